From an optimization exercise on the open Yosys and OpenROAD flow, aimed at small area, a short achievable clock period and few clock cycles; shortcuts taken in it are not production practice. At most, simulation tests tie the RTL to the original design; equivalence was not proved. Order is by start time. A run may have started before the one above it ended, and the first run may already hold edits. Not every run is shown, and edits may drop behaviour that the tests do not exercise. The RTL of runs 3, 5, 7, 9, 10, 12 to 17, 20 and 21 was laid out without a check of its function. Power and IR drop assume default switching activity.

`run.sh`:
```
#!/bin/bash
# synth_recipe.tcl (not shown) runs the flow's synth.tcl, then flattens the netlist and writes it again
# the make line also repeats each setting of config.mk as NAME=value (left out here)
make -C /OpenROAD-flow-scripts/flow DESIGN_CONFIG=/design/flow/config.mk WORK_HOME=/design/flow/orfs CLKGATE_MAP_FILE= SYNTH_SCRIPT=/design/flow/synth_recipe.tcl finish
```
`config.mk`:
```
export PLATFORM = sky130hd
export DESIGN_NAME = pdm_decim
export DESIGN_NICKNAME = pdm_decim
export VERILOG_FILES = /design/flow/design.v
export SDC_FILE = /design/flow/constraint.sdc
export NUM_CORES = 4
export LEC_CHECK = 0
export CAP_MARGIN = 20
export CORE_MARGIN = 2
export CORE_UTILIZATION = 40
export PLACE_DENSITY = 0.6
export SLEW_MARGIN = 20
```
`constraint.sdc`:
```
create_clock -name core_clock -period 12.0 [get_ports {clk}]
set_input_delay 2.4000 -clock core_clock [delete_from_list [all_inputs] [get_ports {clk}]]
set_output_delay 2.4000 -clock core_clock [all_outputs]
set_load 0.01 [all_outputs]
```
`design.v`:
```
module pdm_decim (
    input  wire        clk,
    input  wire        rst,         
    input  wire [2:0]  cfg_ratio,   
    input  wire [1:0]  cfg_nch,     
    input  wire        cfg_bord,    
    input  wire [7:0]  cfg_gain,    
    input  wire        in_valid,
    output wire        in_ready,
    input  wire [7:0]  in_data,
    output reg         out_valid,
    input  wire        out_ready,
    output reg  [15:0] out_data,
    output reg  [1:0]  out_chan
);
    localparam W = 23;   
    localparam S_IDLE = 3'd0;
    localparam S_BIT  = 3'd1;
    localparam S_CIC  = 3'd2;
    localparam S_SCL  = 3'd3;
    localparam S_DIV  = 3'd4;
    localparam S_HB   = 3'd5;
    localparam S_OUT  = 3'd6;
    reg [4:0] grp_bytes;    
    reg [2:0] log2_pow2;    
    reg [6:0] div_odd;      
    always @(*) begin
        case (cfg_ratio)
            3'd0: begin grp_bytes = 5'd2;  log2_pow2 = 3'd4; div_odd = 7'd1;   end
            3'd1: begin grp_bytes = 5'd3;  log2_pow2 = 3'd3; div_odd = 7'd27;  end
            3'd2: begin grp_bytes = 5'd4;  log2_pow2 = 3'd5; div_odd = 7'd1;   end
            3'd3: begin grp_bytes = 5'd6;  log2_pow2 = 3'd4; div_odd = 7'd27;  end
            3'd4: begin grp_bytes = 5'd8;  log2_pow2 = 3'd6; div_odd = 7'd1;   end
            3'd5: begin grp_bytes = 5'd10; log2_pow2 = 3'd4; div_odd = 7'd125; end
            3'd6: begin grp_bytes = 5'd16; log2_pow2 = 3'd7; div_odd = 7'd1;   end
            default: begin grp_bytes = 5'd10; log2_pow2 = 3'd4; div_odd = 7'd125; end
        endcase
    end
    wire cascade = (cfg_ratio == 3'd7);
    wire [8:0] gain_biased = {cfg_gain[7], cfg_gain} + 9'd132;    
    wire [8:0] gain_div    = gain_biased / 9'd6;
    wire [5:0] gain_q      = gain_div[5:0];                        
    wire signed [7:0] gain_exp = $signed({2'b00, gain_q}) - 8'sd22;
    wire signed [7:0] scale_exp_c = gain_exp + 8'sd12 - $signed({3'b000, log2_pow2, 1'b0})
                                    - $signed({5'b00000, log2_pow2});
    reg signed [7:0] scale_exp;
    reg        [6:0] div_odd_q;
    always @(posedge clk) begin
        scale_exp <= scale_exp_c;
        div_odd_q <= div_odd;
    end
    reg [4*W-1:0]  integ1, integ2, integ3;
    reg [4*W-1:0]  comb1, comb2, comb3;
    reg [4*W-1:0]  fir1, fir2;
    reg [4*16-1:0] hb1, hb2, hb3, hb4, hb5, hb6;
    reg [3:0]      hb_phase;
    reg [2:0]  state;
    reg [7:0]  cur_byte;
    reg [2:0]  bit_cnt;
    reg [1:0]  ch;           
    reg [4:0]  grp_cnt;      
    reg [47:0] div_rem;      
    reg [14:0] quot;
    reg [3:0]  div_step;
    reg        sat;
    assign in_ready = (state == S_IDLE);
    wire cur_bit = cfg_bord ? cur_byte[bit_cnt] : cur_byte[3'd7 - bit_cnt];
    wire [W-1:0] level = cur_bit ? {{(W-1){1'b0}}, 1'b1} : {W{1'b1}};
    wire [W-1:0] i1_cur = integ1[ch*W +: W];
    wire [W-1:0] i2_cur = integ2[ch*W +: W];
    wire [W-1:0] i3_cur = integ3[ch*W +: W];
    wire [W-1:0] i1_nxt = i1_cur + level;
    wire [W-1:0] i2_nxt = i2_cur + i1_nxt;
    wire [W-1:0] i3_nxt = i3_cur + i2_nxt;
    wire [W-1:0] cx0 = i3_cur;
    wire [W-1:0] cx1 = cx0 - comb1[ch*W +: W];
    wire [W-1:0] cx2 = cx1 - comb2[ch*W +: W];
    wire [W-1:0] cx3 = cx2 - comb3[ch*W +: W];
    wire signed [W-1:0] cn  = cx3;
    wire signed [W-1:0] f1  = fir1[ch*W +: W];
    wire signed [W-1:0] f2  = fir2[ch*W +: W];
    wire signed [26:0] fir_n = 27'sd10 * {{4{f1[W-1]}}, f1} - {{4{cn[W-1]}}, cn}
                               - {{4{f2[W-1]}}, f2};
    reg  signed [26:0] fir_q;    
    wire [26:0] fir_mag = fir_q[26] ? -fir_q : fir_q;
    wire [5:0] e_pos = (scale_exp > 8'sd23) ? 6'd23 : scale_exp[5:0];
    wire [5:0] k_neg = -scale_exp[5:0];
    wire [47:0] p_pos = ({21'd0, fir_mag} << e_pos) + {42'd0, div_odd_q[6:1]};
    wire [47:0] p_neg_num = {20'd0, fir_mag, 1'b0} + ({41'd0, div_odd_q} << k_neg);
    wire [47:0] p_neg = p_neg_num >> (k_neg + 6'd1);
    wire [47:0] p_val = scale_exp[7] ? p_neg : p_pos;
    wire [47:0] sat_lim = {26'd0, div_odd_q, 15'd0};
    wire [15:0] prim_mag = {1'b0, quot};
    wire        neg = fir_q[26];
    wire [15:0] prim = sat ? (neg ? 16'h8000 : 16'h7fff)
                           : (neg ? -prim_mag : prim_mag);
    wire signed [15:0] h2 = hb2[ch*16 +: 16];
    wire signed [15:0] h3 = hb3[ch*16 +: 16];
    wire signed [15:0] h4 = hb4[ch*16 +: 16];
    wire signed [15:0] h6 = hb6[ch*16 +: 16];
    wire signed [15:0] hp = prim;
    wire signed [22:0] hb_y = 23'sd9 * {{7{h2[15]}}, h2} + 23'sd16 * {{7{h3[15]}}, h3}
                              + 23'sd9 * {{7{h4[15]}}, h4}
                              - {{7{hp[15]}}, hp} - {{7{h6[15]}}, h6};
    wire [22:0] hb_mag = hb_y[22] ? -hb_y : hb_y;
    wire [22:0] hb_rnd = (hb_mag + 23'd16) >> 5;
    wire [15:0] hb_out = hb_y[22] ? ((hb_rnd > 23'd32768) ? 16'h8000 : -hb_rnd[15:0])
                                  : ((hb_rnd > 23'd32767) ? 16'h7fff : hb_rnd[15:0]);
    always @(posedge clk) begin
        if (rst) begin
            state     <= S_IDLE;
            cur_byte  <= 8'd0;
            bit_cnt   <= 3'd0;
            ch        <= 2'd0;
            grp_cnt   <= 5'd0;
            fir_q     <= 27'sd0;
            div_rem   <= 48'd0;
            quot      <= 15'd0;
            div_step  <= 4'd0;
            sat       <= 1'b0;
            integ1    <= 0;
            integ2    <= 0;
            integ3    <= 0;
            comb1     <= 0;
            comb2     <= 0;
            comb3     <= 0;
            fir1      <= 0;
            fir2      <= 0;
            hb1       <= 0;
            hb2       <= 0;
            hb3       <= 0;
            hb4       <= 0;
            hb5       <= 0;
            hb6       <= 0;
            hb_phase  <= 4'd0;
            out_valid <= 1'b0;
            out_data  <= 16'd0;
            out_chan  <= 2'd0;
        end else begin
            case (state)
                S_IDLE: begin
                    if (in_valid) begin
                        cur_byte <= in_data;
                        bit_cnt  <= 3'd0;
                        state    <= S_BIT;
                    end
                end
                S_BIT: begin
                    integ1[ch*W +: W] <= i1_nxt;
                    integ2[ch*W +: W] <= i2_nxt;
                    integ3[ch*W +: W] <= i3_nxt;
                    bit_cnt <= bit_cnt + 3'd1;
                    if (bit_cnt == 3'd7) begin
                        if (grp_cnt == grp_bytes - 5'd1) begin
                            state <= S_CIC;
                        end else begin
                            state <= S_IDLE;
                            if (ch == cfg_nch) begin
                                ch      <= 2'd0;
                                grp_cnt <= grp_cnt + 5'd1;
                            end else begin
                                ch <= ch + 2'd1;
                            end
                        end
                    end
                end
                S_CIC: begin
                    comb1[ch*W +: W] <= cx0;
                    comb2[ch*W +: W] <= cx1;
                    comb3[ch*W +: W] <= cx2;
                    fir1[ch*W +: W]  <= cx3;
                    fir2[ch*W +: W]  <= f1;
                    fir_q    <= fir_n;
                    state    <= S_SCL;
                end
                S_SCL: begin
                    sat      <= (p_val >= sat_lim);
                    div_rem  <= p_val;
                    quot     <= 15'd0;
                    div_step <= 4'd0;
                    state    <= S_DIV;
                end
                S_DIV: begin
                    if (!sat && div_rem >= ({41'd0, div_odd} << (4'd14 - div_step))) begin
                        div_rem <= div_rem - ({41'd0, div_odd} << (4'd14 - div_step));
                        quot[4'd14 - div_step] <= 1'b1;
                    end
                    if (div_step == 4'd14) begin
                        div_step <= 4'd0;
                        state    <= S_HB;
                    end else begin
                        div_step <= div_step + 4'd1;
                    end
                end
                S_HB: begin
                    if (ch == cfg_nch) begin
                        ch      <= 2'd0;
                        grp_cnt <= 5'd0;
                    end else begin
                        ch <= ch + 2'd1;
                    end
                    if (cascade) begin
                        hb1[ch*16 +: 16] <= prim;
                        hb2[ch*16 +: 16] <= hb1[ch*16 +: 16];
                        hb3[ch*16 +: 16] <= hb2[ch*16 +: 16];
                        hb4[ch*16 +: 16] <= hb3[ch*16 +: 16];
                        hb5[ch*16 +: 16] <= hb4[ch*16 +: 16];
                        hb6[ch*16 +: 16] <= hb5[ch*16 +: 16];
                        hb_phase[ch] <= ~hb_phase[ch];
                        if (hb_phase[ch]) begin
                            out_valid <= 1'b1;
                            out_data  <= hb_out;
                            out_chan  <= ch;
                            state     <= S_OUT;
                        end else begin
                            state     <= S_IDLE;
                        end
                    end else begin
                        out_valid <= 1'b1;
                        out_data  <= prim;
                        out_chan  <= ch;
                        state     <= S_OUT;
                    end
                end
                S_OUT: begin
                    if (out_ready) begin
                        out_valid <= 1'b0;
                        state     <= S_IDLE;
                    end
                end
                default: state <= S_IDLE;
            endcase
        end
    end
endmodule
```
==> results of run 1 <==
## placed cells by master (no fill, tap or decap), drive strengths merged, types with 60 or more instances in the layout
master / netlist / final
nor2: 1577 / 1577
dfxtp: 1270 / 1270
a22oi: 1059 / 1059
nand2: 474 / 474
a21oi: 405 / 405
inv: 391 / 402
ha: 396 / 396
o21ai: 319 / 319
mux4: 305 / 305
nand3: 224 / 224
clkbuf: 536 / 202
nor3: 188 / 188
xnor2: 185 / 185
buf: 132 / 134
fa: 122 / 122
a211oi: 98 / 98
or3: 94 / 94
xor2: 83 / 83
a21o: 80 / 80
o211ai: 79 / 79
mux2i: 60 / 60
nand2b: 60 / 60
## cells by family after synthesis
kind of cell	count (synthesis)
and+or+nand+nor	2995
AOI/OAI and AO/OA	2590
DFF	1270
buffers and inverters	1061
adders and majority gates	518
muxes	392
xor gates and xnor gates	271
## per-stage QoR
step / cells / hold slack [ps] / instance area [µm²] / utilization, % / worst slack (ps)
after floorplan: 9097 / 436.1 / 78740 / - / 1449
after global placement: 11230 / 445.2 / 81200 / 41.60 / 952.6
after detailed placement: 11230 / 448.5 / 81210 / 41.60 / 906.0
after CTS: 11490 / 456.9 / 86190 / 44.16 / 825.4
after global routing: 11491 / 473.6 / 86200 / 44.16 / 245.9
final: 11491 / 456.9 / 86200 / 44.16 / 1171
## registers in the layout (all words and copies together) (netlist names), 8 cells and up
signal     cells
comb1         92
comb2         92
comb3         92
fir1          92
fir2          92
integ1        92
integ2        92
integ3        92
hb1           64
hb2           64
hb3           64
hb4           64
hb5           64
hb6           64
div_rem       48
fir_q         27
out_data      16
quot          15
cur_byte       8
scale_exp      8
## metal layers
metal	wire length [µm]	track usage [%]
met5	7	0
met4	6477	7.250
met3	13060	2.852
met2	112700	38.47
met1	104300	30.57
## critical path, delay by kind of cell, from the launching register on
family	cells	cell delay, ps
compound gates	15	4150
xor+xnor	2	760
fa+ha+maj	5	1910
flops	1	760
mux	1	750
simple gates	11	2270
## how the worst min path moves through the flow
stage,cells past startpoint,slack (ps),endpoint
finish,2,460,cur_byte[6]$_SDFFE_PP0P_
global route,2,470,cur_byte[6]$_SDFFE_PP0P_
CTS,2,460,cur_byte[6]$_SDFFE_PP0P_
detailed placement,2,450,cur_byte[6]$_SDFFE_PP0P_
global placement,2,450,out_data[3]$_SDFFE_PP0P_
floorplan,2,440,cur_byte[7]$_SDFFE_PP0P_
## final cells by class
type,instances,area share (%)
antenna,1,0.002903
sequential,1270,29.51
timing repair buffer,177,1.748
clock inverter,58,0.9885
multi-input combinational,6766,57.44
clock buffer,202,4.793
inverter,393,1.711
tap,2624,3.809
==> results.toml, run 1 <==
[sta]
fin_skew_ps = 43.72
worstMarginPinSlew_ps = 1207
grt_setup_unrepaired = "no"
setup-tns-final_ps = 0
slew_viol_final = 0
fmax_mhz = 92.35
finalHoldViolCount = 0
setup_violations = 0
finalCriticalPeriod_ps = 10830
finalCritPeriodShare_pct = 90.24
relSlewSlack_pct = 19.55

[yosys]
yosys.area_share.simple_pct = 17.03
yosysSeqAreaShare_pct = 32.29
muxShareOfSynthArea_pct = 9.878
yosysMostFrequentCell = "nor2_1"
ys_types = 121
syn_area_um2 = 78740
synth_top_area_share_pct = 32.29
async_flop_share_pct = 0
synth.area.top_cells = "dfxtp_1 (32%), a22oi_1 (10%), mux4_2 (8.7%)"
synth_comb_area_leader = "compound AO/OA/AOI/OAI gates"
yosys-top-cells-count = "nor2_1 (1576), dfxtp_1 (1270), a22oi_1 (1059), clkbuf_1 (535), nand2_1 (474)"
yosysTopAreaCell = "dfxtp_1"
synth-edff-count = 0
synth_xor_area_share_pct = 3.078
synth_compound_area_share_pct = 23.15
avgSynthCellArea_um2 = 8.655
synth-seq-cells = 1270
synthFlopType = "dfxtp_1"
yosys_warnings = 1
syn_inst = 9097
synthAdderAreaFrac_pct = 9.395

[clock_network]
cts_inserted_buffers = 144
clockRootBuffer = "clkbuf_16"
postCtsHoldBufs = 0
cts_tree = "built"
post_cts_resized = 0
htreeDepth = 4
clk_pin_slew_worst_paths_ps = 60
clock-sinks = 1270
clock_tree.buffer_depth = 3
clk_latency_ps = 800
post_cts_buffers = 0

[setup_path]
r2r_slack_ps = 1170
cp.required_ps = 12650
crit_arrival_ps = 11480
crit_path_start = "ch[0]$_SDFFE_PP0P_"
cp-end-kind = "flip-flop"
crit_path_max_incr_delay_ps = 790
reg2reg_depth = 34
r2r-start = "ch[0]$_SDFFE_PP0P_"
cp-endpoint = "fir_q[26]$_SDFFE_PP0P_"
worstSetupPathType = "reg -> reg"
cp_max_fo = 29
cp-start-kind = "flip-flop"
cpMaxStageDelayCell = "a2111oi_0"
timing.rr.end = "fir_q[26]$_SDFFE_PP0P_"

[floorplan]
ioPinCount = 46
die_h_um = 447.7
dieArea_um2 = 200400
fp-row-count = 162
core_region_area_um2 = 195200
dieWidth_um = 447.7
start_util_pct = 40.34

[route]
vias_per_cell = 6.045
route.vias.total = 69464
wire_per_inst_um = 20.59
ant_nets = 0
drc = 0
drt_wl_total_mm = 236.6
dr.pass1.iters = 6
drtIter0Drc = 6314

[global_route]
grt_pass1_wl_mm = 375.4
antenna_found_initial = 2
grt_overflow = 0
grtUsageTotal_pct = 22.93
grt_pass1_vias = 66685
grt_max_degree = 217

[finish]
multi_input_area_um2 = 49510
fin_nets = 9296
drive_above_1_share_pct = 9.621
regArea_um2 = 25440
syn2layout_area_growth_pct = 9.482
fillers = 18836

[place]
gp_congestion = 0.9391
portBuffers = 44
dp_hpwl_mm = 153.4

[flow_run]
maxCapViolCount = 0

[worst_hold_path]
hp-class = "reg -> reg"
hold_start = "cur_byte[6]$_SDFFE_PP0P_"

[status]
status = "finished clean"
Testbench counts, summed over its fixed seeds: cycles 245,520.
Power of run 1 is not shown: the default activity estimate is doubtful for this run.
==> inputs of run 2 (changes only) <==
==> design.v (replaced) <==
module pdm_decim (
    input  wire        clk,
    input  wire        rst,         
    input  wire [2:0]  cfg_ratio,   
    input  wire [1:0]  cfg_nch,     
    input  wire        cfg_bord,    
    input  wire [7:0]  cfg_gain,    
    input  wire        in_valid,
    output reg         in_ready,
    input  wire [7:0]  in_data,
    output reg         out_valid,
    input  wire        out_ready,
    output reg  [15:0] out_data,
    output reg  [1:0]  out_chan
);
    reg [2:0] c_ratio;
    reg [1:0] c_nch;
    reg       c_bord;
    reg [7:0] c_gain;
    always @(posedge clk) begin
        c_ratio <= cfg_ratio;
        c_nch   <= cfg_nch;
        c_bord  <= cfg_bord;
        c_gain  <= cfg_gain;
    end
    reg [4:0]  dc_g;      
    reg [2:0]  dc_a;      
    reg [6:0]  dc_d;      
    reg [14:0] dc_r2;     
    always @(*) begin
        case (c_ratio)
            3'd0: begin dc_g = 5'd2;  dc_a = 3'd4; dc_d = 7'd1;   dc_r2 = 15'd256;  end
            3'd1: begin dc_g = 5'd3;  dc_a = 3'd3; dc_d = 7'd27;  dc_r2 = 15'd576;  end
            3'd2: begin dc_g = 5'd4;  dc_a = 3'd5; dc_d = 7'd1;   dc_r2 = 15'd1024; end
            3'd3: begin dc_g = 5'd6;  dc_a = 3'd4; dc_d = 7'd27;  dc_r2 = 15'd2304; end
            3'd4: begin dc_g = 5'd8;  dc_a = 3'd6; dc_d = 7'd1;   dc_r2 = 15'd4096; end
            3'd5: begin dc_g = 5'd10; dc_a = 3'd4; dc_d = 7'd125; dc_r2 = 15'd6400; end
            3'd6: begin dc_g = 5'd16; dc_a = 3'd7; dc_d = 7'd1;   dc_r2 = 15'd16384; end
            default: begin dc_g = 5'd10; dc_a = 3'd4; dc_d = 7'd125; dc_r2 = 15'd6400; end
        endcase
    end
    wire [8:0] gain_b  = {c_gain[7], c_gain} + 9'd132;           
    wire [5:0] gain_q  = gain_b / 9'd6;                           
    wire signed [7:0] s1_c = $signed({2'b00, gain_q}) - 8'sd9
                             - $signed({4'b0000, dc_a, 1'b0}) - $signed({5'b00000, dc_a});
    reg        q_casc;
    reg [6:0]  q_d;
    reg signed [7:0] q_s1;
    reg [3:0]  q_gm1;     
    always @(posedge clk) begin
        q_casc <= (c_ratio == 3'd7);
        q_d    <= dc_d;
        q_s1   <= s1_c;
        q_gm1  <= dc_g[3:0] - 4'd1;
    end
    reg frz;                  
    reg [1:0] ocnt;           
    reg [15:0] sk_data;
    reg [1:0]  sk_chan;
    reg [7:0] a_byte;
    reg       a_v;
    always @(posedge clk) begin
        if (rst) begin
            a_v <= 1'b0;
        end else if (!frz) begin
            a_v    <= in_valid & in_ready;
            a_byte <= in_data;
        end
    end
    reg [1:0] a_ch;
    reg [3:0] a_b;
    reg       a_k0;           
    reg [13:0] al0, al1;
    reg [12:0] al2;
    wire adv_a = a_v & ~frz;
    wire a_chlast = (a_ch == c_nch);
    wire a_blast  = (a_b == q_gm1);
    wire [3:0] b_nx = (adv_a & a_chlast) ? (a_blast ? 4'd0 : a_b + 4'd1) : a_b;
    wire [4:0] bb_nx = dc_g - {1'b0, b_nx};              
    wire [13:0] al0_nx = {bb_nx, 5'd0} * bb_nx + {bb_nx, 2'd0};
    wire [12:0] al2_nx = {b_nx, 5'd0} * b_nx - {b_nx, 2'd0};
    wire [14:0] al1_nx = dc_r2 - al0_nx - al2_nx;
    always @(posedge clk) begin
        al0 <= al0_nx;
        al1 <= al1_nx[13:0];
        al2 <= al2_nx;
        if (rst) begin
            a_ch <= 2'd0;
            a_b  <= 4'd0;
            a_k0 <= 1'b1;
        end else if (adv_a) begin
            a_ch <= a_chlast ? 2'd0 : a_ch + 2'd1;
            a_b  <= b_nx;
            if (a_chlast & a_blast) a_k0 <= 1'b0;
        end
    end
    wire [7:0] xb = c_bord ? a_byte : {a_byte[0], a_byte[1], a_byte[2], a_byte[3],
                                       a_byte[4], a_byte[5], a_byte[6], a_byte[7]};
    wire [3:0] p0 = xb[0] + xb[1] + xb[2] + xb[3] + xb[4] + xb[5] + xb[6] + xb[7];
    wire [4:0] p1 = xb[1] + {xb[2], 1'b0} + {xb[3], xb[3]} + {xb[4], 2'b0}
                    + {xb[5], 1'b0, xb[5]} + {xb[6], xb[6], 1'b0} + {xb[7], xb[7], xb[7]};
    wire [5:0] p2 = xb[2] + 6'd3 * xb[3] + 6'd6 * xb[4] + 6'd10 * xb[5]
                    + 6'd15 * xb[6] + 6'd21 * xb[7];
    wire signed [4:0] q0 = $signed({1'b0, p0}) * 2 - 5'sd8;
    wire signed [6:0] q1 = $signed({2'b0, p1}) * 2 - 7'sd28;
    wire signed [7:0] q2 = $signed({2'b0, p2}) * 2 - 8'sd56;
    wire [4:0] bB = dc_g - {1'b0, a_b};
    wire signed [8:0] be0 = -$signed({1'b0, bB, 3'd0});
    wire signed [8:0] be2 = $signed({2'b0, a_b, 3'd0});
    wire signed [8:0] be1 = $signed({1'b0, bB, 3'd0}) - $signed({2'b0, a_b, 3'd0});
    wire signed [19:0] d0_c = $signed({1'b0, al0}) * q0 + be0 * q1 + q2;
    wire signed [19:0] d2_c = $signed({1'b0, al2}) * q0 + be2 * q1 + q2;
    wire signed [19:0] d1_c = $signed({1'b0, al1}) * q0 + be1 * q1 - 2 * q2;
    reg signed [16:0] b_d0, b_d2;
    reg signed [17:0] b_d1;
    reg       b_v, b_last, b_m01, b_m2;
    reg [1:0] b_ch;
    always @(posedge clk) begin
        if (rst) begin
            b_v <= 1'b0;
        end else if (!frz) begin
            b_v    <= a_v;
            b_d0   <= d0_c[16:0];
            b_d1   <= d1_c[17:0];
            b_d2   <= d2_c[16:0];
            b_last <= a_blast;
            b_m01  <= a_k0 & (a_b == 4'd0);
            b_m2   <= (a_b == 4'd0);
            b_ch   <= a_ch;
        end
    end
    reg [22:0] acc0 [0:3];
    reg [22:0] acc1 [0:3];
    reg [19:0] acc2 [0:3];
    wire [22:0] r0 = b_m01 ? 23'd0 : acc0[b_ch];
    wire [22:0] r1 = b_m01 ? 23'd0 : acc1[b_ch];
    wire [19:0] r2 = b_m2  ? 20'd0 : acc2[b_ch];
    wire [22:0] s0 = r0 + {{6{b_d0[16]}}, b_d0};
    wire [22:0] sm1 = r1 + {{5{b_d1[17]}}, b_d1};
    wire [19:0] sm2 = r2 + {{3{b_d2[16]}}, b_d2};
    wire wr_c = b_v & ~frz;
    always @(posedge clk) begin
        if (wr_c) begin
            acc0[b_ch] <= b_last ? sm1 : s0;
            acc1[b_ch] <= b_last ? {{3{sm2[19]}}, sm2} : sm1;
            if (!b_last) acc2[b_ch] <= sm2;
        end
    end
    reg [22:0] c_y;
    reg        c_v;
    always @(posedge clk) begin
        if (rst) begin
            c_v <= 1'b0;
        end else if (!frz) begin
            c_v <= b_v & b_last;
            c_y <= s0;
        end
    end
    reg [22:0] fir1 [0:3];
    reg [22:0] fir2 [0:3];
    reg [1:0]  d_ch;
    reg [1:0]  d_k;           
    wire signed [22:0] f1r = (d_k == 2'd0) ? 23'sd0 : $signed(fir1[d_ch]);
    wire signed [22:0] f2r = (d_k != 2'd2) ? 23'sd0 : $signed(fir2[d_ch]);
    wire signed [26:0] n_c = 27'sd10 * f1r - f2r - $signed(c_y);
    wire adv_d = c_v & ~frz;
    always @(posedge clk) begin
        if (adv_d) begin
            fir1[d_ch] <= c_y;
            fir2[d_ch] <= f1r;
        end
        if (rst) begin
            d_ch <= 2'd0;
            d_k  <= 2'd0;
        end else if (adv_d) begin
            d_ch <= (d_ch == c_nch) ? 2'd0 : d_ch + 2'd1;
            if (d_ch == c_nch && d_k != 2'd2) d_k <= d_k + 2'd1;
        end
    end
    reg signed [26:0] d_n;
    reg               d_v;
    always @(posedge clk) begin
        if (rst) begin
            d_v <= 1'b0;
        end else if (!frz) begin
            d_v <= c_v;
            d_n <= n_c;
        end
    end
    wire        e_neg = d_n[26];
    wire [24:0] e_mag = e_neg ? (~d_n[24:0] + 25'd1) : d_n[24:0];
    reg  [24:0] e_m;
    reg         e_ng, e_v;
    always @(posedge clk) begin
        if (rst) begin
            e_v <= 1'b0;
        end else if (!frz) begin
            e_v  <= d_v;
            e_m  <= e_mag;
            e_ng <= e_neg;
        end
    end
    wire [5:0]  sl = q_s1[5:0];
    wire [5:0]  sr = -q_s1[5:0];
    wire [55:0] shl = {31'd0, e_m} << sl;
    wire [24:0] shr = e_m >> sr;
    wire        big = ~q_s1[7] & (q_s1[6:0] > 7'd22);
    wire [22:0] x_c   = q_s1[7] ? shr[22:0] : shl[22:0];
    wire        ovf_c = q_s1[7] ? (shr[24:23] != 2'd0)
                                : ((shl[55:23] != 33'd0) | (big & (e_m != 25'd0)));
    reg [22:0] f_x;
    reg        f_ovf, f_ng, f_v;
    always @(posedge clk) begin
        if (rst) begin
            f_v <= 1'b0;
        end else if (!frz) begin
            f_v   <= e_v;
            f_x   <= x_c;
            f_ovf <= ovf_c;
            f_ng  <= e_ng;
        end
    end
    function [7:0] dstep;     
        input [7:0] t;
        input [6:0] d;
        reg   [8:0] df;
        begin
            df = {1'b0, t} - {2'b0, d};
            dstep = df[8] ? {1'b0, t[6:0]} : {1'b1, df[6:0]};
        end
    endfunction
    wire [6:0]  v_rem [0:4];
    wire [15:0] v_xq  [0:4];
    wire        v_sat [0:4];
    wire        v_ng  [0:4];
    wire        v_v   [0:4];
    assign v_rem[0] = f_x[22:16];
    assign v_xq[0]  = f_x[15:0];
    assign v_sat[0] = f_ovf | (f_x[22:16] >= q_d);
    assign v_ng[0]  = f_ng;
    assign v_v[0]   = f_v;
    genvar gs;
    generate
        for (gs = 0; gs < 4; gs = gs + 1) begin : g_div
            wire [6:0]  rr0 = v_rem[gs];
            wire [15:0] xx0 = v_xq[gs];
            wire [7:0]  st0 = dstep({rr0, xx0[15]}, q_d);
            wire [7:0]  st1 = dstep({st0[6:0], xx0[14]}, q_d);
            wire [7:0]  st2 = dstep({st1[6:0], xx0[13]}, q_d);
            wire [7:0]  st3 = dstep({st2[6:0], xx0[12]}, q_d);
            reg [6:0]  p_rem;
            reg [15:0] p_xq;
            reg        p_sat, p_ng, p_v;
            always @(posedge clk) begin
                if (rst) begin
                    p_v <= 1'b0;
                end else if (!frz) begin
                    p_v   <= v_v[gs];
                    p_rem <= st3[6:0];
                    p_xq  <= {xx0[11:0], st0[7], st1[7], st2[7], st3[7]};
                    p_sat <= v_sat[gs];
                    p_ng  <= v_ng[gs];
                end
            end
            assign v_rem[gs+1] = p_rem;
            assign v_xq[gs+1]  = p_xq;
            assign v_sat[gs+1] = p_sat;
            assign v_ng[gs+1]  = p_ng;
            assign v_v[gs+1]   = p_v;
        end
    endgenerate
    wire [15:0] t_q  = v_xq[4];
    wire        t_sat = v_sat[4] | (t_q == 16'hffff);
    wire [14:0] t_r  = t_q[15:1] + {14'd0, t_q[0]};
    wire [15:0] p_c  = t_sat ? (v_ng[4] ? 16'h8000 : 16'h7fff)
                             : (v_ng[4] ? -{1'b0, t_r} : {1'b0, t_r});
    reg signed [15:0] g_p;
    reg               g_v;
    always @(posedge clk) begin
        if (rst) begin
            g_v <= 1'b0;
        end else if (!frz) begin
            g_v <= v_v[4];
            g_p <= p_c;
        end
    end
    reg [21:0] hb_u [0:3];
    reg [20:0] hb_v [0:3];
    reg [15:0] hb_w [0:3];
    reg [1:0]  h_ch;
    reg [1:0]  h_n;           
    reg        h_odd;
    wire signed [21:0] hu = (h_n != 2'd2) ? 22'sd0 : $signed(hb_u[h_ch]);
    wire signed [20:0] hv = (h_n == 2'd0) ? 21'sd0 : $signed(hb_v[h_ch]);
    wire signed [15:0] hw = (h_n != 2'd2) ? 16'sd0 : $signed(hb_w[h_ch]);
    wire signed [20:0] p9 = 21'sd9 * g_p;
    wire signed [21:0] hy = hu - g_p;
    wire adv_h = g_v & q_casc & ~frz;
    always @(posedge clk) begin
        if (adv_h) begin
            if (h_odd) begin
                hb_u[h_ch] <= hv + p9;
                hb_v[h_ch] <= p9 - hw;
                hb_w[h_ch] <= g_p;
            end else begin
                hb_v[h_ch] <= hv + 21'sd16 * g_p;
            end
        end
        if (rst) begin
            h_ch  <= 2'd0;
            h_n   <= 2'd0;
            h_odd <= 1'b0;
        end else if (adv_h) begin
            if (h_ch == c_nch) begin
                h_ch  <= 2'd0;
                h_odd <= ~h_odd;
                if (h_n != 2'd2) h_n <= h_n + 2'd1;
            end else begin
                h_ch <= h_ch + 2'd1;
            end
        end
    end
    reg signed [21:0] h_y;
    reg               h_v;
    reg [1:0]         h_c;
    always @(posedge clk) begin
        if (rst) begin
            h_v <= 1'b0;
        end else if (!frz) begin
            h_v <= g_v & q_casc & h_odd;
            h_y <= hy;
            h_c <= h_ch;
        end
    end
    wire signed [21:0] hr  = (h_y + (h_y[21] ? 22'sd15 : 22'sd16)) >>> 5;
    wire [15:0] h_res = (hr > 22'sd32767) ? 16'h7fff :
                        (hr < -22'sd32768) ? 16'h8000 : hr[15:0];
    reg [1:0] o_ch;           
    wire        r_v  = q_casc ? h_v : g_v;
    wire [15:0] r_d  = q_casc ? h_res : g_p;
    wire [1:0]  r_c  = q_casc ? h_c : o_ch;
    wire push = r_v & ~frz;
    wire pop  = out_valid & out_ready;
    reg [1:0] ocnt_nx;
    always @(*) begin
        ocnt_nx = ocnt + {1'b0, push} - {1'b0, pop};
    end
    always @(posedge clk) begin
        if (rst) begin
            ocnt      <= 2'd0;
            out_valid <= 1'b0;
            frz       <= 1'b0;
            in_ready  <= 1'b0;
            o_ch      <= 2'd0;
        end else begin
            ocnt      <= ocnt_nx;
            out_valid <= (ocnt_nx != 2'd0);
            frz       <= (ocnt_nx == 2'd2);
            in_ready  <= (ocnt_nx != 2'd2);
            if (push & ~q_casc) o_ch <= (o_ch == c_nch) ? 2'd0 : o_ch + 2'd1;
        end
        if (ocnt == 2'd0 || (ocnt == 2'd1 && pop)) begin
            if (push) begin
                out_data <= r_d;
                out_chan <= r_c;
            end
        end else if (ocnt == 2'd2 && pop) begin
            out_data <= sk_data;
            out_chan <= sk_chan;
        end
        if (push && ocnt == 2'd1 && !pop) begin
            sk_data <= r_d;
            sk_chan <= r_c;
        end
    end
endmodule
==> run 2 against run 1 <==
Still clean; hold slack worse by 42 ps; via count is 35% lower; fmax is 8.7% higher; area after synthesis is 7.3% lower; global-route usage is 5.4 points lower; design area is 6.5% lower; critical endpoint is now b_d1[17]$_DFFE_PP_.
==> results.toml, run 2 <==
[floorplan]
fp-row-count = 156
start_util_pct = 40.31
ioPinCount = 46
die_h_um = 431.2
dieArea_um2 = 186000
dieWidth_um = 431.2
core_region_area_um2 = 181100

[global_route]
grt_pass1_vias = 46567
grt_overflow = 0
grtUsageTotal_pct = 17.54
grt_pass1_wl_mm = 258.5
grt_max_degree = 174
antenna_found_initial = 1

[route]
drtIter0Drc = 2847
dr.pass1.iters = 5
drc = 0
wire_per_inst_um = 18.72
vias_per_cell = 5.256
route.vias.total = 45370
ant_nets = 0
drt_wl_total_mm = 161.6

[finish]
syn2layout_area_growth_pct = 10.36
fillers = 16603
layout_commonest_cell = "edfxtp_1"
layout_common_cells = "edfxtp_1 (1011), inv_1 (633), ha_1 (617), nand2_1 (359), nor2_1 (350)"
fin_nets = 7113
drive_above_1_share_pct = 10.41

[clock_network]
clock_tree.buffer_depth = 3
cts_tree = "built"
post_cts_buffers = 0
clock-sinks = 1116
clk_latency_ps = 770
post_cts_resized = 0
postCtsHoldBufs = 0
cts_inserted_buffers = 117
clk_pin_slew_worst_paths_ps = 60
clockRootBuffer = "clkbuf_16"
htreeDepth = 3

[yosys]
synth_top_area_share_pct = 41.58
syn_area_um2 = 73010
synth.area.top_cells = "edfxtp_1 (42%), ha_1 (11%), fa_1 (8.5%)"
yosysSeqAreaShare_pct = 44.46
synth-edff-count = 1011
async_flop_share_pct = 0
ys_types = 88
yosysTopAreaCell = "edfxtp_1"
avgSynthCellArea_um2 = 11.99
synth-seq-cells = 1116
yosys_warnings = 1
yosysMostFrequentCell = "edfxtp_1"
syn_inst = 6088
synthFlopType = "edfxtp_1"
yosys-top-cells-count = "edfxtp_1 (1011), inv_1 (634), ha_1 (618), nand2_1 (359), nor2_1 (358)"

[sta]
finalCritPeriodShare_pct = 82.99
fin_skew_ps = 36.80
finalHoldViolCount = 0
slew_viol_final = 0
setup-tns-final_ps = 0
worstMarginPinSlew_ps = 1125
fmax_mhz = 100.4
finalCriticalPeriod_ps = 9959
relSlewSlack_pct = 23.07
setup_violations = 0
grt_setup_unrepaired = "no"

[setup_path]
crit_path_max_incr_delay_ps = 740
cp.required_ps = 12510
cp-endpoint = "b_d1[17]$_DFFE_PP_"
cp_max_fo = 21
cp.buffers_inverters = 7
cp-end-kind = "flip-flop"
crit_top_cell = "fa_1"
crit_arrival_ps = 10470
cp-start-kind = "flip-flop"
timing.rr.end = "b_d1[17]$_DFFE_PP_"
worstSetupPathType = "reg -> reg"
crit_path_start = "c_bord$_DFF_P_"
r2r-start = "c_bord$_DFF_P_"
reg2reg_depth = 32
cpMaxStageDelayCell = "xnor2_2"
r2r_slack_ps = 2040
path_depth = 32
crit_family = "adder cells"

[flow_run]
maxCapViolCount = 0

[place]
dp_hpwl_mm = 117.4
gp_congestion = 0.8425
portBuffers = 44

[worst_hold_path]
hp-class = "reg -> reg"

[status]
status = "finished clean"
==> run 2: per-stage QoR <==
stage          cell area, µm²  utilization (%)  std cells  hold WS (ps)  worst slack, ps
2_1_floorplan           73010                -       6088         400.3            885.7
3_5_place_dp            76460            42.21       8410         404.5             1905
6_report                80570            44.48       8632         414.8             2041
4_1_cts                 80530            44.46       8630         415.0             1902
5_1_grt                 80570            44.48       8631         414.7             1269
3_3_place_gp            76460            42.21       8410         400.7             1970
==> run 2: worst min-delay path by stage <==
| stage | from | endpoint | slack [ps] | cells past startpoint |
|---|---|---|---|---|
| 2_1_floorplan | e_ng$_DFFE_PP_ | f_ng$_DFFE_PP_ | 400 | 0 |
| 3_3_place_gp | g_div[2].p_ng$_DFFE_PP_ | g_div[3].p_ng$_DFFE_PP_ | 400 | 0 |
| 3_5_place_dp | f_x[2]$_DFFE_PP_ | g_div[0].p_xq[6]$_DFFE_PP_ | 400 | 0 |
| 4_1_cts | g_div[1].p_sat$_DFFE_PP_ | g_div[2].p_sat$_DFFE_PP_ | 410 | 0 |
| 5_1_grt | g_div[1].p_sat$_DFFE_PP_ | g_div[2].p_sat$_DFFE_PP_ | 410 | 0 |
| 6_report | g_div[1].p_sat$_DFFE_PP_ | g_div[2].p_sat$_DFFE_PP_ | 410 | 0 |
==> run 2: area by class of cell <==
type	count	area, µm²	area share, %
Antenna cell	1	2.502	0.003106
Clock buffer	135	3045	3.780
Clock inverter	85	1028	1.276
Inverter	637	2391	2.968
Multi-Input combinational cell	4174	37670	46.76
Sequential cell	1116	32480	40.31
Tap cell	2370	2965	3.680
Timing Repair Buffer	114	985.9	1.224
==> run 2: logic make-up (layout without fill, tap and decap cells) <==
| logic type | count (synthesis) | count (layout) | share of synthesized area [%] |
|---|---|---|---|
| compound gates | 990 | 990 | 8.731 |
| xor+xnor | 461 | 461 | 5.530 |
| fa+ha+maj | 927 | 927 | 19.06 |
| buf+inv | 798 | 971 | 4.108 |
| flops | 1116 | 1116 | 44.46 |
| mux | 365 | 365 | 8.445 |
| other cells | 0 | 1 | 0 |
| simple gates | 1431 | 1431 | 9.660 |
==> run 2: layer usage <==
metal,track usage [%],wire length (µm),vias to the layer above
li1,-,-,21890
met1,22.95,71550,22533
met2,30.72,80150,707
met3,2.224,5540,238
met4,4.482,4330,2
met5,0,13,-
Testbench counts for the RTL of run 2, summed over its fixed seeds: cycles 22,110.
Power of run 2 is not shown: default switching activity piles up to over one toggle a cycle in this logic, so the estimate is an artifact.
==> inputs of run 3 (changes only) <==
==> design.v (replaced) <==
module pdm_decim (
    input  wire        clk,
    input  wire        rst,         
    input  wire [2:0]  cfg_ratio,   
    input  wire [1:0]  cfg_nch,     
    input  wire        cfg_bord,    
    input  wire [7:0]  cfg_gain,    
    input  wire        in_valid,
    output reg         in_ready,
    input  wire [7:0]  in_data,
    output reg         out_valid,
    input  wire        out_ready,
    output reg  [15:0] out_data,
    output reg  [1:0]  out_chan
);
    reg [2:0] c_ratio;
    reg [1:0] c_nch;
    reg       c_bord;
    reg [7:0] c_gain;
    always @(posedge clk) begin
        c_ratio <= cfg_ratio;
        c_nch   <= cfg_nch;
        c_bord  <= cfg_bord;
        c_gain  <= cfg_gain;
    end
    reg [4:0]  k_g;       
    reg [2:0]  k_a;       
    reg [1:0]  k_dv;      
    reg [14:0] k_r2;      
    reg [21:0] k_c0;      
    reg [21:0] k_c1;      
    reg [21:0] k_c2;      
    always @(*) begin
        case (c_ratio)
            3'd0: begin k_g = 5'd2;  k_a = 3'd4; k_dv = 2'd0; k_r2 = 15'd256;
                        k_c0 = -22'd408;    k_c1 = -22'd1768;   k_c2 = -22'd2048;    end
            3'd1: begin k_g = 5'd3;  k_a = 3'd3; k_dv = 2'd1; k_r2 = 15'd576;
                        k_c0 = -22'd1300;   k_c1 = -22'd5900;   k_c2 = -22'd6912;    end
            3'd2: begin k_g = 5'd4;  k_a = 3'd5; k_dv = 2'd0; k_r2 = 15'd1024;
                        k_c0 = -22'd2992;   k_c1 = -22'd13904;  k_c2 = -22'd16384;   end
            3'd3: begin k_g = 5'd6;  k_a = 3'd4; k_dv = 2'd1; k_r2 = 15'd2304;
                        k_c0 = -22'd9800;   k_c1 = -22'd46648;  k_c2 = -22'd55296;   end
            3'd4: begin k_g = 5'd8;  k_a = 3'd6; k_dv = 2'd0; k_r2 = 15'd4096;
                        k_c0 = -22'd22880;  k_c1 = -22'd110240; k_c2 = -22'd131072;  end
            3'd6: begin k_g = 5'd16; k_a = 3'd7; k_dv = 2'd0; k_r2 = 15'd16384;
                        k_c0 = -22'd178880; k_c1 = -22'd877888; k_c2 = -22'd1048576; end
            default: begin k_g = 5'd10; k_a = 3'd4; k_dv = 2'd2; k_r2 = 15'd6400;
                        k_c0 = -22'd44280;  k_c1 = -22'd214920; k_c2 = -22'd256000;  end
        endcase
    end
    wire       k_casc = (c_ratio == 3'd7);
    wire [3:0] k_gm1  = k_g[3:0] - 4'd1;
    wire [6:0] k_d    = (k_dv == 2'd2) ? 7'd125 : (k_dv == 2'd1) ? 7'd27 : 7'd1;
    wire [8:0] gain_b = {c_gain[7], c_gain} + 9'd132;           
    wire [5:0] gain_q = gain_b / 9'd6;                           
    wire signed [7:0] sh_c = 8'sd31 - $signed({2'b00, gain_q})
                             + $signed({4'b0000, k_a, 1'b0}) + $signed({5'b00000, k_a});
    reg [5:0] q_sh;
    always @(posedge clk)
        q_sh <= sh_c[7] ? 6'd0 : (sh_c > 8'sd47) ? 6'd47 : sh_c[5:0];
    reg frz;                  
    reg [1:0] ocnt;           
    reg [15:0] sk_data;
    reg [1:0]  sk_chan;
    reg [7:0] a_byte;
    reg       a_v;
    always @(posedge clk) begin
        if (rst) begin
            a_v <= 1'b0;
        end else if (!frz) begin
            a_v    <= in_valid & in_ready;
            a_byte <= c_bord ? in_data : {in_data[0], in_data[1], in_data[2], in_data[3],
                                          in_data[4], in_data[5], in_data[6], in_data[7]};
        end
    end
    reg [1:0] a_ch;
    reg [3:0] a_b;
    reg       a_k0;           
    wire adv_a    = a_v & ~frz;
    wire a_chlast = (a_ch == c_nch);
    wire a_blast  = (a_b == k_gm1);
    always @(posedge clk) begin
        if (rst) begin
            a_ch <= 2'd0;
            a_b  <= 4'd0;
            a_k0 <= 1'b1;
        end else if (adv_a) begin
            a_ch <= a_chlast ? 2'd0 : a_ch + 2'd1;
            if (a_chlast) a_b <= a_blast ? 4'd0 : a_b + 4'd1;
            if (a_chlast & a_blast) a_k0 <= 1'b0;
        end
    end
    wire [7:0] x = a_byte;
    wire [3:0] p0_c = x[0] + x[1] + x[2] + x[3] + x[4] + x[5] + x[6] + x[7];
    wire [4:0] p1_c = x[1] + {x[2], 1'b0} + {x[3], x[3]} + {x[4], 2'b0}
                      + {x[5], 1'b0, x[5]} + {x[6], x[6], 1'b0} + {x[7], x[7], x[7]};
    wire [5:0] p2_c = x[2] + 6'd3 * x[3] + 6'd6 * x[4] + 6'd10 * x[5]
                      + 6'd15 * x[6] + 6'd21 * x[7];
    wire [4:0]  bB     = k_g - {1'b0, a_b};                     
    wire [13:0] al0_c  = {bB, 5'd0} * bB + {bB, 2'd0};           
    wire [12:0] al2_c  = {a_b, 5'd0} * a_b - {a_b, 2'd0};        
    wire [14:0] al1_c  = k_r2 - al0_c - al2_c;
    reg        b1_v, b1_last, b1_m01, b1_m2;
    reg [1:0]  b1_ch;
    reg [3:0]  b1_p0;
    reg [4:0]  b1_p1;
    reg [5:0]  b1_p2;
    reg [3:0]  b1_b;
    reg [13:0] b1_al0, b1_al1;
    reg [12:0] b1_al2;
    always @(posedge clk) begin
        if (rst) begin
            b1_v <= 1'b0;
        end else if (!frz) begin
            b1_v    <= a_v;
            b1_last <= a_blast;
            b1_m01  <= a_k0 & (a_b == 4'd0);
            b1_m2   <= (a_b == 4'd0);
            b1_ch   <= a_ch;
            b1_p0   <= p0_c;
            b1_p1   <= p1_c;
            b1_p2   <= p2_c;
            b1_b    <= a_b;
            b1_al0  <= al0_c;
            b1_al1  <= al1_c[13:0];
            b1_al2  <= al2_c;
        end
    end
    wire [11:0] bv  = {b1_b, 3'd0} * b1_p1;                     
    wire [11:0] bg  = {k_g, 3'd0} * b1_p1;                      
    wire [15:0] d0_c = b1_al0 * b1_p0 + bv - bg + b1_p2;
    wire [21:0] d2_c = b1_al2 * b1_p0 + bv + b1_p2 + (b1_last ? k_c2 : 22'd0);
    wire [16:0] d1_c = b1_al1 * b1_p0 - {bv, 1'b0} + bg - {b1_p2, 1'b0};
    reg        b2_v, b2_last, b2_m01, b2_m2;
    reg [1:0]  b2_ch;
    reg [15:0] b2_d0;
    reg [16:0] b2_d1;
    reg [21:0] b2_d2;
    always @(posedge clk) begin
        if (rst) begin
            b2_v <= 1'b0;
        end else if (!frz) begin
            b2_v    <= b1_v;
            b2_last <= b1_last;
            b2_m01  <= b1_m01;
            b2_m2   <= b1_m2;
            b2_ch   <= b1_ch;
            b2_d0   <= d0_c;
            b2_d1   <= d1_c;
            b2_d2   <= d2_c;
        end
    end
    reg [21:0] acc0 [0:3];
    reg [21:0] acc1 [0:3];
    reg [18:0] acc2 [0:3];
    wire [21:0] r0 = b2_m01 ? k_c0 : acc0[b2_ch];
    wire [21:0] r1 = b2_m01 ? k_c1 : acc1[b2_ch];
    wire [18:0] r2 = b2_m2  ? 19'd0 : acc2[b2_ch];
    wire [21:0] s0 = r0 + {6'd0, b2_d0};
    wire [21:0] s1 = r1 + {5'd0, b2_d1};
    wire [21:0] s2 = {3'd0, r2} + b2_d2;
    wire wr_c = b2_v & ~frz;
    always @(posedge clk) begin
        if (wr_c) begin
            acc0[b2_ch] <= b2_last ? s1 : s0;
            acc1[b2_ch] <= b2_last ? s2 : s1;
            if (!b2_last) acc2[b2_ch] <= s2[18:0];
        end
    end
    reg [21:0] c_y;
    reg        c_v;
    always @(posedge clk) begin
        if (rst) begin
            c_v <= 1'b0;
        end else if (!frz) begin
            c_v <= b2_v & b2_last;
            c_y <= s0;
        end
    end
    reg [21:0] fir1 [0:3];
    reg [21:0] fir2 [0:3];
    reg [1:0]  d_ch;
    reg [1:0]  d_k;           
    wire signed [21:0] f1r = (d_k == 2'd0) ? 22'sd0 : $signed(fir1[d_ch]);
    wire signed [21:0] f2r = (d_k != 2'd2) ? 22'sd0 : $signed(fir2[d_ch]);
    wire signed [24:0] np_c = 25'sd10 * f1r - f2r - $signed(c_y);
    wire signed [24:0] nn_c = $signed(c_y) + f2r - 25'sd10 * f1r;
    wire [23:0] m_c = np_c[24] ? nn_c[23:0] : np_c[23:0];
    wire adv_d = c_v & ~frz;
    always @(posedge clk) begin
        if (adv_d) begin
            fir1[d_ch] <= c_y;
            fir2[d_ch] <= f1r;
        end
        if (rst) begin
            d_ch <= 2'd0;
            d_k  <= 2'd0;
        end else if (adv_d) begin
            d_ch <= (d_ch == c_nch) ? 2'd0 : d_ch + 2'd1;
            if (d_ch == c_nch && d_k != 2'd2) d_k <= d_k + 2'd1;
        end
    end
    reg [23:0] d_m;
    reg        d_ng, d_v;
    always @(posedge clk) begin
        if (rst) begin
            d_v <= 1'b0;
        end else if (!frz) begin
            d_v  <= c_v;
            d_m  <= m_c;
            d_ng <= np_c[24];
        end
    end
    wire [46:0] xw = {d_m, 23'd0} >> q_sh;
    reg  [23:0] hi_mask;
    integer hm;
    always @(*) begin
        for (hm = 0; hm < 24; hm = hm + 1)
            hi_mask[hm] = (hm >= q_sh);
    end
    wire ovf_c = |(d_m & hi_mask);
    reg [22:0] e_x;
    reg        e_ovf, e_ng, e_v;
    always @(posedge clk) begin
        if (rst) begin
            e_v <= 1'b0;
        end else if (!frz) begin
            e_v   <= d_v;
            e_x   <= xw[22:0];
            e_ovf <= ovf_c;
            e_ng  <= d_ng;
        end
    end
    function [7:0] dstep;     
        input [7:0] t;
        input [6:0] d;
        reg   [8:0] df;
        begin
            df = {1'b0, t} - {2'b0, d};
            dstep = df[8] ? {1'b0, t[6:0]} : {1'b1, df[6:0]};
        end
    endfunction
    wire [6:0]  v_rem [0:5];
    wire [15:0] v_xq  [0:5];
    wire        v_sat [0:5];
    wire        v_ng  [0:5];
    wire        v_v   [0:5];
    assign v_rem[0] = e_x[22:16];
    assign v_xq[0]  = e_x[15:0];
    assign v_sat[0] = e_ovf | (e_x[22:16] >= k_d);
    assign v_ng[0]  = e_ng;
    assign v_v[0]   = e_v;
    genvar gs;
    generate
        for (gs = 0; gs < 5; gs = gs + 1) begin : g_div
            wire [6:0]  rr0 = v_rem[gs];
            wire [15:0] xx0 = v_xq[gs];
            wire [7:0]  st0 = dstep({rr0, xx0[15]}, k_d);
            wire [7:0]  st1 = dstep({st0[6:0], xx0[14]}, k_d);
            wire [7:0]  st2 = dstep({st1[6:0], xx0[13]}, k_d);
            reg [6:0]  p_rem;
            reg [15:0] p_xq;
            reg        p_sat, p_ng, p_v;
            always @(posedge clk) begin
                if (rst) begin
                    p_v <= 1'b0;
                end else if (!frz) begin
                    p_v   <= v_v[gs];
                    p_rem <= st2[6:0];
                    p_xq  <= {xx0[12:0], st0[7], st1[7], st2[7]};
                    p_sat <= v_sat[gs];
                    p_ng  <= v_ng[gs];
                end
            end
            assign v_rem[gs+1] = p_rem;
            assign v_xq[gs+1]  = p_xq;
            assign v_sat[gs+1] = p_sat;
            assign v_ng[gs+1]  = p_ng;
            assign v_v[gs+1]   = p_v;
        end
    endgenerate
    wire [7:0]  st_l  = dstep({v_rem[5], v_xq[5][15]}, k_d);
    wire [15:0] t_q   = {v_xq[5][14:0], st_l[7]};
    wire        t_sat = v_sat[5] | (t_q == 16'hffff);
    wire        t_ng  = v_ng[5];
    wire [15:0] t_rn  = ({16{t_ng}} ^ {1'b0, t_q[15:1]}) + {15'd0, t_ng ^ t_q[0]};
    wire [15:0] p_c   = t_sat ? (t_ng ? 16'h8000 : 16'h7fff) : t_rn;
    reg signed [15:0] g_p;
    reg               g_v;
    always @(posedge clk) begin
        if (rst) begin
            g_v <= 1'b0;
        end else if (!frz) begin
            g_v <= v_v[5] & k_casc;
            g_p <= p_c;
        end
    end
    reg [21:0] hb_u [0:3];
    reg [20:0] hb_v [0:3];
    reg [15:0] hb_w [0:3];
    reg [1:0]  h_ch;
    reg [1:0]  h_n;           
    reg        h_odd;
    wire signed [21:0] hu = (h_n != 2'd2) ? 22'sd0 : $signed(hb_u[h_ch]);
    wire signed [20:0] hv = (h_n == 2'd0) ? 21'sd0 : $signed(hb_v[h_ch]);
    wire signed [15:0] hw = (h_n != 2'd2) ? 16'sd0 : $signed(hb_w[h_ch]);
    wire signed [20:0] p9 = 21'sd9 * g_p;
    wire signed [21:0] hy = hu - g_p;
    wire adv_h = g_v & ~frz;
    always @(posedge clk) begin
        if (adv_h) begin
            if (h_odd) begin
                hb_u[h_ch] <= hv + p9;
                hb_v[h_ch] <= p9 - hw;
                hb_w[h_ch] <= g_p;
            end else begin
                hb_v[h_ch] <= hv + 21'sd16 * g_p;
            end
        end
        if (rst) begin
            h_ch  <= 2'd0;
            h_n   <= 2'd0;
            h_odd <= 1'b0;
        end else if (adv_h) begin
            if (h_ch == c_nch) begin
                h_ch  <= 2'd0;
                h_odd <= ~h_odd;
                if (h_n != 2'd2) h_n <= h_n + 2'd1;
            end else begin
                h_ch <= h_ch + 2'd1;
            end
        end
    end
    reg signed [21:0] h_y;
    reg               h_v;
    reg [1:0]         h_c;
    always @(posedge clk) begin
        if (rst) begin
            h_v <= 1'b0;
        end else if (!frz) begin
            h_v <= g_v & h_odd;
            h_y <= hy;
            h_c <= h_ch;
        end
    end
    wire signed [21:0] hr  = (h_y + (h_y[21] ? 22'sd15 : 22'sd16)) >>> 5;
    wire [15:0] h_res = (hr > 22'sd32767) ? 16'h7fff :
                        (hr < -22'sd32768) ? 16'h8000 : hr[15:0];
    reg [1:0] o_ch;           
    wire        r_v  = k_casc ? h_v : v_v[5];
    wire [15:0] r_d  = k_casc ? h_res : p_c;
    wire [1:0]  r_c  = k_casc ? h_c : o_ch;
    wire push = r_v & ~frz;
    wire pop  = out_valid & out_ready;
    wire [1:0] ocnt_nx = ocnt + {1'b0, push} - {1'b0, pop};
    always @(posedge clk) begin
        if (rst) begin
            ocnt      <= 2'd0;
            out_valid <= 1'b0;
            frz       <= 1'b0;
            in_ready  <= 1'b0;
            o_ch      <= 2'd0;
        end else begin
            ocnt      <= ocnt_nx;
            out_valid <= (ocnt_nx != 2'd0);
            frz       <= (ocnt_nx == 2'd2);
            in_ready  <= (ocnt_nx != 2'd2);
            if (push & ~k_casc) o_ch <= (o_ch == c_nch) ? 2'd0 : o_ch + 2'd1;
        end
        if (ocnt == 2'd0 || (ocnt == 2'd1 && pop)) begin
            if (push) begin
                out_data <= r_d;
                out_chan <= r_c;
            end
        end else if (ocnt == 2'd2 && pop) begin
            out_data <= sk_data;
            out_chan <= sk_chan;
        end
        if (push && ocnt == 2'd1 && !pop) begin
            sk_data <= r_d;
            sk_chan <= r_c;
        end
    end
endmodule
==> run 3 against run 2 <==
Still clean on timing, DRC and antenna; design area fell by 4.3%; clock skew up 9.6 ps; synthesized cell count is 5.5% lower; worst setup slack improved by 1900 ps; critical path depth decreased by 5; first-iteration DRC count is 0.46% lower; via count shrank 4.6%; sequential share of layout area grew 2.5 points; hold slack worse by 0.86 ps; highest routed layer is now met4.
==> results.toml, run 3 <==
[status]
status = "finished clean"

[finish]
drive_above_1_share_pct = 10.54
fin_nets = 6612
diodes = 0
final_cell_area_um2 = 77080
syn2layout_area_growth_pct = 10.54
layout_commonest_cell = "edfxtp_1"
fin_cells = 8252
layout_common_cells = "edfxtp_1 (1059), inv_1 (550), ha_1 (549), nand2_1 (414), nor2_1 (312)"

[setup_path]
cp.required_ps = 12630
crit_top_cell = "fa_1"
cp.buffers_inverters = 6
r2r-start = "c_ratio[2]$_DFF_P_"
cpMaxStageDelayCell = "fa_1"
cp-end-kind = "flip-flop"
cp_max_fo = 18
cp-start-kind = "flip-flop"
r2r_slack_ps = 3920
crit_family = "adder cells"
worstSetupPathType = "reg -> reg"
crit_path_max_incr_delay_ps = 570
reg2reg_depth = 27
timing.rr.end = "b2_d0[14]$_DFFE_PP_"
crit_arrival_ps = 8710

[yosys]
yosys_warnings = 1
muxShareOfSynthArea_pct = 8.656
synthFlopType = "edfxtp_1"
yosysSeqAreaShare_pct = 47.35
async_flop_share_pct = 0
synth-seq-cells = 1120
synth_compound_area_share_pct = 9.680
synth.area.top_cells = "edfxtp_1 (46%), ha_1 (9.9%), fa_1 (6.2%)"
syn_inst = 5754
yosysTopAreaCell = "edfxtp_1"
yosys-top-cells-count = "edfxtp_1 (1059), inv_1 (551), ha_1 (549), nand2_1 (415), nor2_1 (318)"
synthAdderAreaFrac_pct = 16.04
syn_area_um2 = 69730
synth-edff-count = 1059
ys_types = 91
synth_comb_area_leader = "adder cells"
yosysMostFrequentCell = "edfxtp_1"
yosys.area_share.simple_pct = 9.233
synth_xor_area_share_pct = 5.150
avgSynthCellArea_um2 = 12.12
synth_top_area_share_pct = 45.60

[route]
ant_nets = 0
route.vias.total = 43301
wire_per_inst_um = 18.82
drt_wl_total_mm = 155.3
drtIter0Drc = 2834
drc = 0
dr.pass1.iters = 6
vias_per_cell = 5.247

[floorplan]
die_h_um = 421.5
dieWidth_um = 421.5
dieArea_um2 = 177700
fp-row-count = 153
start_util_pct = 40.16
ioPinCount = 46
core_region_area_um2 = 173600

[clock_network]
clock_tree.buffer_depth = 3
clk_pin_slew_worst_paths_ps = 60
post_cts_resized = 0
cts_inserted_buffers = 119
post_cts_buffers = 0
clockRootBuffer = "clkbuf_16"
cts_tree = "built"
clk_latency_ps = 760
postCtsHoldBufs = 0
clock-sinks = 1120
htreeDepth = 3

[place]
gp_congestion = 0.8384
portBuffers = 44
place_inst = 8026
dp_hpwl_mm = 112.0
placed_cell_area_um2 = 73050

[global_route]
grt_max_degree = 141
grtUsageTotal_pct = 17.47
grt_overflow = 0
antenna_found_initial = 2
grt_pass1_wl_mm = 247.4
grt_pass1_vias = 44329

[worst_hold_path]
hold_start = "g_div[3].p_xq[4]$_DFFE_PP_"
whs_path_depth = 0
hp-class = "reg -> reg"
whs_endpoint = "g_div[4].p_xq[7]$_DFFE_PP_"

[sta]
slew_viol_final = 0
finalCriticalPeriod_ps = 8078
setup_violations = 0
fmax_mhz = 123.8
finalHoldViolCount = 0
finalCritPeriodShare_pct = 67.32
relSlewSlack_pct = 26.33
grt_setup_unrepaired = "no"
fin_hold_ws_ps = 413.9
setup-tns-final_ps = 0
worstMarginPinSlew_ps = 1097
fin_skew_ps = 46.45

[flow_run]
maxCapViolCount = 0
==> run 3: worst max path at each step <==
| stage | from | end | slack [ps] | cells past startpoint |
|---|---|---|---|---|
| after floorplan | rst | flip-flop | 3590 | 2 |
| after global placement | c_ratio[2]$_DFF_P_ | b2_d0[14]$_DFFE_PP_ | 4010 | 27 |
| after detailed placement | c_ratio[2]$_DFF_P_ | b2_d0[14]$_DFFE_PP_ | 3960 | 27 |
| after CTS | flip-flop | d_m[4]$_DFFE_PP_ | 3940 | 22 |
| after global routing | c_ratio[2]$_DFF_P_ | b2_d0[14]$_DFFE_PP_ | 3270 | 27 |
| final | c_ratio[2]$_DFF_P_ | b2_d0[14]$_DFFE_PP_ | 3920 | 27 |
==> run 3: final cells by class <==
cell class	instances	area (µm²)
inverters	555	2083
fillers	15862	96550
flip-flops and latches	1120	33040
multi-input cells	3917	34090
clock buffers	150	3167
repair buffers	109	939.7
clock inverters	76	852.1
well taps	2325	2909
==> run 3: routing by layer <==
| metal | routed length (µm) | vias up | GRT usage [%] |
|---|---|---|---|
| met3 | 6636 | 164 | 2.490 |
| met2 | 74440 | 748 | 29.20 |
| met4 | 2933 | 0 | 4.092 |
| met5 | 0 | - | 0 |
| li1 | - | 20955 | - |
| met1 | 71270 | 21434 | 23.99 |
==> run 3: cell families after synthesis <==
kind of cell               count (synthesis)
and+or+nand+nor                         1334
DFF                                     1120
AOI/OAI and AO/OA                       1031
adders and majority gates                765
buffers and inverters                    717
xor gates and xnor gates                 406
muxes                                    381
==> run 3: worst register-to-register path: cells and delay by family (launching register included) <==
family          cells  cell delay, ps
flops               1             310
buf+inv             6            1090
xor+xnor            1             190
simple gates        5            1130
fa+ha+maj           9            4030
compound gates      6            1240
==> run 3: stage by stage <==
step / util [%] / setup slack, ps
after floorplan: - / 3594
after global placement: 42.07 / 4013
after detailed placement: 42.07 / 3963
after CTS: 44.39 / 3938
after global routing: 44.39 / 3275
final: 44.39 / 3922
Power of run 3 is not shown: the default activity estimate is doubtful for this run.
==> inputs of run 4 (changes only) <==
--- a/design.v
+++ b/design.v
@@ -184,8 +184,7 @@
     wire signed [21:0] f1r = (d_k == 2'd0) ? 22'sd0 : $signed(fir1[d_ch]);
     wire signed [21:0] f2r = (d_k != 2'd2) ? 22'sd0 : $signed(fir2[d_ch]);
     wire signed [24:0] np_c = 25'sd10 * f1r - f2r - $signed(c_y);
-    wire signed [24:0] nn_c = $signed(c_y) + f2r - 25'sd10 * f1r;
-    wire [23:0] m_c = np_c[24] ? nn_c[23:0] : np_c[23:0];
+    wire [23:0] m_c = np_c[23:0] ^ {24{np_c[24]}};      
     wire adv_d = c_v & ~frz;
     always @(posedge clk) begin
         if (adv_d) begin
@@ -211,14 +210,15 @@
             d_ng <= np_c[24];
         end
     end
-    wire [46:0] xw = {d_m, 23'd0} >> q_sh;
+    wire [23:0] e_mag = d_m + {23'd0, d_ng};
+    wire [46:0] xw = {e_mag, 23'd0} >> q_sh;
     reg  [23:0] hi_mask;
     integer hm;
     always @(*) begin
         for (hm = 0; hm < 24; hm = hm + 1)
             hi_mask[hm] = (hm >= q_sh);
     end
-    wire ovf_c = |(d_m & hi_mask);
+    wire ovf_c = |(e_mag & hi_mask);
     reg [22:0] e_x;
     reg        e_ovf, e_ng, e_v;
     always @(posedge clk) begin
@@ -231,67 +231,69 @@
             e_ng  <= d_ng;
         end
     end
-    function [7:0] dstep;     
-        input [7:0] t;
-        input [6:0] d;
-        reg   [8:0] df;
-        begin
-            df = {1'b0, t} - {2'b0, d};
-            dstep = df[8] ? {1'b0, t[6:0]} : {1'b1, df[6:0]};
-        end
-    endfunction
-    wire [6:0]  v_rem [0:5];
-    wire [15:0] v_xq  [0:5];
-    wire        v_sat [0:5];
-    wire        v_ng  [0:5];
-    wire        v_v   [0:5];
-    assign v_rem[0] = e_x[22:16];
-    assign v_xq[0]  = e_x[15:0];
-    assign v_sat[0] = e_ovf | (e_x[22:16] >= k_d);
-    assign v_ng[0]  = e_ng;
-    assign v_v[0]   = e_v;
-    genvar gs;
-    generate
-        for (gs = 0; gs < 5; gs = gs + 1) begin : g_div
-            wire [6:0]  rr0 = v_rem[gs];
-            wire [15:0] xx0 = v_xq[gs];
-            wire [7:0]  st0 = dstep({rr0, xx0[15]}, k_d);
-            wire [7:0]  st1 = dstep({st0[6:0], xx0[14]}, k_d);
-            wire [7:0]  st2 = dstep({st1[6:0], xx0[13]}, k_d);
-            reg [6:0]  p_rem;
-            reg [15:0] p_xq;
-            reg        p_sat, p_ng, p_v;
-            always @(posedge clk) begin
-                if (rst) begin
-                    p_v <= 1'b0;
-                end else if (!frz) begin
-                    p_v   <= v_v[gs];
-                    p_rem <= st2[6:0];
-                    p_xq  <= {xx0[12:0], st0[7], st1[7], st2[7]};
-                    p_sat <= v_sat[gs];
-                    p_ng  <= v_ng[gs];
-                end
-            end
-            assign v_rem[gs+1] = p_rem;
-            assign v_xq[gs+1]  = p_xq;
-            assign v_sat[gs+1] = p_sat;
-            assign v_ng[gs+1]  = p_ng;
-            assign v_v[gs+1]   = p_v;
-        end
-    endgenerate
-    wire [7:0]  st_l  = dstep({v_rem[5], v_xq[5][15]}, k_d);
-    wire [15:0] t_q   = {v_xq[5][14:0], st_l[7]};
-    wire        t_sat = v_sat[5] | (t_q == 16'hffff);
-    wire        t_ng  = v_ng[5];
-    wire [15:0] t_rn  = ({16{t_ng}} ^ {1'b0, t_q[15:1]}) + {15'd0, t_ng ^ t_q[0]};
-    wire [15:0] p_c   = t_sat ? (t_ng ? 16'h8000 : 16'h7fff) : t_rn;
+    wire [6:0]  xb0 = e_x[6:0];
+    wire [6:0]  xb1 = e_x[13:7];
+    wire [6:0]  xb2 = e_x[20:14];
+    wire [1:0]  xb3 = e_x[22:21];
+    wire [8:0]  xa0 = e_x[8:0];
+    wire [8:0]  xa1 = e_x[17:9];
+    wire [4:0]  xa2 = e_x[22:18];
+    wire [10:0] f125 = xb0 + 11'd3 * xb1 + 11'd9 * xb2 + 11'd27 * xb3;
+    wire [18:0] z125 = xb1 + 19'd131 * xb2 + 19'd16777 * xb3 + 19'd1;
+    wire [10:0] f27  = xa0 + {2'b00, ~xa1} + xa2 + 11'd2;
+    wire [18:0] z27  = 19'd19 * xa1 + 19'd9709 * xa2 - 19'd18;
+    wire [10:0] f_c  = (k_dv == 2'd2) ? f125 : (k_dv == 2'd1) ? f27 : 11'd0;
+    wire [18:0] z_c  = (k_dv == 2'd2) ? z125 : (k_dv == 2'd1) ? z27 : {3'd0, e_x[15:0]} + 19'd1;
+    wire        s_c  = e_ovf | ((k_dv == 2'd0) & (e_x[22:16] != 7'd0));
+    reg [10:0] v1_f;
+    reg [18:0] v1_z;
+    reg        v1_sat, v1_ng, v1_v;
+    always @(posedge clk) begin
+        if (rst) begin
+            v1_v <= 1'b0;
+        end else if (!frz) begin
+            v1_v   <= e_v;
+            v1_f   <= f_c;
+            v1_z   <= z_c;
+            v1_sat <= s_c;
+            v1_ng  <= e_ng;
+        end
+    end
+    wire [5:0]  fq   = (k_dv == 2'd2) ? {2'b00, v1_f[10:7]} : (k_dv == 2'd1) ? v1_f[10:5] : 6'd0;
+    wire [7:0]  w125 = v1_f[6:0] + 8'd3 * v1_f[10:7];
+    wire [7:0]  w27  = v1_f[4:0] + 8'd5 * v1_f[10:5];
+    wire [7:0]  w_c  = (k_dv == 2'd2) ? w125 : w27;
+    wire [18:0] z2_c = v1_z + {13'd0, fq};
+    reg [7:0]  v2_w;
+    reg [18:0] v2_z;
+    reg        v2_sat, v2_ng, v2_v;
+    always @(posedge clk) begin
+        if (rst) begin
+            v2_v <= 1'b0;
+        end else if (!frz) begin
+            v2_v   <= v1_v;
+            v2_w   <= w_c;
+            v2_z   <= z2_c;
+            v2_sat <= v1_sat;
+            v2_ng  <= v1_ng;
+        end
+    end
+    wire [5:0] wp   = v2_w[4:0] + 6'd5 * v2_w[7:5];
+    wire [2:0] c27  = v2_w[7:5] + {2'b00, wp >= 6'd27} + {2'b00, wp >= 6'd54};
+    wire [2:0] cc   = (k_dv == 2'd2) ? {2'b00, v2_w >= 8'd125} : (k_dv == 2'd1) ? c27 : 3'd0;
+    wire [18:0] zp  = v2_z + {16'd0, cc};                
+    wire [18:0] zn  = ~v2_z + 19'd2 - {16'd0, cc};       
+    wire        t_sat = v2_sat | (zp[18:16] != 3'd0);
+    wire        t_ng  = v2_ng;
+    wire [15:0] p_c   = t_sat ? (t_ng ? 16'h8000 : 16'h7fff) : (t_ng ? zn[16:1] : zp[16:1]);
+    wire        p_v   = v2_v;
     reg signed [15:0] g_p;
     reg               g_v;
     always @(posedge clk) begin
         if (rst) begin
             g_v <= 1'b0;
         end else if (!frz) begin
-            g_v <= v_v[5] & k_casc;
+            g_v <= p_v & k_casc;
             g_p <= p_c;
         end
     end
@@ -306,15 +308,16 @@
     wire signed [15:0] hw = (h_n != 2'd2) ? 16'sd0 : $signed(hb_w[h_ch]);
     wire signed [20:0] p9 = 21'sd9 * g_p;
     wire signed [21:0] hy = hu - g_p;
+    wire signed [20:0] hva = h_odd ? p9 : hv;
+    wire signed [20:0] hvb = h_odd ? -{{5{hw[15]}}, hw} : {g_p[15], g_p, 4'd0};
+    wire signed [20:0] hv_n = hva + hvb;
     wire adv_h = g_v & ~frz;
     always @(posedge clk) begin
         if (adv_h) begin
+            hb_v[h_ch] <= hv_n;
             if (h_odd) begin
                 hb_u[h_ch] <= hv + p9;
-                hb_v[h_ch] <= p9 - hw;
                 hb_w[h_ch] <= g_p;
-            end else begin
-                hb_v[h_ch] <= hv + 21'sd16 * g_p;
             end
         end
         if (rst) begin
@@ -347,7 +350,7 @@
     wire [15:0] h_res = (hr > 22'sd32767) ? 16'h7fff :
                         (hr < -22'sd32768) ? 16'h8000 : hr[15:0];
     reg [1:0] o_ch;           
-    wire        r_v  = k_casc ? h_v : v_v[5];
+    wire        r_v  = k_casc ? h_v : p_v;
     wire [15:0] r_d  = k_casc ? h_res : p_c;
     wire [1:0]  r_c  = k_casc ? h_c : o_ch;
     wire push = r_v & ~frz;
==> flow/run.sh (new file) <==
#!/bin/bash
# Standard layout with a tighter timing-repair target: the resizer works until
# every path has this much setup slack at the design's clock period.
set -euo pipefail
bash standard.sh SETUP_SLACK_MARGIN=8 finish > standard_flow.log 2>&1
==> standard.sh (new file) <==
#!/bin/bash
# synth_recipe.tcl (not shown) runs the flow's synth.tcl, then flattens the netlist and writes it again
# the make line also repeats each setting of config.mk as NAME=value (left out here)
make -C /OpenROAD-flow-scripts/flow DESIGN_CONFIG=/design/flow/config.mk WORK_HOME=/design/flow/orfs CLKGATE_MAP_FILE= SYNTH_SCRIPT=/design/flow/synth_recipe.tcl "${@:-finish}"
--- a/config.mk
+++ b/config.mk
@@ -5,6 +5,7 @@
 export SDC_FILE = /design/flow/constraint.sdc
 export NUM_CORES = 4
 export LEC_CHECK = 0
+export ABC_CLOCK_PERIOD_IN_PS = 3500
 export CAP_MARGIN = 20
 export CORE_MARGIN = 2
 export CORE_UTILIZATION = 40
removed: run.sh
==> run 4 against run 3 <==
The layout now fails its checks (antenna violations); flip-flop and latch count is 67 lower; first-iteration DRC count grew 6.0%; via count rose by 8.8%; register-to-register slack better by 1700 ps; critical path type unchanged; largest cell class unchanged.
==> results.toml, run 4 <==
[route]
dr.pass1.iters = 5
route.vias.total = 47117
drt_wl_total_mm = 183.8
vias_per_cell = 5.366
ant_nets = 1
drtIter0Drc = 3005
wire_per_inst_um = 20.93
drc = 0

[setup_path]
cpMaxStageDelayCell = "fa_1"
crit_top_cell = "fa_1"
crit_path_max_incr_delay_ps = 570
crit_arrival_ps = 6880
cp-start-kind = "flip-flop"
r2r_slack_ps = 5600
worstSetupPathType = "reg -> reg"
reg2reg_depth = 24
r2r-start = "c_ratio[2]$_DFF_P_"
crit_path_start = "c_ratio[2]$_DFF_P_"
timing.rr.end = "b2_d0[15]$_DFFE_PP_"
cp-end-kind = "flip-flop"
crit_chain = "buf_12, buf_16, o21ai_4, nand2_2, fa_1, fa_1, fa_1, inv_2, ha_4, a21oi_4, o21bai_4, a21oi_2, xor2_2, fa_1, fa_1, fa_1, ha_4, ha_4, o21a_1, o21ai_1, nand2b_1, a21oi_2, o21ai_2, xnor2_1"
cp_max_fo = 5
cp.required_ps = 12480

[status]
checkFailReasons = "antenna violations"
status = "failed layout checks"

[sta]
fmax_mhz = 156.3
finalCritPeriodShare_pct = 53.33
setup-tns-final_ps = 0
finalCriticalPeriod_ps = 6400
relSlewSlack_pct = 32.78
slew_viol_final = 0
worstMarginPinSlew_ps = 1008
finalHoldViolCount = 0
setup_violations = 0
grt_setup_unrepaired = "yes"
fin_skew_ps = 70.20

[yosys]
synth-seq-cells = 1053
yosysMostFrequentCell = "edfxtp_1"
synth_top_area_share_pct = 42.88
yosys-top-cells-count = "edfxtp_1 (995), ha_1 (634), inv_1 (581), nand2_1 (409), xnor2_1 (330)"
synth.area.top_cells = "edfxtp_1 (43%), ha_1 (11%), fa_1 (8.4%)"
syn_inst = 5818
ys_types = 93
synthFlopType = "edfxtp_1"
async_flop_share_pct = 0
yosys_warnings = 1
synth-edff-count = 995
yosysSeqAreaShare_pct = 44.55
yosysTopAreaCell = "edfxtp_1"
syn_area_um2 = 69680
avgSynthCellArea_um2 = 11.98

[clock_network]
cts_inserted_buffers = 112
clock-sinks = 1053
clock_tree.buffer_depth = 3
clockRootBuffer = "clkbuf_16"
htreeDepth = 3
clk_latency_ps = 770
clk_pin_slew_worst_paths_ps = 70
postCtsHoldBufs = 0
cts_tree = "built"

[global_route]
grt_pass1_wl_mm = 277.7
grtUsageTotal_pct = 20.11
grt_overflow = 0
grt_pass1_vias = 47788
grt_max_degree = 81
antenna_found_initial = 1

[floorplan]
core_region_area_um2 = 173400
dieArea_um2 = 177500
fp-row-count = 153
start_util_pct = 40.17
dieWidth_um = 421.4
ioPinCount = 46
die_h_um = 421.4

[worst_hold_path]
whs_path_depth = 0
hold_start = "b1_m01$_DFFE_PP_"
whs_endpoint = "b2_m01$_DFFE_PP_"
hp-class = "reg -> reg"

[finish]
layout_common_cells = "edfxtp_1 (995), inv_1 (529), ha_1 (499), buf_4 (382), nand2_1 (372)"
fin_nets = 7303
fillers = 14949
drive_above_1_share_pct = 27.51
syn2layout_area_growth_pct = 24.72
final_cell_area_um2 = 86900
layout_commonest_cell = "edfxtp_1"

[place]
dp_hpwl_mm = 120.0
placed_cell_area_um2 = 74190
gp_congestion = 0.8566
portBuffers = 44

[flow_run]
maxCapViolCount = 0
-- run 4: changes by cell type after synthesis, moves of 30 or more --
cell      before  now
fa_1         215  294
inv_1        551  581
xnor2_1      281  330
edfxtp_1    1059  995
ha_1         549  634
mux2_2       136   82
-- run 4: per-layer routing --
| layer | wire length (µm) | track usage [%] | vias to the layer above |
|---|---|---|---|
| met2 | 93820 | 35.83 | 1088 |
| met4 | 6906 | 6.924 | 0 |
| met3 | 7230 | 2.154 | 303 |
| met1 | 75830 | 25.33 | 23814 |
| li1 | - | - | 21912 |
| met5 | 0 | 0 | - |
-- run 4: repair_timing --
action	CTS	global route
pin swaps	316	329
gates cloned	18	2
setup endpoints to repair	537	339
setup buffers	331	128
resized for setup	614	354
-- run 4: cell families (layout without fill, tap and decap cells) --
group	after synthesis	in the layout	share of synthesized area, %
compound gates	953	953	8.706
flops	1053	1053	44.55
other cells	0	7	0
simple gates	1356	1358	9.431
buf+inv	757	1384	4.139
fa+ha+maj	928	928	19.83
xor+xnor	459	460	5.807
mux	312	312	7.538
-- run 4: how the worst max path moves through the flow --
stage	to	cells past startpoint	slack [ps]
6_report	b2_d0[15]$_DFFE_PP_	24	5600
3_5_place_dp	d_m[23]$_DFFE_PP_	27	4510
3_3_place_gp	d_m[23]$_DFFE_PP_	24	4640
2_1_floorplan	flip-flop	2	4600
4_1_cts	b2_d0[14]$_DFFE_PP_	24	5580
5_1_grt	b2_d0[15]$_DFFE_PP_	24	5350
-- run 4: metrics by stage --
stage / utilization [%] / setup WS, ps / hold slack [ps] / cells
floorplan: - / 4603 / 400.3 / 5818
CTS: 48.42 / 5578 / 424.7 / 8641
detailed placement: 42.78 / 4509 / 411.4 / 8079
global placement: 42.78 / 4635 / 405.3 / 8079
finish: 50.10 / 5600 / 425.5 / 8780
global route: 50.10 / 5351 / 430.1 / 8774
-- run 4: cell type report --
cell class	count	area (µm²)	share of cell area, %
diodes	7	17.52	0.02016
clock inverters	79	808.3	0.9301
flip-flops and latches	1053	31080	35.77
multi-input cells	4011	40980	47.16
clock buffers	134	2968	3.415
well taps	2325	2909	3.348
repair buffers	587	5862	6.745
inverters	584	2270	2.612
-- run 4: worst max-delay path, delay by kind of cell (launching register included) --
| kind | cells | cell delay (ps) |
|---|---|---|
| AO/OA/AOI/OAI | 8 | 1200 |
| adder cells (fa/ha/maj) | 9 | 3730 |
| XOR/XNOR | 2 | 330 |
| buffers and inverters | 3 | 320 |
| AND/OR/NAND/NOR | 2 | 180 |
| flip-flops | 1 | 330 |
Testbench counts for the RTL of run 4, summed over its fixed seeds: cycles 21,972.
Power of run 4 is left out: the tool's default activity adds up to more than one toggle a clock period on the data nets, which glitch-free logic cannot reach.
==> inputs of run 5 (changes only) <==
--- a/design.v
+++ b/design.v
@@ -13,6 +13,16 @@
     output reg  [15:0] out_data,
     output reg  [1:0]  out_chan
 );
+    function [47:0] csa;
+        input [23:0] a, b, c;
+        csa = {{(a[22:0] & b[22:0]) | (a[22:0] & c[22:0]) | (b[22:0] & c[22:0]), 1'b0},
+               a ^ b ^ c};
+    endfunction
+    function [51:0] csa26;
+        input [25:0] a, b, c;
+        csa26 = {{(a[24:0] & b[24:0]) | (a[24:0] & c[24:0]) | (b[24:0] & c[24:0]), 1'b0},
+                 a ^ b ^ c};
+    endfunction
     reg [2:0] c_ratio;
     reg [1:0] c_nch;
     reg       c_bord;
@@ -91,15 +101,30 @@
         end
     end
     wire [7:0] x = a_byte;
-    wire [3:0] p0_c = x[0] + x[1] + x[2] + x[3] + x[4] + x[5] + x[6] + x[7];
-    wire [4:0] p1_c = x[1] + {x[2], 1'b0} + {x[3], x[3]} + {x[4], 2'b0}
-                      + {x[5], 1'b0, x[5]} + {x[6], x[6], 1'b0} + {x[7], x[7], x[7]};
-    wire [5:0] p2_c = x[2] + 6'd3 * x[3] + 6'd6 * x[4] + 6'd10 * x[5]
-                      + 6'd15 * x[6] + 6'd21 * x[7];
+    wire [47:0] pa = csa({23'd0, x[0]}, {23'd0, x[1]}, {23'd0, x[2]});
+    wire [47:0] pb = csa({23'd0, x[3]}, {23'd0, x[4]}, {23'd0, x[5]});
+    wire [47:0] pc = csa(pa[23:0], pa[47:24], pb[23:0]);
+    wire [47:0] pd = csa(pb[47:24], {23'd0, x[6]}, {23'd0, x[7]});
+    wire [47:0] pe = csa(pc[23:0], pc[47:24], pd[23:0]);
+    wire [47:0] pf = csa(pe[23:0], pe[47:24], pd[47:24]);
+    wire [3:0]  p0_c = pf[3:0] + pf[27:24];
+    wire [47:0] qa = csa({23'd0, x[1]}, {22'd0, x[2], 1'b0}, {22'd0, x[3], x[3]});
+    wire [47:0] qb = csa({21'd0, x[4], 2'b0}, {21'd0, x[5], 1'b0, x[5]}, {21'd0, x[6], x[6], 1'b0});
+    wire [47:0] qc = csa(qa[23:0], qa[47:24], qb[23:0]);
+    wire [47:0] qd = csa(qc[23:0], qc[47:24], qb[47:24]);
+    wire [47:0] qe = csa(qd[23:0], qd[47:24], {21'd0, x[7], x[7], x[7]});
+    wire [4:0]  p1_c = qe[4:0] + qe[28:24];
+    wire [47:0] ra = csa({23'd0, x[2]}, {22'd0, x[3], x[3]}, {21'd0, x[4], x[4], 1'b0});
+    wire [47:0] rb = csa({20'd0, x[5], 1'b0, x[5], 1'b0}, {20'd0, x[6], x[6], x[6], x[6]},
+                         {19'd0, x[7], 1'b0, x[7], 1'b0, x[7]});
+    wire [47:0] rc = csa(ra[23:0], ra[47:24], rb[23:0]);
+    wire [47:0] rd = csa(rc[23:0], rc[47:24], rb[47:24]);
+    wire [5:0]  p2_c = rd[5:0] + rd[29:24];
     wire [4:0]  bB     = k_g - {1'b0, a_b};                     
     wire [13:0] al0_c  = {bB, 5'd0} * bB + {bB, 2'd0};           
     wire [12:0] al2_c  = {a_b, 5'd0} * a_b - {a_b, 2'd0};        
-    wire [14:0] al1_c  = k_r2 - al0_c - al2_c;
+    wire [47:0] al1s   = csa({9'd0, k_r2}, ~{10'd0, al0_c}, ~{11'd0, al2_c});
+    wire [13:0] al1_c  = al1s[13:0] + al1s[37:24] + 14'd2;       
     reg        b1_v, b1_last, b1_m01, b1_m2;
     reg [1:0]  b1_ch;
     reg [3:0]  b1_p0;
@@ -122,15 +147,66 @@
             b1_p2   <= p2_c;
             b1_b    <= a_b;
             b1_al0  <= al0_c;
-            b1_al1  <= al1_c[13:0];
+            b1_al1  <= al1_c;
             b1_al2  <= al2_c;
         end
     end
-    wire [11:0] bv  = {b1_b, 3'd0} * b1_p1;                     
-    wire [11:0] bg  = {k_g, 3'd0} * b1_p1;                      
-    wire [15:0] d0_c = b1_al0 * b1_p0 + bv - bg + b1_p2;
-    wire [21:0] d2_c = b1_al2 * b1_p0 + bv + b1_p2 + (b1_last ? k_c2 : 22'd0);
-    wire [16:0] d1_c = b1_al1 * b1_p0 - {bv, 1'b0} + bg - {b1_p2, 1'b0};
+    function [71:0] alrows;
+        input [13:0] al;
+        input [3:0]  p;
+        alrows = {p[3] ? {7'd0, al, 3'd0} : p[2] ? {8'd0, al, 2'd0} : 24'd0,
+                  p[1] ? {9'd0, al, 1'b0} : 24'd0,
+                  p[0] ? {10'd0, al} : 24'd0};
+    endfunction
+    wire [71:0] ra0 = alrows(b1_al0, b1_p0);
+    wire [71:0] ra1 = alrows(b1_al1, b1_p0);
+    wire [71:0] ra2 = alrows({1'b0, b1_al2}, b1_p0);
+    wire [23:0] vr0 = b1_b[0] ? {16'd0, b1_p1, 3'd0} : 24'd0;
+    wire [23:0] vr1 = b1_b[1] ? {15'd0, b1_p1, 4'd0} : 24'd0;
+    wire [23:0] vr2 = b1_b[2] ? {14'd0, b1_p1, 5'd0} : 24'd0;
+    wire [23:0] vr3 = b1_b[3] ? {13'd0, b1_p1, 6'd0} : 24'd0;
+    wire [47:0] va  = csa(vr0, vr1, vr2);
+    wire [47:0] vb  = csa(va[23:0], va[47:24], vr3);
+    wire [23:0] vs  = vb[23:0];
+    wire [23:0] vc  = vb[47:24];
+    reg [2:0] k_g1, k_g2;
+    reg       k_g2e;
+    always @(*) begin
+        case (c_ratio)
+            3'd0: begin k_g1 = 3'd1; k_g2 = 3'd0; k_g2e = 1'b0; end    
+            3'd1: begin k_g1 = 3'd1; k_g2 = 3'd0; k_g2e = 1'b1; end    
+            3'd2: begin k_g1 = 3'd2; k_g2 = 3'd0; k_g2e = 1'b0; end    
+            3'd3: begin k_g1 = 3'd2; k_g2 = 3'd1; k_g2e = 1'b1; end    
+            3'd4: begin k_g1 = 3'd3; k_g2 = 3'd0; k_g2e = 1'b0; end    
+            3'd6: begin k_g1 = 3'd4; k_g2 = 3'd0; k_g2e = 1'b0; end    
+            default: begin k_g1 = 3'd3; k_g2 = 3'd1; k_g2e = 1'b1; end  
+        endcase
+    end
+    wire [23:0] gr1 = {16'd0, b1_p1, 3'd0} << k_g1;
+    wire [23:0] gr2 = k_g2e ? ({16'd0, b1_p1, 3'd0} << k_g2) : 24'd0;
+    wire [23:0] p2r = {18'd0, b1_p2};
+    wire [47:0] e2a = csa(ra2[23:0], ra2[47:24], ra2[71:48]);
+    wire [47:0] e2b = csa(vs, vc, p2r);
+    wire [47:0] e2c = csa(e2a[23:0], e2a[47:24], e2b[23:0]);
+    wire [47:0] e2d = csa(e2c[23:0], e2c[47:24], e2b[47:24]);
+    wire [47:0] e2e = csa(e2d[23:0], e2d[47:24], b1_last ? {2'd0, k_c2} : 24'd0);
+    wire [21:0] d2_c = e2e[21:0] + e2e[45:24];
+    wire [47:0] e0a = csa(ra0[23:0], ra0[47:24], ra0[71:48]);
+    wire [47:0] e0b = csa(vs, vc, p2r);
+    wire [47:0] e0c = csa(~gr1, ~gr2, 24'd2);
+    wire [47:0] e0d = csa(e0a[23:0], e0a[47:24], e0b[23:0]);
+    wire [47:0] e0e = csa(e0b[47:24], e0c[23:0], e0c[47:24]);
+    wire [47:0] e0f = csa(e0d[23:0], e0d[47:24], e0e[23:0]);
+    wire [47:0] e0g = csa(e0f[23:0], e0f[47:24], e0e[47:24]);
+    wire [15:0] d0_c = e0g[15:0] + e0g[39:24];
+    wire [47:0] e1a = csa(ra1[23:0], ra1[47:24], ra1[71:48]);
+    wire [47:0] e1b = csa(~{vs[22:0], 1'b0}, ~{vc[22:0], 1'b0}, ~{p2r[22:0], 1'b0});
+    wire [47:0] e1c = csa(gr1, gr2, 24'd3);
+    wire [47:0] e1d = csa(e1a[23:0], e1a[47:24], e1b[23:0]);
+    wire [47:0] e1e = csa(e1b[47:24], e1c[23:0], e1c[47:24]);
+    wire [47:0] e1f = csa(e1d[23:0], e1d[47:24], e1e[23:0]);
+    wire [47:0] e1g = csa(e1f[23:0], e1f[47:24], e1e[47:24]);
+    wire [16:0] d1_c = e1g[16:0] + e1g[40:24];
     reg        b2_v, b2_last, b2_m01, b2_m2;
     reg [1:0]  b2_ch;
     reg [15:0] b2_d0;
@@ -183,7 +259,12 @@
     reg [1:0]  d_k;           
     wire signed [21:0] f1r = (d_k == 2'd0) ? 22'sd0 : $signed(fir1[d_ch]);
     wire signed [21:0] f2r = (d_k != 2'd2) ? 22'sd0 : $signed(fir2[d_ch]);
-    wire signed [24:0] np_c = 25'sd10 * f1r - f2r - $signed(c_y);
+    wire [25:0] f1x = {{4{f1r[21]}}, f1r};
+    wire [25:0] f2x = {{4{f2r[21]}}, f2r};
+    wire [25:0] cyx = {{4{c_y[21]}}, c_y};
+    wire [51:0] na  = csa26({f1x[22:0], 3'd0}, {f1x[24:0], 1'b0}, ~f2x);
+    wire [51:0] nb  = csa26(na[25:0], na[51:26], ~cyx);
+    wire [24:0] np_c = nb[24:0] + nb[50:26] + 25'd2;
     wire [23:0] m_c = np_c[23:0] ^ {24{np_c[24]}};      
     wire adv_d = c_v & ~frz;
     always @(posedge clk) begin
@@ -238,13 +319,42 @@
     wire [8:0]  xa0 = e_x[8:0];
     wire [8:0]  xa1 = e_x[17:9];
     wire [4:0]  xa2 = e_x[22:18];
-    wire [10:0] f125 = xb0 + 11'd3 * xb1 + 11'd9 * xb2 + 11'd27 * xb3;
-    wire [18:0] z125 = xb1 + 19'd131 * xb2 + 19'd16777 * xb3 + 19'd1;
-    wire [10:0] f27  = xa0 + {2'b00, ~xa1} + xa2 + 11'd2;
-    wire [18:0] z27  = 19'd19 * xa1 + 19'd9709 * xa2 - 19'd18;
-    wire [10:0] f_c  = (k_dv == 2'd2) ? f125 : (k_dv == 2'd1) ? f27 : 11'd0;
-    wire [18:0] z_c  = (k_dv == 2'd2) ? z125 : (k_dv == 2'd1) ? z27 : {3'd0, e_x[15:0]} + 19'd1;
-    wire        s_c  = e_ovf | ((k_dv == 2'd0) & (e_x[22:16] != 7'd0));
+    wire        d125 = (k_dv == 2'd2);
+    wire        d27  = (k_dv == 2'd1);
+    wire [23:0] t27r0   = xb3[0] ? 24'd27 : 24'd0;
+    wire [23:0] t27r1   = xb3[1] ? 24'd54 : 24'd0;
+    wire [23:0] t167r0  = xb3[0] ? 24'd16777 : 24'd0;
+    wire [23:0] t167r1  = xb3[1] ? 24'd33554 : 24'd0;
+    wire [23:0] t97r0   = xa2[0] ? 24'd9709 : 24'd0;
+    wire [23:0] t97r1   = xa2[1] ? 24'd19418 : 24'd0;
+    wire [23:0] t97r2   = xa2[2] ? 24'd38836 : 24'd0;
+    wire [23:0] fr0 = d125 ? {17'd0, xb0} : d27 ? {15'd0, xa0} : 24'd0;
+    wire [23:0] fr1 = d125 ? {17'd0, xb1} : d27 ? {15'd0, ~xa1} : 24'd0;
+    wire [23:0] fr2 = d125 ? {16'd0, xb1, 1'b0} : d27 ? {19'd0, xa2} : 24'd0;
+    wire [23:0] fr3 = d125 ? {17'd0, xb2} : d27 ? 24'd2 : 24'd0;
+    wire [23:0] fr4 = d125 ? {14'd0, xb2, 3'd0} : 24'd0;
+    wire [23:0] fr5 = d125 ? t27r0 : 24'd0;
+    wire [23:0] fr6 = d125 ? t27r1 : 24'd0;
+    wire [47:0] fa  = csa(fr0, fr1, fr2);
+    wire [47:0] fb  = csa(fr3, fr4, fr5);
+    wire [47:0] fc  = csa(fa[23:0], fa[47:24], fb[23:0]);
+    wire [47:0] fe  = csa(fb[47:24], fr6, fc[23:0]);
+    wire [47:0] fd  = csa(fc[47:24], fe[23:0], fe[47:24]);
+    wire [10:0] f_c = fd[10:0] + fd[34:24];
+    wire [23:0] zr0 = d125 ? {17'd0, xb1} : d27 ? {11'd0, xa1, 4'd0} : {8'd0, e_x[15:0]};
+    wire [23:0] zr1 = d125 ? {17'd0, xb2} : d27 ? {14'd0, xa1, 1'b0} : 24'd0;
+    wire [23:0] zr2 = d125 ? {16'd0, xb2, 1'b0} : d27 ? {15'd0, xa1} : 24'd0;
+    wire [23:0] zr3 = d125 ? {10'd0, xb2, 7'd0} : d27 ? t97r0 : 24'd0;
+    wire [23:0] zr4 = d125 ? t167r0 : d27 ? t97r1 : 24'd1;
+    wire [23:0] zr5 = d125 ? t167r1 : d27 ? t97r2 : 24'd0;
+    wire [23:0] zr6 = d125 ? 24'd1 : d27 ? {5'd0, -19'd18} : 24'd0;
+    wire [47:0] za  = csa(zr0, zr1, zr2);
+    wire [47:0] zb  = csa(zr3, zr4, zr5);
+    wire [47:0] zc  = csa(za[23:0], za[47:24], zb[23:0]);
+    wire [47:0] ze  = csa(zb[47:24], zr6, zc[23:0]);
+    wire [47:0] zd  = csa(zc[47:24], ze[23:0], ze[47:24]);
+    wire [18:0] z_c = zd[18:0] + zd[42:24];
+    wire        s_c = e_ovf | (~d125 & ~d27 & (e_x[22:16] != 7'd0)) | (d27 & (e_x[22:21] != 2'd0));
     reg [10:0] v1_f;
     reg [18:0] v1_z;
     reg        v1_sat, v1_ng, v1_v;
@@ -260,9 +370,11 @@
         end
     end
     wire [5:0]  fq   = (k_dv == 2'd2) ? {2'b00, v1_f[10:7]} : (k_dv == 2'd1) ? v1_f[10:5] : 6'd0;
-    wire [7:0]  w125 = v1_f[6:0] + 8'd3 * v1_f[10:7];
-    wire [7:0]  w27  = v1_f[4:0] + 8'd5 * v1_f[10:5];
-    wire [7:0]  w_c  = (k_dv == 2'd2) ? w125 : w27;
+    wire [7:0]  wr0  = (k_dv == 2'd2) ? {1'b0, v1_f[6:0]} : {3'd0, v1_f[4:0]};
+    wire [7:0]  wr1  = (k_dv == 2'd2) ? {4'd0, v1_f[10:7]} : {2'd0, v1_f[10:5]};
+    wire [7:0]  wr2  = (k_dv == 2'd2) ? {3'd0, v1_f[10:7], 1'b0} : {v1_f[10:5], 2'd0};
+    wire [47:0] wa   = csa({16'd0, wr0}, {16'd0, wr1}, {16'd0, wr2});
+    wire [7:0]  w_c  = wa[7:0] + wa[31:24];
     wire [18:0] z2_c = v1_z + {13'd0, fq};
     reg [7:0]  v2_w;
     reg [18:0] v2_z;
@@ -278,7 +390,8 @@
             v2_ng  <= v1_ng;
         end
     end
-    wire [5:0] wp   = v2_w[4:0] + 6'd5 * v2_w[7:5];
+    wire [5:0] w5   = {3'd0, v2_w[7:5]} + {1'b0, v2_w[7:5], 2'd0};    
+    wire [5:0] wp   = {1'b0, v2_w[4:0]} + w5;
     wire [2:0] c27  = v2_w[7:5] + {2'b00, wp >= 6'd27} + {2'b00, wp >= 6'd54};
     wire [2:0] cc   = (k_dv == 2'd2) ? {2'b00, v2_w >= 8'd125} : (k_dv == 2'd1) ? c27 : 3'd0;
     wire [18:0] zp  = v2_z + {16'd0, cc};                
@@ -306,17 +419,21 @@
     wire signed [21:0] hu = (h_n != 2'd2) ? 22'sd0 : $signed(hb_u[h_ch]);
     wire signed [20:0] hv = (h_n == 2'd0) ? 21'sd0 : $signed(hb_v[h_ch]);
     wire signed [15:0] hw = (h_n != 2'd2) ? 16'sd0 : $signed(hb_w[h_ch]);
-    wire signed [20:0] p9 = 21'sd9 * g_p;
+    wire [23:0] gx  = {{8{g_p[15]}}, g_p};
+    wire [23:0] hvx = {{3{hv[20]}}, hv};
+    wire [23:0] hwx = {{8{hw[15]}}, hw};
     wire signed [21:0] hy = hu - g_p;
-    wire signed [20:0] hva = h_odd ? p9 : hv;
-    wire signed [20:0] hvb = h_odd ? -{{5{hw[15]}}, hw} : {g_p[15], g_p, 4'd0};
-    wire signed [20:0] hv_n = hva + hvb;
+    wire [47:0] hua = csa(hvx, {gx[20:0], 3'd0}, gx);
+    wire [21:0] hu_n = hua[21:0] + hua[45:24];
+    wire [47:0] hva = csa(h_odd ? {gx[20:0], 3'd0} : hvx, h_odd ? gx : {gx[19:0], 4'd0},
+                          h_odd ? ~hwx : 24'd0);
+    wire [20:0] hv_n = hva[20:0] + hva[44:24] + {20'd0, h_odd};
     wire adv_h = g_v & ~frz;
     always @(posedge clk) begin
         if (adv_h) begin
             hb_v[h_ch] <= hv_n;
             if (h_odd) begin
-                hb_u[h_ch] <= hv + p9;
+                hb_u[h_ch] <= hu_n;
                 hb_w[h_ch] <= g_p;
             end
         end
==> flow/run.sh (replaced) <==
#!/bin/bash
# Standard layout, with the resizer free to change a cell's footprint and a
# tighter timing-repair target (setup slack to reach at the design's period).
set -euo pipefail
bash standard.sh MATCH_CELL_FOOTPRINT=0 SETUP_SLACK_MARGIN=8 finish > standard_flow.log 2>&1
--- a/config.mk
+++ b/config.mk
@@ -5,7 +5,6 @@
 export SDC_FILE = /design/flow/constraint.sdc
 export NUM_CORES = 4
 export LEC_CHECK = 0
-export ABC_CLOCK_PERIOD_IN_PS = 3500
 export CAP_MARGIN = 20
 export CORE_MARGIN = 2
 export CORE_UTILIZATION = 40
==> run 5 against run 4 <==
Non-clock buffer count down 83; worst setup slack better by 52 ps; flip-flop and latch count unchanged; via count down 5.9%; design area down 3.8%; routed wire length down 7.0%; hold slack worse by 6.4 ps; critical endpoint is now b1_al1[13]$_DFFE_PP_; register-to-register slack better by 50 ps; clock-buffer cell count down 6; the run now finishes clean; critical path type unchanged; global-route usage down 0.78 points.
==> results.toml, run 5 <==
[yosys]
yosys-top-cells-count = "edfxtp_1 (995), inv_1 (688), ha_1 (482), nand2_1 (339), fa_1 (332)"
synth.area.top_cells = "edfxtp_1 (44%), fa_1 (9.8%), ha_1 (8.9%)"
async_flop_share_pct = 0
yosys_warnings = 1
synthFlopType = "edfxtp_1"
yosysSeqAreaShare_pct = 45.71
yosysMostFrequentCell = "edfxtp_1"
syn_area_um2 = 67900
syn_inst = 5630
ys_types = 94
yosysTopAreaCell = "edfxtp_1"
synth_top_area_share_pct = 44.00
synth-seq-cells = 1053
avgSynthCellArea_um2 = 12.06
synth-edff-count = 995

[global_route]
grt_pass1_wl_mm = 260.7
grt_overflow = 0
grtUsageTotal_pct = 19.33
antenna_found_initial = 0
grt_pass1_vias = 45232
grt_max_degree = 83

[floorplan]
start_util_pct = 40.16
core_region_area_um2 = 169100
die_h_um = 416.0
fp-row-count = 151
dieArea_um2 = 173100
dieWidth_um = 416.0
ioPinCount = 46

[route]
wire_per_inst_um = 20.37
dr.pass1.iters = 7
drtIter0Drc = 2886
route.vias.total = 44320
drc = 0
vias_per_cell = 5.281
drt_wl_total_mm = 171.0
ant_nets = 0

[sta]
setup-tns-final_ps = 0
finalCriticalPeriod_ps = 6348
fin_skew_ps = 97.81
relSlewSlack_pct = 29.96
fmax_mhz = 157.5
setup_violations = 0
grt_setup_unrepaired = "yes"
worstMarginPinSlew_ps = 1049
slew_viol_final = 0
finalHoldViolCount = 0
finalCritPeriodShare_pct = 52.90

[finish]
layout_common_cells = "edfxtp_1 (995), inv_1 (641), ha_1 (375), fa_1 (306), buf_4 (303)"
diodes = 0
utilization_pct = 49.44
final_cell_area_um2 = 83600
layout_commonest_cell = "edfxtp_1"
drive_above_1_share_pct = 25.51
syn2layout_area_growth_pct = 23.12
fin_nets = 6918

[setup_path]
r2r_slack_ps = 5650
cp_max_fo = 3
timing.rr.end = "b1_al1[13]$_DFFE_PP_"
crit_top_cell = "ha_4"
r2r-start = "c_ratio[2]$_DFF_P_"
worstSetupPathType = "reg -> reg"
cp.buffers_inverters = 8
cpMaxStageDelayCell = "fa_1"
cp-end-kind = "flip-flop"
reg2reg_depth = 31
crit_family = "adder cells"
cp-start-kind = "flip-flop"
crit_arrival_ps = 6850
crit_path_start = "c_ratio[2]$_DFF_P_"
cp.required_ps = 12500
crit_path_max_incr_delay_ps = 550

[clock_network]
clock_tree.buffer_depth = 3
clockRootBuffer = "clkbuf_16"
cts_inserted_buffers = 112
clk_latency_ps = 780
postCtsHoldBufs = 0
clock-sinks = 1053
clk_pin_slew_worst_paths_ps = 60
htreeDepth = 3
cts_tree = "built"

[place]
portBuffers = 44
gp_congestion = 0.8922
dp_hpwl_mm = 113.0
placed_cell_area_um2 = 71960

[flow_run]
maxCapViolCount = 0

[worst_hold_path]
whs_path_depth = 0
hold_start = "e_ng$_DFFE_PP_"
hp-class = "reg -> reg"
whs_endpoint = "v1_ng$_DFFE_PP_"

[status]
status = "finished clean"
run 5: cell count changes after synthesis, sizes merged, moves of 38 or more:
cell / previous run / this run
ha: 634 / 482
inv: 581 / 690
nand2: 409 / 339
xnor2: 332 / 271
a21oi: 287 / 230
o21ai: 208 / 158
mux2i: 68 / 116
fa: 294 / 332
run 5: per-stage QoR:
stage | hold slack [ps] | worst slack, ps | std cells
3_5_place_dp | 404.5 | 4723 | 7774
3_3_place_gp | 407.0 | 4733 | 7774
5_1_grt | 436.5 | 5469 | 8393
4_1_cts | 419.2 | 5708 | 8246
6_report | 419.1 | 5652 | 8393
2_1_floorplan | 400.3 | 4603 | 5640
run 5: logic make-up after synthesis:
logic type,Yosys count,synth area share [%]
AOI/OAI and AO/OA,866,8.445
muxes,331,7.664
adders and majority gates,817,18.71
and+or+nand+nor,1313,9.543
other,2,0.01106
DFF,1053,45.71
buffers and inverters,878,4.924
xor gates and xnor gates,370,4.988
run 5: area by class of cell:
class                      instances  area (µm²)
sequential                      1053       31090
tap                             2218        2775
fill                           14601       85490
inverter                         693        2744
clock buffer                     128        2924
timing repair buffer             504        5219
clock inverter                    83       863.3
timing repair inverter             3       33.78
multi-input combinational       3711       37950
run 5: how the worst max path moves through the flow:
stage | endpoint | cells after the start | slack, ps
2_1_floorplan | flip-flop | 2 | 4600
3_3_place_gp | b1_al1[13]$_DFFE_PP_ | 27 | 4730
3_5_place_dp | b1_al1[13]$_DFFE_PP_ | 27 | 4720
4_1_cts | b1_al1[13]$_DFFE_PP_ | 29 | 5710
5_1_grt | b1_al1[13]$_DFFE_PP_ | 29 | 5470
6_report | b1_al1[13]$_DFFE_PP_ | 31 | 5650
run 5: timing repair:
item,CTS,global route
resized for setup,542,355
cloned,22,1
endpoints found under the setup margin,664,291
pin swaps,227,271
setup buffers,239,145
run 5: layer usage:
metal  up-vias  global-route usage (%)  part of all wire, %
li1      20873                       -                    -
met1     22373                   24.44                   42
met2       818                   34.39                   51
met3       256                   2.467                  3.7
met4         0                   5.948                  3.3
met5         -                       0                    0
Power of run 5 is not shown: the default activity estimate is doubtful for this run.
==> inputs of run 6 (changes only) <==
==> design.v: back to that of run 4 <==
==> run.sh (new file) <==
#!/bin/bash
# synth_recipe.tcl (not shown) runs the flow's synth.tcl, then flattens the netlist and writes it again
# the make line also repeats each setting of config.mk as NAME=value (left out here)
make -C /OpenROAD-flow-scripts/flow DESIGN_CONFIG=/design/flow/config.mk WORK_HOME=/design/flow/orfs CLKGATE_MAP_FILE= SYNTH_SCRIPT=/design/flow/synth_recipe.tcl finish
--- a/config.mk
+++ b/config.mk
@@ -5,8 +5,10 @@
 export SDC_FILE = /design/flow/constraint.sdc
 export NUM_CORES = 4
 export LEC_CHECK = 0
+export ABC_CLOCK_PERIOD_IN_PS = 3500
 export CAP_MARGIN = 20
 export CORE_MARGIN = 2
 export CORE_UTILIZATION = 40
 export PLACE_DENSITY = 0.6
+export SETUP_SLACK_MARGIN = 5
 export SLEW_MARGIN = 20
removed: flow/run.sh
removed: standard.sh
==> run 6 against run 5 <==
Worst setup slack lost 480 ps; via count shrank 0.92%; global-route usage shrank 1.0 points; largest cell class unchanged; clock skew shrank 6.0 ps; fmax shrank 7.0%.
==> results.toml, run 6 <==
[status]
status = "finished clean"

[setup_path]
crit_top_cell = "fa_1"
crit_arrival_ps = 7280
cp-start-kind = "flip-flop"
cpMaxStageDelayCell = "fa_1"
cp_max_fo = 14
r2r-start = "c_ratio[2]$_DFF_P_"
worstSetupPathType = "reg -> reg"
crit_path_max_incr_delay_ps = 560
cp.required_ps = 12450
cp-end-kind = "flip-flop"
crit_path_start = "c_ratio[2]$_DFF_P_"

[floorplan]
dieWidth_um = 421.4
start_util_pct = 40.17
core_region_area_um2 = 173400
fp-row-count = 153
die_h_um = 421.4
ioPinCount = 46
dieArea_um2 = 177500

[sta]
fmax_mhz = 146.6
worstMarginPinSlew_ps = 944.7
fin_skew_ps = 91.85
setup-tns-final_ps = 0
slew_viol_final = 0
grt_setup_unrepaired = "yes"
relSlewSlack_pct = 37.02
setup_violations = 0
finalCriticalPeriod_ps = 6823
finalCritPeriodShare_pct = 56.86
finalHoldViolCount = 0

[finish]
layout_common_cells = "edfxtp_1 (995), ha_1 (627), inv_1 (577), nand2_1 (408), xnor2_1 (324)"
diodes = 0
syn2layout_area_growth_pct = 11.48
fin_nets = 6866
drive_above_1_share_pct = 10.96
fillers = 15987
layout_commonest_cell = "edfxtp_1"
utilization_pct = 44.79

[clock_network]
htreeDepth = 3
clk_latency_ps = 780
clock-sinks = 1053
clk_pin_slew_worst_paths_ps = 60
cts_inserted_buffers = 113
clock_tree.buffer_depth = 3
clockRootBuffer = "clkbuf_16"
postCtsHoldBufs = 0
cts_tree = "built"

[yosys]
synth.area.top_cells = "edfxtp_1 (43%), ha_1 (11%), fa_1 (8.4%)"
yosysSeqAreaShare_pct = 44.55
syn_area_um2 = 69680
synth-seq-cells = 1053
synthFlopType = "edfxtp_1"
yosys-top-cells-count = "edfxtp_1 (995), ha_1 (634), inv_1 (581), nand2_1 (409), xnor2_1 (330)"
yosysMostFrequentCell = "edfxtp_1"
synth-edff-count = 995
yosys_warnings = 1
async_flop_share_pct = 0
syn_inst = 5818
ys_types = 93
avgSynthCellArea_um2 = 11.98
synth_top_area_share_pct = 42.88
yosysTopAreaCell = "edfxtp_1"

[route]
dr.pass1.iters = 6
drtIter0Drc = 3271
drc = 0
drt_wl_total_mm = 163.7
vias_per_cell = 5.267
ant_nets = 0
wire_per_inst_um = 19.64
route.vias.total = 43912

[place]
portBuffers = 44
gp_congestion = 0.8794
dp_hpwl_mm = 119.0

[worst_hold_path]
hold_start = "b1_m2$_DFFE_PP_"
hp-class = "reg -> reg"

[global_route]
antenna_found_initial = 2
grt_overflow = 0
grt_max_degree = 149
grtUsageTotal_pct = 18.30
grt_pass1_wl_mm = 255.2
grt_pass1_vias = 44770

[flow_run]
maxCapViolCount = 0
[run 6: cell types whose count changed in the layout (fill, tap and decap cells not counted), sizes merged, moves of 57 or more]
cell / change
nand2: +69
ha: +152
a21oi: +57
buf: -334
inv: -112
xnor2: +62
[run 6: layer usage]
layer	global-route usage, %	routed length (µm)
met1	23.16	69550
met2	32.47	82480
met3	2.514	6682
met4	5.376	5005
met5	0	0
[run 6: timing repair]
item	4_1_cts	5_1_grt
gates cloned	1	0
pin swaps	11	24
setup endpoints to repair	40	42
resized for setup	36	42
setup buffers	8	25
[run 6: worst paths after layout]
| kind | slack, ps | end | cells past startpoint |
|---|---|---|---|
| min | 430 | b2_m2$_DFFE_PP_ | 0 |
| max reg2reg | 5180 | b2_d0[15]$_DFFE_PP_ | 25 |
| min reg2reg | 430 | b2_m2$_DFFE_PP_ | 0 |
| max | 5180 | b2_d0[15]$_DFFE_PP_ | 25 |
[run 6: worst max-delay path, delay by kind of cell (launching register included)]
kind	cells	cell delay, ps
compound gates	7	910
flops	1	320
simple gates	3	330
fa+ha+maj	9	4050
buf+inv	4	500
xor+xnor	2	410
[run 6: metrics by stage]
step	area (µm²)	instances	setup WS [ps]	hold WS, ps
after floorplan	69690	5818	4603	400.3
final	77680	8337	5177	431.7
after CTS	77240	8312	4959	428.9
after global routing	77680	8337	4861	437.4
after global placement	72980	8088	4011	410.6
after detailed placement	72980	8088	3945	410.7
[run 6: cells by family (layout without fill, tap and decap cells)]
group                    count (synthesis)  in the layout  synth area share, %
adder cells (fa/ha/maj)                928            928                19.83
AND/OR/NAND/NOR                       1356           1356                9.431
multiplexers                           312            312                7.538
flip-flops                            1053           1053                44.55
XOR/XNOR                               459            460                5.807
buffers and inverters                  757            950                4.139
AO/OA/AOI/OAI                          953            953                8.706
[run 6: area by class of cell]
type / count / area [µm²] / share of cell area [%]
multi-input cells: 4009 / 36150 / 46.54
flip-flops and latches: 1053 / 31060 / 39.99
clock buffers: 137 / 2980 / 3.837
well taps: 2325 / 2909 / 3.745
inverters: 584 / 2203 / 2.837
repair buffers: 151 / 1365 / 1.757
clock inverters: 78 / 1008 / 1.298
Testbench counts for the RTL of run 6, summed over its fixed seeds: cycles 21,972.
Power of run 6 is not shown: default switching activity piles up to over one toggle a cycle in this logic, so the estimate is an artifact.
==> inputs of run 7 (changes only) <==
--- a/design.v
+++ b/design.v
@@ -13,6 +13,16 @@
     output reg  [15:0] out_data,
     output reg  [1:0]  out_chan
 );
+    function [47:0] csa;
+        input [23:0] a, b, c;
+        csa = {{(a[22:0] & b[22:0]) | (a[22:0] & c[22:0]) | (b[22:0] & c[22:0]), 1'b0},
+               a ^ b ^ c};
+    endfunction
+    function [51:0] csa26;
+        input [25:0] a, b, c;
+        csa26 = {{(a[24:0] & b[24:0]) | (a[24:0] & c[24:0]) | (b[24:0] & c[24:0]), 1'b0},
+                 a ^ b ^ c};
+    endfunction
     reg [2:0] c_ratio;
     reg [1:0] c_nch;
     reg       c_bord;
@@ -76,6 +86,7 @@
     reg [1:0] a_ch;
     reg [3:0] a_b;
     reg       a_k0;           
+    reg [4:0] a_bb;           
     wire adv_a    = a_v & ~frz;
     wire a_chlast = (a_ch == c_nch);
     wire a_blast  = (a_b == k_gm1);
@@ -89,17 +100,35 @@
             if (a_chlast) a_b <= a_blast ? 4'd0 : a_b + 4'd1;
             if (a_chlast & a_blast) a_k0 <= 1'b0;
         end
+        if (rst | (adv_a & a_chlast & a_blast) | (~(adv_a & a_chlast) & (a_b == 4'd0)))
+            a_bb <= k_g;
+        else if (adv_a & a_chlast)
+            a_bb <= a_bb - 5'd1;
     end
     wire [7:0] x = a_byte;
-    wire [3:0] p0_c = x[0] + x[1] + x[2] + x[3] + x[4] + x[5] + x[6] + x[7];
-    wire [4:0] p1_c = x[1] + {x[2], 1'b0} + {x[3], x[3]} + {x[4], 2'b0}
-                      + {x[5], 1'b0, x[5]} + {x[6], x[6], 1'b0} + {x[7], x[7], x[7]};
-    wire [5:0] p2_c = x[2] + 6'd3 * x[3] + 6'd6 * x[4] + 6'd10 * x[5]
-                      + 6'd15 * x[6] + 6'd21 * x[7];
-    wire [4:0]  bB     = k_g - {1'b0, a_b};                     
-    wire [13:0] al0_c  = {bB, 5'd0} * bB + {bB, 2'd0};           
+    wire [47:0] pa = csa({23'd0, x[0]}, {23'd0, x[1]}, {23'd0, x[2]});
+    wire [47:0] pb = csa({23'd0, x[3]}, {23'd0, x[4]}, {23'd0, x[5]});
+    wire [47:0] pc = csa(pa[23:0], pa[47:24], pb[23:0]);
+    wire [47:0] pd = csa(pb[47:24], {23'd0, x[6]}, {23'd0, x[7]});
+    wire [47:0] pe = csa(pc[23:0], pc[47:24], pd[23:0]);
+    wire [47:0] pf = csa(pe[23:0], pe[47:24], pd[47:24]);
+    wire [3:0]  p0_c = pf[3:0] + pf[27:24];
+    wire [47:0] qa = csa({23'd0, x[1]}, {22'd0, x[2], 1'b0}, {22'd0, x[3], x[3]});
+    wire [47:0] qb = csa({21'd0, x[4], 2'b0}, {21'd0, x[5], 1'b0, x[5]}, {21'd0, x[6], x[6], 1'b0});
+    wire [47:0] qc = csa(qa[23:0], qa[47:24], qb[23:0]);
+    wire [47:0] qd = csa(qc[23:0], qc[47:24], qb[47:24]);
+    wire [47:0] qe = csa(qd[23:0], qd[47:24], {21'd0, x[7], x[7], x[7]});
+    wire [4:0]  p1_c = qe[4:0] + qe[28:24];
+    wire [47:0] ra = csa({23'd0, x[2]}, {22'd0, x[3], x[3]}, {21'd0, x[4], x[4], 1'b0});
+    wire [47:0] rb = csa({20'd0, x[5], 1'b0, x[5], 1'b0}, {20'd0, x[6], x[6], x[6], x[6]},
+                         {19'd0, x[7], 1'b0, x[7], 1'b0, x[7]});
+    wire [47:0] rc = csa(ra[23:0], ra[47:24], rb[23:0]);
+    wire [47:0] rd = csa(rc[23:0], rc[47:24], rb[47:24]);
+    wire [5:0]  p2_c = rd[5:0] + rd[29:24];
+    wire [13:0] al0_c  = {a_bb, 5'd0} * a_bb + {a_bb, 2'd0};     
     wire [12:0] al2_c  = {a_b, 5'd0} * a_b - {a_b, 2'd0};        
-    wire [14:0] al1_c  = k_r2 - al0_c - al2_c;
+    wire [47:0] al1s   = csa({9'd0, k_r2}, ~{10'd0, al0_c}, ~{11'd0, al2_c});
+    wire [13:0] al1_c  = al1s[13:0] + al1s[37:24] + 14'd2;       
     reg        b1_v, b1_last, b1_m01, b1_m2;
     reg [1:0]  b1_ch;
     reg [3:0]  b1_p0;
@@ -122,15 +151,66 @@
             b1_p2   <= p2_c;
             b1_b    <= a_b;
             b1_al0  <= al0_c;
-            b1_al1  <= al1_c[13:0];
+            b1_al1  <= al1_c;
             b1_al2  <= al2_c;
         end
     end
-    wire [11:0] bv  = {b1_b, 3'd0} * b1_p1;                     
-    wire [11:0] bg  = {k_g, 3'd0} * b1_p1;                      
-    wire [15:0] d0_c = b1_al0 * b1_p0 + bv - bg + b1_p2;
-    wire [21:0] d2_c = b1_al2 * b1_p0 + bv + b1_p2 + (b1_last ? k_c2 : 22'd0);
-    wire [16:0] d1_c = b1_al1 * b1_p0 - {bv, 1'b0} + bg - {b1_p2, 1'b0};
+    function [71:0] alrows;
+        input [13:0] al;
+        input [3:0]  p;
+        alrows = {p[3] ? {7'd0, al, 3'd0} : p[2] ? {8'd0, al, 2'd0} : 24'd0,
+                  p[1] ? {9'd0, al, 1'b0} : 24'd0,
+                  p[0] ? {10'd0, al} : 24'd0};
+    endfunction
+    wire [71:0] ra0 = alrows(b1_al0, b1_p0);
+    wire [71:0] ra1 = alrows(b1_al1, b1_p0);
+    wire [71:0] ra2 = alrows({1'b0, b1_al2}, b1_p0);
+    wire [23:0] vr0 = b1_b[0] ? {16'd0, b1_p1, 3'd0} : 24'd0;
+    wire [23:0] vr1 = b1_b[1] ? {15'd0, b1_p1, 4'd0} : 24'd0;
+    wire [23:0] vr2 = b1_b[2] ? {14'd0, b1_p1, 5'd0} : 24'd0;
+    wire [23:0] vr3 = b1_b[3] ? {13'd0, b1_p1, 6'd0} : 24'd0;
+    wire [47:0] va  = csa(vr0, vr1, vr2);
+    wire [47:0] vb  = csa(va[23:0], va[47:24], vr3);
+    wire [23:0] vs  = vb[23:0];
+    wire [23:0] vc  = vb[47:24];
+    reg [2:0] k_g1, k_g2;
+    reg       k_g2e;
+    always @(*) begin
+        case (c_ratio)
+            3'd0: begin k_g1 = 3'd1; k_g2 = 3'd0; k_g2e = 1'b0; end    
+            3'd1: begin k_g1 = 3'd1; k_g2 = 3'd0; k_g2e = 1'b1; end    
+            3'd2: begin k_g1 = 3'd2; k_g2 = 3'd0; k_g2e = 1'b0; end    
+            3'd3: begin k_g1 = 3'd2; k_g2 = 3'd1; k_g2e = 1'b1; end    
+            3'd4: begin k_g1 = 3'd3; k_g2 = 3'd0; k_g2e = 1'b0; end    
+            3'd6: begin k_g1 = 3'd4; k_g2 = 3'd0; k_g2e = 1'b0; end    
+            default: begin k_g1 = 3'd3; k_g2 = 3'd1; k_g2e = 1'b1; end  
+        endcase
+    end
+    wire [23:0] gr1 = {16'd0, b1_p1, 3'd0} << k_g1;
+    wire [23:0] gr2 = k_g2e ? ({16'd0, b1_p1, 3'd0} << k_g2) : 24'd0;
+    wire [23:0] p2r = {18'd0, b1_p2};
+    wire [47:0] e2a = csa(ra2[23:0], ra2[47:24], ra2[71:48]);
+    wire [47:0] e2b = csa(vs, vc, p2r);
+    wire [47:0] e2c = csa(e2a[23:0], e2a[47:24], e2b[23:0]);
+    wire [47:0] e2d = csa(e2c[23:0], e2c[47:24], e2b[47:24]);
+    wire [47:0] e2e = csa(e2d[23:0], e2d[47:24], b1_last ? {2'd0, k_c2} : 24'd0);
+    wire [21:0] d2_c = e2e[21:0] + e2e[45:24];
+    wire [47:0] e0a = csa(ra0[23:0], ra0[47:24], ra0[71:48]);
+    wire [47:0] e0b = csa(vs, vc, p2r);
+    wire [47:0] e0c = csa(~gr1, ~gr2, 24'd2);
+    wire [47:0] e0d = csa(e0a[23:0], e0a[47:24], e0b[23:0]);
+    wire [47:0] e0e = csa(e0b[47:24], e0c[23:0], e0c[47:24]);
+    wire [47:0] e0f = csa(e0d[23:0], e0d[47:24], e0e[23:0]);
+    wire [47:0] e0g = csa(e0f[23:0], e0f[47:24], e0e[47:24]);
+    wire [15:0] d0_c = e0g[15:0] + e0g[39:24];
+    wire [47:0] e1a = csa(ra1[23:0], ra1[47:24], ra1[71:48]);
+    wire [47:0] e1b = csa(~{vs[22:0], 1'b0}, ~{vc[22:0], 1'b0}, ~{p2r[22:0], 1'b0});
+    wire [47:0] e1c = csa(gr1, gr2, 24'd3);
+    wire [47:0] e1d = csa(e1a[23:0], e1a[47:24], e1b[23:0]);
+    wire [47:0] e1e = csa(e1b[47:24], e1c[23:0], e1c[47:24]);
+    wire [47:0] e1f = csa(e1d[23:0], e1d[47:24], e1e[23:0]);
+    wire [47:0] e1g = csa(e1f[23:0], e1f[47:24], e1e[47:24]);
+    wire [16:0] d1_c = e1g[16:0] + e1g[40:24];
     reg        b2_v, b2_last, b2_m01, b2_m2;
     reg [1:0]  b2_ch;
     reg [15:0] b2_d0;
@@ -178,25 +258,28 @@
         end
     end
     reg [21:0] fir1 [0:3];
-    reg [21:0] fir2 [0:3];
+    reg [24:0] firp [0:3];
     reg [1:0]  d_ch;
-    reg [1:0]  d_k;           
-    wire signed [21:0] f1r = (d_k == 2'd0) ? 22'sd0 : $signed(fir1[d_ch]);
-    wire signed [21:0] f2r = (d_k != 2'd2) ? 22'sd0 : $signed(fir2[d_ch]);
-    wire signed [24:0] np_c = 25'sd10 * f1r - f2r - $signed(c_y);
-    wire [23:0] m_c = np_c[23:0] ^ {24{np_c[24]}};      
+    reg        d_k0;          
+    wire [21:0] f1r = d_k0 ? 22'd0 : fir1[d_ch];
+    wire [24:0] fpr = d_k0 ? 25'd0 : firp[d_ch];
+    wire [24:0] cyx = {{3{c_y[21]}}, c_y};
+    wire [24:0] np_c = fpr + ~cyx + 25'd1;                   
+    wire [23:0] m_c  = np_c[23:0] ^ {24{np_c[24]}};          
+    wire [51:0] fpa  = csa26({cyx, 3'd0}, {cyx, 1'b0}, ~{{4{f1r[21]}}, f1r});
+    wire [24:0] pn_c = fpa[24:0] + fpa[50:26] + 25'd1;         
     wire adv_d = c_v & ~frz;
     always @(posedge clk) begin
         if (adv_d) begin
             fir1[d_ch] <= c_y;
-            fir2[d_ch] <= f1r;
+            firp[d_ch] <= pn_c;
         end
         if (rst) begin
             d_ch <= 2'd0;
-            d_k  <= 2'd0;
+            d_k0 <= 1'b1;
         end else if (adv_d) begin
             d_ch <= (d_ch == c_nch) ? 2'd0 : d_ch + 2'd1;
-            if (d_ch == c_nch && d_k != 2'd2) d_k <= d_k + 2'd1;
+            if (d_ch == c_nch) d_k0 <= 1'b0;
         end
     end
     reg [23:0] d_m;
@@ -238,13 +321,34 @@
     wire [8:0]  xa0 = e_x[8:0];
     wire [8:0]  xa1 = e_x[17:9];
     wire [4:0]  xa2 = e_x[22:18];
-    wire [10:0] f125 = xb0 + 11'd3 * xb1 + 11'd9 * xb2 + 11'd27 * xb3;
-    wire [18:0] z125 = xb1 + 19'd131 * xb2 + 19'd16777 * xb3 + 19'd1;
-    wire [10:0] f27  = xa0 + {2'b00, ~xa1} + xa2 + 11'd2;
-    wire [18:0] z27  = 19'd19 * xa1 + 19'd9709 * xa2 - 19'd18;
-    wire [10:0] f_c  = (k_dv == 2'd2) ? f125 : (k_dv == 2'd1) ? f27 : 11'd0;
-    wire [18:0] z_c  = (k_dv == 2'd2) ? z125 : (k_dv == 2'd1) ? z27 : {3'd0, e_x[15:0]} + 19'd1;
-    wire        s_c  = e_ovf | ((k_dv == 2'd0) & (e_x[22:16] != 7'd0));
+    wire        d125 = (k_dv == 2'd2);
+    wire        d27  = (k_dv == 2'd1);
+    wire [6:0]  t27    = (xb3 == 2'd3) ? 7'd81 : (xb3 == 2'd2) ? 7'd54 : (xb3 == 2'd1) ? 7'd27 : 7'd0;
+    wire [15:0] t16777 = (xb3 == 2'd3) ? 16'd50331 : (xb3 == 2'd2) ? 16'd33554 :
+                         (xb3 == 2'd1) ? 16'd16777 : 16'd0;
+    wire [18:0] t9709  = (xa2[2:0] == 3'd0) ? -19'd18     : (xa2[2:0] == 3'd1) ? 19'd9691  :
+                         (xa2[2:0] == 3'd2) ? 19'd19400   : (xa2[2:0] == 3'd3) ? 19'd29109 :
+                         (xa2[2:0] == 3'd4) ? 19'd38818   : (xa2[2:0] == 3'd5) ? 19'd48527 :
+                         (xa2[2:0] == 3'd6) ? 19'd58236   : 19'd67945;    
+    wire [23:0] fr0 = d125 ? {17'd0, xb0} : d27 ? {15'd0, xa0} : 24'd0;
+    wire [23:0] fr1 = d125 ? {17'd0, xb1} : d27 ? {15'd0, ~xa1} : 24'd0;
+    wire [23:0] fr2 = d125 ? {16'd0, xb1, 1'b0} : d27 ? {19'd0, xa2} : 24'd0;
+    wire [23:0] fr3 = d125 ? {17'd0, xb2} : d27 ? 24'd2 : 24'd0;
+    wire [23:0] fr4 = d125 ? {14'd0, xb2, 3'd0} : 24'd0;
+    wire [23:0] fr5 = d125 ? {17'd0, t27} : 24'd0;
+    wire [47:0] fa  = csa(fr0, fr1, fr2);
+    wire [47:0] fb  = csa(fr3, fr4, fr5);
+    wire [47:0] fc  = csa(fa[23:0], fa[47:24], fb[23:0]);
+    wire [47:0] fd  = csa(fc[23:0], fc[47:24], fb[47:24]);
+    wire [10:0] f_c = fd[10:0] + fd[34:24];
+    wire [23:0] zr0 = d125 ? {10'd0, xb2, xb1} : d27 ? {11'd0, xa1, 4'd0} : {8'd0, e_x[15:0]};
+    wire [23:0] zr1 = d125 ? {17'd0, xb2} : d27 ? {14'd0, xa1, 1'b0} : 24'd1;
+    wire [23:0] zr2 = d125 ? {16'd0, xb2, 1'b1} : d27 ? {15'd0, xa1} : 24'd0;
+    wire [23:0] zr3 = d125 ? {8'd0, t16777} : d27 ? {5'd0, t9709} : 24'd0;
+    wire [47:0] za  = csa(zr0, zr1, zr2);
+    wire [47:0] zd  = csa(za[23:0], za[47:24], zr3);
+    wire [18:0] z_c = zd[18:0] + zd[42:24];
+    wire        s_c = e_ovf | (~d125 & ~d27 & (e_x[22:16] != 7'd0)) | (d27 & (e_x[22:21] != 2'd0));
     reg [10:0] v1_f;
     reg [18:0] v1_z;
     reg        v1_sat, v1_ng, v1_v;
@@ -260,11 +364,17 @@
         end
     end
     wire [5:0]  fq   = (k_dv == 2'd2) ? {2'b00, v1_f[10:7]} : (k_dv == 2'd1) ? v1_f[10:5] : 6'd0;
-    wire [7:0]  w125 = v1_f[6:0] + 8'd3 * v1_f[10:7];
-    wire [7:0]  w27  = v1_f[4:0] + 8'd5 * v1_f[10:5];
-    wire [7:0]  w_c  = (k_dv == 2'd2) ? w125 : w27;
+    wire [7:0]  wr0  = (k_dv == 2'd2) ? {1'b0, v1_f[6:0]} : {3'd0, v1_f[4:0]};
+    wire [7:0]  wr1  = (k_dv == 2'd2) ? {4'd0, v1_f[10:7]} : {2'd0, v1_f[10:5]};
+    wire [7:0]  wr2  = (k_dv == 2'd2) ? {3'd0, v1_f[10:7], 1'b0} : {v1_f[10:5], 2'd0};
+    wire [47:0] wa   = csa({16'd0, wr0}, {16'd0, wr1}, {16'd0, wr2});
+    wire [7:0]  w_c  = wa[7:0] + wa[31:24];
+    wire [5:0]  w5c  = {3'd0, w_c[7:5]} + {1'b0, w_c[7:5], 2'd0};    
+    wire [5:0]  wpc  = {1'b0, w_c[4:0]} + w5c;
+    wire [2:0]  c27c = w_c[7:5] + {2'b00, wpc >= 6'd27} + {2'b00, wpc >= 6'd54};
+    wire [2:0]  cc_c = (k_dv == 2'd2) ? {2'b00, w_c >= 8'd125} : (k_dv == 2'd1) ? c27c : 3'd0;
     wire [18:0] z2_c = v1_z + {13'd0, fq};
-    reg [7:0]  v2_w;
+    reg [2:0]  v2_c;
     reg [18:0] v2_z;
     reg        v2_sat, v2_ng, v2_v;
     always @(posedge clk) begin
@@ -272,15 +382,13 @@
             v2_v <= 1'b0;
         end else if (!frz) begin
             v2_v   <= v1_v;
-            v2_w   <= w_c;
+            v2_c   <= cc_c;
             v2_z   <= z2_c;
             v2_sat <= v1_sat;
             v2_ng  <= v1_ng;
         end
     end
-    wire [5:0] wp   = v2_w[4:0] + 6'd5 * v2_w[7:5];
-    wire [2:0] c27  = v2_w[7:5] + {2'b00, wp >= 6'd27} + {2'b00, wp >= 6'd54};
-    wire [2:0] cc   = (k_dv == 2'd2) ? {2'b00, v2_w >= 8'd125} : (k_dv == 2'd1) ? c27 : 3'd0;
+    wire [2:0] cc   = v2_c;
     wire [18:0] zp  = v2_z + {16'd0, cc};                
     wire [18:0] zn  = ~v2_z + 19'd2 - {16'd0, cc};       
     wire        t_sat = v2_sat | (zp[18:16] != 3'd0);
@@ -306,17 +414,21 @@
     wire signed [21:0] hu = (h_n != 2'd2) ? 22'sd0 : $signed(hb_u[h_ch]);
     wire signed [20:0] hv = (h_n == 2'd0) ? 21'sd0 : $signed(hb_v[h_ch]);
     wire signed [15:0] hw = (h_n != 2'd2) ? 16'sd0 : $signed(hb_w[h_ch]);
-    wire signed [20:0] p9 = 21'sd9 * g_p;
+    wire [23:0] gx  = {{8{g_p[15]}}, g_p};
+    wire [23:0] hvx = {{3{hv[20]}}, hv};
+    wire [23:0] hwx = {{8{hw[15]}}, hw};
     wire signed [21:0] hy = hu - g_p;
-    wire signed [20:0] hva = h_odd ? p9 : hv;
-    wire signed [20:0] hvb = h_odd ? -{{5{hw[15]}}, hw} : {g_p[15], g_p, 4'd0};
-    wire signed [20:0] hv_n = hva + hvb;
+    wire [47:0] hua = csa(hvx, {gx[20:0], 3'd0}, gx);
+    wire [21:0] hu_n = hua[21:0] + hua[45:24];
+    wire [47:0] hva = csa(h_odd ? {gx[20:0], 3'd0} : hvx, h_odd ? gx : {gx[19:0], 4'd0},
+                          h_odd ? ~hwx : 24'd0);
+    wire [20:0] hv_n = hva[20:0] + hva[44:24] + {20'd0, h_odd};
     wire adv_h = g_v & ~frz;
     always @(posedge clk) begin
         if (adv_h) begin
             hb_v[h_ch] <= hv_n;
             if (h_odd) begin
-                hb_u[h_ch] <= hv + p9;
+                hb_u[h_ch] <= hu_n;
                 hb_w[h_ch] <= g_p;
             end
         end
==> run 7 against run 6 <==
Fmax grew 2.9%; area after synthesis fell by 2.1%; worst setup slack better by 190 ps; routed wire length is 2.6% lower; sequential share of layout area grew 1.9 points; non-clock buffer count is 45 lower; critical endpoint is now b2_d2[18]$_DFFE_PP_; highest routed layer unchanged.
==> results.toml, run 7 <==
[status]
status = "finished clean"

[finish]
syn2layout_area_growth_pct = 10.04
layout_common_cells = "edfxtp_1 (1007), inv_1 (609), ha_1 (468), nand2_1 (359), fa_1 (282)"
layout_commonest_cell = "edfxtp_1"
diodes = 0
fillers = 15491
fin_nets = 6473
fin_cells = 8016
largest_reg_flops = 100
top_register = "firp"
drive_above_1_share_pct = 9.934

[yosys]
async_flop_share_pct = 0
yosys_warnings = 1
synth-seq-cells = 1064
muxShareOfSynthArea_pct = 7.691
synth_top_area_share_pct = 44.34
yosysSeqAreaShare_pct = 46.01
ys_types = 119
yosysMostFrequentCell = "edfxtp_1"
synthFlopType = "edfxtp_1"
synth_comb_area_leader = "adder cells"
synth.area.top_cells = "edfxtp_1 (44%), ha_1 (8.6%), fa_1 (8.3%)"
yosysTopAreaCell = "edfxtp_1"
synth-edff-count = 1007
synth_compound_area_share_pct = 9.909
syn_inst = 5663
yosys-top-cells-count = "edfxtp_1 (1007), inv_1 (611), ha_1 (468), nand2_1 (359), fa_1 (282)"
synthAdderAreaFrac_pct = 16.89
synth_xor_area_share_pct = 5.087
syn_area_um2 = 68200
avgSynthCellArea_um2 = 12.04
yosys.area_share.simple_pct = 9.633

[setup_path]
crit_top_cell = "fa_1"
r2r-start = "b1_p1[3]$_DFFE_PP_"
cp-end-kind = "flip-flop"
crit_path_max_incr_delay_ps = 660
cp_max_fo = 11
crit_chain = "and2_1, fa_1, fa_1, ha_1, inv_1, fa_1, inv_1, fa_1, ha_1, ha_1, a21o_1, a21oi_1, o21bai_1, a21oi_1, o21ai_0, a2111oi_0, o31ai_1, a21oi_1, xor2_1"
reg2reg_depth = 19
crit_arrival_ps = 7150
cp.required_ps = 12520
cp-start-kind = "flip-flop"
cpMaxStageDelayCell = "a2111oi_0"
worstSetupPathType = "reg -> reg"
crit_family = "adder cells"
r2r_slack_ps = 5370
cp.buffers_inverters = 2
timing.rr.end = "b2_d2[18]$_DFFE_PP_"

[place]
portBuffers = 44
gp_congestion = 0.8843
dp_hpwl_mm = 115.7
place_inst = 7795

[floorplan]
fp-row-count = 151
ioPinCount = 46
die_h_um = 416.9
core_region_area_um2 = 169300
dieArea_um2 = 173800
start_util_pct = 40.29
dieWidth_um = 416.9

[route]
vias_per_cell = 5.355
drt_wl_total_mm = 159.5
ant_nets = 0
route.vias.total = 42923
drtIter0Drc = 2663
dr.pass1.iters = 5
wire_per_inst_um = 19.89
drc = 0

[sta]
fmax_mhz = 150.7
slew_viol_final = 0
setup_violations = 0
finalCriticalPeriod_ps = 6634
fin_hold_ws_ps = 420.2
finalCritPeriodShare_pct = 55.28
finalHoldViolCount = 0
worstMarginPinSlew_ps = 1166
relSlewSlack_pct = 22.00
grt_setup_unrepaired = "no"
setup-tns-final_ps = 0
fin_skew_ps = 98.98

[clock_network]
cts_tree = "built"
clock_tree.buffer_depth = 3
clockRootBuffer = "clkbuf_16"
post_cts_buffers = 0
postCtsHoldBufs = 0
cts_inserted_buffers = 117
clk_latency_ps = 790
clock-sinks = 1064
clk_pin_slew_worst_paths_ps = 60
htreeDepth = 3

[global_route]
grtUsageMet2_pct = 33.70
grt_pass1_vias = 43847
busiest_layer = "met2"
grtUsageTotal_pct = 18.37
gr-usage-met1_pct = 22.44
gr-usage-met3_pct = 1.917
grt_overflow = 0
grt_max_degree = 172
grt_pass1_wl_mm = 250.3
antenna_found_initial = 1

[worst_hold_path]
hold_start = "e_ng$_DFFE_PP_"
hp-class = "reg -> reg"
whs_endpoint = "v1_ng$_DFFE_PP_"
whs_path_depth = 0

[flow_run]
maxCapViolCount = 0
==> run 7: cell count changes after synthesis, moves of 21 or more <==
| cell | before | now |
|---|---|---|
| ha_1 | 634 | 468 |
| nor2b_1 | 119 | 98 |
| xnor2_1 | 330 | 280 |
| inv_1 | 581 | 611 |
| and2_1 | 157 | 201 |
| a22o_1 | 3 | 31 |
| nand2_1 | 409 | 359 |
| a21oi_1 | 287 | 238 |
==> run 7: worst register-to-register path, cell delays in order (launching register included) <==
cell and delay (ps):
edfxtp_1 560, and2_1 240, fa_1 510, fa_1 490
ha_1 400, inv_1 150, fa_1 550, inv_1 50
fa_1 480, ha_1 360, ha_1 280, a21o_1 170
a21oi_1 210, o21bai_1 90, a21oi_1 230, o21ai_0 240
a2111oi_0 660, o31ai_1 160, a21oi_1 420, xor2_1 120
==> run 7: what timing repair did <==
| item | 4_1_cts | 5_1_grt |
|---|---|---|
| gates resized for setup | 0 | 3 |
| hold endpoints to repair | 0 | 0 |
| endpoints found under the setup margin | 0 | 5 |
==> run 7: per-stage QoR <==
step | area (µm²) | worst slack [ps] | util (%)
2_1_floorplan | 68270 | 4522 | -
3_3_place_gp | 71060 | 5189 | 41.98
3_5_place_dp | 71070 | 5226 | 41.99
4_1_cts | 75010 | 5179 | 44.31
5_1_grt | 75050 | 5040 | 44.33
6_report | 75050 | 5366 | 44.33
==> run 7: worst max path at each step <==
stage	from	slack, ps	end	cells past startpoint
5_1_grt	c_ratio[2]$_DFF_P_	5040	v2_c[1]$_SDFFCE_PP0P_	27
3_5_place_dp	c_ratio[2]$_DFF_P_	5230	b2_d0[15]$_DFFE_PP_	22
3_3_place_gp	c_ratio[2]$_DFF_P_	5190	b2_d1[16]$_DFFE_PP_	19
6_report	b1_p1[3]$_DFFE_PP_	5370	b2_d2[18]$_DFFE_PP_	19
2_1_floorplan	rst	4520	flip-flop	3
4_1_cts	c_ratio[2]$_DFF_P_	5180	b2_d0[15]$_DFFE_PP_	22
==> run 7: area by class of cell <==
class	count	area, µm²	share of cell area [%]
Timing Repair Buffer	106	940.9	1.254
Tap cell	2218	2775	3.698
Clock inverter	75	873.3	1.164
Inverter	614	2308	3.076
Sequential cell	1064	31400	41.84
Multi-Input combinational cell	3794	33680	44.88
Clock buffer	145	3063	4.081
==> run 7: kinds of logic (layout without fill, tap and decap cells) <==
group | Yosys count | after routing
other | 2 | 12
adders and majority gates | 752 | 752
muxes | 306 | 306
and+or+nand+nor | 1312 | 1312
DFF | 1064 | 1064
buffers and inverters | 815 | 940
xor gates and xnor gates | 394 | 394
AOI/OAI and AO/OA | 1018 | 1018
==> run 7: per-layer routing <==
metal / vias to the layer above / wire length (µm)
met4: 0 / 4860
met1: 21535 / 66090
met2: 744 / 83020
li1: 20403 / -
met3: 241 / 5494
met5: - / 0
Power of run 7 is not shown: the default activity estimate is doubtful for this run.
==> inputs of run 8 (changes only) <==
--- a/design.v
+++ b/design.v
@@ -23,44 +23,116 @@
         csa26 = {{(a[24:0] & b[24:0]) | (a[24:0] & c[24:0]) | (b[24:0] & c[24:0]), 1'b0},
                  a ^ b ^ c};
     endfunction
-    reg [2:0] c_ratio;
     reg [1:0] c_nch;
     reg       c_bord;
     reg [7:0] c_gain;
     always @(posedge clk) begin
-        c_ratio <= cfg_ratio;
         c_nch   <= cfg_nch;
         c_bord  <= cfg_bord;
         c_gain  <= cfg_gain;
     end
-    reg [4:0]  k_g;       
-    reg [2:0]  k_a;       
-    reg [1:0]  k_dv;      
-    reg [14:0] k_r2;      
-    reg [21:0] k_c0;      
-    reg [21:0] k_c1;      
-    reg [21:0] k_c2;      
-    always @(*) begin
-        case (c_ratio)
-            3'd0: begin k_g = 5'd2;  k_a = 3'd4; k_dv = 2'd0; k_r2 = 15'd256;
-                        k_c0 = -22'd408;    k_c1 = -22'd1768;   k_c2 = -22'd2048;    end
-            3'd1: begin k_g = 5'd3;  k_a = 3'd3; k_dv = 2'd1; k_r2 = 15'd576;
-                        k_c0 = -22'd1300;   k_c1 = -22'd5900;   k_c2 = -22'd6912;    end
-            3'd2: begin k_g = 5'd4;  k_a = 3'd5; k_dv = 2'd0; k_r2 = 15'd1024;
-                        k_c0 = -22'd2992;   k_c1 = -22'd13904;  k_c2 = -22'd16384;   end
-            3'd3: begin k_g = 5'd6;  k_a = 3'd4; k_dv = 2'd1; k_r2 = 15'd2304;
-                        k_c0 = -22'd9800;   k_c1 = -22'd46648;  k_c2 = -22'd55296;   end
-            3'd4: begin k_g = 5'd8;  k_a = 3'd6; k_dv = 2'd0; k_r2 = 15'd4096;
-                        k_c0 = -22'd22880;  k_c1 = -22'd110240; k_c2 = -22'd131072;  end
-            3'd6: begin k_g = 5'd16; k_a = 3'd7; k_dv = 2'd0; k_r2 = 15'd16384;
-                        k_c0 = -22'd178880; k_c1 = -22'd877888; k_c2 = -22'd1048576; end
-            default: begin k_g = 5'd10; k_a = 3'd4; k_dv = 2'd2; k_r2 = 15'd6400;
-                        k_c0 = -22'd44280;  k_c1 = -22'd214920; k_c2 = -22'd256000;  end
-        endcase
-    end
-    wire       k_casc = (c_ratio == 3'd7);
-    wire [3:0] k_gm1  = k_g[3:0] - 4'd1;
-    wire [6:0] k_d    = (k_dv == 2'd2) ? 7'd125 : (k_dv == 2'd1) ? 7'd27 : 7'd1;
+    reg [7:0] c_oh;
+    always @(posedge clk)
+        c_oh <= 8'd1 << cfg_ratio;
+    wire [4:0] k_g = ({5{c_oh[0]}} & 5'd2)
+        | ({5{c_oh[1]}} & 5'd3)
+        | ({5{c_oh[2]}} & 5'd4)
+        | ({5{c_oh[3]}} & 5'd6)
+        | ({5{c_oh[4]}} & 5'd8)
+        | ({5{c_oh[5]}} & 5'd10)
+        | ({5{c_oh[6]}} & 5'd16)
+        | ({5{c_oh[7]}} & 5'd10);    
+    wire [3:0] k_gm1 = ({4{c_oh[0]}} & 4'd1)
+        | ({4{c_oh[1]}} & 4'd2)
+        | ({4{c_oh[2]}} & 4'd3)
+        | ({4{c_oh[3]}} & 4'd5)
+        | ({4{c_oh[4]}} & 4'd7)
+        | ({4{c_oh[5]}} & 4'd9)
+        | ({4{c_oh[6]}} & 4'd15)
+        | ({4{c_oh[7]}} & 4'd9);    
+    wire [2:0] k_a = ({3{c_oh[0]}} & 3'd4)
+        | ({3{c_oh[1]}} & 3'd3)
+        | ({3{c_oh[2]}} & 3'd5)
+        | ({3{c_oh[3]}} & 3'd4)
+        | ({3{c_oh[4]}} & 3'd6)
+        | ({3{c_oh[5]}} & 3'd4)
+        | ({3{c_oh[6]}} & 3'd7)
+        | ({3{c_oh[7]}} & 3'd4);    
+    wire [21:0] k_c0 = ({22{c_oh[0]}} & 22'd4193896)
+        | ({22{c_oh[1]}} & 22'd4193004)
+        | ({22{c_oh[2]}} & 22'd4191312)
+        | ({22{c_oh[3]}} & 22'd4184504)
+        | ({22{c_oh[4]}} & 22'd4171424)
+        | ({22{c_oh[5]}} & 22'd4150024)
+        | ({22{c_oh[6]}} & 22'd4015424)
+        | ({22{c_oh[7]}} & 22'd4150024);    
+    wire [21:0] k_c1 = ({22{c_oh[0]}} & 22'd4192536)
+        | ({22{c_oh[1]}} & 22'd4188404)
+        | ({22{c_oh[2]}} & 22'd4180400)
+        | ({22{c_oh[3]}} & 22'd4147656)
+        | ({22{c_oh[4]}} & 22'd4084064)
+        | ({22{c_oh[5]}} & 22'd3979384)
+        | ({22{c_oh[6]}} & 22'd3316416)
+        | ({22{c_oh[7]}} & 22'd3979384);    
+    wire [21:0] k_c2 = ({22{c_oh[0]}} & 22'd4192256)
+        | ({22{c_oh[1]}} & 22'd4187392)
+        | ({22{c_oh[2]}} & 22'd4177920)
+        | ({22{c_oh[3]}} & 22'd4139008)
+        | ({22{c_oh[4]}} & 22'd4063232)
+        | ({22{c_oh[5]}} & 22'd3938304)
+        | ({22{c_oh[6]}} & 22'd3145728)
+        | ({22{c_oh[7]}} & 22'd3938304);    
+    wire [13:0] k_a0i = ({14{c_oh[0]}} & 14'd136)
+        | ({14{c_oh[1]}} & 14'd300)
+        | ({14{c_oh[2]}} & 14'd528)
+        | ({14{c_oh[3]}} & 14'd1176)
+        | ({14{c_oh[4]}} & 14'd2080)
+        | ({14{c_oh[5]}} & 14'd3240)
+        | ({14{c_oh[6]}} & 14'd8256)
+        | ({14{c_oh[7]}} & 14'd3240);    
+    wire [13:0] k_a1i = ({14{c_oh[0]}} & 14'd120)
+        | ({14{c_oh[1]}} & 14'd276)
+        | ({14{c_oh[2]}} & 14'd496)
+        | ({14{c_oh[3]}} & 14'd1128)
+        | ({14{c_oh[4]}} & 14'd2016)
+        | ({14{c_oh[5]}} & 14'd3160)
+        | ({14{c_oh[6]}} & 14'd8128)
+        | ({14{c_oh[7]}} & 14'd3160);    
+    wire [8:0] gm3 = ({9{c_oh[0]}} & 9'd6)
+        | ({9{c_oh[1]}} & 9'd9)
+        | ({9{c_oh[2]}} & 9'd12)
+        | ({9{c_oh[3]}} & 9'd18)
+        | ({9{c_oh[4]}} & 9'd24)
+        | ({9{c_oh[5]}} & 9'd30)
+        | ({9{c_oh[6]}} & 9'd48)
+        | ({9{c_oh[7]}} & 9'd30);    
+    wire [8:0] gm5 = ({9{c_oh[0]}} & 9'd10)
+        | ({9{c_oh[1]}} & 9'd15)
+        | ({9{c_oh[2]}} & 9'd20)
+        | ({9{c_oh[3]}} & 9'd30)
+        | ({9{c_oh[4]}} & 9'd40)
+        | ({9{c_oh[5]}} & 9'd50)
+        | ({9{c_oh[6]}} & 9'd80)
+        | ({9{c_oh[7]}} & 9'd50);    
+    wire [8:0] gm6 = ({9{c_oh[0]}} & 9'd12)
+        | ({9{c_oh[1]}} & 9'd18)
+        | ({9{c_oh[2]}} & 9'd24)
+        | ({9{c_oh[3]}} & 9'd36)
+        | ({9{c_oh[4]}} & 9'd48)
+        | ({9{c_oh[5]}} & 9'd60)
+        | ({9{c_oh[6]}} & 9'd96)
+        | ({9{c_oh[7]}} & 9'd60);    
+    wire [8:0] gm7 = ({9{c_oh[0]}} & 9'd14)
+        | ({9{c_oh[1]}} & 9'd21)
+        | ({9{c_oh[2]}} & 9'd28)
+        | ({9{c_oh[3]}} & 9'd42)
+        | ({9{c_oh[4]}} & 9'd56)
+        | ({9{c_oh[5]}} & 9'd70)
+        | ({9{c_oh[6]}} & 9'd112)
+        | ({9{c_oh[7]}} & 9'd70);    
+    wire       k_casc = c_oh[7];
+    wire       d125   = c_oh[5] | c_oh[7];
+    wire       d27    = c_oh[1] | c_oh[3];
     wire [8:0] gain_b = {c_gain[7], c_gain} + 9'd132;           
     wire [5:0] gain_q = gain_b / 9'd6;                           
     wire signed [7:0] sh_c = 8'sd31 - $signed({2'b00, gain_q})
@@ -87,6 +159,11 @@
     reg [3:0] a_b;
     reg       a_k0;           
     reg [4:0] a_bb;           
+    reg [13:0] a_al0, a_al1;  
+    reg [12:0] a_al2;         
+    reg [5:0]  a_m3;          
+    wire [4:0] a_dbb = a_bb - {1'b0, a_b} - 5'd1;
+    reg [6:0]  a_m5, a_m7;    
     wire adv_a    = a_v & ~frz;
     wire a_chlast = (a_ch == c_nch);
     wire a_blast  = (a_b == k_gm1);
@@ -100,10 +177,23 @@
             if (a_chlast) a_b <= a_blast ? 4'd0 : a_b + 4'd1;
             if (a_chlast & a_blast) a_k0 <= 1'b0;
         end
-        if (rst | (adv_a & a_chlast & a_blast) | (~(adv_a & a_chlast) & (a_b == 4'd0)))
-            a_bb <= k_g;
-        else if (adv_a & a_chlast)
-            a_bb <= a_bb - 5'd1;
+        if (rst | (adv_a & a_chlast & a_blast) | (~(adv_a & a_chlast) & (a_b == 4'd0))) begin
+            a_bb  <= k_g;
+            a_al0 <= k_a0i;
+            a_al1 <= k_a1i;
+            a_al2 <= 13'd0;
+            a_m3  <= 6'd0;
+            a_m5  <= 7'd0;
+            a_m7  <= 7'd0;
+        end else if (adv_a & a_chlast) begin
+            a_bb  <= a_bb - 5'd1;
+            a_al0 <= a_al0 - {a_bb - 5'd1, 6'd36};                     
+            a_al1 <= a_al1 + {{3{a_dbb[4]}}, a_dbb, 6'd8};              
+            a_al2 <= a_al2 + {1'b0, a_b, 6'd28};                        
+            a_m3  <= a_m3 + 6'd3;
+            a_m5  <= a_m5 + 7'd5;
+            a_m7  <= a_m7 + 7'd7;
+        end
     end
     wire [7:0] x = a_byte;
     wire [47:0] pa = csa({23'd0, x[0]}, {23'd0, x[1]}, {23'd0, x[2]});
@@ -113,28 +203,44 @@
     wire [47:0] pe = csa(pc[23:0], pc[47:24], pd[23:0]);
     wire [47:0] pf = csa(pe[23:0], pe[47:24], pd[47:24]);
     wire [3:0]  p0_c = pf[3:0] + pf[27:24];
-    wire [47:0] qa = csa({23'd0, x[1]}, {22'd0, x[2], 1'b0}, {22'd0, x[3], x[3]});
-    wire [47:0] qb = csa({21'd0, x[4], 2'b0}, {21'd0, x[5], 1'b0, x[5]}, {21'd0, x[6], x[6], 1'b0});
-    wire [47:0] qc = csa(qa[23:0], qa[47:24], qb[23:0]);
-    wire [47:0] qd = csa(qc[23:0], qc[47:24], qb[47:24]);
-    wire [47:0] qe = csa(qd[23:0], qd[47:24], {21'd0, x[7], x[7], x[7]});
-    wire [4:0]  p1_c = qe[4:0] + qe[28:24];
     wire [47:0] ra = csa({23'd0, x[2]}, {22'd0, x[3], x[3]}, {21'd0, x[4], x[4], 1'b0});
     wire [47:0] rb = csa({20'd0, x[5], 1'b0, x[5], 1'b0}, {20'd0, x[6], x[6], x[6], x[6]},
                          {19'd0, x[7], 1'b0, x[7], 1'b0, x[7]});
     wire [47:0] rc = csa(ra[23:0], ra[47:24], rb[23:0]);
     wire [47:0] rd = csa(rc[23:0], rc[47:24], rb[47:24]);
     wire [5:0]  p2_c = rd[5:0] + rd[29:24];
-    wire [13:0] al0_c  = {a_bb, 5'd0} * a_bb + {a_bb, 2'd0};     
-    wire [12:0] al2_c  = {a_b, 5'd0} * a_b - {a_b, 2'd0};        
-    wire [47:0] al1s   = csa({9'd0, k_r2}, ~{10'd0, al0_c}, ~{11'd0, al2_c});
-    wire [13:0] al1_c  = al1s[13:0] + al1s[37:24] + 14'd2;       
+    wire [23:0] ub1 = x[1] ? {20'd0, a_b} : 24'd0;
+    wire [23:0] ub2 = x[2] ? {19'd0, a_b, 1'b0} : 24'd0;
+    wire [23:0] ub3 = x[3] ? {18'd0, a_m3} : 24'd0;
+    wire [23:0] ub4 = x[4] ? {18'd0, a_b, 2'b0} : 24'd0;
+    wire [23:0] ub5 = x[5] ? {17'd0, a_m5} : 24'd0;
+    wire [23:0] ub6 = x[6] ? {17'd0, a_m3, 1'b0} : 24'd0;
+    wire [23:0] ub7 = x[7] ? {17'd0, a_m7} : 24'd0;
+    wire [47:0] ua  = csa(ub1, ub2, ub3);
+    wire [47:0] ub  = csa(ub4, ub5, ub6);
+    wire [47:0] uc  = csa(ua[23:0], ua[47:24], ub[23:0]);
+    wire [47:0] ud  = csa(ub[47:24], ub7, uc[23:0]);
+    wire [47:0] ue  = csa(uc[47:24], ud[23:0], ud[47:24]);
+    wire [8:0]  v9_c = ue[8:0] + ue[32:24];
+    wire [8:0]  gm1 = {4'd0, k_g}, gm2 = {3'd0, k_g, 1'b0}, gm4 = {2'd0, k_g, 2'b0};
+    wire [23:0] gb1 = x[1] ? {15'd0, gm1} : 24'd0;
+    wire [23:0] gb2 = x[2] ? {15'd0, gm2} : 24'd0;
+    wire [23:0] gb3 = x[3] ? {15'd0, gm3} : 24'd0;
+    wire [23:0] gb4 = x[4] ? {15'd0, gm4} : 24'd0;
+    wire [23:0] gb5 = x[5] ? {15'd0, gm5} : 24'd0;
+    wire [23:0] gb6 = x[6] ? {15'd0, gm6} : 24'd0;
+    wire [23:0] gb7 = x[7] ? {15'd0, gm7} : 24'd0;
+    wire [47:0] ga  = csa(gb1, gb2, gb3);
+    wire [47:0] gbb = csa(gb4, gb5, gb6);
+    wire [47:0] gc  = csa(ga[23:0], ga[47:24], gbb[23:0]);
+    wire [47:0] gd  = csa(gbb[47:24], gb7, gc[23:0]);
+    wire [47:0] ge  = csa(gc[47:24], gd[23:0], gd[47:24]);
+    wire [8:0]  g9_c = ge[8:0] + ge[32:24];
     reg        b1_v, b1_last, b1_m01, b1_m2;
     reg [1:0]  b1_ch;
     reg [3:0]  b1_p0;
-    reg [4:0]  b1_p1;
+    reg [8:0]  b1_v9, b1_g9;
     reg [5:0]  b1_p2;
-    reg [3:0]  b1_b;
     reg [13:0] b1_al0, b1_al1;
     reg [12:0] b1_al2;
     always @(posedge clk) begin
@@ -147,70 +253,43 @@
             b1_m2   <= (a_b == 4'd0);
             b1_ch   <= a_ch;
             b1_p0   <= p0_c;
-            b1_p1   <= p1_c;
+            b1_v9   <= v9_c;
+            b1_g9   <= g9_c;
             b1_p2   <= p2_c;
-            b1_b    <= a_b;
-            b1_al0  <= al0_c;
-            b1_al1  <= al1_c;
-            b1_al2  <= al2_c;
+            b1_al0  <= a_al0;
+            b1_al1  <= a_al1;
+            b1_al2  <= a_al2;
         end
     end
     function [71:0] alrows;
         input [13:0] al;
         input [3:0]  p;
+        input [1:0]  k;
         alrows = {p[3] ? {7'd0, al, 3'd0} : p[2] ? {8'd0, al, 2'd0} : 24'd0,
                   p[1] ? {9'd0, al, 1'b0} : 24'd0,
-                  p[0] ? {10'd0, al} : 24'd0};
+                  (p[0] ? {10'd0, al} : 24'd0) | {22'd0, k}};
     endfunction
-    wire [71:0] ra0 = alrows(b1_al0, b1_p0);
-    wire [71:0] ra1 = alrows(b1_al1, b1_p0);
-    wire [71:0] ra2 = alrows({1'b0, b1_al2}, b1_p0);
-    wire [23:0] vr0 = b1_b[0] ? {16'd0, b1_p1, 3'd0} : 24'd0;
-    wire [23:0] vr1 = b1_b[1] ? {15'd0, b1_p1, 4'd0} : 24'd0;
-    wire [23:0] vr2 = b1_b[2] ? {14'd0, b1_p1, 5'd0} : 24'd0;
-    wire [23:0] vr3 = b1_b[3] ? {13'd0, b1_p1, 6'd0} : 24'd0;
-    wire [47:0] va  = csa(vr0, vr1, vr2);
-    wire [47:0] vb  = csa(va[23:0], va[47:24], vr3);
-    wire [23:0] vs  = vb[23:0];
-    wire [23:0] vc  = vb[47:24];
-    reg [2:0] k_g1, k_g2;
-    reg       k_g2e;
-    always @(*) begin
-        case (c_ratio)
-            3'd0: begin k_g1 = 3'd1; k_g2 = 3'd0; k_g2e = 1'b0; end    
-            3'd1: begin k_g1 = 3'd1; k_g2 = 3'd0; k_g2e = 1'b1; end    
-            3'd2: begin k_g1 = 3'd2; k_g2 = 3'd0; k_g2e = 1'b0; end    
-            3'd3: begin k_g1 = 3'd2; k_g2 = 3'd1; k_g2e = 1'b1; end    
-            3'd4: begin k_g1 = 3'd3; k_g2 = 3'd0; k_g2e = 1'b0; end    
-            3'd6: begin k_g1 = 3'd4; k_g2 = 3'd0; k_g2e = 1'b0; end    
-            default: begin k_g1 = 3'd3; k_g2 = 3'd1; k_g2e = 1'b1; end  
-        endcase
-    end
-    wire [23:0] gr1 = {16'd0, b1_p1, 3'd0} << k_g1;
-    wire [23:0] gr2 = k_g2e ? ({16'd0, b1_p1, 3'd0} << k_g2) : 24'd0;
+    wire [71:0] ra0 = alrows(b1_al0, b1_p0, 2'd1);
+    wire [71:0] ra1 = alrows(b1_al1, b1_p0, 2'd2);
+    wire [71:0] ra2 = alrows({1'b0, b1_al2}, b1_p0, 2'd0);
+    wire [23:0] vr  = {12'd0, b1_v9, 3'd0};         
+    wire [23:0] gr  = {12'd0, b1_g9, 3'd0};         
     wire [23:0] p2r = {18'd0, b1_p2};
     wire [47:0] e2a = csa(ra2[23:0], ra2[47:24], ra2[71:48]);
-    wire [47:0] e2b = csa(vs, vc, p2r);
+    wire [47:0] e2b = csa(vr, p2r, b1_last ? {2'd0, k_c2} : 24'd0);
     wire [47:0] e2c = csa(e2a[23:0], e2a[47:24], e2b[23:0]);
     wire [47:0] e2d = csa(e2c[23:0], e2c[47:24], e2b[47:24]);
-    wire [47:0] e2e = csa(e2d[23:0], e2d[47:24], b1_last ? {2'd0, k_c2} : 24'd0);
-    wire [21:0] d2_c = e2e[21:0] + e2e[45:24];
+    wire [21:0] d2_c = e2d[21:0] + e2d[45:24];
     wire [47:0] e0a = csa(ra0[23:0], ra0[47:24], ra0[71:48]);
-    wire [47:0] e0b = csa(vs, vc, p2r);
-    wire [47:0] e0c = csa(~gr1, ~gr2, 24'd2);
-    wire [47:0] e0d = csa(e0a[23:0], e0a[47:24], e0b[23:0]);
-    wire [47:0] e0e = csa(e0b[47:24], e0c[23:0], e0c[47:24]);
-    wire [47:0] e0f = csa(e0d[23:0], e0d[47:24], e0e[23:0]);
-    wire [47:0] e0g = csa(e0f[23:0], e0f[47:24], e0e[47:24]);
-    wire [15:0] d0_c = e0g[15:0] + e0g[39:24];
+    wire [47:0] e0b = csa(vr, p2r, ~gr);
+    wire [47:0] e0c = csa(e0a[23:0], e0a[47:24], e0b[23:0]);
+    wire [47:0] e0d = csa(e0c[23:0], e0c[47:24], e0b[47:24]);
+    wire [15:0] d0_c = e0d[15:0] + e0d[39:24];
     wire [47:0] e1a = csa(ra1[23:0], ra1[47:24], ra1[71:48]);
-    wire [47:0] e1b = csa(~{vs[22:0], 1'b0}, ~{vc[22:0], 1'b0}, ~{p2r[22:0], 1'b0});
-    wire [47:0] e1c = csa(gr1, gr2, 24'd3);
-    wire [47:0] e1d = csa(e1a[23:0], e1a[47:24], e1b[23:0]);
-    wire [47:0] e1e = csa(e1b[47:24], e1c[23:0], e1c[47:24]);
-    wire [47:0] e1f = csa(e1d[23:0], e1d[47:24], e1e[23:0]);
-    wire [47:0] e1g = csa(e1f[23:0], e1f[47:24], e1e[47:24]);
-    wire [16:0] d1_c = e1g[16:0] + e1g[40:24];
+    wire [47:0] e1b = csa(~{vr[22:0], 1'b0}, gr, ~{p2r[22:0], 1'b0});
+    wire [47:0] e1c = csa(e1a[23:0], e1a[47:24], e1b[23:0]);
+    wire [47:0] e1d = csa(e1c[23:0], e1c[47:24], e1b[47:24]);
+    wire [16:0] d1_c = e1d[16:0] + e1d[40:24];
     reg        b2_v, b2_last, b2_m01, b2_m2;
     reg [1:0]  b2_ch;
     reg [15:0] b2_d0;
@@ -321,15 +400,9 @@
     wire [8:0]  xa0 = e_x[8:0];
     wire [8:0]  xa1 = e_x[17:9];
     wire [4:0]  xa2 = e_x[22:18];
-    wire        d125 = (k_dv == 2'd2);
-    wire        d27  = (k_dv == 2'd1);
-    wire [6:0]  t27    = (xb3 == 2'd3) ? 7'd81 : (xb3 == 2'd2) ? 7'd54 : (xb3 == 2'd1) ? 7'd27 : 7'd0;
-    wire [15:0] t16777 = (xb3 == 2'd3) ? 16'd50331 : (xb3 == 2'd2) ? 16'd33554 :
-                         (xb3 == 2'd1) ? 16'd16777 : 16'd0;
-    wire [18:0] t9709  = (xa2[2:0] == 3'd0) ? -19'd18     : (xa2[2:0] == 3'd1) ? 19'd9691  :
-                         (xa2[2:0] == 3'd2) ? 19'd19400   : (xa2[2:0] == 3'd3) ? 19'd29109 :
-                         (xa2[2:0] == 3'd4) ? 19'd38818   : (xa2[2:0] == 3'd5) ? 19'd48527 :
-                         (xa2[2:0] == 3'd6) ? 19'd58236   : 19'd67945;    
+    wire [6:0]  t27    = (xb3[1] ? (xb3[0] ? 7'd81 : 7'd54) : (xb3[0] ? 7'd27 : 7'd0));
+    wire [15:0] t16777 = (xb3[1] ? (xb3[0] ? 16'd50331 : 16'd33554) : (xb3[0] ? 16'd16777 : 16'd0));
+    wire [18:0] t9709  = (xa2[2] ? (xa2[1] ? (xa2[0] ? 19'd67945 : 19'd58236) : (xa2[0] ? 19'd48527 : 19'd38818)) : (xa2[1] ? (xa2[0] ? 19'd29109 : 19'd19400) : (xa2[0] ? 19'd9691 : -19'd18)));    
     wire [23:0] fr0 = d125 ? {17'd0, xb0} : d27 ? {15'd0, xa0} : 24'd0;
     wire [23:0] fr1 = d125 ? {17'd0, xb1} : d27 ? {15'd0, ~xa1} : 24'd0;
     wire [23:0] fr2 = d125 ? {16'd0, xb1, 1'b0} : d27 ? {19'd0, xa2} : 24'd0;
@@ -363,16 +436,17 @@
             v1_ng  <= e_ng;
         end
     end
-    wire [5:0]  fq   = (k_dv == 2'd2) ? {2'b00, v1_f[10:7]} : (k_dv == 2'd1) ? v1_f[10:5] : 6'd0;
-    wire [7:0]  wr0  = (k_dv == 2'd2) ? {1'b0, v1_f[6:0]} : {3'd0, v1_f[4:0]};
-    wire [7:0]  wr1  = (k_dv == 2'd2) ? {4'd0, v1_f[10:7]} : {2'd0, v1_f[10:5]};
-    wire [7:0]  wr2  = (k_dv == 2'd2) ? {3'd0, v1_f[10:7], 1'b0} : {v1_f[10:5], 2'd0};
+    wire [5:0]  fq   = d125 ? {2'b00, v1_f[10:7]} : d27 ? v1_f[10:5] : 6'd0;
+    wire [7:0]  wr0  = d125 ? {1'b0, v1_f[6:0]} : {3'd0, v1_f[4:0]};
+    wire [7:0]  wr1  = d125 ? {4'd0, v1_f[10:7]} : {2'd0, v1_f[10:5]};
+    wire [7:0]  wr2  = d125 ? {3'd0, v1_f[10:7], 1'b0} : {v1_f[10:5], 2'd0};
     wire [47:0] wa   = csa({16'd0, wr0}, {16'd0, wr1}, {16'd0, wr2});
     wire [7:0]  w_c  = wa[7:0] + wa[31:24];
-    wire [5:0]  w5c  = {3'd0, w_c[7:5]} + {1'b0, w_c[7:5], 2'd0};    
-    wire [5:0]  wpc  = {1'b0, w_c[4:0]} + w5c;
-    wire [2:0]  c27c = w_c[7:5] + {2'b00, wpc >= 6'd27} + {2'b00, wpc >= 6'd54};
-    wire [2:0]  cc_c = (k_dv == 2'd2) ? {2'b00, w_c >= 8'd125} : (k_dv == 2'd1) ? c27c : 3'd0;
+    wire [7:1]  wt   = {w_c >= 8'd189, w_c >= 8'd162, w_c >= 8'd135, w_c >= 8'd108,
+                        w_c >= 8'd81, w_c >= 8'd54, w_c >= 8'd27};
+    wire [2:0]  c27c = {wt[4], (wt[2] & ~wt[4]) | wt[6],
+                        (wt[1] & ~wt[2]) | (wt[3] & ~wt[4]) | (wt[5] & ~wt[6]) | wt[7]};
+    wire [2:0]  cc_c = d125 ? {2'b00, w_c >= 8'd125} : d27 ? c27c : 3'd0;
     wire [18:0] z2_c = v1_z + {13'd0, fq};
     reg [2:0]  v2_c;
     reg [18:0] v2_z;
==> run 8 against run 7 <==
Clock-buffer cell count rose by 8; worst setup slack improved by 430 ps; flip-flop and latch count rose by 71; utilization rose by 0.30 points; design area rose by 3.4%; fmax rose by 7.0%; non-clock buffer count rose by 12; area after synthesis rose by 2.5%; largest cell class unchanged.
==> results.toml, run 8 <==
[finish]
fillers = 15981
largest_reg_flops = 100
layout_commonest_cell = "edfxtp_1"
fin_nets = 6633
syn2layout_area_growth_pct = 10.94
drive_above_1_share_pct = 10.41
fin_cells = 8317
utilization_pct = 44.64
top_register = "firp"
diodes = 0
layout_common_cells = "edfxtp_1 (1042), inv_1 (547), ha_1 (450), nand2_1 (388), nor2_1 (343)"

[power_and_ir_drop]
p_seq_share_pct = 31.6
p_int_mw = 12.14
netSwitchingPower_mw = 7.835
power_mw = 19.97
peakVddDrop_mv = 0.1997
combPwrFrac_pct = 48.0
clkPwrFrac_pct = 20.4
swShare_pct = 39.23
p_per_area_nw_per_um2 = 257.4
static-leakage-power_nw = 29.99

[sta]
finalCriticalPeriod_ps = 6201
slew_viol_final = 0
grt_setup_unrepaired = "no"
worstMarginPinSlew_ps = 1082
setup_violations = 0
relSlewSlack_pct = 27.30
finalCritPeriodShare_pct = 51.67
fmax_mhz = 161.3
setup-tns-final_ps = 0
finalHoldViolCount = 0
fin_skew_ps = 35.54

[global_route]
gr-usage-met1_pct = 23.63
grt_pass1_vias = 45372
grtUsageTotal_pct = 18.89
grt_pass1_wl_mm = 262.7
grt_overflow = 0
grtUsageMet2_pct = 33.33
gr-usage-met3_pct = 2.372
grt_max_degree = 74
antenna_found_initial = 2
busiest_layer = "met2"

[yosys]
synth_top_area_share_pct = 44.74
yosysMostFrequentCell = "edfxtp_1"
synthFlopType = "edfxtp_1"
yosysSeqAreaShare_pct = 47.40
synth-seq-cells = 1135
synth-edff-count = 1042
synth.area.top_cells = "edfxtp_1 (45%), ha_1 (8.1%), fa_1 (7.8%)"
yosysTopAreaCell = "edfxtp_1"
yosys_warnings = 1
yosys-top-cells-count = "edfxtp_1 (1042), inv_1 (548), ha_1 (450), nand2_1 (388), nor2_1 (351)"
avgSynthCellArea_um2 = 12.01
syn_inst = 5821
syn_area_um2 = 69930
ys_types = 102
async_flop_share_pct = 0

[place]
gp_congestion = 0.8718
place_inst = 8075
dp_hpwl_mm = 120.3
portBuffers = 44

[clock_network]
clock-sinks = 1135
clk_pin_slew_worst_paths_ps = 60
post_cts_buffers = 0
clockRootBuffer = "clkbuf_16"
clock_tree.buffer_depth = 3
cts_tree = "built"
htreeDepth = 4
postCtsHoldBufs = 0
clk_latency_ps = 780
cts_inserted_buffers = 131
post_cts_resized = 0

[route]
route.vias.total = 44351
drtIter0Drc = 3118
drc = 0
vias_per_cell = 5.333
dr.pass1.iters = 5
ant_nets = 0
drt_wl_total_mm = 168.0
wire_per_inst_um = 20.19

[setup_path]
crit_path_max_incr_delay_ps = 760
cp-endpoint = "v1_z[17]$_DFFE_PP_"
cp-end-kind = "flip-flop"
cp.required_ps = 12640
cp-start-kind = "flip-flop"
crit_arrival_ps = 6840
crit_chain = "buf_4, or2_2, buf_4, nor2_1, a21boi_0, fa_1, fa_1, inv_1, ha_1, nor2b_1, o21ai_0, a21oi_1, o211ai_1, a21oi_1, nor3_1, nor3_1, or4_1, nand3_1"
r2r-start = "c_oh[7]$_SDFF_PN0_"
cp_max_fo = 40
timing.rr.end = "v1_z[17]$_DFFE_PP_"
r2r_slack_ps = 5800
cpMaxStageDelayCell = "nor2_1"
crit_path_start = "c_oh[7]$_SDFF_PN0_"
worstSetupPathType = "reg -> reg"
reg2reg_depth = 18

[floorplan]
dieArea_um2 = 178200
die_h_um = 422.1
dieWidth_um = 422.1
fp-row-count = 153
core_region_area_um2 = 173800
ioPinCount = 46
start_util_pct = 40.23

[flow_run]
maxCapViolCount = 0

[worst_hold_path]
hp-class = "reg -> reg"

[status]
status = "finished clean"
## run 8: cell types whose count changed after synthesis, moves of 18 or more
cell,before,now
nor3_1,74,98
a21oi_1,238,274
nor2_1,280,351
edfxtp_1,1007,1042
and2_1,201,238
mux2i_1,68,46
ha_1,468,450
inv_1,611,548
nand2_1,359,388
dfxtp_1,57,93
## run 8: power by group through the flow
stage	combinational, mW	clock (mW)	sequential, mW
final	9.59	4.08	6.31
after floorplan	7.46	0	6.13
after global routing	10.9	4.33	6.37
after CTS	9.64	4.18	6.31
after global placement	9.39	0	6.38
after detailed placement	9.57	0	6.39
## run 8: kinds of logic (layout without fill, tap and decap cells)
group / Yosys count / count (layout) / share of synthesized area [%]
muxes: 303 / 303 / 7.571
DFF: 1135 / 1135 / 47.40
xor gates and xnor gates: 397 / 397 / 4.972
adders and majority gates: 725 / 725 / 15.91
and+or+nand+nor: 1519 / 1519 / 10.81
AOI/OAI and AO/OA: 1000 / 1000 / 9.262
buffers and inverters: 742 / 913 / 4.074
## run 8: area by class of cell
cell class,instances,area [µm²],share of cell area (%)
Timing Repair Buffer,118,996.0,1.284
Tap cell,2325,2909,3.749
Multi-Input combinational cell,3944,34030,43.86
Sequential cell,1135,33170,42.75
Inverter,553,2076,2.675
Clock inverter,89,991.0,1.277
Clock buffer,153,3413,4.399
## run 8: routing by layer
metal | up-vias | share of wire (%)
li1 | 21049 | -
met2 | 965 | 50
met1 | 22061 | 42
met4 | 0 | 3.7
met3 | 276 | 3.9
met5 | - | 0
## run 8: critical path: cells and delay by family, from the launching register on
kind / cells / cell delay (ps)
simple gates: 7 / 2640
fa+ha+maj: 3 / 1420
compound gates: 5 / 1010
buf+inv: 3 / 660
flops: 1 / 290
## run 8: how the worst min path moves through the flow
stage | startpoint | endpoint | slack [ps] | cells after the start
detailed placement | v1_ng$_DFFE_PP_ | v2_ng$_DFFE_PP_ | 410 | 0
floorplan | a_al1[2]$_DFFE_PP_ | b1_al1[2]$_DFFE_PP_ | 400 | 0
finish | v1_ng$_DFFE_PP_ | v2_ng$_DFFE_PP_ | 420 | 0
global route | b1_m01$_DFFE_PP_ | b2_m01$_DFFE_PP_ | 420 | 0
global placement | v1_ng$_DFFE_PP_ | v2_ng$_DFFE_PP_ | 400 | 0
CTS | v1_ng$_DFFE_PP_ | v2_ng$_DFFE_PP_ | 420 | 0
## run 8: stage by stage
step | setup slack, ps | hold WS (ps) | area, µm²
after global routing | 5431 | 424.7 | 77590
after detailed placement | 5858 | 407.4 | 73180
final | 5799 | 420.2 | 77590
after global placement | 5885 | 404.3 | 73180
after floorplan | 4348 | 400.3 | 69950
after CTS | 5800 | 421.7 | 77580
Testbench counts for the RTL of run 8, summed over its fixed seeds: cycles 21,972.
==> inputs of run 9 (changes only) <==
--- a/design.v
+++ b/design.v
@@ -98,41 +98,36 @@
         | ({14{c_oh[5]}} & 14'd3160)
         | ({14{c_oh[6]}} & 14'd8128)
         | ({14{c_oh[7]}} & 14'd3160);    
-    wire [8:0] gm3 = ({9{c_oh[0]}} & 9'd6)
-        | ({9{c_oh[1]}} & 9'd9)
-        | ({9{c_oh[2]}} & 9'd12)
-        | ({9{c_oh[3]}} & 9'd18)
-        | ({9{c_oh[4]}} & 9'd24)
-        | ({9{c_oh[5]}} & 9'd30)
-        | ({9{c_oh[6]}} & 9'd48)
-        | ({9{c_oh[7]}} & 9'd30);    
-    wire [8:0] gm5 = ({9{c_oh[0]}} & 9'd10)
-        | ({9{c_oh[1]}} & 9'd15)
-        | ({9{c_oh[2]}} & 9'd20)
-        | ({9{c_oh[3]}} & 9'd30)
-        | ({9{c_oh[4]}} & 9'd40)
-        | ({9{c_oh[5]}} & 9'd50)
-        | ({9{c_oh[6]}} & 9'd80)
-        | ({9{c_oh[7]}} & 9'd50);    
-    wire [8:0] gm6 = ({9{c_oh[0]}} & 9'd12)
-        | ({9{c_oh[1]}} & 9'd18)
-        | ({9{c_oh[2]}} & 9'd24)
-        | ({9{c_oh[3]}} & 9'd36)
-        | ({9{c_oh[4]}} & 9'd48)
-        | ({9{c_oh[5]}} & 9'd60)
-        | ({9{c_oh[6]}} & 9'd96)
-        | ({9{c_oh[7]}} & 9'd60);    
-    wire [8:0] gm7 = ({9{c_oh[0]}} & 9'd14)
-        | ({9{c_oh[1]}} & 9'd21)
-        | ({9{c_oh[2]}} & 9'd28)
-        | ({9{c_oh[3]}} & 9'd42)
-        | ({9{c_oh[4]}} & 9'd56)
-        | ({9{c_oh[5]}} & 9'd70)
-        | ({9{c_oh[6]}} & 9'd112)
-        | ({9{c_oh[7]}} & 9'd70);    
+    wire [5:0] k_g3 = ({6{c_oh[0]}} & 6'd6)
+        | ({6{c_oh[1]}} & 6'd9)
+        | ({6{c_oh[2]}} & 6'd12)
+        | ({6{c_oh[3]}} & 6'd18)
+        | ({6{c_oh[4]}} & 6'd24)
+        | ({6{c_oh[5]}} & 6'd30)
+        | ({6{c_oh[6]}} & 6'd48)
+        | ({6{c_oh[7]}} & 6'd30);    
+    wire [6:0] k_g5 = ({7{c_oh[0]}} & 7'd10)
+        | ({7{c_oh[1]}} & 7'd15)
+        | ({7{c_oh[2]}} & 7'd20)
+        | ({7{c_oh[3]}} & 7'd30)
+        | ({7{c_oh[4]}} & 7'd40)
+        | ({7{c_oh[5]}} & 7'd50)
+        | ({7{c_oh[6]}} & 7'd80)
+        | ({7{c_oh[7]}} & 7'd50);    
+    wire [6:0] k_g7 = ({7{c_oh[0]}} & 7'd14)
+        | ({7{c_oh[1]}} & 7'd21)
+        | ({7{c_oh[2]}} & 7'd28)
+        | ({7{c_oh[3]}} & 7'd42)
+        | ({7{c_oh[4]}} & 7'd56)
+        | ({7{c_oh[5]}} & 7'd70)
+        | ({7{c_oh[6]}} & 7'd112)
+        | ({7{c_oh[7]}} & 7'd70);    
     wire       k_casc = c_oh[7];
-    wire       d125   = c_oh[5] | c_oh[7];
-    wire       d27    = c_oh[1] | c_oh[3];
+    reg        d125, d27;     
+    always @(posedge clk) begin
+        d125 <= (cfg_ratio == 3'd5) | (cfg_ratio == 3'd7);
+        d27  <= (cfg_ratio == 3'd1) | (cfg_ratio == 3'd3);
+    end
     wire [8:0] gain_b = {c_gain[7], c_gain} + 9'd132;           
     wire [5:0] gain_q = gain_b / 9'd6;                           
     wire signed [7:0] sh_c = 8'sd31 - $signed({2'b00, gain_q})
@@ -164,6 +159,8 @@
     reg [5:0]  a_m3;          
     wire [4:0] a_dbb = a_bb - {1'b0, a_b} - 5'd1;
     reg [6:0]  a_m5, a_m7;    
+    reg [5:0]  a_n3;          
+    reg [6:0]  a_n5, a_n7;    
     wire adv_a    = a_v & ~frz;
     wire a_chlast = (a_ch == c_nch);
     wire a_blast  = (a_b == k_gm1);
@@ -185,6 +182,9 @@
             a_m3  <= 6'd0;
             a_m5  <= 7'd0;
             a_m7  <= 7'd0;
+            a_n3  <= k_g3;
+            a_n5  <= k_g5;
+            a_n7  <= k_g7;
         end else if (adv_a & a_chlast) begin
             a_bb  <= a_bb - 5'd1;
             a_al0 <= a_al0 - {a_bb - 5'd1, 6'd36};                     
@@ -193,6 +193,9 @@
             a_m3  <= a_m3 + 6'd3;
             a_m5  <= a_m5 + 7'd5;
             a_m7  <= a_m7 + 7'd7;
+            a_n3  <= a_n3 - 6'd3;
+            a_n5  <= a_n5 - 7'd5;
+            a_n7  <= a_n7 - 7'd7;
         end
     end
     wire [7:0] x = a_byte;
@@ -222,24 +225,23 @@
     wire [47:0] ud  = csa(ub[47:24], ub7, uc[23:0]);
     wire [47:0] ue  = csa(uc[47:24], ud[23:0], ud[47:24]);
     wire [8:0]  v9_c = ue[8:0] + ue[32:24];
-    wire [8:0]  gm1 = {4'd0, k_g}, gm2 = {3'd0, k_g, 1'b0}, gm4 = {2'd0, k_g, 2'b0};
-    wire [23:0] gb1 = x[1] ? {15'd0, gm1} : 24'd0;
-    wire [23:0] gb2 = x[2] ? {15'd0, gm2} : 24'd0;
-    wire [23:0] gb3 = x[3] ? {15'd0, gm3} : 24'd0;
-    wire [23:0] gb4 = x[4] ? {15'd0, gm4} : 24'd0;
-    wire [23:0] gb5 = x[5] ? {15'd0, gm5} : 24'd0;
-    wire [23:0] gb6 = x[6] ? {15'd0, gm6} : 24'd0;
-    wire [23:0] gb7 = x[7] ? {15'd0, gm7} : 24'd0;
-    wire [47:0] ga  = csa(gb1, gb2, gb3);
-    wire [47:0] gbb = csa(gb4, gb5, gb6);
-    wire [47:0] gc  = csa(ga[23:0], ga[47:24], gbb[23:0]);
-    wire [47:0] gd  = csa(gbb[47:24], gb7, gc[23:0]);
-    wire [47:0] ge  = csa(gc[47:24], gd[23:0], gd[47:24]);
-    wire [8:0]  g9_c = ge[8:0] + ge[32:24];
+    wire [23:0] wb1 = x[1] ? {19'd0, a_bb} : 24'd0;
+    wire [23:0] wb2 = x[2] ? {18'd0, a_bb, 1'b0} : 24'd0;
+    wire [23:0] wb3 = x[3] ? {18'd0, a_n3} : 24'd0;
+    wire [23:0] wb4 = x[4] ? {17'd0, a_bb, 2'b0} : 24'd0;
+    wire [23:0] wb5 = x[5] ? {17'd0, a_n5} : 24'd0;
+    wire [23:0] wb6 = x[6] ? {17'd0, a_n3, 1'b0} : 24'd0;
+    wire [23:0] wb7 = x[7] ? {17'd0, a_n7} : 24'd0;
+    wire [47:0] xwa = csa(wb1, wb2, wb3);
+    wire [47:0] xwb = csa(wb4, wb5, wb6);
+    wire [47:0] xwc = csa(xwa[23:0], xwa[47:24], xwb[23:0]);
+    wire [47:0] xwd = csa(xwb[47:24], wb7, xwc[23:0]);
+    wire [47:0] xwe = csa(xwc[47:24], xwd[23:0], xwd[47:24]);
+    wire [8:0]  w9_c = xwe[8:0] + xwe[32:24];
     reg        b1_v, b1_last, b1_m01, b1_m2;
     reg [1:0]  b1_ch;
     reg [3:0]  b1_p0;
-    reg [8:0]  b1_v9, b1_g9;
+    reg [8:0]  b1_v9, b1_w9;
     reg [5:0]  b1_p2;
     reg [13:0] b1_al0, b1_al1;
     reg [12:0] b1_al2;
@@ -254,7 +256,7 @@
             b1_ch   <= a_ch;
             b1_p0   <= p0_c;
             b1_v9   <= v9_c;
-            b1_g9   <= g9_c;
+            b1_w9   <= w9_c;
             b1_p2   <= p2_c;
             b1_al0  <= a_al0;
             b1_al1  <= a_al1;
@@ -273,7 +275,7 @@
     wire [71:0] ra1 = alrows(b1_al1, b1_p0, 2'd2);
     wire [71:0] ra2 = alrows({1'b0, b1_al2}, b1_p0, 2'd0);
     wire [23:0] vr  = {12'd0, b1_v9, 3'd0};         
-    wire [23:0] gr  = {12'd0, b1_g9, 3'd0};         
+    wire [23:0] wr  = {12'd0, b1_w9, 3'd0};         
     wire [23:0] p2r = {18'd0, b1_p2};
     wire [47:0] e2a = csa(ra2[23:0], ra2[47:24], ra2[71:48]);
     wire [47:0] e2b = csa(vr, p2r, b1_last ? {2'd0, k_c2} : 24'd0);
@@ -281,19 +283,20 @@
     wire [47:0] e2d = csa(e2c[23:0], e2c[47:24], e2b[47:24]);
     wire [21:0] d2_c = e2d[21:0] + e2d[45:24];
     wire [47:0] e0a = csa(ra0[23:0], ra0[47:24], ra0[71:48]);
-    wire [47:0] e0b = csa(vr, p2r, ~gr);
+    wire [47:0] e0b = csa(~wr, p2r, b1_m01 ? {2'd0, k_c0} : 24'd0);
     wire [47:0] e0c = csa(e0a[23:0], e0a[47:24], e0b[23:0]);
     wire [47:0] e0d = csa(e0c[23:0], e0c[47:24], e0b[47:24]);
-    wire [15:0] d0_c = e0d[15:0] + e0d[39:24];
+    wire [21:0] d0_c = e0d[21:0] + e0d[45:24];
     wire [47:0] e1a = csa(ra1[23:0], ra1[47:24], ra1[71:48]);
-    wire [47:0] e1b = csa(~{vr[22:0], 1'b0}, gr, ~{p2r[22:0], 1'b0});
+    wire [47:0] e1b = csa(~vr, wr, ~{p2r[22:0], 1'b0});
     wire [47:0] e1c = csa(e1a[23:0], e1a[47:24], e1b[23:0]);
-    wire [47:0] e1d = csa(e1c[23:0], e1c[47:24], e1b[47:24]);
-    wire [16:0] d1_c = e1d[16:0] + e1d[40:24];
+    wire [47:0] e1x = csa(e1b[47:24], b1_m01 ? {2'd0, k_c1} : 24'd0, e1c[23:0]);
+    wire [47:0] e1d = csa(e1c[47:24], e1x[23:0], e1x[47:24]);
+    wire [21:0] d1_c = e1d[21:0] + e1d[45:24];
     reg        b2_v, b2_last, b2_m01, b2_m2;
     reg [1:0]  b2_ch;
-    reg [15:0] b2_d0;
-    reg [16:0] b2_d1;
+    reg [21:0] b2_d0;
+    reg [21:0] b2_d1;
     reg [21:0] b2_d2;
     always @(posedge clk) begin
         if (rst) begin
@@ -312,11 +315,11 @@
     reg [21:0] acc0 [0:3];
     reg [21:0] acc1 [0:3];
     reg [18:0] acc2 [0:3];
-    wire [21:0] r0 = b2_m01 ? k_c0 : acc0[b2_ch];
-    wire [21:0] r1 = b2_m01 ? k_c1 : acc1[b2_ch];
+    wire [21:0] r0 = b2_m01 ? 22'd0 : acc0[b2_ch];
+    wire [21:0] r1 = b2_m01 ? 22'd0 : acc1[b2_ch];
     wire [18:0] r2 = b2_m2  ? 19'd0 : acc2[b2_ch];
-    wire [21:0] s0 = r0 + {6'd0, b2_d0};
-    wire [21:0] s1 = r1 + {5'd0, b2_d1};
+    wire [21:0] s0 = r0 + b2_d0;
+    wire [21:0] s1 = r1 + b2_d1;
     wire [21:0] s2 = {3'd0, r2} + b2_d2;
     wire wr_c = b2_v & ~frz;
     always @(posedge clk) begin
==> flow/run.sh (new file) <==
#!/bin/bash
# Standard layout, with the resizer free to change a cell's footprint and a
# tighter timing-repair target (setup slack to reach at the design's period).
set -euo pipefail
bash standard.sh MATCH_CELL_FOOTPRINT=0 SETUP_SLACK_MARGIN=7 finish > standard_flow.log 2>&1
==> standard.sh (new file) <==
#!/bin/bash
# synth_recipe.tcl (not shown) runs the flow's synth.tcl, then flattens the netlist and writes it again
# the make line also repeats each setting of config.mk as NAME=value (left out here)
make -C /OpenROAD-flow-scripts/flow DESIGN_CONFIG=/design/flow/config.mk WORK_HOME=/design/flow/orfs CLKGATE_MAP_FILE= SYNTH_SCRIPT=/design/flow/synth_recipe.tcl "${@:-finish}"
--- a/config.mk
+++ b/config.mk
@@ -5,10 +5,8 @@
 export SDC_FILE = /design/flow/constraint.sdc
 export NUM_CORES = 4
 export LEC_CHECK = 0
-export ABC_CLOCK_PERIOD_IN_PS = 3500
 export CAP_MARGIN = 20
 export CORE_MARGIN = 2
 export CORE_UTILIZATION = 40
 export PLACE_DENSITY = 0.6
-export SETUP_SLACK_MARGIN = 5
 export SLEW_MARGIN = 20
removed: run.sh
==> run 9 against run 8 <==
Clock skew increased by 21 ps; global-route usage decreased by 0.95 points; fmax increased by 21%; register-to-register slack improved by 1100 ps; routed wire length decreased by 0.28%; cell count increased by 3.7%; via count increased by 4.0%; worst setup slack improved by 1100 ps; synthesized cell count increased by 4.7%; still clean on timing, DRC and antenna.
==> results.toml, run 9 <==
[yosys]
synthFlopType = "edfxtp_1"
yosysMostFrequentCell = "edfxtp_1"
avgSynthCellArea_um2 = 11.98
syn_inst = 6094
yosys_warnings = 1
ys_types = 101
syn_area_um2 = 73020
yosys-top-cells-count = "edfxtp_1 (1073), inv_1 (609), ha_1 (465), nand2_1 (340)"
synth-edff-count = 1073
async_flop_share_pct = 0
yosysTopAreaCell = "edfxtp_1"
synth_top_area_share_pct = 44.13
yosysSeqAreaShare_pct = 46.73
synth-seq-cells = 1168
synth.area.top_cells = "edfxtp_1 (44%), fa_1 (8.2%), ha_1 (8.0%)"

[floorplan]
dieArea_um2 = 186000
die_h_um = 431.2
core_region_area_um2 = 181100
start_util_pct = 40.31
fp-row-count = 156
ioPinCount = 46
dieWidth_um = 431.2

[finish]
fin_nets = 6937
largest_reg_flops = 100
layout_common_cells = "edfxtp_1 (1073), inv_1 (607), ha_1 (456), nand2_1 (337), nor2_1 (311)"
fin_cells = 8624
layout_commonest_cell = "edfxtp_1"
top_register = "firp"
syn2layout_area_growth_pct = 11.09
drive_above_1_share_pct = 10.91

[route]
route.vias.total = 46144
drt_wl_total_mm = 167.5
ant_nets = 0
dr.pass1.iters = 5
drtIter0Drc = 3011
wire_per_inst_um = 19.42
vias_per_cell = 5.351
drc = 0

[clock_network]
htreeDepth = 3
clock_tree.buffer_depth = 3
postCtsHoldBufs = 0
clk_latency_ps = 770
clockRootBuffer = "clkbuf_16"
cts_inserted_buffers = 119
clock-sinks = 1168
clk_pin_slew_worst_paths_ps = 60
cts_tree = "built"

[sta]
grt_setup_unrepaired = "yes"
finalHoldViolCount = 0
relSlewSlack_pct = 29.48
finalCriticalPeriod_ps = 5129
setup_violations = 0
fin_skew_ps = 56.20
slew_viol_final = 0
worstMarginPinSlew_ps = 1058
finalCritPeriodShare_pct = 42.74
fmax_mhz = 195.0
setup-tns-final_ps = 0

[global_route]
grt_pass1_vias = 46439
grtUsageTotal_pct = 17.94
grt_pass1_wl_mm = 262.5
grt_max_degree = 77
grt_overflow = 0
antenna_found_initial = 2

[worst_hold_path]
hp-class = "reg -> reg"

[place]
dp_hpwl_mm = 117.6
gp_congestion = 0.8697
place_inst = 8361
portBuffers = 44

[setup_path]
cp-start-kind = "flip-flop"
cp-end-kind = "flip-flop"
crit_arrival_ps = 5620
worstSetupPathType = "reg -> reg"
cp.required_ps = 12500
cp_max_fo = 5

[flow_run]
maxCapViolCount = 0

[status]
status = "finished clean"
-- run 9: stage by stage --
| step | setup slack [ps] | cell area, µm² | hold WS, ps | utilization [%] |
|---|---|---|---|---|
| after floorplan | 4198 | 73060 | 400.3 | - |
| after global placement | 6377 | 76110 | 404.0 | 42.02 |
| after detailed placement | 6298 | 76110 | 413.5 | 42.02 |
| after CTS | 6801 | 80610 | 434.4 | 44.51 |
| after global routing | 6671 | 81110 | 436.4 | 44.78 |
| final | 6871 | 81110 | 430.6 | 44.78 |
-- run 9: cell families after synthesis --
kind of cell    count (synthesis)  synth area share, %
compound gates               1068                9.536
fa+ha+maj                     764                16.17
mux                           319                7.423
simple gates                 1539                10.78
buf+inv                       824                4.406
xor+xnor                      412                4.952
flops                        1168                46.73
-- run 9: cell type report --
type | count | area, µm²
fillers | 16527 | 100000
multi-input cells | 4104 | 36190
flip-flops and latches | 1168 | 34150
clock buffers | 143 | 3119
well taps | 2370 | 2965
inverters | 614 | 2305
repair buffers | 140 | 1364
clock inverters | 83 | 1017
diodes | 2 | 5.005
-- run 9: what timing repair did --
item,4_1_cts,5_1_grt
pin swaps,18,31
setup buffers,16,12
resized for setup,35,84
endpoints found under the setup margin,67,109
gates cloned,4,3
-- run 9: critical path, stage by stage, from the launching register on --
cell and delay [ps]:
edfxtp_1 420, buf_12 160, nor2b_4 140, buf_6 130, clkbuf_16 130, a22o_1 150, fa_1 430, fa_1 470
fa_1 580, fa_1 470, ha_4 190, or3_4 360, o211ai_1 290, a31oi_2 160, o311ai_2 330, a21boi_2 110
o31ai_2 240, xor2_1 90
-- run 9: final timing paths --
path / startpoint / end / slack (ps) / depth (start not counted)
worst min-delay path: e_ng$_DFFE_PP_ / v1_ng$_DFFE_PP_ / 430 / 0
worst max register to register: b1_p0[3]$_DFFE_PP_ / b2_d1[21]$_DFFE_PP_ / 6870 / 17
worst min register to register: e_ng$_DFFE_PP_ / v1_ng$_DFFE_PP_ / 430 / 0
worst max-delay path: b1_p0[3]$_DFFE_PP_ / b2_d1[21]$_DFFE_PP_ / 6870 / 17
-- run 9: routing by layer --
layer | vias to the layer above | wire [µm] | track usage, %
met5 | - | 13 | 0
met3 | 219 | 7001 | 2.511
met2 | 895 | 83720 | 31.21
met4 | 2 | 4319 | 4.752
met1 | 23015 | 72440 | 23.44
li1 | 22013 | - | -
Power of run 9 is not shown: the default activity estimate is doubtful for this run.
==> inputs of run 10 (changes only) <==
==> flow/run.sh (replaced) <==
#!/bin/bash
# Standard layout, with the resizer free to change a cell's footprint and a
# tighter timing-repair target (setup slack to reach at the design's period).
set -euo pipefail
bash standard.sh MATCH_CELL_FOOTPRINT=0 SETUP_SLACK_MARGIN=8 finish > standard_flow.log 2>&1
==> run 10 against run 9 <==
Die area unchanged; area after synthesis unchanged; worst setup slack better by 59 ps; register-to-register slack improved by 60 ps; utilization is 3.3 points higher; critical path type unchanged; largest cell class unchanged.
==> results.toml, run 10 <==
[status]
status = "finished clean"

[route]
vias_per_cell = 5.369
dr.pass1.iters = 5
ant_nets = 0
drt_wl_total_mm = 178.0
drtIter0Drc = 3312
drc = 0
route.vias.total = 47942
wire_per_inst_um = 19.93

[setup_path]
cp.required_ps = 12500
timing.rr.end = "b2_d1[21]$_DFFE_PP_"
path_depth = 20
cp-end-kind = "flip-flop"
crit_path_max_incr_delay_ps = 550
crit_family = "adder cells"
r2r-start = "b1_p0[3]$_DFFE_PP_"
worstSetupPathType = "reg -> reg"
reg2reg_depth = 20
crit_chain = "buf_12, nor2b_4, buf_12, a22o_1, fa_1, inv_2, fa_1, inv_1, fa_1, fa_1, ha_4, nor2b_4, o21ai_2, a21boi_2, o211ai_1, a31oi_2, o311ai_2, a21boi_2, o31ai_2, xor2_1"
crit_arrival_ps = 5570
cpMaxStageDelayCell = "fa_1"
crit_path_start = "b1_p0[3]$_DFFE_PP_"
r2r_slack_ps = 6930
cp.buffers_inverters = 4
cp-endpoint = "b2_d1[21]$_DFFE_PP_"
crit_top_cell = "fa_1"
cp-start-kind = "flip-flop"
cp_max_fo = 9

[clock_network]
clk_latency_ps = 790
clk_pin_slew_worst_paths_ps = 70
clockRootBuffer = "clkbuf_16"
cts_tree = "built"
cts_inserted_buffers = 120
clock-sinks = 1168
clock_tree.buffer_depth = 3
htreeDepth = 3

[sta]
slew_viol_final = 0
finalHoldViolCount = 0
finalCritPeriodShare_pct = 42.25
relSlewSlack_pct = 27.40
finalCriticalPeriod_ps = 5070
worstMarginPinSlew_ps = 1089
fin_skew_ps = 63.48
setup_violations = 0
grt_setup_unrepaired = "yes"
setup-tns-final_ps = 0
fmax_mhz = 197.2

[yosys]
avgSynthCellArea_um2 = 11.98
async_flop_share_pct = 0
synth-edff-count = 1073
yosysSeqAreaShare_pct = 46.73
synth-seq-cells = 1168
yosysTopAreaCell = "edfxtp_1"
yosys_warnings = 1
yosysMostFrequentCell = "edfxtp_1"
yosys-top-cells-count = "edfxtp_1 (1073), inv_1 (609), ha_1 (465), nand2_1 (340)"
synth_top_area_share_pct = 44.13
syn_inst = 6094
syn_area_um2 = 73020
ys_types = 101
synthFlopType = "edfxtp_1"
synth.area.top_cells = "edfxtp_1 (44%), fa_1 (8.2%), ha_1 (8.0%)"

[finish]
largest_reg_flops = 100
fillers = 15862
layout_commonest_cell = "edfxtp_1"
drive_above_1_share_pct = 22.09
layout_common_cells = "edfxtp_1 (1073), inv_1 (570), ha_1 (388), nand2_1 (324), nor2_1 (300)"
regArea_um2 = 34170
multi_input_area_um2 = 39170
syn2layout_area_growth_pct = 19.35
fin_nets = 7244
top_register = "firp"

[floorplan]
ioPinCount = 46
dieArea_um2 = 186000
fp-row-count = 156
start_util_pct = 40.31
die_h_um = 431.2
core_region_area_um2 = 181100
dieWidth_um = 431.2

[global_route]
antenna_found_initial = 2
grt_pass1_wl_mm = 273.3
grt_max_degree = 165
grtUsageTotal_pct = 18.68
grt_pass1_vias = 48528
grt_overflow = 0

[place]
gp_congestion = 0.8780
dp_hpwl_mm = 117.4
portBuffers = 44

[worst_hold_path]
hp-class = "reg -> reg"
whs_path_depth = 0

[flow_run]
maxCapViolCount = 0
==> run 10: how the worst min path moves through the flow <==
stage	to	slack (ps)	from
floorplan	b1_al1[2]$_DFFE_PP_	400	a_al1[2]$_DFFE_PP_
global placement	v2_sat$_DFFE_PP_	410	v1_sat$_DFFE_PP_
detailed placement	v2_sat$_DFFE_PP_	400	v1_sat$_DFFE_PP_
CTS	v1_ng$_DFFE_PP_	380	e_ng$_DFFE_PP_
global route	v1_ng$_DFFE_PP_	400	e_ng$_DFFE_PP_
finish	v1_ng$_DFFE_PP_	380	e_ng$_DFFE_PP_
==> run 10: final cells by class <==
type                    instances  area share, %
multi-input cells            4106          44.94
flip-flops and latches       1168          39.21
repair buffers                444          5.153
clock buffers                 150          3.644
well taps                    2370          3.403
inverters                     614          2.650
clock inverters                77         0.9907
diodes                          1       0.002872
==> run 10: logic make-up (layout without fill, tap and decap cells) <==
group | Yosys count | count (layout) | share of synthesized area [%]
compound gates | 1068 | 1068 | 9.536
xor+xnor | 412 | 415 | 4.952
fa+ha+maj | 764 | 764 | 16.17
buf+inv | 824 | 1285 | 4.406
flops | 1168 | 1168 | 46.73
mux | 319 | 319 | 7.423
other cells | 0 | 1 | 0
simple gates | 1539 | 1540 | 10.78
==> run 10: timing repair <==
| action | in CTS | in global routing |
|---|---|---|
| setup endpoints to repair | 775 | 460 |
| pin swaps | 212 | 246 |
| setup buffers | 193 | 135 |
| gates cloned | 15 | 2 |
| gates resized for setup | 413 | 362 |
| hold buffers | 0 | 0 |
==> run 10: stage by stage <==
stage | area, µm² | utilization (%) | instances | worst slack, ps | hold slack [ps]
2_1_floorplan | 73550 | - | 6094 | 4198 | 400.3
3_3_place_gp | 76400 | 42.18 | 8356 | 6346 | 407.2
3_5_place_dp | 76400 | 42.18 | 8356 | 6335 | 404.5
4_1_cts | 84240 | 46.51 | 8791 | 6932 | 378.1
5_1_grt | 87140 | 48.11 | 8929 | 6756 | 400.2
6_report | 87140 | 48.11 | 8930 | 6930 | 383.3
==> run 10: worst reg2reg max path: stages, from the launching register on <==
cell      delay (ps)
edfxtp_1         400
buf_12           130
nor2b_4           40
buf_12           130
a22o_1           190
fa_1             500
inv_2             50
fa_1             520
inv_1             50
fa_1             450
fa_1             550
ha_4             220
nor2b_4          120
o21ai_2          150
a21boi_2          90
o211ai_1         270
a31oi_2          160
o311ai_2         350
a21boi_2         130
o31ai_2          220
xor2_1           100
==> run 10: metal layers <==
metal / vias to the layer above / track usage [%] / routed length, µm / share of wire (%)
met4: 0 / 4.723 / 4559 / 2.6
met1: 24105 / 24.27 / 77150 / 43
met2: 941 / 32.88 / 89470 / 50
li1: 22628 / - / - / -
met3: 268 / 2.463 / 6799 / 3.8
met5: - / 0 / 0 / 0
Power of run 10 is not shown: the default activity estimate is doubtful for this run.
==> inputs of run 11 (changes only) <==
==> design.v: back to that of run 8 <==
==> flow/run.sh (replaced) <==
#!/bin/bash
# Standard layout, with the resizer free to change a cell's footprint and a
# tighter timing-repair target (setup slack to reach at the design's period).
set -euo pipefail
bash standard.sh MATCH_CELL_FOOTPRINT=0 SETUP_SLACK_MARGIN=7 finish > standard_flow.log 2>&1
==> run 11 against run 10 <==
Still clean on timing, DRC and antenna; highest routed layer unchanged; critical path type unchanged; flip-flop and latch count down 33; utilization down 2.9 points; via count down 6.2%; first-iteration DRC count up 2.7%.
==> results.toml, run 11 <==
[floorplan]
start_util_pct = 40.23
core_region_area_um2 = 173800
fp-row-count = 153
dieWidth_um = 422.1
die_h_um = 422.1
dieArea_um2 = 178200
ioPinCount = 46

[setup_path]
cp-end-kind = "flip-flop"
cp-start-kind = "flip-flop"
r2r_slack_ps = 7050
reg2reg_depth = 17
r2r-start = "c_oh[4]$_SDFF_PN0_"
crit_family = "adder cells"
cpMaxStageDelayCell = "nor2_1"
crit_chain = "buf_4, nor2_1, nand2_1, nand2_1, fa_1, fa_1, inv_1, fa_1, fa_1, inv_1, fa_2, inv_1, a21oi_1, o21bai_1, a21o_1, a21oi_2, xnor2_1"
cp.buffers_inverters = 4
crit_arrival_ps = 5480
timing.rr.end = "b1_g9[8]$_DFFE_PP_"
worstSetupPathType = "reg -> reg"
crit_top_cell = "fa_1"
crit_path_max_incr_delay_ps = 550
cp_max_fo = 11
cp.required_ps = 12530

[yosys]
synth_compound_area_share_pct = 9.262
synthFlopType = "edfxtp_1"
syn_area_um2 = 69930
syn_inst = 5821
yosysSeqAreaShare_pct = 47.40
yosys_warnings = 1
yosys.area_share.simple_pct = 10.81
synth-edff-count = 1042
muxShareOfSynthArea_pct = 7.571
synth_xor_area_share_pct = 4.972
synthAdderAreaFrac_pct = 15.91
synth-seq-cells = 1135
yosysMostFrequentCell = "edfxtp_1"
yosys-top-cells-count = "edfxtp_1 (1042), inv_1 (548), ha_1 (450), nand2_1 (388), nor2_1 (351)"
synth_top_area_share_pct = 44.74
ys_types = 102
yosysTopAreaCell = "edfxtp_1"
synth.area.top_cells = "edfxtp_1 (45%), ha_1 (8.1%), fa_1 (7.8%)"
synth_comb_area_leader = "adder cells"
avgSynthCellArea_um2 = 12.01
async_flop_share_pct = 0

[clock_network]
htreeDepth = 4
cts_tree = "built"
cts_inserted_buffers = 131
clock_tree.buffer_depth = 3
clock-sinks = 1135
postCtsHoldBufs = 0
clk_latency_ps = 780
clk_pin_slew_worst_paths_ps = 60
clockRootBuffer = "clkbuf_16"

[route]
route.vias.total = 44948
vias_per_cell = 5.371
drt_wl_total_mm = 171.9
dr.pass1.iters = 6
ant_nets = 0
drtIter0Drc = 3400
wire_per_inst_um = 20.54
drc = 0

[power_and_ir_drop]
p_seq_share_pct = 31.1
netSwitchingPower_mw = 8.128
peakVddDrop_mv = 0.2724
clkPwrFrac_pct = 19.6
combPwrFrac_pct = 49.3
p_per_area_nw_per_um2 = 259.9
swShare_pct = 39.80
static-leakage-power_nw = 30.44
p_int_mw = 12.29

[sta]
fmax_mhz = 202.1
relSlewSlack_pct = 24.44
finalCritPeriodShare_pct = 41.23
setup_violations = 0
grt_setup_unrepaired = "yes"
finalHoldViolCount = 0
slew_viol_final = 0
worstMarginPinSlew_ps = 1130
setup-tns-final_ps = 0
finalCriticalPeriod_ps = 4948
fin_skew_ps = 31.53

[place]
gp_congestion = 0.8569
dp_hpwl_mm = 120.1
place_inst = 8071
portBuffers = 44

[worst_hold_path]
whs_path_depth = 0
hp-class = "reg -> reg"
whs_endpoint = "v1_ng$_DFFE_PP_"
hold_start = "e_ng$_DFFE_PP_"

[finish]
layout_commonest_cell = "edfxtp_1"
fin_cells = 8368
drive_above_1_share_pct = 12.07
fillers = 15868
largest_reg_flops = 100
top_register = "firp"
layout_common_cells = "edfxtp_1 (1042), inv_1 (548), ha_1 (448), nand2_1 (386), nor2_1 (339)"
syn2layout_area_growth_pct = 12.34
fin_nets = 6683

[global_route]
grtUsageTotal_pct = 19.13
grt_pass1_vias = 45457
grt_max_degree = 156
grt_pass1_wl_mm = 265.0
grt_overflow = 0
antenna_found_initial = 6

[flow_run]
maxCapViolCount = 0

[status]
status = "finished clean"
[run 11: cell families (layout without fill, tap and decap cells)]
family,after synthesis,in the layout
AND/OR/NAND/NOR,1519,1520
XOR/XNOR,397,397
multiplexers,303,303
AO/OA/AOI/OAI,1000,1000
adder cells (fa/ha/maj),725,725
flip-flops,1135,1135
other,0,1
buffers and inverters,742,962
[run 11: what timing repair did]
action,in CTS,in global routing
setup buffers,24,26
endpoints found under the setup margin,219,109
gates resized for setup,67,73
pin swaps,7,18
gates cloned,1,3
[run 11: cell type report]
class / instances / area [µm²] / share of cell area (%)
well taps: 2325 / 2909 / 3.703
diodes: 1 / 2.502 / 0.003185
inverters: 553 / 2076 / 2.642
multi-input cells: 3945 / 34350 / 43.73
flip-flops and latches: 1135 / 33180 / 42.23
repair buffers: 167 / 1723 / 2.193
clock inverters: 75 / 783.3 / 0.9969
clock buffers: 167 / 3537 / 4.502
[run 11: worst max path at each step]
stage,start,end,cells past startpoint
5_1_grt,c_oh[1]$_SDFF_PP0_,v1_z[17]$_DFFE_PP_,18
3_3_place_gp,c_oh[7]$_SDFF_PN0_,v1_f[10]$_DFFE_PP_,23
6_report,c_oh[4]$_SDFF_PN0_,b1_g9[8]$_DFFE_PP_,17
2_1_floorplan,rst,flip-flop,3
3_5_place_dp,c_oh[7]$_SDFF_PN0_,v1_z[17]$_DFFE_PP_,20
4_1_cts,c_oh[3]$_SDFF_PP0_,v1_f[10]$_DFFE_PP_,23
[run 11: routing by layer]
layer / vias to the layer above / part of all wire, % / wire length, µm / GRT usage, %
met5: - / 0 / 0 / 0
met4: 0 / 2.5 / 4301 / 5.060
met1: 22493 / 43 / 74270 / 25.18
met2: 1023 / 50 / 85240 / 32.99
li1: 21172 / - / - / -
met3: 260 / 4.7 / 8060 / 2.754
[run 11: metrics by stage]
stage	power [mW]	hold WS, ps	worst slack, ps	util [%]	instance area (µm²)
final	20.42	410.0	7052	45.20	78570
after global routing	21.96	409.5	6925	45.20	78560
after CTS	20.38	405.2	6971	44.88	78010
after detailed placement	16.14	408.0	5970	42.10	73180
after global placement	15.97	403.9	6034	42.10	73180
after floorplan	13.61	400.3	4371	-	69960
[run 11: worst register-to-register path: cells and delay by family (launching register included)]
family | cells | cell delay [ps]
xor+xnor | 1 | 120
fa+ha+maj | 5 | 2290
flops | 1 | 410
buf+inv | 4 | 440
simple gates | 3 | 980
compound gates | 4 | 470
[run 11: power by group through the flow]
| stage | sequential [mW] | clock [mW] | combinational, mW |
|---|---|---|---|
| floorplan | 6.13 | 0 | 7.48 |
| global placement | 6.45 | 0 | 9.52 |
| detailed placement | 6.46 | 0 | 9.68 |
| CTS | 6.36 | 4.10 | 9.92 |
| global route | 6.41 | 4.25 | 11.3 |
| finish | 6.35 | 4.00 | 10.1 |
Testbench counts for the RTL of run 11, summed over its fixed seeds: cycles 21,972.
==> inputs of run 12 (changes only) <==
--- a/design.v
+++ b/design.v
@@ -491,7 +491,15 @@
     wire [23:0] gx  = {{8{g_p[15]}}, g_p};
     wire [23:0] hvx = {{3{hv[20]}}, hv};
     wire [23:0] hwx = {{8{hw[15]}}, hw};
-    wire signed [21:0] hy = hu - g_p;
+    wire [23:0] hux = {{2{hu[21]}}, hu};
+    wire [47:0] hya = csa(hux, ~gx, 24'd17);
+    wire [47:0] hyb = csa(hux, ~gx, 24'd16);
+    wire [21:0] hza = hya[21:0] + hya[45:24];       
+    wire [21:0] hzb = hyb[21:0] + hyb[45:24];       
+    wire        hneg = hza[21] | (hza[20:4] == 17'd0);
+    wire [16:0] hr   = hneg ? hzb[21:5] : hza[21:5];
+    wire [15:0] h_res = (~hr[16] & hr[15]) ? 16'h7fff :
+                        (hr[16] & ~hr[15]) ? 16'h8000 : hr[15:0];
     wire [47:0] hua = csa(hvx, {gx[20:0], 3'd0}, gx);
     wire [21:0] hu_n = hua[21:0] + hua[45:24];
     wire [47:0] hva = csa(h_odd ? {gx[20:0], 3'd0} : hvx, h_odd ? gx : {gx[19:0], 4'd0},
@@ -520,25 +528,10 @@
             end
         end
     end
-    reg signed [21:0] h_y;
-    reg               h_v;
-    reg [1:0]         h_c;
-    always @(posedge clk) begin
-        if (rst) begin
-            h_v <= 1'b0;
-        end else if (!frz) begin
-            h_v <= g_v & h_odd;
-            h_y <= hy;
-            h_c <= h_ch;
-        end
-    end
-    wire signed [21:0] hr  = (h_y + (h_y[21] ? 22'sd15 : 22'sd16)) >>> 5;
-    wire [15:0] h_res = (hr > 22'sd32767) ? 16'h7fff :
-                        (hr < -22'sd32768) ? 16'h8000 : hr[15:0];
     reg [1:0] o_ch;           
-    wire        r_v  = k_casc ? h_v : p_v;
+    wire        r_v  = k_casc ? (g_v & h_odd) : p_v;
     wire [15:0] r_d  = k_casc ? h_res : p_c;
-    wire [1:0]  r_c  = k_casc ? h_c : o_ch;
+    wire [1:0]  r_c  = k_casc ? h_ch : o_ch;
     wire push = r_v & ~frz;
     wire pop  = out_valid & out_ready;
     wire [1:0] ocnt_nx = ocnt + {1'b0, push} - {1'b0, pop};
==> run 12 against run 11 <==
Clock power shrank 1%; cell count grew 1.9%; area after synthesis shrank 1.0%; utilization grew 2.0 points; clock-buffer cell count shrank 24; first-iteration DRC count shrank 3.6%; design area grew 3.2%; routed wire length grew 0.82%; power grew 4.4%; highest routed layer unchanged.
==> results.toml, run 12 <==
[status]
status = "finished clean"

[floorplan]
core_region_area_um2 = 171700
dieArea_um2 = 176400
ioPinCount = 46
dieWidth_um = 420
die_h_um = 420
fp-row-count = 152
start_util_pct = 40.31

[global_route]
grt_overflow = 0
grt_pass1_vias = 46312
grt_max_degree = 147
grtUsageTotal_pct = 19.49
antenna_found_initial = 2
grt_pass1_wl_mm = 266.2

[setup_path]
crit_chain = "buf_12, mux4_2, and2_1, ha_1, ha_4, a21oi_1, o21ai_1, a21oi_2, o221ai_2, xor2_1, or4_4, buf_12, o21ai_4, mux2i_4, o21ai_4, buf_6, and4b_1, o31a_1"
reg2reg_depth = 18
cpMaxStageDelayCell = "or4_4"
crit_arrival_ps = 5770
worstSetupPathType = "reg -> reg"
timing.rr.end = "out_data[4]$_DFFE_PP_"
cp-end-kind = "flip-flop"
cp-start-kind = "flip-flop"
crit_path_max_incr_delay_ps = 570
cp_max_fo = 7
r2r_slack_ps = 6760
cp.required_ps = 12530

[sta]
relSlewSlack_pct = 35.25
finalCriticalPeriod_ps = 5243
fmax_mhz = 190.7
finalHoldViolCount = 0
setup_ws_ps = 6757
grt_setup_unrepaired = "yes"
fin_skew_ps = 67.75
setup_violations = 0
worstMarginPinSlew_ps = 971.2
setup-tns-final_ps = 0
finalCritPeriodShare_pct = 43.69
slew_viol_final = 0

[route]
dr_wl_met2_mm = 87.42
drtIter0Drc = 3276
drt_wl_total_mm = 173.3
route.vias.total = 45696
vias_per_cell = 5.360
ant_nets = 0
wl_met1_mm = 72.84
wl_met3_mm = 7.318
wire_per_inst_um = 20.33
dr.pass1.iters = 6
maxUsedRoutingLayer = "met4"
drc = 0

[power_and_ir_drop]
static-leakage-power_nw = 31.71
p_per_area_nw_per_um2 = 263.0
peakVddDrop_mv = 0.2829

[finish]
utilization_pct = 47.23
fin_nets = 6874
final_cell_area_um2 = 81100
largest_reg_flops = 100
syn2layout_area_growth_pct = 17.16
fillers = 15280
layout_commonest_cell = "edfxtp_1"
drive_above_1_share_pct = 17.83
layout_common_cells = "edfxtp_1 (1018), inv_1 (576), ha_1 (423), nand2_1 (351), nor2_1 (347)"
top_register = "firp"

[worst_hold_path]
hold_start = "v1_ng$_DFFE_PP_"
whs_path_depth = 0
hp-class = "reg -> reg"
whs_endpoint = "v2_ng$_DFFE_PP_"

[yosys]
synth-edff-count = 1018
avgSynthCellArea_um2 = 11.85
synthFlopType = "edfxtp_1"
ys_types = 90
syn_area_um2 = 69220
yosys_warnings = 1
syn_inst = 5840
async_flop_share_pct = 0
synth_top_area_share_pct = 44.16
yosysTopAreaCell = "edfxtp_1"
yosys-top-cells-count = "edfxtp_1 (1018), inv_1 (586), ha_1 (464), nor2_1 (368), nand2_1 (367)"
synth.area.top_cells = "edfxtp_1 (44%), ha_1 (8.4%), fa_1 (7.9%)"
yosysMostFrequentCell = "edfxtp_1"
synth-seq-cells = 1110
yosysSeqAreaShare_pct = 46.82

[clock_network]
postCtsHoldBufs = 0
clockRootBuffer = "clkbuf_16"
cts_tree = "built"
cts_inserted_buffers = 117
htreeDepth = 3
clock-sinks = 1110
clk_latency_ps = 800
clk_pin_slew_worst_paths_ps = 60
clock_tree.buffer_depth = 3

[flow_run]
maxCapViolCount = 0

[place]
gp_congestion = 0.8641
place_ws_ps = 5319
dp_hpwl_mm = 117.1
placed_cell_area_um2 = 72670
portBuffers = 44
run 12: changes by cell type after synthesis, moves of 20 or more:
cell | previous run | this run
a21oi_1 | 274 | 298
clkbuf_1 | 132 | 167
edfxtp_1 | 1042 | 1018
inv_1 | 548 | 586
mux2i_1 | 46 | 87
nand2_1 | 388 | 367
o21a_1 | 60 | 40
run 12: metal layers:
layer,up-vias,GRT usage (%)
li1,21427,-
met1,22981,24.73
met2,995,34.31
met3,293,2.295
met4,0,6.676
met5,-,0
run 12: cell type report:
type,count,area [µm²],share of cell area (%)
repair buffers,359,3567,4.398
diodes,2,5.005,0.006171
multi-input cells,3935,35760,44.10
inverters,588,2211,2.726
flip-flops and latches,1110,32440,40.00
well taps,2310,2890,3.564
clock inverters,78,1179,1.453
clock buffers,143,3045,3.755
run 12: worst max-delay path by stage:
stage	start	to	slack, ps	depth (start not counted)
6_report	flip-flop	out_data[4]$_DFFE_PP_	6760	18
5_1_grt	c_oh[7]$_SDFF_PN0_	v1_z[17]$_DFFE_PP_	6620	26
4_1_cts	c_oh[7]$_SDFF_PN0_	b1_g9[8]$_DFFE_PP_	6740	21
3_5_place_dp	flip-flop	out_data[10]$_DFFE_PP_	5320	17
3_3_place_gp	flip-flop	out_data[12]$_DFFE_PP_	5340	17
2_1_floorplan	rst	flip-flop	4750	3
run 12: logic make-up (layout without fill, tap and decap cells):
group	after synthesis	in the layout	share of synthesized area, %
AO/OA/AOI/OAI	1020	1020	9.359
other	0	2	0
multiplexers	329	329	7.911
buffers and inverters	795	1168	4.361
flip-flops	1110	1110	46.82
XOR/XNOR	388	388	4.920
AND/OR/NAND/NOR	1459	1459	10.32
adder cells (fa/ha/maj)	739	739	16.31
run 12: critical path: cells and delay by family (launching register included):
kind            cells  cell delay [ps]
mux                 2              820
xor+xnor            1              180
flops               1              460
simple gates        3              940
fa+ha+maj           2              610
buf+inv             3              490
compound gates      7             1470
run 12: per-stage QoR:
step	hold WS (ps)	power [mW]	cells
3_5_place_dp	408.3	15.70	8064
4_1_cts	424.1	20.66	8450
2_1_floorplan	400.3	13.19	5840
3_3_place_gp	402.8	15.56	8064
5_1_grt	433.0	22.88	8524
6_report	420.5	21.33	8525
run 12: power breakdown:
part | leakage, nW | total, mW | internal, mW | switching, mW
clock | 2.01 | 3.95 | 2.32 | 1.63
sequential | 10.2 | 6.20 | 5.68 | 0.518
combinational | 19.5 | 11.2 | 4.93 | 6.25
total | 31.7 | 21.3 | 12.9 | 8.39
run 12: timing repair:
item	4_1_cts	5_1_grt
resized for setup	295	221
endpoints found under the setup margin	391	200
pin swaps	145	171
setup buffers	155	72
gates cloned	10	1
==> inputs of run 13 (changes only) <==
--- a/config.mk
+++ b/config.mk
@@ -7,6 +7,6 @@
 export LEC_CHECK = 0
 export CAP_MARGIN = 20
 export CORE_MARGIN = 2
-export CORE_UTILIZATION = 40
-export PLACE_DENSITY = 0.6
+export CORE_UTILIZATION = 55
+export PLACE_DENSITY = 0.75
 export SLEW_MARGIN = 20
==> run 13 against run 12 <==
Still clean on timing, DRC and antenna; fmax grew 0.27%; hold slack lost 1.7 ps; power down 4.1%; critical path depth is 2 higher; flip-flop and latch count unchanged; synthesized cell count is the same; sequential share of layout area is 0.78 points higher; cell count shrank 8.6%; clock skew is 27 ps lower; sequential power about the same; routed wire length down 1.5%; critical path type unchanged; largest power group unchanged.
==> results.toml, run 13 <==
[clock_network]
cts_tree = "built"
htreeDepth = 3
cts_inserted_buffers = 113
clk_latency_ps = 760
postCtsHoldBufs = 0
clock-sinks = 1110
clock_tree.buffer_depth = 3
clockRootBuffer = "clkbuf_16"
clk_pin_slew_worst_paths_ps = 60

[place]
portBuffers = 44
place_inst = 7387
dp_hpwl_mm = 112.8
gp_congestion = 0.9237

[power_and_ir_drop]
peakVddDrop_mv = 0.2899
static-leakage-power_nw = 31.27
p_per_area_nw_per_um2 = 256.9

[setup_path]
crit_arrival_ps = 5710
cp-start-kind = "flip-flop"
cpMaxStageDelayCell = "or4_4"
cp.required_ps = 12480
worstSetupPathType = "reg -> reg"
crit_path_max_incr_delay_ps = 500
cp_max_fo = 7
cp-end-kind = "flip-flop"
crit_top_cell = "buf_12"
crit_chain = "buf_12, buf_12, buf_6, mux4_2, and2_4, ha_4, ha_4, a21oi_4, o21a_1, o21ai_0, a31oi_2, o21ai_1, xnor2_1, or4_4, o21a_4, buf_12, o311ai_4, xor2_2, maj3_2, mux2_2"

[route]
wire_per_inst_um = 21.89
drc = 0
route.vias.total = 46390
drt_wl_total_mm = 170.6
vias_per_cell = 5.953
drtIter0Drc = 4089
ant_nets = 0
dr.pass1.iters = 5

[status]
status = "finished clean"

[yosys]
yosysSeqAreaShare_pct = 46.82
syn_area_um2 = 69220
synth-edff-count = 1018
async_flop_share_pct = 0
syn_inst = 5840
ys_types = 90
synth-seq-cells = 1110
yosys_warnings = 1
synthFlopType = "edfxtp_1"
yosysTopAreaCell = "edfxtp_1"
avgSynthCellArea_um2 = 11.85
yosys-top-cells-count = "edfxtp_1 (1018), inv_1 (586), ha_1 (464), nor2_1 (368), nand2_1 (367)"
synth.area.top_cells = "edfxtp_1 (44%), ha_1 (8.4%), fa_1 (7.9%)"
yosysMostFrequentCell = "edfxtp_1"
synth_top_area_share_pct = 44.16

[sta]
finalCriticalPeriod_ps = 5228
finalHoldViolCount = 0
setup-tns-final_ps = 0
grt_setup_unrepaired = "yes"
setup_violations = 0
slew_viol_final = 0
relSlewSlack_pct = 21.58
finalCritPeriodShare_pct = 43.57
fin_skew_ps = 40.50
worstMarginPinSlew_ps = 1176
fmax_mhz = 191.3

[floorplan]
dieArea_um2 = 128700
die_h_um = 358.8
core_region_area_um2 = 125200
ioPinCount = 46
dieWidth_um = 358.8
fp-row-count = 130
start_util_pct = 55.27

[finish]
utilization_pct = 63.53
regArea_um2 = 32450
top_register = "firp"
layout_commonest_cell = "edfxtp_1"
multi_input_area_um2 = 36000
drive_above_1_share_pct = 17.26
fin_nets = 6807
fin_cells = 7793
fillers = 9256
diodes = 0
syn2layout_area_growth_pct = 14.94
largest_reg_flops = 100
layout_common_cells = "edfxtp_1 (1018), inv_1 (580), ha_1 (421), nand2_1 (355), nor2_1 (345)"

[flow_run]
maxCapViolCount = 0

[global_route]
grt_max_degree = 161
antenna_found_initial = 0
grt_overflow = 0
grt_pass1_wl_mm = 261.4
grtUsageTotal_pct = 26.17
grt_pass1_vias = 47273

[worst_hold_path]
hp-class = "reg -> reg"
## run 13: cell counts after synthesis
Identical to the previous run, type by type.
## run 13: stage by stage
stage                     setup slack [ps]  hold slack (ps)  power, mW  instance area [µm²]
after floorplan                       4752            400.3      13.19                69620
after global routing                  6642            440.0      21.82                79570
after detailed placement              5582            404.5      15.57                71710
after CTS                             6797            418.4      19.79                77980
after global placement                5571            403.6      15.28                71710
final                                 6772            418.7      20.44                79570
## run 13: power breakdown
| part | switching [mW] | internal, mW |
|---|---|---|
| registers | 0.529 | 5.68 |
| clock network | 1.55 | 2.14 |
| logic | 6.07 | 4.48 |
## run 13: logic make-up (layout without fill, tap and decap cells)
| logic type | count (synthesis) | in the layout | synth area share (%) |
|---|---|---|---|
| flip-flops | 1110 | 1110 | 46.82 |
| buffers and inverters | 795 | 1096 | 4.361 |
| XOR/XNOR | 388 | 388 | 4.920 |
| multiplexers | 329 | 329 | 7.911 |
| adder cells (fa/ha/maj) | 739 | 739 | 16.31 |
| AO/OA/AOI/OAI | 1020 | 1020 | 9.359 |
| AND/OR/NAND/NOR | 1459 | 1461 | 10.32 |
## run 13: final cells by class
type                       count  share of cell area (%)
clock buffer                 145                   3.949
clock inverter                69                  0.9687
inverter                     588                   2.782
multi-input combinational   3937                   45.25
sequential                  1110                   40.78
tap                         1650                   2.595
timing repair buffer         294                   3.678
## run 13: critical path: cells and delay by family (launching register included)
family          cells  cell delay [ps]
simple gates        2              680
compound gates      7             1530
flops               1              360
mux                 2              750
buf+inv             4              520
xor+xnor            2              230
fa+ha+maj           3              910
## run 13: repair_timing
| item | 4_1_cts | 5_1_grt |
|---|---|---|
| hold endpoints to repair | 0 | 0 |
| pin swaps | 103 | 142 |
| endpoints found under the setup margin | 317 | 176 |
| gates cloned | 9 | 3 |
| gates resized for setup | 286 | 248 |
| setup buffers | 124 | 56 |
## run 13: path summary, 6_finish.rpt
| check | from | end | slack [ps] | cells past startpoint |
|---|---|---|---|---|
| hold reg to reg | b1_m01$_DFFE_PP_ | b2_m01$_DFFE_PP_ | 420 | 0 |
| setup reg to reg | flip-flop | sk_data[2]$_DFFE_PP_ | 6770 | 20 |
| hold / removal | b1_m01$_DFFE_PP_ | b2_m01$_DFFE_PP_ | 420 | 0 |
| setup / recovery | flip-flop | sk_data[2]$_DFFE_PP_ | 6770 | 20 |
## run 13: metal layers
layer	share of wire (%)	track usage, %
met1	38	31.83
met2	51	46.40
met3	6.0	3.832
met4	4.3	11.17
met5	0	0
==> inputs of run 14 (changes only) <==
--- a/config.mk
+++ b/config.mk
@@ -7,6 +7,7 @@
 export LEC_CHECK = 0
 export CAP_MARGIN = 20
 export CORE_MARGIN = 2
-export CORE_UTILIZATION = 55
-export PLACE_DENSITY = 0.75
+export CORE_UTILIZATION = 40
+export CTS_BUF_LIST = sky130_fd_sc_hd__clkbuf_4 sky130_fd_sc_hd__clkbuf_8
+export PLACE_DENSITY = 0.6
 export SLEW_MARGIN = 20
==> run 14 against run 13 <==
Power up 1.0%; non-clock buffer count increased by 48; clock skew grew 14 ps; clock-buffer cell count increased by 109; worst setup slack worse by 59 ps; critical path depth decreased by 2; utilization decreased by 17 points; critical path type unchanged.
==> results.toml, run 14 <==
[floorplan]
fp-row-count = 152
start_util_pct = 40.31
dieArea_um2 = 176400
ioPinCount = 46
core_region_area_um2 = 171700
dieWidth_um = 420
die_h_um = 420

[worst_hold_path]
whs_endpoint = "v2_ng$_DFFE_PP_"
hold_start = "v1_ng$_DFFE_PP_"
hp-class = "reg -> reg"
whs_path_depth = 0

[finish]
drive_above_1_share_pct = 19.01
largest_reg_flops = 100
top_register = "firp"
utilization_pct = 46.90
layout_common_cells = "edfxtp_1 (1018), inv_1 (580), ha_1 (427), nand2_1 (353), nor2_1 (348)"
final_cell_area_um2 = 80550
fin_nets = 6927
syn2layout_area_growth_pct = 16.36
layout_commonest_cell = "edfxtp_1"
fin_cells = 8635

[yosys]
synthFlopType = "edfxtp_1"
synth_top_area_share_pct = 44.16
avgSynthCellArea_um2 = 11.85
synth.area.top_cells = "edfxtp_1 (44%), ha_1 (8.4%), fa_1 (7.9%)"
ys_types = 90
syn_area_um2 = 69220
yosysMostFrequentCell = "edfxtp_1"
yosys_warnings = 1
yosys-top-cells-count = "edfxtp_1 (1018), inv_1 (586), ha_1 (464), nor2_1 (368), nand2_1 (367)"
syn_inst = 5840
synth-edff-count = 1018
yosysTopAreaCell = "edfxtp_1"
async_flop_share_pct = 0
yosysSeqAreaShare_pct = 46.82
synth-seq-cells = 1110

[power_and_ir_drop]
peakVddDrop_mv = 0.2778
combPwrFrac_pct = 52.9
p_int_mw = 12.29
p_seq_share_pct = 30.0
static-leakage-power_nw = 31.64
power_mw = 20.65
netSwitchingPower_mw = 8.363
swShare_pct = 40.49
p_per_area_nw_per_um2 = 256.4
clkPwrFrac_pct = 17.1

[sta]
setup_ws_ps = 6713
slew_viol_final = 0
finalHoldViolCount = 0
relSlewSlack_pct = 35.83
fin_hold_ws_ps = 419.5
finalCritPeriodShare_pct = 44.06
grt_setup_unrepaired = "yes"
fmax_mhz = 189.1
worstMarginPinSlew_ps = 961.3
fin_skew_ps = 54.46
setup-tns-final_ps = 0
setup_violations = 0
finalCriticalPeriod_ps = 5287

[place]
place_ws_ps = 5319
placed_cell_area_um2 = 72670
place_inst = 8064
dp_hpwl_mm = 117.1
portBuffers = 44
gp_congestion = 0.8641

[setup_path]
reg2reg_depth = 18
cp.buffers_inverters = 2
crit_top_cell = "o21ai_2"
crit_chain = "buf_8, mux4_2, and2_1, ha_1, ha_4, a21oi_1, o21ai_2, a21oi_2, o21ai_2, xnor2_1, nand4_1, or4_4, o21a_4, buf_12, o311ai_4, xor2_2, maj3_2, mux2_4"
cpMaxStageDelayCell = "or4_4"
r2r_slack_ps = 6710
crit_arrival_ps = 6000
cp_max_fo = 13
cp-end-kind = "flip-flop"
timing.rr.end = "sk_data[2]$_DFFE_PP_"
cp.required_ps = 12710
cp-start-kind = "flip-flop"
crit_path_max_incr_delay_ps = 550
worstSetupPathType = "reg -> reg"
crit_family = "compound AO/OA/AOI/OAI gates"

[route]
dr.pass1.iters = 7
vias_per_cell = 5.300
route.vias.total = 45766
drtIter0Drc = 3215
drc = 0
drt_wl_total_mm = 174.2
ant_nets = 0
wire_per_inst_um = 20.17

[clock_network]
clock-sinks = 1110
clk_latency_ps = 960
postCtsHoldBufs = 0
clock_tree.buffer_depth = 3
clockRootBuffer = "clkbuf_8"
htreeDepth = 4
clk_pin_slew_worst_paths_ps = 60
cts_inserted_buffers = 187
cts_tree = "built"

[global_route]
antenna_found_initial = 3
grt_pass1_vias = 46855
grt_overflow = 0
grtUsageTotal_pct = 19.65
grt_max_degree = 147
grt_pass1_wl_mm = 267.1

[status]
status = "finished clean"

[flow_run]
maxCapViolCount = 0
==> run 14: kinds of logic after synthesis <==
family	after synthesis	synth area share, %
AO/OA/AOI/OAI	1020	9.359
XOR/XNOR	388	4.920
adder cells (fa/ha/maj)	739	16.31
buffers and inverters	795	4.361
flip-flops	1110	46.82
multiplexers	329	7.911
AND/OR/NAND/NOR	1459	10.32
==> run 14: how the worst max path moves through the flow <==
stage | depth (start not counted) | endpoint | start | slack [ps]
4_1_cts | 21 | b1_g9[8]$_DFFE_PP_ | c_oh[7]$_SDFF_PN0_ | 6750
2_1_floorplan | 3 | flip-flop | rst | 4750
3_5_place_dp | 17 | out_data[10]$_DFFE_PP_ | flip-flop | 5320
6_report | 18 | sk_data[2]$_DFFE_PP_ | flip-flop | 6710
5_1_grt | 20 | out_data[4]$_DFFE_PP_ | flip-flop | 6600
3_3_place_gp | 17 | out_data[12]$_DFFE_PP_ | flip-flop | 5340
==> run 14: timing repair <==
action | CTS | global route
pin swaps | 117 | 136
setup endpoints to repair | 387 | 206
resized for setup | 319 | 168
setup buffers | 146 | 64
endpoints found under the hold margin | 0 | 0
gates cloned | 7 | 4
==> run 14: cell type report <==
type	instances	area, µm²
antenna	6	15.01
multi-input combinational	3935	35730
timing repair buffer	342	3367
clock buffer	254	3158
clock inverter	90	737.0
sequential	1110	32440
fill	15444	91190
tap	2310	2890
inverter	588	2211
==> run 14: power groups by stage <==
stage                     logic (mW)  registers, mW  clock network [mW]
after global placement          9.28           6.28                   0
after global routing            12.2           6.25                3.78
after detailed placement        9.41           6.29                   0
after floorplan                 7.20           5.99                   0
after CTS                       10.3           6.20                3.61
final                           10.9           6.20                3.52
==> run 14: per-layer routing <==
metal / GRT usage [%] / routed length (µm) / up-vias
met4: 7.078 / 5749 / 0
met5: 0 / 0 / -
met2: 34.33 / 87410 / 1064
li1: - / - / 21564
met1: 24.66 / 73110 / 22832
met3: 2.846 / 7928 / 306
==> inputs of run 15 (changes only) <==
--- a/design.v
+++ b/design.v
@@ -98,41 +98,40 @@
         | ({14{c_oh[5]}} & 14'd3160)
         | ({14{c_oh[6]}} & 14'd8128)
         | ({14{c_oh[7]}} & 14'd3160);    
-    wire [8:0] gm3 = ({9{c_oh[0]}} & 9'd6)
-        | ({9{c_oh[1]}} & 9'd9)
-        | ({9{c_oh[2]}} & 9'd12)
-        | ({9{c_oh[3]}} & 9'd18)
-        | ({9{c_oh[4]}} & 9'd24)
-        | ({9{c_oh[5]}} & 9'd30)
-        | ({9{c_oh[6]}} & 9'd48)
-        | ({9{c_oh[7]}} & 9'd30);    
-    wire [8:0] gm5 = ({9{c_oh[0]}} & 9'd10)
-        | ({9{c_oh[1]}} & 9'd15)
-        | ({9{c_oh[2]}} & 9'd20)
-        | ({9{c_oh[3]}} & 9'd30)
-        | ({9{c_oh[4]}} & 9'd40)
-        | ({9{c_oh[5]}} & 9'd50)
-        | ({9{c_oh[6]}} & 9'd80)
-        | ({9{c_oh[7]}} & 9'd50);    
-    wire [8:0] gm6 = ({9{c_oh[0]}} & 9'd12)
-        | ({9{c_oh[1]}} & 9'd18)
-        | ({9{c_oh[2]}} & 9'd24)
-        | ({9{c_oh[3]}} & 9'd36)
-        | ({9{c_oh[4]}} & 9'd48)
-        | ({9{c_oh[5]}} & 9'd60)
-        | ({9{c_oh[6]}} & 9'd96)
-        | ({9{c_oh[7]}} & 9'd60);    
-    wire [8:0] gm7 = ({9{c_oh[0]}} & 9'd14)
-        | ({9{c_oh[1]}} & 9'd21)
-        | ({9{c_oh[2]}} & 9'd28)
-        | ({9{c_oh[3]}} & 9'd42)
-        | ({9{c_oh[4]}} & 9'd56)
-        | ({9{c_oh[5]}} & 9'd70)
-        | ({9{c_oh[6]}} & 9'd112)
-        | ({9{c_oh[7]}} & 9'd70);    
+    wire [5:0] k_g3 = ({6{c_oh[0]}} & 6'd6)
+        | ({6{c_oh[1]}} & 6'd9)
+        | ({6{c_oh[2]}} & 6'd12)
+        | ({6{c_oh[3]}} & 6'd18)
+        | ({6{c_oh[4]}} & 6'd24)
+        | ({6{c_oh[5]}} & 6'd30)
+        | ({6{c_oh[6]}} & 6'd48)
+        | ({6{c_oh[7]}} & 6'd30);    
+    wire [6:0] k_g5 = ({7{c_oh[0]}} & 7'd10)
+        | ({7{c_oh[1]}} & 7'd15)
+        | ({7{c_oh[2]}} & 7'd20)
+        | ({7{c_oh[3]}} & 7'd30)
+        | ({7{c_oh[4]}} & 7'd40)
+        | ({7{c_oh[5]}} & 7'd50)
+        | ({7{c_oh[6]}} & 7'd80)
+        | ({7{c_oh[7]}} & 7'd50);    
+    wire [6:0] k_g7 = ({7{c_oh[0]}} & 7'd14)
+        | ({7{c_oh[1]}} & 7'd21)
+        | ({7{c_oh[2]}} & 7'd28)
+        | ({7{c_oh[3]}} & 7'd42)
+        | ({7{c_oh[4]}} & 7'd56)
+        | ({7{c_oh[5]}} & 7'd70)
+        | ({7{c_oh[6]}} & 7'd112)
+        | ({7{c_oh[7]}} & 7'd70);    
     wire       k_casc = c_oh[7];
-    wire       d125   = c_oh[5] | c_oh[7];
-    wire       d27    = c_oh[1] | c_oh[3];
+    reg        d125, d27;     
+    reg [21:0] q_c0, q_c1, q_c2;    
+    always @(posedge clk) begin
+        d125 <= (cfg_ratio == 3'd5) | (cfg_ratio == 3'd7);
+        d27  <= (cfg_ratio == 3'd1) | (cfg_ratio == 3'd3);
+        q_c0 <= k_c0;
+        q_c1 <= k_c1;
+        q_c2 <= k_c2;
+    end
     wire [8:0] gain_b = {c_gain[7], c_gain} + 9'd132;           
     wire [5:0] gain_q = gain_b / 9'd6;                           
     wire signed [7:0] sh_c = 8'sd31 - $signed({2'b00, gain_q})
@@ -164,6 +163,8 @@
     reg [5:0]  a_m3;          
     wire [4:0] a_dbb = a_bb - {1'b0, a_b} - 5'd1;
     reg [6:0]  a_m5, a_m7;    
+    reg [5:0]  a_n3;          
+    reg [6:0]  a_n5, a_n7;    
     wire adv_a    = a_v & ~frz;
     wire a_chlast = (a_ch == c_nch);
     wire a_blast  = (a_b == k_gm1);
@@ -185,6 +186,9 @@
             a_m3  <= 6'd0;
             a_m5  <= 7'd0;
             a_m7  <= 7'd0;
+            a_n3  <= k_g3;
+            a_n5  <= k_g5;
+            a_n7  <= k_g7;
         end else if (adv_a & a_chlast) begin
             a_bb  <= a_bb - 5'd1;
             a_al0 <= a_al0 - {a_bb - 5'd1, 6'd36};                     
@@ -193,6 +197,9 @@
             a_m3  <= a_m3 + 6'd3;
             a_m5  <= a_m5 + 7'd5;
             a_m7  <= a_m7 + 7'd7;
+            a_n3  <= a_n3 - 6'd3;
+            a_n5  <= a_n5 - 7'd5;
+            a_n7  <= a_n7 - 7'd7;
         end
     end
     wire [7:0] x = a_byte;
@@ -222,24 +229,23 @@
     wire [47:0] ud  = csa(ub[47:24], ub7, uc[23:0]);
     wire [47:0] ue  = csa(uc[47:24], ud[23:0], ud[47:24]);
     wire [8:0]  v9_c = ue[8:0] + ue[32:24];
-    wire [8:0]  gm1 = {4'd0, k_g}, gm2 = {3'd0, k_g, 1'b0}, gm4 = {2'd0, k_g, 2'b0};
-    wire [23:0] gb1 = x[1] ? {15'd0, gm1} : 24'd0;
-    wire [23:0] gb2 = x[2] ? {15'd0, gm2} : 24'd0;
-    wire [23:0] gb3 = x[3] ? {15'd0, gm3} : 24'd0;
-    wire [23:0] gb4 = x[4] ? {15'd0, gm4} : 24'd0;
-    wire [23:0] gb5 = x[5] ? {15'd0, gm5} : 24'd0;
-    wire [23:0] gb6 = x[6] ? {15'd0, gm6} : 24'd0;
-    wire [23:0] gb7 = x[7] ? {15'd0, gm7} : 24'd0;
-    wire [47:0] ga  = csa(gb1, gb2, gb3);
-    wire [47:0] gbb = csa(gb4, gb5, gb6);
-    wire [47:0] gc  = csa(ga[23:0], ga[47:24], gbb[23:0]);
-    wire [47:0] gd  = csa(gbb[47:24], gb7, gc[23:0]);
-    wire [47:0] ge  = csa(gc[47:24], gd[23:0], gd[47:24]);
-    wire [8:0]  g9_c = ge[8:0] + ge[32:24];
+    wire [23:0] wb1 = x[1] ? {19'd0, a_bb} : 24'd0;
+    wire [23:0] wb2 = x[2] ? {18'd0, a_bb, 1'b0} : 24'd0;
+    wire [23:0] wb3 = x[3] ? {18'd0, a_n3} : 24'd0;
+    wire [23:0] wb4 = x[4] ? {17'd0, a_bb, 2'b0} : 24'd0;
+    wire [23:0] wb5 = x[5] ? {17'd0, a_n5} : 24'd0;
+    wire [23:0] wb6 = x[6] ? {17'd0, a_n3, 1'b0} : 24'd0;
+    wire [23:0] wb7 = x[7] ? {17'd0, a_n7} : 24'd0;
+    wire [47:0] xwa = csa(wb1, wb2, wb3);
+    wire [47:0] xwb = csa(wb4, wb5, wb6);
+    wire [47:0] xwc = csa(xwa[23:0], xwa[47:24], xwb[23:0]);
+    wire [47:0] xwd = csa(xwb[47:24], wb7, xwc[23:0]);
+    wire [47:0] xwe = csa(xwc[47:24], xwd[23:0], xwd[47:24]);
+    wire [8:0]  w9_c = xwe[8:0] + xwe[32:24];
     reg        b1_v, b1_last, b1_m01, b1_m2;
     reg [1:0]  b1_ch;
     reg [3:0]  b1_p0;
-    reg [8:0]  b1_v9, b1_g9;
+    reg [8:0]  b1_v9, b1_w9;
     reg [5:0]  b1_p2;
     reg [13:0] b1_al0, b1_al1;
     reg [12:0] b1_al2;
@@ -254,7 +260,7 @@
             b1_ch   <= a_ch;
             b1_p0   <= p0_c;
             b1_v9   <= v9_c;
-            b1_g9   <= g9_c;
+            b1_w9   <= w9_c;
             b1_p2   <= p2_c;
             b1_al0  <= a_al0;
             b1_al1  <= a_al1;
@@ -273,20 +279,19 @@
     wire [71:0] ra1 = alrows(b1_al1, b1_p0, 2'd2);
     wire [71:0] ra2 = alrows({1'b0, b1_al2}, b1_p0, 2'd0);
     wire [23:0] vr  = {12'd0, b1_v9, 3'd0};         
-    wire [23:0] gr  = {12'd0, b1_g9, 3'd0};         
+    wire [23:0] wr  = {12'd0, b1_w9, 3'd0};         
     wire [23:0] p2r = {18'd0, b1_p2};
     wire [47:0] e2a = csa(ra2[23:0], ra2[47:24], ra2[71:48]);
-    wire [47:0] e2b = csa(vr, p2r, b1_last ? {2'd0, k_c2} : 24'd0);
+    wire [47:0] e2b = csa(vr, p2r, b1_last ? {2'd0, q_c2} : 24'd0);
     wire [47:0] e2c = csa(e2a[23:0], e2a[47:24], e2b[23:0]);
     wire [47:0] e2d = csa(e2c[23:0], e2c[47:24], e2b[47:24]);
     wire [21:0] d2_c = e2d[21:0] + e2d[45:24];
     wire [47:0] e0a = csa(ra0[23:0], ra0[47:24], ra0[71:48]);
-    wire [47:0] e0b = csa(vr, p2r, ~gr);
-    wire [47:0] e0c = csa(e0a[23:0], e0a[47:24], e0b[23:0]);
-    wire [47:0] e0d = csa(e0c[23:0], e0c[47:24], e0b[47:24]);
+    wire [47:0] e0c = csa(e0a[23:0], e0a[47:24], ~wr);
+    wire [47:0] e0d = csa(e0c[23:0], e0c[47:24], p2r);
     wire [15:0] d0_c = e0d[15:0] + e0d[39:24];
     wire [47:0] e1a = csa(ra1[23:0], ra1[47:24], ra1[71:48]);
-    wire [47:0] e1b = csa(~{vr[22:0], 1'b0}, gr, ~{p2r[22:0], 1'b0});
+    wire [47:0] e1b = csa(~vr, wr, ~{p2r[22:0], 1'b0});
     wire [47:0] e1c = csa(e1a[23:0], e1a[47:24], e1b[23:0]);
     wire [47:0] e1d = csa(e1c[23:0], e1c[47:24], e1b[47:24]);
     wire [16:0] d1_c = e1d[16:0] + e1d[40:24];
@@ -312,8 +317,8 @@
     reg [21:0] acc0 [0:3];
     reg [21:0] acc1 [0:3];
     reg [18:0] acc2 [0:3];
-    wire [21:0] r0 = b2_m01 ? k_c0 : acc0[b2_ch];
-    wire [21:0] r1 = b2_m01 ? k_c1 : acc1[b2_ch];
+    wire [21:0] r0 = b2_m01 ? q_c0 : acc0[b2_ch];
+    wire [21:0] r1 = b2_m01 ? q_c1 : acc1[b2_ch];
     wire [18:0] r2 = b2_m2  ? 19'd0 : acc2[b2_ch];
     wire [21:0] s0 = r0 + {6'd0, b2_d0};
     wire [21:0] s1 = r1 + {5'd0, b2_d1};
@@ -491,15 +496,7 @@
     wire [23:0] gx  = {{8{g_p[15]}}, g_p};
     wire [23:0] hvx = {{3{hv[20]}}, hv};
     wire [23:0] hwx = {{8{hw[15]}}, hw};
-    wire [23:0] hux = {{2{hu[21]}}, hu};
-    wire [47:0] hya = csa(hux, ~gx, 24'd17);
-    wire [47:0] hyb = csa(hux, ~gx, 24'd16);
-    wire [21:0] hza = hya[21:0] + hya[45:24];       
-    wire [21:0] hzb = hyb[21:0] + hyb[45:24];       
-    wire        hneg = hza[21] | (hza[20:4] == 17'd0);
-    wire [16:0] hr   = hneg ? hzb[21:5] : hza[21:5];
-    wire [15:0] h_res = (~hr[16] & hr[15]) ? 16'h7fff :
-                        (hr[16] & ~hr[15]) ? 16'h8000 : hr[15:0];
+    wire signed [21:0] hy = hu - g_p;
     wire [47:0] hua = csa(hvx, {gx[20:0], 3'd0}, gx);
     wire [21:0] hu_n = hua[21:0] + hua[45:24];
     wire [47:0] hva = csa(h_odd ? {gx[20:0], 3'd0} : hvx, h_odd ? gx : {gx[19:0], 4'd0},
@@ -528,10 +525,25 @@
             end
         end
     end
+    reg signed [21:0] h_y;
+    reg               h_v;
+    reg [1:0]         h_c;
+    always @(posedge clk) begin
+        if (rst) begin
+            h_v <= 1'b0;
+        end else if (!frz) begin
+            h_v <= g_v & h_odd;
+            h_y <= hy;
+            h_c <= h_ch;
+        end
+    end
+    wire signed [21:0] hr  = (h_y + (h_y[21] ? 22'sd15 : 22'sd16)) >>> 5;
+    wire [15:0] h_res = (hr > 22'sd32767) ? 16'h7fff :
+                        (hr < -22'sd32768) ? 16'h8000 : hr[15:0];
     reg [1:0] o_ch;           
-    wire        r_v  = k_casc ? (g_v & h_odd) : p_v;
+    wire        r_v  = k_casc ? h_v : p_v;
     wire [15:0] r_d  = k_casc ? h_res : p_c;
-    wire [1:0]  r_c  = k_casc ? h_ch : o_ch;
+    wire [1:0]  r_c  = k_casc ? h_c : o_ch;
     wire push = r_v & ~frz;
     wire pop  = out_valid & out_ready;
     wire [1:0] ocnt_nx = ocnt + {1'b0, push} - {1'b0, pop};
--- a/config.mk
+++ b/config.mk
@@ -8,6 +8,5 @@
 export CAP_MARGIN = 20
 export CORE_MARGIN = 2
 export CORE_UTILIZATION = 40
-export CTS_BUF_LIST = sky130_fd_sc_hd__clkbuf_4 sky130_fd_sc_hd__clkbuf_8
 export PLACE_DENSITY = 0.6
 export SLEW_MARGIN = 20
==> run 15 against run 14 <==
Highest routed layer unchanged; first-iteration DRC count fell by 2.1%; register-to-register slack improved by 350 ps; critical path type unchanged; via count fell by 3.0%; flip-flop and latch count rose by 76; combinational power fell by 12%; global-route usage fell by 1.5 points.
==> results.toml, run 15 <==
[sta]
slew_viol_final = 0
finalCritPeriodShare_pct = 41.15
finalHoldViolCount = 0
setup-tns-final_ps = 0
fin_hold_ws_ps = 418.4
finalCriticalPeriod_ps = 4938
worstMarginPinSlew_ps = 1170
fin_skew_ps = 49.61
relSlewSlack_pct = 21.17
setup_violations = 0
fmax_mhz = 202.5
grt_setup_unrepaired = "yes"

[floorplan]
dieArea_um2 = 181000
start_util_pct = 40.29
core_region_area_um2 = 176300
fp-row-count = 154
dieWidth_um = 425.4
ioPinCount = 46
die_h_um = 425.4

[route]
drc = 0
drtIter0Drc = 3148
ant_nets = 0
vias_per_cell = 5.288
route.vias.total = 44374
drt_wl_total_mm = 163.9
dr.pass1.iters = 5
wire_per_inst_um = 19.53

[power_and_ir_drop]
p_per_area_nw_per_um2 = 255.0
static-leakage-power_nw = 30.80
combPwrFrac_pct = 47.3
p_seq_share_pct = 32.3
netSwitchingPower_mw = 7.801
swShare_pct = 38.49
peakVddDrop_mv = 0.1914
power_mw = 20.27
clkPwrFrac_pct = 20.3
p_int_mw = 12.47

[worst_hold_path]
hp-class = "reg -> reg"
hold_start = "b1_m01$_DFFE_PP_"
whs_path_depth = 0
whs_endpoint = "b2_m01$_DFFE_PP_"

[yosys]
async_flop_share_pct = 0
yosys_warnings = 1
yosys-top-cells-count = "edfxtp_1 (1061), inv_1 (554), ha_1 (449), nor2_1 (330), nand2_1 (324)"
ys_types = 96
yosysTopAreaCell = "edfxtp_1"
synth-seq-cells = 1186
synth.area.top_cells = "edfxtp_1 (45%), ha_1 (7.9%), fa_1 (7.4%)"
avgSynthCellArea_um2 = 12.16
yosysMostFrequentCell = "edfxtp_1"
synth-edff-count = 1061
yosysSeqAreaShare_pct = 48.37
syn_area_um2 = 71040
syn_inst = 5843
synthFlopType = "edfxtp_1"
synth_top_area_share_pct = 44.85

[setup_path]
timing.rr.end = "b2_d2[20]$_DFFE_PP_"
worstSetupPathType = "reg -> reg"
cp.required_ps = 12530
crit_top_cell = "fa_1"
crit_family = "adder cells"
crit_arrival_ps = 5470
cpMaxStageDelayCell = "edfxtp_1"
crit_path_max_incr_delay_ps = 530
r2r_slack_ps = 7060
cp-start-kind = "flip-flop"
cp.buffers_inverters = 4
cp-end-kind = "flip-flop"
cp_max_fo = 8
r2r-start = "b1_p0[3]$_DFFE_PP_"
crit_chain = "nor2b_4, buf_12, buf_6, a22o_1, fa_1, inv_1, fa_1, fa_1, buf_4, fa_2, nor2b_1, o21ai_1, a21boi_1, o21ai_1, a21oi_2, o2111ai_2, a31oi_2, a41oi_2, xnor2_1, and2_1"
reg2reg_depth = 20

[global_route]
grt_max_degree = 123
grtUsageTotal_pct = 18.17
antenna_found_initial = 1
grt_pass1_wl_mm = 256.3
grt_pass1_vias = 44971
grt_overflow = 0

[finish]
fin_nets = 6675
top_register = "firp"
fin_cells = 8392
syn2layout_area_growth_pct = 11.89
drive_above_1_share_pct = 11.62
layout_common_cells = "edfxtp_1 (1061), inv_1 (550), ha_1 (443), nor2_1 (324), nand2_1 (323)"
utilization_pct = 45.08
largest_reg_flops = 100
layout_commonest_cell = "edfxtp_1"

[clock_network]
clock_tree.buffer_depth = 3
postCtsHoldBufs = 0
clk_latency_ps = 780
clock-sinks = 1186
cts_inserted_buffers = 137
htreeDepth = 4
clockRootBuffer = "clkbuf_16"
clk_pin_slew_worst_paths_ps = 60
cts_tree = "built"

[place]
place_inst = 8090
dp_hpwl_mm = 114.5
portBuffers = 44
gp_congestion = 0.8683

[flow_run]
maxCapViolCount = 0

[status]
status = "finished clean"
run 15: cell types whose count changed after synthesis, sizes merged, moves of 21 or more:
cell	delta
clkbuf	-21
nor2	-37
nand2b	+23
and3	-22
edfxtp	+43
nor2b	+28
nand2	-43
dfxtp	+33
mux2	+22
inv	-31
run 15: worst max path at each step:
stage	to	slack (ps)	start	depth (start not counted)
detailed placement	q_sh[1]$_SDFF_PP0_	6360	c_gain[2]$_DFF_P_	20
global route	q_sh[0]$_SDFF_PP0_	6860	c_gain[3]$_DFF_P_	20
floorplan	flip-flop	4390	rst	3
finish	b2_d2[20]$_DFFE_PP_	7060	b1_p0[3]$_DFFE_PP_	20
CTS	v1_f[10]$_DFFE_PP_	7010	d27$_DFF_P_	21
global placement	q_sh[1]$_SDFF_PP0_	6430	c_gain[2]$_DFF_P_	20
run 15: area by class of cell:
type	instances	area, µm²
flip-flops and latches	1186	34390
inverters	560	2106
diodes	1	2.502
clock buffers	191	3825
multi-input cells	3903	34180
repair buffers	149	1415
well taps	2340	2928
clock inverters	62	639.4
fillers	16017	96820
run 15: repair_timing:
action	CTS	global route
setup buffers	31	13
hold endpoints to repair	0	0
endpoints found under the setup margin	151	133
gates cloned	1	3
pin swaps	14	30
resized for setup	36	68
run 15: power groups by stage:
stage | clock [mW] | combinational, mW | sequential, mW
after floorplan | 0 | 7.19 | 6.33
final | 4.12 | 9.59 | 6.56
after global routing | 4.37 | 10.9 | 6.63
after CTS | 4.22 | 9.38 | 6.57
after global placement | 0 | 9.02 | 6.64
after detailed placement | 0 | 9.18 | 6.66
run 15: per-stage QoR:
step                setup slack [ps]  instance area [µm²]
detailed placement              6359                74190
finish                          7062                79490
global route                    6863                79480
global placement                6427                74190
floorplan                       4388                71070
CTS                             7005                79080
run 15: metal layers:
metal  up-vias  GRT usage, %  wire length [µm]
li1      21132             -                 -
met1     22082         24.00             72580
met2       915         30.62             79360
met3       245         2.587              7003
met4         0         6.135              4957
met5         -             0                 0
run 15: cell families after synthesis:
family,share of synthesized area [%]
simple gates,10.15
fa+ha+maj,15.32
xor+xnor,5.229
compound gates,8.963
flops,48.37
mux,7.896
buf+inv,4.068
==> inputs of run 16 (changes only) <==
==> flow/run.sh (replaced) <==
#!/bin/bash
# Standard layout, with the resizer free to change a cell's footprint and a
# tighter timing-repair target (setup slack to reach at the design's period).
set -euo pipefail
bash standard.sh MATCH_CELL_FOOTPRINT=0 SETUP_SLACK_MARGIN=7.5 finish > standard_flow.log 2>&1
==> run 16 against run 15 <==
Still clean; flip-flop and latch count did not move; clock skew fell by 8.7 ps; design area increased by 3.2%; clock power up 3%; combinational power grew 11%; area after synthesis is the same; synthesized cell count did not move; utilization up 1.4 points; clock-buffer cell count fell by 9.
==> results.toml, run 16 <==
[yosys]
synth_top_area_share_pct = 44.85
yosys-top-cells-count = "edfxtp_1 (1061), inv_1 (554), ha_1 (449), nor2_1 (330), nand2_1 (324)"
synthFlopType = "edfxtp_1"
synthAdderAreaFrac_pct = 15.32
yosys.area_share.simple_pct = 10.15
synth-seq-cells = 1186
synth_compound_area_share_pct = 8.963
avgSynthCellArea_um2 = 12.16
synth-edff-count = 1061
synth_comb_area_leader = "adder cells"
yosysSeqAreaShare_pct = 48.37
async_flop_share_pct = 0
yosysTopAreaCell = "edfxtp_1"
ys_types = 96
synth_xor_area_share_pct = 5.229
syn_inst = 5843
synth.area.top_cells = "edfxtp_1 (45%), ha_1 (7.9%), fa_1 (7.4%)"
muxShareOfSynthArea_pct = 7.896
yosysMostFrequentCell = "edfxtp_1"
syn_area_um2 = 71040
yosys_warnings = 1

[global_route]
grt_max_degree = 147
grt_pass1_wl_mm = 260.0
grt_overflow = 0
grtUsageMet2_pct = 31.58
gr-usage-met3_pct = 2.619
antenna_found_initial = 4
grtUsageTotal_pct = 18.41
gr-usage-met1_pct = 24.19
grt_pass1_vias = 45370
busiest_layer = "met2"

[clock_network]
cts_inserted_buffers = 137
clk_latency_ps = 780
cts_tree = "built"
clock_tree.buffer_depth = 3
clock-sinks = 1186
clk_pin_slew_worst_paths_ps = 60
postCtsHoldBufs = 0
clockRootBuffer = "clkbuf_16"
htreeDepth = 4

[power_and_ir_drop]
clkPwrFrac_pct = 19.9
p_seq_share_pct = 30.4
netSwitchingPower_mw = 8.240
static-leakage-power_nw = 31.86
p_per_area_nw_per_um2 = 261.0
swShare_pct = 38.50
peakVddDrop_mv = 0.3021
p_int_mw = 13.16
power_mw = 21.40
combPwrFrac_pct = 49.7

[finish]
layout_commonest_cell = "edfxtp_1"
syn2layout_area_growth_pct = 15.43
diodes = 0
top_register = "firp"
layout_common_cells = "edfxtp_1 (1061), inv_1 (543), ha_1 (427), nor2_1 (322), nand2_1 (320)"
fin_nets = 6815
largest_reg_flops = 100
drive_above_1_share_pct = 16.07

[sta]
finalHoldViolCount = 0
slew_viol_final = 0
finalCriticalPeriod_ps = 4883
fmax_mhz = 204.8
setup-tns-final_ps = 0
grt_setup_unrepaired = "yes"
fin_skew_ps = 40.90
finalCritPeriodShare_pct = 40.69
worstMarginPinSlew_ps = 1069
relSlewSlack_pct = 28.74
setup_violations = 0

[setup_path]
cp-start-kind = "flip-flop"
timing.rr.end = "b2_d1[15]$_DFFE_PP_"
cp.required_ps = 12560
crit_arrival_ps = 5450
crit_path_start = "b1_p0[2]$_DFFE_PP_"
r2r_slack_ps = 7120
reg2reg_depth = 20
cp-end-kind = "flip-flop"
r2r-start = "b1_p0[2]$_DFFE_PP_"
worstSetupPathType = "reg -> reg"
cp_max_fo = 6
cp-endpoint = "b2_d1[15]$_DFFE_PP_"

[route]
vias_per_cell = 5.291
wire_per_inst_um = 19.76
route.vias.total = 45129
drt_wl_total_mm = 168.6
drc = 0
dr.pass1.iters = 6
ant_nets = 0
drtIter0Drc = 3065

[floorplan]
start_util_pct = 40.29
die_h_um = 425.4
dieArea_um2 = 181000
fp-row-count = 154
core_region_area_um2 = 176300
ioPinCount = 46
dieWidth_um = 425.4

[place]
dp_hpwl_mm = 114.7
gp_congestion = 0.8668
portBuffers = 44

[worst_hold_path]
hp-class = "reg -> reg"

[flow_run]
maxCapViolCount = 0

[status]
status = "finished clean"
## run 16: cell counts after synthesis
Identical to the previous run, type by type.
## run 16: timing repair
item / 4_1_cts / 5_1_grt
gates cloned: 9 / 4
setup endpoints to repair: 347 / 203
setup buffers: 85 / 89
resized for setup: 156 / 168
pin swaps: 43 / 123
## run 16: power groups by stage
stage	logic, mW	clock network [mW]	registers [mW]
floorplan	7.26	0	6.33
global placement	9.09	0	6.62
detailed placement	9.24	0	6.64
CTS	9.90	4.36	6.52
global route	11.9	4.51	6.57
finish	10.6	4.26	6.51
## run 16: through the flow
step / std cells / instance area [µm²] / hold slack, ps / worst slack (ps) / utilization, %
after floorplan: 5843 / 71160 / 341.6 / 4388 / -
after global placement: 8091 / 74240 / 401.9 / 6313 / 42.11
after detailed placement: 8091 / 74250 / 404.5 / 6208 / 42.11
after CTS: 8437 / 80470 / 417.4 / 7257 / 45.64
after global routing: 8530 / 82000 / 433.1 / 7000 / 46.51
final: 8530 / 82000 / 419.9 / 7118 / 46.51
## run 16: critical path, stage by stage, from the launching register on
cell	delay, ps
edfxtp_1	400
nor2b_4	160
buf_12	140
buf_4	130
buf_6	100
a22o_1	190
fa_1	480
inv_1	50
fa_1	530
inv_1	50
fa_1	520
ha_4	220
inv_2	50
o21ai_2	60
a21oi_2	140
nand2b_4	140
a21boi_2	60
o31a_1	270
or4_4	460
a2111o_1	410
o311ai_2	100
## run 16: kinds of logic after synthesis
group                    Yosys count
multiplexers                     342
AND/OR/NAND/NOR                 1423
XOR/XNOR                         420
flip-flops                      1186
AO/OA/AOI/OAI                   1004
adder cells (fa/ha/maj)          712
buffers and inverters            756
## run 16: layout make-up
type / instances / area (µm²)
clock buffers: 182 / 3784
clock inverters: 70 / 858.3
fillers: 15795 / 94300
inverters: 560 / 2106
multi-input cells: 3904 / 35110
flip-flops and latches: 1186 / 34410
well taps: 2340 / 2928
repair buffers: 288 / 2809
## run 16: metal layers
layer	up-vias	share of wire (%)
met5	-	0
met2	888	49
met3	235	4.0
li1	21413	-
met4	0	2.6
met1	22593	44
## run 16: worst min-delay path by stage
stage	cells past startpoint	from	slack, ps	to
after floorplan	0	c_oh[1]$_SDFF_PP0_	340	q_c0[2]$_DFF_P_
after global placement	0	v1_sat$_DFFE_PP_	400	v2_sat$_DFFE_PP_
after detailed placement	0	v1_sat$_DFFE_PP_	400	v2_sat$_DFFE_PP_
after CTS	0	v1_sat$_DFFE_PP_	420	v2_sat$_DFFE_PP_
after global routing	0	b1_m2$_DFFE_PP_	430	b2_m2$_DFFE_PP_
final	0	v1_sat$_DFFE_PP_	420	v2_sat$_DFFE_PP_
==> inputs of run 17 (changes only) <==
--- a/config.mk
+++ b/config.mk
@@ -7,6 +7,6 @@
 export LEC_CHECK = 0
 export CAP_MARGIN = 20
 export CORE_MARGIN = 2
-export CORE_UTILIZATION = 40
-export PLACE_DENSITY = 0.6
+export CORE_UTILIZATION = 55
+export PLACE_DENSITY = 0.75
 export SLEW_MARGIN = 20
==> run 17 against run 16 <==
Combinational power up 4%; clock power down 4%; critical path depth up 2; design area down 1.7%; clock skew up 6.7 ps; flip-flop and latch count unchanged.
==> results.toml, run 17 <==
[place]
gp_congestion = 0.9123
portBuffers = 44
place_ws_ps = 6476
dp_hpwl_mm = 111.3

[finish]
diodes = 0
layout_commonest_cell = "edfxtp_1"
syn2layout_area_growth_pct = 13.51
layout_common_cells = "edfxtp_1 (1061), inv_1 (550), ha_1 (424), nor2_1 (323), nand2_1 (319)"
fillers = 9377
utilization_pct = 63.08
drive_above_1_share_pct = 15.51
largest_reg_flops = 100
top_register = "firp"
fin_nets = 6802

[status]
status = "finished clean"

[sta]
worstMarginPinSlew_ps = 1099
setup_ws_ps = 7131
grt_setup_unrepaired = "yes"
setup-tns-final_ps = 0
relSlewSlack_pct = 26.23
slew_viol_final = 0
fmax_mhz = 205.4
setup_violations = 0
finalCritPeriodShare_pct = 40.58
fin_skew_ps = 47.64
finalCriticalPeriod_ps = 4869
finalHoldViolCount = 0

[clock_network]
cts_inserted_buffers = 130
htreeDepth = 4
clock_tree.buffer_depth = 3
clk_pin_slew_worst_paths_ps = 60
clock-sinks = 1186
cts_tree = "built"
clockRootBuffer = "clkbuf_16"
clk_latency_ps = 790

[setup_path]
crit_chain = "buf_12, nor2b_4, buf_12, and2_4, fa_1, fa_1, inv_1, fa_1, inv_1, ha_2, inv_2, fa_2, nor2b_4, o21ai_2, a21boi_2, o21ai_2, a21oi_2, o2111ai_2, a31oi_4, a41oi_2, xnor2_1, and2_1"
cp-end-kind = "flip-flop"
cp-start-kind = "flip-flop"
cp_max_fo = 6
r2r_slack_ps = 7130
cpMaxStageDelayCell = "fa_1"
crit_family = "adder cells"
cp.buffers_inverters = 5
crit_arrival_ps = 5410
worstSetupPathType = "reg -> reg"
crit_top_cell = "fa_1"
crit_path_max_incr_delay_ps = 490
cp.required_ps = 12540

[power_and_ir_drop]
p_seq_share_pct = 30.2
swShare_pct = 39.60
p_per_area_nw_per_um2 = 267.8
clkPwrFrac_pct = 18.9
netSwitchingPower_mw = 8.552
static-leakage-power_nw = 31.65
p_int_mw = 13.05
peakVddDrop_mv = 0.3585
combPwrFrac_pct = 51.0

[global_route]
grt_pass1_wl_mm = 259.1
grt_pass1_vias = 46723
grtUsageTotal_pct = 25.26
grt_overflow = 0
grt_max_degree = 91
antenna_found_initial = 3

[yosys]
yosysTopAreaCell = "edfxtp_1"
yosysSeqAreaShare_pct = 48.37
synth.area.top_cells = "edfxtp_1 (45%), ha_1 (7.9%), fa_1 (7.4%)"
synth-seq-cells = 1186
async_flop_share_pct = 0
synth-edff-count = 1061
syn_inst = 5843
avgSynthCellArea_um2 = 12.16
synth_top_area_share_pct = 44.85
synthFlopType = "edfxtp_1"
syn_area_um2 = 71040
ys_types = 96
yosys_warnings = 1
yosysMostFrequentCell = "edfxtp_1"
yosys-top-cells-count = "edfxtp_1 (1061), inv_1 (554), ha_1 (449), nor2_1 (330), nand2_1 (324)"

[floorplan]
dieArea_um2 = 132100
start_util_pct = 55.57
fp-row-count = 131
dieWidth_um = 363.4
die_h_um = 363.4
ioPinCount = 46
core_region_area_um2 = 127800

[route]
wire_per_inst_um = 21.40
drt_wl_total_mm = 167.6
drtIter0Drc = 4222
drc = 0
vias_per_cell = 5.944
dr.pass1.iters = 6
route.vias.total = 46556
ant_nets = 0

[flow_run]
maxCapViolCount = 0

[worst_hold_path]
hp-class = "reg -> reg"
-- run 17: cell counts after synthesis --
No cell type changed its count.
-- run 17: routing by layer --
layer,wire (µm),GRT usage [%],vias to the layer above
li1,-,-,21408
met1,68100,33.06,23127
met2,81810,42.41,1692
met3,11810,4.158,327
met4,5869,9.527,2
met5,8,0,-
-- run 17: final cells by class --
type                       count  area (µm²)  share of cell area [%]
tap                         1662        2079                   2.579
inverter                     560        2103                   2.608
timing repair buffer         283        2730                   3.386
multi-input combinational   3903       34950                   43.35
clock buffer                 170        3493                   4.332
sequential                  1186       34410                   42.67
clock inverter                68       870.8                   1.080
-- run 17: final timing paths --
path | end | cells after the start | start
setup / recovery | b2_d2[20]$_DFFE_PP_ | 22 | b1_p0[3]$_DFFE_PP_
hold / removal | v2_sat$_DFFE_PP_ | 0 | v1_sat$_DFFE_PP_
setup reg to reg | b2_d2[20]$_DFFE_PP_ | 22 | b1_p0[3]$_DFFE_PP_
hold reg to reg | v2_sat$_DFFE_PP_ | 0 | v1_sat$_DFFE_PP_
-- run 17: cells by family (layout without fill, tap and decap cells) --
group	after synthesis	after routing	synth area share, %
flip-flops	1186	1186	48.37
XOR/XNOR	420	421	5.229
AO/OA/AOI/OAI	1004	1004	8.963
AND/OR/NAND/NOR	1423	1424	10.15
adder cells (fa/ha/maj)	712	712	15.32
buffers and inverters	756	1081	4.068
multiplexers	342	342	7.896
-- run 17: power groups by stage --
stage          Combinational [mW]  Sequential [mW]  Clock [mW]
2_1_floorplan                7.26             6.33           0
3_3_place_gp                 9.05             6.61           0
3_5_place_dp                 9.35             6.63           0
4_1_cts                      10.2             6.51        4.12
6_report                     11.0             6.51        4.07
5_1_grt                      12.1             6.57        4.28
-- run 17: timing repair --
item / CTS / global route
cloned: 11 / 2
hold buffers: 0 / 0
resized for setup: 156 / 142
setup endpoints to repair: 478 / 181
setup buffers: 98 / 71
pin swaps: 47 / 79
-- run 17: per-stage QoR --
stage | hold slack [ps] | total power [mW] | cell area, µm² | instances
2_1_floorplan | 341.6 | 13.59 | 71160 | 5843
3_3_place_gp | 403.3 | 15.67 | 73350 | 7410
3_5_place_dp | 408.4 | 15.98 | 73380 | 7412
4_1_cts | 420.5 | 20.87 | 79410 | 7759
5_1_grt | 436.4 | 22.98 | 80640 | 7832
6_report | 419.5 | 21.60 | 80640 | 7832
==> inputs of run 18 (changes only) <==
--- a/design.v
+++ b/design.v
@@ -133,7 +133,10 @@
         q_c2 <= k_c2;
     end
     wire [8:0] gain_b = {c_gain[7], c_gain} + 9'd132;           
-    wire [5:0] gain_q = gain_b / 9'd6;                           
+    wire [5:0] gain_qc = gain_b / 9'd6;                          
+    reg  [5:0] gain_q;
+    always @(posedge clk)
+        gain_q <= gain_qc;
     wire signed [7:0] sh_c = 8'sd31 - $signed({2'b00, gain_q})
                              + $signed({4'b0000, k_a, 1'b0}) + $signed({5'b00000, k_a});
     reg [5:0] q_sh;
@@ -150,6 +153,8 @@
             a_v <= 1'b0;
         end else if (!frz) begin
             a_v    <= in_valid & in_ready;
+        end
+        if (!frz) begin
             a_byte <= c_bord ? in_data : {in_data[0], in_data[1], in_data[2], in_data[3],
                                           in_data[4], in_data[5], in_data[6], in_data[7]};
         end
@@ -254,6 +259,8 @@
             b1_v <= 1'b0;
         end else if (!frz) begin
             b1_v    <= a_v;
+        end
+        if (!frz) begin
             b1_last <= a_blast;
             b1_m01  <= a_k0 & (a_b == 4'd0);
             b1_m2   <= (a_b == 4'd0);
@@ -305,6 +312,8 @@
             b2_v <= 1'b0;
         end else if (!frz) begin
             b2_v    <= b1_v;
+        end
+        if (!frz) begin
             b2_last <= b1_last;
             b2_m01  <= b1_m01;
             b2_m2   <= b1_m2;
@@ -338,6 +347,8 @@
             c_v <= 1'b0;
         end else if (!frz) begin
             c_v <= b2_v & b2_last;
+        end
+        if (!frz) begin
             c_y <= s0;
         end
     end
@@ -373,6 +384,8 @@
             d_v <= 1'b0;
         end else if (!frz) begin
             d_v  <= c_v;
+        end
+        if (!frz) begin
             d_m  <= m_c;
             d_ng <= np_c[24];
         end
@@ -393,6 +406,8 @@
             e_v <= 1'b0;
         end else if (!frz) begin
             e_v   <= d_v;
+        end
+        if (!frz) begin
             e_x   <= xw[22:0];
             e_ovf <= ovf_c;
             e_ng  <= d_ng;
@@ -435,6 +450,8 @@
             v1_v <= 1'b0;
         end else if (!frz) begin
             v1_v   <= e_v;
+        end
+        if (!frz) begin
             v1_f   <= f_c;
             v1_z   <= z_c;
             v1_sat <= s_c;
@@ -461,6 +478,8 @@
             v2_v <= 1'b0;
         end else if (!frz) begin
             v2_v   <= v1_v;
+        end
+        if (!frz) begin
             v2_c   <= cc_c;
             v2_z   <= z2_c;
             v2_sat <= v1_sat;
@@ -481,6 +500,8 @@
             g_v <= 1'b0;
         end else if (!frz) begin
             g_v <= p_v & k_casc;
+        end
+        if (!frz) begin
             g_p <= p_c;
         end
     end
@@ -533,6 +554,8 @@
             h_v <= 1'b0;
         end else if (!frz) begin
             h_v <= g_v & h_odd;
+        end
+        if (!frz) begin
             h_y <= hy;
             h_c <= h_ch;
         end
==> flow/run.sh (replaced) <==
#!/bin/bash
# Standard layout, with the resizer free to change a cell's footprint and a
# tighter timing-repair target (setup slack to reach at the design's period).
set -euo pipefail
bash standard.sh MATCH_CELL_FOOTPRINT=0 SETUP_SLACK_MARGIN=7 finish > standard_flow.log 2>&1
==> run 18 against run 17 <==
Still clean; first-iteration DRC count decreased by 17%; sequential share of layout area increased by 1.1 points; global-route usage decreased by 1.3 points; routed wire length decreased by 5.9%; register-to-register slack improved by 30 ps; fmax increased by 0.67%; critical path depth increased by 3; utilization decreased by 1.6 points; design area decreased by 2.3%; sequential power increased by 9.1%; area after synthesis increased by 0.15%; non-clock buffer count decreased by 145; critical endpoint is now b2_d2[8]$_DFFE_PN_; largest cell class is now registers; largest power group unchanged.
==> results.toml, run 18 <==
[route]
dr.pass1.iters = 6
drtIter0Drc = 3524
drt_wl_total_mm = 157.7
ant_nets = 0
drc = 0
wire_per_inst_um = 20.28
route.vias.total = 45247
vias_per_cell = 5.821

[finish]
top_register = "firp"
layout_commonest_cell = "edfxtp_1"
fin_cells = 7773
drive_above_1_share_pct = 11.20
fillers = 9692
layout_common_cells = "edfxtp_1 (1061), inv_1 (563), ha_1 (443), nor2_1 (345), nand2_1 (331)"
largest_reg_flops = 100
fin_nets = 6671
syn2layout_area_growth_pct = 10.68

[global_route]
grt_pass1_vias = 45869
busiest_layer = "met2"
grtUsageTotal_pct = 23.99
grt_pass1_wl_mm = 249.7
gr-usage-met3_pct = 3.353
antenna_found_initial = 5
grt_overflow = 0
grtUsageMet2_pct = 42.10
gr-usage-met1_pct = 30.37
grt_max_degree = 148

[yosys]
async_flop_share_pct = 0
syn_area_um2 = 71150
yosys-top-cells-count = "edfxtp_1 (1061), inv_1 (567), ha_1 (447), nor2_1 (351), nand2_1 (333)"
synth_xor_area_share_pct = 5.145
synth_compound_area_share_pct = 9.009
avgSynthCellArea_um2 = 12.16
yosysSeqAreaShare_pct = 48.46
syn_inst = 5853
synth-edff-count = 1061
ys_types = 84
yosys.area_share.simple_pct = 10.07
muxShareOfSynthArea_pct = 8.058
synth_comb_area_leader = "adder cells"
yosys_warnings = 1
synthAdderAreaFrac_pct = 15.26
yosysMostFrequentCell = "edfxtp_1"
synth_top_area_share_pct = 44.78
yosysTopAreaCell = "edfxtp_1"
synth-seq-cells = 1192
synth.area.top_cells = "edfxtp_1 (45%), ha_1 (7.9%), fa_1 (7.4%)"
synthFlopType = "edfxtp_1"

[clock_network]
cts_tree = "built"
htreeDepth = 3
clock-sinks = 1192
clockRootBuffer = "clkbuf_16"
cts_inserted_buffers = 121
clk_latency_ps = 790
clk_pin_slew_worst_paths_ps = 60
clock_tree.buffer_depth = 3

[sta]
setup-tns-final_ps = 0
setup_ws_ps = 7163
finalCriticalPeriod_ps = 4837
fmax_mhz = 206.7
relSlewSlack_pct = 26.22
setup_violations = 0
grt_setup_unrepaired = "yes"
fin_skew_ps = 92.06
finalCritPeriodShare_pct = 40.31
worstMarginPinSlew_ps = 1099
slew_viol_final = 0
finalHoldViolCount = 0

[worst_hold_path]
hp-class = "reg -> reg"

[floorplan]
dieWidth_um = 363.7
ioPinCount = 46
dieArea_um2 = 132300
core_region_area_um2 = 128000
start_util_pct = 55.58
fp-row-count = 131
die_h_um = 363.7

[place]
portBuffers = 44
place_ws_ps = 6322
place_inst = 7502
dp_hpwl_mm = 109.1
gp_congestion = 0.8948

[setup_path]
crit_arrival_ps = 5400
cp_max_fo = 6
cp-end-kind = "flip-flop"
cp.required_ps = 12560
cp-start-kind = "flip-flop"
worstSetupPathType = "reg -> reg"

[power_and_ir_drop]
static-leakage-power_nw = 30.95
p_per_area_nw_per_um2 = 275.7
power_mw = 21.71
peakVddDrop_mv = 0.2415

[flow_run]
maxCapViolCount = 0

[status]
status = "finished clean"
## run 18: cell type report
class | count | area [µm²] | share of cell area [%]
diodes | 1 | 2.502 | 0.003178
clock buffers | 151 | 3253 | 4.131
clock inverters | 80 | 1022 | 1.298
inverters | 572 | 2151 | 2.731
multi-input cells | 3910 | 34210 | 43.44
flip-flops and latches | 1192 | 34510 | 43.82
well taps | 1729 | 2163 | 2.747
repair buffers | 138 | 1439 | 1.827
## run 18: worst max-delay path, cell delays in order (launching register included)
cell and delay (ps):
edfxtp_1 430, nor2b_4 170, buf_12 130, buf_4 130
buf_4 140, a22o_1 210, fa_1 470, inv_1 50
fa_1 450, fa_1 490, inv_1 70, ha_4 230
nor2b_2 150, o21ai_2 140, a21boi_2 90, buf_4 130
buf_4 120, buf_4 120, buf_4 120, buf_4 120
buf_4 120, buf_4 120, buf_4 120, buf_4 120
buf_4 120, nor2_2 100
## run 18: through the flow
| step | area [µm²] | hold WS (ps) | util, % |
|---|---|---|---|
| detailed placement | 73640 | 413.0 | 57.53 |
| global route | 78750 | 446.3 | 61.52 |
| CTS | 78350 | 423.5 | 61.20 |
| global placement | 73640 | 407.7 | 57.52 |
| floorplan | 71230 | 362.2 | - |
| finish | 78750 | 425.4 | 61.52 |
## run 18: worst paths after layout
kind	slack, ps	from	endpoint	cells past startpoint
max	7160	b1_p0[2]$_DFFE_PN_	b2_d2[8]$_DFFE_PN_	25
min	430	v1_sat$_DFFE_PN_	v2_sat$_DFFE_PN_	0
max reg2reg	7160	b1_p0[2]$_DFFE_PN_	b2_d2[8]$_DFFE_PN_	25
min reg2reg	430	v1_sat$_DFFE_PN_	v2_sat$_DFFE_PN_	0
## run 18: what timing repair did
item / 4_1_cts / 5_1_grt
setup buffers: 20 / 12
hold buffers: 0 / 0
gates cloned: 3 / 3
pin swaps: 4 / 17
gates resized for setup: 41 / 58
endpoints found under the setup margin: 161 / 95
## run 18: per-layer routing
| metal | share of wire [%] | routed length (µm) |
|---|---|---|
| met5 | 0 | 0 |
| met4 | 3.9 | 6135 |
| met3 | 4.9 | 7707 |
| met2 | 50 | 79600 |
| met1 | 41 | 64210 |
## run 18: kinds of logic after synthesis
family,after synthesis
AOI/OAI and AO/OA,1002
adders and majority gates,710
buffers and inverters,753
DFF,1192
xor gates and xnor gates,414
and+or+nand+nor,1431
muxes,351
## run 18: power by group
group          switching, mW  internal, mW
Clock                   1.67          2.31
Combinational           6.21          4.43
Sequential             0.673          6.42
Total                   8.56          13.2
Testbench counts for the RTL of run 18, summed over its fixed seeds: cycles 21,972.
==> inputs of run 19 (changes only) <==
==> flow/run.sh (replaced) <==
#!/bin/bash
# Standard layout, with the resizer free to change a cell's footprint and a
# tighter timing-repair target (setup slack to reach at the design's period).
set -euo pipefail
bash standard.sh MATCH_CELL_FOOTPRINT=0 SETUP_SLACK_MARGIN=7.5 finish > standard_flow.log 2>&1
==> run 19 against run 18 <==
Routed wire length increased by 1.7%; sequential share of layout area shrank 1.1 points; critical path type unchanged; die area unchanged.
==> results.toml, run 19 <==
[place]
dp_hpwl_mm = 108.5
place_ws_ps = 6017
portBuffers = 44
placed_cell_area_um2 = 73710
gp_congestion = 0.8768

[yosys]
synth_top_area_share_pct = 44.78
yosys_warnings = 1
avgSynthCellArea_um2 = 12.16
synthFlopType = "edfxtp_1"
synth-edff-count = 1061
ys_types = 84
yosysTopAreaCell = "edfxtp_1"
syn_inst = 5853
async_flop_share_pct = 0
yosysMostFrequentCell = "edfxtp_1"
yosys-top-cells-count = "edfxtp_1 (1061), inv_1 (567), ha_1 (447), nor2_1 (351), nand2_1 (333)"
syn_area_um2 = 71150
synth.area.top_cells = "edfxtp_1 (45%), ha_1 (7.9%), fa_1 (7.4%)"
yosysSeqAreaShare_pct = 48.46
synth-seq-cells = 1192

[setup_path]
cp-start-kind = "flip-flop"
crit_top_cell = "fa_1"
cp_max_fo = 4
crit_family = "adder cells"
worstSetupPathType = "reg -> reg"
cp-end-kind = "flip-flop"
crit_path_max_incr_delay_ps = 550
cp.buffers_inverters = 6
cpMaxStageDelayCell = "fa_1"
crit_arrival_ps = 5190
cp.required_ps = 12590
crit_chain = "nor2b_4, buf_12, buf_4, buf_12, buf_6, a22o_1, fa_1, inv_2, fa_1, inv_2, fa_1, ha_4, and3_4, a21oi_4, o21ai_4, o41ai_4, or4b_4, o211ai_1"

[finish]
fillers = 9424
largest_reg_flops = 100
layout_commonest_cell = "edfxtp_1"
layout_common_cells = "edfxtp_1 (1061), inv_1 (555), ha_1 (431), nor2_1 (346), nand2_1 (327)"
drive_above_1_share_pct = 15.17
final_cell_area_um2 = 80800
syn2layout_area_growth_pct = 13.57
top_register = "firp"
fin_nets = 6802

[sta]
setup_violations = 0
fin_skew_ps = 78.79
grt_setup_unrepaired = "yes"
finalCritPeriodShare_pct = 38.36
setup-tns-final_ps = 0
worstMarginPinSlew_ps = 1116
setup_ws_ps = 7397
fmax_mhz = 217.2
slew_viol_final = 0
finalHoldViolCount = 0
relSlewSlack_pct = 25.61
finalCriticalPeriod_ps = 4603

[status]
status = "finished clean"

[floorplan]
ioPinCount = 46
fp-row-count = 131
dieWidth_um = 363.7
dieArea_um2 = 132300
die_h_um = 363.7
start_util_pct = 55.58
core_region_area_um2 = 128000

[global_route]
grt_overflow = 0
grt_pass1_vias = 46033
grt_max_degree = 196
grtUsageTotal_pct = 24.08
grt_pass1_wl_mm = 250.4
antenna_found_initial = 1

[clock_network]
clock_tree.buffer_depth = 3
clk_pin_slew_worst_paths_ps = 60
postCtsHoldBufs = 0
cts_inserted_buffers = 121
clock-sinks = 1192
htreeDepth = 3
clk_latency_ps = 810
cts_tree = "built"
clockRootBuffer = "clkbuf_16"

[route]
ant_nets = 0
drt_wl_total_mm = 160.3
route.vias.total = 45808
wire_per_inst_um = 20.28
vias_per_cell = 5.794
dr.pass1.iters = 5
drtIter0Drc = 3399
drc = 0

[worst_hold_path]
hp-class = "reg -> reg"

[flow_run]
maxCapViolCount = 0
[run 19: cell counts after synthesis]
Identical to the previous run, type by type.
[run 19: logic make-up (layout without fill, tap and decap cells)]
| logic type | after synthesis | count (layout) | synth area share (%) |
|---|---|---|---|
| DFF | 1192 | 1192 | 48.46 |
| AOI/OAI and AO/OA | 1002 | 1002 | 9.009 |
| buffers and inverters | 753 | 1074 | 3.994 |
| muxes | 351 | 351 | 8.058 |
| xor gates and xnor gates | 414 | 414 | 5.145 |
| and+or+nand+nor | 1431 | 1432 | 10.07 |
| adders and majority gates | 710 | 710 | 15.26 |
| other | 0 | 2 | 0 |
[run 19: layer usage]
layer | up-vias | part of all wire [%] | track usage, %
met1 | 22804 | 40 | 30.19
met4 | 0 | 4.1 | 9.918
li1 | 21425 | - | -
met5 | - | 0 | 0
met2 | 1262 | 50 | 42.28
met3 | 317 | 5.2 | 3.035
[run 19: path summary, 6_finish.rpt]
kind,from,end,slack [ps],cells past startpoint
setup / recovery,b1_p0[2]$_DFFE_PN_,b2_d1[15]$_DFFE_PN_,7400,18
hold / removal,v1_ng$_DFFE_PN_,v2_ng$_DFFE_PN_,390,0
setup reg to reg,b1_p0[2]$_DFFE_PN_,b2_d1[15]$_DFFE_PN_,7400,18
hold reg to reg,v1_ng$_DFFE_PN_,v2_ng$_DFFE_PN_,390,0
[run 19: final cells by class]
type	count	area (µm²)	share of cell area (%)
Antenna cell	2	5.005	0.006194
Clock inverter	83	1045	1.293
Inverter	572	2153	2.665
Clock buffer	149	3257	4.031
Sequential cell	1192	34520	42.72
Tap cell	1729	2163	2.677
Timing Repair Buffer	270	2739	3.390
Multi-Input combinational cell	3909	34920	43.22
[run 19: worst reg2reg max path, stage by stage, from the launching register on]
cell and delay (ps):
edfxtp_1 430, nor2b_4 170, buf_12 120, buf_4 150
buf_12 130, buf_6 120, a22o_1 210, fa_1 530
inv_2 40, fa_1 490, inv_2 40, fa_1 550
ha_4 230, and3_4 160, a21oi_4 130, o21ai_4 90
o41ai_4 230, or4b_4 490, o211ai_1 110
[run 19: timing repair]
item                       in CTS  in global routing
gates resized for setup       136                154
setup endpoints to repair     314                164
pin swaps                      63                 81
setup buffers                  73                 84
gates cloned                    8                  6
[run 19: through the flow]
stage	util (%)	hold slack, ps	std cells
after CTS	62.02	402.4	7814
after global placement	57.57	402.8	7500
after detailed placement	57.58	406.8	7501
final	63.12	386.8	7906
after floorplan	-	362.2	5853
after global routing	63.12	410.5	7904
Power of run 19 is not shown: the default activity estimate is doubtful for this run.
==> inputs of run 20 (changes only) <==
--- a/design.v
+++ b/design.v
@@ -170,6 +170,9 @@
     reg [6:0]  a_m5, a_m7;    
     reg [5:0]  a_n3;          
     reg [6:0]  a_n5, a_n7;    
+    reg [5:0]  a_u1;          
+    reg [6:0]  a_u3;          
+    reg [7:0]  a_u5, a_u7;    
     wire adv_a    = a_v & ~frz;
     wire a_chlast = (a_ch == c_nch);
     wire a_blast  = (a_b == k_gm1);
@@ -194,6 +197,10 @@
             a_n3  <= k_g3;
             a_n5  <= k_g5;
             a_n7  <= k_g7;
+            a_u1  <= {1'b0, k_g};
+            a_u3  <= {1'b0, k_g3};
+            a_u5  <= {1'b0, k_g5};
+            a_u7  <= {1'b0, k_g7};
         end else if (adv_a & a_chlast) begin
             a_bb  <= a_bb - 5'd1;
             a_al0 <= a_al0 - {a_bb - 5'd1, 6'd36};                     
@@ -205,6 +212,10 @@
             a_n3  <= a_n3 - 6'd3;
             a_n5  <= a_n5 - 7'd5;
             a_n7  <= a_n7 - 7'd7;
+            a_u1  <= a_u1 - 6'd2;
+            a_u3  <= a_u3 - 7'd6;
+            a_u5  <= a_u5 - 8'd10;
+            a_u7  <= a_u7 - 8'd14;
         end
     end
     wire [7:0] x = a_byte;
@@ -247,10 +258,24 @@
     wire [47:0] xwd = csa(xwb[47:24], wb7, xwc[23:0]);
     wire [47:0] xwe = csa(xwc[47:24], xwd[23:0], xwd[47:24]);
     wire [8:0]  w9_c = xwe[8:0] + xwe[32:24];
+    wire [23:0] ub1s = x[1] ? {{18{a_u1[5]}}, a_u1} : 24'd0;
+    wire [23:0] ub2s = x[2] ? {{17{a_u1[5]}}, a_u1, 1'b0} : 24'd0;
+    wire [23:0] ub3s = x[3] ? {{17{a_u3[6]}}, a_u3} : 24'd0;
+    wire [23:0] ub4s = x[4] ? {{16{a_u1[5]}}, a_u1, 2'b0} : 24'd0;
+    wire [23:0] ub5s = x[5] ? {{16{a_u5[7]}}, a_u5} : 24'd0;
+    wire [23:0] ub6s = x[6] ? {{16{a_u3[6]}}, a_u3, 1'b0} : 24'd0;
+    wire [23:0] ub7s = x[7] ? {{16{a_u7[7]}}, a_u7} : 24'd0;
+    wire [47:0] xua = csa(ub1s, ub2s, ub3s);
+    wire [47:0] xub = csa(ub4s, ub5s, ub6s);
+    wire [47:0] xuc = csa(xua[23:0], xua[47:24], xub[23:0]);
+    wire [47:0] xud = csa(xub[47:24], ub7s, xuc[23:0]);
+    wire [47:0] xue = csa(xuc[47:24], xud[23:0], xud[47:24]);
+    wire [9:0]  u10_c = xue[9:0] + xue[33:24];
     reg        b1_v, b1_last, b1_m01, b1_m2;
     reg [1:0]  b1_ch;
     reg [3:0]  b1_p0;
     reg [8:0]  b1_v9, b1_w9;
+    reg [9:0]  b1_u10;
     reg [5:0]  b1_p2;
     reg [13:0] b1_al0, b1_al1;
     reg [12:0] b1_al2;
@@ -268,45 +293,51 @@
             b1_p0   <= p0_c;
             b1_v9   <= v9_c;
             b1_w9   <= w9_c;
+            b1_u10  <= u10_c;
             b1_p2   <= p2_c;
             b1_al0  <= a_al0;
             b1_al1  <= a_al1;
             b1_al2  <= a_al2;
         end
     end
-    function [71:0] alrows;
+    function [47:0] brows;
         input [13:0] al;
         input [3:0]  p;
         input [1:0]  k;
-        alrows = {p[3] ? {7'd0, al, 3'd0} : p[2] ? {8'd0, al, 2'd0} : 24'd0,
-                  p[1] ? {9'd0, al, 1'b0} : 24'd0,
-                  (p[0] ? {10'd0, al} : 24'd0) | {22'd0, k}};
+        reg   [23:0] r0, r1;
+        begin
+            case (p[1:0])
+                2'b00:   r0 = 24'd0;
+                2'b01:   r0 = {10'd0, al};
+                2'b10:   r0 = ~{9'd0, al, 1'b0};
+                default: r0 = ~{10'd0, al};
+            endcase
+            r1 = (p[3] | (p[2] & p[1])) ? {7'd0, al, 3'd0} :
+                 (p[2] ^ p[1])          ? {8'd0, al, 2'd0} : 24'd0;
+            brows = {r1 | {22'd0, k + {1'b0, p[1]}}, r0};
+        end
     endfunction
-    wire [71:0] ra0 = alrows(b1_al0, b1_p0, 2'd1);
-    wire [71:0] ra1 = alrows(b1_al1, b1_p0, 2'd2);
-    wire [71:0] ra2 = alrows({1'b0, b1_al2}, b1_p0, 2'd0);
-    wire [23:0] vr  = {12'd0, b1_v9, 3'd0};         
-    wire [23:0] wr  = {12'd0, b1_w9, 3'd0};         
+    wire [47:0] ra0 = brows(b1_al0, b1_p0, 2'd1);
+    wire [47:0] ra1 = brows(b1_al1, b1_p0, 2'd1);
+    wire [47:0] ra2 = brows({1'b0, b1_al2}, b1_p0, 2'd0);
+    wire [23:0] vr  = {12'd0, b1_v9, 3'd0};                  
+    wire [23:0] wr  = {12'd0, b1_w9, 3'd0};                  
+    wire [23:0] ur  = {{11{b1_u10[9]}}, b1_u10, 3'd0};       
     wire [23:0] p2r = {18'd0, b1_p2};
-    wire [47:0] e2a = csa(ra2[23:0], ra2[47:24], ra2[71:48]);
-    wire [47:0] e2b = csa(vr, p2r, b1_last ? {2'd0, q_c2} : 24'd0);
-    wire [47:0] e2c = csa(e2a[23:0], e2a[47:24], e2b[23:0]);
-    wire [47:0] e2d = csa(e2c[23:0], e2c[47:24], e2b[47:24]);
-    wire [21:0] d2_c = e2d[21:0] + e2d[45:24];
-    wire [47:0] e0a = csa(ra0[23:0], ra0[47:24], ra0[71:48]);
-    wire [47:0] e0c = csa(e0a[23:0], e0a[47:24], ~wr);
-    wire [47:0] e0d = csa(e0c[23:0], e0c[47:24], p2r);
-    wire [15:0] d0_c = e0d[15:0] + e0d[39:24];
-    wire [47:0] e1a = csa(ra1[23:0], ra1[47:24], ra1[71:48]);
-    wire [47:0] e1b = csa(~vr, wr, ~{p2r[22:0], 1'b0});
-    wire [47:0] e1c = csa(e1a[23:0], e1a[47:24], e1b[23:0]);
-    wire [47:0] e1d = csa(e1c[23:0], e1c[47:24], e1b[47:24]);
-    wire [16:0] d1_c = e1d[16:0] + e1d[40:24];
+    wire [47:0] e2a = csa(ra2[23:0], ra2[47:24], vr);
+    wire [47:0] e2b = csa(e2a[23:0], e2a[47:24], p2r);
+    wire [15:0] d2_c = e2b[15:0] + e2b[39:24];
+    wire [47:0] e0a = csa(ra0[23:0], ra0[47:24], ~wr);
+    wire [47:0] e0b = csa(e0a[23:0], e0a[47:24], p2r);
+    wire [15:0] d0_c = e0b[15:0] + e0b[39:24];
+    wire [47:0] e1a = csa(ra1[23:0], ra1[47:24], ur);
+    wire [47:0] e1b = csa(e1a[23:0], e1a[47:24], ~{p2r[22:0], 1'b0});
+    wire [16:0] d1_c = e1b[16:0] + e1b[40:24];
     reg        b2_v, b2_last, b2_m01, b2_m2;
     reg [1:0]  b2_ch;
     reg [15:0] b2_d0;
     reg [16:0] b2_d1;
-    reg [21:0] b2_d2;
+    reg [15:0] b2_d2;
     always @(posedge clk) begin
         if (rst) begin
             b2_v <= 1'b0;
@@ -325,19 +356,19 @@
     end
     reg [21:0] acc0 [0:3];
     reg [21:0] acc1 [0:3];
-    reg [18:0] acc2 [0:3];
+    reg [21:0] acc2 [0:3];
     wire [21:0] r0 = b2_m01 ? q_c0 : acc0[b2_ch];
     wire [21:0] r1 = b2_m01 ? q_c1 : acc1[b2_ch];
-    wire [18:0] r2 = b2_m2  ? 19'd0 : acc2[b2_ch];
+    wire [21:0] r2 = b2_m2  ? q_c2 : acc2[b2_ch];
     wire [21:0] s0 = r0 + {6'd0, b2_d0};
     wire [21:0] s1 = r1 + {5'd0, b2_d1};
-    wire [21:0] s2 = {3'd0, r2} + b2_d2;
+    wire [21:0] s2 = r2 + {6'd0, b2_d2};
     wire wr_c = b2_v & ~frz;
     always @(posedge clk) begin
         if (wr_c) begin
             acc0[b2_ch] <= b2_last ? s1 : s0;
             acc1[b2_ch] <= b2_last ? s2 : s1;
-            if (!b2_last) acc2[b2_ch] <= s2[18:0];
+            if (!b2_last) acc2[b2_ch] <= s2;
         end
     end
     reg [21:0] c_y;
==> run 20 against run 19 <==
Clock skew down 48 ps; routed wire length up 9.7%; global-route usage grew 1.4 points; worst setup slack worse by 7.5 ps; via count grew 6.7%; non-clock buffer count fell by 43; critical path type unchanged; highest routed layer is now met5.
==> results.toml, run 20 <==
[global_route]
grt_pass1_wl_mm = 271.0
grt_overflow = 0
grt_max_degree = 81
busiest_layer = "met2"
grtUsageMet2_pct = 43.66
gr-usage-met1_pct = 32.41
grt_pass1_vias = 48686
antenna_found_initial = 4
gr-usage-met3_pct = 3.444
grtUsageTotal_pct = 25.44

[yosys]
yosysMostFrequentCell = "edfxtp_1"
syn_inst = 6253
synth_top_area_share_pct = 44.78
synth.area.top_cells = "edfxtp_1 (45%), ha_1 (7.8%), fa_1 (6.9%)"
yosys_warnings = 1
ys_types = 91
syn_area_um2 = 73900
synth-seq-cells = 1237
synthFlopType = "edfxtp_1"
yosysTopAreaCell = "edfxtp_1"
async_flop_share_pct = 0
synth-edff-count = 1102
yosysSeqAreaShare_pct = 48.44
yosys-top-cells-count = "edfxtp_1 (1102), inv_1 (584), nand2_1 (514), ha_1 (461), a21oi_1 (342)"
avgSynthCellArea_um2 = 11.82

[setup_path]
cp_max_fo = 4
cp-end-kind = "flip-flop"
crit_arrival_ps = 5130
cp.required_ps = 12520
worstSetupPathType = "reg -> reg"
cp-start-kind = "flip-flop"

[floorplan]
start_util_pct = 55.37
ioPinCount = 46
core_region_area_um2 = 133500
fp-row-count = 134
die_h_um = 370.5
dieWidth_um = 370.5
dieArea_um2 = 137300

[place]
dp_hpwl_mm = 119.2
portBuffers = 44
gp_congestion = 0.9331

[clock_network]
cts_inserted_buffers = 132
cts_tree = "built"
clock-sinks = 1237
htreeDepth = 4
clockRootBuffer = "clkbuf_16"
clk_pin_slew_worst_paths_ps = 60
clock_tree.buffer_depth = 3
clk_latency_ps = 810

[worst_hold_path]
hp-class = "reg -> reg"

[route]
ant_nets = 0
drtIter0Drc = 3769
drc = 0
dr.pass1.iters = 6
drt_wl_total_mm = 175.8
route.vias.total = 48863
vias_per_cell = 5.903
wire_per_inst_um = 21.24

[finish]
largest_reg_flops = 100
layout_common_cells = "edfxtp_1 (1102), inv_1 (567), nand2_1 (512), ha_1 (453), nor2_1 (330)"
layout_commonest_cell = "edfxtp_1"
syn2layout_area_growth_pct = 12.08
top_register = "firp"
drive_above_1_share_pct = 12.80
fin_nets = 7144
diodes = 0

[sta]
relSlewSlack_pct = 26.44
slew_viol_final = 0
grt_setup_unrepaired = "yes"
setup_violations = 0
finalCriticalPeriod_ps = 4611
fin_skew_ps = 30.76
setup-tns-final_ps = 0
finalCritPeriodShare_pct = 38.42
worstMarginPinSlew_ps = 1103
finalHoldViolCount = 0
fmax_mhz = 216.9

[flow_run]
maxCapViolCount = 0

[status]
status = "finished clean"
-- run 20: critical path, stage by stage, from the launching register on --
cell,delay [ps]
edfxtp_1,500
buf_6,170
buf_6,110
and2_4,130
fa_1,500
inv_2,40
fa_1,490
inv_2,40
fa_1,520
fa_1,440
ha_1,310
a21o_1,200
a21oi_4,160
o21bai_1,110
a21oi_2,170
o21bai_1,110
a21oi_2,190
xnor2_2,120
-- run 20: routing by layer --
layer  share of wire, %  up-vias
li1                   -    22641
met1                 40    24129
met2                 50     1714
met3                6.2      371
met4                4.2        8
met5              0.029        -
-- run 20: cell families (layout without fill, tap and decap cells) --
kind of cell	Yosys count	in the layout	share of synthesized area, %
adders and majority gates	718	718	14.75
buffers and inverters	809	1062	4.142
AOI/OAI and AO/OA	1044	1044	8.859
muxes	338	338	7.601
and+or+nand+nor	1650	1653	10.78
DFF	1237	1237	48.44
xor gates and xnor gates	457	458	5.427
-- run 20: worst paths after layout --
path	from	to	slack, ps	depth (start not counted)
hold reg to reg	v1_sat$_DFFE_PN_	v2_sat$_DFFE_PN_	420	0
setup reg to reg	a_byte[1]$_DFFE_PN_	b1_u10[9]$_DFFE_PN_	7390	17
setup / recovery	a_byte[1]$_DFFE_PN_	b1_u10[9]$_DFFE_PN_	7390	17
hold / removal	v1_sat$_DFFE_PN_	v2_sat$_DFFE_PN_	420	0
-- run 20: through the flow --
step                instance area (µm²)  setup WS [ps]  hold slack (ps)  utilization (%)  cells
floorplan                         74010           5644            329.0                -   6253
global placement                  76290           6085            400.2            57.17   7905
detailed placement                76290           6093            404.5            57.17   7905
CTS                               81730           7378            417.3            61.24   8212
global route                      82820           7250            439.4            62.06   8278
finish                            82820           7389            418.1            62.06   8278
-- run 20: cell type report --
type | instances | area (µm²)
inverter | 591 | 2231
clock buffer | 174 | 3627
clock inverter | 69 | 724.4
fill | 10074 | 50640
multi-input combinational | 4211 | 35860
timing repair buffer | 227 | 2337
tap | 1768 | 2212
timing repair inverter | 1 | 5.005
sequential | 1237 | 35820
-- run 20: repair_timing --
item,in CTS,in global routing
hold buffers,0,0
setup endpoints to repair,431,168
pin swaps,28,78
setup buffers,55,61
gates cloned,9,5
gates resized for setup,110,128
Power of run 20 is not shown: the default activity estimate is doubtful for this run.
==> inputs of run 21 (changes only) <==
==> flow/run.sh (replaced) <==
#!/bin/bash
# Standard layout, with the resizer free to change a cell's footprint and a
# tighter timing-repair target (setup slack to reach at the design's period).
set -euo pipefail
bash standard.sh MATCH_CELL_FOOTPRINT=0 SETUP_SLACK_MARGIN=8 finish > standard_flow.log 2>&1
==> run 21 against run 20 <==
Via count up 3.1%; worst setup slack better by 170 ps; cell count is 2.3% higher; still clean on timing, DRC and antenna; non-clock buffer count increased by 192.
==> results.toml, run 21 <==
[status]
status = "finished clean"

[setup_path]
timing.rr.end = "b1_u10[9]$_DFFE_PN_"
reg2reg_depth = 16
crit_top_cell = "fa_1"
cp-start-kind = "flip-flop"
crit_arrival_ps = 4960
cpMaxStageDelayCell = "fa_1"
cp.required_ps = 12520
r2r_slack_ps = 7560
cp-end-kind = "flip-flop"
cp_max_fo = 8
crit_path_max_incr_delay_ps = 550
crit_chain = "buf_12, and2_4, fa_1, inv_1, fa_1, inv_1, fa_1, fa_1, ha_1, a21o_1, a21oi_2, o21bai_1, a21oi_2, o21bai_1, a21oi_1, xnor2_1"
r2r-start = "a_byte[2]$_DFFE_PN_"
worstSetupPathType = "reg -> reg"

[worst_hold_path]
hp-class = "reg -> reg"
whs_endpoint = "b2_m01$_DFFE_PN_"
whs_path_depth = 0
hold_start = "b1_m01$_DFFE_PN_"

[place]
portBuffers = 44
dp_hpwl_mm = 117.9
gp_congestion = 0.9233
place_inst = 7903

[yosys]
synthAdderAreaFrac_pct = 14.75
muxShareOfSynthArea_pct = 7.601
avgSynthCellArea_um2 = 11.82
synth_top_area_share_pct = 44.78
yosys.area_share.simple_pct = 10.78
yosysSeqAreaShare_pct = 48.44
synth_xor_area_share_pct = 5.427
synth_compound_area_share_pct = 8.859
synthFlopType = "edfxtp_1"
yosysMostFrequentCell = "edfxtp_1"
synth-seq-cells = 1237
yosysTopAreaCell = "edfxtp_1"
ys_types = 91
syn_area_um2 = 73900
yosys-top-cells-count = "edfxtp_1 (1102), inv_1 (584), nand2_1 (514), ha_1 (461), a21oi_1 (342)"
synth.area.top_cells = "edfxtp_1 (45%), ha_1 (7.8%), fa_1 (6.9%)"
yosys_warnings = 1
synth_comb_area_leader = "adder cells"
async_flop_share_pct = 0
syn_inst = 6253
synth-edff-count = 1102

[global_route]
grt_pass1_vias = 50070
antenna_found_initial = 4
grtUsageTotal_pct = 26.39
grt_pass1_wl_mm = 280.9
grt_max_degree = 82
grt_overflow = 0

[flow_run]
maxCapViolCount = 0

[clock_network]
htreeDepth = 4
clock-sinks = 1237
clk_latency_ps = 770
cts_inserted_buffers = 132
clk_pin_slew_worst_paths_ps = 60
postCtsHoldBufs = 0
clock_tree.buffer_depth = 3
clockRootBuffer = "clkbuf_16"
cts_tree = "built"

[finish]
syn2layout_area_growth_pct = 17.81
largest_reg_flops = 100
drive_above_1_share_pct = 20.27
layout_common_cells = "edfxtp_1 (1102), inv_1 (543), nand2_1 (493), ha_1 (400), nor2_1 (319)"
layout_commonest_cell = "edfxtp_1"
fin_nets = 7339
top_register = "firp"
fin_cells = 8469

[route]
route.vias.total = 50395
drc = 0
vias_per_cell = 5.951
wire_per_inst_um = 22.08
ant_nets = 0
dr.pass1.iters = 9
drt_wl_total_mm = 187.0
drtIter0Drc = 4099

[sta]
setup_violations = 0
fin_skew_ps = 30.54
fmax_mhz = 225.0
relSlewSlack_pct = 27.37
worstMarginPinSlew_ps = 1089
finalHoldViolCount = 0
slew_viol_final = 0
grt_setup_unrepaired = "yes"
finalCritPeriodShare_pct = 37.03
finalCriticalPeriod_ps = 4444
setup-tns-final_ps = 0

[floorplan]
core_region_area_um2 = 133500
ioPinCount = 46
dieArea_um2 = 137300
die_h_um = 370.5
dieWidth_um = 370.5
fp-row-count = 134
start_util_pct = 55.37
[run 21: worst max-delay path by stage]
stage / startpoint / endpoint / slack [ps] / cells after the start
after floorplan: frz$_SDFF_PP0_ / out_chan[0]$_DFFE_PP_ / 5640 / 4
after global placement: rst / a_bb[0]$_DFFE_PN_ / 6370 / 9
after detailed placement: rst / a_n3[0]$_DFFE_PN_ / 6310 / 9
after CTS: a_byte[1]$_DFFE_PN_ / b1_w9[8]$_DFFE_PN_ / 7640 / 18
after global routing: a_byte[1]$_DFFE_PN_ / b1_w9[8]$_DFFE_PN_ / 7420 / 18
final: a_byte[2]$_DFFE_PN_ / b1_u10[9]$_DFFE_PN_ / 7560 / 16
[run 21: cells by family after synthesis]
kind of cell / count (synthesis)
buf+inv: 809
fa+ha+maj: 718
compound gates: 1044
mux: 338
xor+xnor: 457
flops: 1237
simple gates: 1650
[run 21: area by class of cell]
cell class / count / area (µm²)
multi-input cells: 4214 / 37920
diodes: 3 / 7.507
clock buffers: 167 / 3621
clock inverters: 69 / 767.0
well taps: 1768 / 2212
fillers: 9513 / 46400
inverters: 591 / 2242
repair inverters: 1 / 7.507
repair buffers: 419 / 4444
flip-flops and latches: 1237 / 35830
[run 21: per-layer routing]
| metal | up-vias | global-route usage (%) | wire length (µm) | share of wire (%) |
|---|---|---|---|---|
| met1 | 25189 | 32.98 | 72300 | 39 |
| met3 | 404 | 4.087 | 11980 | 6.4 |
| met4 | 6 | 10.69 | 7401 | 4.0 |
| li1 | 23028 | - | - | - |
| met5 | - | 0 | 36 | 0.019 |
| met2 | 1768 | 45.86 | 95310 | 51 |
[run 21: metrics by stage]
step / hold WS (ps) / setup WS [ps] / cell area (µm²) / utilization, %
finish: 417.5 / 7556 / 87050 / 65.23
global placement: 403.3 / 6366 / 76520 / 57.34
global route: 429.4 / 7421 / 87050 / 65.23
floorplan: 329.0 / 5644 / 74530 / -
CTS: 420.1 / 7637 / 84580 / 63.38
detailed placement: 408.1 / 6311 / 76570 / 57.37
[run 21: what timing repair did]
action	in CTS	in global routing
endpoints found under the setup margin	695	287
gates resized for setup	377	327
hold endpoints to repair	0	0
setup buffers	189	109
cloned	24	5
pin swaps	145	204
[run 21: worst max-delay path, delay by kind of cell, from the launching register on]
kind	cells	cell delay, ps
fa+ha+maj	5	2330
compound gates	6	890
flops	1	420
buf+inv	3	280
simple gates	1	140
xor+xnor	1	120
Power of run 21 is not shown: the default activity estimate is doubtful for this run.
==> inputs of run 22 (changes only) <==
--- a/design.v
+++ b/design.v
@@ -98,30 +98,6 @@
         | ({14{c_oh[5]}} & 14'd3160)
         | ({14{c_oh[6]}} & 14'd8128)
         | ({14{c_oh[7]}} & 14'd3160);    
-    wire [5:0] k_g3 = ({6{c_oh[0]}} & 6'd6)
-        | ({6{c_oh[1]}} & 6'd9)
-        | ({6{c_oh[2]}} & 6'd12)
-        | ({6{c_oh[3]}} & 6'd18)
-        | ({6{c_oh[4]}} & 6'd24)
-        | ({6{c_oh[5]}} & 6'd30)
-        | ({6{c_oh[6]}} & 6'd48)
-        | ({6{c_oh[7]}} & 6'd30);    
-    wire [6:0] k_g5 = ({7{c_oh[0]}} & 7'd10)
-        | ({7{c_oh[1]}} & 7'd15)
-        | ({7{c_oh[2]}} & 7'd20)
-        | ({7{c_oh[3]}} & 7'd30)
-        | ({7{c_oh[4]}} & 7'd40)
-        | ({7{c_oh[5]}} & 7'd50)
-        | ({7{c_oh[6]}} & 7'd80)
-        | ({7{c_oh[7]}} & 7'd50);    
-    wire [6:0] k_g7 = ({7{c_oh[0]}} & 7'd14)
-        | ({7{c_oh[1]}} & 7'd21)
-        | ({7{c_oh[2]}} & 7'd28)
-        | ({7{c_oh[3]}} & 7'd42)
-        | ({7{c_oh[4]}} & 7'd56)
-        | ({7{c_oh[5]}} & 7'd70)
-        | ({7{c_oh[6]}} & 7'd112)
-        | ({7{c_oh[7]}} & 7'd70);    
     wire       k_casc = c_oh[7];
     reg        d125, d27;     
     reg [21:0] q_c0, q_c1, q_c2;    
@@ -146,7 +122,30 @@
     reg [1:0] ocnt;           
     reg [15:0] sk_data;
     reg [1:0]  sk_chan;
-    reg [7:0] a_byte;
+    wire [7:0]  x  = c_bord ? in_data : {in_data[0], in_data[1], in_data[2], in_data[3],
+                                         in_data[4], in_data[5], in_data[6], in_data[7]};
+    wire [47:0] pa = csa({23'd0, x[0]}, {23'd0, x[1]}, {23'd0, x[2]});
+    wire [47:0] pb = csa({23'd0, x[3]}, {23'd0, x[4]}, {23'd0, x[5]});
+    wire [47:0] pc = csa(pa[23:0], pa[47:24], pb[23:0]);
+    wire [47:0] pd = csa(pb[47:24], {23'd0, x[6]}, {23'd0, x[7]});
+    wire [47:0] pe = csa(pc[23:0], pc[47:24], pd[23:0]);
+    wire [47:0] pf = csa(pe[23:0], pe[47:24], pd[47:24]);
+    wire [3:0]  p0_c = pf[3:0] + pf[27:24];
+    wire [47:0] qa = csa({23'd0, x[1]}, {22'd0, x[2], 1'b0}, {22'd0, x[3], x[3]});
+    wire [47:0] qb = csa({21'd0, x[4], 2'b0}, {21'd0, x[5], 1'b0, x[5]}, {21'd0, x[6], x[6], 1'b0});
+    wire [47:0] qc = csa(qa[23:0], qa[47:24], qb[23:0]);
+    wire [47:0] qd = csa(qc[23:0], qc[47:24], qb[47:24]);
+    wire [47:0] qe = csa(qd[23:0], qd[47:24], {21'd0, x[7], x[7], x[7]});
+    wire [4:0]  p1_c = qe[4:0] + qe[28:24];
+    wire [47:0] ra = csa({23'd0, x[2]}, {22'd0, x[3], x[3]}, {21'd0, x[4], x[4], 1'b0});
+    wire [47:0] rb = csa({20'd0, x[5], 1'b0, x[5], 1'b0}, {20'd0, x[6], x[6], x[6], x[6]},
+                         {19'd0, x[7], 1'b0, x[7], 1'b0, x[7]});
+    wire [47:0] rc = csa(ra[23:0], ra[47:24], rb[23:0]);
+    wire [47:0] rd = csa(rc[23:0], rc[47:24], rb[47:24]);
+    wire [5:0]  p2_c = rd[5:0] + rd[29:24];
+    reg [3:0] a_p0;
+    reg [4:0] a_p1;
+    reg [5:0] a_p2;
     reg       a_v;
     always @(posedge clk) begin
         if (rst) begin
@@ -155,8 +154,9 @@
             a_v    <= in_valid & in_ready;
         end
         if (!frz) begin
-            a_byte <= c_bord ? in_data : {in_data[0], in_data[1], in_data[2], in_data[3],
-                                          in_data[4], in_data[5], in_data[6], in_data[7]};
+            a_p0 <= p0_c;
+            a_p1 <= p1_c;
+            a_p2 <= p2_c;
         end
     end
     reg [1:0] a_ch;
@@ -165,14 +165,8 @@
     reg [4:0] a_bb;           
     reg [13:0] a_al0, a_al1;  
     reg [12:0] a_al2;         
-    reg [5:0]  a_m3;          
     wire [4:0] a_dbb = a_bb - {1'b0, a_b} - 5'd1;
-    reg [6:0]  a_m5, a_m7;    
-    reg [5:0]  a_n3;          
-    reg [6:0]  a_n5, a_n7;    
     reg [5:0]  a_u1;          
-    reg [6:0]  a_u3;          
-    reg [7:0]  a_u5, a_u7;    
     wire adv_a    = a_v & ~frz;
     wire a_chlast = (a_ch == c_nch);
     wire a_blast  = (a_b == k_gm1);
@@ -191,86 +185,32 @@
             a_al0 <= k_a0i;
             a_al1 <= k_a1i;
             a_al2 <= 13'd0;
-            a_m3  <= 6'd0;
-            a_m5  <= 7'd0;
-            a_m7  <= 7'd0;
-            a_n3  <= k_g3;
-            a_n5  <= k_g5;
-            a_n7  <= k_g7;
             a_u1  <= {1'b0, k_g};
-            a_u3  <= {1'b0, k_g3};
-            a_u5  <= {1'b0, k_g5};
-            a_u7  <= {1'b0, k_g7};
         end else if (adv_a & a_chlast) begin
             a_bb  <= a_bb - 5'd1;
             a_al0 <= a_al0 - {a_bb - 5'd1, 6'd36};                     
             a_al1 <= a_al1 + {{3{a_dbb[4]}}, a_dbb, 6'd8};              
             a_al2 <= a_al2 + {1'b0, a_b, 6'd28};                        
-            a_m3  <= a_m3 + 6'd3;
-            a_m5  <= a_m5 + 7'd5;
-            a_m7  <= a_m7 + 7'd7;
-            a_n3  <= a_n3 - 6'd3;
-            a_n5  <= a_n5 - 7'd5;
-            a_n7  <= a_n7 - 7'd7;
             a_u1  <= a_u1 - 6'd2;
-            a_u3  <= a_u3 - 7'd6;
-            a_u5  <= a_u5 - 8'd10;
-            a_u7  <= a_u7 - 8'd14;
         end
     end
-    wire [7:0] x = a_byte;
-    wire [47:0] pa = csa({23'd0, x[0]}, {23'd0, x[1]}, {23'd0, x[2]});
-    wire [47:0] pb = csa({23'd0, x[3]}, {23'd0, x[4]}, {23'd0, x[5]});
-    wire [47:0] pc = csa(pa[23:0], pa[47:24], pb[23:0]);
-    wire [47:0] pd = csa(pb[47:24], {23'd0, x[6]}, {23'd0, x[7]});
-    wire [47:0] pe = csa(pc[23:0], pc[47:24], pd[23:0]);
-    wire [47:0] pf = csa(pe[23:0], pe[47:24], pd[47:24]);
-    wire [3:0]  p0_c = pf[3:0] + pf[27:24];
-    wire [47:0] ra = csa({23'd0, x[2]}, {22'd0, x[3], x[3]}, {21'd0, x[4], x[4], 1'b0});
-    wire [47:0] rb = csa({20'd0, x[5], 1'b0, x[5], 1'b0}, {20'd0, x[6], x[6], x[6], x[6]},
-                         {19'd0, x[7], 1'b0, x[7], 1'b0, x[7]});
-    wire [47:0] rc = csa(ra[23:0], ra[47:24], rb[23:0]);
-    wire [47:0] rd = csa(rc[23:0], rc[47:24], rb[47:24]);
-    wire [5:0]  p2_c = rd[5:0] + rd[29:24];
-    wire [23:0] ub1 = x[1] ? {20'd0, a_b} : 24'd0;
-    wire [23:0] ub2 = x[2] ? {19'd0, a_b, 1'b0} : 24'd0;
-    wire [23:0] ub3 = x[3] ? {18'd0, a_m3} : 24'd0;
-    wire [23:0] ub4 = x[4] ? {18'd0, a_b, 2'b0} : 24'd0;
-    wire [23:0] ub5 = x[5] ? {17'd0, a_m5} : 24'd0;
-    wire [23:0] ub6 = x[6] ? {17'd0, a_m3, 1'b0} : 24'd0;
-    wire [23:0] ub7 = x[7] ? {17'd0, a_m7} : 24'd0;
-    wire [47:0] ua  = csa(ub1, ub2, ub3);
-    wire [47:0] ub  = csa(ub4, ub5, ub6);
-    wire [47:0] uc  = csa(ua[23:0], ua[47:24], ub[23:0]);
-    wire [47:0] ud  = csa(ub[47:24], ub7, uc[23:0]);
-    wire [47:0] ue  = csa(uc[47:24], ud[23:0], ud[47:24]);
-    wire [8:0]  v9_c = ue[8:0] + ue[32:24];
-    wire [23:0] wb1 = x[1] ? {19'd0, a_bb} : 24'd0;
-    wire [23:0] wb2 = x[2] ? {18'd0, a_bb, 1'b0} : 24'd0;
-    wire [23:0] wb3 = x[3] ? {18'd0, a_n3} : 24'd0;
-    wire [23:0] wb4 = x[4] ? {17'd0, a_bb, 2'b0} : 24'd0;
-    wire [23:0] wb5 = x[5] ? {17'd0, a_n5} : 24'd0;
-    wire [23:0] wb6 = x[6] ? {17'd0, a_n3, 1'b0} : 24'd0;
-    wire [23:0] wb7 = x[7] ? {17'd0, a_n7} : 24'd0;
-    wire [47:0] xwa = csa(wb1, wb2, wb3);
-    wire [47:0] xwb = csa(wb4, wb5, wb6);
-    wire [47:0] xwc = csa(xwa[23:0], xwa[47:24], xwb[23:0]);
-    wire [47:0] xwd = csa(xwb[47:24], wb7, xwc[23:0]);
-    wire [47:0] xwe = csa(xwc[47:24], xwd[23:0], xwd[47:24]);
-    wire [8:0]  w9_c = xwe[8:0] + xwe[32:24];
-    wire [23:0] ub1s = x[1] ? {{18{a_u1[5]}}, a_u1} : 24'd0;
-    wire [23:0] ub2s = x[2] ? {{17{a_u1[5]}}, a_u1, 1'b0} : 24'd0;
-    wire [23:0] ub3s = x[3] ? {{17{a_u3[6]}}, a_u3} : 24'd0;
-    wire [23:0] ub4s = x[4] ? {{16{a_u1[5]}}, a_u1, 2'b0} : 24'd0;
-    wire [23:0] ub5s = x[5] ? {{16{a_u5[7]}}, a_u5} : 24'd0;
-    wire [23:0] ub6s = x[6] ? {{16{a_u3[6]}}, a_u3, 1'b0} : 24'd0;
-    wire [23:0] ub7s = x[7] ? {{16{a_u7[7]}}, a_u7} : 24'd0;
-    wire [47:0] xua = csa(ub1s, ub2s, ub3s);
-    wire [47:0] xub = csa(ub4s, ub5s, ub6s);
-    wire [47:0] xuc = csa(xua[23:0], xua[47:24], xub[23:0]);
-    wire [47:0] xud = csa(xub[47:24], ub7s, xuc[23:0]);
-    wire [47:0] xue = csa(xuc[47:24], xud[23:0], xud[47:24]);
-    wire [9:0]  u10_c = xue[9:0] + xue[33:24];
+    wire [23:0] pv  = {19'd0, a_p1};
+    wire [47:0] vxa = csa(a_b[0] ? pv : 24'd0, a_b[1] ? {pv[22:0], 1'b0} : 24'd0,
+                          a_b[2] ? {pv[21:0], 2'b0} : 24'd0);
+    wire [47:0] vxb = csa(vxa[23:0], vxa[47:24], a_b[3] ? {pv[20:0], 3'b0} : 24'd0);
+    wire [8:0]  v9_c = vxb[8:0] + vxb[32:24];
+    wire [47:0] wxa = csa(a_bb[0] ? pv : 24'd0, a_bb[1] ? {pv[22:0], 1'b0} : 24'd0,
+                          a_bb[2] ? {pv[21:0], 2'b0} : 24'd0);
+    wire [47:0] wxb = csa(wxa[23:0], wxa[47:24],
+                          a_bb[4] ? {pv[19:0], 4'b0} : a_bb[3] ? {pv[20:0], 3'b0} : 24'd0);
+    wire [8:0]  w9_c = wxb[8:0] + wxb[32:24];
+    wire [47:0] uxa = csa(a_u1[0] ? pv : 24'd0, (a_u1[1] ? {pv[22:0], 1'b0} : 24'd0) | {23'd0, a_u1[5]},
+                          a_u1[2] ? {pv[21:0], 2'b0} : 24'd0);
+    wire [47:0] uxb = csa(a_u1[3] ? {pv[20:0], 3'b0} : 24'd0, a_u1[4] ? {pv[19:0], 4'b0} : 24'd0,
+                          a_u1[5] ? ~{pv[18:0], 5'b0} : 24'd0);
+    wire [47:0] uxc = csa(uxa[23:0], uxa[47:24], uxb[23:0]);
+    wire [47:0] uxd = csa(uxc[23:0], uxc[47:24], uxb[47:24]);
+    wire [9:0]  u10_c = uxd[9:0] + uxd[33:24];
     reg        b1_v, b1_last, b1_m01, b1_m2;
     reg [1:0]  b1_ch;
     reg [3:0]  b1_p0;
@@ -290,11 +230,11 @@
             b1_m01  <= a_k0 & (a_b == 4'd0);
             b1_m2   <= (a_b == 4'd0);
             b1_ch   <= a_ch;
-            b1_p0   <= p0_c;
+            b1_p0   <= a_p0;
             b1_v9   <= v9_c;
             b1_w9   <= w9_c;
             b1_u10  <= u10_c;
-            b1_p2   <= p2_c;
+            b1_p2   <= a_p2;
             b1_al0  <= a_al0;
             b1_al1  <= a_al1;
             b1_al2  <= a_al2;
==> run 22 against run 21 <==
Critical path type is now in -> reg; worst setup slack lost 23 ps; still clean on timing, DRC and antenna; synthesized cell count shrank 5.9%; non-clock buffer count grew 29; register-to-register slack gained 50 ps; clock-buffer cell count shrank 17.
==> results.toml, run 22 <==
[yosys]
synth_top_area_share_pct = 45.94
yosysMostFrequentCell = "edfxtp_1"
yosys-top-cells-count = "edfxtp_1 (1072), inv_1 (530), nand2_1 (502), ha_1 (454), nor2_1 (355)"
synth_compound_area_share_pct = 9.124
synth_xor_area_share_pct = 5.000
synth.area.top_cells = "edfxtp_1 (46%), ha_1 (8.1%), fa_1 (6.0%)"
synthFlopType = "edfxtp_1"
yosysSeqAreaShare_pct = 49.14
yosysTopAreaCell = "edfxtp_1"
synth-edff-count = 1072
synthAdderAreaFrac_pct = 14.08
synth-seq-cells = 1184
ys_types = 91
yosys.area_share.simple_pct = 10.52
syn_inst = 5881
syn_area_um2 = 70060
muxShareOfSynthArea_pct = 8.109
yosys_warnings = 1
avgSynthCellArea_um2 = 11.91
synth_comb_area_leader = "adder cells"
async_flop_share_pct = 0

[clock_network]
clk_pin_slew_worst_paths_ps = 70
clock_tree.buffer_depth = 3
clock-sinks = 1184
cts_inserted_buffers = 117
cts_tree = "built"
htreeDepth = 3
clk_latency_ps = 760
clockRootBuffer = "clkbuf_16"

[place]
place_ws_ps = 6227
dp_hpwl_mm = 110.1
gp_congestion = 0.9036
portBuffers = 44

[setup_path]
r2r_slack_ps = 7610
reg2reg_depth = 19
timing.rr.end = "firp[3][21]$_DFFE_PP_"
cp-start-kind = "primary input"
cp.required_ps = 12510
crit_arrival_ps = 4980
worstSetupPathType = "in -> reg"
cp-end-kind = "flip-flop"
cp_max_fo = 2

[sta]
finalCritPeriodShare_pct = 37.22
setup_ws_ps = 7533
slew_viol_final = 0
setup_violations = 0
worstMarginPinSlew_ps = 1099
fin_skew_ps = 44.56
finalCriticalPeriod_ps = 4467
fmax_mhz = 223.9
setup-tns-final_ps = 0
grt_setup_unrepaired = "yes"
relSlewSlack_pct = 26.72
finalHoldViolCount = 0

[route]
wire_per_inst_um = 21.81
ant_nets = 0
drt_wl_total_mm = 174.6
route.vias.total = 47997
drtIter0Drc = 4908
dr.pass1.iters = 10
vias_per_cell = 5.998
drc = 0

[worst_hold_path]
hold_start = "a_p0[0]$_DFFE_PN_"
whs_path_depth = 0
hp-class = "reg -> reg"
whs_endpoint = "b1_p0[0]$_DFFE_PN_"

[floorplan]
die_h_um = 360.9
core_region_area_um2 = 126100
dieWidth_um = 360.9
start_util_pct = 55.58
dieArea_um2 = 130300
fp-row-count = 130
ioPinCount = 46

[global_route]
grtUsageTotal_pct = 25.88
grt_max_degree = 166
grt_pass1_vias = 47286
antenna_found_initial = 2
grt_overflow = 0
grt_pass1_wl_mm = 264.1

[flow_run]
maxCapViolCount = 0

[finish]
drive_above_1_share_pct = 22.48
diodes = 0
largest_reg_flops = 100
layout_commonest_cell = "edfxtp_1"
syn2layout_area_growth_pct = 18.72
fin_nets = 6940
layout_common_cells = "edfxtp_1 (1072), inv_1 (482), nand2_1 (473), ha_1 (380), nor2_1 (335)"
top_register = "firp"

[status]
status = "finished clean"
run 22: cell types whose count changed after synthesis, moves of 20 or more:
cell      before   now
a21oi_1      342   291
and2_1       234   134
clkbuf_1     166   144
dfxtp_1      135   112
edfxtp_1    1102  1072
fa_1         256   209
inv_1        584   530
mux2i_1       95   115
nor2b_1       90   130
xnor2_1      330   299
xor2_1       126   101
run 22: routing by layer:
| metal | GRT usage, % | share of wire, % | vias up |
|---|---|---|---|
| met5 | 0 | 0 | - |
| met2 | 43.73 | 49 | 1863 |
| met4 | 8.926 | 3.7 | 0 |
| met1 | 34.21 | 40 | 23842 |
| met3 | 3.917 | 6.9 | 412 |
| li1 | - | - | 21880 |
run 22: cell type report:
| cell class | instances | area (µm²) |
|---|---|---|
| clock inverters | 70 | 804.5 |
| multi-input cells | 3960 | 36140 |
| fillers | 8645 | 42880 |
| flip-flops and latches | 1184 | 34470 |
| clock buffers | 150 | 3186 |
| repair buffers | 448 | 4444 |
| well taps | 1650 | 2064 |
| repair inverters | 1 | 7.507 |
| inverters | 539 | 2063 |
run 22: metrics by stage:
step | hold slack [ps] | instances | area [µm²] | utilization (%)
2_1_floorplan | 343.6 | 5881 | 70960 | -
3_3_place_gp | 401.3 | 7430 | 72900 | 57.83
3_5_place_dp | 405.4 | 7430 | 72900 | 57.83
4_1_cts | 419.8 | 7880 | 80700 | 64.02
5_1_grt | 429.8 | 8002 | 83180 | 65.99
6_report | 420.0 | 8002 | 83180 | 65.99
run 22: cells by family after synthesis:
group,after synthesis
buffers and inverters,740
adders and majority gates,663
DFF,1184
xor gates and xnor gates,400
AOI/OAI and AO/OA,998
muxes,348
and+or+nand+nor,1548
run 22: timing repair:
action	4_1_cts	5_1_grt
resized for setup	408	318
hold buffers	0	0
gates cloned	19	1
endpoints found under the hold margin	0	0
setup buffers	211	121
setup endpoints to repair	528	313
pin swaps	173	216
run 22: critical path, stage by stage:
cell	delay, ps
buf_6	100
mux2_4	280
inv_4	60
fa_1	410
inv_2	80
ha_4	200
ha_4	260
inv_2	30
fa_1	490
inv_2	50
ha_4	200
a21o_1	190
a21oi_2	130
xor2_1	90
run 22: how the worst max path moves through the flow:
| stage | from | endpoint | slack (ps) |
|---|---|---|---|
| after floorplan | frz$_SDFF_PP0_ | frz$_SDFF_PP0_ | 5780 |
| after global placement | in_data[3] | a_p1[4]$_DFFE_PN_ | 6310 |
| after detailed placement | in_data[4] | a_p1[4]$_DFFE_PN_ | 6230 |
| after CTS | in_data[2] | a_p1[4]$_DFFE_PN_ | 7490 |
| after global routing | flip-flop | hb_v[2][19]$_DFFE_PP_ | 7470 |
| final | in_data[3] | a_p1[4]$_DFFE_PN_ | 7530 |
Testbench counts for the RTL of run 22, summed over its fixed seeds: cycles 21,972.
Power of run 22 is not shown: the default activity estimate is doubtful for this run.
==> inputs of run 23 (changes only) <==
==> flow/run.sh (replaced) <==
#!/bin/bash
# Standard layout, with the resizer free to change a cell's footprint and a
# tighter timing-repair target (setup slack to reach at the design's period).
set -euo pipefail
bash standard.sh MATCH_CELL_FOOTPRINT=0 SETUP_SLACK_MARGIN=7.5 finish > standard_flow.log 2>&1
==> run 23 against run 22 <==
Still clean; global-route usage is 0.64 points lower; via count is 2.9% lower; die area stayed put; fmax is 0.46% lower; first-iteration DRC count is 20% lower; register-to-register slack worse by 97 ps; critical path type is now reg -> reg.
==> results.toml, run 23 <==
[status]
status = "finished clean"

[clock_network]
clockRootBuffer = "clkbuf_16"
clk_pin_slew_worst_paths_ps = 60
htreeDepth = 3
cts_tree = "built"
clock-sinks = 1184
clk_latency_ps = 760
clock_tree.buffer_depth = 3
cts_inserted_buffers = 120

[worst_hold_path]
hp-class = "reg -> reg"
whs_path_depth = 0
whs_endpoint = "b2_m01$_DFFE_PN_"
hold_start = "b1_m01$_DFFE_PN_"

[place]
dp_hpwl_mm = 110.8
gp_congestion = 0.8986
portBuffers = 44
placed_cell_area_um2 = 72560

[sta]
fmax_mhz = 222.9
slew_viol_final = 0
relSlewSlack_pct = 28.18
worstMarginPinSlew_ps = 1077
setup_violations = 0
finalCritPeriodShare_pct = 37.39
fin_skew_ps = 47.01
finalHoldViolCount = 0
setup-tns-final_ps = 0
grt_setup_unrepaired = "yes"
finalCriticalPeriod_ps = 4487

[yosys]
syn_inst = 5881
yosys_warnings = 1
yosysSeqAreaShare_pct = 49.14
synth.area.top_cells = "edfxtp_1 (46%), ha_1 (8.1%), fa_1 (6.0%)"
ys_types = 91
yosysMostFrequentCell = "edfxtp_1"
yosys-top-cells-count = "edfxtp_1 (1072), inv_1 (530), nand2_1 (502), ha_1 (454), nor2_1 (355)"
avgSynthCellArea_um2 = 11.91
async_flop_share_pct = 0
synth_top_area_share_pct = 45.94
yosysTopAreaCell = "edfxtp_1"
synth-seq-cells = 1184
syn_area_um2 = 70060
synth-edff-count = 1072
synthFlopType = "edfxtp_1"

[setup_path]
cp-end-kind = "flip-flop"
cp_max_fo = 4
cp-start-kind = "flip-flop"
reg2reg_depth = 18
cpMaxStageDelayCell = "mux4_2"
r2r_slack_ps = 7510
worstSetupPathType = "reg -> reg"
crit_chain = "buf_12, mux4_2, nor2b_1, fa_1, inv_1, ha_4, a21o_1, a2111oi_4, buf_4, nand2_2, a2111oi_4, buf_4, o31ai_4, a21o_1, a21oi_4, o21ai_2, a21oi_2, xnor2_2"
timing.rr.end = "firp[2][23]$_DFFE_PP_"
crit_arrival_ps = 4990
crit_path_max_incr_delay_ps = 500
cp.required_ps = 12500

[global_route]
grtUsageTotal_pct = 25.23
grt_pass1_wl_mm = 257.9
grt_overflow = 0
grt_max_degree = 78
antenna_found_initial = 4
grt_pass1_vias = 46208

[floorplan]
dieWidth_um = 360.9
dieArea_um2 = 130300
core_region_area_um2 = 126100
start_util_pct = 55.58
ioPinCount = 46
die_h_um = 360.9
fp-row-count = 130

[route]
drc = 0
vias_per_cell = 5.949
wire_per_inst_um = 21.33
ant_nets = 0
dr.pass1.iters = 6
drt_wl_total_mm = 167.0
route.vias.total = 46587
drtIter0Drc = 3918

[finish]
fin_nets = 6762
fillers = 9268
drive_above_1_share_pct = 15.19
top_register = "firp"
final_cell_area_um2 = 79440
layout_common_cells = "edfxtp_1 (1072), inv_1 (506), nand2_1 (496), ha_1 (422), nor2_1 (349)"
layout_commonest_cell = "edfxtp_1"
syn2layout_area_growth_pct = 13.38
largest_reg_flops = 100

[flow_run]
maxCapViolCount = 0
[run 23: cell counts after synthesis]
Identical to the previous run, type by type.
[run 23: kinds of logic (layout without fill, tap and decap cells)]
kind of cell	count (synthesis)	after routing	share of synthesized area, %
mux	348	348	8.109
buf+inv	740	1036	4.022
flops	1184	1184	49.14
other cells	0	1	0
fa+ha+maj	663	663	14.08
xor+xnor	400	400	5.000
simple gates	1548	1551	10.52
compound gates	998	998	9.124
[run 23: layer usage]
layer  GRT usage, %  vias to the layer above  share of wire [%]  wire (µm)
li1               -                    21522                  -          -
met1          33.14                    23024                 41      67990
met2          42.64                     1656                 49      81810
met3          3.720                      385                6.4      10700
met4          9.427                        0                3.9       6532
met5              0                        -                  0          0
[run 23: worst max-delay path by stage]
stage	start	to	slack (ps)
2_1_floorplan	frz$_SDFF_PP0_	frz$_SDFF_PP0_	5780
3_3_place_gp	in_data[3]	a_p1[4]$_DFFE_PN_	6300
3_5_place_dp	flip-flop	hb_u[1][21]$_DFFE_PP_	6080
6_report	flip-flop	firp[2][23]$_DFFE_PP_	7510
5_1_grt	flip-flop	firp[3][23]$_DFFE_PP_	7360
4_1_cts	flip-flop	hb_u[0][21]$_DFFE_PP_	7460
[run 23: area by class of cell]
class	count	area, µm²	share of cell area, %
Sequential cell	1184	34460	43.38
Multi-Input combinational cell	3960	34030	42.84
Clock buffer	150	3136	3.947
Timing Repair Buffer	268	2841	3.577
Tap cell	1650	2064	2.599
Inverter	539	2047	2.577
Clock inverter	79	858.3	1.080
Antenna cell	1	2.502	0.003150
[run 23: timing repair]
item	CTS	global route
gates cloned	14	5
setup buffers	64	82
setup endpoints to repair	320	196
pin swaps	34	102
gates resized for setup	143	176
hold buffers	0	0
[run 23: worst max-delay path, delay by kind of cell (launching register included)]
family                     cells  cell delay (ps)
xor gates and xnor gates       1              120
DFF                            1              400
buffers and inverters          4              580
adders and majority gates      2              730
muxes                          1              500
AOI/OAI and AO/OA              8             1620
and+or+nand+nor                2              250
[run 23: metrics by stage]
| stage | worst slack, ps | util (%) | hold WS [ps] | cells |
|---|---|---|---|---|
| after floorplan | 5783 | - | 343.6 | 5881 |
| after global routing | 7361 | 63.02 | 424.3 | 7830 |
| after detailed placement | 6084 | 57.56 | 405.7 | 7436 |
| after global placement | 6300 | 57.56 | 402.7 | 7436 |
| final | 7513 | 63.02 | 416.8 | 7831 |
| after CTS | 7460 | 61.86 | 417.2 | 7743 |
Power of run 23 is not shown: the default activity estimate is doubtful for this run.
==> inputs of run 24 (changes only) <==
--- a/config.mk
+++ b/config.mk
@@ -7,6 +7,6 @@
 export LEC_CHECK = 0
 export CAP_MARGIN = 20
 export CORE_MARGIN = 2
-export CORE_UTILIZATION = 55
-export PLACE_DENSITY = 0.75
+export CORE_UTILIZATION = 65
+export PLACE_DENSITY = 0.85
 export SLEW_MARGIN = 20
==> run 24 against run 23 <==
Largest cell class unchanged; critical path type unchanged; fmax shrank 1.5%; non-clock buffer count down 13; synthesized cell count unchanged; still clean on timing, DRC and antenna; flip-flop and latch count unchanged.
==> results.toml, run 24 <==
[status]
status = "finished clean"

[yosys]
syn_inst = 5881
synth-seq-cells = 1184
yosysSeqAreaShare_pct = 49.14
yosysTopAreaCell = "edfxtp_1"
synthFlopType = "edfxtp_1"
synth_top_area_share_pct = 45.94
yosys-top-cells-count = "edfxtp_1 (1072), inv_1 (530), nand2_1 (502), ha_1 (454), nor2_1 (355)"
ys_types = 91
yosys_warnings = 1
synth.area.top_cells = "edfxtp_1 (46%), ha_1 (8.1%), fa_1 (6.0%)"
async_flop_share_pct = 0
syn_area_um2 = 70060
avgSynthCellArea_um2 = 11.91
synth-edff-count = 1072
yosysMostFrequentCell = "edfxtp_1"

[finish]
drive_above_1_share_pct = 15.00
utilization_pct = 73.59
fillers = 6573
fin_nets = 6747
largest_reg_flops = 100
top_register = "firp"
fin_cells = 7564
syn2layout_area_growth_pct = 12.45
diodes = 0
layout_common_cells = "edfxtp_1 (1072), inv_1 (509), nand2_1 (492), ha_1 (427), nor2_1 (350)"
layout_commonest_cell = "edfxtp_1"

[route]
wire_per_inst_um = 23.24
drtIter0Drc = 5368
dr.pass1.iters = 7
vias_per_cell = 6.400
ant_nets = 0
drc = 0
route.vias.total = 48413
drt_wl_total_mm = 175.8

[global_route]
grt_max_degree = 71
grtUsageTotal_pct = 31.03
antenna_found_initial = 4
grt_overflow = 0
grt_pass1_vias = 48944
grt_pass1_wl_mm = 268.8

[clock_network]
clk_latency_ps = 730
clock_tree.buffer_depth = 3
clock-sinks = 1184
postCtsHoldBufs = 0
cts_inserted_buffers = 117
clockRootBuffer = "clkbuf_16"
clk_pin_slew_worst_paths_ps = 60
htreeDepth = 3
cts_tree = "built"

[flow_run]
maxCapViolCount = 0

[sta]
finalHoldViolCount = 0
worstMarginPinSlew_ps = 1087
slew_viol_final = 0
grt_setup_unrepaired = "yes"
finalCritPeriodShare_pct = 37.97
setup_violations = 0
setup-tns-final_ps = 0
finalCriticalPeriod_ps = 4556
fin_skew_ps = 29.92
fmax_mhz = 219.5
relSlewSlack_pct = 27.53

[place]
dp_hpwl_mm = 112.5
portBuffers = 44
place_inst = 7186
gp_congestion = 0.9282

[floorplan]
dieArea_um2 = 110400
core_region_area_um2 = 107100
ioPinCount = 46
dieWidth_um = 332.3
fp-row-count = 120
start_util_pct = 65.45
die_h_um = 332.3

[worst_hold_path]
hp-class = "reg -> reg"

[setup_path]
cp.required_ps = 12460
crit_arrival_ps = 5010
cp-endpoint = "b2_d1[14]$_DFFE_PN_"
reg2reg_depth = 17
r2r-start = "b1_p0[0]$_DFFE_PN_"
cp-end-kind = "flip-flop"
crit_chain = "buf_12, buf_4, clkinvlp_2, nand2_1, nand3_1, o21ai_0, fa_1, inv_1, ha_1, inv_1, ha_1, or3_1, a311oi_1, or3_4, o21ai_0, a21oi_1, xnor2_2"
r2r_slack_ps = 7440
crit_path_start = "b1_p0[0]$_DFFE_PN_"
worstSetupPathType = "reg -> reg"
cp_max_fo = 17
crit_path_max_incr_delay_ps = 730
timing.rr.end = "b2_d1[14]$_DFFE_PN_"
cpMaxStageDelayCell = "clkinvlp_2"
cp-start-kind = "flip-flop"
path_depth = 17
crit_family = "buffers and inverters"
cp.buffers_inverters = 5
[run 24: cell counts after synthesis]
No cell type changed its count.
[run 24: repair_timing]
| item | in CTS | in global routing |
|---|---|---|
| cloned | 13 | 3 |
| gates resized for setup | 151 | 167 |
| pin swaps | 43 | 77 |
| setup buffers | 74 | 66 |
| setup endpoints to repair | 378 | 177 |
[run 24: area by class of cell]
class	count	area [µm²]	area share [%]
Sequential cell	1184	34460	43.74
Multi-Input combinational cell	3960	34020	43.18
Clock buffer	152	3224	4.093
Timing Repair Buffer	255	2567	3.259
Inverter	539	2042	2.592
Tap cell	1403	1755	2.228
Clock inverter	70	710.7	0.9021
Timing Repair inverter	1	5.005	0.006353
[run 24: how the worst min path moves through the flow]
stage / startpoint / to / slack [ps] / depth (start not counted)
6_report: e_ng$_DFFE_PN_ / v1_ng$_DFFE_PN_ / 400 / 0
5_1_grt: e_ng$_DFFE_PN_ / v1_ng$_DFFE_PN_ / 400 / 0
4_1_cts: e_ng$_DFFE_PN_ / v1_ng$_DFFE_PN_ / 400 / 0
3_5_place_dp: a_p2[4]$_DFFE_PN_ / b1_p2[4]$_DFFE_PN_ / 410 / 0
3_3_place_gp: e_ng$_DFFE_PN_ / v1_ng$_DFFE_PN_ / 400 / 0
2_1_floorplan: c_oh[6]$_SDFF_PN0_ / q_c1[9]$_DFF_P_ / 340 / 0
[run 24: worst register-to-register path: cells and delay by family, from the launching register on]
kind | cells | cell delay, ps
AND/OR/NAND/NOR | 4 | 990
adder cells (fa/ha/maj) | 3 | 850
buffers and inverters | 5 | 1140
XOR/XNOR | 1 | 130
AO/OA/AOI/OAI | 4 | 780
flip-flops | 1 | 400
[run 24: stage by stage]
stage | setup WS [ps] | cell area (µm²) | hold slack [ps]
6_report | 7444 | 78780 | 402.0
5_1_grt | 7316 | 78780 | 402.9
4_1_cts | 7497 | 77550 | 400.5
3_5_place_dp | 6086 | 72230 | 405.2
3_3_place_gp | 6152 | 72220 | 401.0
2_1_floorplan | 5783 | 70360 | 343.6
[run 24: cell families (layout without fill, tap and decap cells)]
| family | Yosys count | in the layout | share of synthesized area [%] |
|---|---|---|---|
| xor+xnor | 400 | 400 | 5.000 |
| compound gates | 998 | 999 | 9.124 |
| fa+ha+maj | 663 | 663 | 14.08 |
| simple gates | 1548 | 1550 | 10.52 |
| flops | 1184 | 1184 | 49.14 |
| mux | 348 | 348 | 8.109 |
| buf+inv | 740 | 1017 | 4.022 |
[run 24: routing by layer]
| layer | global-route usage, % | vias up | wire length [µm] |
|---|---|---|---|
| met5 | 0 | - | 61 |
| met4 | 14.56 | 6 | 9465 |
| met3 | 4.782 | 628 | 15210 |
| met2 | 52.70 | 2535 | 86330 |
| met1 | 39.32 | 23751 | 64760 |
| li1 | - | 21493 | - |
Power of run 24 is not shown: the default activity estimate is doubtful for this run.
==> inputs of run 25 (changes only) <==
==> flow/run.sh (replaced) <==
#!/bin/bash
# Standard layout, with the resizer free to change a cell's footprint and a
# tighter timing-repair target (setup slack to reach at the design's period).
set -euo pipefail
bash standard.sh MATCH_CELL_FOOTPRINT=0 SETUP_SLACK_MARGIN=7.75 finish > standard_flow.log 2>&1
--- a/config.mk
+++ b/config.mk
@@ -7,6 +7,6 @@
 export LEC_CHECK = 0
 export CAP_MARGIN = 20
 export CORE_MARGIN = 2
-export CORE_UTILIZATION = 65
-export PLACE_DENSITY = 0.85
+export CORE_UTILIZATION = 55
+export PLACE_DENSITY = 0.75
 export SLEW_MARGIN = 20
==> run 25 against run 24 <==
Highest routed layer is now met4; hold slack better by 15 ps; flip-flop and latch count unchanged; routed wire length down 2.5%; critical path type is now in -> reg; first-iteration DRC count down 18%; utilization down 9.2 points; still clean.
==> results.toml, run 25 <==
[floorplan]
ioPinCount = 46
die_h_um = 360.9
fp-row-count = 130
dieArea_um2 = 130300
dieWidth_um = 360.9
core_region_area_um2 = 126100
start_util_pct = 55.58

[yosys]
syn_inst = 5881
yosysMostFrequentCell = "edfxtp_1"
avgSynthCellArea_um2 = 11.91
yosys_warnings = 1
synth.area.top_cells = "edfxtp_1 (46%), ha_1 (8.1%), fa_1 (6.0%)"
syn_area_um2 = 70060
ys_types = 91
async_flop_share_pct = 0
yosys-top-cells-count = "edfxtp_1 (1072), inv_1 (530), nand2_1 (502), ha_1 (454), nor2_1 (355)"
synth-edff-count = 1072
synthFlopType = "edfxtp_1"
synth-seq-cells = 1184
synth_top_area_share_pct = 45.94
yosysSeqAreaShare_pct = 49.14
yosysTopAreaCell = "edfxtp_1"

[sta]
slew_viol_final = 0
fin_skew_ps = 37.78
setup_violations = 0
finalHoldViolCount = 0
fmax_mhz = 224.3
setup-tns-final_ps = 0
finalCriticalPeriod_ps = 4458
grt_setup_unrepaired = "yes"
setup_ws_ps = 7542
relSlewSlack_pct = 22.78
finalCritPeriodShare_pct = 37.15
worstMarginPinSlew_ps = 1148

[global_route]
grt_max_degree = 71
antenna_found_initial = 1
grt_pass1_wl_mm = 260.8
grt_pass1_vias = 46673
grtUsageTotal_pct = 25.54
grt_overflow = 0

[flow_run]
maxCapViolCount = 0

[route]
ant_nets = 0
wire_per_inst_um = 21.65
drtIter0Drc = 4394
drc = 0
dr.pass1.iters = 6
route.vias.total = 47249
drt_wl_total_mm = 171.4
vias_per_cell = 5.970

[status]
status = "finished clean"

[clock_network]
clk_pin_slew_worst_paths_ps = 60
clock_tree.buffer_depth = 3
clock-sinks = 1184
htreeDepth = 3
clk_latency_ps = 750
cts_inserted_buffers = 121
cts_tree = "built"
clockRootBuffer = "clkbuf_16"
postCtsHoldBufs = 0

[finish]
diodes = 0
layout_common_cells = "edfxtp_1 (1072), inv_1 (494), nand2_1 (489), ha_1 (403), nor2_1 (346)"
largest_reg_flops = 100
fin_nets = 6850
multi_input_area_um2 = 34910
regArea_um2 = 34460
fillers = 9054
utilization_pct = 64.35
layout_commonest_cell = "edfxtp_1"
top_register = "firp"
syn2layout_area_growth_pct = 15.77
drive_above_1_share_pct = 18.39

[place]
gp_congestion = 0.8951
place_ws_ps = 6153
portBuffers = 44
dp_hpwl_mm = 110.7

[setup_path]
cpMaxStageDelayCell = "fa_1"
cp_max_fo = 2
cp.required_ps = 12500
cp.buffers_inverters = 5
crit_chain = "buf_8, mux2_4, inv_4, fa_1, inv_2, ha_4, ha_4, inv_2, fa_1, inv_2, ha_4, a21o_1, a21oi_2, xor2_1"
crit_path_max_incr_delay_ps = 490
worstSetupPathType = "in -> reg"
crit_arrival_ps = 4960
cp-end-kind = "flip-flop"
crit_family = "adder cells"
cp-start-kind = "primary input"

[worst_hold_path]
hp-class = "reg -> reg"
==> run 25: changes by cell type in the layout (fill, tap and decap cells not counted), moves of 11 or more <==
cell / before / now
a21oi_2: 26 / 38
buf_6: 3 / 22
o21ai_0: 183 / 172
a21oi_1: 268 / 250
ha_1: 427 / 403
o21ai_2: 17 / 29
inv_2: 21 / 32
buf_4: 170 / 246
inv_1: 509 / 494
ha_4: 21 / 40
==> run 25: cells by family after synthesis <==
| group | synth area share, % |
|---|---|
| fa+ha+maj | 14.08 |
| buf+inv | 4.022 |
| flops | 49.14 |
| compound gates | 9.124 |
| simple gates | 10.52 |
| mux | 8.109 |
| xor+xnor | 5.000 |
==> run 25: worst register-to-register path: stages (launching register included) <==
cell and delay, ps:
dfxtp_4 410, buf_16 140, buf_8 110, buf_12 100, mux4_2 490, nor2b_1 160
fa_1 490, inv_1 50, ha_1 220, a21o_1 270, a211oi_4 360, nand2_4 110
a2111oi_4 320, o31ai_2 150, a21o_1 230, a21oi_4 190, o21ai_2 80, a21oi_2 190
xnor2_2 120
==> run 25: final timing paths <==
kind / start / to / slack (ps) / cells past startpoint
setup reg to reg: flip-flop / firp[0][23]$_DFFE_PP_ / 7540 / 18
hold / removal: v1_ng$_DFFE_PN_ / v2_ng$_DFFE_PN_ / 420 / 0
hold reg to reg: v1_ng$_DFFE_PN_ / v2_ng$_DFFE_PN_ / 420 / 0
setup / recovery: in_data[3] / a_p1[4]$_DFFE_PN_ / 7540 / 14
==> run 25: per-layer routing <==
metal,wire (µm),vias to the layer above,GRT usage (%)
met5,0,-,0
met4,7269,0,9.894
met3,11710,407,3.799
met2,84210,1698,43.16
met1,68210,23447,33.36
li1,-,21697,-
==> run 25: layout make-up <==
type                       count  area share (%)
multi-input combinational   3959           43.04
sequential                  1184           42.49
timing repair buffer         355           4.304
clock buffer                 160           4.103
tap                         1650           2.545
inverter                     539           2.536
clock inverter                67          0.9811
timing repair inverter         1        0.006170
==> run 25: through the flow <==
step / instances / area [µm²] / hold slack (ps)
4_1_cts: 7823 / 79280 / 415.1
3_3_place_gp: 7434 / 72620 / 400.9
6_report: 7915 / 81110 / 416.7
3_5_place_dp: 7434 / 72620 / 404.5
5_1_grt: 7915 / 81110 / 426.7
2_1_floorplan: 5881 / 70540 / 343.6
==> run 25: timing repair <==
| action | 4_1_cts | 5_1_grt |
|---|---|---|
| gates cloned | 14 | 4 |
| setup buffers | 148 | 88 |
| setup endpoints to repair | 507 | 281 |
| gates resized for setup | 280 | 236 |
| pin swaps | 95 | 173 |
Power of run 25 is not shown: the default activity estimate is doubtful for this run.

-- port drivers added, routing unchanged --
No port has a modelled driver above. Below, the same layouts with a new extraction and two added sets of constraints. Step 1: set_driving_cell puts a clkbuf_16 on clk and a buf_2 on each other input, an assumption about the parent block. Step 2 moves the port delays by t, midway between the first and last clock arrival at a register: inputs arrive t later, outputs are due t later. That takes back most of the time a late clock gives input paths. Three values: ideal ports, drivers, drivers and shift; two values: the first two.
run	t (ns)	setup WS [ns]	worst hold slack (ns)	worst setup path after step 2	worst data-port slew with drivers (ns)
run 1	0.855	1.171 / 1.171 / 1.171	0.457 / 0.457 / 0.457	register to register	0.05
run 2	0.826	2.041 / 2.041 / 2.041	0.415 / 0.415 / 0.415	register to register	0.05
run 3	0.823	3.922 / 3.922 / 3.922	0.414 / 0.414 / 0.414	register to register	0.04
run 4	0.806	5.600 / 5.600 / 5.600	0.426 / 0.426 / 0.426	register to register	0.05
run 5	0.801	5.652 / 5.652 / 5.652	0.419 / 0.419 / 0.419	register to register	0.05
run 6	0.818	5.177 / 5.177 / 5.177	0.432 / 0.432 / 0.432	register to register	0.06
run 7	0.823	5.366 / 5.366 / 5.366	0.420 / 0.420 / 0.420	register to register	0.04
run 8	0.847	5.799 / 5.799 / 5.799	0.420 / 0.420 / 0.420	register to register	0.08
run 9	0.825	6.871 / 6.871 / 6.793	0.431 / 0.431 / 0.431	input to register	0.06
run 10	0.841	6.930 / 6.930 / 6.930	0.383 / 0.383 / 0.383	register to register	0.05
run 11	0.858	7.052 / 7.052 / 6.905	0.410 / 0.410 / 0.410	input to register	0.19
run 12	0.854	6.757 / 6.757 / 6.530	0.420 / 0.420 / 0.420	input to register	0.05
run 13	0.809	6.772 / 6.772 / 6.598	0.419 / 0.419 / 0.419	input to register	0.03
run 14	1.030	6.713 / 6.713 / 6.557	0.420 / 0.420 / 0.420	input to register	0.04
run 15	0.843	7.062 / 7.062 / 6.513	0.418 / 0.418 / 0.418	input to register	0.04
run 16	0.837	7.118 / 7.118 / 6.893	0.420 / 0.420 / 0.420	input to register	0.04
run 17	0.855	7.131 / 7.131 / 6.812	0.419 / 0.419 / 0.419	input to register	0.05
run 18	0.819	7.163 / 7.163 / 6.467	0.425 / 0.425 / 0.425	input to register	0.06
run 19	0.838	7.397 / 7.397 / 6.846	0.387 / 0.387 / 0.387	input to register	0.04
run 20	0.868	7.389 / 7.389 / 6.932	0.418 / 0.418 / 0.418	input to register	0.06
run 21	0.841	7.556 / 7.556 / 7.286	0.418 / 0.418 / 0.418	input to register	0.12
run 22	0.824	7.533 / 7.582 / 6.759	0.420 / 0.420 / 0.420	input to register	0.05
run 23	0.817	7.513 / 7.513 / 6.782	0.417 / 0.417 / 0.417	input to register	0.04
run 24	0.797	7.444 / 7.444 / 6.761	0.402 / 0.402 / 0.402	input to register	0.04
run 25	0.817	7.542 / 7.545 / 6.770	0.417 / 0.417 / 0.417	input to register	0.05
For run 22, which loses most, drivers alone change the setup slack by +0.049 ns; drivers and shift together by -0.774 ns.
